Context: an optimization exercise on an open-source flow, tuned for small area, a short achievable clock period and few clock cycles per item. The choices shown serve that exercise and are no tape-out recipe.
RTL that was checked went through simulation tests only; none was proved equivalent to the original.
Runs are listed by start time; runs that overlapped did not see each other's results, and the first one shown may already differ from the original design.
The series may have gaps, and a smaller design here may also do less where the tests do not look.
No functional check of the RTL was part of runs 1, 3 to 8, 11 to 17, 27, 31, 38, 39, 41, 42, 49, 52 and 53.
Power is estimated from default activity; no workload was simulated.

### run.sh
#!/bin/bash
# synth_recipe.tcl (not shown) runs the flow's synth.tcl, then flattens the netlist and writes it again
# the make line also repeats each setting of config.mk as NAME=value (left out here)
make -C /OpenROAD-flow-scripts/flow DESIGN_CONFIG=/design/flow/config.mk WORK_HOME=/design/flow/orfs CLKGATE_MAP_FILE= SYNTH_SCRIPT=/design/flow/synth_recipe.tcl finish
### config.mk
export PLATFORM = sky130hd
export DESIGN_NAME = tone_divisor_search
export DESIGN_NICKNAME = tone_divisor_search
export VERILOG_FILES = /design/flow/design.v
export SDC_FILE = /design/flow/constraint.sdc
export NUM_CORES = 4
export LEC_CHECK = 0
export CAP_MARGIN = 20
export CORE_MARGIN = 2
export CORE_UTILIZATION = 40
export PLACE_DENSITY = 0.6
export SLEW_MARGIN = 20
### constraint.sdc
create_clock -name core_clock -period 10.0 [get_ports {clk}]
set_input_delay 2.0000 -clock core_clock [delete_from_list [all_inputs] [get_ports {clk}]]
set_output_delay 2.0000 -clock core_clock [all_outputs]
set_load 0.01 [all_outputs]
### design.v
module tone_divisor_search (
    input  wire        clk,
    input  wire        rst,       
    input  wire        start,
    input  wire [31:0] hz,        
    output wire        ready,
    output reg         done,
    output reg  [7:0]  div,       
    output reg  [15:0] cmp,       
    output reg  [33:0] err        
);
    localparam [26:0] TONE_CLK = 27'd84000000;
    localparam [15:0] CMP_MIN  = 16'd2;
    localparam [15:0] CMP_MAX  = 16'd65535;
    localparam [2:0] S_IDLE = 3'd0,
                     S_DIV  = 3'd1,
                     S_MUL  = 3'd2,
                     S_CMP  = 3'd3,
                     S_FIN  = 3'd4;
    reg [2:0]  state;
    reg [31:0] hz_r;
    reg [1:0]  di;           
    reg [4:0]  bitcnt;       
    reg [27:0] rem;          
    reg [26:0] quo;          
    reg        cand;         
    reg [15:0] c_r;          
    reg [47:0] prod;         
    reg        have_best;
    reg [55:0] best_err;
    reg [1:0]  best_di;
    reg [15:0] best_c;
    assign ready = (state == S_IDLE);
    wire [2:0]  sh      = {di, 1'b1};
    wire [39:0] dvsr    = {8'd0, hz_r} << sh;
    wire [27:0] rem_sh  = {rem[26:0], TONE_CLK[bitcnt]};
    wire        q_bit   = ({12'd0, rem_sh} >= dvsr);
    wire [27:0] rem_nx  = q_bit ? (rem_sh - dvsr[27:0]) : rem_sh;
    wire [26:0] c0      = quo + {26'd0, cand};
    wire [15:0] c_clamp = (c0 < {11'd0, CMP_MIN}) ? CMP_MIN :
                          (c0 > {11'd0, CMP_MAX}) ? CMP_MAX : c0[15:0];
    wire [55:0] full    = {8'd0, prod} << sh;
    wire [55:0] clk56   = {29'd0, TONE_CLK};
    wire [55:0] cur_err = (full > clk56) ? (full - clk56) : (clk56 - full);
    wire        better  = !have_best || (cur_err < best_err);
    always @(posedge clk) begin
        if (rst) begin
            state     <= S_IDLE;
            done      <= 1'b0;
            have_best <= 1'b0;
        end else begin
            done <= 1'b0;
            case (state)
                S_IDLE: begin
                    if (start) begin
                        hz_r      <= hz;
                        di        <= 2'd0;
                        rem       <= 28'd0;
                        quo       <= 27'd0;
                        bitcnt    <= 5'd26;
                        have_best <= 1'b0;
                        state     <= S_DIV;
                    end
                end
                S_DIV: begin
                    rem    <= rem_nx;
                    quo    <= {quo[25:0], q_bit};
                    bitcnt <= bitcnt - 5'd1;
                    if (bitcnt == 5'd0) begin
                        cand  <= 1'b0;
                        state <= S_MUL;
                    end
                end
                S_MUL: begin
                    c_r   <= c_clamp;
                    prod  <= hz_r * c_clamp;
                    state <= S_CMP;
                end
                S_CMP: begin
                    if (better) begin
                        have_best <= 1'b1;
                        best_err  <= cur_err;
                        best_di   <= di;
                        best_c    <= c_r;
                    end
                    if (!cand) begin
                        cand  <= 1'b1;
                        state <= S_MUL;
                    end else if (di == 2'd3) begin
                        state <= S_FIN;
                    end else begin
                        di     <= di + 2'd1;
                        rem    <= 28'd0;
                        quo    <= 27'd0;
                        bitcnt <= 5'd26;
                        state  <= S_DIV;
                    end
                end
                S_FIN: begin
                    div   <= 8'd1 << {best_di, 1'b1};
                    cmp   <= best_c;
                    err   <= best_err[33:0];
                    done  <= 1'b1;
                    state <= S_IDLE;
                end
                default: state <= S_IDLE;
            endcase
        end
    end
endmodule
==> results.txt, run 1 <==
- Width of the chip: roughly 290 um
- Measured against the total synthesized area, the mux share comes to 0.04827.
* Total clock sinks: slightly below 300
- Worst-skew pair later-pin latency: 0.57 ns
- In this design, the stage delay of the slowest critical-path cell is 0.60 ns.
- The flow ran to the end and the layout has no timing, DRC or antenna violations.
- For this run, the top clock speed supported by timing is 106.0 MHz.
- Final antenna diode count: 0
* Largest net degree at the start of global routing: between 60 and 70
- The critical path contains buffers and inverters numbering 7 combined.
- The most used flip-flop cell after synthesis is edfxtp_1.
* Cell type with the highest occurrence count on the critical path: fa_1
* First-iteration detailed-routing DRC count: about 1,500
* Clock Tree Buf Depth: 3
- A synthesized cell averages ~10 um^2.
- The final layout contains roughly 4,000 nets.
- Arithmetic-cell share of the synthesized area counting full adders, half adders and majority gates: 0.3374
* Number of cells on the critical path: 33
- Port buffering added 89 buffers.
* Part of the cycle the worst path needs: 0.9432
- The layout has about 7,700 filler cells.
* Nature of the critical path endpoint: flop
- Counting distinct cell types in the post-synthesis netlist gives 84.
- After detailed routing, the number of remaining DRC violations is 0.
- The number of antenna violations at the first check in global routing is 3.
- The finished cells cover between 0.03 and 0.04 mm^2.
- Number of vias per cell: ~5.3
* Initial cell density of the core: 0.4048
- Required time of the critical path: ~10 ns
- After synthesis, the largest family of logic cells by area is adder cells.
* Area fraction in and, or, nand and nor cells after synthesis: 0.1532
- Worst-path clk slew: 0.06 ns
- In this run, synthesis produced a sequential element count of between 200 and 300.
- Data on the critical path arrives at its endpoint at 9.73 ns.
- Clock skew on the completed layout was measured at between 0.03 and 0.04 ns.
* Accumulated negative setup slack: 0 ns
- Post-CTS repair timing setup buffer count: 0
- Worst r2r path cells: 33
- Share of post-route cells with drive strength above 1: 0.06276
- Synth Cell Area: 0.03266 mm^2
* Maxcap violations: 0
* Worst-path fanout max: 16
- RSZ-0062 raised after global routing: false
* Grt total ovfl: 0
* Vias post-DR: 23,128
- Global placer's final weighted congestion: ~0.9
- Row generation in the floorplan step produced roughly 100 rows.
- The H-tree was split into 2 levels.
* Start-to-end type of the worst setup path: flop to flop
* Overall die area: around 0.084 mm^2
- Count of nets left with antenna violations after detail routing: 0
- The clock period could shrink to 9.432 ns.
- The HPWL after detailed placement is 63,550 um.
- After detailed routing, the average wire length per cell comes to ~19 um.
- The first global-routing pass estimated about 140,000 um of wire.
* Number of I/O pins: 95
- The number of max-slew violations in the final report came to 0.
- CP startpoint kind: flop
* Worst Hold Depth: 0
- Hold timing on the final database bottoms out at a slack of around 0.42 ns.
* CTS tree: done
* Length of the first detailed-routing pass in iterations: 5
* Final hold violation count: 0
- Number of global-route vias before repair: approximately 24,000
- Number of endpoints failing setup at the final stage: 0
- The kind of cell with the highest combined delay along the critical path is adder cells.
- Clock tree root buffer cell: clkbuf_16
* Sequential-to-total area share from yosys stat: 0.2642
- Number of instances in the synthesized netlist: 3,269
- Area of the core: just over 0.08 mm^2
* Number of enable-type register cells in the synthesized netlist: 284
- Of all flip-flops after synthesis, the portion carrying an async set or reset was 0.
- For this run, the number of Yosys warnings is 1.
- Of the total synthesized cell area, the portion taken by XOR and XNOR cells is 0.03540.
* Compound-cell area share of the yosys netlist: 0.07758
- Total routed wirelength: 84,290 um
* Hold crit path type: flop to flop
* Area of placed instances: 0.03484 mm^2
- Compared with the post-synthesis result, the final layout area differs by 10.37%.
* Clock buffers created by TritonCTS: 37
- Slew at the pin with the worst max-slew slack: approximately 1.1 ns
- Die height: ~290 um
- Across every metal layer, demand over resource in global routing totals 0.2084.
- Headroom to the max-slew limit: 0.2660
- The slowest stage of the critical path is the fa_1 cell.
worst reg2reg max path, delay by kind of cell (launching register included):
kind	cells	cell delay (ns)
adder cells (fa/ha/maj)	8	3.77
AND/OR/NAND/NOR	9	2.03
buffers and inverters	7	1.08
flip-flops	1	0.43
XOR/XNOR	1	0.14
AO/OA/AOI/OAI	8	1.72
sequential cells by signal (all words and copies together) (netlist names):
name,flops
best_c,16
best_di,2
best_err,55
bitcnt,5
c_r,16
cand,1
cmp,16
di,2
div,4
done,1
err,33
have_best,1
hz_r,32
prod,48
quo,27
rem,27
state,3
what timing repair did:
item / CTS / global route
gates resized for setup: 0 / 6
setup endpoints to repair: 0 / 9
hold buffers: 0 / 0
worst paths after layout:
| kind | end | slack [ns] | startpoint |
|---|---|---|---|
| max | prod[47] | 0.57 | cand |
| min | best_c[2] | 0.42 | c_r[2] |
| max reg2reg | prod[47] | 0.57 | cand |
| min reg2reg | best_c[2] | 0.42 | c_r[2] |
cell usage in the layout (no fill, tap or decap), drive strengths merged, types with 54 or more instances in the layout:
cell	n
and2	246
fa	418
buf	58
clkdlybuf4s50	89
xnor2	76
o21ai	76
inv	551
nor2	138
ha	212
nand2	418
mux2i	54
a21oi	123
edfxtp	284
a21o	58
xor2	56
synthesized netlist by cell type, types with 7 or more instances:
cell / n / area, um^2
a211oi_1: 13 / 97.59
mux2_2: 14 / 157.7
o21ai_1: 10 / 50.05
a211o_1: 8 / 70.07
nor3_1: 36 / 180.2
a21o_1: 58 / 435.4
xor2_1: 56 / 490.5
a31oi_1: 23 / 143.9
xnor2_1: 76 / 665.6
a221oi_1: 7 / 61.31
nor4_1: 10 / 62.56
o21bai_1: 14 / 105.1
and3_1: 14 / 87.58
a21oi_1: 122 / 610.6
mux4_2: 39 / 878.3
inv_1: 546 / 2049
edfxtp_1: 284 / 8528
o31ai_1: 8 / 60.06
buf_2: 14 / 70.07
nor3b_1: 7 / 52.55
nor2b_1: 17 / 106.4
o21ai_0: 64 / 320.3
and4_1: 8 / 70.07
nand4_1: 26 / 162.7
fa_1: 418 / 8368
buf_1: 14 / 52.55
o211ai_1: 8 / 60.06
nor2_1: 137 / 514.2
o21a_1: 9 / 67.56
buf_4: 10 / 75.07
nand2_1: 418 / 1569
and2_1: 246 / 1539
clkbuf_1: 108 / 405.4
ha_1: 212 / 2653
nand3_1: 31 / 155.2
mux2i_1: 54 / 540.5
or3_1: 13 / 81.33
nand2b_1: 15 / 93.84
a21boi_0: 8 / 60.06
final cells by class:
| type | instances | area, um^2 | area share |
|---|---|---|---|
| Clock buffer | 47 | 1015 | 0.02815 |
| Clock inverter | 18 | 170.2 | 0.004721 |
| Inverter | 546 | 2049 | 0.05686 |
| Multi-Input combinational cell | 2283 | 21380 | 0.5931 |
| Sequential cell | 289 | 8628 | 0.2394 |
| Tap cell | 1060 | 1326 | 0.03679 |
| Timing Repair Buffer | 147 | 1476 | 0.04096 |
routing by layer:
| layer | vias up | global-route usage | wire length, um |
|---|---|---|---|
| li1 | 10711 | - | - |
| met1 | 11668 | 0.2883 | 38020 |
| met2 | 636 | 0.3475 | 39790 |
| met3 | 113 | 0.02857 | 4609 |
| met4 | 0 | 0.04885 | 1865 |
| met5 | - | 0 | 0 |
metrics by stage:
step	cells	util	setup slack (ns)
after floorplan	3273	-	0.5351
after global placement	4325	0.4319	0.5110
final	4390	0.4468	0.5681
after global routing	4390	0.4468	0.06659
after detailed placement	4325	0.4319	0.4550
after CTS	4390	0.4465	0.4147
cells by family (layout without fill, tap and decap cells):
family,count (synthesis),after routing
other cells,1,5
xor+xnor,132,132
simple gates,1014,1014
mux,107,107
buf+inv,701,758
fa+ha+maj,630,630
compound gates,395,395
flops,289,289
Power of run 1 is not shown: default switching activity piles up to over one toggle a cycle in this logic, so the estimate is an artifact.
==> run 2, diff against run 1 <==
==> design.v (replaced) <==
module tone_divisor_search (
    input  wire        clk,
    input  wire        rst,       
    input  wire        start,
    input  wire [31:0] hz,        
    output wire        ready,
    output reg         done,
    output wire [7:0]  div,       
    output wire [15:0] cmp,       
    output wire [33:0] err        
);
    localparam [25:0] N = 26'd42000000;
    localparam [1:0] P_DIV = 2'd0, P_FRAC = 2'd1, P_FIN = 2'd2;
    reg        busy;
    reg [1:0]  ph;
    reg [3:0]  cnt;       
    reg [31:0] hzr;       
    reg [32:0] R;         
    reg [15:0] X;         
    reg [1:0]  K;         
    reg        tiny;     
    reg        hi;        
    assign ready = ~busy;
    assign div   = {K == 2'd3, 1'b0, K == 2'd2, 1'b0, K == 2'd1, 1'b0, K == 2'd0, 1'b0};
    assign cmp   = X;
    assign err   = {R, 1'b0};
    wire ge641 = (hz >= 32'd641);
    wire ge161 = (hz >= 32'd161);
    wire ge41  = (hz >= 32'd41);
    wire [1:0]  k_in  = ge641 ? 2'd0 : ge161 ? 2'd1 : ge41 ? 2'd2 : 2'd3;
    wire [31:0] hz_in = ge641 ? hz : ge161 ? {hz[29:0], 2'b0} :
                        ge41 ? {hz[27:0], 4'b0} : {hz[25:0], 6'b0};
    reg [4:0] j_in;
    integer p;
    always @(*) begin
        j_in = 5'd16;
        for (p = 11; p <= 26; p = p + 1)
            if (|(hz >> p)) j_in = 5'd26 - p[4:0];
    end
    wire [25:0] r_in = N >> j_in;
    wire        nbit = N[cnt];
    wire [26:0] A    = {R[25:0], (ph == P_DIV) ? nbit : 1'b0};
    wire        x0   = (X == 16'd0);
    wire        xlt2 = (X[15:1] == 15'd0);
    wire [33:0] B    = (ph != P_FIN) ? {2'b0, hzr} :
                       x0 ? {hzr, 2'b0} : {1'b0, hzr, 1'b0};
    wire        cin  = (ph == P_DIV);
    wire [34:0] S    = {8'd0, A} + {1'b1, ~B} + {34'd0, cin};
    wire        ge   = ~S[34];
    wire [3:0]  hs     = hzr[9:6];
    wire [3:0]  s_hi   = 4'd10 - hs;
    wire [9:0]  s_lo   = 10'd890 + {6'd0, hs};
    wire [32:0] r_small = {7'd0, s_hi, 6'd0, s_lo, 6'd0};
    always @(posedge clk) begin
        if (rst) begin
            busy <= 1'b0;
            done <= 1'b0;
        end else begin
            done <= 1'b0;
            if (!busy) begin
                if (start) begin
                    busy  <= 1'b1;
                    hzr   <= hz_in;
                    K     <= k_in;
                    tiny <= (hz <= 32'd10);
                    R     <= {7'd0, r_in};
                    X     <= 16'd0;
                    cnt   <= j_in[3:0] - 4'd1;
                    ph    <= (hz <= 32'd10) ? P_FIN : (j_in == 5'd0) ? P_FRAC : P_DIV;
                end
            end else begin
                case (ph)
                    P_DIV: begin
                        R   <= ge ? {7'd0, S[25:0]} : {7'd0, A[25:0]};
                        X   <= {X[14:0], ge};
                        cnt <= cnt - 4'd1;
                        if (cnt == 4'd0) ph <= P_FRAC;
                    end
                    P_FRAC: begin
                        hi <= ge;
                        ph <= P_FIN;
                    end
                    default: begin
                        if (tiny) begin
                            R <= r_small;
                            X <= 16'hFFFF;
                        end else begin
                            if (hi || xlt2) R <= ~S[33:1];
                            X <= xlt2 ? 16'd2 : X + {15'd0, hi};
                        end
                        busy <= 1'b0;
                        done <= 1'b1;
                    end
                endcase
            end
        end
    end
endmodule
==> run 2 against run 1 <==
Largest cell class unchanged. Synthesized cell count is 72% lower. Cell area fell by 75%. Final cell count down 72%. First-iteration DRC count is 59% lower. Maximum frequency up 69%. Setup slack improved by 3.9 ns. Wire length is 72% lower. Utilization rose by 3.6 points. Die area fell by 76%. Global-route usage grew 2.5 points. Worst hold slack improved by 0.20 ns. Critical endpoint is now R[12]. Register-to-register slack better by 4.0 ns. Critical path type is now input port to flop.
==> results.txt, run 2 <==
- Nature of the critical path endpoint: flop
* Most instantiated library cell after synthesis: nand2_1
* Worst-path clk slew: ~0.070 ns
- Entering global routing, the biggest net connects 45 pins.
- Number of buffers inserted by port buffering: ~90
* Number of flip-flops in the largest register: 33
- The critical path is of the input port to flop type.
- Accumulated negative setup slack: 0 ns
* Power density normalized to cell area: roughly 120 mW/mm^2
- Worst-skew pair later-pin latency: 0.36 ns
* Warnings, synthesis: 1
- In this run the deepest clock path goes through 2 buffers.
* Top routing layer in use: met4
* CP startpoint kind: input port
* Share of post-route cells with drive strength above 1: 0.05799
- Biggest register: R
- Final antenna diode count: 0
- The number of hold violations in the final report came to 0.
* Final HPWL DP: around 18,000 um
- Share of flip-flops with an asynchronous set or reset: 0
* Combinational power share: 0.246
- The die covers between 0.02 and 0.025 mm^2.
- In the detailed route, the total length drawn on met2 is about 11,000 um.
- Hold buffer count at cts: 0
- After detailed routing, the number of vias per cell comes to 5.781.
- In the finished design, the share of the clock period the worst path needs comes to 0.5580.
- Post-synth top area cell: edfxtp_1
- Synth Register Bits: 93
- FMAX: approximately 180 MHz
- Largest registers: R: 33 flops, hzr: 32 flops, X: 16 flops
- Detailed-routed wire length on met3: roughly 1500 um
- Wire length of the first global-routing pass: 36,800 um
- Seq pwr share: 0.446
- For this design, the sink count on the clock tree is between 90 and 100.
- The detail route stage leaves a number of antenna-violating nets equal to 0.
* Number of I/O pins: 95
- Of the total power, the clock network draws 0.308.
* M1 wire length: about 11,000 um
* Layout filler cell count: between 1,500 and 2,000
- Synthesis handed over a netlist of approximately 900 instances.
- Grt total ovfl: 0
- Compared with the post-synthesis result, the final layout area differs by 17.24%.
- Commonest cells after routing, fill and taps aside: nand2_1, a21oi_1, edfxtp_1, clkdlybuf4s50_1, nor2_1
- Peak supply drop: approximately 0.071 mV
- The tightest hold path in the finished design has a slack of between 0.6 and 0.7 ns.
- Area of the core: between 0.015 and 0.02 mm^2
- Cell row count: 50
- Counting instances in the post-synthesis netlist gives the leading cell types as nand2_1, a21oi_1, edfxtp_1.
- Worst path arrival time: 5.65 ns
- The tool flagged a number of max-cap violations equal to 0.
- The library cell used most frequently in the layout, excluding fill and tap cells, is nand2_1.
* Post-layout minimum cycle time: about 5.6 ns
- Post-layout total power: roughly 1.1 mW
* Clock tree root buffer cell: clkbuf_16
* Post-Route Skew: around 0.012 ns
- Length of the first detailed-routing pass in iterations: 7
- After detailed routing, the number of remaining DRC violations is 0.
- Worst-path fanout max: 13
- Width of the chip: about 140 um
* Number of endpoints failing setup at the final stage: 0
- Post-CTS repair timing setup buffer count: 0
- Area share of the largest cell type after synthesis: 0.3525
- Measured against its own limit, the worst slew margin works out to 0.2944.
* Power Internal: ~0.74 mW
- Detailed-route wire length per cell: approximately 19 um
- The most used flip-flop cell after synthesis is edfxtp_1.
- In this run the power spent charging and discharging nets is ~0.33 mW.
* Post-Synthesis Mean Instance Area: between 8 and 9 um^2
* Vias post-DR: ~7,200
* Number of enable-type register cells in the synthesized netlist: 91
- The min-delay analysis places its worst path in the category flop to flop.
- Final count of pins violating max slew: 0
* Die height: approximately 140 um
- Global placer's final weighted congestion: slightly below 0.9
* Result of the run: timing/DRC/antenna clean
- GRT Util Overall: 0.2330
- STA puts the critical path data required time at 10.07 ns.
- Setup repair after global routing left no endpoint under its margin.
* Number of global-route vias before repair: 6,644
- TritonCTS built the clock tree.
- Once the clock tree was built, the resizer swapped 0 gates to a different size.
- After synthesis, the cell types taking the most area are edfxtp_1, a21oi_1, nand2_1.
- The number of clock buffers added by TritonCTS is 9.
- The number of antenna violations at the first check in global routing is 0.
- Sw Share: 0.3111
- At the pin with the least slew margin, the transition time is approximately 1.0 ns.
* Initial cell density of the core: 0.4116
- After the first detailed-routing iteration, the DRC count stood at between 600 and 700.
* Sequential-to-total area share from yosys stat: 0.3577
* Number of nets in the finished design: 1,055
- The final layout contains routed wiring with a total length of between 20,000 and 25,000 um.
- H-tree lvl count: 3
* Synth Cell Area: between 0.007 and 0.008 mm^2
- For this design the static power due to leakage is between 3 and 4 nW.
- Yosys mapped the design onto between 70 and 80 distinct sky130hd cell types.
-- run 2: through the flow --
| stage | instances | cell area [um^2] | worst slack [ns] | util |
|---|---|---|---|---|
| floorplan | 931 | 7766 | 3.737 | - |
| global placement | 1226 | 8792 | 4.193 | 0.4669 |
| detailed placement | 1226 | 8792 | 4.080 | 0.4669 |
| CTS | 1242 | 9060 | 4.440 | 0.4811 |
| global route | 1243 | 9087 | 4.202 | 0.4826 |
| finish | 1243 | 9087 | 4.420 | 0.4826 |
-- run 2: final timing paths --
path	from	to	slack [ns]	depth (start not counted)
worst min register to register	ph[1]	done	0.62	2
worst min-delay path	ph[1]	done	0.62	2
worst max register to register	ph[1]	R[4]	4.55	17
worst max-delay path	hz[22]	R[12]	4.42	13
-- run 2: per-layer routing --
metal  track usage  up-vias
li1              -     3503
met1        0.3221     3413
met2        0.3820      246
met3       0.03286       24
met4       0.06305        0
met5             0        -
-- run 2: worst max-delay path: stages --
cell	delay [ns]
clkdlybuf4s50_1	0.48
or4_4	0.61
or3_1	0.38
o31ai_1	0.26
a21o_1	0.16
a21oi_1	0.08
o21bai_2	0.54
inv_2	0.16
ha_1	0.33
mux2i_1	0.30
o22ai_1	0.15
nand2_1	0.11
o211ai_1	0.08
-- run 2: final cells by class --
cell class / instances / area [um^2] / area share
Timing Repair Buffer: 99 / 985.9 / 0.1085
Tap cell: 260 / 325.3 / 0.03580
Sequential cell: 93 / 2773 / 0.3051
Inverter: 24 / 90.09 / 0.009913
Clock buffer: 11 / 232.7 / 0.02561
Clock inverter: 5 / 35.03 / 0.003855
Multi-Input combinational cell: 751 / 4646 / 0.5112
-- run 2: cell families after synthesis --
| family | share of synthesized area |
|---|---|
| multiplexers | 0.04746 |
| AO/OA/AOI/OAI | 0.2476 |
| other | 0.0004838 |
| XOR/XNOR | 0.04068 |
| buffers and inverters | 0.04826 |
| AND/OR/NAND/NOR | 0.1881 |
| flip-flops | 0.3577 |
| adder cells (fa/ha/maj) | 0.06973 |
-- run 2: power groups by stage --
stage | logic, mW | registers, mW | clock network (mW)
6_report | 0.264 | 0.479 | 0.331
5_1_grt | 0.291 | 0.482 | 0.350
4_1_cts | 0.262 | 0.479 | 0.338
3_5_place_dp | 0.261 | 0.487 | 0
3_3_place_gp | 0.260 | 0.488 | 0
2_1_floorplan | 0.166 | 0.486 | 0
Testbench counts for the RTL of run 2, summed over its fixed seeds: cycles 19,554, items 1,280.
==> run 3, diff against run 2 <==
--- a/design.v
+++ b/design.v
@@ -10,16 +10,15 @@
     output wire [33:0] err        
 );
     localparam [25:0] N = 26'd42000000;
-    localparam [1:0] P_DIV = 2'd0, P_FRAC = 2'd1, P_FIN = 2'd2;
+    localparam P_DIV = 1'b0, P_FIN = 1'b1;
     reg        busy;
-    reg [1:0]  ph;
+    reg        ph;
     reg [3:0]  cnt;       
     reg [31:0] hzr;       
     reg [32:0] R;         
     reg [15:0] X;         
     reg [1:0]  K;         
     reg        tiny;     
-    reg        hi;        
     assign ready = ~busy;
     assign div   = {K == 2'd3, 1'b0, K == 2'd2, 1'b0, K == 2'd1, 1'b0, K == 2'd0, 1'b0};
     assign cmp   = X;
@@ -39,14 +38,15 @@
     end
     wire [25:0] r_in = N >> j_in;
     wire        nbit = N[cnt];
-    wire [26:0] A    = {R[25:0], (ph == P_DIV) ? nbit : 1'b0};
+    wire [26:0] A    = {R[25:0], (ph == P_DIV) & nbit};
     wire        x0   = (X == 16'd0);
     wire        xlt2 = (X[15:1] == 15'd0);
-    wire [33:0] B    = (ph != P_FIN) ? {2'b0, hzr} :
+    wire [33:0] B    = (ph == P_DIV) ? {2'b0, hzr} :
                        x0 ? {hzr, 2'b0} : {1'b0, hzr, 1'b0};
     wire        cin  = (ph == P_DIV);
     wire [34:0] S    = {8'd0, A} + {1'b1, ~B} + {34'd0, cin};
     wire        ge   = ~S[34];
+    wire        hi   = ({R[25:0], 1'b0} > {1'b0, hzr});    
     wire [3:0]  hs     = hzr[9:6];
     wire [3:0]  s_hi   = 4'd10 - hs;
     wire [9:0]  s_lo   = 10'd890 + {6'd0, hs};
@@ -66,7 +66,7 @@
                     R     <= {7'd0, r_in};
                     X     <= 16'd0;
                     cnt   <= j_in[3:0] - 4'd1;
-                    ph    <= (hz <= 32'd10) ? P_FIN : (j_in == 5'd0) ? P_FRAC : P_DIV;
+                    ph    <= (hz <= 32'd10) ? P_FIN : (j_in == 5'd0) ? P_FIN : P_DIV;
                 end
             end else begin
                 case (ph)
@@ -74,11 +74,7 @@
                         R   <= ge ? {7'd0, S[25:0]} : {7'd0, A[25:0]};
                         X   <= {X[14:0], ge};
                         cnt <= cnt - 4'd1;
-                        if (cnt == 4'd0) ph <= P_FRAC;
-                    end
-                    P_FRAC: begin
-                        hi <= ge;
-                        ph <= P_FIN;
+                        if (cnt == 4'd0) ph <= P_FIN;
                     end
                     default: begin
                         if (tiny) begin
--- a/config.mk
+++ b/config.mk
@@ -5,8 +5,10 @@
 export SDC_FILE = /design/flow/constraint.sdc
 export NUM_CORES = 4
 export LEC_CHECK = 0
+export ABC_CLOCK_PERIOD_IN_PS = 3000
 export CAP_MARGIN = 20
 export CORE_MARGIN = 2
 export CORE_UTILIZATION = 40
 export PLACE_DENSITY = 0.6
+export SETUP_SLACK_MARGIN = 5
 export SLEW_MARGIN = 20
==> run 3 against run 2 <==
Die area rose by 6.2%. Via count rose by 8.3%. Total power rose by 4.0%. Wire length rose by 12%. Critical endpoint is now R[4].
==> results.txt, run 3 <==
- Of the total power, the share spent switching nets is 0.3138.
* Clock Tree Buf Depth: 2
* Post-Route Skew: roughly 0.0057 ns
- The initial utilization of the core area, before any placement, comes to 0.4076.
- Across the VDD grid, the largest voltage drop is just under 0.1 mV.
- Synthesis produced a netlist whose cell count is approximately 960.
- Clock latency on the worst-skew pair, taken at its later pin, is around 0.36 ns.
* Worst-path fanout max: 11
* Worst path setup slack after routing: between 5 and 6 ns
- After global routing the overflow that remains totals 0.
- The multi-input combinational cells in the finished layout cover a total of roughly 0.0053 mm^2.
- Warnings, synthesis: 1
- Flop-to-flop setup slack: between 5 and 6 ns
- For the pin with the worst max-slew slack, the measured transition is 1.137 ns.
- Across the run, the number of max-cap violations was 0.
- Worst r2r path cells: 16
* Total clock sinks: roughly 90
- Registers take around 0.0027 mm^2.
* Stage delay of the slowest cell on the critical path: 0.54 ns
- Detailed-route wire length per cell: around 20 um
- The first global-routing pass estimated a little over 40,000 um of wire.
- Antenna violations before repair: 0
- The layout has just under 2,000 filler cells.
- Length of the first detailed-routing pass in iterations: 5
- Required time of the critical path: a little over 10 ns
- Dividing the final minimum period by the clock period gives 0.4846.
* Clock buffers created by TritonCTS: 9
- The signal on the critical path passes through clkdlybuf4s50_1 -> nor4_4 -> and3b_2 -> nand2b_4 -> a211oi_4 -> o31a_1 -> or2_4 -> buf_4 -> ha_1 -> nand2_1 -> a21boi_0 -> a21oi_1 -> o31ai_1 -> o221ai_1.
- For this design, the slowest cell found on the critical path is clkdlybuf4s50_1.
* Worst path arrival time: ~4.9 ns
* Synth Cell Area: 0.008248 mm^2
* Post-layout total power: about 1.1 mW
- Dominant register cell in the synthesized netlist: edfxtp_1
- For this run, asynchronously set or reset flops after synthesis account for 0.
- Ranked by total cell area, the synthesized netlist is headed by edfxtp_1, ha_1, a21oi_1.
* Number of nets in the finished design: between 1,000 and 1,500
- For this run, design rule violations remaining after detail routing come to 0.
- Number of I/O pins: 95
- Area of the core: 0.02023 mm^2
- Portion of total power attributed to the clock network: 0.303
- The netlist uses a little over 80 different library cells.
* Seq pwr share: 0.429
- Headroom to the max-slew limit: 0.2384
- The register with the most flip-flops in the layout has 33 of them.
* CTS tree: done
* Worst r2r src: X[0]
- In this run the power spent charging and discharging nets is roughly 0.35 mW.
* Largest registers: R: 33 flops, hzr: 32 flops, X: 16 flops
- Area of placed instances: 0.009299 mm^2
- FMAX: between 200 and 250 MHz
* Number of enable-type register cells in the synthesized netlist: 89
* Commonest cells after routing, fill and taps aside: nand2_1, edfxtp_1, clkdlybuf4s50_1, o21ai_0, nor2_1
- Post-Synthesis Mean Instance Area: around 8.6 um^2
* First-iteration detailed-routing DRC count: 590
- Clock tree root buffer cell: clkbuf_16
- Timing startpoint of the critical path: hz[26]
- Static Leak: around 3.7 nW
- The worst register-to-register path ends at R[17].
- Setup violations remaining at the end of the flow were counted as 0.
- Tightest hold margin: a little under 0.7 ns
- Synth Register Bits: between 90 and 100
- Most instantiated library cell after synthesis: nand2_1
- Most common cell after layout, fill and taps aside: nand2_1
* Die height: 147.6 um
- Once detail routing completed, the nets flagged for antenna violations numbered 0.
- In the synthesized netlist, the cells that appear most often are nand2_1, edfxtp_1, nor2_1.
* Sequential-to-total area share from yosys stat: 0.3289
* Power density normalized to cell area: 112.0 mW/mm^2
- From synthesis to final layout, the design area changed by 20.90%.
* Global placer's final weighted congestion: 0.9518
- Port buffering added slightly below 90 buffers.
- Across every metal layer, demand over resource in global routing totals 0.2402.
- The routed layout has 7,780 vias.
- In the final layout, the share of cells above drive strength 1 is 0.08897.
* H-tree lvl count: 3
- Counting flops per register, the top entry is R.
- Detailed placement finished with a half-perimeter wire length of approximately 20,000 um.
- Post-synth top area cell: edfxtp_1
- The finished cells cover 0.009972 mm^2.
* Area share of the largest cell type after synthesis: 0.3240
* Worst-path clk slew: roughly 0.060 ns
* CP startpoint kind: input port
* Nature of the critical path endpoint: flop
- RSZ-0062 raised after global routing: false
- The number of hold violations in the final report came to 0.
* Hold crit path type: flop to flop
- Final count of pins violating max slew: 0
- The die covers approximately 0.022 mm^2.
* Cell row count: 52
- The flow ran to the end and the layout has no timing, DRC or antenna violations.
- Combinational power share: 0.268
- The die is around 150 um wide.
* Worst-case setup slack after placement: 3.875 ns
- Post-layout minimum cycle time: around 4.8 ns
- Total routed wirelength: 26,740 um
* Final antenna diode count: 0
- For the final routed database, the setup TNS stands at 0 ns.
- The via count of the first global-routing pass is 7,057.
- Largest net degree at the start of global routing: 61
- Power Internal: 0.7666 mW
* Capturing element of the worst setup path: R[4]
* Start-to-end type of the worst setup path: input port to flop
* Number of vias per cell: a little under 6
[run 3: cell types whose count changed after synthesis, moves of 7 or more]
cell	previous run	this run
o211ai_1	10	38
xnor2_1	21	29
ha_1	40	66
a21oi_1	123	81
mux2i_1	30	18
nand4_1	2	9
inv_1	21	43
nand2_1	140	91
o21ai_0	59	81
[run 3: power groups by stage]
| stage | combinational (mW) | clock (mW) | sequential, mW |
|---|---|---|---|
| floorplan | 0.177 | 0 | 0.479 |
| global placement | 0.279 | 0 | 0.486 |
| detailed placement | 0.279 | 0 | 0.486 |
| CTS | 0.285 | 0.345 | 0.478 |
| global route | 0.329 | 0.357 | 0.482 |
| finish | 0.300 | 0.338 | 0.479 |
[run 3: cell families (layout without fill, tap and decap cells)]
family	after synthesis	after routing	share of synthesized area
simple gates	293	294	0.1710
mux	26	26	0.03277
flops	91	91	0.3289
xor+xnor	46	46	0.04885
buf+inv	109	177	0.05370
fa+ha+maj	68	68	0.1050
other cells	1	5	0.0004547
compound gates	327	327	0.2594
[run 3: worst min path at each step]
stage           from     to  cells after the start
2_1_floorplan   busy   done                      3
6_report        X[1]   X[2]                      2
3_5_place_dp    X[1]   X[2]                      2
5_1_grt        R[13]  R[14]                      1
3_3_place_gp    X[1]   X[2]                      2
4_1_cts         X[1]   X[2]                      2
[run 3: routing by layer]
layer,GRT usage,share of wire
met5,0,0
met4,0.06010,0.019
met3,0.04784,0.078
met2,0.3684,0.45
met1,0.3476,0.46
[run 3: worst max-delay path, delay by kind of cell]
| family | cells | cell delay (ns) |
|---|---|---|
| adders and majority gates | 1 | 0.25 |
| AOI/OAI and AO/OA | 6 | 1.16 |
| and+or+nand+nor | 5 | 0.81 |
| buffers and inverters | 2 | 0.71 |
[run 3: layout make-up]
class                   count  share of cell area
flip-flops and latches     91              0.2720
clock buffers               9             0.02258
repair buffers            117              0.1147
inverters                  45             0.01694
well taps                 270             0.03388
clock inverters             6            0.005772
multi-input cells         766              0.5341
[run 3: repair_timing]
| item | in CTS | in global routing |
|---|---|---|
| hold buffers | 0 | 0 |
| resized for setup | 17 | 21 |
| cloned | 1 | 1 |
| setup endpoints to repair | 32 | 32 |
| pin swaps | 4 | 6 |
| setup buffers | 3 | 16 |
[run 3: stage by stage]
stage                     utilization  instances
after floorplan                     -        965
after global placement         0.4594       1268
after detailed placement       0.4596       1268
after CTS                      0.4791       1287
after global routing           0.4928       1304
final                          0.4928       1304
==> run 4, diff against run 3 <==
--- a/config.mk
+++ b/config.mk
@@ -5,10 +5,8 @@
 export SDC_FILE = /design/flow/constraint.sdc
 export NUM_CORES = 4
 export LEC_CHECK = 0
-export ABC_CLOCK_PERIOD_IN_PS = 3000
 export CAP_MARGIN = 20
 export CORE_MARGIN = 2
 export CORE_UTILIZATION = 40
 export PLACE_DENSITY = 0.6
-export SETUP_SLACK_MARGIN = 5
 export SLEW_MARGIN = 20
==> run 4 against run 3 <==
Register-to-register slack got worse by 0.85 ns. Setup slack got worse by 1.1 ns. Largest cell class unchanged. Critical path depth shrank 1. Total power down 4.0%. Global-route usage is 0.67 points lower. First-iteration DRC count decreased by 2.2%. Largest power group unchanged. Die area stayed put. Sequential power about the same. Non-clock buffer count fell by 19. Clock-buffer cell count up 1.
==> results.txt, run 4 <==
* Flip-flop and latch area: 0.002713 mm^2
* Worst min-delay path endpoint: X[2]
- CTS built an H-tree with a depth of 3.
- Dividing the final minimum period by the clock period gives 0.5899.
* Detailed-route wire length per cell: between 15 and 20 um
* Synth Cell Area: just over 0.008 mm^2
* Sequential-to-total area share from yosys stat: 0.3289
- After technology mapping, the gate count stands at 961.
- Width of the chip: approximately 150 um
* Result of the run: timing/DRC/antenna clean
* Worst-path fanout max: 11
- Grt total ovfl: 0
- The most used flip-flop cell after synthesis is edfxtp_1.
- Area share of the largest cell type after synthesis: 0.3240
- Accumulated negative setup slack: 0 ns
- Worst r2r src: X[9]
- The clock drives 91 sinks.
* First-iteration detailed-routing DRC count: 577
* Vias post-DR: 7,541
* Global placer's final weighted congestion: 0.9347
* Number of endpoints failing setup at the final stage: 0
* Cell row count: 52
- Nature of the critical path endpoint: flop
* Largest net degree at the start of global routing: slightly above 60
- Endpoint of the most critical register-to-register path: R[12]
- Clock tree root buffer cell: clkbuf_16
- Post-Route Skew: between 0.007 and 0.008 ns
- Number of resized instances in the post-cts repair step: 0
- Share of flip-flops with an asynchronous set or reset: 0
- Worst hold path startpoint: X[1]
* Post-CTS repair timing setup buffer count: 0
- The worst setup path is of the input port to flop kind.
* Cell at the slowest stage of the critical path: a211oi_1
* Count of buffer and inverter cells on the critical path: 2
- Ranked by flip-flop count, first place goes to R.
* CTS tree: done
* FMAX: 169.5 MHz
- The longest clock path from root to sink contains 2 buffers.
* Number of flip-flops in the largest register: 33
* Number of nets in the finished design: ~1,100
- The area growth from synthesis to layout is 15.87%.
* Worst path setup slack after routing: 4.101 ns
- Synth Register Bits: 91
- Overall die area: 0.02178 mm^2
- Total routed wirelength: around 26,000 um
* Commonest cells after routing, fill and taps aside: nand2_1, edfxtp_1, clkdlybuf4s50_1
- Post-synth top area cell: edfxtp_1
- The critical path goes through clkdlybuf4s50_1 -> nor4_1 -> and3b_1 -> nand2b_1 -> a211oi_1 -> o31a_1 -> or2_2 -> inv_1 -> ha_1 -> and2_1 -> a221oi_1 -> nor2_1 -> a311o_1.
- The min-delay analysis places its worst path in the category flop to flop.
- Post-Synthesis Mean Instance Area: between 8 and 9 um^2
- Sorting the synthesized cells by area gives the leading types as edfxtp_1, ha_1, a21oi_1.
- Number of global-route vias before repair: around 7,000
- Hold buffer count at cts: 0
- Final HPWL DP: between 15,000 and 20,000 um
- Hold is met by between 0.6 and 0.7 ns.
- The first global-routing pass estimated 39,950 um of wire.
- Initial cell density of the core: 0.4076
- Number of buffers inserted by port buffering: 89
* Number of I/O pins: 95
- Most instantiated library cell after synthesis: nand2_1
* Worst-case setup slack after placement: about 3.8 ns
- The tool flagged a number of max-cap violations equal to 0.
- Setup slack on the worst reg-to-reg path comes out at approximately 4.4 ns.
- Post-layout minimum cycle time: between 5 and 6 ns
* Warnings, synthesis: 1
* Worst path arrival time: about 6 ns
- DRC errors left: 0
- The number of max-slew violations in the final report is 0.
* Share of post-route cells with drive strength above 1: 0.04438
- Setup repair after global routing left no endpoint under its margin.
* Length of the first detailed-routing pass in iterations: 5
- Most common cell after layout, fill and taps aside: nand2_1
* CP startpoint kind: input port
- From bottom edge to top edge, the die measures between 100 and 150 um.
* Worst-skew pair later-pin latency: between 0.3 and 0.4 ns
* Stage delay of the slowest cell on the critical path: approximately 0.57 ns
- 0 antenna diodes ended up in the layout.
- Netlist cell types: 83
- Buffers inserted during clock tree synthesis total 9.
- Required time of the critical path: 10.10 ns
- Worst Hold Depth: 2
- For this run, the total global-route usage over all layers was measured as 0.2335.
- Count of nets left with antenna violations after detail routing: 0
* Worst r2r path cells: 17
- Antenna violations before repair: 0
* CP delay by family, top: simple AND/OR/NAND/NOR gates
- Number of vias per cell: about 5.9
- The worst pin sits at a relative slew slack of 0.2139.
- In this run the power density over the cells is ~110 mW/mm^2.
- After layout, the design draws a total of roughly 1.1 mW.
- The number of hold violations in the final report came to 0.
- Counting flops with a built-in enable in the synthesized netlist gives 89.
* Area of the core: 0.02023 mm^2
- The multi-input combinational cells in the finished layout cover a total of between 0.005 and 0.006 mm^2.
* Worst-path clk slew: 0.07 ns
* Static Leak: between 3 and 4 nW
- Largest registers: R: 33 flops, hzr: 32 flops, X: 16 flops
- At the pin with the least slew margin, the transition time is around 1.2 ns.
- After filler insertion, the fill cell instance count of the layout stands at a little under 2,000.
* Synth top cells by count: nand2_1, edfxtp_1, nor2_1
- Peak supply drop: 0.06250 mV
run 4: cell count changes in the layout (fill, tap and decap cells not counted), moves of 3 or more:
cell / previous run / this run
a21oi_1: 77 / 81
a21oi_2: 4 / 0
buf_4: 25 / 9
nor4_1: 2 / 8
nor4_2: 3 / 0
nor4_4: 4 / 1
run 4: area by class of cell:
class,count,share of cell area
Inverter,45,0.01767
Tap cell,270,0.03535
Clock buffer,10,0.02396
Clock inverter,5,0.003142
Multi-Input combinational cell,765,0.5357
Timing Repair Buffer,98,0.1003
Sequential cell,91,0.2838
run 4: worst max path at each step:
stage	start	endpoint	slack, ns	cells after the start
floorplan	rst	K[0]	4.93	1
global placement	hz[27]	R[9]	3.94	13
detailed placement	hz[27]	R[9]	3.82	13
CTS	hz[27]	R[9]	4.19	13
global route	hz[27]	R[9]	3.83	13
finish	hz[27]	R[9]	4.10	13
run 4: kinds of logic (layout without fill, tap and decap cells):
logic type | Yosys count | count (layout) | synth area share
other cells | 1 | 5 | 0.0004547
buf+inv | 109 | 158 | 0.05370
compound gates | 327 | 327 | 0.2594
xor+xnor | 46 | 46 | 0.04885
simple gates | 293 | 293 | 0.1710
flops | 91 | 91 | 0.3289
fa+ha+maj | 68 | 68 | 0.1050
mux | 26 | 26 | 0.03277
run 4: report_power, final:
part	switching, mW	total (mW)	internal (mW)
Clock	0.145	0.311	0.166
Combinational	0.162	0.283	0.121
Sequential	0.0311	0.479	0.447
run 4: worst reg2reg max path, stage by stage (launching register included):
cell and delay [ns]:
edfxtp_1 0.49, nor4_1 0.53, nand2_1 0.23, nor2_4 0.12, buf_4 0.49, nand2_1 0.15
o211ai_1 0.12, o21ai_0 0.12, ha_1 0.42, nand4_1 0.20, or2_0 0.28, a211oi_2 0.38
o21ai_2 0.15, a31oi_4 0.32, nand4_4 0.51, mux2_2 0.48, o211ai_1 0.23, nand2_1 0.08
run 4: metrics by stage:
stage / instance area, um^2 / instances / util
after detailed placement: 9298 / 1269 / 0.4595
after global routing: 9557 / 1284 / 0.4723
after global placement: 9298 / 1269 / 0.4595
final: 9557 / 1284 / 0.4723
after floorplan: 8263 / 965 / -
after CTS: 9557 / 1284 / 0.4723
run 4: per-layer routing:
metal  GRT usage  vias to the layer above  wire length [um]
met5           0                        -                 0
met4     0.05385                        0               340
met3     0.03858                       25              1688
met2      0.3537                      252             11290
met1      0.3483                     3593             12220
li1            -                     3671                 -
==> run 5, diff against run 4 <==
==> design.v (replaced) <==
module tone_divisor_search (
    input  wire        clk,
    input  wire        rst,       
    input  wire        start,
    input  wire [31:0] hz,        
    output wire        ready,
    output reg         done,
    output wire [7:0]  div,       
    output wire [15:0] cmp,       
    output wire [33:0] err        
);
    localparam [25:0] N = 26'd42000000;
    localparam [1:0] P_DIV = 2'd0, P_FIN = 2'd1, P_SHF = 2'd2;
    reg        busy;
    reg [1:0]  ph;
    reg [4:0]  cnt;       
    reg [31:0] hzr;
    reg [32:0] R;         
    reg [15:0] X;         
    reg [1:0]  K;         
    assign ready = ~busy;
    assign div   = {K == 2'd3, 1'b0, K == 2'd2, 1'b0, K == 2'd1, 1'b0, K == 2'd0, 1'b0};
    assign cmp   = X;
    assign err   = {R, 1'b0};
    reg [4:0] j_in;
    integer p;
    always @(*) begin
        j_in = 5'd22;
        for (p = 5; p <= 25; p = p + 1)
            if (|(hz >> p)) j_in = 5'd26 - p[4:0];
    end
    wire [25:0] r_div  = N >> j_in;
    wire        tiny   = (hz[31:4] == 28'd0) && (hz[3:0] <= 4'd10);
    wire [3:0]  t_hi   = 4'd10 - hz[3:0];
    wire [9:0]  t_lo   = 10'd890 + {6'd0, hz[3:0]};
    wire [32:0] r_tiny = {7'd0, t_hi, 6'd0, t_lo, 6'd0};
    wire [1:0] k = (hzr >= 32'd641) ? 2'd0 : (hzr >= 32'd161) ? 2'd1 :
                   (hzr >= 32'd41)  ? 2'd2 : 2'd3;
    wire        fin   = (ph == P_FIN);
    wire        nbit  = N[cnt];
    wire [33:0] A     = fin ? {R[32], R} : {8'd0, R[24:0], nbit};
    wire [33:0] S     = A + {2'b11, ~hzr} + {33'd0, ~fin};
    wire        ge    = ~S[33];
    wire        force0 = (X == 16'd0) && (cnt == 5'd0);
    wire        hi    = ({R[25:0], 1'b0} > {1'b0, hzr});      
    wire        xlt2  = (X[15:1] == 15'd0);
    wire        take  = fin ? (hi | xlt2) : (ph == P_DIV) & (ge | force0);
    wire [32:0] r_nx  = take ? (S[32:0] ^ {33{fin}}) : A[32:0];
    always @(posedge clk) begin
        if (rst) begin
            busy <= 1'b0;
            done <= 1'b0;
        end else begin
            done <= 1'b0;
            if (!busy) begin
                if (start) begin
                    hzr <= hz;
                    R   <= tiny ? r_tiny : {7'd0, r_div};
                    X   <= {16{tiny}};
                    cnt <= j_in - 5'd1;
                    ph  <= P_DIV;
                    if (tiny) begin
                        K    <= 2'd3;
                        done <= 1'b1;
                    end else begin
                        busy <= 1'b1;
                    end
                end
            end else begin
                R <= r_nx;
                case (ph)
                    P_DIV: begin
                        X   <= {X[14:0], take};
                        cnt <= cnt - 5'd1;
                        if (cnt == {2'd0, k, 1'b0}) ph <= P_FIN;
                    end
                    P_FIN: begin
                        X <= X + {15'd0, take};
                        K <= k;
                        if (k == 2'd0) begin
                            busy <= 1'b0;
                            done <= 1'b1;
                        end else begin
                            ph <= P_SHF;
                        end
                    end
                    default: begin
                        cnt <= cnt - 5'd1;
                        if (cnt == 5'd0) begin
                            busy <= 1'b0;
                            done <= 1'b1;
                        end
                    end
                endcase
            end
        end
    end
endmodule
==> flow/run.sh (new file) <==
#!/bin/bash
set -euo pipefail
export SETUP_SLACK_MARGIN=6.5
bash standard.sh > standard.log 2>&1
==> standard.sh (new file) <==
#!/bin/bash
# synth_recipe.tcl (not shown) runs the flow's synth.tcl, then flattens the netlist and writes it again
# the make line also repeats each setting of config.mk as NAME=value (left out here)
make -C /OpenROAD-flow-scripts/flow DESIGN_CONFIG=/design/flow/config.mk WORK_HOME=/design/flow/orfs CLKGATE_MAP_FILE= SYNTH_SCRIPT=/design/flow/synth_recipe.tcl "${@:-finish}"
removed: run.sh
==> run 5 against run 4 <==
Utilization grew 13 points. Clock power grew 15%. Sequential power is essentially flat. Die area grew 2.6%. Cell area grew 33%. Clock-buffer cell count grew 1. Sequential share of layout area shrank 6.7 points. Global-route usage grew 4.6 points. Register-to-register slack gained 1.5 ns. Combinational power grew 93%. Critical path type unchanged. Highest routed layer unchanged.
==> results.txt, run 5 <==
- Most common cell after layout, fill and taps aside: nand2_1
- After detailed routing, the number of vias per cell comes to about 6.
* Number of nets in the finished design: between 1,000 and 1,500
* Area of the core: approximately 0.021 mm^2
- Hold crit path type: flop to flop
- In the layout the commonest cells are nand2_1, buf_4, edfxtp_1, a21oi_1, clkdlybuf4s50_1.
- After clock tree synthesis, the flow added hold-fix buffers numbering 0.
- Share of synthesized area spent on multiplexers: 0.03531
- Ranked by flip-flop count, first place goes to R.
- For this run, the total global-route usage over all layers was measured as 0.2797.
- Input and output buffers added on the ports amount to 89.
* Number of global-route vias before repair: roughly 8,000
- CP startpoint kind: input port
- Cell row count: 53
- Of all cell types, the one taking the most synthesized area is edfxtp_1.
* Slew at the pin with the worst max-slew slack: 1.052 ns
- Number of instances in the synthesized netlist: about 980
* Accumulated negative setup slack: 0 ns
- Synth Cell Area: between 0.008 and 0.009 mm^2
- For this run, design rule violations remaining after detail routing come to 0.
* Xor/xnor cell area share of the yosys netlist: 0.06825
- Final count of pins violating max slew: 0
* Cell type with the highest occurrence count on the critical path: buf_6
- Part of the cycle the worst path needs: 0.4187
- The initial utilization of the core area, before any placement, comes to 0.4055.
- The number of antenna violations at the first check in global routing is 0.
- Most instantiated library cell after synthesis: nand2_1
- Worst path arrival time: 4.29 ns
- Clock tree root buffer cell: clkbuf_16
- Sorting the synthesized cells by area gives the leading types as edfxtp_1, ha_1, nand2_1.
- Maxcap violations: 0
- Worst-path fanout max: 5
- Tightest hold margin: between 0.7 and 0.8 ns
- Arithmetic-cell share of the synthesized area counting full adders, half adders and majority gates: 0.1111
* Clock Tree Buf Depth: 2
- Detailed placement ended at an HPWL of ~21,000 um.
* Share of flip-flops with an asynchronous set or reset: 0
- Start-to-end type of the worst setup path: input port to flop
* Number of flip-flops in the largest register: 33
- Of the total synthesized cell area, the portion taken by AND, OR, NAND and NOR gates is 0.1879.
- Stage delay of the slowest cell on the critical path: around 0.27 ns
* Clock buffers created by TritonCTS: 9
* Required time of the critical path: about 10 ns
* Static Leak: a little over 5 nW
- The largest individual stage delay along the critical path comes from the cell nor4_4.
* H-tree lvl count: 3
- Total clock sinks: slightly above 90
- Total routed wirelength: approximately 33,000 um
* Number of I/O pins: 95
- Largest registers: R: 33 flops, hzr: 32 flops, X: 16 flops
* Number of endpoints failing setup at the final stage: 0
- For this run, the register share of the synthesized area comes to 0.3238.
- Largest net degree at the start of global routing: 50
- After clock tree synthesis, the clock-pin slew on the worst setup and hold paths is roughly 0.070 ns.
- Netlist cell types: 82
* Layout area overhead: 49.52%
- 0 antenna diodes ended up in the layout.
* Final std cell area, no fill: 0.01266 mm^2
- A synthesized cell averages between 8 and 9 um^2.
- Global placer's final weighted congestion: between 0.9 and 1
* Warnings, synthesis: 1
- Synth top cells by count: nand2_1, a21oi_1, edfxtp_1
* Share of post-route cells with drive strength above 1: 0.3269
- Count of nets left with antenna violations after detail routing: 0
* Crit path cell chain: buf_6 -> nor4_4 -> buf_6 -> nand4_1 -> o21a_1 -> o41ai_4 -> buf_6 -> inv_6 -> ha_4 -> or2_4 -> and3_4 -> nand3_2 -> o21ai_1 -> a31oi_1 -> o21ai_1
* Wire length of the first global-routing pass: roughly 47,000 um
- RSZ-0062 raised after global routing: true
* Length of the first detailed-routing pass in iterations: 7
- CTS tree: done
- Derived from the worst setup path, the maximum achievable clock frequency is between 200 and 250 MHz.
- Dividing the detail-routed wire length by the instance count gives roughly 22 um.
* Final hold violation count: 0
- Measured along the y axis, the die boundary spans between 100 and 150 um.
- Area share of the largest cell type after synthesis: 0.3191
* Power density normalized to cell area: 109.2 mW/mm^2
- Headroom to the max-slew limit: 0.2985
- In this run the most critical hold path is launched from R[32].
* Count of buffer and inverter cells on the critical path: 4
- The most used flip-flop cell after synthesis is edfxtp_1.
* First-iteration detailed-routing DRC count: just under 900
- The flow ran to the end and the layout has no timing, DRC or antenna violations.
- Area of placed instances: between 0.009 and 0.01 mm^2
* Synth Register Bits: 92
* Worst r2r src: ph[1]
* Vias post-DR: approximately 8,900
- Peak supply drop: 0.07554 mV
- Overall die area: ~0.022 mm^2
- Main combinational cell family by area after synthesis: compound AO/OA/AOI/OAI gates
- Post-layout total power: 1.383 mW
- Width of the chip: around 150 um
- Yosys mapped a number of flops with a built-in enable equal to 90.
- Post-layout minimum cycle time: roughly 4.2 ns
- Timing startpoint of the critical path: hz[27]
- For the worst-skew pair, the clock arrives at the later sink with an insertion delay of between 0.3 and 0.4 ns.
- The clock arrives with between 0.009 and 0.01 ns of skew.
* Nature of the critical path endpoint: flop
- Summed over all layers, the global routing overflow is 0.
- CP delay by family, top: simple AND/OR/NAND/NOR gates
- Compound-cell area share of the yosys netlist: 0.2207
==> run 5: cell count changes after synthesis, sizes merged, moves of 10 or more <==
cell    change
nor2       -19
clkbuf     -25
nand2      +40
xnor2      +22
o211ai     -34
inv        +12
a21oi      +14
o21ai      -33
o221ai     -10
==> run 5: layout make-up <==
class	count	area [um^2]
fill	1802	8225
multi-input combinational	793	6669
sequential	92	2744
timing repair buffer	238	2352
tap	275	344.1
inverter	55	237.7
clock buffer	11	232.7
clock inverter	5	61.31
timing repair inverter	2	22.52
==> run 5: report_power, final <==
group / total [mW] / internal, mW / switching [mW]
Clock: 0.357 / 0.196 / 0.161
Combinational: 0.545 / 0.255 / 0.290
Sequential: 0.482 / 0.453 / 0.0280
==> run 5: what timing repair did <==
action	in CTS	in global routing
setup buffers	82	56
gates cloned	8	0
resized for setup	258	119
endpoints found under the setup margin	130	105
pin swaps	81	69
==> run 5: path summary, 6_finish.rpt <==
kind	endpoint	slack (ns)	cells after the start
setup / recovery	R[11]	5.81	15
hold / removal	R[32]	0.76	2
setup reg to reg	R[30]	5.88	18
hold reg to reg	R[32]	0.76	2
==> run 5: logic make-up after synthesis <==
family / count (synthesis)
simple gates: 336
other cells: 1
buf+inv: 99
mux: 29
fa+ha+maj: 74
flops: 92
xor+xnor: 66
compound gates: 282
==> run 5: routing by layer <==
metal	track usage	routed length, um	vias up
met5	0	0	-
met2	0.4440	15400	436
met1	0.3926	14070	4276
met3	0.03811	2381	74
met4	0.09286	1106	0
li1	-	-	4065
==> run 5: worst register-to-register path: stages (launching register included) <==
cell	delay [ns]
edfxtp_1	0.40
nand2b_4	0.22
inv_8	0.10
buf_12	0.11
a221o_1	0.16
o21ai_2	0.09
fa_2	0.40
buf_4	0.15
buf_6	0.10
fa_2	0.33
nor2b_2	0.14
o31a_1	0.19
o221a_4	0.25
a31oi_4	0.14
a311o_1	0.42
a21oi_4	0.23
a311oi_2	0.14
xnor2_1	0.19
a211oi_2	0.09
==> run 5: stage by stage <==
| stage | util | setup WS, ns | std cells |
|---|---|---|---|
| finish | 0.6062 | 5.813 | 1471 |
| floorplan | - | 5.423 | 983 |
| CTS | 0.5599 | 5.851 | 1415 |
| global placement | 0.4776 | 3.657 | 1309 |
| detailed placement | 0.4776 | 3.636 | 1309 |
| global route | 0.6062 | 5.700 | 1471 |
==> run 6, diff against run 5 <==
==> flow/run.sh (replaced) <==
#!/bin/bash
set -euo pipefail
export SETUP_SLACK_MARGIN=6.5
export BUFFER_PORTS_ARGS="-buffer_cell sky130_fd_sc_hd__buf_2"
bash standard.sh > standard.log 2>&1
==> run 6 against run 5 <==
Cell area down 2.5%. Maximum frequency down 3.6%. Sequential share of layout area up 0.55 points. Area after synthesis unchanged. Synthesized cell count unchanged. Wire length up 2.3%. Critical endpoint unchanged. Largest power group unchanged.
==> results.txt, run 6 <==
- Largest registers: R: 33 flops, hzr: 32 flops, X: 16 flops
* Post-Synthesis Mean Instance Area: slightly below 9 um^2
- Summed over all cells, the static leakage comes to 5.043 nW.
- Overall die area: 0.02235 mm^2
* Post-Layout Cell Count: around 1,500
- Layout filler cell count: around 1,700
- Of the post-synthesis cell area, the dominant cell type holds 0.3191.
- For this run, the number of Yosys warnings is 1.
- Share of flip-flops with an asynchronous set or reset: 0
* Clock tree root buffer cell: clkbuf_16
- The top cell types in the final layout, fill and taps aside, are nand2_1, buf_4, edfxtp_1, buf_2, a21oi_1.
* Number of flip-flops in the largest register: 33
* Total routed wirelength: 33,720 um
* Leading post-synthesis cells by cell area: edfxtp_1, ha_1, nand2_1
- Synth Cell Area: 0.008469 mm^2
* Maxcap violations: 0
- Result of the run: timing/DRC/antenna clean
- Hold buffer count at cts: 0
* Cell type with the highest occurrence count on the critical path: buf_4
- Power density normalized to cell area: 110.9 mW/mm^2
- In the global route stage, met2 resource usage came out at 0.4686.
- Worst-path fanout max: 4
- Count of nets left with antenna violations after detail routing: 0
- Setup violations remaining at the end of the flow were counted as 0.
- Number of instances in the synthesized netlist: between 900 and 1,000
- The setup check on the worst reg-to-reg path leaves a slack of around 5.9 ns.
- In the finished design, the share of the clock period the worst path needs comes to 0.4343.
- After synthesis the netlist holds a flip-flop and latch count of 92.
- Post-synth top area cell: edfxtp_1
- Start-to-end type of the worst setup path: input port to flop
* Accumulated negative setup slack: 0 ns
- Antenna violations before repair: 1
- Flip-flop and latch area: 0.002744 mm^2
- The slowest stage of the critical path belongs to the cell or2_4.
- VDD sags by at most approximately 0.092 mV.
- Biggest register: R
- Nature of the critical path endpoint: flop
* Number of global-route vias before repair: 8,427
- Length of the first detailed-routing pass in iterations: 6
* Utilization after layout: 0.5911
- Sequential-to-total area share from yosys stat: 0.3238
- Width of the chip: about 150 um
- For the pin with the worst max-slew slack, the measured transition is 1.028 ns.
- Area of the core: roughly 0.021 mm^2
- RSZ-0062 raised after global routing: true
- Summing all placed instances gives a cell area of between 0.009 and 0.01 mm^2.
- The clock passes through at most 2 buffers.
* Share of post-route cells with drive strength above 1: 0.3790
- For this run, global-route usage on met1 was measured as 0.3953.
- Synth top cells by count: nand2_1, a21oi_1, edfxtp_1
- In the routed layout, each cell is associated on average with a via count of between 6 and 7.
- Number of buffers inserted by port buffering: 89
- Crit path cell chain: buf_8 -> nor4_4 -> buf_4 -> nand4_1 -> buf_4 -> o21a_1 -> o41ai_4 -> buf_4 -> inv_4 -> ha_4 -> or2_4 -> and3_4 -> nand3_2 -> o21ai_2 -> a31oi_1 -> o21ai_1
* Layout area overhead: 45.80%
* Required time of the critical path: about 10 ns
- The first global-routing pass estimated 49,880 um of wire.
* Number of enable-type register cells in the synthesized netlist: 90
- Global placer's final weighted congestion: a little over 0.9
- Final hold violation count: 0
- Among all cell types in the netlist, the one instantiated most often is nand2_1.
* Worst path arrival time: 4.43 ns
- CP startpoint kind: input port
- TritonCTS built the clock tree.
- Most common cell after layout, fill and taps aside: nand2_1
* Worst-path clk slew: about 0.07 ns
- In this run, the number of DRC markers left after iteration 0 of detailed routing was 798.
* Detailed-route wire length per cell: between 20 and 25 um
- Post-layout minimum cycle time: roughly 4.3 ns
- GRT Util Overall: 0.2946
- Global routing met3 resource utilization: 0.05000
* Vias post-DR: 9,003
- Between clock sinks in the finished design, the worst skew comes to 0.01078 ns.
- The clock tree synthesis step divided the H-tree into 3 levels.
* Dominant register cell in the synthesized netlist: edfxtp_1
- Counting distinct cell types in the post-synthesis netlist gives just over 80.
* Number of nets in the finished design: 1,302
* Largest net degree at the start of global routing: 43
- Derived from the worst setup path, the maximum achievable clock frequency is roughly 230 MHz.
- In this design, the stage delay of the slowest critical-path cell is 0.26 ns.
- The total overflow left after global routing is 0.
* Clock buffers created by TritonCTS: 9
- Headroom to the max-slew limit: 0.3150
- Initial cell density of the core: 0.4055
* Number of placed instances, taps included: around 1,300
- Final count of pins violating max slew: 0
* Final std cell area, no fill: between 0.01 and 0.015 mm^2
- Measured along the y axis, the die boundary spans 149.5 um.
- After detailed routing, the number of remaining DRC violations is 0.
- In this run the core area contains 53 standard-cell rows.
- Hold crit path type: flop to flop
- Worst-skew pair later-pin latency: roughly 0.36 ns
* Final HPWL DP: 21,650 um
* GRT busiest layer: met2
- For this design the top-level I/O count stands at 95.
* Footprint of the multi-input gates: approximately 0.0067 mm^2
- CTS saw about 90 sinks.
## run 6: critical path, delay by kind of cell
family | cells | cell delay [ns]
and+or+nand+nor | 5 | 0.88
AOI/OAI and AO/OA | 5 | 0.68
buffers and inverters | 5 | 0.69
adders and majority gates | 1 | 0.17
## run 6: kinds of logic (layout without fill, tap and decap cells)
logic type / after synthesis / count (layout) / synth area share
xor gates and xnor gates: 66 / 66 / 0.06825
muxes: 29 / 29 / 0.03531
buffers and inverters: 99 / 313 / 0.05244
AOI/OAI and AO/OA: 282 / 282 / 0.2207
and+or+nand+nor: 336 / 337 / 0.1879
other: 1 / 6 / 0.0004428
DFF: 92 / 92 / 0.3238
adders and majority gates: 74 / 74 / 0.1111
## run 6: cell type report
| cell class | count | share of cell area |
|---|---|---|
| multi-input combinational | 793 | 0.5407 |
| sequential | 92 | 0.2222 |
| timing repair buffer | 238 | 0.1605 |
| tap | 275 | 0.02787 |
| clock buffer | 13 | 0.02108 |
| inverter | 55 | 0.01956 |
| timing repair inverter | 4 | 0.004053 |
| clock inverter | 3 | 0.003850 |
| antenna | 1 | 0.0002027 |
## run 6: layer usage
layer  up-vias  part of all wire
met1      4405              0.42
met4         0             0.043
met5         -                 0
met3       101             0.085
met2       447              0.46
li1       4050                 -
## run 6: power breakdown
group / switching [mW] / internal, mW / total (mW) / leakage [nW]
Sequential: 0.0323 / 0.454 / 0.486 / 0.868
Combinational: 0.282 / 0.230 / 0.512 / 4.03
Clock: 0.162 / 0.209 / 0.372 / 0.150
Total: 0.477 / 0.893 / 1.37 / 5.04
## run 6: path summary, 6_finish.rpt
path,end,start,cells past startpoint
worst max-delay path,R[11],hz[27],16
worst min-delay path,K[0],busy,1
worst max register to register,X[10],ph[0],24
worst min register to register,K[0],busy,1
## run 6: through the flow
| stage | hold slack [ns] | setup WS [ns] | power (mW) |
|---|---|---|---|
| 2_1_floorplan | 0.6040 | 5.423 | 0.7770 |
| 3_3_place_gp | 0.5848 | 4.026 | 0.8762 |
| 3_5_place_dp | 0.5868 | 4.003 | 0.8787 |
| 4_1_cts | 0.6087 | 5.778 | 1.328 |
| 5_1_grt | 0.6420 | 5.555 | 1.423 |
| 6_report | 0.6226 | 5.657 | 1.369 |
## run 6: timing repair
action / 4_1_cts / 5_1_grt
endpoints found under the setup margin: 61 / 61
resized for setup: 194 / 69
pin swaps: 70 / 57
setup buffers: 108 / 32
cloned: 9 / 0
==> run 7, diff against run 6 <==
==> design.v (replaced) <==
module tone_divisor_search (
    input  wire        clk,
    input  wire        rst,       
    input  wire        start,
    input  wire [31:0] hz,        
    output wire        ready,
    output reg         done,
    output wire [7:0]  div,       
    output wire [15:0] cmp,       
    output wire [33:0] err        
);
    localparam [25:0] N    = 26'd42000000;
    localparam [26:0] HALF = 27'd21000000;
    localparam [1:0] P_DIV = 2'd0, P_RND = 2'd1, P_NEG = 2'd2, P_SHF = 2'd3;
    reg        busy;
    reg [1:0]  ph;
    reg        big;       
    reg [4:0]  cnt;       
    reg [31:0] hzr;
    reg [33:0] R;         
    reg [15:0] X;         
    reg [1:0]  K;         
    assign ready = ~busy;
    assign div   = {K == 2'd3, 1'b0, K == 2'd2, 1'b0, K == 2'd1, 1'b0, K == 2'd0, 1'b0};
    assign cmp   = X;
    assign err   = {R[33:1], 1'b0};
    wire t10 = |hz[31:10];
    wire t12 = |hz[31:12];
    wire t13 = |hz[31:13];
    wire t14 = |hz[31:14];
    wire t15 = |hz[31:15];
    wire t18 = |hz[31:18];
    wire tiny_in = (hz[31:4] == 28'd0) && (hz[3:0] <= 4'd10);
    wire big_in  = (hz > 32'd21000000);
    reg [26:0] r_in;
    reg [4:0]  c_in;      
    always @(*) begin
        if (big_in)   begin r_in = HALF;               c_in = 5'd1;  end
        else if (t18) begin r_in = {1'b0, N >> 8};     c_in = 5'd7;  end
        else if (t15) begin r_in = {1'b0, N >> 11};    c_in = 5'd10; end
        else if (t14) begin r_in = {1'b0, N >> 12};    c_in = 5'd11; end
        else if (t13) begin r_in = {1'b0, N >> 13};    c_in = 5'd12; end
        else if (t12) begin r_in = {1'b0, N >> 14};    c_in = 5'd13; end
        else if (t10) begin r_in = {1'b0, N >> 16};    c_in = 5'd15; end
        else          begin r_in = {1'b0, N >> 22};    c_in = 5'd21; end
    end
    wire [3:0]  t_hi   = 4'd10 - hz[3:0];
    wire [9:0]  t_lo   = 10'd890 + {6'd0, hz[3:0]};
    wire [33:0] r_tiny = {7'd0, t_hi, 6'd0, t_lo, 7'd0};
    wire [1:0] k = (hzr >= 32'd641) ? 2'd0 : (hzr >= 32'd161) ? 2'd1 :
                   (hzr >= 32'd41)  ? 2'd2 : 2'd3;
    wire        neg   = (ph == P_NEG);
    wire        nbit  = (ph == P_DIV) & N[cnt];
    wire [26:0] A     = neg ? ~R[26:0] : {R[25:0], nbit};
    wire [26:0] Bx    = hzr[26:0] ^ {27{~neg}};
    wire        cin   = neg ? big : (ph == P_DIV);
    wire [27:0] S     = {1'b0, A} + {1'b0, Bx} + {27'd0, cin};
    wire        co    = S[27];
    wire        take  = neg | ((ph == P_DIV || ph == P_RND) & co);
    wire [26:0] r_lo  = take ? S[26:0] : A;
    wire [4:0]  hi5   = hzr[31:27] - {4'd0, ~co};
    wire [6:0]  r_hi  = (ph == P_SHF) ? R[32:26] : (neg & big) ? {2'b0, hi5} : 7'd0;
    wire [15:0] x_inc = X + 16'd1;
    always @(posedge clk) begin
        if (rst) begin
            busy <= 1'b0;
            done <= 1'b0;
        end else begin
            done <= 1'b0;
            if (!busy) begin
                if (start) begin
                    hzr <= hz;
                    big <= big_in;
                    R   <= tiny_in ? r_tiny : {7'd0, r_in};
                    X   <= tiny_in ? 16'hFFFF : big_in ? 16'd2 : 16'd0;
                    cnt <= c_in;
                    ph  <= big_in ? P_NEG : P_DIV;
                    if (tiny_in) begin
                        K    <= 2'd3;
                        done <= 1'b1;
                    end else begin
                        busy <= 1'b1;
                    end
                end
            end else begin
                R <= {r_hi, r_lo};
                case (ph)
                    P_DIV: begin
                        X   <= {X[14:0], co};
                        cnt <= cnt - 5'd1;
                        if (cnt == {2'd0, k, 1'b0}) ph <= P_RND;
                    end
                    P_RND, P_NEG: begin
                        if (ph == P_RND && co) X <= x_inc;
                        K <= k;
                        if (ph == P_RND && co) begin
                            ph <= P_NEG;
                        end else if (k == 2'd0 && !big) begin
                            busy <= 1'b0;
                            done <= 1'b1;
                        end else begin
                            ph <= P_SHF;
                        end
                    end
                    default: begin
                        cnt <= cnt - 5'd1;
                        if (cnt == 5'd0) begin
                            busy <= 1'b0;
                            done <= 1'b1;
                        end
                    end
                endcase
            end
        end
    end
endmodule
==> run.sh (new file) <==
#!/bin/bash
# synth_recipe.tcl (not shown) runs the flow's synth.tcl, then flattens the netlist and writes it again
# the make line also repeats each setting of config.mk as NAME=value (left out here)
make -C /OpenROAD-flow-scripts/flow DESIGN_CONFIG=/design/flow/config.mk WORK_HOME=/design/flow/orfs CLKGATE_MAP_FILE= SYNTH_SCRIPT=/design/flow/synth_recipe.tcl finish
--- a/config.mk
+++ b/config.mk
@@ -9,4 +9,5 @@
 export CORE_MARGIN = 2
 export CORE_UTILIZATION = 40
 export PLACE_DENSITY = 0.6
+export SETUP_SLACK_MARGIN = 5
 export SLEW_MARGIN = 20
removed: flow/run.sh
removed: standard.sh
==> run 7 against run 6 <==
Still clean. Area after synthesis is 12% lower. Non-clock buffer count decreased by 139. Setup slack got worse by 0.49 ns. Worst hold slack got worse by 0.032 ns. Clock-buffer cell count down 4. Critical endpoint is now R[10].
==> results.txt, run 7 <==
- Length of the first detailed-routing pass in iterations: 5
- Of the total power, registers draw 0.337.
* Maxcap violations: 0
- For this run the aggregate overflow at the end of global routing stands at 0.
* Clock tree root buffer cell: clkbuf_16
* Biggest register: R
- Layout filler cell count: about 1,700
- Layout area overhead: 15.96%
- Final count of pins violating max slew: 0
- The share of total power dissipated in combinational logic is 0.453.
* Hold crit path type: flop to flop
* Required time of the critical path: approximately 10 ns
* Warnings, synthesis: 1
* Vias post-DR: ~6,100
- Leading post-synthesis cells by cell area: edfxtp_1, ha_1, xnor2_1
* Worst path arrival time: 4.90 ns
* Synth Cell Area: about 0.0074 mm^2
- The largest registers in the layout are R: 34 flops, hzr: 32 flops, X: 16 flops.
- RSZ-0062 raised after global routing: false
* Initial cell density of the core: 0.4104
- The share of the Yosys chip area taken by registers is 0.3763.
- Of the total power, the share spent switching nets is 0.3835.
- First-iteration detailed-routing DRC count: 367
* Antenna violations before repair: 0
- In this run the standard cell core region covers about 0.018 mm^2.
- 0 antenna diodes ended up in the layout.
- Synth Register Bits: 94
* Worst-skew pair later-pin latency: 0.36 ns
- After layout, the design draws a total of around 1.6 mW.
* Width of the chip: 140.5 um
* Number of buffers inserted by port buffering: 89
* Headroom to the max-slew limit: 0.4174
- Net switching power of the design: ~0.6 mW
- Entering global routing, the biggest net connects just under 50 pins.
- Global placer's final weighted congestion: about 0.86
- Using the TritonRoute via totals, the vias-per-cell ratio works out to 5.640.
- DRC errors left: 0
* FMAX: 207.0 MHz
- Detailed-route wire length per cell: 18.91 um
- The H-tree was split into 3 levels.
* Share of post-route cells with drive strength above 1: 0.07665
- Of the total power, the clock network draws 0.210.
- Die height: ~140 um
- Setup violations remaining at the end of the flow were counted as 0.
- The floorplan step defined a die boundary enclosing around 0.02 mm^2.
* GRT Util Overall: 0.2066
- Commonest cells after routing, fill and taps aside: edfxtp_1, clkdlybuf4s50_1, nand2_1, nor2_1, a21oi_1
* Number of I/O pins: 95
- Number of flip-flops in the largest register: 34
- CTS tree: done
* Hold buffer count at cts: 0
- Share of flip-flops with an asynchronous set or reset: 0
- Netlist cell types: 72
* Power Internal: approximately 0.96 mW
- In this run the remaining antenna-violating nets after routing total 0.
- CP startpoint kind: input port
- The via count of the first global-routing pass was slightly below 6,000.
- Result of the run: timing/DRC/antenna clean
* Number of instances in the synthesized netlist: between 800 and 900
- Final hold violation count: 0
- Static Leak: 3.167 nW
* Number of nets in the finished design: between 900 and 1,000
- In this run the core area contains 49 standard-cell rows.
- Peak supply drop: roughly 0.085 mV
* Wire length of the first global-routing pass: between 30,000 and 40,000 um
- In this run, CTS created clock tree buffers numbering 9.
- Of the post-synthesis cell area, the dominant cell type holds 0.3709.
* Nature of the critical path endpoint: flop
* Power density normalized to cell area: roughly 180 mW/mm^2
* Total routed wirelength: 20,370 um
- After synthesis, the mean cell area works out to between 9 and 10 um^2.
- The biggest area contributor in the post-synthesis netlist is edfxtp_1.
- Dominant register cell in the synthesized netlist: edfxtp_1
* Final HPWL DP: 15,210 um
- Dividing the final minimum period by the clock period gives 0.4831.
- Clock tree synthesis found a total of 94 sinks.
- Sorting the synthesized cells by how often they occur yields edfxtp_1, nand2_1, nor2_1.
- Worst-path fanout max: 10
- Post-layout minimum cycle time: between 4 and 5 ns
* Most instantiated library cell after synthesis: edfxtp_1
- Post-Route Skew: a little over 0.008 ns
- Worst-path clk slew: 0.07 ns
* Most common cell after layout, fill and taps aside: edfxtp_1
- Clock Tree Buf Depth: 2
* Slew at the pin with the worst max-slew slack: a little under 0.9 ns
- Start-to-end type of the worst setup path: input port to flop
- Yosys mapped a number of flops with a built-in enable equal to between 90 and 100.
- After routing, the total negative slack on setup checks comes to 0 ns.
run 7: worst max-delay path, cell delays in order:
cell and delay, ns:
clkdlybuf4s50_1 0.57, inv_1 0.18, ha_1 0.17, and4_1 0.24
a31oi_1 0.10, o22ai_1 0.37, a31oi_1 0.15, or2_2 0.41
nor3_1 0.53, a222oi_1 0.17
run 7: per-layer routing:
metal / vias to the layer above / wire, um / global-route usage / share of wire
li1: 2989 / - / - / -
met1: 2923 / 9580 / 0.2848 / 0.47
met2: 147 / 9602 / 0.3390 / 0.47
met3: 15 / 975 / 0.04205 / 0.048
met4: 0 / 208 / 0.04211 / 0.010
met5: - / 0 / 0 / 0
run 7: through the flow:
step	utilization	instance area, um^2	std cells	hold slack, ns	worst slack, ns
after floorplan	-	7467	805	0.5607	5.047
after global placement	0.4566	8287	1058	0.5835	4.281
after detailed placement	0.4566	8287	1058	0.5778	4.097
after CTS	0.4746	8613	1077	0.5946	5.091
after global routing	0.4759	8637	1077	0.6055	5.023
final	0.4759	8637	1077	0.5907	5.169
run 7: repair_timing:
item | 4_1_cts | 5_1_grt
endpoints found under the setup margin | 57 | 34
setup buffers | 3 | 0
resized for setup | 5 | 6
pin swaps | 2 | 0
run 7: kinds of logic (layout without fill, tap and decap cells):
group                      count (synthesis)  count (layout)  share of synthesized area
and+or+nand+nor                          240             240                     0.1623
AOI/OAI and AO/OA                        204             204                     0.1764
buffers and inverters                    117             160                    0.07878
DFF                                       94              94                     0.3763
xor gates and xnor gates                  56              56                    0.06585
adders and majority gates                 47              47                    0.08097
muxes                                     42              42                    0.05896
other                                      1               5                  0.0005035
run 7: power groups by stage:
stage	clock network, mW	logic [mW]	registers [mW]
after global placement	0	0.698	0.537
final	0.328	0.709	0.528
after detailed placement	0	0.696	0.537
after floorplan	0	0.525	0.527
after CTS	0.336	0.703	0.528
after global routing	0.350	0.788	0.534
run 7: cell type report:
cell class,count,area [um^2],share of cell area
inverters,45,168.9,0.01956
well taps,229,286.5,0.03317
flip-flops and latches,94,2803,0.3245
clock buffers,9,225.2,0.02608
multi-input cells,594,4119,0.4769
repair buffers,99,985.9,0.1142
clock inverters,7,48.80,0.005650
run 7: worst paths after layout:
check	end	cells past startpoint	slack (ns)	startpoint
worst max-delay path	R[10]	10	5.17	hz[1]
worst min-delay path	R[32]	1	0.59	R[31]
worst max register to register	R[24]	16	5.38	ph[0]
worst min register to register	R[32]	1	0.59	R[31]
==> run 8, diff against run 7 <==
==> flow/run.sh (new file) <==
#!/bin/bash
# Standard ORFS layout (standard.sh), with a larger setup-slack
# target for timing repair and buf_2 cells as the port buffers.
set -euo pipefail
export SETUP_SLACK_MARGIN=5.5
export BUFFER_PORTS_ARGS="-buffer_cell sky130_fd_sc_hd__buf_2"
bash standard.sh > standard.log 2>&1
==> standard.sh (new file) <==
#!/bin/bash
# synth_recipe.tcl (not shown) runs the flow's synth.tcl, then flattens the netlist and writes it again
# the make line also repeats each setting of config.mk as NAME=value (left out here)
make -C /OpenROAD-flow-scripts/flow DESIGN_CONFIG=/design/flow/config.mk WORK_HOME=/design/flow/orfs CLKGATE_MAP_FILE= SYNTH_SCRIPT=/design/flow/synth_recipe.tcl "${@:-finish}"
--- a/config.mk
+++ b/config.mk
@@ -9,5 +9,4 @@
 export CORE_MARGIN = 2
 export CORE_UTILIZATION = 40
 export PLACE_DENSITY = 0.6
-export SETUP_SLACK_MARGIN = 5
 export SLEW_MARGIN = 20
removed: run.sh
==> run 8 against run 7 <==
Still clean. Flip-flop and latch count stayed put. Die area stayed put. Setup slack better by 0.48 ns. Critical path type unchanged. Critical endpoint unchanged. Largest cell class unchanged.
==> results.txt, run 8 <==
- Measured in cells, the most critical reg-to-reg path has a length of 19.
- Die height: approximately 140 um
- The number of hold buffers added after CTS was 0.
* Netlist cell types: about 70
* Worst-path fanout max: 10
* Dominant register cell in the synthesized netlist: edfxtp_1
- Number of I/O pins: 95
- Most instantiated library cell after synthesis: edfxtp_1
- Synthesis produced a netlist whose cell count is 801.
- The congestion estimate from routability-driven global placement came to 0.8664.
- Sorting the synthesized cells by how often they occur yields edfxtp_1, nand2_1, nor2_1.
* Required time of the critical path: between 10 and 15 ns
- Of the synthesized area, sequential elements account for 0.3763.
- Slew at the pin with the worst max-slew slack: between 0.6 and 0.7 ns
- Vias post-DR: between 6,000 and 7,000
* Number of global-route vias before repair: about 5,700
- For flop-to-flop paths, the worst setup slack is 5.72 ns.
- The floorplan step defined a core boundary enclosing 0.01815 mm^2.
- CP startpoint kind: input port
- Across every metal layer, demand over resource in global routing totals 0.2032.
- Part of the cycle the worst path needs: 0.4347
- Once detail routing completed, the nets flagged for antenna violations numbered 0.
- Commonest cells after routing, fill and taps aside: edfxtp_1, buf_2, nand2_1, nor2_1, a21oi_1
* Largest net degree at the start of global routing: 50
- Counting instances, the worst hold path has a depth of 1.
* Capturing element of the worst setup path: R[10]
* Wire length of the first global-routing pass: ~31,000 um
- Headroom to the max-slew limit: 0.5699
- Worst path setup slack after routing: roughly 5.7 ns
- Final count of pins violating max slew: 0
- First-iteration detailed-routing DRC count: 620
- Across all hold checks on the routed design, the worst slack comes to a little under 0.6 ns.
* DRC errors left: 0
- Final HPWL DP: between 15,000 and 20,000 um
* Post-Synthesis Mean Instance Area: roughly 9.3 um^2
- Final antenna diode count: 0
* Final std cell area, no fill: roughly 0.0083 mm^2
- Endpoint of the most critical register-to-register path: R[24]
- Number of flip-flops in the largest register: 34
- Sorting the synthesized cells by area gives the leading types as edfxtp_1, ha_1, xnor2_1.
* Accumulated negative setup slack: 0 ns
- Clock Tree Buf Depth: 2
- Antenna violations before repair: 0
- Once placement completed, the tool counted placed cells totaling ~1,100.
* Start-to-end type of the worst setup path: input port to flop
* Final hold violation count: 0
- Post-synth top area cell: edfxtp_1
* Most common cell after layout, fill and taps aside: edfxtp_1
- Compared with the post-synthesis result, the final layout area differs by 11.56%.
* Maxcap violations: 0
- Detailed-route wire length per cell: approximately 19 um
* Worst-skew pair later-pin latency: about 0.36 ns
* Nature of the critical path endpoint: flop
* Overall die area: ~0.020 mm^2
- For this run the aggregate overflow at the end of global routing stands at 0.
* Post-Layout Cell Count: roughly 1,100
* Peak supply drop: around 0.088 mV
- Number of endpoints failing setup at the final stage: 0
- The clock period could shrink to around 4.3 ns.
- In the final layout, the share of cells above drive strength 1 is 0.1909.
- Synth Cell Area: 0.007448 mm^2
* Worst-case setup slack after placement: ~4.5 ns
- Post-layout total power: 1.580 mW
* RSZ-0062 raised after global routing: true
* Length of the first detailed-routing pass in iterations: 5
- The run finished with no timing, DRC or antenna violations.
- After clock tree synthesis, the clock-pin slew on the worst setup and hold paths is roughly 0.070 ns.
* Synth Register Bits: 94
- Width of the chip: ~140 um
- Power density normalized to cell area: approximately 190 mW/mm^2
- CTS tree: done
- Port buffering added 89 buffers.
* Area of placed instances: just under 0.008 mm^2
- Of the post-synthesis cell area, the dominant cell type holds 0.3709.
* Cell row count: 49
- Worst r2r src: cnt[0]
- The H-tree was split into 3 levels.
- Timing startpoint of the critical path: hz[0]
* Utilization after layout: 0.4579
* Static Leak: between 3 and 4 nW
- Hold crit path type: flop to flop
* Largest registers: R: 34 flops, hzr: 32 flops, X: 16 flops
- At the worst endpoint, the arrival time is 4.41 ns.
- Number of enable-type register cells in the synthesized netlist: 92
- Clock tree synthesis inserted a total of 9 buffers.
- After synthesis, the share of flip-flops with an asynchronous set or reset is 0.
* Post-Route Skew: 0.01058 ns
* Initial cell density of the core: 0.4104
- After detailed routing, the number of vias per cell comes to 5.765.
* Total clock sinks: between 90 and 100
* Biggest register: R
* Warnings, synthesis: 1
- For this run, the post-layout net count is 931.
- Total routed wirelength: between 20,000 and 25,000 um
* FMAX: between 200 and 250 MHz
- Clock tree root buffer cell: clkbuf_16
==> run 8: worst min path at each step <==
stage	start	end	slack (ns)
after global placement	R[32]	R[33]	0.58
after detailed placement	R[31]	R[32]	0.58
final	R[31]	R[32]	0.59
after global routing	R[31]	R[32]	0.61
after CTS	R[31]	R[32]	0.60
after floorplan	R[27]	R[28]	0.56
==> run 8: cell families (layout without fill, tap and decap cells) <==
kind of cell,Yosys count,count (layout),share of synthesized area
simple gates,240,240,0.1623
compound gates,204,204,0.1764
buf+inv,117,166,0.07878
flops,94,94,0.3763
xor+xnor,56,56,0.06585
fa+ha+maj,47,47,0.08097
mux,42,42,0.05896
other cells,1,5,0.0005035
==> run 8: metal layers <==
| metal | routed length, um | part of all wire | vias to the layer above | global-route usage |
|---|---|---|---|---|
| li1 | - | - | 3015 | - |
| met3 | 1421 | 0.069 | 38 | 0.04513 |
| met5 | 0 | 0 | - | 0 |
| met4 | 641 | 0.031 | 0 | 0.08105 |
| met1 | 9426 | 0.46 | 2967 | 0.2841 |
| met2 | 9041 | 0.44 | 224 | 0.3062 |
==> run 8: critical path, cell delays in order <==
cell and delay [ns]:
buf_2 0.14, inv_1 0.13, ha_1 0.16, and4_1 0.24, a31oi_1 0.09, o22ai_1 0.34, a31oi_1 0.15, or2_2 0.41
nor3_1 0.57, a222oi_1 0.18
==> run 8: report_power, final <==
part | internal [mW] | switching [mW]
Combinational | 0.280 | 0.412
Sequential | 0.491 | 0.0364
Clock | 0.201 | 0.160
Total | 0.972 | 0.608
==> run 8: cell type report <==
type	count	area [um^2]
clock buffer	11	242.7
clock inverter	5	57.56
fill	1738	9838
inverter	45	168.9
multi-input combinational	594	4153
sequential	94	2803
tap	229	286.5
timing repair buffer	105	598.1
==> run 8: repair_timing <==
action / 4_1_cts / 5_1_grt
pin swaps: 2 / 1
endpoints found under the setup margin: 70 / 41
setup buffers: 3 / 6
gates resized for setup: 9 / 9
==> run 9, diff against run 8 <==
==> design.v (replaced) <==
module tone_divisor_search (
    input  wire        clk,
    input  wire        rst,       
    input  wire        start,
    input  wire [31:0] hz,        
    output wire        ready,
    output reg         done,
    output wire [7:0]  div,       
    output wire [15:0] cmp,       
    output wire [33:0] err        
);
    localparam [25:0] N    = 26'd42000000;
    localparam [26:0] HALF = 27'd21000000;
    localparam [1:0] P_DIV = 2'd0, P_RND = 2'd1, P_NEG = 2'd2, P_SHF = 2'd3;
    reg        busy;
    reg [1:0]  ph;
    reg        bigq;      
    reg [4:0]  cnt;       
    reg        nb;        
    reg [31:0] hzr;
    reg [33:0] R;         
    reg [15:0] X;         
    reg [1:0]  K;         
    assign ready = ~busy;
    assign div   = {K == 2'd3, 1'b0, K == 2'd2, 1'b0, K == 2'd1, 1'b0, K == 2'd0, 1'b0};
    assign cmp   = X;
    assign err   = {R[33:1], 1'b0};
    wire acc = start & ~busy;
    wire t10 = |hz[31:10];
    wire t12 = |hz[31:12];
    wire t13 = |hz[31:13];
    wire t14 = |hz[31:14];
    wire t15 = |hz[31:15];
    wire t18 = |hz[31:18];
    wire s8  = t18;
    wire s11 = t15 & ~t18;
    wire s12 = t14 & ~t15;
    wire s13 = t13 & ~t14;
    wire s14 = t12 & ~t13;
    wire s16 = t10 & ~t12;
    wire s22 = ~t10;
    wire [25:0] r_in = ({26{s8}}  & (N >> 8))  | ({26{s11}} & (N >> 11)) |
                       ({26{s12}} & (N >> 12)) | ({26{s13}} & (N >> 13)) |
                       ({26{s14}} & (N >> 14)) | ({26{s16}} & (N >> 16)) |
                       ({26{s22}} & (N >> 22));
    wire [4:0]  c_in = ({5{s8}}  & 5'd7)  | ({5{s11}} & 5'd10) | ({5{s12}} & 5'd11) |
                       ({5{s13}} & 5'd12) | ({5{s14}} & 5'd13) | ({5{s16}} & 5'd15) |
                       ({5{s22}} & 5'd21);    
    wire        n_in = |({s8, s11, s12, s13, s14, s16, s22} &
                         {N[7], N[10], N[11], N[12], N[13], N[15], N[21]});
    wire ge641 = (hzr >= 32'd641);
    wire ge161 = (hzr >= 32'd161);
    wire ge41  = (hzr >= 32'd41);
    wire [1:0] k    = {~ge161, (~ge641 & ge161) | ~ge41};
    wire       tiny = (hzr[31:4] == 28'd0) && (hzr[3:0] <= 4'd10);
    wire       big  = (hzr > 32'd21000000);
    wire [3:0]  t_hi   = 4'd10 - hzr[3:0];
    wire [9:0]  t_lo   = 10'd890 + {6'd0, hzr[3:0]};
    wire [33:0] r_tiny = {7'd0, t_hi, 6'd0, t_lo, 7'd0};
    wire        dv    = busy & (ph == P_DIV);
    wire        rn    = busy & (ph == P_RND);
    wire        ng    = busy & (ph == P_NEG);
    wire        sh    = busy & (ph == P_SHF);
    wire        unsh  = ~busy | ng;
    wire [26:0] A     = unsh ? R[26:0] : {R[25:0], dv & nb};
    wire        cin   = dv | (ng & ~bigq);
    wire [28:0] S2    = {1'b0, A, 1'b1} + {1'b0, ~hzr[26:0], cin};
    wire [26:0] S     = S2[27:1];
    wire        cy    = S2[28];
    wire        take  = ng | ((dv | rn) & cy);
    wire [26:0] r_lo  = take ? (S ^ {27{ng}}) : A;
    wire [4:0]  hi5   = hzr[31:27] - {4'd0, cy};
    wire [6:0]  r_hi  = sh ? R[32:26] : ng ? (bigq ? {2'b0, hi5} : 7'd0) :
                        busy ? 7'd0 : R[33:27];
    wire [15:0] x_inc = X + 16'd1;
    always @(posedge clk) begin
        if (rst) begin
            busy <= 1'b0;
            done <= 1'b0;
        end else begin
            done <= 1'b0;
            if (!busy) begin
                if (start) busy <= 1'b1;
            end else begin
                case (ph)
                    P_DIV: begin
                        if (tiny) begin
                            busy <= 1'b0;
                            done <= 1'b1;
                        end
                    end
                    P_RND, P_NEG: begin
                        if (!(ph == P_RND && cy) && k == 2'd0 && !bigq) begin
                            busy <= 1'b0;
                            done <= 1'b1;
                        end
                    end
                    default: begin
                        if (cnt == 5'd0) begin
                            busy <= 1'b0;
                            done <= 1'b1;
                        end
                    end
                endcase
            end
        end
    end
    wire last = (cnt == {2'd0, k, 1'b0});
    wire [1:0] ph_nx = {~busy ? 1'b0 : (ph[1] | ph[0] | big), 
                        ~busy ? 1'b0 : ((dv & ~big & last) | (rn & ~cy) | ng | sh)};
    always @(posedge clk) ph <= ph_nx;
    always @(posedge clk) begin
        if (!busy) begin
            hzr  <= hz;
            cnt  <= c_in;
            nb   <= n_in;
            bigq <= 1'b0;
        end else begin
            K <= k;
            case (ph)
                P_DIV: begin
                    if (big) begin
                        bigq <= 1'b1;
                        cnt  <= 5'd1;
                    end else begin
                        cnt <= cnt - 5'd1;
                        nb  <= N[cnt - 5'd1];
                    end
                end
                P_RND, P_NEG: ;
                default: cnt <= cnt - 5'd1;
            endcase
        end
        if (acc)
            R <= {8'd0, r_in};
        else if (dv && tiny)
            R <= r_tiny;
        else if (dv && big)
            R <= {7'd0, HALF};
        else
            R <= {r_hi, r_lo};
        if (acc)
            X <= 16'd0;
        else if (dv)
            X <= tiny ? 16'hFFFF : big ? 16'd2 : {X[14:0], cy};
        else if (rn && cy)
            X <= x_inc;
    end
endmodule
==> flow/run.sh (replaced) <==
#!/bin/bash
# Standard ORFS layout (standard.sh), with a larger setup-slack
# target for timing repair and buf_2 cells as the port buffers.
set -euo pipefail
export SETUP_SLACK_MARGIN=5.0
export BUFFER_PORTS_ARGS="-buffer_cell sky130_fd_sc_hd__buf_2"
bash standard.sh > standard.log 2>&1
==> run 9 against run 8 <==
Critical path depth up 4. Via count grew 5.1%. Sequential power shrank 1%. Die area decreased by 1.5%. Worst hold slack lost 0.12 ns. Clock skew down 0.0033 ns. Setup slack got worse by 0.24 ns. Maximum frequency is 5.2% lower. Global-route usage grew 1.6 points. Clock power decreased by 4%. Non-clock buffer count decreased by 9. Sequential share of layout area decreased by 4.9 points.
==> results.txt, run 9 <==
* Nature of the critical path endpoint: flop
* Antenna violations before repair: 0
* Stage delay of the slowest cell on the critical path: between 0.5 and 0.6 ns
- The share of synthesized area in the top cell type comes to 0.1637.
- Accumulated negative setup slack: 0 ns
- At the worst endpoint, the required time is about 10 ns.
* Worst-path clk slew: 0.07 ns
- Final HPWL DP: around 16,000 um
- After detailed routing, the wire length on met1 is roughly 9600 um.
* DRC errors left: 0
* Combinational power share: 0.450
- Synth Cell Area: around 0.0073 mm^2
- Of the cells placed in the final design, the portion with a size suffix greater than 1 is 0.1789.
- Biggest register: R
- Share of flip-flops with an asynchronous set or reset: 0
* Static Leak: around 3.4 nW
- Leading post-synthesis cells by cell area: edfxtp_1, dfxtp_1, ha_1
* Clock tree root buffer cell: clkbuf_16
- Before CTS, the worst setup slack after placement is approximately 5.2 ns.
- Count of buffer and inverter cells on the critical path: 1
- Detailed routing inserted a total of between 6,000 and 7,000 vias.
- Leaving out fill and tap cells, the most frequent cell in the layout is buf_2.
- Cell at the slowest stage of the critical path: nand2_1
* Detailed-route wire length per cell: around 19 um
- Synth top cells by count: a21oi_1, nor2_1, nand2_1
- At the end of the flow, the number of nets in the layout was roughly 980.
- The detail route stage leaves a number of antenna-violating nets equal to 0.
- The core region is 0.01796 mm^2.
- Total clock sinks: 95
* Portion of total power attributed to the clock network: 0.220
- Dominant register cell in the synthesized netlist: dfxtp_1
* RSZ-0062 raised after global routing: false
* CP delay by family, top: compound AO/OA/AOI/OAI gates
- Maxcap violations: 0
- Number of vias per cell: around 5.8
- Netlist cell types: 78
- Subtracting the final worst setup slack from the clock period gives roughly 4.6 ns.
* Start-to-end type of the worst setup path: flop to flop
- Warnings, synthesis: 1
- Tightest hold margin: about 0.47 ns
- H-tree lvl count: 3
- Number of flip-flops in the largest register: 34
- The share of the Yosys chip area taken by registers is 0.3138.
* Layout area overhead: 8.767%
- The clock passes through at most 2 buffers.
- For this run, the detailed router's first-pass iteration total came to 5.
* Sw Share: 0.3958
- Setup violations remaining at the end of the flow were counted as 0.
* Seq pwr share: 0.330
* Worst-path fanout max: 28
- Headroom to the max-slew limit: 0.3445
* CP startpoint kind: flop
- Port buffering added 89 buffers.
* Number of instances in the synthesized netlist: about 860
- The die covers approximately 0.019 mm^2.
* Post-Route Skew: around 0.0073 ns
- Wire length of the first global-routing pass: roughly 34,000 um
- Summed over all nets, the switching power comes to 0.6245 mW.
- Final count of pins violating max slew: 0
- Clock buffers created by TritonCTS: 9
* Worst-skew pair later-pin latency: approximately 0.36 ns
- Global placer's final weighted congestion: 0.9598
* Total routed wirelength: roughly 22,000 um
- Most instantiated library cell after synthesis: a21oi_1
- TritonCTS built the clock tree.
- The tightest min-delay check is of the flop to flop type.
* Width of the chip: around 140 um
- Final hold violation count: 0
* Post-synth top area cell: edfxtp_1
- In the finished design, the share of the clock period the worst path needs comes to 0.4586.
* Largest net degree at the start of global routing: 51
- Post-Synthesis Mean Instance Area: 8.550 um^2
- Top routing layer in use: met4
- Across the VDD grid, the largest voltage drop is 0.09512 mV.
- Data arrives at the worst endpoint at 4.82 ns.
- Grt total ovfl: 0
* Commonest cells after routing, fill and taps aside: buf_2, a21oi_1, nor2_1, nand2_1, dfxtp_1
* Synth Register Bits: 95
- GRT Util Overall: 0.2189
- The run finished with no timing, DRC or antenna violations.
- For the pin with the worst max-slew slack, the measured transition is slightly below 1 ns.
* Power Internal: between 0.9 and 1 mW
- In this run the post-CTS setup repair buffer count came out at 0.
- Initial cell density of the core: 0.4084
- Crit path cell chain: buf_4 -> nand2_1 -> nor2_1 -> nor2_1 -> fa_1 -> nor2b_1 -> o311a_1 -> o2111ai_1 -> a211oi_1 -> o21ai_1 -> a21oi_1 -> o21ai_1 -> a2111oi_0 -> nor3_1
* Worst path setup slack after routing: 5.414 ns
* Largest registers: R: 34 flops, hzr: 32 flops, X: 16 flops
- Number of enable-type register cells in the synthesized netlist: 40
* Number of I/O pins: 95
- Derived from the worst setup path, the maximum achievable clock frequency is 218.1 MHz.
- The repair_antennas step left the layout with diodes totalling 0.
- For this block, the initial DRC count from the detailed router was approximately 570.
- Cell row count: 49
- Number of global-route vias before repair: around 6,000
- Power spread over the standard cell area amounts to between 150 and 200 mW/mm^2.
- The die is about 140 um tall.
- Detailed-routed wire length on met3: 1372 um
* Detail Route met2 WL: ~10,000 um
==> run 9: changes by cell type after synthesis, sizes merged, moves of 7 or more <==
cell,change
mux2,+11
a21oi,+16
mux2i,-13
dfxtp,+53
xnor2,-29
nor2b,+7
a211oi,+7
edfxtp,-52
inv,+7
nor2,+10
==> run 9: cells by family after synthesis <==
group / after synthesis / synth area share
AOI/OAI and AO/OA: 254 / 0.2335
xor gates and xnor gates: 33 / 0.03940
adders and majority gates: 49 / 0.08460
buffers and inverters: 126 / 0.08818
DFF: 95 / 0.3138
muxes: 40 / 0.05901
other: 1 / 0.0005112
and+or+nand+nor: 260 / 0.1810
==> run 9: timing repair <==
item	in CTS	in global routing
setup endpoints to repair	0	15
gates resized for setup	0	2
hold buffers	0	0
==> run 9: final cells by class <==
cell class              count  area (um^2)
fillers                  1804         9985
multi-input cells         641         4408
flip-flops and latches     95         2302
repair buffers             96        498.0
well taps                 229        286.5
clock buffers              14        275.3
inverters                  52        195.2
clock inverters             2        13.76
==> run 9: final timing paths <==
check	cells past startpoint	end	slack [ns]	from
min	2	R[33]	0.47	R[33]
max reg2reg	14	X[4]	5.41	busy
max	14	X[4]	5.41	busy
min reg2reg	2	R[33]	0.47	R[33]
==> run 9: per-stage QoR <==
stage	instance area [um^2]	power (mW)	utilization	cells
detailed placement	7686	1.230	0.4279	1113
finish	7979	1.578	0.4442	1129
global route	7979	1.681	0.4442	1129
global placement	7686	1.229	0.4279	1113
floorplan	7351	1.085	-	862
CTS	7975	1.578	0.4440	1129
==> run 9: worst register-to-register path: stages, from the launching register on <==
cell	delay, ns
dfxtp_1	0.34
buf_4	0.29
nand2_1	0.58
nor2_1	0.25
nor2_1	0.08
fa_1	0.43
nor2b_1	0.18
o311a_1	0.21
o2111ai_1	0.19
a211oi_1	0.42
o21ai_1	0.21
a21oi_1	0.39
o21ai_1	0.34
a2111oi_0	0.47
nor3_1	0.07
==> run 9: layer usage <==
layer | vias to the layer above | GRT usage
met3 | 31 | 0.03785
met1 | 3082 | 0.2967
met5 | - | 0
met2 | 252 | 0.3514
met4 | 0 | 0.07921
li1 | 3197 | -
==> run 9: power groups by stage <==
stage                     sequential, mW  combinational, mW  clock, mW
after floorplan                    0.514              0.571          0
after global placement             0.532              0.696          0
after CTS                          0.522              0.704      0.352
after detailed placement           0.530              0.700          0
final                              0.521              0.710      0.346
after global routing               0.530              0.784      0.366
Testbench counts for the RTL of run 9, summed over its fixed seeds: cycles 19,890, items 1,280.
==> run 10, diff against run 9 <==
==> flow/run.sh (replaced) <==
#!/bin/bash
# Standard ORFS layout (standard.sh), with a larger setup-slack
# target for timing repair and buf_2 cells as the port buffers.
set -euo pipefail
export SETUP_SLACK_MARGIN=6.0
export BUFFER_PORTS_ARGS="-buffer_cell sky130_fd_sc_hd__buf_2"
bash standard.sh > standard.log 2>&1
==> run 10 against run 9 <==
Cell area grew 8.4%. Clock power grew 7.5%. Global-route usage grew 1.0 points. Via count grew 4.2%. Worst hold slack lost 0.0059 ns. Maximum frequency grew 17%. Flip-flop and latch count is the same. Critical endpoint is now R[23]. Largest power group unchanged.
==> results.txt, run 10 <==
- Hold crit path type: flop to flop
- The number of placed instances, taps included, is 1,113.
* Cell at the slowest stage of the critical path: fa_1
* Synth Register Bits: 95
- Area of the core: about 0.018 mm^2
- Along the worst path, the maximum fanout reaches 26.
* Overall die area: ~0.02 mm^2
- Using the TritonRoute via totals, the vias-per-cell ratio works out to 5.921.
* Clock Tree Buf Depth: 2
* Met2 track demand over resource in global routing: 0.3527
- CTS tree: done
- Setup repair after global routing left no endpoint under its margin.
- Largest net degree at the start of global routing: between 50 and 60
- GRT busiest layer: met2
- Once layout is done, the placed cells without fillers occupy around 0.0086 mm^2.
- The largest single stage delay on the critical path is about 0.44 ns.
- After detailed routing, the average wire length per cell comes to 20.46 um.
- In this run the power density over the cells is ~200 mW/mm^2.
* H-tree lvl count: 3
* Post-layout total power: between 1.5 and 2 mW
- Worst Hold Depth: 2
* Sequential-to-total area share from yosys stat: 0.3138
- TritonCTS created 9 clock buffers.
- Post-synth top area cell: edfxtp_1
- Summed over all nets, the half-perimeter wirelength after detailed placement is about 16,000 um.
* Initial cell density of the core: 0.4084
* Clock tree root buffer cell: clkbuf_16
* Final hold violation count: 0
* First-iteration detailed-routing DRC count: ~630
- Part of the cycle the worst path needs: 0.3910
- After synthesis, the share of flip-flops with an asynchronous set or reset is 0.
* Start-to-end type of the worst setup path: flop to flop
* Number of instances in the synthesized netlist: 858
- Worst-case setup slack after placement: 4.900 ns
* Worst r2r path cells: 19
* Worst hold path startpoint: R[33]
- Worst r2r src: busy
- Result of the run: timing/DRC/antenna clean
- The via count of the first global-routing pass came to 6,317.
* Area share of the largest cell type after synthesis: 0.1637
* Maxcap violations: 0
- The critical path goes through inv_2 -> buf_12 -> nor2_4 -> buf_12 -> buf_4 -> o21ai_2 -> inv_1 -> fa_1 -> nor2b_2 -> o311a_4 -> o2111ai_4 -> a211oi_4 -> o21ai_4 -> buf_6 -> a21boi_4 -> buf_8 -> mux2i_1 -> mux2i_1 -> a22o_1.
- For hold timing, the worst endpoint is R[33].
- The die is approximately 140 um tall.
* Synth Cell Area: 0.007336 mm^2
- Leaving out fill and tap cells, the most frequent cell in the layout is buf_2.
- Number of nets in the finished design: ~1,000
- DRC errors left: 0
- Number of enable-type register cells in the synthesized netlist: 40
- The first detailed-routing pass took 6 iterations.
* Number of buffers inserted by port buffering: 89
* Most instantiated library cell after synthesis: a21oi_1
* Count of buffer and inverter cells on the critical path: 7
* Layout area overhead: 17.91%
* Headroom to the max-slew limit: 0.3661
- Number of endpoints failing setup at the final stage: 0
- The tightest hold path in the finished design has a slack of between 0.4 and 0.5 ns.
- Warnings, synthesis: 1
* Commonest cells after routing, fill and taps aside: buf_2, a21oi_1, nor2_1, nand2_1, dfxtp_1
* Worst path arrival time: between 4 and 5 ns
- Cell row count: approximately 50
* Vias post-DR: 6,839
- Wire length of the first global-routing pass: 35,080 um
* Global routing met3 resource utilization: 0.04336
* Biggest register: R
* Leading post-synthesis cells by cell area: edfxtp_1, dfxtp_1, ha_1
- The register with the most flip-flops in the layout has 34 of them.
* Final antenna diode count: 0
* Worst-path clk slew: about 0.070 ns
- At the later pin of the worst-skew pair, clock insertion delay measures around 0.37 ns.
- IR analysis of the VDD net gives a maximum drop of ~0.094 mV.
- Slew at the pin with the worst max-slew slack: 0.9473 ns
* Antenna violations before repair: 0
- Grt total ovfl: 0
* Largest registers: R: 34 flops, hzr: 32 flops, X: 16 flops
- Grt met1 use: 0.3115
- Endpoint of the most critical register-to-register path: R[23]
- In this design, the largest share of critical-path delay is due to compound AO/OA/AOI/OAI gates.
* Dominant register cell in the synthesized netlist: dfxtp_1
- The number of max-slew violations in the final report is 0.
- The routed design could run at a clock period as short as 3.910 ns.
- Derived from the worst setup path, the maximum achievable clock frequency is between 200 and 300 MHz.
- Flop-to-flop setup slack: between 6 and 7 ns
- Nature of the critical path endpoint: flop
* Worst path setup slack after routing: approximately 6.1 ns
- Static Leak: roughly 3.6 nW
- Number of I/O pins: 95
* Accumulated negative setup slack: 0 ns
* Total routed wirelength: approximately 24,000 um
* Total clock sinks: 95
* Netlist cell types: 78
- Across the routed clock network, the largest skew measured is between 0.008 and 0.009 ns.
* Area of placed instances: between 0.007 and 0.008 mm^2
- Count of nets left with antenna violations after detail routing: 0
- Utilization after layout: 0.4815
* CP startpoint kind: flop
- For this run, the total global-route usage over all layers was measured as 0.2293.
- Global placer's final weighted congestion: about 0.95
- Required time of the critical path: approximately 10 ns
- Share of post-route cells with drive strength above 1: 0.2516
- The commonest cells after synthesis are a21oi_1, nor2_1, nand2_1.
- Averaged over all synthesized cells, the footprint is roughly 8.5 um^2.
* Width of the chip: between 100 and 150 um
* Post-Layout Cell Count: about 1,200
==> run 10: cell type report <==
class / instances / area [um^2]
flip-flops and latches: 95 / 2305
clock inverters: 5 / 42.54
clock buffers: 11 / 275.3
repair buffers: 119 / 758.2
well taps: 229 / 286.5
fillers: 1756 / 9314
multi-input cells: 644 / 4787
inverters: 52 / 195.2
==> run 10: how the worst max path moves through the flow <==
stage / start / end / slack, ns / cells after the start
2_1_floorplan: busy / R[31] / 6.07 / 18
3_3_place_gp: busy / X[3] / 4.97 / 16
3_5_place_dp: busy / X[2] / 4.90 / 16
4_1_cts: ph[0] / R[23] / 5.97 / 17
5_1_grt: busy / R[31] / 5.95 / 20
6_report: busy / R[23] / 6.09 / 19
==> run 10: kinds of logic after synthesis <==
group | count (synthesis) | synth area share
simple gates | 260 | 0.1810
compound gates | 254 | 0.2335
buf+inv | 126 | 0.08818
flops | 95 | 0.3138
fa+ha+maj | 49 | 0.08460
mux | 40 | 0.05901
xor+xnor | 33 | 0.03940
other cells | 1 | 0.0005112
==> run 10: power breakdown <==
group	switching, mW	internal (mW)	total, mW
combinational	0.474	0.369	0.844
clock	0.169	0.203	0.372
sequential	0.0599	0.465	0.525
==> run 10: routing by layer <==
metal / wire (um) / part of all wire
met3: 1735 / 0.073
met1: 10310 / 0.44
met2: 10640 / 0.45
met5: 0 / 0
met4: 939 / 0.040
==> run 10: tightest hold or removal path: cells and delay by family (launching register included) <==
family | cells | cell delay (ns)
compound gates | 1 | 0.05
flops | 1 | 0.31
simple gates | 1 | 0.06
==> run 10: what timing repair did <==
item,CTS,global route
setup endpoints to repair,51,48
setup buffers,5,15
endpoints found under the hold margin,0,0
hold buffers,0,0
gates cloned,2,4
pin swaps,5,12
gates resized for setup,26,51
==> run 11, diff against run 10 <==
==> design.v (replaced) <==
module tone_divisor_search (
    input  wire        clk,
    input  wire        rst,       
    input  wire        start,
    input  wire [31:0] hz,        
    output wire        ready,
    output reg         done,
    output wire [7:0]  div,       
    output wire [15:0] cmp,       
    output wire [33:0] err        
);
    localparam [25:0] N = 26'd42000000;
    localparam [1:0] P_DIV = 2'd0, P_RND = 2'd1, P_NEG = 2'd2, P_SHF = 2'd3;
    reg        busy;
    reg [1:0]  ph;
    reg        bigq;      
    reg [4:0]  cnt;       
    reg        nb;        
    reg [31:0] hzr;
    reg [33:0] R;         
    reg [15:0] X;         
    reg [1:0]  K;         
    assign ready = ~busy;
    assign div   = {K == 2'd3, 1'b0, K == 2'd2, 1'b0, K == 2'd1, 1'b0, K == 2'd0, 1'b0};
    assign cmp   = X;
    assign err   = {R[33:1], 1'b0};
    wire acc = start & ~busy;
    wire t10 = |hz[31:10];
    wire t12 = |hz[31:12];
    wire t13 = |hz[31:13];
    wire t14 = |hz[31:14];
    wire t15 = |hz[31:15];
    wire t18 = |hz[31:18];
    wire tiny_in = ~t10 && (hz[9:4] == 6'd0) && (hz[3:0] <= 4'd10);
    wire s8  = t18;
    wire s11 = t15 & ~t18;
    wire s12 = t14 & ~t15;
    wire s13 = t13 & ~t14;
    wire s14 = t12 & ~t13;
    wire s16 = t10 & ~t12;
    wire s22 = ~t10 & ~tiny_in;
    wire [3:0]  t_hi   = 4'd10 - hz[3:0];
    wire [9:0]  t_lo   = 10'd890 + {6'd0, hz[3:0]};
    wire [26:0] r_tiny = {t_hi, 6'd0, t_lo, 7'd0};
    wire [26:0] r_in = ({27{s8}}  & (N >> 8))  | ({27{s11}} & (N >> 11)) |
                       ({27{s12}} & (N >> 12)) | ({27{s13}} & (N >> 13)) |
                       ({27{s14}} & (N >> 14)) | ({27{s16}} & (N >> 16)) |
                       ({27{s22}} & (N >> 22)) | ({27{tiny_in}} & r_tiny);
    wire [4:0]  c_in = ({5{s8}}  & 5'd7)  | ({5{s11}} & 5'd10) | ({5{s12}} & 5'd11) |
                       ({5{s13}} & 5'd12) | ({5{s14}} & 5'd13) | ({5{s16}} & 5'd15) |
                       ({5{s22}} & 5'd21);    
    wire        n_in = |({s8, s11, s12, s13, s14, s16, s22} &
                         {N[7], N[10], N[11], N[12], N[13], N[15], N[21]});
    wire ge641 = (hzr >= 32'd641);
    wire ge161 = (hzr >= 32'd161);
    wire ge41  = (hzr >= 32'd41);
    wire [1:0] k   = {~ge161, (~ge641 & ge161) | ~ge41};
    wire       big = (hzr > 32'd21000000);
    wire       lo25 = (hzr[31:25] == 7'd0);
    wire        dv    = busy & (ph == P_DIV);
    wire        rn    = busy & (ph == P_RND);
    wire        ng    = busy & (ph == P_NEG);
    wire        sh    = busy & (ph == P_SHF);
    wire        bhold = dv & big & (cnt == 5'd0);    
    wire        unsh  = ~busy | ng | bhold;
    wire [25:0] A     = unsh ? {1'b0, R[24:0]} : {R[24:0], dv & nb};
    wire        cin   = dv | (ng & ~bigq);
    wire [26:0] S2    = {1'b0, A[24:0], 1'b1} + {1'b0, ~hzr[24:0], cin};
    wire [24:0] S     = S2[25:1];
    wire        c25   = S2[26];
    wire        cy    = (c25 | A[25]) & lo25;        
    wire        take  = ng | ((dv | rn) & cy & ~bhold);
    wire [24:0] r_lo  = take ? (S ^ {25{ng}}) : A[24:0];
    wire [6:0]  hi7   = hzr[31:25] - {6'd0, c25};
    wire [8:0]  r_hi  = (sh | (rn & ~cy)) ? R[32:24] :
                        ng ? {2'b0, hi7 & {7{bigq}}} :
                        busy ? 9'd0 : R[33:25];
    wire [15:0] x_inc = X + 16'd1;
    wire        x_up  = (rn & cy) | (ng & bigq);
    wire last = (cnt == {2'd0, k, 1'b0});
    wire [1:0] ph_nx = {busy & (ph[1] | ph[0] | bhold),
                        busy & ((dv & ~big & last) | (rn & ~cy) | ng | sh)};
    always @(posedge clk) begin
        if (rst) begin
            busy <= 1'b0;
            done <= 1'b0;
        end else begin
            done <= 1'b0;
            if (!busy) begin
                busy <= acc & ~tiny_in;
                done <= acc & tiny_in;
            end else if ((rn && !cy && k == 2'd0) || (ng && k == 2'd0 && !bigq) ||
                         (sh && cnt == 5'd0)) begin
                busy <= 1'b0;
                done <= 1'b1;
            end
        end
    end
    always @(posedge clk) begin
        ph <= ph_nx;
        if (!busy) begin
            hzr  <= hz;
            cnt  <= c_in;
            nb   <= n_in;
            bigq <= 1'b0;
        end else begin
            K <= k;
            if (bhold) begin
                bigq <= 1'b1;
                cnt  <= 5'd1;
            end else if (dv || sh) begin
                cnt <= cnt - 5'd1;
                nb  <= N[cnt - 5'd1];
            end
        end
        if (acc && tiny_in)
            K <= 2'd3;
        R <= acc ? {7'd0, r_in} : {r_hi, r_lo};
        if (acc)
            X <= {16{tiny_in}};
        else if (dv)
            X <= {X[14:0], cy | bhold};
        else if (x_up)
            X <= x_inc;
    end
endmodule
==> run 11 against run 10 <==
Critical path depth shrank 2. Setup slack lost 0.98 ns. Clock power increased by 5%. Die area is 2.6% lower. Flip-flop and latch count unchanged. Register-to-register slack worse by 0.98 ns. Non-clock buffer count up 23. Total power down 4.7%. Area after synthesis down 2.7%. Critical endpoint is now X[9]. Highest routed layer unchanged.
==> results.txt, run 11 <==
- The run finished with no timing, DRC or antenna violations.
- At the worst endpoint, the required time is ~10 ns.
- Once layout is complete, the cells apart from fillers number ~1,100.
- Count of buffer and inverter cells on the critical path: 2
* CP delay by family, top: compound AO/OA/AOI/OAI gates
- Part of the cycle the worst path needs: 0.4886
* Commonest cells after routing, fill and taps aside: buf_2, nor2_1, nand2_1, edfxtp_1, a21oi_1
* Static Leak: 3.749 nW
- Largest net degree at the start of global routing: 47
* Hold buffer count at cts: 0
- Netlist cell types: just over 70
* Wire length of the first global-routing pass: 34,740 um
- Worst Hold Depth: 1
- Headroom to the max-slew limit: 0.4703
* Cell at the slowest stage of the critical path: a221o_2
- First-iteration detailed-routing DRC count: roughly 530
- Measured in cells, the most critical reg-to-reg path has a length of 17.
- Worst-path fanout max: 8
- The register with the most flip-flops in the layout has 34 of them.
- From bottom edge to top edge, the die measures approximately 140 um.
* Worst-skew pair later-pin latency: 0.36 ns
- Utilization after layout: 0.5263
- Clock Tree Buf Depth: 2
* Final hold violation count: 0
* Global placer's final weighted congestion: ~0.91
* CP startpoint kind: flop
- In the synthesized netlist the dominant register cell turns out to be edfxtp_1.
- Total routed wirelength: roughly 23,000 um
- From synthesis to final layout, the design area changed by 27.95%.
- Cell type with the highest occurrence count on the critical path: o21ai_2
- Count of nets left with antenna violations after detail routing: 0
* Area share of the largest cell type after synthesis: 0.2355
- Worst path arrival time: about 5 ns
- Endpoint of the most critical register-to-register path: X[9]
- Share of post-route cells with drive strength above 1: 0.3341
- The min-delay analysis places its worst path in the category flop to flop.
- For this run the aggregate overflow at the end of global routing stands at 0.
- Worst-path clk slew: around 0.070 ns
* Vias post-DR: ~6,800
- Leading post-synthesis cells by cell area: edfxtp_1, dfxtp_1, ha_1
- Area of the core: 0.01736 mm^2
* FMAX: 204.7 MHz
- Post-Route Skew: around 0.013 ns
* Number of endpoints failing setup at the final stage: 0
* Post-layout minimum cycle time: ~4.9 ns
* Largest registers: R: 34 flops, hzr: 32 flops, X: 16 flops
* Number of nets in the finished design: 985
- In this design, the stage delay of the slowest critical-path cell is 0.48 ns.
- Number of instances in the synthesized netlist: between 800 and 900
* Clock buffers created by TritonCTS: 9
- Worst r2r src: hzr[19]
- The wire-length estimate of the detail-placed layout is roughly 16,000 um.
- After detailed routing, the number of remaining DRC violations is 0.
* Length of the first detailed-routing pass in iterations: 6
* Number of enable-type register cells in the synthesized netlist: between 50 and 60
- Number of global-route vias before repair: approximately 6,200
- The die covers ~0.019 mm^2.
- The clock tree synthesis step divided the H-tree into 3 levels.
- The completed layout was analyzed and its total power is between 1.5 and 2 mW.
- The path with the worst hold slack has its endpoint at R[33].
- By instance count, the leading cell after synthesis is nor2_1.
- Power density normalized to cell area: about 180 mW/mm^2
- The worst setup path is captured at a flop.
- For this run, the number of Yosys warnings is 1.
* Synth top cells by count: nor2_1, nand2_1, a21oi_1
- Peak supply drop: 0.08677 mV
* Width of the chip: approximately 140 um
- Number of buffers inserted by port buffering: slightly below 90
- Initial cell density of the core: 0.4113
- Of the synthesized area, sequential elements account for 0.3449.
* Crit path cell chain: nor4_4 -> nand3_2 -> o41ai_4 -> o21ai_2 -> a21oi_4 -> buf_6 -> mux2_4 -> ha_4 -> a21o_1 -> or3_1 -> o211a_1 -> a211oi_2 -> o21ai_2 -> buf_4 -> a22oi_2 -> o21ai_2 -> a221o_2
* Final antenna diode count: 0
- In the routed layout, each cell is associated on average with a via count of between 5 and 6.
* Total clock sinks: 95
- By startpoint and endpoint, the worst setup path is classified as flop to flop.
* Flop-to-flop setup slack: just over 5 ns
- Setup repair after global routing could not meet its margin everywhere.
- GRT Util Overall: 0.2421
* Maxcap violations: 0
- The largest total area in the synthesized netlist belongs to edfxtp_1.
- Worst hold path startpoint: R[33]
* Synth Cell Area: 0.007139 mm^2
- For this run, asynchronously set or reset flops after synthesis account for 0.
- Each instance of the synthesized netlist takes up on average around 8.7 um^2.
* Synth Register Bits: 95
- Antenna violations before repair: 0
- At the pin with the least slew margin, the transition time is slightly below 0.8 ns.
- Biggest register: R
- Detailed-route wire length per cell: slightly above 20 um
- The tree is rooted in a clkbuf_16.
* CTS tree: done
* Number of I/O pins: 95
- For the final routed database, the setup TNS stands at 0 ns.
- Cell row count: 48
* Most common cell after layout, fill and taps aside: buf_2
- In this run, placement finished with an instance count of about 1,100.
- Final count of pins violating max slew: 0
-- run 11: changes by cell type after synthesis, moves of 6 or more --
cell      delta
nand2_1     +12
dfxtp_1     -16
edfxtp_1    +16
nor3b_1      -6
a32oi_1      +6
ha_1        -10
a21oi_1      -9
a221o_1     +11
or2_2        +6
a211oi_1     -7
-- run 11: power breakdown --
part	switching, mW	internal [mW]	total [mW]	leakage, nW
Clock	0.167	0.223	0.390	0.158
Combinational	0.395	0.343	0.738	2.70
Sequential	0.0572	0.474	0.531	0.890
Total	0.620	1.04	1.66	3.75
-- run 11: final cells by class --
type                            count  area, um^2
Clock buffer                        9       225.2
Clock inverter                      7       101.3
Fill cell                        1593        8222
Inverter                           50       187.7
Multi-Input combinational cell    613        4922
Sequential cell                    95        2466
Tap cell                          225       281.5
Timing Repair Buffer              142       950.9
-- run 11: worst max-delay path by stage --
stage,start,to,cells after the start
6_report,hzr[19],X[9],17
5_1_grt,hzr[19],R[29],21
4_1_cts,hzr[5],R[29],22
3_5_place_dp,hzr[16],R[14],15
3_3_place_gp,hzr[16],R[29],21
2_1_floorplan,hzr[3],R[29],21
-- run 11: per-layer routing --
metal | global-route usage | vias up | wire length, um
li1 | - | 3178 | -
met1 | 0.3194 | 3266 | 9980
met2 | 0.3939 | 257 | 11080
met3 | 0.02391 | 54 | 1314
met4 | 0.1237 | 0 | 842
met5 | 0 | - | 0
-- run 11: cell families after synthesis --
kind of cell,share of synthesized area
and+or+nand+nor,0.1819
AOI/OAI and AO/OA,0.2177
buffers and inverters,0.08517
DFF,0.3449
adders and majority gates,0.06940
muxes,0.05748
xor gates and xnor gates,0.04294
other,0.0005253
-- run 11: stage by stage --
stage | cell area (um^2) | setup WS [ns] | hold slack (ns)
4_1_cts | 8583 | 5.092 | 0.4798
3_5_place_dp | 7654 | 4.071 | 0.4638
2_1_floorplan | 7357 | 5.405 | 0.4434
5_1_grt | 9135 | 4.990 | 0.5104
3_3_place_gp | 7654 | 4.209 | 0.4604
6_report | 9135 | 5.114 | 0.4747
-- run 11: timing repair --
item,4_1_cts,5_1_grt
setup endpoints to repair,72,61
setup buffers,32,15
cloned,3,1
pin swaps,21,48
resized for setup,54,84
==> run 12, diff against run 11 <==
--- a/design.v
+++ b/design.v
@@ -12,6 +12,7 @@
     localparam [25:0] N = 26'd42000000;
     localparam [1:0] P_DIV = 2'd0, P_RND = 2'd1, P_NEG = 2'd2, P_SHF = 2'd3;
     reg        busy;
+    reg        uq;        
     reg [1:0]  ph;
     reg        bigq;      
     reg [4:0]  cnt;       
@@ -61,40 +62,33 @@
     wire        rn    = busy & (ph == P_RND);
     wire        ng    = busy & (ph == P_NEG);
     wire        sh    = busy & (ph == P_SHF);
-    wire        bhold = dv & big & (cnt == 5'd0);    
-    wire        unsh  = ~busy | ng | bhold;
+    wire        bstop = dv & big & (cnt == 5'd1);    
+    wire        unsh  = uq;              
     wire [25:0] A     = unsh ? {1'b0, R[24:0]} : {R[24:0], dv & nb};
     wire        cin   = dv | (ng & ~bigq);
     wire [26:0] S2    = {1'b0, A[24:0], 1'b1} + {1'b0, ~hzr[24:0], cin};
     wire [24:0] S     = S2[25:1];
     wire        c25   = S2[26];
     wire        cy    = (c25 | A[25]) & lo25;        
-    wire        take  = ng | ((dv | rn) & cy & ~bhold);
-    wire [24:0] r_lo  = take ? (S ^ {25{ng}}) : A[24:0];
+    wire        take  = ng | ((dv | rn) & cy);
+    wire [24:0] r_lo  = take ? (S ^ {25{ng}}) : acc ? r_in[24:0] : A[24:0];
     wire [6:0]  hi7   = hzr[31:25] - {6'd0, c25};
     wire [8:0]  r_hi  = (sh | (rn & ~cy)) ? R[32:24] :
                         ng ? {2'b0, hi7 & {7{bigq}}} :
-                        busy ? 9'd0 : R[33:25];
+                        busy ? 9'd0 : acc ? {7'd0, r_in[26:25]} : R[33:25];
     wire [15:0] x_inc = X + 16'd1;
     wire        x_up  = (rn & cy) | (ng & bigq);
     wire last = (cnt == {2'd0, k, 1'b0});
-    wire [1:0] ph_nx = {busy & (ph[1] | ph[0] | bhold),
+    wire [1:0] ph_nx = {busy & (ph[1] | ph[0] | bstop),
                         busy & ((dv & ~big & last) | (rn & ~cy) | ng | sh)};
+    wire fin = (rn & ~cy & (k == 2'd0)) | (ng & (k == 2'd0) & ~bigq) |
+               (sh & (cnt == 5'd0));
+    wire busy_nx = ~rst & (busy ? ~fin : (acc & ~tiny_in));
+    wire done_nx = ~rst & (busy ? fin : (acc & tiny_in));
     always @(posedge clk) begin
-        if (rst) begin
-            busy <= 1'b0;
-            done <= 1'b0;
-        end else begin
-            done <= 1'b0;
-            if (!busy) begin
-                busy <= acc & ~tiny_in;
-                done <= acc & tiny_in;
-            end else if ((rn && !cy && k == 2'd0) || (ng && k == 2'd0 && !bigq) ||
-                         (sh && cnt == 5'd0)) begin
-                busy <= 1'b0;
-                done <= 1'b1;
-            end
-        end
+        busy <= busy_nx;
+        done <= done_nx;
+        uq   <= ~busy_nx | (ph_nx == P_NEG);
     end
     always @(posedge clk) begin
         ph <= ph_nx;
@@ -105,7 +99,7 @@
             bigq <= 1'b0;
         end else begin
             K <= k;
-            if (bhold) begin
+            if (bstop) begin
                 bigq <= 1'b1;
                 cnt  <= 5'd1;
             end else if (dv || sh) begin
@@ -115,11 +109,11 @@
         end
         if (acc && tiny_in)
             K <= 2'd3;
-        R <= acc ? {7'd0, r_in} : {r_hi, r_lo};
+        R <= {r_hi, r_lo};
         if (acc)
             X <= {16{tiny_in}};
         else if (dv)
-            X <= {X[14:0], cy | bhold};
+            X <= {X[14:0], cy | bstop};
         else if (x_up)
             X <= x_inc;
     end
==> run 12 against run 11 <==
Total power decreased by 22%. Setup slack improved by 0.97 ns. Flip-flop and latch count increased by 1. Via count decreased by 6.3%. Clock power decreased by 9.2%. Non-clock buffer count decreased by 41. Register-to-register slack improved by 1.1 ns. Critical path depth decreased by 10. Combinational power decreased by 41%. Critical path type is now input port to flop.
==> results.txt, run 12 <==
- Worst Hold Depth: 2
* Share of post-route cells with drive strength above 1: 0.2009
* Result of the run: timing/DRC/antenna clean
- Initial cell density of the core: 0.4112
* Worst path arrival time: approximately 4 ns
- The critical path contains buffers and inverters numbering 2 combined.
- Maxcap violations: 0
- The via count of the first global-routing pass is roughly 5,600.
- Number of nets in the finished design: slightly above 900
- Among all flip-flop cells after synthesis, the most frequent one is edfxtp_1.
- Entering global routing, the biggest net connects 42 pins.
* Length of the first detailed-routing pass in iterations: 5
* Number of instances in the synthesized netlist: approximately 800
* CP startpoint kind: input port
* Warnings, synthesis: 1
- Largest registers: R: 34 flops, hzr: 32 flops, X: 16 flops
* Endpoint of the most critical register-to-register path: X[0]
- Walking the worst path, the cells encountered are buf_2 -> nor4_1 -> nand4_1 -> buf_4 -> nand2b_1 -> a2111oi_0 -> a21oi_1.
* H-tree lvl count: 3
- Worst-path clk slew: roughly 0.080 ns
- First-iteration detailed-routing DRC count: 540
* Post-Synthesis Mean Instance Area: 8.789 um^2
* Start-to-end type of the worst setup path: input port to flop
* Flop-to-flop setup slack: approximately 6.2 ns
- The startpoint identified for the worst register-to-register timing path is uq.
- After floorplanning, the core was sized to cover ~0.017 mm^2.
* Layout filler cell count: approximately 1,700
- The most common cell in the synthesized netlist is nor2_1.
- Worst r2r path cells: 10
- Post-synth top area cell: edfxtp_1
- The register with the most flip-flops in the final layout is R.
- Broken down by cell family, the worst path's largest delay share belongs to simple AND/OR/NAND/NOR gates.
- Registers take about 0.0026 mm^2.
- Area share of the largest cell type after synthesis: 0.2651
- Dividing the final minimum period by the clock period gives 0.3919.
- Across the routed clock network, the largest skew measured is between 0.01 and 0.015 ns.
- Worst-path fanout max: 13
* Footprint of the multi-input gates: between 0.004 and 0.005 mm^2
* Total routed wirelength: 20,610 um
* Number of flip-flops in the largest register: 34
- Worst-skew pair later-pin latency: approximately 0.36 ns
- Vias post-DR: between 6,000 and 7,000
- The number of antenna diodes in the final layout is 0.
- Headroom to the max-slew limit: 0.3996
* Most common cell after layout, fill and taps aside: buf_2
- The count of nets left with antenna violations once routing finished came out at 0.
- Leading post-synthesis cells by cell area: edfxtp_1, dfxtp_1, ha_1
- Clock Tree Buf Depth: 2
- During placement, the flow inserted port buffers numbering about 90.
* Synth top cells by count: nor2_1, edfxtp_1, a21oi_1
* Timing startpoint of the critical path: hz[19]
- DRC errors left: 0
* Number of endpoints failing setup at the final stage: 0
- The tightest min-delay check is of the flop to flop type.
* Global placer's final weighted congestion: a little over 0.9
- Final hold violation count: 0
* Final count of pins violating max slew: 0
- Buffers inserted during clock tree synthesis total 9.
* Antenna violations before repair: 0
- Static Leak: 3.317 nW
- Power density normalized to cell area: around 160 mW/mm^2
* Cell at the slowest stage of the critical path: a2111oi_0
* Synth Register Bits: 96
- Width of the chip: about 140 um
- For this run, the top clock speed supported by timing is between 200 and 300 MHz.
- The synthesized design contains 63 enable-type register cells.
- Setup repair after global routing could not meet its margin everywhere.
* CTS tree: done
- The critical path runs through a total of 7 cells.
- Stage delay of the slowest cell on the critical path: ~0.63 ns
- For this run the aggregate overflow at the end of global routing stands at 0.
- Dividing the detail-routed wire length by the instance count gives around 19 um.
- Number of I/O pins: 95
- Capturing element of the worst setup path: cnt[1]
* Slew at the pin with the worst max-slew slack: ~0.89 ns
- Cell row count: 48
* Post-layout minimum cycle time: 3.919 ns
- The tree built by TritonCTS fans out to 96 sinks.
* Commonest cells after routing, fill and taps aside: buf_2, nor2_1, edfxtp_1, a21oi_1, inv_1
- The worst setup path is captured at a flop.
- Hold buffer count at cts: 0
- Synth Cell Area: 0.007137 mm^2
- Layout area overhead: 11.68%
- CTS placed an instance of clkbuf_16 at the clock tree root.
* Sequential-to-total area share from yosys stat: 0.3576
* Die height: 137.6 um
- Dividing the detail-routed via count by the number of cells gives 5.830.
- Across the VDD grid, the largest voltage drop is 0.09495 mV.
* Final HPWL DP: 15,420 um
- GRT Util Overall: 0.2155
* Overall die area: approximately 0.019 mm^2
- Summed over all failing endpoints, the final setup total negative slack is 0 ns.
- Required time of the critical path: a little over 10 ns
- Share of flip-flops with an asynchronous set or reset: 0
* Wire length of the first global-routing pass: just over 30,000 um
- Worst hold path startpoint: bigq
* Netlist cell types: between 60 and 70
- Tightest hold margin: ~0.53 ns
## run 12: area by class of cell
cell class                 instances  area share
tap                              225     0.03532
inverter                          58     0.02794
multi-input combinational        590      0.5068
timing repair buffer             101     0.07174
clock buffer                       9     0.02826
clock inverter                     7    0.008791
sequential                        96      0.3212
## run 12: stage by stage
step | cell area [um^2] | instances | power, mW | utilization | setup WS [ns]
3_3_place_gp | 7503 | 1063 | 0.9288 | 0.4323 | 4.701
3_5_place_dp | 7503 | 1063 | 0.9290 | 0.4323 | 4.555
2_1_floorplan | 7167 | 816 | 0.8296 | - | 6.013
4_1_cts | 7864 | 1082 | 1.284 | 0.4531 | 5.972
6_report | 7970 | 1086 | 1.290 | 0.4592 | 6.081
5_1_grt | 7970 | 1086 | 1.358 | 0.4592 | 5.983
## run 12: kinds of logic after synthesis
| family | share of synthesized area |
|---|---|
| buffers and inverters | 0.09046 |
| xor gates and xnor gates | 0.03559 |
| DFF | 0.3576 |
| AOI/OAI and AO/OA | 0.2193 |
| muxes | 0.05470 |
| adders and majority gates | 0.07118 |
| other | 0.0005254 |
| and+or+nand+nor | 0.1706 |
## run 12: what timing repair did
item                       in CTS  in global routing
setup buffers                   3                  3
resized for setup              11                 21
pin swaps                       2                  4
setup endpoints to repair      74                 45
## run 12: worst min-delay path by stage
stage	end	slack, ns
5_1_grt	bigq	0.57
3_3_place_gp	bigq	0.52
2_1_floorplan	bigq	0.47
3_5_place_dp	bigq	0.51
4_1_cts	bigq	0.52
6_report	bigq	0.53
## run 12: worst reg2reg max path, stage by stage, from the launching register on
cell,delay (ns)
dfxtp_1,0.36
buf_12,0.20
mux2_2,0.41
ha_1,0.38
and3_1,0.23
a211oi_1,0.35
o21ai_0,0.27
or3_1,0.49
o21ai_1,0.33
a21oi_1,0.14
or3_1,0.36
## run 12: power breakdown
part	switching [mW]	leakage, nW	internal (mW)
Clock	0.177	0.144	0.177
Combinational	0.254	2.26	0.179
Sequential	0.0378	0.917	0.466
## run 12: layer usage
metal / wire (um) / GRT usage / vias to the layer above
met5: 0 / 0 / -
met4: 428 / 0.07446 / 0
met3: 1244 / 0.02796 / 27
met2: 9102 / 0.3234 / 229
met1: 9834 / 0.3177 / 3006
li1: - / - / 3069
==> run 13, diff against run 12 <==
==> flow/run.sh (replaced) <==
#!/bin/bash
# Standard ORFS layout (standard.sh), with a larger setup-slack
# target for timing repair and buf_2 cells as the port buffers.
set -euo pipefail
export SETUP_SLACK_MARGIN=6.5
export BUFFER_PORTS_ARGS="-buffer_cell sky130_fd_sc_hd__buf_2"
bash standard.sh > standard.log 2>&1
==> run 13 against run 12 <==
Synthesized cell count stayed put. Sequential share of layout area down 2.4 points. Worst hold slack worse by 0.0066 ns. Critical path type unchanged. Critical endpoint is now R[14]. Largest cell class unchanged.
==> results.txt, run 13 <==
* Number of endpoints failing setup at the final stage: 0
- Initial cell density of the core: 0.4112
- Clock tree synthesis found a total of 96 sinks.
* Synth Register Bits: 96
* Slew at the pin with the worst max-slew slack: a little over 0.7 ns
* Layout area overhead: 21.11%
- In this run the static leakage power is around 3.5 nW.
* Clock Tree Buf Depth: 2
- GRT Util Overall: 0.2280
* Post-Layout Cell Count: ~1,100
- Post-synth top area cell: edfxtp_1
- Die height: 137.6 um
- Of the available clock period, the critical path in the final layout requires 0.3670.
- Crit path cell chain: buf_6 -> or4_4 -> a2111oi_4 -> buf_4 -> buf_6 -> nand3_4 -> o221ai_1 -> o21ai_0 -> a31oi_1
- Leading post-synthesis cells by cell area: edfxtp_1, dfxtp_1, ha_1
- For this run, the register share of the synthesized area comes to 0.3576.
- Setup repair after global routing could not meet its margin everywhere.
- Dominant register cell in the synthesized netlist: edfxtp_1
* Tightest hold margin: roughly 0.52 ns
* Area of the core: about 0.017 mm^2
- IR analysis of the VDD net gives a maximum drop of a little over 0.09 mV.
* Final HPWL DP: approximately 15,000 um
* Netlist cell types: 68
* Worst-path fanout max: 6
- For this design the ratio of total power to cell area is 158.6 mW/mm^2.
- The register with the most flip-flops in the layout has 34 of them.
- Headroom to the max-slew limit: 0.5216
* FMAX: 272.5 MHz
* Stage delay of the slowest cell on the critical path: approximately 0.54 ns
- The number of max-slew violations in the final report came to 0.
- Number of global-route vias before repair: between 5,000 and 6,000
- The most common cell in the synthesized netlist is nor2_1.
- Counting I/O delays and the setup requirement, the final critical path takes 3.670 ns.
- In this run the mean area of a mapped cell was between 8 and 9 um^2.
- Registers take roughly 0.0026 mm^2.
- Worst-skew pair later-pin latency: between 0.3 and 0.4 ns
* Share of flip-flops with an asynchronous set or reset: 0
* Grt total ovfl: 0
- Layout filler cell count: around 1,600
- Largest registers: R: 34 flops, hzr: 32 flops, X: 16 flops
- The critical path is of the input port to flop type.
* CTS tree: done
- Buffers placed on the I/O ports in this run total between 80 and 90.
- The share of synthesized area in the top cell type comes to 0.2651.
- DRC errors left: 0
- For this block, the initial DRC count from the detailed router was 654.
- In the final layout, the share of cells above drive strength 1 is 0.2851.
- Data on the critical path is required at its endpoint by ~10 ns.
* Largest net degree at the start of global routing: 42
- CP delay by family, top: compound AO/OA/AOI/OAI gates
- Between clock sinks in the finished design, the worst skew comes to 0.008796 ns.
* Clock buffers created by TritonCTS: 9
* Cell row count: between 40 and 50
- In the synthesized netlist, the number of instances is between 800 and 900.
- Wire length of the first global-routing pass: 32,660 um
* Commonest cells after routing, fill and taps aside: buf_2, edfxtp_1, nor2_1, inv_1, a21oi_1
- Detailed-route wire length per cell: around 20 um
- Adding up every negative setup slack in the final design gives 0 ns.
- Synth top cells by count: nor2_1, edfxtp_1, a21oi_1
* Number of nets in the finished design: between 900 and 1,000
* Global placer's final weighted congestion: 0.9247
* Length of the first detailed-routing pass in iterations: 5
- 0 antenna diodes ended up in the layout.
- STA classifies the critical path startpoint as an input port.
* Width of the chip: around 140 um
* Final hold violation count: 0
- For this run, the number of Yosys warnings is 1.
- The floorplan step defined a die boundary enclosing 0.01893 mm^2.
- Counting flops with a built-in enable in the synthesized netlist gives 63.
- Summing all multi-input logic gate instances after layout gives 0.004431 mm^2.
* Antenna violations before repair: 0
* Biggest register: R
- The number of buffers and inverters on the critical path is 3.
- Leaving out fill and tap cells, the most frequent cell in the layout is buf_2.
* Vias post-DR: between 6,000 and 7,000
- The number of placed instances, taps included, is ~1,100.
- Nature of the critical path endpoint: flop
- Total routed wirelength: approximately 22,000 um
* Cell at the slowest stage of the critical path: or4_4
- After clock tree synthesis, the clock-pin slew on the worst setup and hold paths is approximately 0.080 ns.
- 95 I/O pins were placed.
* Maxcap violations: 0
- Worst path arrival time: ~4 ns
* Hold crit path type: flop to flop
- CTS placed an instance of clkbuf_16 at the clock tree root.
* H-tree lvl count: 3
- In the routed layout, each cell is associated on average with a via count of just under 6.
- In this run the remaining antenna-violating nets after routing total 0.
* Synth Cell Area: slightly above 0.007 mm^2
- Counting stages on the worst path, the most repeated cell is buf_6.
- Hold buffer count at cts: 0
- The flow ran to the end and the layout has no timing, DRC or antenna violations.
## run 13: report_power, final
part           leakage (nW)  internal (mW)  switching [mW]  total, mW
sequential            0.918          0.465          0.0390      0.504
combinational          2.45          0.210           0.274      0.484
clock                 0.158          0.203           0.179      0.382
## run 13: worst paths after layout
check,start,to,slack (ns),cells past startpoint
max,hz[5],R[14],6.33,9
min,bigq,bigq,0.52,2
max reg2reg,uq,X[0],6.56,10
min reg2reg,bigq,bigq,0.52,2
## run 13: per-layer routing
layer / vias up / global-route usage / routed length (um)
met2: 289 / 0.3510 / 9837
met3: 32 / 0.02575 / 1745
met1: 3086 / 0.3366 / 9970
met4: 0 / 0.06415 / 394
li1: 3106 / - / -
met5: - / 0 / 0
## run 13: metrics by stage
step / util / setup slack, ns / instance area (um^2) / power (mW)
finish: 0.4980 / 6.330 / 8643 / 1.371
global route: 0.4980 / 6.274 / 8643 / 1.443
CTS: 0.4739 / 6.428 / 8225 / 1.333
detailed placement: 0.4355 / 5.193 / 7559 / 0.9288
global placement: 0.4355 / 5.312 / 7559 / 0.9307
floorplan: - / 6.279 / 7283 / 0.8347
## run 13: what timing repair did
action                                  in CTS  in global routing
setup buffers                               17                 12
pin swaps                                    8                 25
gates resized for setup                     42                 76
gates cloned                                 2                  1
endpoints found under the setup margin      79                 65
## run 13: layout make-up
| cell class | count | area share |
|---|---|---|
| multi-input combinational | 591 | 0.5126 |
| sequential | 96 | 0.2970 |
| timing repair buffer | 123 | 0.09366 |
| tap | 225 | 0.03257 |
| inverter | 58 | 0.02707 |
| clock buffer | 9 | 0.02606 |
| clock inverter | 7 | 0.01100 |
## run 13: kinds of logic after synthesis
logic type | synth area share
simple gates | 0.1706
compound gates | 0.2193
buf+inv | 0.09046
flops | 0.3576
fa+ha+maj | 0.07118
mux | 0.05470
xor+xnor | 0.03559
other cells | 0.0005254
## run 13: worst reg2reg max path, cell delays in order, from the launching register on
cell and delay [ns]:
dfxtp_4 0.41, buf_12 0.17, mux2_2 0.37, ha_1 0.37
and3_1 0.23, a211oi_2 0.25, o21ai_1 0.18, or3_4 0.45
o21ai_2 0.24, a21oi_1 0.14, or3_1 0.38
==> run 14, diff against run 13 <==
--- a/design.v
+++ b/design.v
@@ -56,13 +56,13 @@
     wire ge161 = (hzr >= 32'd161);
     wire ge41  = (hzr >= 32'd41);
     wire [1:0] k   = {~ge161, (~ge641 & ge161) | ~ge41};
-    wire       big = (hzr > 32'd21000000);
     wire       lo25 = (hzr[31:25] == 7'd0);
     wire        dv    = busy & (ph == P_DIV);
     wire        rn    = busy & (ph == P_RND);
     wire        ng    = busy & (ph == P_NEG);
     wire        sh    = busy & (ph == P_SHF);
-    wire        bstop = dv & big & (cnt == 5'd1);    
+    wire        x0    = (X == 16'd0);
+    wire        bstop = dv & (cnt == 5'd1) & x0 & ~cy;    
     wire        unsh  = uq;              
     wire [25:0] A     = unsh ? {1'b0, R[24:0]} : {R[24:0], dv & nb};
     wire        cin   = dv | (ng & ~bigq);
@@ -80,7 +80,7 @@
     wire        x_up  = (rn & cy) | (ng & bigq);
     wire last = (cnt == {2'd0, k, 1'b0});
     wire [1:0] ph_nx = {busy & (ph[1] | ph[0] | bstop),
-                        busy & ((dv & ~big & last) | (rn & ~cy) | ng | sh)};
+                        busy & ((dv & last) | (rn & ~cy) | ng | sh)};
     wire fin = (rn & ~cy & (k == 2'd0)) | (ng & (k == 2'd0) & ~bigq) |
                (sh & (cnt == 5'd0));
     wire busy_nx = ~rst & (busy ? ~fin : (acc & ~tiny_in));
@@ -113,7 +113,7 @@
         if (acc)
             X <= {16{tiny_in}};
         else if (dv)
-            X <= {X[14:0], cy | bstop};
+            X <= {X[14:0], cy | (cnt == 5'd1 && x0)};
         else if (x_up)
             X <= x_inc;
     end
==> flow/run.sh (replaced) <==
#!/bin/bash
# Standard ORFS layout (standard.sh), with a larger setup-slack
# target for timing repair and buf_2 cells as the port buffers.
set -euo pipefail
export SETUP_SLACK_MARGIN=6.0
export BUFFER_PORTS_ARGS="-buffer_cell sky130_fd_sc_hd__buf_2"
bash standard.sh > standard.log 2>&1
==> run 14 against run 13 <==
Combinational power increased by 6.2%. Setup slack got worse by 0.26 ns. Maximum frequency shrank 6.7%. Register-to-register slack worse by 0.33 ns. Synthesized cell count rose by 1.8%. Clock-buffer cell count grew 2. Die area up 3.1%. Critical path depth fell by 1. Utilization fell by 4.7 points. Non-clock buffer count down 25. Sequential power rose by 3%. Total power is 3.7% higher.
==> results.txt, run 14 <==
- Length of the first detailed-routing pass in iterations: 5
- For this design the ratio of total power to cell area is between 150 and 200 mW/mm^2.
* Area of the core: about 0.018 mm^2
- The tree is rooted in a clkbuf_16.
- Post-layout minimum cycle time: about 3.9 ns
- Data arrives at the worst endpoint at ~4.2 ns.
* Number of global-route vias before repair: just under 6,000
- GRT busiest layer: met2
* Layout area overhead: 10.26%
* Final std cell area, no fill: slightly above 0.008 mm^2
- Of the post-synthesis cell area, the dominant cell type holds 0.2568.
- Once layout is complete, the utilization of the core stands at 0.4506.
- The worst register-to-register path has a setup slack of 6.23 ns.
- Global placer's final weighted congestion: between 0.9 and 1
- Initial cell density of the core: 0.4086
- Of the cells placed in the final design, the portion with a size suffix greater than 1 is 0.2082.
- Start-to-end type of the worst setup path: input port to flop
- Post-synth top area cell: edfxtp_1
- First-iteration detailed-routing DRC count: 456
- Warnings, synthesis: 1
- RSZ-0062 raised after global routing: true
- Synth top cells by count: nand2_1, a21oi_1, nor2_1
* Worst Hold Depth: 2
- CP startpoint kind: input port
* Final antenna diode count: 0
* Met2 track demand over resource in global routing: 0.3158
* Dominant register cell in the synthesized netlist: edfxtp_1
* Width of the chip: about 140 um
* Most instantiated library cell after synthesis: nand2_1
- Share of flip-flops with an asynchronous set or reset: 0
- Headroom to the max-slew limit: 0.3150
- Number of nets in the finished design: about 950
- Dividing the detail-routed wire length by the instance count gives about 19 um.
* Largest registers: R: 34 flops, hzr: 32 flops, X: 16 flops
- The run finished with no timing, DRC or antenna violations.
* Die height: 139.7 um
* Synth Register Bits: 96
* Cell row count: 49
- Slew at the pin with the worst max-slew slack: 1.025 ns
- The first global-routing pass estimated between 30,000 and 40,000 um of wire.
- Hold buffer count at cts: 0
- FMAX: 254.2 MHz
- The tightest hold path in the finished design has a slack of 0.5452 ns.
- Most common cell after layout, fill and taps aside: buf_2
- Nature of the critical path endpoint: flop
- Along the worst path, the maximum fanout reaches 5.
- Grt met1 use: 0.2999
- Total clock sinks: 96
- After filler insertion, the fill cell instance count of the layout stands at between 1,500 and 2,000.
* Clock buffers created by TritonCTS: 9
- Accumulated negative setup slack: 0 ns
- Averaged over all synthesized cells, the footprint is ~8.9 um^2.
- Post-Route Skew: approximately 0.011 ns
- In the layout the commonest cells are buf_2, a21oi_1, nand2_1, edfxtp_1, nor2_1.
* Peak supply drop: 0.1210 mV
- Worst r2r path cells: 18
* Required time of the critical path: a little over 10 ns
- Overall die area: 0.01952 mm^2
- The count of nets left with antenna violations once routing finished came out at 0.
- Number of instances in the synthesized netlist: around 830
- Worst min-delay path endpoint: K[0]
- The clock passes through at most 2 buffers.
- In this run the critical register-to-register path is launched from busy.
- Worst-path clk slew: 0.07 ns
* Number of enable-type register cells in the synthesized netlist: between 60 and 70
* CTS tree: done
* Final hold violation count: 0
- Detailed routing inserted a total of 6,286 vias.
* Global routing met3 resource utilization: 0.04818
- Area of placed instances: between 0.007 and 0.008 mm^2
* Sequential-to-total area share from yosys stat: 0.3465
- Input and output buffers added on the ports amount to 89.
* Largest net degree at the start of global routing: 43
- Netlist cell types: 94
- DRC errors left: 0
- In the post-synthesis netlist, the biggest area contributors are edfxtp_1, dfxtp_1, ha_1.
- In this run the worst hold path is classified as flop to flop.
- Number of I/O pins: between 90 and 100
* Total routed wirelength: 21,020 um
- The wire-length estimate of the detail-placed layout is about 15,000 um.
* Synth Cell Area: about 0.0074 mm^2
- More flip-flops sit in one register than any other, and that register is R.
- Number of flip-flops in the largest register: 34
- Worst-skew pair later-pin latency: 0.36 ns
* GRT Util Overall: 0.2100
* H-tree lvl count: 3
* Number of endpoints failing setup at the final stage: 0
* Part of the cycle the worst path needs: 0.3934
- Final count of pins violating max slew: 0
- The number of antenna violations at the first check in global routing is 0.
* Static Leak: 3.428 nW
- Worst hold path startpoint: K[0]
- Across the run, the number of max-cap violations was 0.
- The worst register-to-register path ends at R[31].
* Grt total ovfl: 0
- After detailed routing, the number of vias per cell comes to 5.699.
run 14: changes by cell type in the layout (fill, tap and decap cells not counted), moves of 8 or more:
cell	before	now
buf_4	25	8
nor3_1	18	30
ha_2	8	0
nand2_1	49	66
a21oi_1	53	66
ha_1	25	40
o211ai_1	15	7
run 14: layer usage:
layer,share of wire,wire [um],up-vias
li1,-,-,3087
met1,0.48,10040,2938
met2,0.43,9102,227
met3,0.069,1460,34
met4,0.020,415,0
met5,0,0,-
run 14: through the flow:
| step | cells | power [mW] | worst slack, ns |
|---|---|---|---|
| after floorplan | 831 | 0.9232 | 6.110 |
| after global placement | 1082 | 1.027 | 5.200 |
| after detailed placement | 1082 | 1.030 | 5.123 |
| after CTS | 1098 | 1.423 | 5.954 |
| after global routing | 1103 | 1.505 | 5.962 |
| final | 1103 | 1.422 | 6.066 |
run 14: where the power goes:
| group | total (mW) | switching [mW] | internal [mW] | leakage [nW] |
|---|---|---|---|---|
| registers | 0.518 | 0.0444 | 0.473 | 0.919 |
| logic | 0.514 | 0.297 | 0.216 | 2.35 |
| clock network | 0.391 | 0.159 | 0.232 | 0.155 |
run 14: critical path, stage by stage:
cell and delay (ns):
buf_2 0.10, or4_1 0.54, nor3_2 0.28, o21ai_1 0.23, nand3b_1 0.33, buf_4 0.23
o32ai_1 0.26, mux2_4 0.19
run 14: cells by family (layout without fill, tap and decap cells):
family	after synthesis	count (layout)	share of synthesized area
buf+inv	128	170	0.09258
simple gates	262	263	0.1818
fa+ha+maj	41	41	0.07066
flops	96	96	0.3465
compound gates	224	224	0.2060
other cells	1	5	0.0005091
mux	40	40	0.05928
xor+xnor	35	35	0.04264
run 14: repair_timing:
action                                  CTS  global route
pin swaps                                 0             3
resized for setup                        11            10
setup buffers                             0             4
endpoints found under the setup margin   75            48
cloned                                    0             1
run 14: final cells by class:
class	count	area (um^2)	area share
Multi-Input combinational cell	608	4219	0.5195
Sequential cell	96	2557	0.3149
Timing Repair Buffer	98	516.7	0.06363
Tap cell	229	286.5	0.03528
Clock buffer	11	252.7	0.03112
Inverter	56	210.2	0.02588
Clock inverter	5	78.83	0.009706
run 14: worst max path at each step:
stage / from / to / slack (ns) / depth (start not counted)
after floorplan: ph[1] / X[0] / 6.11 / 14
after global placement: busy / R[31] / 5.20 / 18
after detailed placement: busy / R[31] / 5.12 / 18
after CTS: busy / R[31] / 5.95 / 18
after global routing: busy / R[31] / 5.96 / 18
final: hz[7] / R[25] / 6.07 / 8
==> run 15, diff against run 14 <==
--- a/design.v
+++ b/design.v
@@ -56,13 +56,13 @@
     wire ge161 = (hzr >= 32'd161);
     wire ge41  = (hzr >= 32'd41);
     wire [1:0] k   = {~ge161, (~ge641 & ge161) | ~ge41};
+    wire       big = (hzr > 32'd21000000);
     wire       lo25 = (hzr[31:25] == 7'd0);
     wire        dv    = busy & (ph == P_DIV);
     wire        rn    = busy & (ph == P_RND);
     wire        ng    = busy & (ph == P_NEG);
     wire        sh    = busy & (ph == P_SHF);
-    wire        x0    = (X == 16'd0);
-    wire        bstop = dv & (cnt == 5'd1) & x0 & ~cy;    
+    wire        bstop = dv & big & (cnt == 5'd1);    
     wire        unsh  = uq;              
     wire [25:0] A     = unsh ? {1'b0, R[24:0]} : {R[24:0], dv & nb};
     wire        cin   = dv | (ng & ~bigq);
@@ -80,7 +80,7 @@
     wire        x_up  = (rn & cy) | (ng & bigq);
     wire last = (cnt == {2'd0, k, 1'b0});
     wire [1:0] ph_nx = {busy & (ph[1] | ph[0] | bstop),
-                        busy & ((dv & last) | (rn & ~cy) | ng | sh)};
+                        busy & ((dv & ~big & last) | (rn & ~cy) | ng | sh)};
     wire fin = (rn & ~cy & (k == 2'd0)) | (ng & (k == 2'd0) & ~bigq) |
                (sh & (cnt == 5'd0));
     wire busy_nx = ~rst & (busy ? ~fin : (acc & ~tiny_in));
@@ -113,7 +113,7 @@
         if (acc)
             X <= {16{tiny_in}};
         else if (dv)
-            X <= {X[14:0], cy | (cnt == 5'd1 && x0)};
+            X <= {X[14:0], cy | bstop};
         else if (x_up)
             X <= x_inc;
     end
--- a/config.mk
+++ b/config.mk
@@ -7,6 +7,6 @@
 export LEC_CHECK = 0
 export CAP_MARGIN = 20
 export CORE_MARGIN = 2
-export CORE_UTILIZATION = 40
-export PLACE_DENSITY = 0.6
+export CORE_UTILIZATION = 60
+export PLACE_DENSITY = 0.75
 export SLEW_MARGIN = 20
==> run 15 against run 14 <==
Clock-buffer cell count shrank 2. Utilization increased by 23 points. Synthesized cell count fell by 1.8%. Combinational power shrank 16%. Critical path type unchanged. Largest cell class unchanged.
==> results.txt, run 15 <==
- The flow ran to the end and the layout has no timing, DRC or antenna violations.
* Portion of total power attributed to the clock network: 0.278
- The die is roughly 110 um tall.
- Net switching power of the design: between 0.4 and 0.5 mW
- In the global route stage, overall resource usage came out at 0.3199.
- For this run, the register share of the synthesized area comes to 0.3576.
- CTS tree: done
* RSZ-0062 raised after global routing: false
- Commonest cells after routing, fill and taps aside: buf_2, nor2_1, edfxtp_1, a21oi_1, inv_1
* Worst-path fanout max: 8
- Cell type with the highest occurrence count on the critical path: buf_4
- Length of the first detailed-routing pass in iterations: 16
- At the end of routability-driven placement, the weighted congestion stood at ~1.0.
- After clock tree synthesis, the clock-pin slew on the worst setup and hold paths is 0.07 ns.
- Detailed routing inserted a total of 6,609 vias.
- Most common cell after layout, fill and taps aside: buf_2
- At the placement stage, the worst setup path has a slack of approximately 4.5 ns.
* Number of enable-type register cells in the synthesized netlist: 63
- Count of buffer and inverter cells on the critical path: 3
- The via count of the first global-routing pass is between 6,000 and 7,000.
- Area of placed instances: between 0.007 and 0.008 mm^2
- Of the cells placed in the final design, the portion with a size suffix greater than 1 is 0.2032.
- Area of the core: around 0.012 mm^2
* Worst-skew pair later-pin latency: around 0.36 ns
* Largest net degree at the start of global routing: between 40 and 50
- Part of the cycle the worst path needs: 0.3973
- Number of flip-flops in the largest register: 34
- Final std cell area, no fill: between 0.007 and 0.008 mm^2
* Layout filler cell count: 945
* Number of buffers inserted by port buffering: 89
* Crit path cell chain: buf_2 -> nor4_1 -> nand4_1 -> buf_4 -> buf_4 -> nand2b_1 -> a2111oi_0 -> a21oi_1
- Number of endpoints failing setup at the final stage: 0
- Cell row count: 39
- Area share of the largest cell type after synthesis: 0.2651
- The largest registers in the layout are R: 34 flops, hzr: 32 flops, X: 16 flops.
- Share of flip-flops with an asynchronous set or reset: 0
- Once detail routing completed, the nets flagged for antenna violations numbered 0.
- In this run the clock root is driven by a clkbuf_16.
* Number of cells on the critical path: 8
- For the pin with the worst max-slew slack, the measured transition is between 0.8 and 0.9 ns.
- Leading post-synthesis cells by cell area: edfxtp_1, dfxtp_1, ha_1
* Number of instances in the synthesized netlist: around 810
* Cell at the slowest stage of the critical path: a2111oi_0
* Overall die area: 0.01278 mm^2
- The min-delay analysis places its worst path in the category flop to flop.
- The design draws roughly 1.3 mW.
- Required time of the critical path: approximately 10 ns
- First-iteration detailed-routing DRC count: between 700 and 800
- Stage delay of the slowest cell on the critical path: between 0.6 and 0.7 ns
* Total clock sinks: 96
- Post-Synthesis Mean Instance Area: about 8.8 um^2
- Yosys instantiated no cell more often than nor2_1.
- Counting flops per register, the top entry is R.
* DRC errors left: 0
- Start-to-end type of the worst setup path: input port to flop
- CP startpoint kind: input port
- H-tree lvl count: 3
- Netlist cell types: 68
- Internal power comes to about 0.84 mW.
* Final HPWL DP: 14,660 um
- The number of antenna diodes in the final layout is 0.
- Number of vias per cell: between 6 and 7
* Final hold violation count: 0
- In the synthesized netlist, the cells that appear most often are nor2_1, edfxtp_1, a21oi_1.
- Detailed-route wire length per cell: ~20 um
- The worst hold path was traced through 2 stages.
- The clock arrives with 0.009671 ns of skew.
- Number of nets in the finished design: about 940
* Antenna violations before repair: 0
- From left edge to right edge, the die measures ~110 um.
- Worst path arrival time: just over 4 ns
- Worst path setup slack after routing: around 6.0 ns
* Post-synth top area cell: edfxtp_1
- Summing every instance area after synthesis gives just over 0.007 mm^2.
- Warnings, synthesis: 1
* Clock buffers created by TritonCTS: 9
- The worst-case IR drop observed on VDD is about 0.11 mV.
* Accumulated negative setup slack: 0 ns
- Headroom to the max-slew limit came out at 0.4270.
- Derived from the worst setup path, the maximum achievable clock frequency is roughly 250 MHz.
* Nature of the critical path endpoint: flop
- Synth Register Bits: 96
- The analysis attributes to cell leakage a power of roughly 3.3 nW.
* Number of I/O pins: 95
- Tightest hold margin: 0.5237 ns
* Sw Share: 0.3518
- For this run, the leading register cell type out of synthesis is edfxtp_1.
* Seq pwr share: 0.388
- Final count of pins violating max slew: 0
* Power density normalized to cell area: approximately 160 mW/mm^2
- Max-cap violations in this run came to 0.
- From synthesis to final layout, the design area changed by 10.36%.
- The total overflow left after global routing is 0.
- Initial cell density of the core: 0.6197
- Combinational power share: 0.334
- After detailed routing, the total wire length is 20,180 um.
* CP delay by family, top: simple AND/OR/NAND/NOR gates
* Worst r2r path cells: 17
- The first global-routing pass estimated approximately 32,000 um of wire.
- The clock period could shrink to slightly below 4 ns.
* Clock Tree Buf Depth: 2
## run 15: cell count changes after synthesis, moves of 6 or more
cell      before  now
a21oi_1       66   59
a31oi_1       13    6
buf_6          6    0
clkbuf_1      17   26
nand2_1       68   53
nand3_1       18   28
nor3_1        31   24
o211ai_1       7   15
o21ai_0       40   46
o22ai_1        1    7
## run 15: metrics by stage
stage / utilization / std cells
floorplan: - / 816
global placement: 0.6427 / 981
detailed placement: 0.6427 / 981
CTS: 0.6760 / 1003
global route: 0.6839 / 1009
finish: 0.6839 / 1009
## run 15: layer usage
layer  vias to the layer above  part of all wire  GRT usage
met3                        65             0.086    0.05356
li1                       3066                 -          -
met4                         0             0.039     0.1472
met2                       342              0.48     0.5277
met1                      3136              0.40     0.4133
met5                         -                 0          0
## run 15: path summary, 6_finish.rpt
check / start / end / slack, ns
worst min-delay path: bigq / bigq / 0.52
worst max-delay path: hz[26] / cnt[1] / 6.03
worst min register to register: bigq / bigq / 0.52
worst max register to register: busy / R[31] / 6.21
## run 15: cell type report
class                           instances  area, um^2  area share
Sequential cell                        96        2557      0.3247
Clock inverter                          7       80.08     0.01017
Multi-Input combinational cell        590        4025      0.5110
Clock buffer                            9       225.2     0.02859
Inverter                               58       225.2     0.02859
Timing Repair Buffer                  106       584.3     0.07419
Tap cell                              143       178.9     0.02272
## run 15: logic make-up (layout without fill, tap and decap cells)
family          Yosys count  count (layout)  share of synthesized area
buf+inv                 130             180                    0.09046
mux                      36              36                    0.05470
xor+xnor                 29              29                    0.03559
flops                    96              96                     0.3576
compound gates          230             230                     0.2193
other cells               1               5                  0.0005254
fa+ha+maj                40              40                    0.07118
simple gates            250             250                     0.1706
## run 15: power by group through the flow
stage | Sequential (mW) | Combinational (mW) | Clock, mW
2_1_floorplan | 0.503 | 0.327 | 0
3_3_place_gp | 0.510 | 0.407 | 0
3_5_place_dp | 0.513 | 0.413 | 0
4_1_cts | 0.504 | 0.418 | 0.364
5_1_grt | 0.509 | 0.473 | 0.377
6_report | 0.504 | 0.433 | 0.362
## run 15: timing repair
action | in CTS | in global routing
setup buffers | 6 | 6
hold buffers | 0 | 0
setup endpoints to repair | 74 | 43
cloned | 0 | 0
pin swaps | 3 | 3
gates resized for setup | 10 | 15
## run 15: tightest hold or removal path: cells and delay by family, from the launching register on
kind,cells,cell delay [ns]
DFF,1,0.33
AOI/OAI and AO/OA,1,0.06
buffers and inverters,1,0.08
==> run 16, diff against run 15 <==
--- a/design.v
+++ b/design.v
@@ -32,21 +32,17 @@
     wire t14 = |hz[31:14];
     wire t15 = |hz[31:15];
     wire t18 = |hz[31:18];
-    wire tiny_in = ~t10 && (hz[9:4] == 6'd0) && (hz[3:0] <= 4'd10);
     wire s8  = t18;
     wire s11 = t15 & ~t18;
     wire s12 = t14 & ~t15;
     wire s13 = t13 & ~t14;
     wire s14 = t12 & ~t13;
     wire s16 = t10 & ~t12;
-    wire s22 = ~t10 & ~tiny_in;
-    wire [3:0]  t_hi   = 4'd10 - hz[3:0];
-    wire [9:0]  t_lo   = 10'd890 + {6'd0, hz[3:0]};
-    wire [26:0] r_tiny = {t_hi, 6'd0, t_lo, 7'd0};
+    wire s22 = ~t10;
     wire [26:0] r_in = ({27{s8}}  & (N >> 8))  | ({27{s11}} & (N >> 11)) |
                        ({27{s12}} & (N >> 12)) | ({27{s13}} & (N >> 13)) |
                        ({27{s14}} & (N >> 14)) | ({27{s16}} & (N >> 16)) |
-                       ({27{s22}} & (N >> 22)) | ({27{tiny_in}} & r_tiny);
+                       ({27{s22}} & (N >> 22));
     wire [4:0]  c_in = ({5{s8}}  & 5'd7)  | ({5{s11}} & 5'd10) | ({5{s12}} & 5'd11) |
                        ({5{s13}} & 5'd12) | ({5{s14}} & 5'd13) | ({5{s16}} & 5'd15) |
                        ({5{s22}} & 5'd21);    
@@ -56,13 +52,17 @@
     wire ge161 = (hzr >= 32'd161);
     wire ge41  = (hzr >= 32'd41);
     wire [1:0] k   = {~ge161, (~ge641 & ge161) | ~ge41};
-    wire       big = (hzr > 32'd21000000);
     wire       lo25 = (hzr[31:25] == 7'd0);
+    wire        tiny   = (hzr[31:4] == 28'd0) && (hzr[3:0] <= 4'd10);
+    wire [3:0]  t_hi   = 4'd10 - hzr[3:0];
+    wire [9:0]  t_lo   = 10'd890 + {6'd0, hzr[3:0]};
+    wire [26:0] r_tiny = {t_hi, 6'd0, t_lo, 7'd0};
     wire        dv    = busy & (ph == P_DIV);
     wire        rn    = busy & (ph == P_RND);
     wire        ng    = busy & (ph == P_NEG);
     wire        sh    = busy & (ph == P_SHF);
-    wire        bstop = dv & big & (cnt == 5'd1);    
+    wire        x0    = (X == 16'd0);
+    wire        bstop = dv & (cnt == 5'd1) & x0 & ~cy;    
     wire        unsh  = uq;              
     wire [25:0] A     = unsh ? {1'b0, R[24:0]} : {R[24:0], dv & nb};
     wire        cin   = dv | (ng & ~bigq);
@@ -70,21 +70,24 @@
     wire [24:0] S     = S2[25:1];
     wire        c25   = S2[26];
     wire        cy    = (c25 | A[25]) & lo25;        
-    wire        take  = ng | ((dv | rn) & cy);
-    wire [24:0] r_lo  = take ? (S ^ {25{ng}}) : acc ? r_in[24:0] : A[24:0];
+    wire        take  = ng | (((dv & ~tiny) | rn) & cy);
+    wire        tdv   = dv & tiny;
+    wire [24:0] r_lo  = take ? (S ^ {25{ng}}) : acc ? r_in[24:0] :
+                        tdv ? r_tiny[24:0] : A[24:0];
     wire [6:0]  hi7   = hzr[31:25] - {6'd0, c25};
     wire [8:0]  r_hi  = (sh | (rn & ~cy)) ? R[32:24] :
                         ng ? {2'b0, hi7 & {7{bigq}}} :
+                        tdv ? {7'd0, r_tiny[26:25]} :
                         busy ? 9'd0 : acc ? {7'd0, r_in[26:25]} : R[33:25];
     wire [15:0] x_inc = X + 16'd1;
     wire        x_up  = (rn & cy) | (ng & bigq);
     wire last = (cnt == {2'd0, k, 1'b0});
     wire [1:0] ph_nx = {busy & (ph[1] | ph[0] | bstop),
-                        busy & ((dv & ~big & last) | (rn & ~cy) | ng | sh)};
-    wire fin = (rn & ~cy & (k == 2'd0)) | (ng & (k == 2'd0) & ~bigq) |
+                        busy & ((dv & last) | (rn & ~cy) | ng | sh)};
+    wire fin = tdv | (rn & ~cy & (k == 2'd0)) | (ng & (k == 2'd0) & ~bigq) |
                (sh & (cnt == 5'd0));
-    wire busy_nx = ~rst & (busy ? ~fin : (acc & ~tiny_in));
-    wire done_nx = ~rst & (busy ? fin : (acc & tiny_in));
+    wire busy_nx = ~rst & (busy ? ~fin : acc);
+    wire done_nx = ~rst & busy & fin;
     always @(posedge clk) begin
         busy <= busy_nx;
         done <= done_nx;
@@ -107,13 +110,13 @@
                 nb  <= N[cnt - 5'd1];
             end
         end
-        if (acc && tiny_in)
-            K <= 2'd3;
         R <= {r_hi, r_lo};
         if (acc)
-            X <= {16{tiny_in}};
+            X <= 16'd0;
+        else if (tdv)
+            X <= 16'hFFFF;
         else if (dv)
-            X <= {X[14:0], cy | bstop};
+            X <= {X[14:0], cy | (cnt == 5'd1 && x0)};
         else if (x_up)
             X <= x_inc;
     end
--- a/config.mk
+++ b/config.mk
@@ -7,6 +7,6 @@
 export LEC_CHECK = 0
 export CAP_MARGIN = 20
 export CORE_MARGIN = 2
-export CORE_UTILIZATION = 60
-export PLACE_DENSITY = 0.75
+export CORE_UTILIZATION = 40
+export PLACE_DENSITY = 0.6
 export SLEW_MARGIN = 20
==> run 16 against run 15 <==
Register-to-register slack worse by 0.13 ns. Utilization is 22 points lower. Via count is 4.5% lower. Area after synthesis is 0.44% lower. Total power is 0.87% lower. Clock skew hardly changed. Critical path type is now flop to flop. Critical endpoint is now R[29]. Largest power group unchanged.
==> results.txt, run 16 <==
* First-iteration detailed-routing DRC count: 641
- For this block, the via count after detailed routing is 6,309.
* Result of the run: timing/DRC/antenna clean
* Final HPWL DP: 14,820 um
- Worst path setup slack after routing: 6.084 ns
- Required time of the critical path: roughly 10 ns
* GRT Util Overall: 0.2254
- Summed over all instances, the cell type with the most area after synthesis is edfxtp_1.
- Pin placement for this block handled 95 I/O pins.
- Clock latency on the worst-skew pair, taken at its later pin, is roughly 0.37 ns.
* Count of nets left with antenna violations after detail routing: 0
* Share of flip-flops with an asynchronous set or reset: 0
- Leaving out fill and tap cells, the most frequent cells in the layout are buf_2, nand2_1, nor2_1, a21oi_1, inv_1.
- Final antenna diode count: 0
- H-tree lvl count: 3
- The analysis attributes to cell leakage a power of 3.449 nW.
- The die covers 0.01885 mm^2.
* Clock tree root buffer cell: clkbuf_16
* Sequential-to-total area share from yosys stat: 0.3395
- In this run the horizontal extent of the chip is roughly 140 um.
* DRC errors left: 0
- Of the cells placed in the final design, the portion with a size suffix greater than 1 is 0.2338.
- Post-Route Skew: 0.009375 ns
- Clock buffers created by TritonCTS: 9
* Most common cell after layout, fill and taps aside: buf_2
- At the end of the flow, the number of nets in the layout was 937.
- Antenna violations before repair: 0
* Grt total ovfl: 0
- In this run, synthesis produced a sequential element count of 96.
- Synth top cells by count: nand2_1, nor2_1, a21oi_1
- For this run, global-route usage on met2 was measured as 0.3413.
* Count of buffer and inverter cells on the critical path: 3
* Flop-to-flop setup slack: 6.08 ns
* Worst r2r path cells: 20
- Number of enable-type register cells in the synthesized netlist: between 40 and 50
- Number of placed instances, taps included: about 1,100
* Post-Synthesis Mean Instance Area: 8.860 um^2
* RSZ-0062 raised after global routing: true
- STA classifies the critical path endpoint as a flop.
* Global routing met3 resource utilization: 0.03385
- Synth Cell Area: 0.007106 mm^2
- TritonCTS built the clock tree.
- Die height: between 100 and 150 um
- Netlist cell types: between 80 and 90
* Number of instances in the synthesized netlist: about 800
- Cell row count: 48
- Power density normalized to cell area: ~160 mW/mm^2
- For this configuration, the core starts out at a cell density of 0.4094.
* Cell at the slowest stage of the critical path: fa_2
* Final count of pins violating max slew: 0
- Traced cell by cell, the critical path runs through clkinvlp_4 -> buf_12 -> nor3_4 -> nand2_1 -> nor2_2 -> a21oi_1 -> fa_2 -> and2b_2 -> o2111ai_4 -> a31oi_4 -> a31oi_4 -> o311ai_4 -> nand2_2 -> o21ai_2 -> ha_2 -> ha_4 -> inv_1 -> or3_1 -> xor2_1 -> o21ai_0.
- Post-layout minimum cycle time: between 3 and 4 ns
- Slew at the pin with the worst max-slew slack: approximately 0.95 ns
- Headroom to the max-slew limit: 0.3618
- Detailed-route wire length per cell: 19.29 um
* Worst path arrival time: 4.01 ns
- The setup path with the least slack is of type flop to flop.
* Total clock sinks: 96
- Setup violations remaining at the end of the flow were counted as 0.
- The finished layout holds between 1,000 and 1,500 standard cells, fillers aside.
- Area share of the largest cell type after synthesis: 0.2071
* Utilization after layout: 0.4648
* Number of buffers inserted by port buffering: 89
* Number of flip-flops in the largest register: 34
- In the synthesized netlist the dominant register cell turns out to be edfxtp_1.
* Global placer's final weighted congestion: 0.8877
- Layout area overhead: 13.54%
* Hold crit path type: flop to flop
* Warnings, synthesis: 1
- Final hold violation count: 0
- Area of the core: roughly 0.017 mm^2
- Worst-path clk slew: roughly 0.070 ns
* Tightest hold margin: between 0.5 and 0.6 ns
- Cell type with the highest occurrence count on the critical path: a31oi_4
- FMAX: about 260 MHz
- The largest single stage delay on the critical path is 0.39 ns.
* Grt met1 use: 0.3118
* Clock Tree Buf Depth: 2
* Maxcap violations: 0
- Entering global routing, the biggest net connects 31 pins.
* Accumulated negative setup slack: 0 ns
- CP delay by family, top: compound AO/OA/AOI/OAI gates
- Part of the cycle the worst path needs: 0.3916
* Number of vias per cell: 5.793
- Worst Hold Depth: 2
- Largest registers: R: 34 flops, hzr: 32 flops, X: 16 flops
- Biggest register: R
- Peak supply drop: between 0.09 and 0.1 mV
- Worst-case setup slack after placement: 4.876 ns
- Worst-path fanout max: 3
- Wire length of the first global-routing pass: between 30,000 and 40,000 um
- Wires add up to ~21,000 um.
- GRT busiest layer: met2
- CP startpoint kind: flop
- In the post-synthesis netlist, the biggest area contributors are edfxtp_1, dfxtp_1, ha_1.
- Most instantiated library cell after synthesis: nand2_1
- Number of global-route vias before repair: just under 6,000
- In this run the number of cells on the critical path is 20.
- Length of the first detailed-routing pass in iterations: 5
[run 16: cell count changes after synthesis, moves of 5 or more]
cell and delta:
nand2b_1 -7, o21ai_0 -9, a211oi_1 +8, nor2_1 -10, dfxtp_1 +14, edfxtp_1 -14
and3_1 -6, a32oi_1 -5, nand2_1 +14, o211ai_1 -10, inv_1 -6, a221o_1 -6
[run 16: what timing repair did]
action | CTS | global route
setup buffers | 13 | 4
resized for setup | 10 | 14
pin swaps | 10 | 7
hold buffers | 0 | 0
setup endpoints to repair | 63 | 39
gates cloned | 2 | 0
[run 16: cell families (layout without fill, tap and decap cells)]
kind of cell	after synthesis	count (layout)	synth area share
multiplexers	36	36	0.05494
buffers and inverters	122	179	0.08804
AO/OA/AOI/OAI	223	224	0.2257
flip-flops	96	96	0.3395
adder cells (fa/ha/maj)	43	43	0.07677
other	1	5	0.0005278
XOR/XNOR	33	33	0.04068
AND/OR/NAND/NOR	248	248	0.1738
[run 16: path summary, 6_finish.rpt]
| kind | to | start |
|---|---|---|
| setup / recovery | R[29] | busy |
| hold / removal | X[15] | X[15] |
| setup reg to reg | R[29] | busy |
| hold reg to reg | X[15] | X[15] |
[run 16: area by class of cell]
cell class                      count  area [um^2]
Timing Repair Buffer              112        671.9
Inverter                           51        195.2
Clock buffer                        9        225.2
Multi-Input combinational cell    589         4208
Clock inverter                      7        70.07
Fill cell                        1676         9289
Tap cell                          225        281.5
Sequential cell                    96         2416
[run 16: metrics by stage]
step | instance area [um^2] | power [mW]
detailed placement | 7487 | 0.8971
global route | 8068 | 1.354
global placement | 7487 | 0.8970
floorplan | 7176 | 0.8089
finish | 8068 | 1.288
CTS | 7976 | 1.273
[run 16: worst min-delay path, cell delays in order, from the launching register on]
cell and delay [ns]:
dfxtp_1 0.36, nand2_1 0.07, a21oi_1 0.05
[run 16: where the power goes]
group,switching (mW),total (mW),internal (mW)
Combinational,0.254,0.445,0.191
Clock,0.164,0.358,0.194
Sequential,0.0342,0.485,0.451
[run 16: layer usage]
metal,vias to the layer above,routed length (um)
met5,-,0
met1,2954,9462
li1,3048,-
met2,266,9416
met4,0,707
met3,41,1415
==> run 17, diff against run 16 <==
==> design.v: back to that of run 12 <==
--- a/config.mk
+++ b/config.mk
@@ -8,5 +8,6 @@
 export CAP_MARGIN = 20
 export CORE_MARGIN = 2
 export CORE_UTILIZATION = 40
+export CTS_BUF_LIST = sky130_fd_sc_hd__clkbuf_4 sky130_fd_sc_hd__clkbuf_8
 export PLACE_DENSITY = 0.6
 export SLEW_MARGIN = 20
==> run 17 against run 16 <==
Utilization is 1.2 points lower. Still clean. Sequential share of layout area up 2.6 points. Register-to-register slack improved by 0.11 ns. Non-clock buffer count is 10 lower. Area after synthesis rose by 0.44%. Sequential power rose by 4%. Via count up 0.29%. Total power decreased by 6.7%. Maximum frequency is 1.7% higher. Clock skew increased by 0.015 ns. Wire length fell by 2.0%.
==> results.txt, run 17 <==
- Result of the run: timing/DRC/antenna clean
* Final HPWL DP: ~15,000 um
* Number of placed instances, taps included: between 1,000 and 1,500
- Count of buffer and inverter cells on the critical path: 2
- Of all nets on the critical path, the largest fanout is 13.
- Initial cell density of the core: 0.4112
- The detailed router placed 6,327 vias in this run.
* Antenna violations before repair: 0
- For this design, the slowest cell found on the critical path is a2111oi_0.
- Post-Layout Cell Count: around 1,100
- Worst path setup slack after routing: between 6 and 7 ns
- Across the VDD grid, the largest voltage drop is ~0.064 mV.
- After clock tree synthesis, the clock-pin slew on the worst setup and hold paths is ~0.11 ns.
- Final antenna diode count: 0
* Overall die area: 0.01893 mm^2
- Setup repair after global routing left no endpoint under its margin.
* Worst r2r path cells: 9
- Area of the core: between 0.015 and 0.02 mm^2
* Endpoint of the most critical register-to-register path: X[8]
* DRC errors left: 0
- Total routed wirelength: 20,570 um
- Clock tree synthesis inserted a total of 9 buffers.
* Worst-case setup slack after placement: about 4.6 ns
- Clock skew on the completed layout was measured at ~0.024 ns.
- The post-synthesis compound-gate area fraction is 0.2193.
- Biggest register: R
- Arithmetic-cell share of the synthesized area counting full adders, half adders and majority gates: 0.07118
- Leading post-synthesis cells by cell area: edfxtp_1, dfxtp_1, ha_1
- Clock Tree Buf Depth: 2
- Measured against its own limit, the worst slew margin works out to 0.2100.
* Tightest hold margin: roughly 0.53 ns
- Number of instances in the synthesized netlist: a little over 800
- During I/O placement, the number of pins put on the boundary was 95.
- In the final design database the tool counted roughly 930 nets.
* Main combinational cell family by area after synthesis: compound AO/OA/AOI/OAI gates
- Crit path cell chain: buf_2 -> nor4_1 -> nand4_1 -> buf_4 -> nand2b_1 -> a2111oi_0 -> a21oi_1
- The worst register-to-register path begins at uq.
- Of the post-synthesis cell area, the part taken by muxes is 0.05470.
- The register with the most flip-flops in the layout has 34 of them.
- For this run, the number of Yosys warnings is 1.
- Share of post-route cells with drive strength above 1: 0.2019
- The path class of the tightest hold or removal check is flop to flop.
* Worst min-delay path endpoint: bigq
* Largest net degree at the start of global routing: 42
- In the global route stage, overall resource usage came out at 0.2156.
- Detailed-route wire length per cell: about 19 um
- CP startpoint kind: input port
* Global placer's final weighted congestion: 0.9304
- Share of flip-flops with an asynchronous set or reset: 0
* Total clock sinks: 96
- The worst hold path passes through 2 cells.
- Nature of the critical path endpoint: flop
- Post-Synthesis Mean Instance Area: between 8 and 9 um^2
- Dominant register cell in the synthesized netlist: edfxtp_1
- Compared with the post-synthesis result, the final layout area differs by 10.19%.
- Buffers placed on the I/O ports in this run total between 80 and 90.
* Post-layout total power: 1.201 mW
- Commonest cells after routing, fill and taps aside: buf_2, nor2_1, edfxtp_1, a21oi_1, inv_1
* Grt total ovfl: 0
- The number of max-slew violations in the final report came to 0.
- In this design, the stage delay of the slowest critical-path cell is 0.63 ns.
- For flop-to-flop paths, the worst setup slack is 6.19 ns.
* Hold buffer count at cts: 0
* Width of the chip: 137.6 um
- In the finished design, the share of the clock period the worst path needs comes to 0.3850.
- The cell area that synthesis handed to floorplanning was a little over 0.007 mm^2.
- Sequential-to-total area share from yosys stat: 0.3576
- For the worst setup path, the data required time is a little over 10 ns.
* Synth Register Bits: 96
* Post-synth top area cell: edfxtp_1
* CP delay by family, top: simple AND/OR/NAND/NOR gates
* Number of global-route vias before repair: 5,569
- The most common cell in the synthesized netlist is nor2_1.
- The floorplan step set the die height to 137.6 um.
- Leaving out fill and tap cells, the most frequent cell in the layout is buf_2.
- Xor/xnor cell area share of the yosys netlist: 0.03559
- Area share of the largest cell type after synthesis: 0.2651
- Cell row count: 48
* Length of the first detailed-routing pass in iterations: 5
- Accumulated negative setup slack: 0 ns
- Ranked by instance count, the synthesized netlist is headed by nor2_1, edfxtp_1, a21oi_1.
* Slew at the pin with the worst max-slew slack: 1.182 ns
- Once detail routing completed, the nets flagged for antenna violations numbered 0.
* H-tree lvl count: 3
- Setup violations remaining at the end of the flow were counted as 0.
* First-iteration detailed-routing DRC count: about 520
- The worst setup path is of the input port to flop kind.
* Wire length of the first global-routing pass: ~31,000 um
- After detailed routing, the number of vias per cell comes to roughly 5.8.
* Netlist cell types: ~70
- Power density normalized to cell area: 152.7 mW/mm^2
* Area fraction in and, or, nand and nor cells after synthesis: 0.1706
- Largest registers: R: 34 flops, hzr: 32 flops, X: 16 flops
- Counting flops with a built-in enable in the synthesized netlist gives 63.
- Clock tree synthesis selected as its root buffer the cell clkbuf_8.
* CTS tree: done
* Maxcap violations: 0
- FMAX: 259.7 MHz
* Static Leak: 3.272 nW
* Worst-skew pair later-pin latency: 0.40 ns
* Final hold violation count: 0
- Worst hold path startpoint: bigq
- Post-layout minimum cycle time: about 3.9 ns
- Worst path arrival time: 3.96 ns
## run 17: per-layer routing
layer  GRT usage  up-vias  wire, um
met3     0.02907       31      1290
met5           0        -         0
met1      0.3161     2986      9727
met4     0.07617        0       439
met2      0.3239      241      9115
li1            -     3069         -
## run 17: worst max path at each step
stage | from | endpoint | depth (start not counted)
floorplan | ph[1] | R[31] | 19
global placement | busy | R[31] | 16
detailed placement | busy | R[31] | 16
CTS | busy | R[31] | 17
global route | hz[1] | R[16] | 10
finish | hz[19] | cnt[1] | 7
## run 17: logic make-up (layout without fill, tap and decap cells)
logic type / count (synthesis) / in the layout
AND/OR/NAND/NOR: 250 / 250
other: 1 / 5
adder cells (fa/ha/maj): 40 / 40
flip-flops: 96 / 96
XOR/XNOR: 29 / 29
buffers and inverters: 130 / 176
multiplexers: 36 / 36
AO/OA/AOI/OAI: 230 / 230
## run 17: what timing repair did
action                                  4_1_cts  5_1_grt
pin swaps                                     2        4
endpoints found under the hold margin         0        0
resized for setup                            10       21
endpoints found under the setup margin       74       44
setup buffers                                 3        5
## run 17: area by class of cell
type | count | area [um^2]
tap | 225 | 281.5
inverter | 58 | 222.7
clock buffer | 9 | 123.9
timing repair buffer | 102 | 566.8
sequential | 96 | 2560
multi-input combinational | 590 | 4039
fill | 1706 | 9493
clock inverter | 7 | 70.07
## run 17: report_power, final
group / switching, mW / leakage, nW / internal, mW
Clock: 0.166 / 0.0977 / 0.0988
Sequential: 0.0373 / 0.917 / 0.466
Combinational: 0.254 / 2.26 / 0.178
## run 17: worst min-delay path, cell delays in order, from the launching register on
cell	delay [ns]
dfxtp_1	0.35
inv_1	0.08
a21oi_1	0.06
## run 17: stage by stage
stage	area, um^2	utilization
2_1_floorplan	7167	-
3_3_place_gp	7503	0.4323
3_5_place_dp	7503	0.4323
4_1_cts	7761	0.4472
5_1_grt	7864	0.4531
6_report	7864	0.4531
==> run 18, diff against run 17 <==
==> design.v (replaced) <==
module tone_divisor_search (
    input  wire        clk,
    input  wire        rst,       
    input  wire        start,
    input  wire [31:0] hz,        
    output wire        ready,
    output reg         done,
    output wire [7:0]  div,       
    output wire [15:0] cmp,       
    output wire [33:0] err        
);
    localparam [25:0] N = 26'd42000000;
    localparam [1:0] P_DIV = 2'd0, P_RND = 2'd1, P_NEG = 2'd2, P_SHF = 2'd3;
    reg        busy;
    reg        uq;        
    reg        cq;        
    reg        tq;        
    reg        nq;        
    reg [1:0]  ph;
    reg        bigq;      
    reg [4:0]  cnt;       
    reg        nb;        
    reg [31:0] hzr;
    reg [33:0] R;         
    reg [15:0] X;         
    reg [1:0]  K;         
    assign ready = ~busy;
    assign div   = {K == 2'd3, 1'b0, K == 2'd2, 1'b0, K == 2'd1, 1'b0, K == 2'd0, 1'b0};
    assign cmp   = X;
    assign err   = {R[33:1], 1'b0};
    wire acc = start & ~busy;
    wire t10 = |hz[31:10];
    wire t12 = |hz[31:12];
    wire t13 = |hz[31:13];
    wire t14 = |hz[31:14];
    wire t15 = |hz[31:15];
    wire t18 = |hz[31:18];
    wire s8  = t18;
    wire s11 = t15 & ~t18;
    wire s12 = t14 & ~t15;
    wire s13 = t13 & ~t14;
    wire s14 = t12 & ~t13;
    wire s16 = t10 & ~t12;
    wire s22 = ~t10;
    wire [26:0] r_in = ({27{s8}}  & (N >> 8))  | ({27{s11}} & (N >> 11)) |
                       ({27{s12}} & (N >> 12)) | ({27{s13}} & (N >> 13)) |
                       ({27{s14}} & (N >> 14)) | ({27{s16}} & (N >> 16)) |
                       ({27{s22}} & (N >> 22));
    wire [4:0]  c_in = ({5{s8}}  & 5'd7)  | ({5{s11}} & 5'd10) | ({5{s12}} & 5'd11) |
                       ({5{s13}} & 5'd12) | ({5{s14}} & 5'd13) | ({5{s16}} & 5'd15) |
                       ({5{s22}} & 5'd21);    
    wire        n_in = |({s8, s11, s12, s13, s14, s16, s22} &
                         {N[7], N[10], N[11], N[12], N[13], N[15], N[21]});
    wire ge641 = (hzr >= 32'd641);
    wire ge161 = (hzr >= 32'd161);
    wire ge41  = (hzr >= 32'd41);
    wire [1:0] k   = {~ge161, (~ge641 & ge161) | ~ge41};
    wire       lo25 = (hzr[31:25] == 7'd0);
    wire [6:0] hm1  = hzr[31:25] - 7'd1;
    wire        tiny   = (hzr[31:4] == 28'd0) && (hzr[3:0] <= 4'd10);
    wire [3:0]  t_hi   = 4'd10 - hzr[3:0];
    wire [9:0]  t_lo   = 10'd890 + {6'd0, hzr[3:0]};
    wire [26:0] r_tiny = {t_hi, 6'd0, t_lo, 7'd0};
    wire        dv    = busy & (ph == P_DIV);
    wire        rn    = busy & (ph == P_RND);
    wire        ng    = busy & (ph == P_NEG);
    wire        sh    = busy & (ph == P_SHF);
    wire        x0    = (X == 16'd0);
    wire        bstop = dv & (cnt == 5'd1) & x0 & ~cy;    
    wire [25:0] A     = uq ? {1'b0, R[24:0]} : {R[24:0], nb};
    wire [26:0] S2    = {1'b0, A[24:0], 1'b1} + {1'b0, ~hzr[24:0], cq};
    wire [24:0] S     = S2[25:1];
    wire        c25   = S2[26];
    wire        cy    = (c25 | A[25]) & lo25 & ~tiny;   
    wire        take  = nq | (tq & cy);
    wire        tdv   = dv & tiny;
    wire [24:0] r_lo  = take ? (S ^ {25{nq}}) : acc ? r_in[24:0] :
                        tdv ? r_tiny[24:0] : A[24:0];
    wire [6:0]  hi7   = c25 ? hm1 : hzr[31:25];
    wire [8:0]  r_hi  = (sh | (rn & ~cy)) ? R[32:24] :
                        ng ? {2'b0, hi7 & {7{bigq}}} :
                        tdv ? {7'd0, r_tiny[26:25]} :
                        busy ? 9'd0 : acc ? {7'd0, r_in[26:25]} : R[33:25];
    wire [15:0] x_inc = X + 16'd1;
    wire        x_up  = (rn & cy) | (ng & bigq);
    wire last = (cnt == {2'd0, k, 1'b0});
    wire [1:0] ph_nx = {busy & (ph[1] | ph[0] | bstop),
                        busy & ((dv & last) | (rn & ~cy) | ng | sh)};
    wire fin = tdv | (rn & ~cy & (k == 2'd0)) | (ng & (k == 2'd0) & ~bigq) |
               (sh & (cnt == 5'd0));
    wire busy_nx = ~rst & (busy ? ~fin : acc);
    wire done_nx = ~rst & busy & fin;
    wire bigq_nx = busy & (bigq | bstop);
    always @(posedge clk) begin
        busy <= busy_nx;
        done <= done_nx;
        uq   <= ~busy_nx | (ph_nx == P_NEG);
        cq   <= busy_nx & ((ph_nx == P_DIV) | ((ph_nx == P_NEG) & ~bigq_nx));
        tq   <= busy_nx & ((ph_nx == P_DIV) | (ph_nx == P_RND));
        nq   <= busy_nx & (ph_nx == P_NEG);
    end
    always @(posedge clk) begin
        ph <= ph_nx;
        if (!busy) begin
            hzr  <= hz;
            cnt  <= c_in;
            nb   <= n_in;
        end else begin
            K <= k;
            nb <= dv & ~last & N[cnt - 5'd1];
            if (bstop)
                cnt <= 5'd1;
            else if (dv || sh)
                cnt <= cnt - 5'd1;
        end
        bigq <= bigq_nx;
        R <= {r_hi, r_lo};
        if (acc)
            X <= 16'd0;
        else if (tdv)
            X <= 16'hFFFF;
        else if (dv)
            X <= {X[14:0], cy | (cnt == 5'd1 && x0)};
        else if (x_up)
            X <= x_inc;
    end
endmodule
--- a/config.mk
+++ b/config.mk
@@ -8,6 +8,5 @@
 export CAP_MARGIN = 20
 export CORE_MARGIN = 2
 export CORE_UTILIZATION = 40
-export CTS_BUF_LIST = sky130_fd_sc_hd__clkbuf_4 sky130_fd_sc_hd__clkbuf_8
 export PLACE_DENSITY = 0.6
 export SLEW_MARGIN = 20
==> run 18 against run 17 <==
Still clean on timing, DRC and antenna. Cell area increased by 1.3%. Sequential power decreased by 2%. Wire length down 2.0%. Flip-flop and latch count rose by 3. Worst hold slack improved by 0.0014 ns. Die area rose by 0.87%. Critical path depth rose by 6. Setup slack improved by 0.0072 ns. Maximum frequency is 0.19% higher. Global-route usage shrank 0.86 points. Critical path type is now flop to flop. Highest routed layer unchanged.
==> results.txt, run 18 <==
- The run finished with no timing, DRC or antenna violations.
* Largest net degree at the start of global routing: between 40 and 50
- Final count of pins violating max slew: 0
- Global placer's final weighted congestion: about 0.92
- RSZ-0062 raised after global routing: true
* Worst-path clk slew: approximately 0.08 ns
* Synth top cells by count: a21oi_1, nor2_1, inv_1
* Post-synth top area cell: edfxtp_1
- The number of antenna diodes in the final layout is 0.
* Nature of the critical path endpoint: flop
- Power density normalized to cell area: approximately 150 mW/mm^2
- For this design, the CTS-stage hold fixing added 0 buffers.
- Post-Route Skew: just under 0.01 ns
* Layout area overhead: 10.58%
- Detail Route met2 WL: between 9000 and 10,000 um
* Headroom to the max-slew limit: 0.3674
- Initial cell density of the core: 0.4036
- The register with the most flip-flops in the layout has 34 of them.
* Number of global-route vias before repair: 5,961
- Worst path arrival time: ~4.1 ns
* Most instantiated library cell after synthesis: a21oi_1
* Worst-path fanout max: 26
- Hold crit path type: flop to flop
- Number of vias per cell: about 5.8
- Share of flip-flops with an asynchronous set or reset: 0
- By area the synthesized netlist is led by edfxtp_1, dfxtp_1, ha_1.
- The number of placed instances, taps included, is 1,085.
- Netlist cell types: 71
* M1 wire length: slightly above 9000 um
- Length of the first detailed-routing pass in iterations: 5
- Most common cell after layout, fill and taps aside: buf_2
- Static Leak: 3.313 nW
- Worst path setup slack after routing: approximately 6.2 ns
- For the pin with the worst max-slew slack, the measured transition is 0.9455 ns.
- The share of synthesized area in the top cell type comes to 0.2002.
- Total routed wirelength: ~20,000 um
- Warnings, synthesis: 1
- The worst path in the final design needs a cycle of about 3.8 ns, including I/O delays and setup.
- Commonest cells after routing, fill and taps aside: buf_2, nor2_1, a21oi_1, dfxtp_1, inv_1
- Area of the core: ~0.018 mm^2
- After detailed routing, the met3 layer carries between 1000 and 1500 um of wire.
- Routed signal wires occupy layers up through met4.
- Worst-skew pair later-pin latency: between 0.3 and 0.4 ns
- The floorplan step set the die height to 138.2 um.
- Across the run, the number of max-cap violations was 0.
- Dividing the detail-routed wire length by the instance count gives approximately 18 um.
- For the final routed database, the setup TNS stands at 0 ns.
* Number of endpoints failing setup at the final stage: 0
- In the routed design, unresolved DRC markers number 0.
* Grt total ovfl: 0
- In this design, the largest share of critical-path delay is due to compound AO/OA/AOI/OAI gates.
* Final hold violation count: 0
- In the final layout, the share of cells above drive strength 1 is 0.1911.
- The critical path is of the flop to flop type.
- Counting flops with a built-in enable in the synthesized netlist gives 48.
* Clock buffers created by TritonCTS: 9
- Width of the chip: approximately 140 um
- Number of I/O pins: 95
* Cell at the slowest stage of the critical path: o211ai_1
- Clock tree root buffer cell: clkbuf_16
* Peak supply drop: approximately 0.085 mV
- Crit path cell chain: buf_6 -> mux2_2 -> ha_1 -> nor2b_1 -> o31a_1 -> o31a_1 -> o211ai_1 -> buf_4 -> a211oi_2 -> o21ai_2 -> buf_4 -> mux2_2 -> o21ai_0
* Vias post-DR: around 6,400
- Part of the cycle the worst path needs: 0.3843
* Sequential-to-total area share from yosys stat: 0.3420
- The number of antenna violations at the first check in global routing is 0.
- Overall die area: ~0.019 mm^2
* CP startpoint kind: flop
- GRT Util Overall: 0.2070
- Stage delay of the slowest cell on the critical path: about 0.40 ns
- Post-layout total power: around 1.2 mW
- Dominant register cell in the synthesized netlist: dfxtp_1
- Number of buffers inserted by port buffering: between 80 and 90
* Number of nets in the finished design: around 950
- Counting the fill cells in the layout gives about 1,800.
- Measured on the finished design, the core utilization comes to 0.4463.
- The HPWL after detailed placement is about 15,000 um.
* Synth Register Bits: 99
- Synthesis produced a netlist whose cell count is about 830.
- Wire length of the first global-routing pass: approximately 32,000 um
- Post-Layout Cell Count: 1,103
* Cell row count: 49
- For the worst setup path, the data required time is slightly above 10 ns.
* Total clock sinks: between 90 and 100
* CTS tree: done
* Count of nets left with antenna violations after detail routing: 0
- Count of buffer and inverter cells on the critical path: 3
- Worst-case setup slack after placement: 5.812 ns
- Derived from the worst setup path, the maximum achievable clock frequency is around 260 MHz.
* Clock Tree Buf Depth: 2
- Largest registers: R: 34 flops, hzr: 32 flops, X: 16 flops
* First-iteration detailed-routing DRC count: 652
- Post-Synthesis Mean Instance Area: slightly below 9 um^2
* H-tree lvl count: 3
- Biggest register: R
* Synth Cell Area: 0.007201 mm^2
==> run 18: cell count changes in the layout (fill, tap and decap cells not counted), moves of 11 or more <==
cell      previous run  this run
dfxtp_1             31        51
edfxtp_1            63        48
a211oi_1             7        19
nor3_1              23        34
==> run 18: power by group <==
group / internal (mW) / switching, mW / total, mW
Clock: 0.199 / 0.174 / 0.372
Combinational: 0.145 / 0.202 / 0.347
Sequential: 0.460 / 0.0343 / 0.494
Total: 0.803 / 0.410 / 1.21
==> run 18: cells by family (layout without fill, tap and decap cells) <==
family	count (synthesis)	in the layout	share of synthesized area
AND/OR/NAND/NOR	251	251	0.1755
buffers and inverters	127	170	0.08792
XOR/XNOR	33	33	0.04014
adder cells (fa/ha/maj)	41	41	0.07229
multiplexers	43	43	0.06499
other	1	5	0.0005208
flip-flops	99	99	0.3420
AO/OA/AOI/OAI	232	232	0.2167
==> run 18: worst paths after layout <==
path | to | slack [ns] | cells past startpoint | from
worst max register to register | R[0] | 6.16 | 13 | uq
worst min register to register | bigq | 0.53 | 2 | bigq
worst max-delay path | R[0] | 6.16 | 13 | uq
worst min-delay path | bigq | 0.53 | 2 | bigq
==> run 18: layout make-up <==
class                   count  area, um^2  share of cell area
repair buffers            101       539.3             0.06772
multi-input cells         605        4169              0.5236
clock inverters             7       81.33             0.01021
flip-flops and latches     99        2462              0.3092
clock buffers               9       225.2             0.02828
inverters                  53       198.9             0.02498
well taps                 229       286.5             0.03598
==> run 18: through the flow <==
stage | instance area, um^2 | hold WS (ns)
global route | 7963 | 0.5549
global placement | 7605 | 0.5197
detailed placement | 7605 | 0.5233
floorplan | 7216 | 0.4630
CTS | 7926 | 0.5341
finish | 7963 | 0.5332
==> run 18: what timing repair did <==
item,in CTS,in global routing
pin swaps,1,0
setup buffers,2,0
gates cloned,0,0
endpoints found under the setup margin,23,37
resized for setup,0,10
==> run 18: worst reg2reg max path, cell delays in order, from the launching register on <==
cell and delay (ns):
dfxtp_1 0.33, buf_6 0.27, mux2_2 0.39, ha_1 0.33, nor2b_1 0.16, o31a_1 0.28, o31a_1 0.29, o211ai_1 0.40
buf_4 0.21, a211oi_2 0.08, o21ai_2 0.18, buf_4 0.34, mux2_2 0.38, o21ai_0 0.13
==> run 18: routing by layer <==
metal  GRT usage  vias to the layer above
met3     0.03983                       24
met4     0.06660                        0
met5           0                        -
met1      0.2856                     2993
li1            -                     3114
met2      0.3288                      233
Testbench counts for the RTL of run 18, summed over its fixed seeds: cycles 19,890, items 1,280.
==> run 19, diff against run 18 <==
--- a/config.mk
+++ b/config.mk
@@ -8,5 +8,6 @@
 export CAP_MARGIN = 20
 export CORE_MARGIN = 2
 export CORE_UTILIZATION = 40
+export CTS_BUF_LIST = sky130_fd_sc_hd__clkbuf_4 sky130_fd_sc_hd__clkbuf_8
 export PLACE_DENSITY = 0.6
 export SLEW_MARGIN = 20
==> run 19 against run 18 <==
Maximum frequency grew 1.9%. Critical path type unchanged. Cell area is 1.2% lower. Largest cell class unchanged. Wire length grew 0.30%. Worst hold slack better by 0.0089 ns. Critical path depth decreased by 2. First-iteration DRC count rose by 6.7%. Largest power group unchanged. Total power shrank 7.1%.
==> results.txt, run 19 <==
* Post-layout minimum cycle time: roughly 3.8 ns
* Worst min-delay path endpoint: bigq
- 0 antenna diodes ended up in the layout.
* Area of the core: 0.01784 mm^2
* Most common cell after layout, fill and taps aside: buf_2
- Clock buffers created by TritonCTS: 9
- Overall die area: between 0.015 and 0.02 mm^2
- The die is ~140 um tall.
- The biggest area contributor in the post-synthesis netlist is edfxtp_1.
* Endpoint of the most critical register-to-register path: R[31]
- Internal power comes to about 0.72 mW.
* Antenna violations before repair: 0
* Area share of the largest cell type after synthesis: 0.2002
- H-tree lvl count: 3
- Number of global-route vias before repair: about 6,000
- Total routed wirelength: just over 20,000 um
- After detailed placement, the total cell area comes to around 0.0076 mm^2.
- After synthesis, the most frequently instantiated cells are a21oi_1, nor2_1, inv_1.
* Part of the cycle the worst path needs: 0.3773
- Traced cell by cell, the critical path runs through buf_6 -> mux2_2 -> ha_1 -> and3_1 -> o21a_1 -> a311oi_2 -> and3_1 -> a211o_2 -> nand2_1 -> a211oi_4 -> a22o_1.
- 95 I/O pins were placed.
- Number of vias per cell: between 5 and 6
- Synthesis handed over a netlist of 827 instances.
- Post-Synthesis Mean Instance Area: slightly below 9 um^2
- Headroom to the max-slew limit: 0.3686
* Final hold violation count: 0
- Layout area overhead: 9.262%
- At the end of routability-driven placement, the weighted congestion stood at roughly 0.92.
* Flop-to-flop setup slack: 6.23 ns
* Number of endpoints failing setup at the final stage: 0
- Post-Route Skew: about 0.021 ns
* Cell at the slowest stage of the critical path: a211oi_4
* RSZ-0062 raised after global routing: false
* Leading post-synthesis cells by cell area: edfxtp_1, dfxtp_1, ha_1
- For this run, the number of Yosys warnings is 1.
* Grt total ovfl: 0
- Commonest cells after routing, fill and taps aside: buf_2, nor2_1, a21oi_1, dfxtp_1, inv_1
- Wire length of the first global-routing pass: ~32,000 um
* Clock tree root buffer cell: clkbuf_8
- Count of nets left with antenna violations after detail routing: 0
- The clock drives 99 sinks.
- Peak supply drop: around 0.063 mV
* Initial cell density of the core: 0.4036
* CTS tree: done
- Seq pwr share: 0.438
- Number of flip-flops in the largest register: 34
- In the synthesized netlist the dominant register cell turns out to be dfxtp_1.
- Counting distinct cell types in the post-synthesis netlist gives just over 70.
- Final HPWL DP: between 15,000 and 20,000 um
- Worst r2r path cells: 11
- Detailed routing inserted a total of 6,354 vias.
* Worst-path fanout max: 26
- In this run the critical register-to-register path is launched from uq.
- Largest net degree at the start of global routing: between 40 and 50
- STA classifies the critical path startpoint as a flop.
- The die is 138.2 um wide.
- The number of max-slew violations in the final report came to 0.
- Sw Share: 0.3569
- In this run, synthesis produced a sequential element count of between 90 and 100.
* FMAX: 265.1 MHz
- Most instantiated library cell after synthesis: a21oi_1
* Largest registers: R: 34 flops, hzr: 32 flops, X: 16 flops
- The cell area that synthesis handed to floorplanning was just over 0.007 mm^2.
* Combinational power share: 0.308
- Worst-skew pair later-pin latency: ~0.4 ns
- After synthesis, the share of flip-flops with an asynchronous set or reset is 0.
- Data on the critical path is required at its endpoint by about 10 ns.
- For the worst setup path, the data arrival time is 4.03 ns.
- In this run the worst hold path is classified as flop to flop.
- Summing all flip-flop and latch instances after layout gives 0.002462 mm^2.
- DRC errors left: 0
* Start-to-end type of the worst setup path: flop to flop
- Worst Hold Depth: 2
- Input and output buffers added on the ports amount to 89.
* Footprint of the multi-input gates: 0.004175 mm^2
* Detailed-route wire length per cell: approximately 18 um
- In this run the power density over the cells is ~140 mW/mm^2.
- Counting the fill cells in the layout gives ~1,800.
- Summed over all nets, the switching power comes to about 0.40 mW.
* Number of enable-type register cells in the synthesized netlist: between 40 and 50
* Accumulated negative setup slack: 0 ns
- In this run the most critical hold path is launched from bigq.
- For this block, the initial DRC count from the detailed router was approximately 700.
* Worst-path clk slew: between 0.1 and 0.15 ns
- The first detailed-routing pass ran for 5 iterations.
* Final std cell area, no fill: slightly below 0.008 mm^2
* Static Leak: about 3.3 nW
* Biggest register: R
- Number of nets in the finished design: about 950
* Share of post-route cells with drive strength above 1: 0.1911
- Buffers inserted to repair hold after CTS numbered 0.
- Maxcap violations: 0
* Cell row count: between 40 and 50
- Result of the run: timing/DRC/antenna clean
- Stage delay of the slowest cell on the critical path: approximately 0.45 ns
- Nature of the critical path endpoint: flop
* Slew at the pin with the worst max-slew slack: between 0.9 and 1 ns
- Portion of total power attributed to the clock network: 0.254
- For this run, the total global-route usage over all layers was measured as 0.2070.
- Cell type with the highest occurrence count on the critical path: and3_1
- The share of the Yosys chip area taken by registers is 0.3420.
* Clock Tree Buf Depth: 2
-- run 19: cell counts after synthesis --
Identical to the previous run, type by type.
-- run 19: metrics by stage --
stage	util	setup WS (ns)	instances	total power, mW	hold slack (ns)
after floorplan	-	6.131	831	0.7647	0.4630
after global placement	0.4263	5.957	1085	0.8427	0.5197
after detailed placement	0.4263	5.812	1085	0.8433	0.5233
after CTS	0.4386	5.941	1103	1.126	0.5396
after global routing	0.4410	6.001	1103	1.190	0.5608
final	0.4410	6.227	1103	1.127	0.5421
-- run 19: worst max-delay path: cells and delay by family, from the launching register on --
family | cells | cell delay [ns]
DFF | 1 | 0.34
adders and majority gates | 1 | 0.39
buffers and inverters | 1 | 0.25
AOI/OAI and AO/OA | 5 | 1.47
muxes | 1 | 0.40
and+or+nand+nor | 3 | 0.76
-- run 19: timing repair --
item                                    CTS  global route
setup buffers                             2             0
gates resized for setup                   0            10
endpoints found under the setup margin   23            39
-- run 19: worst max-delay path by stage --
stage | slack [ns] | cells after the start | end | startpoint
after CTS | 5.94 | 12 | R[1] | uq
after global routing | 6.00 | 11 | X[7] | uq
after detailed placement | 5.81 | 11 | X[0] | uq
after floorplan | 6.13 | 13 | R[24] | uq
after global placement | 5.96 | 12 | R[8] | uq
final | 6.23 | 11 | R[31] | uq
-- run 19: final cells by class --
type / instances / area share
clock buffers: 9 / 0.01574
clock inverters: 7 / 0.01034
well taps: 229 / 0.03642
flip-flops and latches: 99 / 0.3130
inverters: 53 / 0.02529
repair buffers: 101 / 0.06854
multi-input cells: 605 / 0.5307
-- run 19: power groups by stage --
stage,sequential (mW),clock (mW),combinational (mW)
after floorplan,0.490,0,0.274
after global placement,0.503,0,0.339
after detailed placement,0.503,0,0.340
after CTS,0.494,0.290,0.342
after global routing,0.498,0.305,0.387
final,0.494,0.286,0.347
-- run 19: routing by layer --
layer  part of all wire  wire (um)  global-route usage  up-vias
met3              0.055       1106             0.03741       27
li1                   -          -                   -     3110
met1               0.46       9389              0.2874     3006
met4              0.020        403             0.06660        0
met5                  0          0                   0        -
met2               0.46       9323              0.3283      211
-- run 19: cells by family (layout without fill, tap and decap cells) --
group | after synthesis | after routing | synth area share
compound gates | 232 | 232 | 0.2167
other cells | 1 | 5 | 0.0005208
flops | 99 | 99 | 0.3420
buf+inv | 127 | 170 | 0.08792
fa+ha+maj | 41 | 41 | 0.07229
mux | 43 | 43 | 0.06499
simple gates | 251 | 251 | 0.1755
xor+xnor | 33 | 33 | 0.04014
==> run 20, diff against run 19 <==
==> flow/run.sh (replaced) <==
#!/bin/bash
# Standard ORFS layout (standard.sh), with a larger setup-slack
# target for timing repair and buf_2 cells as the port buffers.
set -euo pipefail
export SETUP_SLACK_MARGIN=7.0
export BUFFER_PORTS_ARGS="-buffer_cell sky130_fd_sc_hd__buf_2"
bash standard.sh > standard.log 2>&1
--- a/config.mk
+++ b/config.mk
@@ -8,6 +8,5 @@
 export CAP_MARGIN = 20
 export CORE_MARGIN = 2
 export CORE_UTILIZATION = 40
-export CTS_BUF_LIST = sky130_fd_sc_hd__clkbuf_4 sky130_fd_sc_hd__clkbuf_8
 export PLACE_DENSITY = 0.6
 export SLEW_MARGIN = 20
==> run 20 against run 19 <==
Register-to-register slack better by 0.42 ns. Critical path type unchanged. Still clean. Clock-buffer cell count up 2. Wire length up 15%. First-iteration DRC count down 23%. Critical endpoint is now R[25]. Final cell count up 6.9%. Highest routed layer unchanged. Synthesized cell count unchanged.
==> results.txt, run 20 <==
* H-tree lvl count: 3
- Setup violations remaining at the end of the flow were counted as 0.
- Start-to-end type of the worst setup path: flop to flop
- From left edge to right edge, the die measures between 100 and 150 um.
* Power density normalized to cell area: roughly 140 mW/mm^2
- Hold crit path type: flop to flop
- Data on the critical path arrives at its endpoint at 3.46 ns.
- Hold buffer count at cts: 0
* Final antenna diode count: 0
* Length of the first detailed-routing pass in iterations: 5
* Number of enable-type register cells in the synthesized netlist: between 40 and 50
- Count of nets left with antenna violations after detail routing: 0
- Number of flip-flops in the largest register: 34
- Share of flip-flops with an asynchronous set or reset: 0
- Number of vias per cell: about 5.9
* Largest net degree at the start of global routing: 40
- Global routing finished with a remaining overflow of 0.
- After detailed placement, the total cell area comes to 0.007940 mm^2.
* Total clock sinks: 99
- The largest registers in the layout are R: 34 flops, hzr: 32 flops, X: 16 flops.
- The final route contains 6,944 vias.
* Synth Cell Area: between 0.007 and 0.008 mm^2
* Worst-path clk slew: around 0.070 ns
- Clock buffers created by TritonCTS: 9
* Sequential-to-total area share from yosys stat: 0.3420
* Detailed-route wire length per cell: between 15 and 20 um
- After synthesis, the cell types taking the most area are edfxtp_1, dfxtp_1, ha_1.
- Static Leak: approximately 4 nW
* Number of instances in the synthesized netlist: 827
- Number of global-route vias before repair: 6,570
* Number of I/O pins: 95
- Clock Tree Buf Depth: 2
- Biggest register: R
- DRC errors left: 0
* Slew at the pin with the worst max-slew slack: 0.8974 ns
- After synthesis the netlist holds a flip-flop and latch count of around 100.
- CP startpoint kind: flop
- The commonest cells after synthesis are a21oi_1, nor2_1, inv_1.
- Maxcap violations: 0
* Grt met1 use: 0.3161
- Required time of the critical path: 10.10 ns
- The share of synthesized area in the top cell type comes to 0.2002.
* GRT Util Overall: 0.2334
* FMAX: just under 300 MHz
- In this design, the stage delay of the slowest critical-path cell is approximately 0.42 ns.
- Crit path cell chain: buf_12 -> buf_16 -> mux2_2 -> ha_4 -> nand2_1 -> o21ai_2 -> a311oi_2 -> and3_4 -> a211o_4 -> nand2_4 -> a211oi_4 -> buf_4 -> a221o_1
* Number of nets in the finished design: 1,021
* Most common cell after layout, fill and taps aside: buf_2
* Final hold violation count: 0
- The biggest area contributor in the post-synthesis netlist is edfxtp_1.
- Accumulated negative setup slack: 0 ns
* Worst-path fanout max: 7
- The run finished with no timing, DRC or antenna violations.
* Initial cell density of the core: 0.4036
- Once layout is done, the placed cells without fillers occupy around 0.0099 mm^2.
- The floorplan step defined a die boundary enclosing around 0.019 mm^2.
* Global routing met3 resource utilization: 0.02944
* Count of buffer and inverter cells on the critical path: 3
* Total routed wirelength: about 23,000 um
- RSZ-0062 raised after global routing: true
* Nature of the critical path endpoint: flop
* Most instantiated library cell after synthesis: a21oi_1
* Netlist cell types: 71
- During placement, the flow inserted port buffers numbering a little under 90.
* Commonest cells after routing, fill and taps aside: buf_2, buf_4, inv_1, nor2_1, edfxtp_1
- Global placer's final weighted congestion: approximately 0.9
- The number of antenna violations at the first check in global routing is 0.
* Met2 track demand over resource in global routing: 0.3835
- TritonCTS built the clock tree.
- Number of cells on the critical path: 13
- Post-Route Skew: approximately 0.011 ns
* Wire length of the first global-routing pass: 35,690 um
* Cell row count: slightly below 50
* Peak supply drop: around 0.087 mV
* Layout filler cell count: about 1,600
- For the worst-skew pair, the clock arrives at the later sink with an insertion delay of around 0.36 ns.
* Dominant register cell in the synthesized netlist: dfxtp_1
* Share of post-route cells with drive strength above 1: 0.4105
- Cell at the slowest stage of the critical path: dfxtp_4
* Final count of pins violating max slew: 0
- Subtracting the final worst setup slack from the clock period gives between 3 and 4 ns.
- Layout area overhead: 37.50%
- Dividing the synthesized area by the synthesized cell count gives between 8 and 9 um^2.
- The wire-length estimate of the detail-placed layout is 15,360 um.
- The core region is 0.01784 mm^2.
- Die height: around 140 um
* Headroom to the max-slew limit: 0.3977
* CP delay by family, top: compound AO/OA/AOI/OAI gates
- Worst r2r path cells: 13
- Worst Hold Depth: 2
* Clock tree root buffer cell: clkbuf_16
- GRT busiest layer: met2
* Part of the cycle the worst path needs: 0.3351
- First-iteration detailed-routing DRC count: ~540
- For this run, the number of Yosys warnings is 1.
## run 20: cell counts after synthesis
Identical to the previous run, type by type.
## run 20: repair_timing
item	in CTS	in global routing
pin swaps	66	36
resized for setup	153	59
endpoints found under the hold margin	0	0
setup buffers	63	15
endpoints found under the setup margin	81	74
cloned	3	0
## run 20: routing by layer
metal / up-vias / routed length [um]
met5: - / 0
met4: 0 / 558
met3: 36 / 1113
met2: 225 / 11230
met1: 3407 / 10440
li1: 3276 / -
## run 20: metrics by stage
| step | total power, mW | util | instances | setup WS [ns] | hold slack [ns] |
|---|---|---|---|---|---|
| 3_3_place_gp | 0.8690 | 0.4451 | 1082 | 6.041 | 0.5286 |
| 2_1_floorplan | 0.7922 | - | 831 | 6.708 | 0.4630 |
| 4_1_cts | 1.334 | 0.5327 | 1164 | 6.713 | 0.5133 |
| 6_report | 1.383 | 0.5549 | 1179 | 6.649 | 0.5088 |
| 3_5_place_dp | 0.8712 | 0.4451 | 1082 | 5.898 | 0.5335 |
| 5_1_grt | 1.446 | 0.5549 | 1179 | 6.603 | 0.5276 |
## run 20: layout make-up
cell class	instances	area, um^2	share of cell area
Clock buffer	11	255.2	0.02578
Clock inverter	5	60.06	0.006066
Inverter	53	203.9	0.02060
Multi-Input combinational cell	605	5245	0.5298
Sequential cell	99	2494	0.2519
Tap cell	229	286.5	0.02894
Timing Repair Buffer	177	1356	0.1370
## run 20: final timing paths
check | from | to | slack [ns]
max | uq | R[25] | 6.65
min | X[1] | X[1] | 0.51
max reg2reg | uq | R[25] | 6.65
min reg2reg | X[1] | X[1] | 0.51
## run 20: worst register-to-register path: stages (launching register included)
cell	delay (ns)
dfxtp_4	0.42
buf_12	0.12
buf_16	0.12
mux2_2	0.39
ha_4	0.31
nand2_1	0.10
o21ai_2	0.18
a311oi_2	0.14
and3_4	0.22
a211o_4	0.41
nand2_4	0.12
a211oi_4	0.07
buf_4	0.16
a221o_1	0.34
## run 20: kinds of logic after synthesis
logic type	count (synthesis)	synth area share
simple gates	251	0.1755
compound gates	232	0.2167
buf+inv	127	0.08792
flops	99	0.3420
mux	43	0.06499
fa+ha+maj	41	0.07229
xor+xnor	33	0.04014
other cells	1	0.0005208
## run 20: report_power, final
group / total, mW / internal, mW / switching [mW] / leakage [nW]
clock: 0.378 / 0.211 / 0.167 / 0.154
sequential: 0.496 / 0.460 / 0.0359 / 0.918
combinational: 0.509 / 0.243 / 0.266 / 2.93
==> run 21, diff against run 20 <==
==> flow/run.sh (replaced) <==
#!/bin/bash
# Standard ORFS layout (standard.sh), with a larger setup-slack
# target for timing repair and buf_2 cells as the port buffers.
set -euo pipefail
export SETUP_SLACK_MARGIN=6.5
export BUFFER_PORTS_ARGS="-buffer_cell sky130_fd_sc_hd__buf_2"
bash standard.sh > standard.log 2>&1
--- a/config.mk
+++ b/config.mk
@@ -8,5 +8,6 @@
 export CAP_MARGIN = 20
 export CORE_MARGIN = 2
 export CORE_UTILIZATION = 40
+export CTS_BUF_LIST = sky130_fd_sc_hd__clkbuf_4 sky130_fd_sc_hd__clkbuf_8
 export PLACE_DENSITY = 0.6
 export SLEW_MARGIN = 20
==> run 21 against run 20 <==
Area after synthesis stayed put. Combinational power is 15% lower. Critical path depth is 2 higher. Flip-flop and latch count stayed put. First-iteration DRC count is 7.8% lower. Still clean. Worst hold slack better by 0.028 ns. Setup slack worse by 0.11 ns. Clock power is 21% lower. Final cell count is 4.1% lower. Via count is 4.9% lower. Sequential share of layout area is 3.2 points higher.
==> results.txt, run 21 <==
* Result of the run: timing/DRC/antenna clean
* Post-Synthesis Mean Instance Area: roughly 8.7 um^2
- Peak supply drop: 0.07181 mV
* Worst-skew pair later-pin latency: approximately 0.40 ns
- H-tree lvl count: 3
- In the routed layout, each cell is associated on average with a via count of just under 6.
* Area of the core: approximately 0.018 mm^2
- Part of the cycle the worst path needs: 0.3458
- At the end of routability-driven placement, the weighted congestion stood at 0.9247.
* Worst-path fanout max: 7
- The worst hold path terminates at X[13].
- Length of the first detailed-routing pass in iterations: 6
* Area share of the largest cell type after synthesis: 0.2002
* Number of I/O pins: 95
- Number of flip-flops in the largest register: 34
- After clock tree synthesis, the clock-pin slew on the worst setup and hold paths is 0.11 ns.
- Worst hold path startpoint: X[13]
* Cell row count: 49
* CTS tree: done
- Synth Cell Area: a little over 0.007 mm^2
- Data on the critical path is required at its endpoint by between 10 and 15 ns.
- For the pin with the worst max-slew slack, the measured transition is 0.7151 ns.
- The synthesized netlist contains 71 unique library cells.
- STA classifies the critical path startpoint as a flop.
- Largest registers: R: 34 flops, hzr: 32 flops, X: 16 flops
- For the worst flop-to-flop path, the logic depth is 15.
- Number of placed instances, taps included: approximately 1,100
- Of the synthesized area, sequential elements account for 0.3420.
* RSZ-0062 raised after global routing: true
* Hold crit path type: flop to flop
- The via count of the first global-routing pass came to 6,078.
* Final count of pins violating max slew: 0
* DRC errors left: 0
- Buffers placed on the I/O ports in this run total 89.
- Biggest register: R
- The die is approximately 140 um tall.
- Overall power consumption after layout is estimated at approximately 1.2 mW.
* Dominant register cell in the synthesized netlist: dfxtp_1
* Wire length of the first global-routing pass: approximately 33,000 um
- For this run, the number of Yosys warnings is 1.
- Ranked by total cell area, the synthesized netlist is headed by edfxtp_1, dfxtp_1, ha_1.
- First-iteration detailed-routing DRC count: 496
- Data on the critical path arrives at its endpoint at roughly 3.8 ns.
- Counting every sink on the clock net gives 99.
- Post-synth top area cell: edfxtp_1
* Number of nets in the finished design: a little under 1,000
* Flop-to-flop setup slack: ~6.5 ns
- Total routed wirelength: 21,630 um
- Width of the chip: between 100 and 150 um
* Power density normalized to cell area: about 140 mW/mm^2
- Area of placed instances: ~0.0076 mm^2
* FMAX: roughly 290 MHz
- STA classifies the critical path endpoint as a flop.
- In this run the static leakage power is approximately 3.5 nW.
- Ranked by instance count, the synthesized netlist is headed by a21oi_1, nor2_1, inv_1.
- Initial cell density of the core: 0.4036
* Most common cell after layout, fill and taps aside: buf_2
- Number of endpoints failing setup at the final stage: 0
- In this run the critical register-to-register path is captured at uq.
* Tightest hold margin: 0.5364 ns
- Clock buffers created by TritonCTS: 9
- Between clock sinks in the finished design, the worst skew comes to 0.01927 ns.
* Final antenna diode count: 0
- Commonest cells after routing, fill and taps aside: buf_2, nor2_1, a21oi_1, inv_1
* Utilization after layout: 0.4875
- Across every metal layer, demand over resource in global routing totals 0.2152.
- At the placement stage, the worst setup path has a slack of roughly 5.8 ns.
* Post-layout minimum cycle time: 3.458 ns
- The number of hold violations in the final report came to 0.
- Headroom to the max-slew limit: 0.5200
* Final HPWL DP: approximately 15,000 um
* Layout area overhead: 20.78%
- Start-to-end type of the worst setup path: flop to flop
- After detailed routing, the average wire length per cell comes to 19.13 um.
- Clock Tree Buf Depth: 2
* Worst r2r src: uq
* Hold buffer count at cts: 0
* Grt total ovfl: 0
- Share of post-route cells with drive strength above 1: 0.2794
* Maxcap violations: 0
* Most instantiated library cell after synthesis: a21oi_1
- Count of nets left with antenna violations after detail routing: 0
- Accumulated negative setup slack: 0 ns
- Worst path setup slack after routing: approximately 6.5 ns
* Number of instances in the synthesized netlist: approximately 830
- Entering global routing, the biggest net connects 43 pins.
- Counting flops with a built-in enable in the synthesized netlist gives 48.
* Synth Register Bits: just under 100
- Of all flip-flops after synthesis, the portion carrying an async set or reset was 0.
- Clock tree root buffer cell: clkbuf_8
- Post-Layout Cell Count: between 1,000 and 1,500
- Antenna violations before repair: 0
- The finished cells cover just under 0.009 mm^2.
- The worst hold path was traced through 2 stages.
- The final route contains roughly 6,600 vias.
- Overall die area: around 0.019 mm^2
-- run 21: changes by cell type in the layout (fill, tap and decap cells not counted), moves of 7 or more --
cell and change:
dfxtp_1 +15, nor3_1 +8, o21ai_2 -7, dfxtp_2 -12, buf_2 +7, clkbuf_8 +9, buf_6 -19, o21ai_0 +12
clkbuf_16 -9, buf_4 -30
-- run 21: final cells by class --
class	instances	area, um^2
fill	1699	9144
clock inverter	7	98.84
tap	229	286.5
sequential	99	2467
clock buffer	9	123.9
inverter	53	198.9
multi-input combinational	605	4684
timing repair buffer	129	837.1
-- run 21: logic make-up after synthesis --
kind of cell	count (synthesis)	synth area share
flip-flops	99	0.3420
buffers and inverters	127	0.08792
XOR/XNOR	33	0.04014
adder cells (fa/ha/maj)	41	0.07229
multiplexers	43	0.06499
other	1	0.0005208
AND/OR/NAND/NOR	251	0.1755
AO/OA/AOI/OAI	232	0.2167
-- run 21: metal layers --
layer / GRT usage / wire length [um] / up-vias
met4: 0.08163 / 442 / 0
met1: 0.2835 / 9588 / 3169
met2: 0.3515 / 10440 / 232
met5: 0 / 0 / -
met3: 0.04157 / 1165 / 30
li1: - / - / 3172
-- run 21: worst max-delay path by stage --
stage / start / to / slack, ns / depth (start not counted)
after global routing: uq / X[5] / 6.43 / 11
final: uq / uq / 6.54 / 15
after detailed placement: uq / X[7] / 5.81 / 11
after global placement: uq / X[10] / 5.95 / 11
after floorplan: uq / X[13] / 6.50 / 13
after CTS: uq / cq / 6.46 / 13
-- run 21: report_power, final --
group	internal (mW)	leakage, nW	switching [mW]
logic	0.199	2.51	0.232
clock network	0.143	0.105	0.158
registers	0.460	0.911	0.0356
total	0.802	3.53	0.425
-- run 21: critical path, stage by stage (launching register included) --
cell	delay (ns)
dfxtp_4	0.42
buf_12	0.15
mux2_4	0.32
ha_4	0.28
nor2b_4	0.15
o31a_1	0.19
o31a_1	0.19
o211ai_1	0.10
buf_4	0.18
buf_6	0.13
a211oi_4	0.36
nor2_4	0.08
a2111o_1	0.52
buf_6	0.16
inv_1	0.05
o21ai_1	0.06
-- run 21: repair_timing --
| item | CTS | global route |
|---|---|---|
| setup buffers | 8 | 20 |
| gates cloned | 1 | 2 |
| endpoints found under the setup margin | 64 | 61 |
| pin swaps | 4 | 22 |
| resized for setup | 33 | 80 |
==> run 22, diff against run 21 <==
--- a/design.v
+++ b/design.v
@@ -21,13 +21,13 @@
     reg [4:0]  cnt;       
     reg        nb;        
     reg [31:0] hzr;
-    reg [33:0] R;         
+    reg [26:0] R;         
     reg [15:0] X;         
     reg [1:0]  K;         
     assign ready = ~busy;
     assign div   = {K == 2'd3, 1'b0, K == 2'd2, 1'b0, K == 2'd1, 1'b0, K == 2'd0, 1'b0};
     assign cmp   = X;
-    assign err   = {R[33:1], 1'b0};
+    assign err   = {hzr[31:25], R[26:1], 1'b0};
     wire acc = start & ~busy;
     wire t10 = |hz[31:10];
     wire t12 = |hz[31:12];
@@ -77,10 +77,9 @@
     wire [24:0] r_lo  = take ? (S ^ {25{nq}}) : acc ? r_in[24:0] :
                         tdv ? r_tiny[24:0] : A[24:0];
     wire [6:0]  hi7   = c25 ? hm1 : hzr[31:25];
-    wire [8:0]  r_hi  = (sh | (rn & ~cy)) ? R[32:24] :
-                        ng ? {2'b0, hi7 & {7{bigq}}} :
-                        tdv ? {7'd0, r_tiny[26:25]} :
-                        busy ? 9'd0 : acc ? {7'd0, r_in[26:25]} : R[33:25];
+    wire [1:0]  r_hi  = (sh | (rn & ~cy)) ? R[25:24] :
+                        tdv ? r_tiny[26:25] :
+                        busy ? 2'd0 : acc ? r_in[26:25] : R[26:25];
     wire [15:0] x_inc = X + 16'd1;
     wire        x_up  = (rn & cy) | (ng & bigq);
     wire last = (cnt == {2'd0, k, 1'b0});
@@ -102,11 +101,11 @@
     always @(posedge clk) begin
         ph <= ph_nx;
         if (!busy) begin
-            hzr  <= hz;
             cnt  <= c_in;
             nb   <= n_in;
         end else begin
-            K <= k;
+            if (dv)
+                K <= k;
             nb <= dv & ~last & N[cnt - 5'd1];
             if (bstop)
                 cnt <= 5'd1;
@@ -115,6 +114,10 @@
         end
         bigq <= bigq_nx;
         R <= {r_hi, r_lo};
+        if (acc)
+            hzr <= hz;
+        else if (ng && bigq)
+            hzr[31:25] <= hi7;
         if (acc)
             X <= 16'd0;
         else if (tdv)
--- a/config.mk
+++ b/config.mk
@@ -8,6 +8,5 @@
 export CAP_MARGIN = 20
 export CORE_MARGIN = 2
 export CORE_UTILIZATION = 40
-export CTS_BUF_LIST = sky130_fd_sc_hd__clkbuf_4 sky130_fd_sc_hd__clkbuf_8
 export PLACE_DENSITY = 0.6
 export SLEW_MARGIN = 20
==> run 22 against run 21 <==
Final cell count shrank 2.9%. Critical path type is now input port to flop. Setup slack better by 0.022 ns. Still clean. Total power up 0.83%. Highest routed layer unchanged. Clock-buffer cell count rose by 4. Sequential share of layout area down 0.16 points.
==> results.txt, run 22 <==
- Biggest register: hzr
* Worst-path clk slew: ~0.06 ns
- Warnings, synthesis: 1
- Worst-skew pair later-pin latency: 0.35 ns
- CP delay by family, top: simple AND/OR/NAND/NOR gates
* Cell row count: between 40 and 50
- The largest registers in the layout are hzr: 32 flops, R: 27 flops, X: 16 flops.
* Result of the run: timing/DRC/antenna clean
* Number of buffers inserted by port buffering: 89
- Across the run, the number of max-cap violations was 0.
* Count of nets left with antenna violations after detail routing: 0
- In the final design database the tool counted roughly 940 nets.
- a21oi_1 is the most common cell in the netlist.
- Synth Register Bits: 92
- Crit path cell chain: buf_2 -> nor4_2 -> nand4_1 -> buf_4 -> nor3_4 -> nand2b_1 -> nor3_1 -> o21ai_0 -> nor4b_1 -> a211oi_1
* H-tree lvl count: 3
- Clock Tree Buf Depth: 2
- The biggest area contributor in the post-synthesis netlist is edfxtp_1.
* Dominant register cell in the synthesized netlist: dfxtp_1
* Worst path arrival time: approximately 3.7 ns
- Leading post-synthesis cells by cell area: edfxtp_1, dfxtp_1, ha_1
- Worst path setup slack after routing: 6.564 ns
* Worst-path fanout max: 5
* Share of post-route cells with drive strength above 1: 0.2440
- CTS saw 92 sinks.
- The slowest stage of the critical path is the nor4_2 cell.
* Stage delay of the slowest cell on the critical path: ~0.30 ns
- The pre-antenna-repair detailed-routing pass consisted of 5 iterations.
- TritonCTS built the clock tree.
- The share of synthesized area in the top cell type comes to 0.1754.
- Synth Cell Area: roughly 0.007 mm^2
* Nature of the critical path endpoint: flop
- Power density normalized to cell area: 154.7 mW/mm^2
* Part of the cycle the worst path needs: 0.3436
- RSZ-0062 raised after global routing: true
- Global placer's final weighted congestion: between 0.8 and 0.9
* Largest net degree at the start of global routing: 56
* Slew at the pin with the worst max-slew slack: 0.6000 ns
- The min-delay analysis places its worst path in the category flop to flop.
- Headroom to the max-slew limit: 0.5976
* FMAX: approximately 290 MHz
- Detailed-route wire length per cell: between 15 and 20 um
- DRC errors left: 0
- The floorplan step set the die width to around 140 um.
- Number of global-route vias before repair: ~5,700
* Utilization after layout: 0.4640
- For this design the top-level I/O count stands at 95.
- Together, buffers and inverters on the worst path number 2.
- In the final timing run, aggregate negative setup slack is 0 ns.
- The first routing iteration left 436 violations.
* Final count of pins violating max slew: 0
- Clock tree synthesis selected as its root buffer the cell clkbuf_16.
- Summed over all layers, the global routing overflow is 0.
* Clock buffers created by TritonCTS: 9
* Commonest cells after routing, fill and taps aside: buf_2, a21oi_1, nor2_1, nand2_1, o21ai_0
* Area of the core: between 0.015 and 0.02 mm^2
* Layout area overhead: 13.96%
* Post-Route Skew: between 0.01 and 0.015 ns
- Final antenna diode count: 0
- The share of the Yosys chip area taken by registers is 0.3209.
* Number of vias per cell: between 5 and 6
* Share of flip-flops with an asynchronous set or reset: 0
- After clock tree synthesis, the flow added hold-fix buffers numbering 0.
- The number of antenna violations at the first check in global routing came to 0.
- Summed over all nets, the half-perimeter wirelength after detailed placement is roughly 14,000 um.
- Post-Synthesis Mean Instance Area: ~8.5 um^2
- The detailed router placed 6,249 vias in this run.
- Required time of the critical path: around 10 ns
- By count the netlist is led by a21oi_1, nor2_1, nand2_1.
- Die height: 136.5 um
- Static Leak: 3.271 nW
* Number of enable-type register cells in the synthesized netlist: 41
- CP startpoint kind: input port
* Overall die area: 0.01862 mm^2
- After detailed placement, the design holds a cell count of 1,069.
* Number of endpoints failing setup at the final stage: 0
- Leaving out fill and tap cells, the most frequent cell in the layout is buf_2.
- Start-to-end type of the worst setup path: input port to flop
* Worst-case setup slack after placement: approximately 5.5 ns
* Final hold violation count: 0
* Total routed wirelength: 19,280 um
* Wire length of the first global-routing pass: between 30,000 and 40,000 um
* GRT Util Overall: 0.2089
* Post-Layout Cell Count: ~1,100
- Post-layout total power: around 1.2 mW
* Initial cell density of the core: 0.4072
* Post-layout minimum cycle time: between 3 and 4 ns
- Netlist cell types: between 80 and 90
* Number of flip-flops in the largest register: 32
- Peak supply drop: between 0.08 and 0.09 mV
* Number of instances in the synthesized netlist: a little over 800
run 22: cell count changes after synthesis, sizes merged, moves of 6 or more:
cell and change:
nor3 -10, edfxtp -7, o221ai -7, a21o -7
or3 -7, buf +12, a21oi +8, and2 -6
o21ai +22, nor2 +9, nand2 +12, mux2i -8
nand3 +9
run 22: where the power goes:
group | switching, mW | internal, mW | total [mW]
combinational | 0.245 | 0.186 | 0.431
clock | 0.150 | 0.189 | 0.339
sequential | 0.0374 | 0.429 | 0.467
total | 0.432 | 0.805 | 1.24
run 22: through the flow:
step	hold slack (ns)	area, um^2
5_1_grt	0.5118	7998
4_1_cts	0.4769	7749
3_5_place_dp	0.4656	7332
6_report	0.4737	7998
2_1_floorplan	0.4434	7039
3_3_place_gp	0.4563	7332
run 22: final timing paths:
kind	start	endpoint	slack, ns	cells past startpoint
setup / recovery	hz[18]	R[7]	6.56	10
hold / removal	bigq	bigq	0.47	2
setup reg to reg	uq	nq	6.66	13
hold reg to reg	bigq	bigq	0.47	2
run 22: final cells by class:
type | instances | area, um^2
fill | 1675 | 9239
multi-input combinational | 608 | 4348
sequential | 92 | 2256
timing repair buffer | 109 | 639.4
tap | 225 | 281.5
clock buffer | 13 | 270.3
inverter | 48 | 181.4
clock inverter | 3 | 21.27
run 22: kinds of logic after synthesis:
logic type                 after synthesis  synth area share
and+or+nand+nor                        251            0.1754
AOI/OAI and AO/OA                      244            0.2414
DFF                                     92            0.3209
muxes                                   30           0.04725
buffers and inverters                  129           0.09413
adders and majority gates               41           0.07417
other                                    1         0.0005343
xor gates and xnor gates                37           0.04618
run 22: metal layers:
layer / vias to the layer above / share of wire / GRT usage
met5: - / 0 / 0
met4: 0 / 0.030 / 0.08218
met3: 36 / 0.058 / 0.02647
met1: 2921 / 0.45 / 0.2875
li1: 3076 / - / -
met2: 216 / 0.46 / 0.3325
run 22: repair_timing:
action,4_1_cts,5_1_grt
hold endpoints to repair,0,0
pin swaps,4,13
endpoints found under the setup margin,54,41
gates cloned,0,1
resized for setup,17,39
setup buffers,7,5
run 22: tightest hold or removal path, cell delays in order, from the launching register on:
cell and delay (ns):
dfxtp_1 0.31, inv_1 0.06, a21oi_1 0.06
Testbench counts for the RTL of run 22, summed over its fixed seeds: cycles 19,890, items 1,280.
==> run 23, diff against run 22 <==
--- a/design.v
+++ b/design.v
@@ -21,13 +21,13 @@
     reg [4:0]  cnt;       
     reg        nb;        
     reg [31:0] hzr;
-    reg [26:0] R;         
+    reg [33:0] R;         
     reg [15:0] X;         
     reg [1:0]  K;         
     assign ready = ~busy;
     assign div   = {K == 2'd3, 1'b0, K == 2'd2, 1'b0, K == 2'd1, 1'b0, K == 2'd0, 1'b0};
     assign cmp   = X;
-    assign err   = {hzr[31:25], R[26:1], 1'b0};
+    assign err   = {R[33:1], 1'b0};
     wire acc = start & ~busy;
     wire t10 = |hz[31:10];
     wire t12 = |hz[31:12];
@@ -77,9 +77,10 @@
     wire [24:0] r_lo  = take ? (S ^ {25{nq}}) : acc ? r_in[24:0] :
                         tdv ? r_tiny[24:0] : A[24:0];
     wire [6:0]  hi7   = c25 ? hm1 : hzr[31:25];
-    wire [1:0]  r_hi  = (sh | (rn & ~cy)) ? R[25:24] :
-                        tdv ? r_tiny[26:25] :
-                        busy ? 2'd0 : acc ? r_in[26:25] : R[26:25];
+    wire [8:0]  r_hi  = (sh | (rn & ~cy)) ? R[32:24] :
+                        ng ? {2'b0, hi7 & {7{bigq}}} :
+                        tdv ? {7'd0, r_tiny[26:25]} :
+                        busy ? 9'd0 : acc ? {7'd0, r_in[26:25]} : R[33:25];
     wire [15:0] x_inc = X + 16'd1;
     wire        x_up  = (rn & cy) | (ng & bigq);
     wire last = (cnt == {2'd0, k, 1'b0});
@@ -101,11 +102,11 @@
     always @(posedge clk) begin
         ph <= ph_nx;
         if (!busy) begin
+            hzr  <= hz;
             cnt  <= c_in;
             nb   <= n_in;
         end else begin
-            if (dv)
-                K <= k;
+            K <= k;
             nb <= dv & ~last & N[cnt - 5'd1];
             if (bstop)
                 cnt <= 5'd1;
@@ -114,10 +115,6 @@
         end
         bigq <= bigq_nx;
         R <= {r_hi, r_lo};
-        if (acc)
-            hzr <= hz;
-        else if (ng && bigq)
-            hzr[31:25] <= hi7;
         if (acc)
             X <= 16'd0;
         else if (tdv)
==> run 23 against run 22 <==
Still clean on timing, DRC and antenna. Flip-flop and latch count increased by 7. Critical path type is now flop to flop. Highest routed layer unchanged. Critical endpoint is now R[23]. Maximum frequency decreased by 0.13%. Utilization increased by 1.6 points. First-iteration DRC count increased by 18%. Clock power increased by 14%. Sequential share of layout area increased by 0.59 points. Global-route usage increased by 0.61 points. Total power increased by 4.1%. Sequential power increased by 6.0%. Combinational power decreased by 6.0%.
==> results.txt, run 23 <==
- Wire length of the first global-routing pass: approximately 33,000 um
- For this run, the total global-route usage over all layers was measured as 0.2150.
- Post-Synthesis Mean Instance Area: 8.707 um^2
- Detailed-route wire length per cell: 18.82 um
* Number of nets in the finished design: about 960
* Worst hold path startpoint: X[13]
- CTS built an H-tree with a depth of 3.
- Largest net degree at the start of global routing: 43
- The analysis attributes to cell leakage a power of about 3.5 nW.
* Crit path cell chain: buf_12 -> mux2_2 -> inv_1 -> fa_2 -> nor2b_2 -> o31a_1 -> o31a_1 -> o211ai_1 -> buf_4 -> buf_4 -> a21boi_0 -> or3_1 -> and2_1 -> a221o_1
- Summing every instance area after synthesis gives roughly 0.0072 mm^2.
- The tool flagged a number of max-cap violations equal to 0.
- Warnings, synthesis: 1
- Number of flip-flops in the largest register: 34
* Dominant register cell in the synthesized netlist: dfxtp_1
- Across the routed clock network, the largest skew measured is ~0.013 ns.
* Layout area overhead: 19.01%
* Worst r2r src: uq
- Clock tree root buffer cell: clkbuf_16
- Worst-skew pair later-pin latency: 0.36 ns
- Final count of pins violating max slew: 0
- Required time of the critical path: slightly above 10 ns
* Grt met1 use: 0.2862
* Peak supply drop: 0.08750 mV
* Synth Register Bits: about 100
- Length of the first detailed-routing pass in iterations: 5
* Width of the chip: between 100 and 150 um
- For this run, the register share of the synthesized area comes to 0.3420.
* Synth top cells by count: a21oi_1, nor2_1, inv_1
- Post-layout minimum cycle time: around 3.4 ns
* Hold crit path type: flop to flop
- Area share of the largest cell type after synthesis: 0.2002
- In the final timing run, aggregate negative setup slack is 0 ns.
- Cell at the slowest stage of the critical path: dfxtp_4
- Count of buffer and inverter cells on the critical path: 4
- Die height: about 140 um
- CP delay by family, top: compound AO/OA/AOI/OAI gates
- In the synthesized netlist the async set-or-reset flop fraction comes to 0.
- Summed over all layers, the global routing overflow is 0.
* Final antenna diode count: 0
* Initial cell density of the core: 0.4036
* Count of nets left with antenna violations after detail routing: 0
* Total clock sinks: a little under 100
- The library cell used most frequently in the layout, excluding fill and tap cells, is buf_2.
* CTS tree: done
* Global placer's final weighted congestion: about 0.92
- Number of instances in the synthesized netlist: around 830
- Number of I/O pins: 95
- The number of hold violations in the final report is 0.
* Post-synth top area cell: edfxtp_1
* Post-layout total power: 1.288 mW
* Netlist cell types: 71
* Layout filler cell count: about 1,700
- Number of global-route vias before repair: between 6,000 and 7,000
- STA classifies the critical path startpoint as a flop.
- Headroom to the max-slew limit: 0.5131
- For this block, the initial DRC count from the detailed router was between 500 and 600.
- Antenna violations before repair: 0
* Part of the cycle the worst path needs: 0.3441
- Final HPWL DP: 15,280 um
* Commonest cells after routing, fill and taps aside: buf_2, nor2_1, a21oi_1, inv_1
- Power spread over the standard cell area amounts to 150.3 mW/mm^2.
- Largest registers: R: 34 flops, hzr: 32 flops, X: 16 flops
* Vias post-DR: between 6,000 and 7,000
- Slew at the pin with the worst max-slew slack: just over 0.7 ns
* Stage delay of the slowest cell on the critical path: around 0.38 ns
- Clock buffers created by TritonCTS: 9
* Worst path arrival time: approximately 3.7 ns
- After clock tree synthesis, the clock-pin slew on the worst setup and hold paths is about 0.080 ns.
- The die covers 0.01909 mm^2.
* Area of the core: around 0.018 mm^2
- DRC errors left: 0
- Total routed wirelength: between 20,000 and 25,000 um
- In this run the worst setup path begins at uq.
- Of the cells placed in the final design, the portion with a size suffix greater than 1 is 0.2616.
- Number of vias per cell: slightly below 6
* Number of endpoints failing setup at the final stage: 0
* GRT busiest layer: met2
- Number of enable-type register cells in the synthesized netlist: between 40 and 50
* Most instantiated library cell after synthesis: a21oi_1
- The run finished with no timing, DRC or antenna violations.
- For met2 alone, demand over resource in global routing was 0.3575.
- In this run the deepest clock path goes through 2 buffers.
- Leading post-synthesis cells by cell area: edfxtp_1, dfxtp_1, ha_1
- Number of buffers inserted by port buffering: just under 90
- STA classifies the critical path endpoint as a flop.
* Worst-path fanout max: 13
* Cell row count: between 40 and 50
- FMAX: between 200 and 300 MHz
- RSZ-0062 raised after global routing: true
- The register with the most flip-flops in the final layout is R.
- The worst setup path is of the flop to flop kind.
- Global routing met3 resource utilization: 0.04157
[run 23: cell types whose count changed in the layout (fill, tap and decap cells not counted), sizes merged, moves of 8 or more]
cell | before | now
o21ai | 66 | 44
mux2i | 5 | 13
nand2 | 62 | 50
a21oi | 66 | 58
nor2 | 66 | 57
nand3 | 27 | 18
nor3 | 27 | 37
[run 23: kinds of logic after synthesis]
family / count (synthesis) / synth area share
xor gates and xnor gates: 33 / 0.04014
other: 1 / 0.0005208
buffers and inverters: 127 / 0.08792
AOI/OAI and AO/OA: 232 / 0.2167
adders and majority gates: 41 / 0.07229
DFF: 99 / 0.3420
muxes: 43 / 0.06499
and+or+nand+nor: 251 / 0.1755
[run 23: stage by stage]
step | hold slack [ns] | instances | worst slack [ns] | area (um^2) | util
3_3_place_gp | 0.5271 | 1084 | 5.948 | 7605 | 0.4263
4_1_cts | 0.5350 | 1109 | 6.434 | 8207 | 0.4600
5_1_grt | 0.5692 | 1116 | 6.450 | 8569 | 0.4803
3_5_place_dp | 0.5230 | 1084 | 5.810 | 7605 | 0.4263
6_report | 0.5293 | 1116 | 6.559 | 8569 | 0.4803
2_1_floorplan | 0.4630 | 831 | 6.503 | 7238 | -
[run 23: repair_timing]
item	CTS	global route
hold buffers	0	0
resized for setup	33	56
gates cloned	1	0
endpoints found under the setup margin	64	56
pin swaps	4	17
setup buffers	8	7
[run 23: final timing paths]
path	slack, ns	endpoint	depth (start not counted)
worst max-delay path	6.56	R[23]	14
worst min-delay path	0.53	X[13]	2
worst max register to register	6.56	R[23]	14
worst min register to register	0.53	X[13]	2
[run 23: final cells by class]
cell class / count / area, um^2 / share of cell area
Clock inverter: 7 / 98.84 / 0.01153
Clock buffer: 9 / 225.2 / 0.02628
Inverter: 53 / 198.9 / 0.02322
Timing Repair Buffer: 114 / 703.2 / 0.08206
Sequential cell: 99 / 2467 / 0.2879
Tap cell: 229 / 286.5 / 0.03344
Multi-Input combinational cell: 605 / 4589 / 0.5356
[run 23: power by group]
group          internal (mW)  leakage [nW]  switching [mW]
Clock                  0.221         0.152           0.167
Combinational          0.181          2.40           0.224
Sequential             0.460         0.911          0.0354
[run 23: metal layers]
metal,up-vias,wire [um],part of all wire
li1,3139,-,-
met4,0,392,0.019
met1,3092,9416,0.45
met5,-,0,0
met2,246,9958,0.47
met3,31,1239,0.059
Testbench counts for the RTL of run 23, summed over its fixed seeds: cycles 19,890, items 1,280.
==> run 24, diff against run 23 <==
--- a/design.v
+++ b/design.v
@@ -21,13 +21,13 @@
     reg [4:0]  cnt;       
     reg        nb;        
     reg [31:0] hzr;
-    reg [33:0] R;         
+    reg [26:0] R;         
     reg [15:0] X;         
     reg [1:0]  K;         
     assign ready = ~busy;
     assign div   = {K == 2'd3, 1'b0, K == 2'd2, 1'b0, K == 2'd1, 1'b0, K == 2'd0, 1'b0};
     assign cmp   = X;
-    assign err   = {R[33:1], 1'b0};
+    assign err   = {hzr[31:25], R[26:1], 1'b0};
     wire acc = start & ~busy;
     wire t10 = |hz[31:10];
     wire t12 = |hz[31:12];
@@ -77,10 +77,9 @@
     wire [24:0] r_lo  = take ? (S ^ {25{nq}}) : acc ? r_in[24:0] :
                         tdv ? r_tiny[24:0] : A[24:0];
     wire [6:0]  hi7   = c25 ? hm1 : hzr[31:25];
-    wire [8:0]  r_hi  = (sh | (rn & ~cy)) ? R[32:24] :
-                        ng ? {2'b0, hi7 & {7{bigq}}} :
-                        tdv ? {7'd0, r_tiny[26:25]} :
-                        busy ? 9'd0 : acc ? {7'd0, r_in[26:25]} : R[33:25];
+    wire [1:0]  r_hi  = (sh | (rn & ~cy)) ? R[25:24] :
+                        tdv ? r_tiny[26:25] :
+                        busy ? 2'd0 : acc ? r_in[26:25] : R[26:25];
     wire [15:0] x_inc = X + 16'd1;
     wire        x_up  = (rn & cy) | (ng & bigq);
     wire last = (cnt == {2'd0, k, 1'b0});
@@ -102,11 +101,11 @@
     always @(posedge clk) begin
         ph <= ph_nx;
         if (!busy) begin
-            hzr  <= hz;
             cnt  <= c_in;
             nb   <= n_in;
         end else begin
-            K <= k;
+            if (dv)
+                K <= k;
             nb <= dv & ~last & N[cnt - 5'd1];
             if (bstop)
                 cnt <= 5'd1;
@@ -115,6 +114,10 @@
         end
         bigq <= bigq_nx;
         R <= {r_hi, r_lo};
+        if (acc)
+            hzr <= hz;
+        else if (ng && bigq)
+            hzr[31:25] <= hi7;
         if (acc)
             X <= 16'd0;
         else if (tdv)
==> flow/run.sh (replaced) <==
#!/bin/bash
# Standard ORFS layout (standard.sh), with a larger setup-slack
# target for timing repair and buf_2 cells as the port buffers.
set -euo pipefail
export SETUP_SLACK_MARGIN=6.75
export BUFFER_PORTS_ARGS="-buffer_cell sky130_fd_sc_hd__buf_2"
bash standard.sh > standard.log 2>&1
--- a/config.mk
+++ b/config.mk
@@ -10,3 +10,4 @@
 export CORE_UTILIZATION = 40
 export PLACE_DENSITY = 0.6
 export SLEW_MARGIN = 20
+export TNS_END_PERCENT = 0
==> run 24 against run 23 <==
Still clean. Sequential share of layout area is 0.92 points lower. Via count decreased by 4.5%. Utilization decreased by 1.1 points. Non-clock buffer count up 3. Maximum frequency grew 1.2%. First-iteration DRC count down 5.1%. Combinational power increased by 5.7%. Worst hold slack lost 0.047 ns. Critical path type is now input port to flop. Largest power group unchanged.
==> results.txt, run 24 <==
- The number of antenna violations at the first check in global routing was 0.
- Overall die area: approximately 0.019 mm^2
- Worst-path clk slew: around 0.07 ns
- Commonest cells after routing, fill and taps aside: buf_2, a21oi_1, nor2_1, nand2_1, o21ai_0
- Layout filler cell count: 1,685
* FMAX: 294.0 MHz
* CP startpoint kind: input port
* Largest registers: hzr: 32 flops, R: 27 flops, X: 16 flops
- Final HPWL DP: roughly 14,000 um
- After synthesis, the netlist uses between 80 and 90 different library cells.
- H-tree lvl count: 3
* Leading post-synthesis cells by cell area: edfxtp_1, dfxtp_1, ha_1
- Largest net degree at the start of global routing: between 50 and 60
- Number of nets in the finished design: roughly 950
- Dividing the final minimum period by the clock period gives 0.3401.
- Synthesis inferred 92 register bits.
- TritonCTS built the clock tree.
- Hold timing on the final database bottoms out at a slack of a little under 0.5 ns.
- First-iteration detailed-routing DRC count: about 490
- Setup violations remaining at the end of the flow were counted as 0.
- Number of global-route vias before repair: ~5,800
- The root buffer cell chosen for the clock tree is clkbuf_16.
- Detailed routing placed a total of roughly 9100 um of wire on met2.
* Worst Hold Depth: 2
- Initial cell density of the core: 0.4072
- Summing internal, switching and leakage power gives 1.226 mW.
- Compared with the post-synthesis result, the final layout area differs by 15.31%.
* Total clock sinks: 92
* Post-Route Skew: roughly 0.011 ns
* Grt total ovfl: 0
- The analysis attributes to cell leakage a power of 3.318 nW.
- Count of nets left with antenna violations after detail routing: 0
* Compound-cell area share of the yosys netlist: 0.2414
- Share of flip-flops with an asynchronous set or reset: 0
- Setup repair after global routing could not meet its margin everywhere.
- The register with the most flip-flops in the layout has 32 of them.
* Power density normalized to cell area: 151.5 mW/mm^2
- Of the total synthesized cell area, the portion taken by XOR and XNOR cells is 0.04618.
- Worst-path fanout max: 3
- Measured against the total synthesized area, the mux share comes to 0.04725.
- The critical path is of the input port to flop type.
* Most instantiated library cell after synthesis: a21oi_1
- M1 wire length: about 9000 um
* Clock Tree Buf Depth: 2
- Of the total power, combinational logic draws 0.349.
* Final count of pins violating max slew: 0
* Area share of the largest cell type after synthesis: 0.1754
* Worst-skew pair later-pin latency: roughly 0.35 ns
- Counting flops with a built-in enable in the synthesized netlist gives between 40 and 50.
- At the worst endpoint, the arrival time is 3.71 ns.
* Worst r2r src: uq
* Hold buffer count at cts: 0
* Peak supply drop: 0.08616 mV
- Most common cell after layout, fill and taps aside: buf_2
* Headroom to the max-slew limit: 0.6353
- The worst hold path belongs to the class flop to flop.
- Worst hold path startpoint: bigq
* Number of buffers inserted by port buffering: 89
- Post-synth top area cell: edfxtp_1
* DRC errors left: 0
- The internal power of the cells totals between 0.7 and 0.8 mW.
- At the pin with the least slew margin, the transition time is between 0.5 and 0.6 ns.
* GRT Util Overall: 0.2163
- Sequential-to-total area share from yosys stat: 0.3209
* Vias post-DR: a little over 6,000
- Timing startpoint of the critical path: hz[18]
- Portion of total power attributed to the clock network: 0.271
- Of the total synthesized cell area, the portion taken by full adders, half adders and majority gates is 0.07417.
- A synthesized cell averages ~8.5 um^2.
* Number of instances in the synthesized netlist: 825
- Required time of the critical path: about 10 ns
- The core region is roughly 0.017 mm^2.
* Maxcap violations: 0
- The number of hold violations in the final report came to 0.
- The number of antenna diodes in the final layout is 0.
- Clock buffers created by TritonCTS: 9
* Dominant register cell in the synthesized netlist: dfxtp_1
- Sw Share: 0.3509
- In this run the cell area of the synthesized design comes to around 0.007 mm^2.
- For this run, the number of standard cells in the final layout without fillers is ~1,100.
- The highest layer touched by signal routing is met4.
- Global placer's final weighted congestion: slightly above 0.9
* Detailed-routed wire length on met3: 985 um
- Cell row count: 48
- Area fraction in and, or, nand and nor cells after synthesis: 0.1754
- Counting flops per register, the top entry is hzr.
- The first global-routing pass estimated a little over 30,000 um of wire.
- The flow ran to the end and the layout has no timing, DRC or antenna violations.
- Ranked by instance count, the synthesized netlist is headed by a21oi_1, nor2_1, nand2_1.
- 95 I/O pins were placed.
- The die is between 100 and 150 um tall.
* Main combinational cell family by area after synthesis: compound AO/OA/AOI/OAI gates
* Post-layout minimum cycle time: around 3.4 ns
- The share of total power dissipated in sequential elements is 0.380.
- In the routed layout, each cell is associated on average with a via count of 5.621.
- Utilization after layout: 0.4695
* Total routed wirelength: 19,530 um
- Counting cells, the worst reg-to-reg path comes to 13.
- Width of the chip: 136.5 um
- Accumulated negative setup slack: 0 ns
* Number of placed instances, taps included: approximately 1,100
- Share of post-route cells with drive strength above 1: 0.2565
- The pre-antenna-repair detailed-routing pass consisted of 5 iterations.
- The analysis attributes to net switching a power of 0.4304 mW.
* Detailed-route wire length per cell: about 18 um
* Warnings, synthesis: 1
- Nature of the critical path endpoint: flop
[run 24: timing repair]
| action | 4_1_cts | 5_1_grt |
|---|---|---|
| pin swaps | 14 | 4 |
| gates cloned | 2 | 0 |
| setup buffers | 17 | 3 |
| gates resized for setup | 41 | 14 |
| endpoints found under the setup margin | 65 | 61 |
[run 24: power by group through the flow]
stage	Clock (mW)	Combinational, mW	Sequential, mW
2_1_floorplan	0	0.323	0.462
3_3_place_gp	0	0.391	0.473
3_5_place_dp	0	0.391	0.474
4_1_cts	0.340	0.417	0.467
5_1_grt	0.350	0.472	0.473
6_report	0.332	0.428	0.466
[run 24: through the flow]
stage | worst slack [ns] | instance area [um^2]
after floorplan | 6.644 | 7067
after global placement | 5.730 | 7348
after detailed placement | 5.653 | 7348
after CTS | 6.685 | 8001
after global routing | 6.517 | 8093
final | 6.599 | 8093
[run 24: path summary, 6_finish.rpt]
path                             end  slack, ns
worst max-delay path            R[1]       6.60
worst min-delay path            bigq       0.48
worst max register to register    nq       6.70
worst min register to register  bigq       0.48
[run 24: metal layers]
| layer | up-vias | GRT usage |
|---|---|---|
| met1 | 2923 | 0.2988 |
| met5 | - | 0 |
| met2 | 179 | 0.3445 |
| li1 | 3091 | - |
| met4 | 0 | 0.07870 |
| met3 | 24 | 0.02946 |
[run 24: cell families after synthesis]
kind of cell | after synthesis
and+or+nand+nor | 251
AOI/OAI and AO/OA | 244
buffers and inverters | 129
DFF | 92
adders and majority gates | 41
xor gates and xnor gates | 37
muxes | 30
other | 1
[run 24: cell type report]
cell class	count	area, um^2	share of cell area
Multi-Input combinational cell	609	4383	0.5416
Sequential cell	92	2256	0.2788
Timing Repair Buffer	117	713.2	0.08813
Tap cell	225	281.5	0.03479
Clock buffer	11	254.0	0.03139
Inverter	48	181.4	0.02242
Clock inverter	4	23.77	0.002938
[run 24: worst max-delay path: stages]
cell and delay, ns:
buf_2 0.12, nor4_4 0.28, nand4_1 0.11, buf_4 0.18, nor3_4 0.18, buf_4 0.15
o31ai_1 0.10, a2111oi_0 0.44, a211o_1 0.15
Testbench counts for the RTL of run 24, summed over its fixed seeds: cycles 19,890, items 1,280.
==> run 25, diff against run 24 <==
==> flow/run.sh (replaced) <==
#!/bin/bash
# Standard ORFS layout (standard.sh), with a larger setup-slack
# target for timing repair and buf_2 cells as the port buffers.
set -euo pipefail
export SETUP_SLACK_MARGIN=6.5
export BUFFER_PORTS_ARGS="-buffer_cell sky130_fd_sc_hd__buf_2"
bash standard.sh > standard.log 2>&1
==> run 25 against run 24 <==
Sequential power about the same. Area after synthesis unchanged. Critical path depth up 3. Combinational power down 1%. Cell area down 1.5%. Worst hold slack worse by 0.0085 ns. Clock power up 9.9%. Total power up 2.2%. Flip-flop and latch count unchanged.
==> results.txt, run 25 <==
* RSZ-0062 raised after global routing: true
- Summed over all instances, the cell type with the most area after synthesis is edfxtp_1.
* Number of vias per cell: 5.589
- By instance count, the leading cell after synthesis is a21oi_1.
- The design draws between 1 and 1.5 mW.
* Number of I/O pins: 95
- Total clock sinks: 92
- The run finished with no timing, DRC or antenna violations.
* Width of the chip: around 140 um
- Share of synthesized area spent on multiplexers: 0.04725
- Hold crit path type: flop to flop
- Antenna violations before repair: 0
* Number of flip-flops in the largest register: 32
- Yosys mapped a number of flops with a built-in enable equal to 41.
* Warnings, synthesis: 1
- The worst setup path is captured at a flop.
- Post-Synthesis Mean Instance Area: 8.507 um^2
* Worst path arrival time: 3.69 ns
- Overall die area: 0.01862 mm^2
- Hold buffer count at cts: 0
* Number of buffers inserted by port buffering: between 80 and 90
- Clock Tree Buf Depth: 2
* Number of global-route vias before repair: between 5,000 and 6,000
- Area of the core: ~0.017 mm^2
* Part of the cycle the worst path needs: 0.3418
- Final antenna diode count: 0
* Length of the first detailed-routing pass in iterations: 5
* Share of flip-flops with an asynchronous set or reset: 0
- Worst-skew pair later-pin latency: about 0.36 ns
- After detailed routing, the average wire length per cell comes to 17.81 um.
- In this run, synthesis produced a sequential element count of 92.
- The synthesized netlist contains 82 unique library cells.
- Power spread over the standard cell area amounts to around 160 mW/mm^2.
- Start-to-end type of the worst setup path: flop to flop
* Portion of total power attributed to the clock network: 0.291
- Across the run, the number of max-cap violations was 0.
- Hold timing on the final database bottoms out at a slack of 0.4736 ns.
- Of the total power, registers draw 0.373.
- Commonest cells after routing, fill and taps aside: buf_2, a21oi_1, nor2_1, nand2_1, o21ai_0
* Vias post-DR: ~6,100
- Count of nets left with antenna violations after detail routing: 0
- The area growth from synthesis to layout is 13.60%.
- Final count of pins violating max slew: 0
- Largest registers: hzr: 32 flops, R: 27 flops, X: 16 flops
* Number of endpoints failing setup at the final stage: 0
* Wire length of the first global-routing pass: around 31,000 um
* Worst-path clk slew: 0.07 ns
- The post-synthesis compound-gate area fraction is 0.2414.
* H-tree lvl count: 3
* Number of placed instances, taps included: roughly 1,100
- Worst r2r path cells: 12
- Of the post-synthesis cell area, the dominant cell type holds 0.1754.
- The share of the Yosys chip area taken by registers is 0.3209.
- Across every metal layer, demand over resource in global routing totals 0.2116.
- The layout has ~1,700 filler cells.
* Area fraction in and, or, nand and nor cells after synthesis: 0.1754
* Initial cell density of the core: 0.4072
- Across the whole layout, storage elements account for 0.002256 mm^2.
- Worst r2r src: uq
- The library cell used most frequently in the layout, excluding fill and tap cells, is buf_2.
* Clock buffers created by TritonCTS: 9
- In this run the most critical hold path is launched from bigq.
- Summed over all cells, the static leakage comes to around 3.3 nW.
* CP startpoint kind: flop
* Post-Route Skew: 0.01566 ns
* Biggest register: hzr
- Net switching power of the design: 0.4459 mW
* Accumulated negative setup slack: 0 ns
- For the pin with the worst max-slew slack, the measured transition is 0.5892 ns.
- Arithmetic-cell share of the synthesized area counting full adders, half adders and majority gates: 0.07417
- In the routed design, unresolved DRC markers number 0.
- Peak supply drop: 0.08785 mV
- The die is 136.5 um tall.
- The number of hold violations in the final report came to 0.
- The internal power of the cells totals approximately 0.81 mW.
- Grt total ovfl: 0
- Cell row count: 48
- Synth Cell Area: approximately 0.007 mm^2
- Routability-driven placement finished with a final weighted congestion of between 0.9 and 1.
* Post-layout minimum cycle time: 3.418 ns
- Main combinational cell family by area after synthesis: compound AO/OA/AOI/OAI gates
* CTS tree: done
- Across all register-to-register paths, the minimum setup slack is around 6.6 ns.
- In this run the critical register-to-register path is captured at cq.
- Number of instances in the synthesized netlist: 825
- Leading post-synthesis cells by cell area: edfxtp_1, dfxtp_1, ha_1
* Worst path setup slack after routing: 6.582 ns
- Entering global routing, the biggest net connects 56 pins.
- STA puts the critical path data required time at roughly 10 ns.
- Number of nets in the finished design: 944
- Worst-path fanout max: 13
- Among all flip-flop cells after synthesis, the most frequent one is dfxtp_1.
- First-iteration detailed-routing DRC count: 431
- Clock tree root buffer cell: clkbuf_16
* Total routed wirelength: 19,560 um
- OpenSTA, run right after detailed placement, puts the worst setup slack at 5.546 ns.
- Xor/xnor cell area share of the yosys netlist: 0.04618
- Headroom to the max-slew limit: 0.6041
- Worst min-delay path endpoint: bigq
* Post-Layout Cell Count: 1,098
* Final HPWL DP: between 10,000 and 15,000 um
* Footprint of the multi-input gates: roughly 0.0043 mm^2
- Ranked by instance count, the synthesized netlist is headed by a21oi_1, nor2_1, nand2_1.
- Counting instances, the worst hold path has a depth of 2.
- Combinational power share: 0.337
* Share of post-route cells with drive strength above 1: 0.2383
- FMAX: between 200 and 300 MHz
- Sw Share: 0.3556
-- run 25: cell counts after synthesis --
No cell type changed its count.
-- run 25: per-stage QoR --
stage,util,instance area (um^2)
6_report,0.4625,7973
5_1_grt,0.4625,7973
2_1_floorplan,-,7037
4_1_cts,0.4452,7674
3_3_place_gp,0.4258,7340
3_5_place_dp,0.4258,7340
-- run 25: worst max-delay path by stage --
stage,startpoint,endpoint,slack [ns],cells past startpoint
global route,uq,cq,6.43,12
detailed placement,hz[18],R[7],5.55,9
global placement,hz[27],R[7],5.61,9
CTS,start,R[0],6.09,9
finish,uq,cq,6.58,12
floorplan,start,hzr[25],6.45,5
-- run 25: cells by family (layout without fill, tap and decap cells) --
family          count (synthesis)  in the layout
xor+xnor                       37             37
fa+ha+maj                      41             41
simple gates                  251            251
mux                            30             30
other cells                     1              5
compound gates                244            244
buf+inv                       129            173
flops                          92             92
-- run 25: timing repair --
item,CTS,global route
gates resized for setup,3,40
setup buffers,3,8
cloned,0,1
endpoints found under the setup margin,53,63
pin swaps,1,10
-- run 25: final cells by class --
type	instances	area share
repair buffers	109	0.08286
multi-input cells	608	0.5378
clock buffers	9	0.02825
flip-flops and latches	92	0.2830
well taps	225	0.03531
inverters	48	0.02276
clock inverters	7	0.01004
-- run 25: power by group through the flow --
stage	Sequential (mW)	Clock (mW)	Combinational, mW
3_5_place_dp	0.474	0	0.393
6_report	0.467	0.365	0.422
2_1_floorplan	0.462	0	0.322
4_1_cts	0.466	0.369	0.395
3_3_place_gp	0.474	0	0.392
5_1_grt	0.473	0.388	0.469
-- run 25: critical path, cell delays in order, from the launching register on --
cell and delay (ns):
dfxtp_4 0.40, buf_12 0.16, mux2_2 0.36, ha_1 0.34, o21ai_1 0.14, a211oi_4 0.33, o2111ai_4 0.21, nor2_4 0.14
o21a_4 0.18, o21ai_4 0.12, a32o_2 0.29, a2111oi_4 0.40, nor3b_2 0.25
-- run 25: layer usage --
metal / part of all wire / GRT usage / routed length, um
met5: 0 / 0 / 0
met4: 0.013 / 0.05150 / 246
met3: 0.054 / 0.03579 / 1050
met2: 0.47 / 0.3526 / 9163
met1: 0.47 / 0.2851 / 9098
==> run 26, diff against run 25 <==
==> flow/run.sh (replaced) <==
#!/bin/bash
# Standard ORFS layout (standard.sh), with a larger setup-slack
# target for timing repair and buf_1 cells as the port buffers.
set -euo pipefail
export SETUP_SLACK_MARGIN=6.5
export BUFFER_PORTS_ARGS="-buffer_cell sky130_fd_sc_hd__buf_1"
bash standard.sh > standard.log 2>&1
==> run 26 against run 25 <==
Still clean. Utilization shrank 1.7 points. Total power decreased by 3.5%. Critical path depth is 3 lower. Global-route usage about the same. Synthesized cell count stayed put. Clock power down 5.5%. Wire length shrank 0.88%. Combinational power is 5.7% lower. Non-clock buffer count decreased by 3. Clock-buffer cell count up 1. Critical endpoint is now R[0]. Largest cell class unchanged.
==> results.txt, run 26 <==
- The path class of the tightest hold or removal check is flop to flop.
- Biggest register: hzr
* Number of instances in the synthesized netlist: roughly 830
- The worst hold path begins at bigq.
* Headroom to the max-slew limit: 0.4415
- The kind of cell with the highest combined delay along the critical path is buffers and inverters.
- Synth top cells by count: a21oi_1, nor2_1, nand2_1
* Number of global-route vias before repair: 5,568
* Overall die area: around 0.019 mm^2
* Antenna violations before repair: 0
- In the final layout, the share of cells above drive strength 1 is 0.1184.
- Counting instances, the worst hold path has a depth of 2.
- Synthesis inferred 92 register bits.
- In this run the deepest clock path goes through 2 buffers.
- Length of the first detailed-routing pass in iterations: 5
- The clock drives 92 sinks.
- The number of hold violations in the final report was 0.
- The tightest hold path in the finished design has a slack of 0.4697 ns.
- In this run the most used layer during global routing was met2.
* Maxcap violations: 0
- Across the VDD grid, the largest voltage drop is a little over 0.09 mV.
- The initial utilization of the core area, before any placement, comes to 0.4072.
* Cell at the slowest stage of the critical path: nor2_2
* Largest net degree at the start of global routing: between 50 and 60
- Count of nets left with antenna violations after detail routing: 0
* Met2 track demand over resource in global routing: 0.3395
- For the pin with the worst max-slew slack, the measured transition is around 0.83 ns.
- Worst r2r src: uq
- After detailed routing, the total wire length is between 15,000 and 20,000 um.
- For the worst flop-to-flop path, the logic depth is 13.
* Result of the run: timing/DRC/antenna clean
- In this run, the number of DRC markers left after iteration 0 of detailed routing was about 560.
* Start-to-end type of the worst setup path: input port to flop
* Nature of the critical path endpoint: flop
* Static Leak: approximately 2.9 nW
- The number of clock buffers added by TritonCTS is 9.
- Clock tree root buffer cell: clkbuf_16
- Compound-cell area share of the yosys netlist: 0.2414
* Warnings, synthesis: 1
- Of the total synthesized cell area, the portion taken by AND, OR, NAND and NOR gates is 0.1754.
- The finished layout holds around 1,100 standard cells, fillers aside.
- In the synthesized netlist the async set-or-reset flop fraction comes to 0.
* Number of endpoints failing setup at the final stage: 0
* Area share of the largest cell type after synthesis: 0.1754
- For this run, the register share of the synthesized area comes to 0.3209.
* Post-synth top area cell: edfxtp_1
* Number of vias per cell: about 5.7
- The number of antenna diodes in the final layout is 0.
- Compared with the post-synthesis result, the final layout area differs by 9.378%.
- Area of the core: between 0.015 and 0.02 mm^2
- Grt total ovfl: 0
- The die is 136.5 um wide.
- Die height: 136.5 um
* Worst-path fanout max: between 50 and 60
- Of the total synthesized cell area, the portion taken by XOR and XNOR cells is 0.04618.
* Hold buffer count at cts: 0
- Number of flip-flops in the largest register: 32
- Crit path cell chain: buf_1 -> nand2_1 -> buf_4 -> inv_2 -> buf_6 -> nor2_2 -> a221oi_1 -> a211o_1 -> nand2_1
- The synthesized netlist contains 82 unique library cells.
- Among all flip-flop cells after synthesis, the most frequent one is dfxtp_1.
- The clock tree synthesis step divided the H-tree into 3 levels.
* Commonest cells after routing, fill and taps aside: buf_1, a21oi_1, nor2_1, nand2_1, o21ai_0
* Post-layout minimum cycle time: 3.609 ns
- Data on the critical path arrives at its endpoint at approximately 3.9 ns.
- The number of max-slew violations in the final report was 0.
- Most common cell after layout, fill and taps aside: buf_1
- Worst min-delay path endpoint: bigq
* Worst-skew pair later-pin latency: about 0.36 ns
* Wire length of the first global-routing pass: ~30,000 um
* RSZ-0062 raised after global routing: true
* Vias post-DR: roughly 6,200
## run 26: changes by cell type in the layout (fill, tap and decap cells not counted), moves of 4 or more
cell,change
buf_1,+89
buf_2,-89
ha_1,+4
nor4_1,+4
nor4_2,-4
## run 26: how the worst max path moves through the flow
stage,startpoint,slack (ns),depth (start not counted),to
2_1_floorplan,start,6.45,5,hzr[25]
5_1_grt,start,6.26,9,R[0]
3_5_place_dp,hz[27],5.52,9,R[7]
3_3_place_gp,hz[27],5.60,9,R[7]
4_1_cts,start,6.32,9,R[6]
6_report,start,6.39,9,R[0]
## run 26: kinds of logic (layout without fill, tap and decap cells)
family,after synthesis,in the layout
multiplexers,30,30
flip-flops,92,92
AND/OR/NAND/NOR,251,251
adder cells (fa/ha/maj),41,41
XOR/XNOR,37,37
other,1,5
buffers and inverters,129,170
AO/OA/AOI/OAI,244,244
## run 26: worst register-to-register path: stages, from the launching register on
cell and delay, ns:
dfxtp_4 0.39, buf_12 0.15, mux2_2 0.38, ha_2 0.41, nand3_1 0.12, a211oi_2 0.33
o2111ai_2 0.24, nor2_2 0.18, o21a_4 0.19, o21ai_4 0.12, a32o_1 0.30, a2111oi_4 0.35
buf_4 0.19, nor2b_1 0.16
## run 26: area by class of cell
type / count / area (um^2)
repair buffers: 106 / 495.5
clock buffers: 10 / 239.0
clock inverters: 6 / 55.05
flip-flops and latches: 92 / 2256
fillers: 1715 / 9560
inverters: 48 / 181.4
multi-input cells: 608 / 4168
well taps: 225 / 281.5
## run 26: power breakdown
group | internal, mW | switching, mW
Combinational | 0.164 | 0.234
Sequential | 0.429 | 0.0375
Clock | 0.180 | 0.165
Total | 0.773 | 0.436
## run 26: timing repair
| item | in CTS | in global routing |
|---|---|---|
| setup endpoints to repair | 54 | 62 |
| pin swaps | 3 | 5 |
| cloned | 0 | 1 |
| setup buffers | 5 | 4 |
| resized for setup | 7 | 11 |
## run 26: metrics by stage
step	power (mW)	worst slack (ns)	util	cell area, um^2
after global placement	0.8578	5.598	0.4189	7221
final	1.210	6.391	0.4453	7676
after detailed placement	0.8579	5.520	0.4189	7221
after floorplan	0.7834	6.451	-	7037
after CTS	1.207	6.325	0.4396	7577
after global routing	1.284	6.263	0.4453	7676
## run 26: per-layer routing
metal	up-vias	wire length (um)	part of all wire
met5	-	0	0
met3	28	1014	0.052
li1	3059	-	-
met1	2920	8941	0.46
met4	0	421	0.022
met2	193	9009	0.46
==> run 27, diff against run 26 <==
--- a/design.v
+++ b/design.v
@@ -30,27 +30,38 @@
     assign err   = {hzr[31:25], R[26:1], 1'b0};
     wire acc = start & ~busy;
     wire t10 = |hz[31:10];
+    wire t11 = |hz[31:11];
     wire t12 = |hz[31:12];
     wire t13 = |hz[31:13];
     wire t14 = |hz[31:14];
     wire t15 = |hz[31:15];
+    wire t16 = |hz[31:16];
     wire t18 = |hz[31:18];
+    wire p10 = t10 & ~t11;
+    wire p11 = t11 & ~t12;
+    wire p12 = t12 & ~t13;
+    wire p13 = t13 & ~t14;
+    wire p14 = t14 & ~t15;
+    wire p15 = t15 & ~t16;
     wire s8  = t18;
-    wire s11 = t15 & ~t18;
-    wire s12 = t14 & ~t15;
-    wire s13 = t13 & ~t14;
-    wire s14 = t12 & ~t13;
-    wire s16 = t10 & ~t12;
+    wire s10 = p15 & hz[14];
+    wire s11 = (p15 & ~hz[14]) | (p14 & hz[13]) | (t16 & ~t18);
+    wire s12 = (p14 & ~hz[13]) | (p13 & hz[12]);
+    wire s13 = (p13 & ~hz[12]) | (p12 & hz[11]);
+    wire s14 = (p12 & ~hz[11]) | (p11 & hz[10]);
+    wire s15 = p11 & ~hz[10];
+    wire s16 = p10;
     wire s22 = ~t10;
-    wire [26:0] r_in = ({27{s8}}  & (N >> 8))  | ({27{s11}} & (N >> 11)) |
-                       ({27{s12}} & (N >> 12)) | ({27{s13}} & (N >> 13)) |
-                       ({27{s14}} & (N >> 14)) | ({27{s16}} & (N >> 16)) |
+    wire [26:0] r_in = ({27{s8}}  & (N >> 8))  | ({27{s10}} & (N >> 10)) |
+                       ({27{s11}} & (N >> 11)) | ({27{s12}} & (N >> 12)) |
+                       ({27{s13}} & (N >> 13)) | ({27{s14}} & (N >> 14)) |
+                       ({27{s15}} & (N >> 15)) | ({27{s16}} & (N >> 16)) |
                        ({27{s22}} & (N >> 22));
-    wire [4:0]  c_in = ({5{s8}}  & 5'd7)  | ({5{s11}} & 5'd10) | ({5{s12}} & 5'd11) |
-                       ({5{s13}} & 5'd12) | ({5{s14}} & 5'd13) | ({5{s16}} & 5'd15) |
-                       ({5{s22}} & 5'd21);    
-    wire        n_in = |({s8, s11, s12, s13, s14, s16, s22} &
-                         {N[7], N[10], N[11], N[12], N[13], N[15], N[21]});
+    wire [4:0]  c_in = ({5{s8}}  & 5'd7)  | ({5{s10}} & 5'd9)  | ({5{s11}} & 5'd10) |
+                       ({5{s12}} & 5'd11) | ({5{s13}} & 5'd12) | ({5{s14}} & 5'd13) |
+                       ({5{s15}} & 5'd14) | ({5{s16}} & 5'd15) | ({5{s22}} & 5'd21);   
+    wire        n_in = |({s8, s10, s11, s12, s13, s14, s15, s16, s22} &
+                         {N[7], N[9], N[10], N[11], N[12], N[13], N[14], N[15], N[21]});
     wire ge641 = (hzr >= 32'd641);
     wire ge161 = (hzr >= 32'd161);
     wire ge41  = (hzr >= 32'd41);
==> flow/run.sh (replaced) <==
#!/bin/bash
# Standard ORFS layout (standard.sh), with a larger setup-slack
# target for timing repair and buf_2 cells as the port buffers.
set -euo pipefail
export SETUP_SLACK_MARGIN=6.5
export BUFFER_PORTS_ARGS="-buffer_cell sky130_fd_sc_hd__buf_2"
bash standard.sh > standard.log 2>&1
==> run 27 against run 26 <==
Utilization up 0.43 points. Clock power down 7.2%. Still clean on timing, DRC and antenna. Synthesized cell count up 3.0%. Sequential share of layout area down 0.43 points. Flip-flop and latch count unchanged. Critical path depth up 1. First-iteration DRC count down 20%. Die area up 0.81%. Largest power group unchanged. Sequential power down 1%. Critical path type unchanged. Largest cell class unchanged.
==> results.txt, run 27 <==
- Hold buffer count at cts: 0
- Result of the run: timing/DRC/antenna clean
* Final antenna diode count: 0
- Dividing the detail-routed via count by the number of cells gives around 5.7.
- Final HPWL DP: approximately 15,000 um
- Of the cells placed in the final design, the portion with a size suffix greater than 1 is 0.1883.
- Start-to-end type of the worst setup path: input port to flop
- Global placer's final weighted congestion: about 0.9
- Number of placed instances, taps included: between 1,000 and 1,500
- Static Leak: ~3.3 nW
- Slew at the pin with the worst max-slew slack: just over 0.8 ns
- Final count of pins violating max slew: 0
- Detailed-route wire length per cell: about 18 um
- Part of the cycle the worst path needs: 0.3803
- Largest net degree at the start of global routing: 59
- Share of flip-flops with an asynchronous set or reset: 0
- Of the post-synthesis cell area, the dominant cell type holds 0.1740.
- For this run, the number of Yosys warnings is 1.
- GRT Util Overall: 0.2186
- Grt total ovfl: 0
- Worst-path fanout max: 4
* Hold crit path type: flop to flop
* FMAX: roughly 260 MHz
- Clock buffers created by TritonCTS: 9
- Vias post-DR: between 6,000 and 7,000
* RSZ-0062 raised after global routing: true
* Power density normalized to cell area: ~150 mW/mm^2
- For the worst setup path, the data arrival time is around 4.1 ns.
- Biggest register: hzr
* Commonest cells after routing, fill and taps aside: buf_2, nand2_1, a21oi_1, nor2_1, inv_1
- Most common cell after layout, fill and taps aside: buf_2
- Clock Tree Buf Depth: 2
* Synth Register Bits: roughly 90
* H-tree lvl count: 3
- Post-layout total power: around 1.2 mW
* Worst path setup slack after routing: between 6 and 7 ns
- Number of I/O pins: 95
- The floorplan step defined a die boundary enclosing around 0.019 mm^2.
- First-iteration detailed-routing DRC count: approximately 450
- Clock-pin slew was measured on the worst setup and hold paths at about 0.070 ns.
- Port buffering added 89 buffers.
- Peak supply drop: 0.08129 mV
* Final hold violation count: 0
- Yosys instantiated no cell more often than nand2_1.
* Nature of the critical path endpoint: flop
* Accumulated negative setup slack: 0 ns
* Number of nets in the finished design: 958
- Across the run, the number of max-cap violations was 0.
- In this run the vertical extent of the chip is approximately 140 um.
* Number of endpoints failing setup at the final stage: 0
* Post-synth top area cell: edfxtp_1
- Antenna violations before repair: 0
* Post-Route Skew: ~0.013 ns
- OpenSTA, run right after detailed placement, puts the worst setup slack at about 5.5 ns.
* Width of the chip: between 100 and 150 um
- STA classifies the critical path startpoint as an input port.
- CTS tree: done
- In this run, distinct cell masters in the synthesized netlist total a little under 80.
* Number of flip-flops in the largest register: 32
- CTS saw slightly above 90 sinks.
* Dominant register cell in the synthesized netlist: dfxtp_1
- The finished layout holds around 1,100 standard cells, fillers aside.
- In this run the remaining antenna-violating nets after routing total 0.
- Row generation in the floorplan step produced 48 rows.
* Post-layout minimum cycle time: ~3.8 ns
- Number of instances in the synthesized netlist: 850
- Total routed wirelength: between 20,000 and 25,000 um
- Of the synthesized area, sequential elements account for 0.3182.
- Clock tree root buffer cell: clkbuf_16
* Layout area overhead: 9.901%
- The clock reaches the later pin of the worst-skew pair after roughly 0.36 ns.
- The placed instances occupy a cell area of 0.007403 mm^2.
* Synth Cell Area: a little over 0.007 mm^2
* Area of the core: 0.01730 mm^2
* Headroom to the max-slew limit: 0.4567
* Number of enable-type register cells in the synthesized netlist: 41
* Number of global-route vias before repair: between 5,000 and 6,000
- The commonest cells after synthesis are nand2_1, a21oi_1, nor2_1.
- Final std cell area, no fill: 0.007777 mm^2
- The largest registers in the layout are hzr: 32 flops, R: 27 flops, X: 16 flops.
* Length of the first detailed-routing pass in iterations: 5
- Wire length of the first global-routing pass: 31,640 um
- Post-Synthesis Mean Instance Area: 8.326 um^2
- Initial cell density of the core: 0.4091
- Leading post-synthesis cells by cell area: edfxtp_1, dfxtp_1, ha_1
* Required time of the critical path: just over 10 ns
- In the routed design, unresolved DRC markers number 0.
-- run 27: cells by family after synthesis --
group | synth area share
flops | 0.3182
simple gates | 0.1977
xor+xnor | 0.03960
fa+ha+maj | 0.07355
mux | 0.05852
buf+inv | 0.09724
other cells | 0.0005299
compound gates | 0.2146
-- run 27: what timing repair did --
action	4_1_cts	5_1_grt
setup buffers	3	0
endpoints found under the setup margin	63	63
gates resized for setup	15	6
pin swaps	1	1
-- run 27: metrics by stage --
step,util,hold slack (ns)
floorplan,-,0.4737
CTS,0.4478,0.5181
global placement,0.4280,0.5067
global route,0.4497,0.5738
finish,0.4497,0.5201
detailed placement,0.4280,0.5067
-- run 27: cell type report --
cell class	count	area [um^2]
inverters	57	214.0
repair buffers	98	516.7
clock buffers	10	229.0
well taps	225	281.5
clock inverters	6	31.28
multi-input cells	624	4253
flip-flops and latches	92	2252
fillers	1734	9519
-- run 27: path summary, 6_finish.rpt --
kind / from / end / slack (ns) / cells past startpoint
setup / recovery: hz[23] / R[9] / 6.20 / 10
hold / removal: bigq / bigq / 0.52 / 2
setup reg to reg: uq / R[14] / 6.21 / 13
hold reg to reg: bigq / bigq / 0.52 / 2
-- run 27: per-layer routing --
layer	GRT usage	up-vias	routed length [um]
li1	-	3118	-
met1	0.3084	2976	9746
met2	0.3284	176	8851
met3	0.04000	37	942
met4	0.08763	0	618
met5	0	-	0
-- run 27: critical path: stages --
cell      delay, ns
buf_2          0.11
nor4_2         0.28
nand4_1        0.21
nand2b_4       0.21
or4_4          0.48
nor3_4         0.16
nand2_1        0.10
a22oi_1        0.21
nor3_1         0.09
a211oi_1       0.22
-- run 27: power by group --
part	total, mW	switching, mW	leakage (nW)	internal (mW)
Clock	0.320	0.153	0.131	0.166
Sequential	0.462	0.0326	0.820	0.429
Combinational	0.404	0.235	2.34	0.170
==> run 28, diff against run 27 <==
--- a/design.v
+++ b/design.v
@@ -30,38 +30,27 @@
     assign err   = {hzr[31:25], R[26:1], 1'b0};
     wire acc = start & ~busy;
     wire t10 = |hz[31:10];
-    wire t11 = |hz[31:11];
     wire t12 = |hz[31:12];
     wire t13 = |hz[31:13];
     wire t14 = |hz[31:14];
     wire t15 = |hz[31:15];
-    wire t16 = |hz[31:16];
     wire t18 = |hz[31:18];
-    wire p10 = t10 & ~t11;
-    wire p11 = t11 & ~t12;
-    wire p12 = t12 & ~t13;
-    wire p13 = t13 & ~t14;
-    wire p14 = t14 & ~t15;
-    wire p15 = t15 & ~t16;
     wire s8  = t18;
-    wire s10 = p15 & hz[14];
-    wire s11 = (p15 & ~hz[14]) | (p14 & hz[13]) | (t16 & ~t18);
-    wire s12 = (p14 & ~hz[13]) | (p13 & hz[12]);
-    wire s13 = (p13 & ~hz[12]) | (p12 & hz[11]);
-    wire s14 = (p12 & ~hz[11]) | (p11 & hz[10]);
-    wire s15 = p11 & ~hz[10];
-    wire s16 = p10;
+    wire s11 = t15 & ~t18;
+    wire s12 = t14 & ~t15;
+    wire s13 = t13 & ~t14;
+    wire s14 = t12 & ~t13;
+    wire s16 = t10 & ~t12;
     wire s22 = ~t10;
-    wire [26:0] r_in = ({27{s8}}  & (N >> 8))  | ({27{s10}} & (N >> 10)) |
-                       ({27{s11}} & (N >> 11)) | ({27{s12}} & (N >> 12)) |
-                       ({27{s13}} & (N >> 13)) | ({27{s14}} & (N >> 14)) |
-                       ({27{s15}} & (N >> 15)) | ({27{s16}} & (N >> 16)) |
+    wire [26:0] r_in = ({27{s8}}  & (N >> 8))  | ({27{s11}} & (N >> 11)) |
+                       ({27{s12}} & (N >> 12)) | ({27{s13}} & (N >> 13)) |
+                       ({27{s14}} & (N >> 14)) | ({27{s16}} & (N >> 16)) |
                        ({27{s22}} & (N >> 22));
-    wire [4:0]  c_in = ({5{s8}}  & 5'd7)  | ({5{s10}} & 5'd9)  | ({5{s11}} & 5'd10) |
-                       ({5{s12}} & 5'd11) | ({5{s13}} & 5'd12) | ({5{s14}} & 5'd13) |
-                       ({5{s15}} & 5'd14) | ({5{s16}} & 5'd15) | ({5{s22}} & 5'd21);   
-    wire        n_in = |({s8, s10, s11, s12, s13, s14, s15, s16, s22} &
-                         {N[7], N[9], N[10], N[11], N[12], N[13], N[14], N[15], N[21]});
+    wire [4:0]  c_in = ({5{s8}}  & 5'd7)  | ({5{s11}} & 5'd10) | ({5{s12}} & 5'd11) |
+                       ({5{s13}} & 5'd12) | ({5{s14}} & 5'd13) | ({5{s16}} & 5'd15) |
+                       ({5{s22}} & 5'd21);    
+    wire        n_in = |({s8, s11, s12, s13, s14, s16, s22} &
+                         {N[7], N[10], N[11], N[12], N[13], N[15], N[21]});
     wire ge641 = (hzr >= 32'd641);
     wire ge161 = (hzr >= 32'd161);
     wire ge41  = (hzr >= 32'd41);
--- a/config.mk
+++ b/config.mk
@@ -8,6 +8,7 @@
 export CAP_MARGIN = 20
 export CORE_MARGIN = 2
 export CORE_UTILIZATION = 40
+export CTS_BUF_LIST = sky130_fd_sc_hd__clkbuf_8 sky130_fd_sc_hd__clkbuf_16
 export PLACE_DENSITY = 0.6
 export SLEW_MARGIN = 20
 export TNS_END_PERCENT = 0
==> run 28 against run 27 <==
Still clean on timing, DRC and antenna. Final cell count shrank 1.3%. Total power increased by 5.8%. Cell area rose by 2.5%. Critical path depth increased by 2. Sequential power rose by 1%. Synthesized cell count shrank 2.9%. Area after synthesis fell by 0.83%. Register-to-register slack improved by 0.37 ns. Maximum frequency is 11% higher. Non-clock buffer count is 11 higher. Largest power group unchanged.
==> results.txt, run 28 <==
- The number of hold violations in the final report came to 0.
* Count of nets left with antenna violations after detail routing: 0
- Most common cell after layout, fill and taps aside: buf_2
- Clock buffers created by TritonCTS: 9
- STA classifies the critical path startpoint as a flop.
- Post-Route Skew: between 0.015 and 0.02 ns
* Hold crit path type: flop to flop
* Largest registers: hzr: 32 flops, R: 27 flops, X: 16 flops
- The longest clock path from root to sink contains 2 buffers.
- Result of the run: timing/DRC/antenna clean
- Vias post-DR: a little over 6,000
- Layout filler cell count: roughly 1,700
- For this run the aggregate overflow at the end of global routing stands at 0.
- CTS tree: done
- The register with the most flip-flops in the layout has 32 of them.
* DRC errors left: 0
- Static Leak: ~3.3 nW
- The first routing iteration left around 430 violations.
* H-tree lvl count: 3
* Share of flip-flops with an asynchronous set or reset: 0
- The cell sitting at the root of the clock tree is a clkbuf_16.
* Accumulated negative setup slack: 0 ns
- Length of the first detailed-routing pass in iterations: 5
- After floorplanning, the core was divided into 48 placement rows.
* Layout area overhead: 13.60%
- The netlist uses 82 different library cells.
- Total clock sinks: 92
- Final count of pins violating max slew: 0
* Total routed wirelength: roughly 20,000 um
- The number of antenna violations at the first check in global routing was 0.
- Area share of the largest cell type after synthesis: 0.1754
- After the last flow step, the layout net total stands at between 900 and 1,000.
- Hold buffer count at cts: 0
- Sequential-to-total area share from yosys stat: 0.3209
- Post-Synthesis Mean Instance Area: 8.507 um^2
- Detailed-route wire length per cell: about 18 um
* Width of the chip: 136.5 um
- Post-layout minimum cycle time: between 3 and 4 ns
* Share of post-route cells with drive strength above 1: 0.2383
- The number of antenna diodes in the final layout is 0.
- Summing every instance area after synthesis gives approximately 0.007 mm^2.
- FMAX: between 200 and 300 MHz
* Final HPWL DP: approximately 14,000 um
- Number of I/O pins: 95
- Yosys mapped a number of flops with a built-in enable equal to just over 40.
- Wire length of the first global-routing pass: roughly 31,000 um
- RSZ-0062 raised after global routing: true
- Synthesis inferred between 90 and 100 register bits.
* Post-synth top area cell: edfxtp_1
- Worst-path clk slew: ~0.070 ns
- Required time of the critical path: just over 10 ns
- On the final layout, the worst hold slack is roughly 0.47 ns.
- The finished layout holds between 1,000 and 1,500 standard cells, fillers aside.
- Dividing total power by cell area gives a power density of roughly 160 mW/mm^2.
- Counting tap cells, the placed design contains a total of roughly 1,100 instances.
- Warnings, synthesis: 1
* Utilization after layout: 0.4625
- Commonest cells after routing, fill and taps aside: buf_2, a21oi_1, nor2_1, nand2_1, o21ai_0
* Synth top cells by count: a21oi_1, nor2_1, nand2_1
- Worst-skew pair later-pin latency: between 0.3 and 0.4 ns
- Once routing completed, OpenROAD measured the worst setup slack at roughly 6.6 ns.
* Dominant register cell in the synthesized netlist: dfxtp_1
- In the routed layout, each cell is associated on average with a via count of 5.589.
- The tool flagged a number of max-cap violations equal to 0.
* Largest net degree at the start of global routing: between 50 and 60
* Number of endpoints failing setup at the final stage: 0
- Headroom to the max-slew limit: 0.6041
- Worst-path fanout max: 13
- The initial utilization of the core area, before any placement, comes to 0.4072.
* Most instantiated library cell after synthesis: a21oi_1
- In the final layout, the multi-input gates occupy ~0.0043 mm^2.
- Summing all flip-flop and latch instances after layout gives between 0.002 and 0.0025 mm^2.
* Peak supply drop: 0.08785 mV
* Number of global-route vias before repair: ~5,700
- Start-to-end type of the worst setup path: flop to flop
- Global placer's final weighted congestion: just over 0.9
- Worst-case setup slack after placement: 5.546 ns
* Overall die area: 0.01862 mm^2
- For the worst setup path, the data arrival time is 3.69 ns.
- By area the synthesized netlist is led by edfxtp_1, dfxtp_1, ha_1.
* Part of the cycle the worst path needs: 0.3418
- Biggest register: hzr
* Number of instances in the synthesized netlist: between 800 and 900
* Area of the core: about 0.017 mm^2
- STA classifies the critical path endpoint as a flop.
- In this run the vertical extent of the chip is 136.5 um.
- Number of buffers inserted by port buffering: 89
- For the pin with the worst max-slew slack, the measured transition is ~0.59 ns.
- GRT Util Overall: 0.2116
[run 28: cell count changes after synthesis, moves of 8 or more]
| cell | before | now |
|---|---|---|
| xor2_1 | 10 | 18 |
| inv_1 | 55 | 46 |
| and2_1 | 12 | 4 |
| nand3_1 | 15 | 27 |
| o21ai_0 | 28 | 57 |
| a31oi_1 | 19 | 8 |
| nand2_1 | 76 | 62 |
[run 28: kinds of logic after synthesis]
kind of cell,after synthesis,synth area share
AND/OR/NAND/NOR,251,0.1754
AO/OA/AOI/OAI,244,0.2414
buffers and inverters,129,0.09413
flip-flops,92,0.3209
adder cells (fa/ha/maj),41,0.07417
XOR/XNOR,37,0.04618
multiplexers,30,0.04725
other,1,0.0005343
[run 28: path summary, 6_finish.rpt]
path,from,endpoint,slack (ns),depth (start not counted)
max,uq,cq,6.58,12
min,bigq,bigq,0.47,2
max reg2reg,uq,cq,6.58,12
min reg2reg,bigq,bigq,0.47,2
[run 28: worst max-delay path, stage by stage (launching register included)]
cell       delay [ns]
dfxtp_4          0.40
buf_12           0.16
mux2_2           0.36
ha_1             0.34
o21ai_1          0.14
a211oi_4         0.33
o2111ai_4        0.21
nor2_4           0.14
o21a_4           0.18
o21ai_4          0.12
a32o_2           0.29
a2111oi_4        0.40
nor3b_2          0.25
[run 28: per-stage QoR]
step                      area (um^2)  total power [mW]
after floorplan                  7037            0.7834
after global placement           7340            0.8658
after detailed placement         7340            0.8670
after CTS                        7674             1.230
after global routing             7973             1.330
final                            7973             1.254
[run 28: area by class of cell]
cell class | count | share of cell area
inverter | 48 | 0.02276
multi-input combinational | 608 | 0.5378
clock inverter | 7 | 0.01004
clock buffer | 9 | 0.02825
sequential | 92 | 0.2830
timing repair buffer | 109 | 0.08286
tap | 225 | 0.03531
[run 28: where the power goes]
part           total, mW  internal (mW)  leakage (nW)  switching, mW
clock              0.365          0.198         0.149          0.166
sequential         0.467          0.429         0.818         0.0378
combinational      0.422          0.181          2.30          0.242
total               1.25          0.808          3.26          0.446
[run 28: repair_timing]
item                                   4_1_cts  5_1_grt
setup buffers                                3        8
cloned                                       0        1
endpoints found under the hold margin        0        0
setup endpoints to repair                   53       63
pin swaps                                    1       10
gates resized for setup                      3       40
[run 28: per-layer routing]
layer  track usage  vias up  wire, um  part of all wire
li1              -     3052         -                 -
met1        0.2851     2872      9098              0.47
met2        0.3526      195      9163              0.47
met3       0.03579       18      1050             0.054
met4       0.05150        0       246             0.013
met5             0        -         0                 0
Testbench counts for the RTL of run 28, summed over its fixed seeds: cycles 19,890, items 1,280.
==> run 29, diff against run 28 <==
==> config.mk (replaced) <==
export PLATFORM = sky130hd
export DESIGN_NAME = tone_divisor_search
export DESIGN_NICKNAME = tone_divisor_search
export VERILOG_FILES = /design/flow/design.v
export SDC_FILE = /design/flow/constraint.sdc
export NUM_CORES = 4
export LEC_CHECK = 0
export CAP_MARGIN = 5
export CORE_MARGIN = 2
export CORE_UTILIZATION = 40
export PLACE_DENSITY = 0.6
export SLEW_MARGIN = 5
export TNS_END_PERCENT = 0
==> run 29 against run 28 <==
Maximum frequency unchanged. Sequential power about the same. Utilization unchanged. Largest cell class unchanged. Total power unchanged. Largest power group unchanged. Via count unchanged.
==> results.txt, run 29 <==
* Worst min-delay path endpoint: bigq
- Dividing total power by cell area gives a power density of roughly 160 mW/mm^2.
- Post-layout minimum cycle time: roughly 3.4 ns
- Entering global routing, the biggest net connects 56 pins.
- Synth Cell Area: between 0.007 and 0.008 mm^2
- For this run, the slowest stage of the critical path takes around 0.4 ns.
- Worst r2r path cells: 12
- The number of antenna violations at the first check in global routing was 0.
- First-iteration detailed-routing DRC count: 431
- Crit path cell chain: buf_12 -> mux2_2 -> ha_1 -> o21ai_1 -> a211oi_4 -> o2111ai_4 -> nor2_4 -> o21a_4 -> o21ai_4 -> a32o_2 -> a2111oi_4 -> nor3b_2
* FMAX: between 200 and 300 MHz
* Worst-path clk slew: 0.07 ns
- In this run the clock root is driven by a clkbuf_16.
* Most common cell after layout, fill and taps aside: buf_2
- The via count of the first global-routing pass is roughly 5,700.
- Static Leak: about 3.3 nW
- For this design the top-level I/O count stands at 95.
* Peak supply drop: 0.08785 mV
- Sequential-to-total area share from yosys stat: 0.3209
- For this run, the total global-route usage over all layers was measured as 0.2116.
- Dominant register cell in the synthesized netlist: dfxtp_1
- Overall die area: between 0.015 and 0.02 mm^2
- Count of nets left with antenna violations after detail routing: 0
- For this run, the share of the core covered by cells in the final layout is 0.4625.
- The final route contains 6,137 vias.
- Endpoint of the most critical register-to-register path: cq
* Post-Synthesis Mean Instance Area: approximately 8.5 um^2
- STA puts the critical path data required time at a little over 10 ns.
- Of the cells placed in the final design, the portion with a size suffix greater than 1 is 0.2383.
* Flop-to-flop setup slack: roughly 6.6 ns
* Part of the cycle the worst path needs: 0.3418
- Clock Tree Buf Depth: 2
- For this run, the number of Yosys warnings is 1.
- Synth Register Bits: between 90 and 100
- Summing all non-filler instances in the final layout gives an area of ~0.0080 mm^2.
* Worst path arrival time: approximately 3.7 ns
* Grt total ovfl: 0
- For the pin with the worst max-slew slack, the measured transition is 0.5892 ns.
- Leading post-synthesis cells by cell area: edfxtp_1, dfxtp_1, ha_1
- The most common cell in the synthesized netlist is a21oi_1.
* Number of buffers inserted by port buffering: 89
- CTS tree: done
- Final count of pins violating max slew: 0
- Biggest register: hzr
- CP startpoint kind: flop
- The critical path in this run is classified as flop to flop.
* Commonest cells after routing, fill and taps aside: buf_2, a21oi_1, nor2_1, nand2_1, o21ai_0
- By count the netlist is led by a21oi_1, nor2_1, nand2_1.
- Worst r2r src: uq
- Total clock sinks: just over 90
- Result of the run: timing/DRC/antenna clean
- Global placer's final weighted congestion: around 0.93
* Nature of the critical path endpoint: flop
* Hold crit path type: flop to flop
- Initial cell density of the core: 0.4072
- Die height: around 140 um
- Netlist cell types: 82
* Layout area overhead: 13.60%
- Using the TritonRoute via totals, the vias-per-cell ratio works out to ~5.6.
- Worst-case setup slack after placement: between 5 and 6 ns
- Summing all placed instances gives a cell area of 0.007340 mm^2.
* Number of flip-flops in the largest register: 32
- RSZ-0062 raised after global routing: true
* Cell row count: 48
* Accumulated negative setup slack: 0 ns
- The die is between 100 and 150 um wide.
* Final HPWL DP: between 10,000 and 15,000 um
- Worst hold path startpoint: bigq
- For this block, the routed nets add up to around 20,000 um of wire.
* Area share of the largest cell type after synthesis: 0.1754
- Final antenna diode count: 0
- Worst-path fanout max: 13
- On the critical path, the stage with the largest delay is an instance of dfxtp_4.
* Layout filler cell count: approximately 1,700
- Worst path setup slack after routing: between 6 and 7 ns
- edfxtp_1 takes more of the synthesized area than any other cell.
- The tool flagged a number of max-cap violations equal to 0.
- Post-Route Skew: roughly 0.016 ns
- The first global-routing pass estimated around 31,000 um of wire.
* Worst Hold Depth: 2
- In the final layout, the registers with the most flip-flops are hzr: 32 flops, R: 27 flops, X: 16 flops.
- Number of instances in the synthesized netlist: 825
- Clock buffers created by TritonCTS: 9
- Measured against its own limit, the worst slew margin works out to 0.6041.
- The number of hold violations in the final report was 0.
* Number of endpoints failing setup at the final stage: 0
- Dividing the detail-routed wire length by the instance count gives ~18 um.
- Area of the core: ~0.017 mm^2
- Worst-skew pair later-pin latency: about 0.36 ns
- H-tree lvl count: 3
- DRC errors left: 0
* Number of enable-type register cells in the synthesized netlist: 41
- Share of flip-flops with an asynchronous set or reset: 0
- The first detailed-routing pass took 5 iterations.
* Number of nets in the finished design: 944
[run 29: worst max path at each step]
stage | startpoint | endpoint | depth (start not counted)
3_5_place_dp | hz[18] | R[7] | 9
3_3_place_gp | hz[27] | R[7] | 9
5_1_grt | uq | cq | 12
2_1_floorplan | start | hzr[25] | 5
4_1_cts | start | R[0] | 9
6_report | uq | cq | 12
[run 29: kinds of logic (layout without fill, tap and decap cells)]
kind of cell    count (synthesis)  count (layout)  share of synthesized area
fa+ha+maj                      41              41                    0.07417
other cells                     1               5                  0.0005343
compound gates                244             244                     0.2414
simple gates                  251             251                     0.1754
mux                            30              30                    0.04725
buf+inv                       129             173                    0.09413
xor+xnor                       37              37                    0.04618
flops                          92              92                     0.3209
[run 29: per-stage QoR]
stage,cells,hold WS [ns],total power [mW]
global placement,1070,0.4563,0.8658
finish,1098,0.4736,1.254
CTS,1089,0.4728,1.230
floorplan,829,0.4434,0.7834
detailed placement,1070,0.4605,0.8670
global route,1098,0.5019,1.330
[run 29: cell type report]
| cell class | instances | area, um^2 | share of cell area |
|---|---|---|---|
| Clock buffer | 9 | 225.2 | 0.02825 |
| Clock inverter | 7 | 80.08 | 0.01004 |
| Inverter | 48 | 181.4 | 0.02276 |
| Multi-Input combinational cell | 608 | 4288 | 0.5378 |
| Sequential cell | 92 | 2256 | 0.2830 |
| Tap cell | 225 | 281.5 | 0.03531 |
| Timing Repair Buffer | 109 | 660.6 | 0.08286 |
[run 29: worst max-delay path, delay by kind of cell (launching register included)]
kind                     cells  cell delay (ns)
buffers and inverters        1             0.16
flip-flops                   1             0.40
adder cells (fa/ha/maj)      1             0.34
AND/OR/NAND/NOR              2             0.39
AO/OA/AOI/OAI                7             1.67
multiplexers                 1             0.36
[run 29: report_power, final]
group / switching [mW] / internal [mW] / leakage (nW)
registers: 0.0378 / 0.429 / 0.818
logic: 0.242 / 0.181 / 2.30
clock network: 0.166 / 0.198 / 0.149
total: 0.446 / 0.808 / 3.26
[run 29: metal layers]
layer,share of wire,track usage
met5,0,0
met4,0.013,0.05150
met3,0.054,0.03579
met2,0.47,0.3526
met1,0.47,0.2851
[run 29: repair_timing]
item / CTS / global route
setup buffers: 3 / 8
pin swaps: 1 / 10
resized for setup: 3 / 40
cloned: 0 / 1
setup endpoints to repair: 53 / 63
hold buffers: 0 / 0
==> run 30, diff against run 29 <==
--- a/config.mk
+++ b/config.mk
@@ -5,9 +5,9 @@
 export SDC_FILE = /design/flow/constraint.sdc
 export NUM_CORES = 4
 export LEC_CHECK = 0
-export CAP_MARGIN = 5
+export CAP_MARGIN = 20
 export CORE_MARGIN = 2
 export CORE_UTILIZATION = 40
-export PLACE_DENSITY = 0.6
-export SLEW_MARGIN = 5
+export PLACE_DENSITY = 0.7
+export SLEW_MARGIN = 20
 export TNS_END_PERCENT = 0
==> run 30 against run 29 <==
Sequential share of layout area rose by 0.23 points. Register-to-register slack got worse by 0.04 ns. Global-route usage fell by 0.27 points. First-iteration DRC count rose by 41%. Synthesized cell count did not move. Die area did not move. Setup slack got worse by 0.036 ns.
==> results.txt, run 30 <==
- Number of flip-flops in the largest register: 32
* Worst path arrival time: 3.73 ns
- Compound-cell area share of the yosys netlist: 0.2414
- Xor/xnor cell area share of the yosys netlist: 0.04618
- Largest registers: hzr: 32 flops, R: 27 flops, X: 16 flops
- Ranked by total cell area, the synthesized netlist is headed by edfxtp_1, dfxtp_1, ha_1.
- Layout area overhead: 12.62%
- For this design the static power due to leakage is 3.249 nW.
- Setup repair after global routing could not meet its margin everywhere.
* Main combinational cell family by area after synthesis: compound AO/OA/AOI/OAI gates
* Utilization after layout: 0.4586
- Wires add up to 19,560 um.
- For this design, the slowest cell found on the critical path is dfxtp_2.
* Worst-skew pair later-pin latency: around 0.36 ns
- The first detailed-routing pass ran for 5 iterations.
* Footprint of the multi-input gates: about 0.0043 mm^2
- Arithmetic-cell share of the synthesized area counting full adders, half adders and majority gates: 0.07417
- Vias post-DR: ~6,300
- Net switching power of the design: roughly 0.43 mW
- Synth Cell Area: roughly 0.007 mm^2
- After clock tree synthesis, the clock-pin slew on the worst setup and hold paths is roughly 0.070 ns.
* Stage delay of the slowest cell on the critical path: ~0.42 ns
- The number of different library cells used by synthesis comes to roughly 80.
* Number of buffers inserted by port buffering: roughly 90
- By startpoint and endpoint, the worst setup path is classified as flop to flop.
* Warnings, synthesis: 1
- At the worst endpoint, the required time is approximately 10 ns.
* Post-Route Skew: around 0.011 ns
* Number of nets in the finished design: roughly 950
* Maxcap violations: 0
* Antenna violations before repair: 0
- Power density normalized to cell area: 155.9 mW/mm^2
- Number of enable-type register cells in the synthesized netlist: 41
* DRC errors left: 0
- Die height: 136.5 um
- Synth Register Bits: just over 90
- First-iteration detailed-routing DRC count: between 600 and 700
* Seq pwr share: 0.381
- The worst setup path is captured at a flop.
- Area fraction in and, or, nand and nor cells after synthesis: 0.1754
- The share of the Yosys chip area taken by registers is 0.3209.
- edfxtp_1 takes more of the synthesized area than any other cell.
- For this run, global-route usage on met1 was measured as 0.2870.
- CP startpoint kind: flop
* Number of vias per cell: 5.766
- Final HPWL DP: approximately 14,000 um
- In the final layout, flip-flops and latches occupy between 0.002 and 0.0025 mm^2.
- Number of instances in the synthesized netlist: roughly 830
- Crit path cell chain: buf_12 -> mux2_2 -> ha_1 -> o21ai_0 -> a21oi_1 -> o2111ai_4 -> nor2_2 -> o21a_4 -> o21ai_4 -> a32o_2 -> a2111oi_4 -> nor3b_2
* Layout filler cell count: around 1,700
- TritonCTS created 9 clock buffers.
- In this run the mean area of a mapped cell was between 8 and 9 um^2.
* Met2 track demand over resource in global routing: 0.3297
- Initial cell density of the core: 0.4072
- Among all flip-flop cells after synthesis, the most frequent one is dfxtp_1.
- Grt total ovfl: 0
- Measured along the x axis, the die boundary spans 136.5 um.
- Number of I/O pins: between 90 and 100
- Area share of the largest cell type after synthesis: 0.1754
- Part of the cycle the worst path needs: 0.3454
- In the global route stage, met3 resource usage came out at 0.02871.
- Headroom to the max-slew limit: 0.5839
- Share of synthesized area spent on multiplexers: 0.04725
* Cell row count: 48
- The layer flagged by global routing as most heavily used is met2.
- After detailed routing, the average wire length per cell comes to roughly 18 um.
- TritonCTS built the clock tree.
* Post-layout minimum cycle time: roughly 3.5 ns
- Peak supply drop: roughly 0.094 mV
- Setup violations remaining at the end of the flow were counted as 0.
* Most common cell after layout, fill and taps aside: buf_2
- For the final routed database, the setup TNS stands at 0 ns.
- In this run the worst path has a maximum fanout of 13.
- Synth top cells by count: a21oi_1, nor2_1, nand2_1
- At the pin with the least slew margin, the transition time is 0.6227 ns.
* Number of global-route vias before repair: ~5,800
- Entering global routing, the biggest net connects 56 pins.
- Hold crit path type: flop to flop
- The repair_antennas step left the layout with diodes totalling 0.
* Final hold violation count: 0
- Biggest register: hzr
- Portion of total power attributed to the clock network: 0.280
- Result of the run: timing/DRC/antenna clean
- FMAX: a little under 300 MHz
- The clock passes through at most 2 buffers.
- The clock tree synthesis step divided the H-tree into 3 levels.
* Global placer's final weighted congestion: roughly 0.92
- Sw Share: 0.3509
* Share of flip-flops with an asynchronous set or reset: 0
- Hold buffer count at cts: 0
* Overall die area: between 0.015 and 0.02 mm^2
* Count of nets left with antenna violations after detail routing: 0
- For this run, the total global-route usage over all layers was measured as 0.2089.
- Most instantiated library cell after synthesis: a21oi_1
* Commonest cells after routing, fill and taps aside: buf_2, a21oi_1, nor2_1, nand2_1, o21ai_0
- Area of the core: 0.01724 mm^2
* Combinational power share: 0.340
* Share of post-route cells with drive strength above 1: 0.2300
* Clock tree root buffer cell: clkbuf_16
* Power Internal: about 0.8 mW
* Total clock sinks: 92
* Final count of pins violating max slew: 0
- Wire length of the first global-routing pass: approximately 30,000 um
run 30: cell counts after synthesis:
Identical to the previous run, type by type.
run 30: cell families (layout without fill, tap and decap cells):
group / count (synthesis) / count (layout)
compound gates: 244 / 245
xor+xnor: 37 / 37
fa+ha+maj: 41 / 41
buf+inv: 129 / 173
flops: 92 / 92
mux: 30 / 30
other cells: 1 / 5
simple gates: 251 / 251
run 30: per-stage QoR:
step | std cells | power, mW | hold slack (ns) | area (um^2) | setup slack (ns)
after floorplan | 829 | 0.7834 | 0.4434 | 7037 | 6.451
after global placement | 1068 | 0.8603 | 0.4543 | 7325 | 5.577
after detailed placement | 1068 | 0.8639 | 0.4660 | 7325 | 5.516
after CTS | 1087 | 1.209 | 0.4767 | 7656 | 6.302
after global routing | 1099 | 1.300 | 0.4938 | 7904 | 6.446
final | 1099 | 1.232 | 0.4775 | 7904 | 6.546
run 30: final cells by class:
| type | count | area share |
|---|---|---|
| clock inverters | 5 | 0.006807 |
| flip-flops and latches | 92 | 0.2853 |
| well taps | 225 | 0.03562 |
| multi-input cells | 609 | 0.5398 |
| inverters | 48 | 0.02295 |
| clock buffers | 11 | 0.02944 |
| repair buffers | 109 | 0.08010 |
run 30: power groups by stage:
stage / combinational, mW / clock (mW) / sequential [mW]
floorplan: 0.322 / 0 / 0.462
global placement: 0.385 / 0 / 0.475
detailed placement: 0.388 / 0 / 0.476
CTS: 0.392 / 0.349 / 0.468
global route: 0.463 / 0.363 / 0.475
finish: 0.419 / 0.345 / 0.469
run 30: repair_timing:
item	4_1_cts	5_1_grt
gates cloned	0	2
setup endpoints to repair	49	64
gates resized for setup	7	30
setup buffers	3	10
pin swaps	1	11
run 30: path summary, 6_finish.rpt:
path	startpoint	to	slack, ns	depth (start not counted)
max	uq	cq	6.55	12
min	bigq	bigq	0.48	2
max reg2reg	uq	cq	6.55	12
min reg2reg	bigq	bigq	0.48	2
run 30: critical path, delay by kind of cell (launching register included):
family | cells | cell delay [ns]
AOI/OAI and AO/OA | 7 | 1.64
adders and majority gates | 1 | 0.38
buffers and inverters | 1 | 0.17
DFF | 1 | 0.42
muxes | 1 | 0.36
and+or+nand+nor | 2 | 0.40
run 30: metal layers:
layer | share of wire | vias to the layer above
met3 | 0.066 | 35
met5 | 0 | -
met2 | 0.46 | 251
met1 | 0.45 | 2976
li1 | - | 3075
met4 | 0.028 | 0
==> run 31, diff against run 30 <==
--- a/design.v
+++ b/design.v
@@ -42,10 +42,15 @@
     wire s14 = t12 & ~t13;
     wire s16 = t10 & ~t12;
     wire s22 = ~t10;
+    wire        tiny   = ~t10 && (hz[9:4] == 6'd0) && (hz[3:0] <= 4'd10);
+    wire [3:0]  t_hi   = 4'd10 - hz[3:0];
+    wire [9:0]  t_lo   = 10'd890 + {6'd0, hz[3:0]};
+    wire [26:0] r_tiny = {t_hi, 6'd0, t_lo, 7'd0};
+    wire [26:0] n22    = (N >> 22) & {27{~tiny}};
     wire [26:0] r_in = ({27{s8}}  & (N >> 8))  | ({27{s11}} & (N >> 11)) |
                        ({27{s12}} & (N >> 12)) | ({27{s13}} & (N >> 13)) |
                        ({27{s14}} & (N >> 14)) | ({27{s16}} & (N >> 16)) |
-                       ({27{s22}} & (N >> 22));
+                       ({27{s22}} & n22) | ({27{tiny}} & r_tiny);
     wire [4:0]  c_in = ({5{s8}}  & 5'd7)  | ({5{s11}} & 5'd10) | ({5{s12}} & 5'd11) |
                        ({5{s13}} & 5'd12) | ({5{s14}} & 5'd13) | ({5{s16}} & 5'd15) |
                        ({5{s22}} & 5'd21);    
@@ -57,10 +62,6 @@
     wire [1:0] k   = {~ge161, (~ge641 & ge161) | ~ge41};
     wire       lo25 = (hzr[31:25] == 7'd0);
     wire [6:0] hm1  = hzr[31:25] - 7'd1;
-    wire        tiny   = (hzr[31:4] == 28'd0) && (hzr[3:0] <= 4'd10);
-    wire [3:0]  t_hi   = 4'd10 - hzr[3:0];
-    wire [9:0]  t_lo   = 10'd890 + {6'd0, hzr[3:0]};
-    wire [26:0] r_tiny = {t_hi, 6'd0, t_lo, 7'd0};
     wire        dv    = busy & (ph == P_DIV);
     wire        rn    = busy & (ph == P_RND);
     wire        ng    = busy & (ph == P_NEG);
@@ -71,24 +72,22 @@
     wire [26:0] S2    = {1'b0, A[24:0], 1'b1} + {1'b0, ~hzr[24:0], cq};
     wire [24:0] S     = S2[25:1];
     wire        c25   = S2[26];
-    wire        cy    = (c25 | A[25]) & lo25 & ~tiny;   
+    wire        cy    = (c25 | A[25]) & lo25;        
     wire        take  = nq | (tq & cy);
-    wire        tdv   = dv & tiny;
     wire [24:0] r_lo  = take ? (S ^ {25{nq}}) : acc ? r_in[24:0] :
-                        tdv ? r_tiny[24:0] : A[24:0];
+                        A[24:0];
     wire [6:0]  hi7   = c25 ? hm1 : hzr[31:25];
     wire [1:0]  r_hi  = (sh | (rn & ~cy)) ? R[25:24] :
-                        tdv ? r_tiny[26:25] :
                         busy ? 2'd0 : acc ? r_in[26:25] : R[26:25];
     wire [15:0] x_inc = X + 16'd1;
     wire        x_up  = (rn & cy) | (ng & bigq);
     wire last = (cnt == {2'd0, k, 1'b0});
     wire [1:0] ph_nx = {busy & (ph[1] | ph[0] | bstop),
                         busy & ((dv & last) | (rn & ~cy) | ng | sh)};
-    wire fin = tdv | (rn & ~cy & (k == 2'd0)) | (ng & (k == 2'd0) & ~bigq) |
+    wire fin = (rn & ~cy & (k == 2'd0)) | (ng & (k == 2'd0) & ~bigq) |
                (sh & (cnt == 5'd0));
-    wire busy_nx = ~rst & (busy ? ~fin : acc);
-    wire done_nx = ~rst & busy & fin;
+    wire busy_nx = ~rst & (busy ? ~fin : (acc & ~tiny));
+    wire done_nx = ~rst & (busy ? fin : (acc & tiny));
     wire bigq_nx = busy & (bigq | bstop);
     always @(posedge clk) begin
         busy <= busy_nx;
@@ -114,14 +113,14 @@
         end
         bigq <= bigq_nx;
         R <= {r_hi, r_lo};
+        if (acc && tiny)
+            K <= 2'd3;
         if (acc)
             hzr <= hz;
         else if (ng && bigq)
             hzr[31:25] <= hi7;
         if (acc)
-            X <= 16'd0;
-        else if (tdv)
-            X <= 16'hFFFF;
+            X <= {16{tiny}};
         else if (dv)
             X <= {X[14:0], cy | (cnt == 5'd1 && x0)};
         else if (x_up)
--- a/config.mk
+++ b/config.mk
@@ -8,6 +8,6 @@
 export CAP_MARGIN = 20
 export CORE_MARGIN = 2
 export CORE_UTILIZATION = 40
-export PLACE_DENSITY = 0.7
+export PLACE_DENSITY = 0.6
 export SLEW_MARGIN = 20
 export TNS_END_PERCENT = 0
==> run 31 against run 30 <==
Synthesized cell count is 0.73% lower. Final cell count increased by 0.82%. Utilization is 1.1 points higher. Total power increased by 7.8%. Global-route usage rose by 1.0 points. Area after synthesis is 1.2% lower. Largest power group unchanged. Clock-buffer cell count unchanged. Combinational power up 13%. Critical endpoint is now R[14]. First-iteration DRC count fell by 7.2%. Largest cell class unchanged.
==> results.txt, run 31 <==
- Detailed-route wire length per cell: around 18 um
- The first TritonRoute pass finished after 5 iterations.
- Most common cell after layout, fill and taps aside: buf_2
- Share of post-route cells with drive strength above 1: 0.2310
* Power density normalized to cell area: between 150 and 200 mW/mm^2
* CTS tree: done
* Overall die area: ~0.018 mm^2
- Number of placed instances, taps included: roughly 1,100
- By count the netlist is led by nor2_1, a21oi_1, inv_1.
* Total routed wirelength: 20,070 um
- Flip-flop and latch area: 0.002397 mm^2
* Footprint of the multi-input gates: between 0.004 and 0.005 mm^2
- Counting flops with an async set or reset pin after synthesis yields a share of 0.
* Count of buffer and inverter cells on the critical path: 1
* Cell row count: 48
- By area, the combinational part of the netlist is dominated by compound AO/OA/AOI/OAI gates.
- The worst register-to-register path has a depth of 12.
- FMAX: between 200 and 300 MHz
- Headroom to the max-slew limit came out at 0.4439.
- The startpoint identified for the worst hold timing path is bigq.
* Grt met1 use: 0.2994
- At the worst endpoint, the arrival time is 3.86 ns.
- The number of antenna diodes in the final layout is 0.
- Buffers placed on the I/O ports in this run total slightly below 90.
* Arithmetic-cell share of the synthesized area counting full adders, half adders and majority gates: 0.07145
- GRT busiest layer: met2
- Width of the chip: 135.7 um
* Number of enable-type register cells in the synthesized netlist: 55
- Number of endpoints failing setup at the final stage: 0
- Number of instances in the synthesized netlist: 819
- The flow ran to the end and the layout has no timing, DRC or antenna violations.
- Clock tree synthesis inserted a total of 9 buffers.
- Number of flip-flops in the largest register: 32
- In this run the vertical extent of the chip is about 140 um.
- The worst setup path is launched from an input port.
- Along the worst hold path, the cell count comes to 2.
- Global routing met3 resource utilization: 0.03966
* Post-synth top area cell: edfxtp_1
- Cell at the slowest stage of the critical path: nor4_4
- Initial cell density of the core: 0.4051
- In this run the count of I/O pins placed on the die edge is 95.
- At the worst endpoint, the required time is between 10 and 15 ns.
* Leading post-synthesis cells by cell area: edfxtp_1, dfxtp_1, ha_1
- For this run, the number of Yosys warnings is 1.
- Post-Layout Cell Count: roughly 1,100
- Post-Synthesis Mean Instance Area: between 8 and 9 um^2
- The layout has around 1,700 filler cells.
- Final HPWL DP: between 10,000 and 15,000 um
- Xor/xnor cell area share of the yosys netlist: 0.04294
* DRC errors left: 0
- Of the synthesized area, sequential elements account for 0.3450.
- Summed over all cells, the static leakage comes to 3.351 nW.
- Slew at the pin with the worst max-slew slack: slightly above 0.8 ns
- Summed over all layers, the global routing overflow is 0.
- Global placer's final weighted congestion: approximately 0.9
* Commonest cells after routing, fill and taps aside: buf_2, nor2_1, a21oi_1, inv_1
- From synthesis to final layout, the design area changed by 16.02%.
- Accumulated negative setup slack: 0 ns
- Dominant register cell in the synthesized netlist: edfxtp_1
- Stage delay of the slowest cell on the critical path: 0.40 ns
* Largest net degree at the start of global routing: between 40 and 50
* Worst-skew pair later-pin latency: 0.36 ns
- The critical path goes through buf_2 -> nor4_4 -> nor3b_4 -> nand2b_4 -> or2_4 -> o221ai_2 -> o21ai_1 -> and3_1 -> a211oi_1.
- The min-delay analysis places its worst path in the category flop to flop.
- Total clock sinks: 92
* Part of the cycle the worst path needs: 0.3581
* Synth Cell Area: just under 0.007 mm^2
- H-tree lvl count: 3
- Post-layout minimum cycle time: about 3.6 ns
* Most instantiated library cell after synthesis: nor2_1
- The via count of the first global-routing pass was roughly 5,900.
* Post-Route Skew: 0.008936 ns
- Final hold violation count: 0
* Antenna violations before repair: 0
- Met2 track demand over resource in global routing: 0.3530
- By startpoint and endpoint, the worst setup path is classified as input port to flop.
* Peak supply drop: 0.09522 mV
- Maxcap violations: 0
- Of the total synthesized cell area, the portion taken by AND, OR, NAND and NOR gates is 0.1790.
- In this run, post-CTS hold repair placed 0 buffers.
- For this run, the total global-route usage over all layers was measured as 0.2191.
* Clock tree root buffer cell: clkbuf_16
- Worst-path clk slew: approximately 0.070 ns
* Area share of the largest cell type after synthesis: 0.2382
- Area of the core: 0.01712 mm^2
- Once detail routing completed, the nets flagged for antenna violations numbered 0.
- The netlist uses 66 different library cells.
- Largest registers: hzr: 32 flops, R: 27 flops, X: 16 flops
* Number of nets in the finished design: roughly 950
- Among cell families on the critical path, the largest total delay comes from simple AND/OR/NAND/NOR gates.
- Counting flops per register, the top entry is hzr.
- The worst setup path is captured at a flop.
- In this run, synthesis produced a sequential element count of slightly above 90.
* Wire length of the first global-routing pass: 31,370 um
- The startpoint identified for the worst register-to-register timing path is uq.
* RSZ-0062 raised after global routing: true
* Number of cells on the critical path: 9
- Share of synthesized area spent on multiplexers: 0.05648
- Of all nets on the critical path, the largest fanout is 6.
- In this run, the number of DRC markers left after iteration 0 of detailed routing was between 500 and 600.
- Clock Tree Buf Depth: 2
- Final count of pins violating max slew: 0
- The post-synthesis compound-gate area fraction is 0.2079.
* Number of vias per cell: 5.688
* Vias post-DR: between 6,000 and 7,000
- Tracing the worst setup path back leads to its startpoint at hz[17].
-- run 31: cell type report --
| class | instances | area share |
|---|---|---|
| multi-input combinational | 597 | 0.5118 |
| sequential | 92 | 0.2980 |
| timing repair buffer | 115 | 0.08834 |
| tap | 225 | 0.03499 |
| clock buffer | 11 | 0.03017 |
| inverter | 63 | 0.02939 |
| clock inverter | 5 | 0.007309 |
-- run 31: routing by layer --
| layer | wire, um | share of wire |
|---|---|---|
| met5 | 0 | 0 |
| met4 | 453 | 0.023 |
| met3 | 1263 | 0.063 |
| met2 | 9318 | 0.46 |
| met1 | 9030 | 0.45 |
-- run 31: cell families after synthesis --
logic type,after synthesis
compound gates,227
simple gates,255
fa+ha+maj,39
xor+xnor,34
other cells,1
flops,92
mux,36
buf+inv,135
-- run 31: power by group --
part / internal (mW) / switching [mW]
clock: 0.202 / 0.156
sequential: 0.450 / 0.0468
combinational: 0.200 / 0.275
-- run 31: metrics by stage --
step	cell area, um^2	util	hold slack, ns	power [mW]	setup WS, ns
floorplan	7000	-	0.4559	0.8437	6.300
global placement	7333	0.4284	0.4767	0.9384	5.541
detailed placement	7333	0.4284	0.4861	0.9389	5.460
CTS	7891	0.4610	0.4963	1.312	6.392
global route	8045	0.4700	0.5386	1.407	6.311
finish	8045	0.4700	0.4980	1.329	6.419
-- run 31: final timing paths --
| path | end | slack (ns) |
|---|---|---|
| worst min-delay path | bigq | 0.50 |
| worst max register to register | R[20] | 6.48 |
| worst min register to register | bigq | 0.50 |
| worst max-delay path | R[14] | 6.42 |
-- run 31: worst register-to-register path: cells and delay by family, from the launching register on --
| kind | cells | cell delay (ns) |
|---|---|---|
| AOI/OAI and AO/OA | 5 | 1.28 |
| xor gates and xnor gates | 1 | 0.20 |
| adders and majority gates | 1 | 0.32 |
| buffers and inverters | 1 | 0.17 |
| DFF | 1 | 0.44 |
| muxes | 2 | 0.73 |
| and+or+nand+nor | 2 | 0.30 |
-- run 31: what timing repair did --
action | 4_1_cts | 5_1_grt
pin swaps | 12 | 8
cloned | 2 | 1
gates resized for setup | 31 | 22
setup endpoints to repair | 84 | 73
setup buffers | 13 | 5
==> run 32, diff against run 31 <==
==> design.v: back to that of run 22 <==
==> flow/run.sh (replaced) <==
#!/bin/bash
# Standard ORFS layout (standard.sh), with a larger setup-slack
# target for timing repair and buf_2 cells as the port buffers.
set -euo pipefail
export SETUP_SLACK_MARGIN=6.4
export BUFFER_PORTS_ARGS="-buffer_cell sky130_fd_sc_hd__buf_2"
bash standard.sh > standard.log 2>&1
==> run 32 against run 31 <==
Still clean. Worst hold slack got worse by 0.024 ns. Sequential share of layout area shrank 0.89 points. Combinational power down 15%. Total power is 7.1% lower. Largest power group unchanged.
==> results.txt, run 32 <==
- The library cells used most frequently in the layout, excluding fill and tap cells, are buf_2, a21oi_1, nor2_1, nand2_1, o21ai_0.
- Setup repair after global routing could not meet its margin everywhere.
- The register with the most flip-flops in the layout has 32 of them.
* Share of post-route cells with drive strength above 1: 0.2175
- Sequential-to-total area share from yosys stat: 0.3209
- After synthesis, the netlist uses just over 80 different library cells.
* Worst-path clk slew: 0.07 ns
- Worst r2r path cells: 12
* Worst-path fanout max: 26
- Detail Route met2 WL: roughly 9000 um
- For the worst-skew pair, the clock arrives at the later sink with an insertion delay of around 0.36 ns.
- Warnings, synthesis: 1
- Detailed routing placed a total of 858 um of wire on met3.
- For this block, the initial DRC count from the detailed router was 447.
- Synthesis inferred 92 register bits.
* Total clock sinks: 92
* Headroom to the max-slew limit: 0.4626
* Antenna violations before repair: 0
* Detailed-route wire length per cell: between 15 and 20 um
- Most instantiated library cell after synthesis: a21oi_1
- 95 I/O pins were placed.
- Among all flip-flop cells after synthesis, the most frequent one is dfxtp_1.
* Peak supply drop: between 0.08 and 0.09 mV
- Final hold violation count: 0
- Number of endpoints failing setup at the final stage: 0
- The floorplan step set the die height to between 100 and 150 um.
- Post-Synthesis Mean Instance Area: 8.507 um^2
- Number of global-route vias before repair: approximately 5,700
- STA classifies the critical path endpoint as a flop.
- Worst path setup slack after routing: 6.475 ns
- DRC errors left: 0
- Area share of the largest cell type after synthesis: 0.1754
- Clock tree synthesis inserted a total of 9 buffers.
- After detailed routing, no signal wire sits above met4.
- The synthesized design contains 41 enable-type register cells.
* Vias post-DR: between 6,000 and 7,000
- Dividing the final minimum period by the clock period gives 0.3525.
- In the routed layout, each cell is associated on average with a via count of roughly 5.6.
- Static Leak: approximately 3.2 nW
* Final std cell area, no fill: about 0.008 mm^2
- Start-to-end type of the worst setup path: flop to flop
- The floorplan has 48 rows.
- Summed over all failing endpoints, the final setup total negative slack is 0 ns.
- Worst path arrival time: between 3 and 4 ns
- hzr holds more flip-flops than any other register.
- Length of the first detailed-routing pass in iterations: 5
- Leading post-synthesis cells by cell area: edfxtp_1, dfxtp_1, ha_1
- Final antenna diode count: 0
- Final HPWL DP: 14,000 um
* Grt total ovfl: 0
* Final count of pins violating max slew: 0
- Share of flip-flops with an asynchronous set or reset: 0
- Along the worst hold path, the cell count comes to 2.
- TritonCTS built the clock tree.
* CP startpoint kind: flop
- The synthesized design spends more area on one cell type than any other, namely edfxtp_1.
- Maxcap violations: 0
- GRT Util Overall: 0.2116
* Count of nets left with antenna violations after detail routing: 0
- Compared with the post-synthesis result, the final layout area differs by 11.02%.
- For this design the ratio of total power to cell area is roughly 160 mW/mm^2.
- Largest registers: hzr: 32 flops, R: 27 flops, X: 16 flops
- Required time of the critical path: 10.27 ns
- For this block, the routed nets add up to between 15,000 and 20,000 um of wire.
- Synth top cells by count: a21oi_1, nor2_1, nand2_1
- The initial utilization of the core area, before any placement, comes to 0.4072.
- In this run the worst hold path is classified as flop to flop.
- H-tree lvl count: 3
* Post-Route Skew: ~0.015 ns
- Layout filler cell count: 1,725
- Hold repair after CTS inserted 0 buffers.
* Clock Tree Buf Depth: 2
- The worst path in the final design needs a cycle of around 3.5 ns, including I/O delays and setup.
* FMAX: approximately 280 MHz
* Worst-case setup slack after placement: 5.546 ns
- Largest net degree at the start of global routing: between 50 and 60
* Area of placed instances: between 0.007 and 0.008 mm^2
- The tree is rooted in a clkbuf_16.
- At the pin with the least slew margin, the transition time is around 0.8 ns.
* Number of buffers inserted by port buffering: between 80 and 90
* Width of the chip: between 100 and 150 um
- M1 wire length: 9139 um
* Global placer's final weighted congestion: 0.9295
- Most common cell after layout, fill and taps aside: buf_2
* Overall die area: 0.01862 mm^2
- Wire length of the first global-routing pass: ~31,000 um
* Area of the core: 0.01724 mm^2
* Synth Cell Area: 0.007018 mm^2
- After layout, the design draws a total of ~1.2 mW.
- At the end of the flow, the number of nets in the layout was between 900 and 1,000.
* Number of instances in the synthesized netlist: a little over 800
- Result of the run: timing/DRC/antenna clean
run 32: cell types whose count changed after synthesis, sizes merged, moves of 6 or more:
cell,delta
buf,+15
clkbuf,-6
dfxtp,+14
edfxtp,-14
inv,-15
mux2i,-6
o211ai,+7
o21ai,+10
o22ai,+6
run 32: worst max-delay path: stages (launching register included):
cell,delay (ns)
dfxtp_1,0.36
buf_12,0.20
mux2_2,0.39
ha_1,0.41
nand3_1,0.15
a211oi_4,0.25
o2111ai_2,0.21
nor2_2,0.18
o21a_4,0.20
o21ai_4,0.12
a32o_1,0.30
a2111oi_4,0.41
nor3b_2,0.25
run 32: area by class of cell:
type                       instances  area [um^2]  area share
multi-input combinational        608         4177      0.5361
clock inverter                     7        80.08     0.01028
clock buffer                       9        225.2     0.02891
tap                              225        281.5     0.03613
sequential                        92         2252      0.2891
inverter                          48        181.4     0.02329
timing repair buffer             105        594.3     0.07628
run 32: power by group:
group	internal [mW]	switching [mW]	leakage [nW]
clock	0.198	0.166	0.149
combinational	0.170	0.234	2.25
sequential	0.429	0.0370	0.817
run 32: final timing paths:
path / startpoint / to / slack [ns]
max: uq / cq / 6.48
min: bigq / bigq / 0.47
max reg2reg: uq / cq / 6.48
min reg2reg: bigq / bigq / 0.47
run 32: cell families after synthesis:
| kind of cell | synth area share |
|---|---|
| AOI/OAI and AO/OA | 0.2414 |
| xor gates and xnor gates | 0.04618 |
| adders and majority gates | 0.07417 |
| buffers and inverters | 0.09413 |
| DFF | 0.3209 |
| muxes | 0.04725 |
| other | 0.0005343 |
| and+or+nand+nor | 0.1754 |
run 32: metal layers:
layer | global-route usage | up-vias
li1 | - | 3051
met1 | 0.2851 | 2897
met2 | 0.3526 | 174
met3 | 0.03579 | 14
met4 | 0.05150 | 0
met5 | 0 | -
run 32: what timing repair did:
action                                  CTS  global route
hold endpoints to repair                  0             0
endpoints found under the setup margin   46            61
setup buffers                             3             5
resized for setup                         3            15
pin swaps                                 1             4
run 32: per-stage QoR:
stage / utilization / hold slack [ns] / instances
6_report: 0.4520 / 0.4740 / 1094
5_1_grt: 0.4520 / 0.5019 / 1094
4_1_cts: 0.4452 / 0.4728 / 1089
3_5_place_dp: 0.4258 / 0.4605 / 1070
3_3_place_gp: 0.4258 / 0.4563 / 1070
2_1_floorplan: - / 0.4434 / 829
Testbench counts for the RTL of run 32, summed over its fixed seeds: cycles 19,890, items 1,280.
==> run 33, diff against run 32 <==
--- a/design.v
+++ b/design.v
@@ -56,7 +56,6 @@
     wire ge41  = (hzr >= 32'd41);
     wire [1:0] k   = {~ge161, (~ge641 & ge161) | ~ge41};
     wire       lo25 = (hzr[31:25] == 7'd0);
-    wire [6:0] hm1  = hzr[31:25] - 7'd1;
     wire        tiny   = (hzr[31:4] == 28'd0) && (hzr[3:0] <= 4'd10);
     wire [3:0]  t_hi   = 4'd10 - hzr[3:0];
     wire [9:0]  t_lo   = 10'd890 + {6'd0, hzr[3:0]};
@@ -76,7 +75,6 @@
     wire        tdv   = dv & tiny;
     wire [24:0] r_lo  = take ? (S ^ {25{nq}}) : acc ? r_in[24:0] :
                         tdv ? r_tiny[24:0] : A[24:0];
-    wire [6:0]  hi7   = c25 ? hm1 : hzr[31:25];
     wire [1:0]  r_hi  = (sh | (rn & ~cy)) ? R[25:24] :
                         tdv ? r_tiny[26:25] :
                         busy ? 2'd0 : acc ? r_in[26:25] : R[26:25];
@@ -116,8 +114,8 @@
         R <= {r_hi, r_lo};
         if (acc)
             hzr <= hz;
-        else if (ng && bigq)
-            hzr[31:25] <= hi7;
+        else if (ng && bigq && c25)      
+            hzr[31:25] <= hzr[31:25] - 7'd1;
         if (acc)
             X <= 16'd0;
         else if (tdv)
==> flow/run.sh (replaced) <==
#!/bin/bash
# Standard ORFS layout (standard.sh), with a larger setup-slack
# target for timing repair and buf_2 cells as the port buffers.
set -euo pipefail
export SETUP_SLACK_MARGIN=6.5
export BUFFER_PORTS_ARGS="-buffer_cell sky130_fd_sc_hd__buf_2"
bash standard.sh > standard.log 2>&1
--- a/config.mk
+++ b/config.mk
@@ -8,6 +8,8 @@
 export CAP_MARGIN = 20
 export CORE_MARGIN = 2
 export CORE_UTILIZATION = 40
+export CTS_CLUSTER_DIAMETER = 200
+export CTS_CLUSTER_SIZE = 50
 export PLACE_DENSITY = 0.6
 export SLEW_MARGIN = 20
 export TNS_END_PERCENT = 0
==> run 33 against run 32 <==
Clock skew down 0.0081 ns. Via count down 0.34%. Final cell count down 1.9%. Clock power down 5%. Critical endpoint is now R[10]. Highest routed layer unchanged.
==> results.txt, run 33 <==
* Global placer's final weighted congestion: 0.8860
* Synth Cell Area: a little under 0.007 mm^2
- Along the worst path, the maximum fanout reaches 16.
- Entering global routing, the biggest net connects 63 pins.
* Cell row count: between 40 and 50
- H-tree lvl count: 3
* Peak supply drop: 0.08823 mV
* Result of the run: timing/DRC/antenna clean
- The initial utilization of the core area, before any placement, comes to 0.4109.
- Synth top cells by count: a21oi_1, nor2_1, nand2_1, o21ai_0, inv_1
- Power density normalized to cell area: about 160 mW/mm^2
- With fillers left out, the area of the finished cells amounts to slightly below 0.008 mm^2.
- The detail route stage leaves a number of antenna-violating nets equal to 0.
- In the global route stage, met2 resource usage came out at 0.3328.
- Number of enable-type register cells in the synthesized netlist: 41
* Hold crit path type: flop to flop
- Netlist cell types: 82
* Number of endpoints failing setup at the final stage: 0
- The floorplan step set the die height to 134.8 um.
- After technology mapping, the gate count stands at ~800.
* Share of post-route cells with drive strength above 1: 0.2309
- The number of max-slew violations in the final report was 0.
- GRT busiest layer: met2
* Cell at the slowest stage of the critical path: dfxtp_4
* Number of vias per cell: between 5 and 6
- The die is about 130 um wide.
* Area share of the largest cell type after synthesis: 0.1800
* Required time of the critical path: 10.23 ns
- Grt total ovfl: 0
* Area of the core: 0.01664 mm^2
* Share of flip-flops with an asynchronous set or reset: 0
- The critical path is of the flop to flop type.
* Slew at the pin with the worst max-slew slack: about 0.76 ns
- Number of buffers inserted by port buffering: 89
- Leaving out fill and tap cells, the most frequent cell in the layout is buf_2.
* Length of the first detailed-routing pass in iterations: 7
- The biggest area contributor in the post-synthesis netlist is edfxtp_1.
- Of the synthesized area, sequential elements account for 0.3293.
- The cell that appears most often on the critical path is o31ai_4.
- 95 I/O pins were placed.
- In the global route stage, overall resource usage came out at 0.2097.
- The most used flip-flop cell after synthesis is dfxtp_1.
- Detailed-route wire length per cell: between 15 and 20 um
- STA classifies the critical path endpoint as a flop.
* Clock tree root buffer cell: clkbuf_16
* Stage delay of the slowest cell on the critical path: about 0.39 ns
- The average instance in the mapped netlist occupies about 8.5 um^2.
* Post-layout minimum cycle time: between 3 and 4 ns
* Static Leak: between 3 and 4 nW
- Clock latency on the worst-skew pair, taken at its later pin, is around 0.36 ns.
- Setup repair after global routing could not meet its margin everywhere.
* Leading post-synthesis cells by cell area: edfxtp_1, dfxtp_1, ha_1
* Grt met1 use: 0.2937
- The HPWL after detailed placement is between 10,000 and 15,000 um.
- Across the routed clock network, the largest skew measured is between 0.006 and 0.007 ns.
* Clock Tree Buf Depth: 2
- Clock tree synthesis found a total of a little over 90 sinks.
- Relative to the synthesized area, the layout overhead comes to 14.29%.
* DRC errors left: 0
- Overall die area: around 0.018 mm^2
* Largest registers: hzr: 32 flops, R: 27 flops, X: 16 flops
- The number of hold violations in the final report is 0.
* Number of nets in the finished design: ~900
- The critical path goes through buf_12 -> mux2_2 -> ha_4 -> a21o_1 -> a21oi_4 -> o211ai_1 -> o31ai_4 -> o31ai_4 -> buf_4 -> o21a_4 -> nor2_1 -> o311a_1 -> a211oi_1.
* FMAX: between 200 and 300 MHz
* CP startpoint kind: flop
- The first routing iteration left approximately 400 violations.
- Area of placed instances: 0.007191 mm^2
- Synth Register Bits: just over 90
- The number of antenna violations at the first check in global routing came to 0.
* Number of global-route vias before repair: approximately 5,600
* Accumulated negative setup slack: 0 ns
* Worst path arrival time: around 3.7 ns
- The first global-routing pass estimated 30,060 um of wire.
- Headroom to the max-slew limit: 0.4899
* CTS tree: done
- After detailed routing, the total wire length is slightly below 20,000 um.
- In the global route stage, met3 resource usage came out at 0.02815.
- Counting flops per register, the top entry is hzr.
- Maxcap violations: 0
* Vias post-DR: 6,115
- The register with the most flip-flops in the layout has 32 of them.
- Commonest cells after routing, fill and taps aside: buf_2, nor2_1, nand2_1, o21ai_0, a21oi_1
* Part of the cycle the worst path needs: 0.3507
- Clock buffers created by TritonCTS: 9
- Warnings, synthesis: 1
* Final antenna diode count: 0
- Clock-pin slew was measured on the worst setup and hold paths at 0.07 ns.
run 33: changes by cell type in the layout (fill, tap and decap cells not counted), sizes merged, moves of 6 or more:
cell    change
a21o        +8
mux2i       +7
nand3      -13
xor2        -9
o211ai      -7
xnor2       +6
nor3       -12
run 33: cells by family (layout without fill, tap and decap cells):
logic type	after synthesis	count (layout)	share of synthesized area
and+or+nand+nor	230	230	0.1663
AOI/OAI and AO/OA	240	241	0.2336
DFF	92	92	0.3293
adders and majority gates	41	41	0.07611
other	1	5	0.0005483
buffers and inverters	126	173	0.09184
xor gates and xnor gates	34	34	0.04354
muxes	37	37	0.05873
run 33: what timing repair did:
action                                  in CTS  in global routing
setup buffers                                3                  4
resized for setup                           14                 38
hold buffers                                 0                  0
pin swaps                                    1                  5
cloned                                       0                  2
endpoints found under the setup margin      71                 57
run 33: area by class of cell:
| cell class | count | area [um^2] |
|---|---|---|
| fillers | 1603 | 8826 |
| flip-flops and latches | 92 | 2256 |
| well taps | 220 | 275.3 |
| multi-input cells | 588 | 4202 |
| inverters | 55 | 210.2 |
| clock buffers | 11 | 242.7 |
| repair buffers | 102 | 579.3 |
| clock inverters | 5 | 51.30 |
run 33: final timing paths:
kind                            start     to  slack [ns]  cells past startpoint
worst min register to register   bigq   bigq        0.52                      1
worst min-delay path             bigq   bigq        0.52                      1
worst max register to register     uq  R[10]        6.49                     13
worst max-delay path               uq  R[10]        6.49                     13
run 33: stage by stage:
stage                     power, mW  hold WS, ns  worst slack [ns]  cells  utilization
after floorplan              0.7706       0.4710             6.494    805            -
after global placement       0.8560       0.4990             5.568   1048       0.4321
after detailed placement     0.8572       0.5080             5.597   1048       0.4321
after CTS                     1.213       0.5232             6.263   1067       0.4546
after global routing          1.299       0.5545             6.428   1073       0.4697
final                         1.229       0.5208             6.493   1073       0.4697
run 33: per-layer routing:
layer / up-vias / wire length (um)
met3: 24 / 1071
met2: 204 / 9043
met1: 2909 / 9066
li1: 2978 / -
met5: - / 0
met4: 0 / 397
run 33: power by group:
part / switching [mW] / internal (mW)
Combinational: 0.239 / 0.172
Clock: 0.147 / 0.199
Sequential: 0.0392 / 0.432
run 33: critical path, delay by kind of cell (launching register included):
kind,cells,cell delay (ns)
AOI/OAI and AO/OA,8,1.67
DFF,1,0.39
buffers and inverters,2,0.30
muxes,1,0.39
and+or+nand+nor,1,0.35
adders and majority gates,1,0.26
Testbench counts for the RTL of run 33, summed over its fixed seeds: cycles 19,890, items 1,280.
==> run 34, diff against run 33 <==
==> flow/run.sh (replaced) <==
#!/bin/bash
# Standard ORFS layout (standard.sh), with a larger setup-slack
# target for timing repair and buf_2 cells as the port buffers.
set -euo pipefail
export SETUP_SLACK_MARGIN=6.6
export BUFFER_PORTS_ARGS="-buffer_cell sky130_fd_sc_hd__buf_2"
bash standard.sh > standard.log 2>&1
--- a/config.mk
+++ b/config.mk
@@ -8,8 +8,6 @@
 export CAP_MARGIN = 20
 export CORE_MARGIN = 2
 export CORE_UTILIZATION = 40
-export CTS_CLUSTER_DIAMETER = 200
-export CTS_CLUSTER_SIZE = 50
 export PLACE_DENSITY = 0.6
 export SLEW_MARGIN = 20
 export TNS_END_PERCENT = 0
==> run 34 against run 33 <==
Still clean on timing, DRC and antenna. Critical path depth is the same. Utilization rose by 2.2 points. Total power up 3.8%. Register-to-register slack better by 0.04 ns. Synthesized cell count did not move. Area after synthesis is the same. Highest routed layer unchanged.
==> results.txt, run 34 <==
* Worst-path clk slew: approximately 0.07 ns
- Post-Synthesis Mean Instance Area: ~8.5 um^2
* Layout area overhead: 19.74%
- In this design, the largest share of critical-path delay is due to compound AO/OA/AOI/OAI gates.
* Layout filler cell count: 1,604
- Largest registers: hzr: 32 flops, R: 27 flops, X: 16 flops
- The slowest stage of the critical path is the dfxtp_4 cell.
* Number of instances in the synthesized netlist: 801
- Worst-path fanout max: 7
* Final count of pins violating max slew: 0
- H-tree lvl count: 3
- Length of the first detailed-routing pass in iterations: 7
* Synth top cells by count: a21oi_1, nor2_1, nand2_1, o21ai_0, inv_1
* Leading post-synthesis cells by cell area: edfxtp_1, dfxtp_1, ha_1
- Headroom to the max-slew limit: 0.4837
- Total clock sinks: ~90
- Cell type with the highest occurrence count on the critical path: o31ai_4
- Vias post-DR: 6,262
- For the final database, setup skew stands at 0.01119 ns.
* Post-synth top area cell: edfxtp_1
* First-iteration detailed-routing DRC count: around 520
* Largest net degree at the start of global routing: between 60 and 70
- CP startpoint kind: flop
- Area of the core: 0.01664 mm^2
- In the routed design, unresolved DRC markers number 0.
- Most common cell after layout, fill and taps aside: buf_2
- Start-to-end type of the worst setup path: flop to flop
- Biggest register: hzr
- The die covers about 0.018 mm^2.
- Width of the chip: between 100 and 150 um
- Dividing the detail-routed wire length by the instance count gives 18.82 um.
- Number of buffers inserted by port buffering: between 80 and 90
- The synthesized netlist contains just over 80 unique library cells.
* Slew at the pin with the worst max-slew slack: approximately 0.77 ns
- The number of clock buffers added by TritonCTS is 9.
* Part of the cycle the worst path needs: 0.3470
* Number of I/O pins: between 90 and 100
- Max-cap violations in this run came to 0.
- Dominant register cell in the synthesized netlist: dfxtp_1
- FMAX: roughly 290 MHz
* Synth Register Bits: between 90 and 100
* Nature of the critical path endpoint: flop
* RSZ-0062 raised after global routing: true
* Share of post-route cells with drive strength above 1: 0.2718
- The initial utilization of the core area, before any placement, comes to 0.4109.
- Cell row count: between 40 and 50
- For the worst-skew pair, the clock arrives at the later sink with an insertion delay of between 0.3 and 0.4 ns.
- Accumulated negative setup slack: 0 ns
- Final hold violation count: 0
- Final antenna diode count: 0
- Warnings, synthesis: 1
* Peak supply drop: ~0.084 mV
* Number of enable-type register cells in the synthesized netlist: approximately 40
- GRT Util Overall: 0.2192
- Together, buffers and inverters on the worst path number 2.
- Total routed wirelength: between 20,000 and 25,000 um
- In this run the clock root is driven by a clkbuf_16.
* Sequential-to-total area share from yosys stat: 0.3293
- Data on the critical path is required at its endpoint by between 10 and 15 ns.
- The number of antenna violations at the first check in global routing was 0.
* Final HPWL DP: 14,030 um
- The detail route stage leaves a number of antenna-violating nets equal to 0.
- The design draws between 1 and 1.5 mW.
- Global placer's final weighted congestion: approximately 0.89
- For this run, the slowest stage of the critical path takes a little over 0.4 ns.
- Number of endpoints failing setup at the final stage: 0
* Grt total ovfl: 0
- The via count of the first global-routing pass is between 5,000 and 6,000.
- Dividing the detail-routed via count by the number of cells gives ~5.7.
- Leaving out fill and tap cells, the most frequent cells in the layout are buf_2, nand2_1, nor2_1, o21ai_0, a21oi_1.
- The critical path goes through buf_12 -> mux2_2 -> ha_4 -> nand2_1 -> a211oi_4 -> o211a_1 -> o31ai_4 -> o31ai_4 -> o211a_4 -> buf_4 -> a2bb2oi_2 -> o21ai_2 -> or3_1.
- Hold buffer count at cts: 0
* Share of flip-flops with an asynchronous set or reset: 0
* Number of flip-flops in the largest register: 32
- Clock Tree Buf Depth: 2
- For the worst setup path, the data arrival time is roughly 3.7 ns.
- Result of the run: timing/DRC/antenna clean
- CTS tree: done
- The floorplan step set the die height to 134.8 um.
* Post-layout minimum cycle time: 3.470 ns
* Wire length of the first global-routing pass: approximately 31,000 um
- Hold crit path type: flop to flop
- Static Leak: 3.375 nW
- The cell area that synthesis handed to floorplanning was between 0.006 and 0.007 mm^2.
* Power density normalized to cell area: 155.8 mW/mm^2
* Area share of the largest cell type after synthesis: 0.1800
* Number of nets in the finished design: ~940
-- run 34: timing repair --
item | CTS | global route
endpoints found under the setup margin | 97 | 63
pin swaps | 7 | 16
setup buffers | 8 | 17
gates resized for setup | 28 | 62
gates cloned | 2 | 1
-- run 34: power breakdown --
group	internal, mW	switching [mW]	total [mW]
sequential	0.432	0.0391	0.471
clock	0.197	0.153	0.350
combinational	0.201	0.253	0.454
-- run 34: cells by family after synthesis --
group,share of synthesized area
buffers and inverters,0.09184
XOR/XNOR,0.04354
other,0.0005483
adder cells (fa/ha/maj),0.07611
flip-flops,0.3293
AO/OA/AOI/OAI,0.2336
multiplexers,0.05873
AND/OR/NAND/NOR,0.1663
-- run 34: worst paths after layout --
check / startpoint / end / slack (ns) / cells past startpoint
worst max-delay path: uq / uq / 6.53 / 13
worst min-delay path: bigq / bigq / 0.53 / 1
worst max register to register: uq / uq / 6.53 / 13
worst min register to register: bigq / bigq / 0.53 / 1
-- run 34: cell type report --
cell class,instances,area [um^2],area share
clock inverter,3,17.52,0.002139
sequential,92,2257,0.2756
timing repair buffer,121,768.2,0.09381
tap,220,275.3,0.03361
inverter,55,210.2,0.02567
clock buffer,13,281.5,0.03438
multi-input combinational,588,4379,0.5348
-- run 34: routing by layer --
metal,up-vias,track usage,wire (um)
li1,3012,-,-
met1,3003,0.3041,9289
met2,213,0.3412,9662
met3,34,0.02890,1071
met4,0,0.09708,526
met5,-,0,0
-- run 34: stage by stage --
stage	setup WS (ns)	instance area (um^2)	std cells	hold WS, ns	util
6_report	6.530	8189	1092	0.5272	0.4921
3_3_place_gp	5.583	7191	1048	0.5007	0.4321
2_1_floorplan	6.498	6872	805	0.4710	-
3_5_place_dp	5.492	7191	1048	0.5150	0.4321
5_1_grt	6.475	8189	1092	0.5682	0.4921
4_1_cts	6.506	7696	1074	0.5303	0.4624
-- run 34: worst reg2reg max path: stages, from the launching register on --
cell       delay (ns)
dfxtp_4          0.41
buf_12           0.14
mux2_2           0.39
ha_4             0.31
nand2_1          0.12
a211oi_4         0.24
o211a_1          0.30
o31ai_4          0.12
o31ai_4          0.34
o211a_4          0.26
buf_4            0.13
a2bb2oi_2        0.15
o21ai_2          0.11
or3_1            0.35
==> run 35, diff against run 34 <==
==> flow/run.sh (replaced) <==
#!/bin/bash
# Standard ORFS layout (standard.sh), with a larger setup-slack
# target for timing repair and buf_2 cells as the port buffers.
set -euo pipefail
export SETUP_SLACK_MARGIN=6.5
export BUFFER_PORTS_ARGS="-buffer_cell sky130_fd_sc_hd__buf_2"
bash standard.sh > standard.log 2>&1
==> run 35 against run 34 <==
Flip-flop and latch count did not move. Setup slack lost 0.037 ns. Die area unchanged. Largest cell class unchanged.
==> results.txt, run 35 <==
* Worst r2r path cells: 13
- Number of nets in the finished design: between 900 and 1,000
- Grt total ovfl: 0
- After the first detailed-routing iteration, the DRC count stood at just under 400.
- Leaving out fill and tap cells, the most frequent cell in the layout is buf_2.
- In the synthesized netlist the dominant register cell turns out to be dfxtp_1.
* Headroom to the max-slew limit: 0.4899
* Sequential-to-total area share from yosys stat: 0.3293
- Peak supply drop: slightly below 0.09 mV
- Result of the run: timing/DRC/antenna clean
* Final HPWL DP: about 14,000 um
* Worst hold path startpoint: bigq
- Width of the chip: roughly 130 um
- Number of endpoints failing setup at the final stage: 0
- The share of synthesized area in the top cell type comes to 0.1800.
- Stage delay of the slowest cell on the critical path: a little under 0.4 ns
- Of all nets on the critical path, the largest fanout is 16.
* Post-layout minimum cycle time: roughly 3.5 ns
* Worst min-delay path endpoint: bigq
* Slew at the pin with the worst max-slew slack: 0.7582 ns
- The tree is rooted in a clkbuf_16.
* Detailed-route wire length per cell: about 18 um
- Number of instances in the synthesized netlist: roughly 800
- Counting instances, the worst hold path has a depth of 1.
- The signal on the critical path passes through buf_12 -> mux2_2 -> ha_4 -> a21o_1 -> a21oi_4 -> o211ai_1 -> o31ai_4 -> o31ai_4 -> buf_4 -> o21a_4 -> nor2_1 -> o311a_1 -> a211oi_1.
- The core region is around 0.017 mm^2.
* Post-synth top area cell: edfxtp_1
- Endpoint of the most critical register-to-register path: R[10]
- Final count of pins violating max slew: 0
* Antenna violations before repair: 0
- In this run the critical register-to-register path is launched from uq.
- The congestion estimate from routability-driven global placement came to ~0.89.
* Maxcap violations: 0
- Of the total synthesized cell area, the portion taken by XOR and XNOR cells is 0.04354.
* Tightest hold margin: between 0.5 and 0.6 ns
* Number of global-route vias before repair: 5,628
* Accumulated negative setup slack: 0 ns
- For this run, the number of Yosys warnings is 1.
- Worst-skew pair later-pin latency: 0.36 ns
- Share of synthesized area spent on multiplexers: 0.05873
- Cell row count: 47
* Share of flip-flops with an asynchronous set or reset: 0
- A synthesized cell averages about 8.5 um^2.
- Final hold violation count: 0
- Number of I/O pins: between 90 and 100
- Post-Route Skew: ~0.0064 ns
- Share of post-route cells with drive strength above 1: 0.2309
* Wire length of the first global-routing pass: ~30,000 um
- Across every metal layer, demand over resource in global routing totals 0.2097.
* Part of the cycle the worst path needs: 0.3507
* Count of nets left with antenna violations after detail routing: 0
- Area fraction in and, or, nand and nor cells after synthesis: 0.1663
* Number of buffers inserted by port buffering: 89
- STA classifies the critical path startpoint as a flop.
* Layout area overhead: 14.29%
- In the routed design, unresolved DRC markers number 0.
- The commonest cells after synthesis are a21oi_1, nor2_1, nand2_1, o21ai_0, inv_1.
- Flop-to-flop setup slack: around 6.5 ns
- Cell at the slowest stage of the critical path: dfxtp_4
* CTS tree: done
* H-tree lvl count: 3
- Total routed wirelength: 19,580 um
- Final antenna diode count: 0
- The largest registers in the layout are hzr: 32 flops, R: 27 flops, X: 16 flops.
- Hold crit path type: flop to flop
- Setup repair after global routing could not meet its margin everywhere.
- After synthesis, the largest family of logic cells by area is compound AO/OA/AOI/OAI gates.
- Compound-cell area share of the yosys netlist: 0.2336
- Total clock sinks: between 90 and 100
* Vias post-DR: just over 6,000
- STA classifies the critical path endpoint as a flop.
* Required time of the critical path: approximately 10 ns
* Leading post-synthesis cells by cell area: edfxtp_1, dfxtp_1, ha_1
- The register with the most flip-flops in the layout has 32 of them.
- The setup path with the least slack is of type flop to flop.
- The analysis attributes to cell leakage a power of around 3.2 nW.
- Netlist cell types: 82
* Largest net degree at the start of global routing: 63
* Arithmetic-cell share of the synthesized area counting full adders, half adders and majority gates: 0.07611
* Overall die area: ~0.018 mm^2
- Clock Tree Buf Depth: 2
- Number of enable-type register cells in the synthesized netlist: between 40 and 50
* Worst-path clk slew: about 0.07 ns
* Clock buffers created by TritonCTS: 9
- Length of the first detailed-routing pass in iterations: 7
- Initial cell density of the core: 0.4109
- Synth Cell Area: roughly 0.007 mm^2
- hzr holds more flip-flops than any other register.
* Cell type with the highest occurrence count on the critical path: o31ai_4
* Hold buffer count at cts: 0
- Timing startpoint of the critical path: uq
- Worst path arrival time: ~3.7 ns
* Synth Register Bits: between 90 and 100
- Timing would allow up to 285.2 MHz.
- After detailed routing, the number of vias per cell comes to 5.699.
* Die height: approximately 130 um
- Commonest cells after routing, fill and taps aside: buf_2, nor2_1, nand2_1, o21ai_0, a21oi_1
* Power density normalized to cell area: 157.2 mW/mm^2
==> run 35: cell counts after synthesis <==
Identical to the previous run, type by type.
==> run 35: area by class of cell <==
type | count | area, um^2
Clock buffer | 11 | 242.7
Timing Repair Buffer | 102 | 579.3
Fill cell | 1603 | 8826
Clock inverter | 5 | 51.30
Tap cell | 220 | 275.3
Multi-Input combinational cell | 588 | 4202
Inverter | 55 | 210.2
Sequential cell | 92 | 2256
==> run 35: how the worst max path moves through the flow <==
stage / endpoint / slack, ns / cells past startpoint
2_1_floorplan: hzr[25] / 6.49 / 6
3_3_place_gp: R[1] / 5.57 / 8
3_5_place_dp: R[1] / 5.60 / 9
4_1_cts: X[5] / 6.26 / 12
5_1_grt: R[10] / 6.43 / 13
6_report: R[10] / 6.49 / 13
==> run 35: metrics by stage <==
stage	setup slack [ns]	power, mW	cells	instance area (um^2)	util
after floorplan	6.494	0.7706	805	6870	-
after global placement	5.568	0.8560	1048	7191	0.4321
after detailed placement	5.597	0.8572	1048	7191	0.4321
after CTS	6.263	1.213	1067	7566	0.4546
after global routing	6.428	1.299	1073	7816	0.4697
final	6.493	1.229	1073	7816	0.4697
==> run 35: timing repair <==
item                                    in CTS  in global routing
setup buffers                                3                  4
gates cloned                                 0                  2
endpoints found under the setup margin      71                 57
resized for setup                           14                 38
pin swaps                                    1                  5
==> run 35: metal layers <==
layer,share of wire,vias up,global-route usage
li1,-,2978,-
met1,0.46,2909,0.2937
met2,0.46,204,0.3328
met3,0.055,24,0.02815
met4,0.020,0,0.07251
met5,0,-,0
==> run 35: worst max-delay path, delay by kind of cell (launching register included) <==
| family | cells | cell delay, ns |
|---|---|---|
| fa+ha+maj | 1 | 0.26 |
| flops | 1 | 0.39 |
| buf+inv | 2 | 0.30 |
| mux | 1 | 0.39 |
| simple gates | 1 | 0.35 |
| compound gates | 8 | 1.67 |
==> run 35: power breakdown <==
part           internal, mW  switching (mW)
Sequential            0.432          0.0392
Clock                 0.199           0.147
Combinational         0.172           0.239
Total                 0.803           0.425
==> run 36, diff against run 35 <==
--- a/config.mk
+++ b/config.mk
@@ -8,6 +8,6 @@
 export CAP_MARGIN = 20
 export CORE_MARGIN = 2
 export CORE_UTILIZATION = 40
-export PLACE_DENSITY = 0.6
+export PLACE_DENSITY = 0.7
 export SLEW_MARGIN = 20
 export TNS_END_PERCENT = 0
==> run 36 against run 35 <==
Still clean. Clock power about the same. Non-clock buffer count grew 3. Clock-buffer cell count is 1 higher. Final cell count up 0.28%. Clock skew up 0.0062 ns. Utilization is 0.15 points higher. Cell area increased by 0.32%. Largest cell class unchanged.
==> results.txt, run 36 <==
- Hold crit path type: flop to flop
- Post-Route Skew: 0.01262 ns
* M1 wire length: between 8000 and 9000 um
* Portion of total power attributed to the clock network: 0.282
- The flow ran to the end and the layout has no timing, DRC or antenna violations.
- Number of endpoints failing setup at the final stage: 0
* Detailed-routed wire length on met3: 1272 um
* Die height: approximately 130 um
- GRT Util Overall: 0.2113
- Net switching power of the design: 0.4290 mW
- Post-layout minimum cycle time: about 3.5 ns
- Part of the cycle the worst path needs: 0.3511
- Number of I/O pins: 95
* Post-Layout Cell Count: between 1,000 and 1,500
- The netlist uses 82 different library cells.
* Synth Cell Area: approximately 0.0068 mm^2
- Number of vias per cell: between 5 and 6
- Total routed wirelength: about 19,000 um
- The register with the most flip-flops in the layout has 32 of them.
- STA classifies the critical path endpoint as a flop.
- Timing would allow up to roughly 280 MHz.
- In this run the power density over the cells is roughly 160 mW/mm^2.
- The critical path starts at uq.
* CTS tree: done
- Final count of pins violating max slew: 0
- The clock tree synthesis step divided the H-tree into 3 levels.
- The first global-routing pass estimated a little over 30,000 um of wire.
* Commonest cells after routing, fill and taps aside: buf_2, nor2_1, a21oi_1, nand2_1, o21ai_0
* Global placer's final weighted congestion: roughly 0.94
- Post-synth top area cell: edfxtp_1
- The finished cells cover a little under 0.008 mm^2.
- For this run, the number of Yosys warnings is 1.
* Layout area overhead: 14.65%
* Detailed-route wire length per cell: between 15 and 20 um
- Number of instances in the synthesized netlist: approximately 800
* Capturing element of the worst setup path: X[5]
- At the pin with the least slew margin, the transition time is slightly above 0.8 ns.
* Clock Tree Buf Depth: 2
* Antenna violations before repair: 0
* Hold buffer count at cts: 0
- Static Leak: between 3 and 4 nW
* Post-Synthesis Mean Instance Area: 8.538 um^2
- Share of flip-flops with an asynchronous set or reset: 0
* Combinational power share: 0.339
- Clock tree root buffer cell: clkbuf_16
- Summing all placed instances gives a cell area of approximately 0.007 mm^2.
* Length of the first detailed-routing pass in iterations: 6
* Grt total ovfl: 0
* Final antenna diode count: 0
- Setup repair after global routing could not meet its margin everywhere.
- Area of the core: 0.01664 mm^2
- Summed over all nets, wire length on met2 after detailed routing comes to ~9200 um.
- Once detailed placement completed, the half-perimeter wirelength came to between 10,000 and 15,000 um.
- VDD sags by at most 0.08273 mV.
- In this run the tightest slew margin relative to its limit is 0.4575.
* Power Internal: ~0.81 mW
- Worst path arrival time: around 3.8 ns
- In the routed design, unresolved DRC markers number 0.
- Number of enable-type register cells in the synthesized netlist: about 40
* Worst r2r path cells: 12
- Worst-case setup slack after placement: about 5.6 ns
- For this configuration, the core starts out at a cell density of 0.4109.
- The count of nets left with antenna violations once routing finished came out at 0.
* Number of buffers inserted by port buffering: 89
- Share of post-route cells with drive strength above 1: 0.2325
- Flop-to-flop setup slack: about 6.5 ns
- CP startpoint kind: flop
- Ranked by instance count, the synthesized netlist is headed by a21oi_1, nor2_1, nand2_1, o21ai_0, inv_1.
- Required time of the critical path: between 10 and 15 ns
- The share of total power dissipated in sequential elements is 0.379.
- The die covers between 0.015 and 0.02 mm^2.
* Utilization after layout: 0.4712
- For this run, the register share of the synthesized area comes to 0.3293.
- The most used flip-flop cell after synthesis is dfxtp_1.
- Leading post-synthesis cells by cell area: edfxtp_1, dfxtp_1, ha_1
* Synth Register Bits: just over 90
* Clock buffers created by TritonCTS: 9
- The number of hold violations in the final report is 0.
- Setup slack on the critical path of the routed design comes to about 6.5 ns.
- Sw Share: 0.3466
- Cell row count: 47
- Accumulated negative setup slack: 0 ns
- Number of global-route vias before repair: 5,676
- Number of nets in the finished design: slightly above 900
- Width of the chip: about 130 um
- Endpoint of the most critical register-to-register path: X[5]
- Number of placed instances, taps included: 1,048
* Worst-path clk slew: 0.07 ns
- Post-layout total power: ~1.2 mW
* Area share of the largest cell type after synthesis: 0.1800
- Total clock sinks: 92
* Worst-path fanout max: 13
- The critical path is of the flop to flop type.
- The highest layer touched by signal routing is met4.
- Tightest hold margin: 0.5218 ns
* Largest registers: hzr: 32 flops, R: 27 flops, X: 16 flops
- Biggest register: hzr
* Vias post-DR: 6,208
- Worst-skew pair later-pin latency: approximately 0.36 ns
- Worst r2r src: uq
- Most common cell after layout, fill and taps aside: buf_2
- Entering global routing, the biggest net connects 63 pins.
- First-iteration detailed-routing DRC count: around 540
* Maxcap violations: 0
-- run 36: final cells by class --
| class | instances | area [um^2] |
|---|---|---|
| fillers | 1624 | 8801 |
| flip-flops and latches | 92 | 2256 |
| multi-input cells | 588 | 4205 |
| clock buffers | 12 | 246.5 |
| inverters | 55 | 210.2 |
| repair buffers | 105 | 599.3 |
| clock inverters | 4 | 48.80 |
| well taps | 220 | 275.3 |
-- run 36: routing by layer --
| metal | up-vias | global-route usage |
|---|---|---|
| li1 | 2987 | - |
| met1 | 2958 | 0.2842 |
| met2 | 237 | 0.3373 |
| met3 | 26 | 0.04279 |
| met4 | 0 | 0.07544 |
| met5 | - | 0 |
-- run 36: critical path, cell delays in order (launching register included) --
cell	delay, ns
dfxtp_4	0.40
buf_12	0.15
mux2_2	0.36
ha_1	0.35
a21oi_1	0.33
a21boi_0	0.34
a31oi_2	0.11
o31ai_4	0.12
o31ai_4	0.13
o211a_4	0.29
a21o_4	0.27
and2_4	0.20
a2111oi_4	0.33
-- run 36: kinds of logic after synthesis --
| kind of cell | synth area share |
|---|---|
| compound gates | 0.2336 |
| simple gates | 0.1663 |
| buf+inv | 0.09184 |
| flops | 0.3293 |
| fa+ha+maj | 0.07611 |
| mux | 0.05873 |
| xor+xnor | 0.04354 |
| other cells | 0.0005483 |
-- run 36: worst min-delay path by stage --
stage          slack [ns]  endpoint  startpoint  cells past startpoint
3_3_place_gp         0.49      bigq        bigq                      1
6_report             0.52     X[15]       X[15]                      2
5_1_grt              0.55     X[15]       X[15]                      2
2_1_floorplan        0.47      bigq        bigq                      1
3_5_place_dp         0.52     X[15]       X[15]                      2
4_1_cts              0.52     X[15]       X[15]                      2
-- run 36: what timing repair did --
item                                    in CTS  in global routing
resized for setup                           17                 35
pin swaps                                    4                  6
cloned                                       1                  1
setup buffers                                4                  6
endpoints found under the setup margin      70                 56
-- run 36: power by group through the flow --
stage | Sequential, mW | Clock [mW] | Combinational, mW
floorplan | 0.467 | 0 | 0.303
global placement | 0.476 | 0 | 0.374
detailed placement | 0.476 | 0 | 0.377
CTS | 0.469 | 0.352 | 0.391
global route | 0.476 | 0.373 | 0.462
finish | 0.470 | 0.348 | 0.420
==> run 37, diff against run 36 <==
--- a/config.mk
+++ b/config.mk
@@ -8,6 +8,7 @@
 export CAP_MARGIN = 20
 export CORE_MARGIN = 2
 export CORE_UTILIZATION = 40
-export PLACE_DENSITY = 0.7
+export GPL_ROUTABILITY_DRIVEN = 0
+export PLACE_DENSITY = 0.6
 export SLEW_MARGIN = 20
 export TNS_END_PERCENT = 0
==> run 37 against run 36 <==
Cell area about the same. Global-route usage up 0.13 points. Flip-flop and latch count did not move. Total power is 1.5% lower. Largest cell class unchanged.
==> results.txt, run 37 <==
- Of all nets on the critical path, the largest fanout is 13.
- Most common cell after layout, fill and taps aside: buf_2
- Vias post-DR: around 6,100
* Area of the core: 0.01664 mm^2
- Wire length of the first global-routing pass: just over 30,000 um
- The finished layout holds approximately 1,100 standard cells, fillers aside.
* Seq pwr share: 0.386
- Sorting the synthesized cells by how often they occur yields a21oi_1, nor2_1, nand2_1, o21ai_0, inv_1.
* Sequential-to-total area share from yosys stat: 0.3293
* Synth Cell Area: roughly 0.0068 mm^2
- Sw Share: 0.3486
* Number of placed instances, taps included: between 1,000 and 1,500
- For this design the static power due to leakage is approximately 3.3 nW.
- The floorplan step defined a die boundary enclosing between 0.015 and 0.02 mm^2.
- Net switching power of the design: 0.4252 mW
- The synthesized design contains slightly above 40 enable-type register cells.
- TritonCTS built the clock tree.
- For this design the ratio of total power to cell area is around 160 mW/mm^2.
* Die height: 134.8 um
* Footprint of the multi-input gates: 0.004198 mm^2
* Share of post-route cells with drive strength above 1: 0.2319
- In the routed design, unresolved DRC markers number 0.
- Initial cell density of the core: 0.4109
- Number of flip-flops in the largest register: 32
* Final count of pins violating max slew: 0
- Number of endpoints failing setup at the final stage: 0
- Post-layout minimum cycle time: around 3.5 ns
- Post-layout total power: around 1.2 mW
- Antenna violations before repair: 0
- Clock-pin slew was measured on the worst setup and hold paths at 0.07 ns.
- CP startpoint kind: flop
- Area share of the largest cell type after synthesis: 0.1800
- Start-to-end type of the worst setup path: flop to flop
- Combinational power share: 0.339
* Number of I/O pins: 95
- After synthesis, the netlist uses around 80 different library cells.
- The HPWL after detailed placement is 13,980 um.
- Area of placed instances: 0.007191 mm^2
- GRT Util Overall: 0.2126
* Part of the cycle the worst path needs: 0.3543
- Traced cell by cell, the critical path runs through buf_12 -> mux2_2 -> ha_1 -> and3_1 -> and2_1 -> nor2b_2 -> o31ai_4 -> o31ai_4 -> buf_4 -> o21a_4 -> nor2_1 -> o311a_1 -> a211oi_1.
- Leading post-synthesis cells by cell area: edfxtp_1, dfxtp_1, ha_1
- Cell type with the highest occurrence count on the critical path: o31ai_4
- The tightest min-delay check is of the flop to flop type.
- At the worst endpoint, the arrival time is around 3.8 ns.
- Counting the fill cells in the layout gives 1,645.
* Portion of total power attributed to the clock network: 0.276
* FMAX: roughly 280 MHz
- Post-Synthesis Mean Instance Area: about 8.5 um^2
* Grt total ovfl: 0
- The via count of the first global-routing pass came to roughly 5,600.
- Peak supply drop: about 0.084 mV
- In this run the core area contains 47 standard-cell rows.
- Total clock sinks: 92
- Measured along the x axis, the die boundary spans roughly 130 um.
- Clock tree root buffer cell: clkbuf_16
- Among all flip-flop cells after synthesis, the most frequent one is dfxtp_1.
- In the layout the commonest cells are buf_2, nor2_1, nand2_1, o21ai_0, a21oi_1.
- For this run, the number of Yosys warnings is 1.
- The repair_antennas step left the layout with diodes totalling 0.
* Detailed-route wire length per cell: 18.50 um
- Relative to the synthesized area, the layout overhead comes to 14.62%.
- Nature of the critical path endpoint: flop
* Final hold violation count: 0
- Required time of the critical path: slightly above 10 ns
- For the pin with the worst max-slew slack, the measured transition is roughly 0.81 ns.
* Share of flip-flops with an asynchronous set or reset: 0
- Setup repair after global routing could not meet its margin everywhere.
- Across all hold checks on the routed design, the worst slack comes to approximately 0.52 ns.
* H-tree lvl count: 3
- Biggest register: hzr
- For this run, the detailed router's first-pass iteration total came to 8.
- The detailed router finished its first iteration with roughly 420 violations.
- Post-synth top area cell: edfxtp_1
- Power Internal: around 0.79 mW
* Count of nets left with antenna violations after detail routing: 0
- In the final layout, the registers with the most flip-flops are hzr: 32 flops, R: 27 flops, X: 16 flops.
- Total routed wirelength: about 20,000 um
* Cell at the slowest stage of the critical path: dfxtp_4
* Utilization after layout: 0.4710
- Final std cell area, no fill: around 0.008 mm^2
- Accumulated negative setup slack: 0 ns
- Flip-flop and latch area: roughly 0.0023 mm^2
* Worst path setup slack after routing: 6.457 ns
- Synth Register Bits: 92
- For the worst-skew pair, the clock arrives at the later sink with an insertion delay of around 0.35 ns.
- The worst pin sits at a relative slew slack of 0.4533.
- In the routed layout, each cell is associated on average with a via count of about 5.7.
- The longest clock path from root to sink contains 2 buffers.
- In this run, CTS created clock tree buffers numbering 9.
- Result of the run: timing/DRC/antenna clean
- Post-Route Skew: approximately 0.013 ns
* Maxcap violations: 0
- Entering global routing, the biggest net connects 63 pins.
- Number of instances in the synthesized netlist: 801
- Number of buffers inserted by port buffering: between 80 and 90
* Hold buffer count at cts: 0
- Number of nets in the finished design: 929
- For this run, the slowest stage of the critical path takes around 0.40 ns.
- OpenSTA, run right after detailed placement, puts the worst setup slack at ~5.6 ns.
run 37: cell counts after synthesis:
No cell type changed its count.
run 37: power groups by stage:
stage	combinational [mW]	clock [mW]	sequential, mW
2_1_floorplan	0.303	0	0.467
3_3_place_gp	0.379	0	0.477
3_5_place_dp	0.379	0	0.477
4_1_cts	0.387	0.344	0.469
5_1_grt	0.454	0.357	0.476
6_report	0.413	0.336	0.470
run 37: critical path: cells and delay by family, from the launching register on:
kind / cells / cell delay (ns)
AOI/OAI and AO/OA: 5 / 1.07
and+or+nand+nor: 4 / 0.91
DFF: 1 / 0.40
muxes: 1 / 0.35
adders and majority gates: 1 / 0.35
buffers and inverters: 2 / 0.31
run 37: path summary, 6_finish.rpt:
path,cells past startpoint,end,slack [ns],from
setup / recovery,13,R[10],6.46,uq
hold / removal,1,bigq,0.52,bigq
setup reg to reg,13,R[10],6.46,uq
hold reg to reg,1,bigq,0.52,bigq
run 37: cell families (layout without fill, tap and decap cells):
| kind of cell | after synthesis | after routing | synth area share |
|---|---|---|---|
| mux | 37 | 37 | 0.05873 |
| fa+ha+maj | 41 | 41 | 0.07611 |
| compound gates | 240 | 241 | 0.2336 |
| buf+inv | 126 | 178 | 0.09184 |
| other cells | 1 | 5 | 0.0005483 |
| simple gates | 230 | 230 | 0.1663 |
| xor+xnor | 34 | 34 | 0.04354 |
| flops | 92 | 92 | 0.3293 |
run 37: final cells by class:
class                           instances  share of cell area
Timing Repair Buffer                  107             0.07837
Sequential cell                        92              0.2879
Clock buffer                           15             0.03543
Clock inverter                          1           0.0007981
Tap cell                              220             0.03512
Inverter                               55             0.02682
Multi-Input combinational cell        588              0.5355
run 37: routing by layer:
metal  vias to the layer above  track usage  share of wire
met5                         -            0              0
met2                       197       0.3426           0.47
met4                         0      0.06257          0.016
li1                       2988            -              -
met1                      2908       0.2927           0.46
met3                        17      0.03641          0.056
run 37: repair_timing:
action / in CTS / in global routing
resized for setup: 15 / 35
cloned: 0 / 2
setup endpoints to repair: 71 / 58
pin swaps: 2 / 8
setup buffers: 3 / 9
==> run 38, diff against run 37 <==
--- a/design.v
+++ b/design.v
@@ -67,9 +67,76 @@
     wire        x0    = (X == 16'd0);
     wire        bstop = dv & (cnt == 5'd1) & x0 & ~cy;    
     wire [25:0] A     = uq ? {1'b0, R[24:0]} : {R[24:0], nb};
-    wire [26:0] S2    = {1'b0, A[24:0], 1'b1} + {1'b0, ~hzr[24:0], cq};
-    wire [24:0] S     = S2[25:1];
-    wire        c25   = S2[26];
+    wire [24:0] S;
+    wire        c25;
+    wire [24:0] nhz   = ~hzr[24:0];
+    wire [24:0] ad_p = A[24:0] ^ nhz;
+    wire [24:0] ad_g = A[24:0] & nhz;
+    wire ad_G0 = ad_g[0] | (ad_p[0] & cq);
+    wire ad_G1 = ad_g[2] | (ad_p[2] & ad_g[1]);
+    wire ad_P1 = ad_p[2] & ad_p[1];
+    wire ad_G2 = ad_g[4] | (ad_p[4] & ad_g[3]);
+    wire ad_P2 = ad_p[4] & ad_p[3];
+    wire ad_G3 = ad_g[6] | (ad_p[6] & ad_g[5]);
+    wire ad_P3 = ad_p[6] & ad_p[5];
+    wire ad_G4 = ad_g[8] | (ad_p[8] & ad_g[7]);
+    wire ad_P4 = ad_p[8] & ad_p[7];
+    wire ad_G5 = ad_g[10] | (ad_p[10] & ad_g[9]);
+    wire ad_P5 = ad_p[10] & ad_p[9];
+    wire ad_G6 = ad_g[12] | (ad_p[12] & ad_g[11]);
+    wire ad_P6 = ad_p[12] & ad_p[11];
+    wire ad_G7 = ad_g[14] | (ad_p[14] & ad_g[13]);
+    wire ad_P7 = ad_p[14] & ad_p[13];
+    wire ad_G8 = ad_g[16] | (ad_p[16] & ad_g[15]);
+    wire ad_P8 = ad_p[16] & ad_p[15];
+    wire ad_G9 = ad_g[18] | (ad_p[18] & ad_g[17]);
+    wire ad_P9 = ad_p[18] & ad_p[17];
+    wire ad_G10 = ad_g[20] | (ad_p[20] & ad_g[19]);
+    wire ad_P10 = ad_p[20] & ad_p[19];
+    wire ad_G11 = ad_g[22] | (ad_p[22] & ad_g[21]);
+    wire ad_P11 = ad_p[22] & ad_p[21];
+    wire ad_G12 = ad_g[24] | (ad_p[24] & ad_g[23]);
+    wire ad_P12 = ad_p[24] & ad_p[23];
+    wire ad_G13 = ad_G1 | (ad_P1 & ad_G0);
+    wire ad_G14 = ad_G3 | (ad_P3 & ad_G2);
+    wire ad_P14 = ad_P3 & ad_P2;
+    wire ad_G15 = ad_G5 | (ad_P5 & ad_G4);
+    wire ad_P15 = ad_P5 & ad_P4;
+    wire ad_G16 = ad_G7 | (ad_P7 & ad_G6);
+    wire ad_P16 = ad_P7 & ad_P6;
+    wire ad_G17 = ad_G9 | (ad_P9 & ad_G8);
+    wire ad_P17 = ad_P9 & ad_P8;
+    wire ad_G18 = ad_G11 | (ad_P11 & ad_G10);
+    wire ad_P18 = ad_P11 & ad_P10;
+    wire ad_G19 = ad_G14 | (ad_P14 & ad_G13);
+    wire ad_G20 = ad_G16 | (ad_P16 & ad_G15);
+    wire ad_P20 = ad_P16 & ad_P15;
+    wire ad_G21 = ad_G18 | (ad_P18 & ad_G17);
+    wire ad_P21 = ad_P18 & ad_P17;
+    wire ad_G22 = ad_G20 | (ad_P20 & ad_G19);
+    wire ad_G23 = ad_G21 | (ad_P21 & ad_G22);
+    wire ad_G24 = ad_G15 | (ad_P15 & ad_G19);
+    wire ad_G25 = ad_G17 | (ad_P17 & ad_G22);
+    wire ad_G26 = ad_G2 | (ad_P2 & ad_G13);
+    wire ad_G27 = ad_G4 | (ad_P4 & ad_G19);
+    wire ad_G28 = ad_G6 | (ad_P6 & ad_G24);
+    wire ad_G29 = ad_G8 | (ad_P8 & ad_G22);
+    wire ad_G30 = ad_G10 | (ad_P10 & ad_G25);
+    wire ad_G31 = ad_G12 | (ad_P12 & ad_G23);
+    wire ad_G32 = ad_g[1] | (ad_p[1] & ad_G0);
+    wire ad_G33 = ad_g[3] | (ad_p[3] & ad_G13);
+    wire ad_G34 = ad_g[5] | (ad_p[5] & ad_G26);
+    wire ad_G35 = ad_g[7] | (ad_p[7] & ad_G19);
+    wire ad_G36 = ad_g[9] | (ad_p[9] & ad_G27);
+    wire ad_G37 = ad_g[11] | (ad_p[11] & ad_G24);
+    wire ad_G38 = ad_g[13] | (ad_p[13] & ad_G28);
+    wire ad_G39 = ad_g[15] | (ad_p[15] & ad_G22);
+    wire ad_G40 = ad_g[17] | (ad_p[17] & ad_G29);
+    wire ad_G41 = ad_g[19] | (ad_p[19] & ad_G25);
+    wire ad_G42 = ad_g[21] | (ad_p[21] & ad_G30);
+    wire ad_G43 = ad_g[23] | (ad_p[23] & ad_G23);
+    assign S = ad_p ^ {ad_G43, ad_G23, ad_G42, ad_G30, ad_G41, ad_G25, ad_G40, ad_G29, ad_G39, ad_G22, ad_G38, ad_G28, ad_G37, ad_G24, ad_G36, ad_G27, ad_G35, ad_G19, ad_G34, ad_G26, ad_G33, ad_G13, ad_G32, ad_G0, cq};
+    assign c25 = ad_G31;
     wire        cy    = (c25 | A[25]) & lo25 & ~tiny;   
     wire        take  = nq | (tq & cy);
     wire        tdv   = dv & tiny;
--- a/config.mk
+++ b/config.mk
@@ -8,7 +8,6 @@
 export CAP_MARGIN = 20
 export CORE_MARGIN = 2
 export CORE_UTILIZATION = 40
-export GPL_ROUTABILITY_DRIVEN = 0
 export PLACE_DENSITY = 0.6
 export SLEW_MARGIN = 20
 export TNS_END_PERCENT = 0
==> run 38 against run 37 <==
Still clean on timing, DRC and antenna. Non-clock buffer count up 11. Clock-buffer cell count down 3. Via count down 3.7%. Worst hold slack worse by 0.0066 ns. Die area down 1.7%. Final cell count down 3.6%. Area after synthesis down 1.7%. Largest cell class unchanged.
==> results.txt, run 38 <==
- Worst path arrival time: roughly 3.8 ns
- The number of max-slew violations in the final report is 0.
* Die height: around 130 um
- Setup violations remaining at the end of the flow were counted as 0.
- Area share of the largest cell type after synthesis: 0.1832
- On the worst path, the slowest cell contributes a delay of roughly 0.25 ns.
- Cell row count: between 40 and 50
- Worst-path clk slew: around 0.070 ns
* Dominant register cell in the synthesized netlist: dfxtp_1
- Share of post-route cells with drive strength above 1: 0.2674
- Antenna violations before repair: 1
* Layout area overhead: 17.09%
- Of all nets on the critical path, the largest fanout is 28.
* Clock buffers created by TritonCTS: 9
* Maxcap violations: 0
- The number of hold violations in the final report was 0.
* Start-to-end type of the worst setup path: input port to flop
- Hold crit path type: flop to flop
* Worst-skew pair later-pin latency: 0.36 ns
- Width of the chip: roughly 130 um
* Post-Route Skew: approximately 0.011 ns
- Total clock sinks: around 90
- Number of placed instances, taps included: 998
* Slew at the pin with the worst max-slew slack: between 0.7 and 0.8 ns
- Crit path cell chain: buf_2 -> nand2_1 -> buf_4 -> inv_2 -> buf_12 -> nand2b_1 -> nor2_1 -> a21oi_1 -> and4_1 -> a211oi_1
- Across every metal layer, demand over resource in global routing totals 0.2089.
- Overall die area: 0.01785 mm^2
- The register with the most flip-flops in the layout has 32 of them.
- Synth top cells by count: nand2_1, dfxtp_1, o21ai_0
- Total routed wirelength: 19,360 um
- A synthesized cell averages 8.901 um^2.
- Utilization after layout: 0.4762
* Post-layout total power: approximately 1.2 mW
- The initial utilization of the core area, before any placement, comes to 0.4067.
* Wire length of the first global-routing pass: 29,150 um
* Detail Route met2 WL: between 8000 and 9000 um
- The worst-case IR drop observed on VDD is between 0.09 and 0.1 mV.
- Of the synthesized area, sequential elements account for 0.3351.
- The number of different library cells used by synthesis comes to between 70 and 80.
- Clock Tree Buf Depth: 2
- Number of enable-type register cells in the synthesized netlist: roughly 40
- The number of buffers and inverters on the critical path is 4.
* Number of buffers inserted by port buffering: between 80 and 90
- Entering global routing, the biggest net connects 57 pins.
- Power density normalized to cell area: ~150 mW/mm^2
- For the worst setup path, the data required time is slightly above 10 ns.
- Leaving out fill and tap cells, the most frequent cell in the layout is buf_2.
- The slowest stage of the critical path is the nor2_1 cell.
- Headroom to the max-slew limit came out at 0.5212.
- The via count of the first global-routing pass came to between 5,000 and 6,000.
- Wire segments on met3 add up to 1202 um in the final route.
- Synth Register Bits: 92
* Number of vias per cell: around 5.7
* H-tree lvl count: 3
- Number of instances in the synthesized netlist: approximately 760
* Share of flip-flops with an asynchronous set or reset: 0
- After detailed routing, the number of remaining DRC violations is 0.
* First-iteration detailed-routing DRC count: between 500 and 600
- Length of the first detailed-routing pass in iterations: 5
* Final HPWL DP: 13,280 um
- Static Leak: approximately 3.2 nW
* RSZ-0062 raised after global routing: true
* Leading post-synthesis cells by cell area: edfxtp_1, dfxtp_1, ha_1
- Synth Cell Area: 0.006720 mm^2
- Post-Layout Cell Count: just over 1,000
* Detailed-route wire length per cell: 18.63 um
- Count of nets left with antenna violations after detail routing: 0
* Largest registers: hzr: 32 flops, R: 27 flops, X: 16 flops
- The top cell types in the final layout, fill and taps aside, are buf_2, nand2_1, dfxtp_1, inv_1, o21ai_0.
- Accumulated negative setup slack: 0 ns
- Vias post-DR: ~6,000
- For this run, the number of Yosys warnings is 1.
- Routability-driven placement finished with a final weighted congestion of approximately 0.89.
* Number of I/O pins: 95
- CP startpoint kind: input port
* M1 wire length: just under 9000 um
- CP delay by family, top: buffers and inverters
- Top routing layer in use: met5
- The cell sitting at the root of the clock tree is a clkbuf_16.
* Area of the core: between 0.015 and 0.02 mm^2
- Result of the run: timing/DRC/antenna clean
- Among all cell types in the netlist, the one instantiated most often is nand2_1.
- STA classifies the critical path endpoint as a flop.
- Biggest register: hzr
- For this run, the post-layout net count is between 900 and 1,000.
* CTS tree: done
* Post-layout minimum cycle time: ~3.5 ns
* Final antenna diode count: 0
- Of the available clock period, the critical path in the final layout requires 0.3498.
- The total overflow left after global routing is 0.
- Post-synth top area cell: edfxtp_1
- FMAX: ~290 MHz
-- run 38: final timing paths --
| check | start | to | slack [ns] | cells after the start |
|---|---|---|---|---|
| max reg2reg | uq | R[22] | 6.51 | 14 |
| max | start | R[13] | 6.50 | 10 |
| min reg2reg | bigq | bigq | 0.51 | 2 |
| min | bigq | bigq | 0.51 | 2 |
-- run 38: power by group --
part | switching, mW | internal (mW) | leakage (nW)
logic | 0.184 | 0.158 | 2.26
registers | 0.0453 | 0.430 | 0.821
clock network | 0.154 | 0.182 | 0.135
-- run 38: through the flow --
| step | hold WS (ns) | area, um^2 | setup slack, ns |
|---|---|---|---|
| after CTS | 0.5049 | 7550 | 6.457 |
| final | 0.5088 | 7869 | 6.502 |
| after floorplan | 0.4603 | 6745 | 6.210 |
| after global placement | 0.4939 | 7058 | 5.798 |
| after global routing | 0.5404 | 7869 | 6.397 |
| after detailed placement | 0.4954 | 7061 | 5.771 |
-- run 38: timing repair --
action	in CTS	in global routing
setup buffers	13	9
gates resized for setup	22	46
pin swaps	6	12
gates cloned	0	3
setup endpoints to repair	65	52
hold buffers	0	0
-- run 38: worst min-delay path: stages (launching register included) --
cell and delay, ns:
dfxtp_1 0.33, inv_1 0.07, a21oi_1 0.06
-- run 38: kinds of logic (layout without fill, tap and decap cells) --
group | Yosys count | in the layout | share of synthesized area
compound gates | 193 | 193 | 0.1968
xor+xnor | 23 | 23 | 0.02998
fa+ha+maj | 52 | 52 | 0.1113
buf+inv | 125 | 183 | 0.09495
flops | 92 | 92 | 0.3351
mux | 26 | 26 | 0.04338
other cells | 1 | 5 | 0.0005580
simple gates | 243 | 245 | 0.1879
-- run 38: layout make-up --
class / count / area [um^2]
multi-input combinational: 544 / 4145
sequential: 92 / 2257
tap: 220 / 275.3
fill: 1587 / 8656
timing repair buffer: 118 / 720.7
inverter: 49 / 188.9
clock buffer: 12 / 256.5
clock inverter: 4 / 25.02
-- run 38: per-layer routing --
metal	vias to the layer above	track usage
li1	2864	-
met1	2792	0.2901
met5	-	0
met4	2	0.08629
met3	35	0.02968
met2	188	0.3270
--- run 39: outline of the changes from run 38 ---
design.v: 195 -> 221 lines; modules unchanged: 0
  tone_divisor_search: edited, 195 -> 221 lines, shown in part
==> module tone_divisor_search, changes in run 39, first 40 of 113 lines <==
@@ -97,46 +97,72 @@
     wire ad_P11 = ad_p[22] & ad_p[21];
     wire ad_G12 = ad_g[24] | (ad_p[24] & ad_g[23]);
     wire ad_P12 = ad_p[24] & ad_p[23];
-    wire ad_G13 = ad_G1 | (ad_P1 & ad_G0);
-    wire ad_G14 = ad_G3 | (ad_P3 & ad_G2);
-    wire ad_P14 = ad_P3 & ad_P2;
-    wire ad_G15 = ad_G5 | (ad_P5 & ad_G4);
-    wire ad_P15 = ad_P5 & ad_P4;
-    wire ad_G16 = ad_G7 | (ad_P7 & ad_G6);
-    wire ad_P16 = ad_P7 & ad_P6;
-    wire ad_G17 = ad_G9 | (ad_P9 & ad_G8);
-    wire ad_P17 = ad_P9 & ad_P8;
-    wire ad_G18 = ad_G11 | (ad_P11 & ad_G10);
-    wire ad_P18 = ad_P11 & ad_P10;
-    wire ad_G19 = ad_G14 | (ad_P14 & ad_G13);
-    wire ad_G20 = ad_G16 | (ad_P16 & ad_G15);
-    wire ad_P20 = ad_P16 & ad_P15;
-    wire ad_G21 = ad_G18 | (ad_P18 & ad_G17);
-    wire ad_P21 = ad_P18 & ad_P17;
-    wire ad_G22 = ad_G20 | (ad_P20 & ad_G19);
-    wire ad_G23 = ad_G21 | (ad_P21 & ad_G22);
-    wire ad_G24 = ad_G15 | (ad_P15 & ad_G19);
-    wire ad_G25 = ad_G17 | (ad_P17 & ad_G22);
-    wire ad_G26 = ad_G2 | (ad_P2 & ad_G13);
-    wire ad_G27 = ad_G4 | (ad_P4 & ad_G19);
-    wire ad_G28 = ad_G6 | (ad_P6 & ad_G24);
-    wire ad_G29 = ad_G8 | (ad_P8 & ad_G22);
-    wire ad_G30 = ad_G10 | (ad_P10 & ad_G25);
-    wire ad_G31 = ad_G12 | (ad_P12 & ad_G23);
-    wire ad_G32 = ad_g[1] | (ad_p[1] & ad_G0);
-    wire ad_G33 = ad_g[3] | (ad_p[3] & ad_G13);
-    wire ad_G34 = ad_g[5] | (ad_p[5] & ad_G26);
-    wire ad_G35 = ad_g[7] | (ad_p[7] & ad_G19);
-    wire ad_G36 = ad_g[9] | (ad_p[9] & ad_G27);
-    wire ad_G37 = ad_g[11] | (ad_p[11] & ad_G24);
-    wire ad_G38 = ad_g[13] | (ad_p[13] & ad_G28);
-    wire ad_G39 = ad_g[15] | (ad_p[15] & ad_G22);
-    wire ad_G40 = ad_g[17] | (ad_p[17] & ad_G29);
-    wire ad_G41 = ad_g[19] | (ad_p[19] & ad_G25);
==> run 39 against run 38 <==
Area after synthesis down 0.37%. Still clean on timing, DRC and antenna. Clock power down 4%. Cell area fell by 2.8%. Die area decreased by 0.36%. Largest cell class unchanged. Critical path depth shrank 2.
==> results.txt, run 39 <==
- In the post-synthesis netlist, the cell with the most instances is nand2_1.
- The number of antenna violations at the first check in global routing was 1.
* Synth Cell Area: 0.006695 mm^2
- Worst-skew pair later-pin latency: between 0.3 and 0.4 ns
- Prior to clock tree synthesis, the placed netlist has a worst setup slack of 5.664 ns.
- GRT Util Overall: 0.2093
- Count of nets left with antenna violations after detail routing: 0
* Post-Layout Cell Count: roughly 1,000
* Synth Register Bits: just over 90
- The tree is rooted in a clkbuf_16.
* Commonest cells after routing, fill and taps aside: buf_2, nand2_1, dfxtp_1, inv_1, a21oi_1
- The clock passes through at most 2 buffers.
- STA classifies the critical path endpoint as a flop.
* Die height: approximately 130 um
- Counting instances, the worst hold path has a depth of 2.
- Largest net degree at the start of global routing: 64
- Dividing the synthesized area by the synthesized cell count gives just under 9 um^2.
- Final antenna diode count: 0
- Dividing total power by cell area gives a power density of around 140 mW/mm^2.
- For the pin with the worst max-slew slack, the measured transition is about 0.99 ns.
- Clock buffers created by TritonCTS: 9
- The internal portion of the total power is just over 0.7 mW.
- Wire length of the first global-routing pass: around 30,000 um
- In this run the static leakage power is ~3.1 nW.
* H-tree lvl count: 3
- Post-Route Skew: a little under 0.009 ns
- After detailed placement, the total cell area comes to a little over 0.007 mm^2.
- Buffers inserted to repair hold after CTS numbered 0.
- The worst register-to-register path has a setup slack of ~6.5 ns.
* Most common cell after layout, fill and taps aside: buf_2
- For the worst flop-to-flop path, the logic depth is 12.
* Warnings, synthesis: 1
- For this block, the via count after detailed routing is between 5,000 and 6,000.
* Number of instances in the synthesized netlist: 756
* Netlist cell types: 85
- Cell at the slowest stage of the critical path: or3_1
- Worst hold path startpoint: X[8]
- Post-synth top area cell: edfxtp_1
- The share of total power dissipated in the clock network is 0.301.
* Accumulated negative setup slack: 0 ns
- Of the total power, registers draw 0.428.
- Number of buffers inserted by port buffering: 89
- Hold crit path type: flop to flop
- For the worst setup path, the data required time is approximately 10 ns.
* Sequential-to-total area share from yosys stat: 0.3364
* Crit path cell chain: buf_2 -> or3_1 -> nor2_4 -> nand2_4 -> or4_4 -> o21ai_2 -> nor3_2 -> a211oi_2
- Worst path arrival time: around 3.9 ns
- First-iteration detailed-routing DRC count: 458
- In the post-synthesis netlist, the biggest area contributors are edfxtp_1, dfxtp_1, ha_1.
- Hold timing on the final database bottoms out at a slack of ~0.54 ns.
- Number of global-route vias before repair: 5,438
- The number of hold violations in the final report was 0.
- The initial utilization of the core area, before any placement, comes to 0.4066.
- Number of flip-flops in the largest register: 32
- Final HPWL DP: 13,410 um
- In this run the horizontal extent of the chip is approximately 130 um.
* CP startpoint kind: input port
* Sw Share: 0.3232
- The congestion estimate from routability-driven global placement came to between 0.8 and 0.9.
- Layout filler cell count: between 1,500 and 2,000
- The floorplan step defined a die boundary enclosing roughly 0.018 mm^2.
- In this run the worst path has a maximum fanout of 8.
- hzr holds more flip-flops than any other register.
- The worst path in the final design needs a cycle of about 3.6 ns, including I/O delays and setup.
* Total clock sinks: 92
* Number of nets in the finished design: just under 900
* Peak supply drop: roughly 0.077 mV
- Headroom to the max-slew limit: 0.3411
- Summing all non-filler instances in the final layout gives an area of ~0.0076 mm^2.
* FMAX: 278.2 MHz
* Worst r2r src: uq
* Net switching power of the design: between 0.3 and 0.4 mW
* Number of endpoints failing setup at the final stage: 0
- The run finished with no timing, DRC or antenna violations.
- Share of flip-flops with an asynchronous set or reset: 0
* Stage delay of the slowest cell on the critical path: 0.57 ns
- Number of placed instances, taps included: around 1,000
- The critical path in this run is classified as input port to flop.
- In the synthesized netlist the dominant register cell turns out to be dfxtp_1.
- Cell row count: 47
* Area share of the largest cell type after synthesis: 0.1839
- The path with the worst hold slack has its endpoint at X[8].
- The core region is about 0.016 mm^2.
- Number of enable-type register cells in the synthesized netlist: between 40 and 50
- Footprint of the multi-input gates: approximately 0.004 mm^2
- DRC errors left: 0
* Endpoint of the most critical register-to-register path: cnt[3]
- Grt total ovfl: 0
- From synthesis to final layout, the design area changed by 14.22%.
* Final count of pins violating max slew: 0
* Share of post-route cells with drive strength above 1: 0.2466
- CTS tree: done
* Combinational power share: 0.271
- The completed layout was analyzed and its total power is 1.064 mW.
- The sequential cells in the finished layout cover a total of 0.002253 mm^2.
* Largest registers: hzr: 32 flops, R: 27 flops, X: 16 flops
* Length of the first detailed-routing pass in iterations: 5
- Total routed wirelength: between 15,000 and 20,000 um
- Across the run, the number of max-cap violations was 0.
- Setup slack on the critical path of the routed design comes to 6.405 ns.
* Worst-path clk slew: ~0.060 ns
- Measured on the finished design, the core utilization comes to 0.4644.
* RSZ-0062 raised after global routing: true
- Detailed-route wire length per cell: approximately 18 um
- Part of the cycle the worst path needs: 0.3595
- Synth top cells by count: nand2_1, dfxtp_1, inv_1
- Number of I/O pins: 95
- Number of vias per cell: 5.654
-- run 39: changes by cell type in the layout (fill, tap and decap cells not counted), moves of 6 or more --
cell,delta
buf_4,-7
a31oi_1,+6
a21oi_1,+18
o21ai_0,-8
ha_4,-8
ha_1,+9
a311oi_1,-6
xor2_1,+6
nor4_1,-8
-- run 39: critical path: cells and delay by family --
kind / cells / cell delay (ns)
buffers and inverters: 1 / 0.10
AND/OR/NAND/NOR: 5 / 1.45
AO/OA/AOI/OAI: 2 / 0.31
-- run 39: final cells by class --
cell class / count / share of cell area
clock buffer: 11 / 0.03174
inverter: 52 / 0.02601
sequential: 92 / 0.2947
clock inverter: 5 / 0.003599
timing repair buffer: 108 / 0.08639
multi-input combinational: 543 / 0.5216
tap: 220 / 0.03599
-- run 39: worst max path at each step --
stage	end	slack, ns	from	depth (start not counted)
2_1_floorplan	R[9]	6.43	hz[27]	8
3_3_place_gp	R[2]	5.78	start	7
3_5_place_dp	R[11]	5.66	uq	13
4_1_cts	R[9]	6.41	hz[18]	9
5_1_grt	cnt[3]	6.34	uq	12
6_report	R[9]	6.41	hz[16]	8
-- run 39: cell families (layout without fill, tap and decap cells) --
family                     Yosys count  after routing  synth area share
and+or+nand+nor                    229            229            0.1775
AOI/OAI and AO/OA                  208            208            0.2170
buffers and inverters              125            176           0.09624
DFF                                 92             92            0.3364
adders and majority gates           44             44           0.08783
xor gates and xnor gates            29             29           0.03794
muxes                               28             28           0.04653
other                                1              5         0.0005601
-- run 39: power by group through the flow --
| stage | clock network (mW) | logic, mW | registers [mW] |
|---|---|---|---|
| 2_1_floorplan | 0 | 0.222 | 0.452 |
| 3_3_place_gp | 0 | 0.269 | 0.463 |
| 3_5_place_dp | 0 | 0.271 | 0.462 |
| 4_1_cts | 0.331 | 0.278 | 0.454 |
| 5_1_grt | 0.344 | 0.321 | 0.459 |
| 6_report | 0.321 | 0.289 | 0.455 |
-- run 39: repair_timing --
item / 4_1_cts / 5_1_grt
cloned: 0 / 1
setup buffers: 7 / 6
endpoints found under the setup margin: 62 / 58
pin swaps: 6 / 14
resized for setup: 14 / 31
-- run 39: per-layer routing --
layer	track usage	wire length, um	up-vias
met5	0	0	-
met4	0.05142	341	0
met3	0.04566	1183	20
met2	0.3242	8459	190
met1	0.2980	8846	2767
li1	-	-	2852
==> run 40, diff against run 39 <==
--- a/design.v
+++ b/design.v
@@ -166,8 +166,9 @@
     wire        cy    = (c25 | A[25]) & lo25 & ~tiny;   
     wire        take  = nq | (tq & cy);
     wire        tdv   = dv & tiny;
-    wire [24:0] r_lo  = take ? (S ^ {25{nq}}) : acc ? r_in[24:0] :
-                        tdv ? r_tiny[24:0] : A[24:0];
+    wire [24:0] r_keep = tdv ? r_tiny[24:0] : A[24:0];
+    wire [24:0] r_lo  = ({25{take}} & (S ^ {25{nq}})) | ({25{acc}} & r_in[24:0]) |
+                        ({25{~take & ~acc}} & r_keep);
     wire [1:0]  r_hi  = (sh | (rn & ~cy)) ? R[25:24] :
                         tdv ? r_tiny[26:25] :
                         busy ? 2'd0 : acc ? r_in[26:25] : R[26:25];
@@ -198,10 +199,8 @@
             if (dv)
                 K <= k;
             nb <= dv & ~last & N[cnt - 5'd1];
-            if (bstop)
-                cnt <= 5'd1;
-            else if (dv || sh)
-                cnt <= cnt - 5'd1;
+            if (dv || sh)        
+                cnt <= (cnt - 5'd1) | {4'd0, bstop};
         end
         bigq <= bigq_nx;
         R <= {r_hi, r_lo};
==> run 40 against run 39 <==
Sequential power is essentially flat. Synthesized cell count rose by 2.1%. Utilization fell by 0.67 points. Maximum frequency is 0.66% higher. Largest cell class unchanged. Critical path depth down 6. Flip-flop and latch count unchanged. Clock skew rose by 0.0047 ns. Clock-buffer cell count is 3 higher. Largest power group unchanged.
==> results.txt, run 40 <==
* Clock Tree Buf Depth: 2
* Synth Cell Area: about 0.0068 mm^2
* CP delay by family, top: buffers and inverters
- The top cell types in the final layout, fill and taps aside, are buf_2, nand2_1, a21oi_1, inv_1, dfxtp_1.
* Area share of the largest cell type after synthesis: 0.1802
* Leading post-synthesis cells by cell area: edfxtp_1, dfxtp_1, ha_1
* Most instantiated library cell after synthesis: nand2_1
- At the worst endpoint, the arrival time is ~1.6 ns.
* DRC errors left: 0
- Count of buffer and inverter cells on the critical path: 2
- Final hold analysis gives a worst-case slack of around 0.56 ns.
- Dividing the final minimum period by the clock period gives 0.3571.
- For this run, the detailed router's first-pass iteration total came to 6.
- Number of enable-type register cells in the synthesized netlist: a little over 40
* Power density normalized to cell area: between 100 and 150 mW/mm^2
* Stage delay of the slowest cell on the critical path: 0.58 ns
- Maxcap violations: 0
- Largest registers: hzr: 32 flops, R: 27 flops, X: 16 flops
- Utilization after layout: 0.4577
- Clock buffers created by TritonCTS: 9
- STA classifies the critical path endpoint as an output pin.
- After clock tree synthesis, the clock-pin slew on the worst setup and hold paths is around 0.070 ns.
* Final antenna diode count: 0
* Post-layout minimum cycle time: approximately 3.6 ns
* GRT Util Overall: 0.2128
* Number of instances in the synthesized netlist: 772
* Net switching power of the design: ~0.35 mW
* Warnings, synthesis: 1
* Most common cell after layout, fill and taps aside: buf_2
- Area of placed instances: 0.007157 mm^2
- Area of the core: 0.01664 mm^2
- Of the total power, the share spent switching nets is 0.3188.
* Start-to-end type of the worst setup path: flop to output pin
- Power Internal: between 0.7 and 0.8 mW
* RSZ-0062 raised after global routing: true
- Among all stages on the critical path, the largest delay is contributed by dfxtp_2.
- Largest net degree at the start of global routing: 57
* Synth top cells by count: nand2_1, a21oi_1, dfxtp_1, inv_1, nor2_1
- Along the worst path, the maximum fanout reaches 21.
- Fill cells in the final layout number roughly 1,600.
- The first global-routing pass estimated 30,210 um of wire.
- Of the total power, the clock network draws 0.312.
* Static Leak: about 3.3 nW
- Worst-case setup slack after placement: roughly 5.3 ns
- The finished layout holds 1,040 standard cells, fillers aside.
- Sequential-to-total area share from yosys stat: 0.3295
- During placement, the flow inserted port buffers numbering 89.
- The tree built by TritonCTS fans out to just over 90 sinks.
- Across the VDD grid, the largest voltage drop is ~0.085 mV.
* H-tree lvl count: 3
- After synthesis, the share of flip-flops with an asynchronous set or reset is 0.
- Detailed placement ended at an HPWL of approximately 14,000 um.
* CP startpoint kind: flop
* Overall die area: ~0.018 mm^2
- Final hold violation count: 0
* Seq pwr share: 0.422
- Number of endpoints failing setup at the final stage: 0
- TritonCTS built the clock tree.
* Number of placed instances, taps included: 1,015
- Number of nets in the finished design: approximately 900
- Using the TritonRoute via totals, the vias-per-cell ratio works out to approximately 5.6.
- Die height: between 100 and 150 um
* Worst path setup slack after routing: approximately 6.4 ns
- The detailed router finished its first iteration with around 430 violations.
* Number of I/O pins: 95
- The synthesized netlist contains 84 unique library cells.
- Accumulated negative setup slack: 0 ns
- After synthesis the netlist holds a flip-flop and latch count of between 90 and 100.
- Slew at the pin with the worst max-slew slack: 0.8412 ns
- Combinational power share: 0.266
- The number of antenna violations at the first check in global routing came to 0.
- Number of global-route vias before repair: approximately 5,600
- Clock tree root buffer cell: clkbuf_16
- Dominant register cell in the synthesized netlist: dfxtp_1
- Headroom to the max-slew limit: 0.4333
* Grt total ovfl: 0
- In the final layout, the multi-input gates occupy 0.004023 mm^2.
- The flow ran to the end and the layout has no timing, DRC or antenna violations.
- Required time of the critical path: 8.00 ns
- After detailed routing, the average wire length per cell comes to around 18 um.
* Final std cell area, no fill: 0.007617 mm^2
* Hold crit path type: flop to flop
- Post-Synthesis Mean Instance Area: between 8 and 9 um^2
- Clock latency on the worst-skew pair, taken at its later pin, is 0.36 ns.
- Crit path cell chain: clkinv_1 -> buf_2
* Flip-flop and latch area: 0.002257 mm^2
- Derived from the worst setup path, the maximum achievable clock frequency is between 200 and 300 MHz.
* Layout area overhead: 11.46%
- Width of the chip: ~130 um
- Final count of pins violating max slew: 0
- Vias post-DR: just under 6,000
- The biggest area contributor in the post-synthesis netlist is edfxtp_1.
- Initial cell density of the core: 0.4106
- The register with the most flip-flops in the layout has 32 of them.
* Post-layout total power: 1.085 mW
- Of the cells placed in the final design, the portion with a size suffix greater than 1 is 0.2256.
- Across the routed clock network, the largest skew measured is ~0.014 ns.
- Row generation in the floorplan step produced 47 rows.
- Biggest register: hzr
- Count of nets left with antenna violations after detail routing: 0
- Global placer's final weighted congestion: roughly 0.87
* Total routed wirelength: between 15,000 and 20,000 um
## run 40: cell types whose count changed after synthesis, moves of 7 or more
cell,before,now
nor3_1,31,20
and3_1,2,9
o21ai_1,1,11
mux2i_1,3,11
a221o_1,2,9
nand2_1,60,71
a211oi_1,17,6
a31oi_1,11,4
## run 40: timing repair
item / in CTS / in global routing
setup buffers: 7 / 2
pin swaps: 5 / 3
gates cloned: 1 / 0
hold buffers: 0 / 0
endpoints found under the setup margin: 92 / 46
gates resized for setup: 11 / 10
## run 40: power groups by stage
stage	Clock [mW]	Combinational (mW)	Sequential [mW]
final	0.338	0.289	0.458
after global routing	0.356	0.321	0.462
after CTS	0.341	0.283	0.457
after detailed placement	0	0.274	0.465
after global placement	0	0.273	0.465
after floorplan	0	0.226	0.453
## run 40: worst paths after layout
| path | endpoint | cells past startpoint | slack [ns] | startpoint |
|---|---|---|---|---|
| worst max-delay path | ready | 2 | 6.43 | busy |
| worst min register to register | bigq | 1 | 0.56 | bigq |
| worst max register to register | R[15] | 13 | 6.47 | uq |
| worst min-delay path | bigq | 1 | 0.56 | bigq |
## run 40: cell type report
class | count | area share
multi-input combinational | 558 | 0.5281
sequential | 92 | 0.2963
timing repair buffer | 102 | 0.07622
tap | 220 | 0.03614
clock buffer | 14 | 0.03597
inverter | 53 | 0.02645
clock inverter | 1 | 0.0008213
## run 40: metal layers
layer	wire (um)	GRT usage	vias to the layer above
met4	344	0.06608	0
met2	9144	0.3534	159
met1	8718	0.2880	2800
met3	797	0.02890	20
met5	0	0	-
li1	-	-	2864
## run 40: cell families (layout without fill, tap and decap cells)
kind of cell,after synthesis,in the layout,synth area share
other cells,1,5,0.0005487
fa+ha+maj,44,44,0.08605
xor+xnor,24,24,0.03076
buf+inv,126,170,0.09612
simple gates,248,248,0.1888
flops,92,92,0.3295
compound gates,198,198,0.2060
mux,39,39,0.06225
Testbench counts for the RTL of run 40, summed over its fixed seeds: cycles 19,890, items 1,280.
==> run 41, diff against run 40 <==
--- a/design.v
+++ b/design.v
@@ -3,7 +3,7 @@
     input  wire        rst,       
     input  wire        start,
     input  wire [31:0] hz,        
-    output wire        ready,
+    output reg         ready,
     output reg         done,
     output wire [7:0]  div,       
     output wire [15:0] cmp,       
@@ -24,7 +24,6 @@
     reg [26:0] R;         
     reg [15:0] X;         
     reg [1:0]  K;         
-    assign ready = ~busy;
     assign div   = {K == 2'd3, 1'b0, K == 2'd2, 1'b0, K == 2'd1, 1'b0, K == 2'd0, 1'b0};
     assign cmp   = X;
     assign err   = {hzr[31:25], R[26:1], 1'b0};
@@ -184,6 +183,7 @@
     wire bigq_nx = busy & (bigq | bstop);
     always @(posedge clk) begin
         busy <= busy_nx;
+        ready <= ~busy_nx;   
         done <= done_nx;
         uq   <= ~busy_nx | (ph_nx == P_NEG);
         cq   <= busy_nx & ((ph_nx == P_DIV) | ((ph_nx == P_NEG) & ~bigq_nx));
==> run 41 against run 40 <==
Still clean on timing, DRC and antenna. Combinational power is 7.6% lower. Total power is 4.3% lower. Register-to-register slack worse by 0.14 ns. Synthesized cell count is 1.3% lower.
==> results.txt, run 41 <==
- Worst-skew pair later-pin latency: around 0.36 ns
* Worst r2r src: uq
* Number of nets in the finished design: 890
- The number of antenna violations at the first check in global routing was 2.
- The floorplan step defined a core boundary enclosing 0.01652 mm^2.
- After detailed routing, the met2 layer carries ~8700 um of wire.
* Slew at the pin with the worst max-slew slack: between 0.8 and 0.9 ns
- Xor/xnor cell area share of the yosys netlist: 0.03908
* Total routed wirelength: approximately 19,000 um
- Synthesis produced a netlist whose cell count is 762.
- FMAX: between 200 and 300 MHz
* CP delay by family, top: compound AO/OA/AOI/OAI gates
- In the final layout, flip-flops and latches occupy around 0.0023 mm^2.
- Detailed placement ended at an HPWL of 13,590 um.
- The worst hold path begins at bigq.
- Power Internal: slightly above 0.7 mW
* Static Leak: between 3 and 4 nW
* Seq pwr share: 0.441
- Largest registers: hzr: 32 flops, R: 27 flops, X: 16 flops
- The mapped netlist covers 0.006724 mm^2.
- Of the post-synthesis cell area, the dominant cell type holds 0.1831.
- The post-synthesis compound-gate area fraction was 0.1801.
- Combinational power share: 0.257
- Routability-driven placement finished with a final weighted congestion of 0.8899.
- The synthesized design contains 41 enable-type register cells.
* CP startpoint kind: flop
- Cell at the slowest stage of the critical path: a2111o_2
* Leading post-synthesis cells by cell area: edfxtp_1, dfxtp_1, ha_1
- Count of buffer and inverter cells on the critical path: 2
- Commonest cells after routing, fill and taps aside: buf_2, nand2_1, a21oi_1, dfxtp_1, nor2_1
* Area of placed instances: just over 0.007 mm^2
* Number of global-route vias before repair: approximately 5,400
- Area fraction in and, or, nand and nor cells after synthesis: 0.1829
- Of the post-synthesis cell area, the part taken by muxes is 0.08206.
* Worst-path clk slew: 0.06 ns
* Length of the first detailed-routing pass in iterations: 5
- In the final layout, the share of cells above drive strength 1 is 0.2206.
- Sequential-to-total area share from yosys stat: 0.3379
- The initialized floorplan defines 47 standard-cell rows.
- Clock buffers created by TritonCTS: 9
- Data on the critical path is required at its endpoint by 10.24 ns.
- Hold crit path type: flop to flop
- Post-synth top area cell: edfxtp_1
- In this run the worst path has a maximum fanout of 26.
- The worst-case IR drop observed on VDD is between 0.08 and 0.09 mV.
- In this run the count of I/O pins placed on the die edge is 95.
- The flow ran to the end and the layout has no timing, DRC or antenna violations.
* Width of the chip: 133.7 um
- Worst Hold Depth: 1
* Overall die area: 0.01786 mm^2
* Post-Route Skew: about 0.010 ns
* RSZ-0062 raised after global routing: true
- Power density normalized to cell area: roughly 140 mW/mm^2
- Timing startpoint of the critical path: uq
- The number of hold buffers added after CTS was 0.
- No sink is reached through more buffers than the 2 on the longest clock path.
- In this run the remaining antenna-violating nets after routing total 0.
- Part of the cycle the worst path needs: 0.3672
* Final hold violation count: 0
- Largest net degree at the start of global routing: 52
- By area, the combinational part of the netlist is dominated by simple AND/OR/NAND/NOR gates.
- Most instantiated library cell after synthesis: nand2_1
* Maxcap violations: 0
- Final count of pins violating max slew: 0
* Warnings, synthesis: 1
- Synth top cells by count: nand2_1, a21oi_1, nor2_1
- Top routing layer in use: met5
- Accumulated negative setup slack: 0 ns
* Wire length of the first global-routing pass: 29,400 um
- Die height: ~130 um
* CTS tree: done
* Clock tree root buffer cell: clkbuf_16
- The area growth from synthesis to layout is 11.83%.
- Number of flip-flops in the largest register: 32
- Once layout is done, the placed cells without fillers occupy 0.007520 mm^2.
* Share of flip-flops with an asynchronous set or reset: 0
- Setup violations remaining at the end of the flow were counted as 0.
- The path with the worst hold slack has its endpoint at bigq.
- Number of buffers inserted by port buffering: 89
* H-tree lvl count: 3
* Most common cell after layout, fill and taps aside: buf_2
- In this run the register-to-register setup slack is 6.33 ns.
- Worst r2r path cells: 12
- Clock tree synthesis found a total of 93 sinks.
- The synthesized netlist contains 81 unique library cells.
- The final route contains roughly 5,700 vias.
- Of the total synthesized cell area, the portion taken by full adders, half adders and majority gates is 0.08746.
- M1 wire length: about 8000 um
* Start-to-end type of the worst setup path: flop to flop
- Walking the worst path, the cells encountered are buf_12 -> mux2_2 -> ha_1 -> and4_1 -> and3_1 -> nand2_1 -> o211ai_1 -> buf_4 -> o21a_1 -> o32ai_1 -> a2111o_2 -> a31o_1.
- Number of vias per cell: 5.472
- More flip-flops sit in one register than any other, and that register is hzr.
- Worst path arrival time: approximately 4 ns
* Layout filler cell count: between 1,500 and 2,000
- Detailed-routed wire length on met3: just under 1000 um
* Headroom to the max-slew limit: 0.4047
- Summed over all layers, the global routing overflow is 0.
* Stage delay of the slowest cell on the critical path: 0.57 ns
- DRC errors left: 0
- Initial cell density of the core: 0.4069
* Post-Synthesis Mean Instance Area: about 8.8 um^2
- Of the total power, the share spent switching nets is 0.3127.
run 41: layout make-up:
type / instances / area share
Clock inverter: 2 / 0.001498
Clock buffer: 14 / 0.03245
Tap cell: 220 / 0.03661
Sequential cell: 93 / 0.3022
Timing Repair Buffer: 101 / 0.07454
Inverter: 50 / 0.02496
Antenna cell: 1 / 0.0003328
Multi-Input combinational cell: 556 / 0.5275
run 41: worst max-delay path by stage:
stage | slack (ns) | end | depth (start not counted)
floorplan | 6.10 | cnt[3] | 9
global placement | 5.51 | cnt[3] | 8
detailed placement | 5.45 | cnt[3] | 8
CTS | 6.36 | cnt[0] | 8
global route | 6.19 | nb | 9
finish | 6.33 | uq | 12
run 41: kinds of logic after synthesis:
kind of cell               Yosys count
AOI/OAI and AO/OA                  186
xor gates and xnor gates            30
adders and majority gates           44
buffers and inverters              118
DFF                                 93
muxes                               51
other                                1
and+or+nand+nor                    239
run 41: worst register-to-register path, cell delays in order, from the launching register on:
cell,delay [ns]
dfxtp_1,0.36
buf_12,0.20
mux2_2,0.40
ha_1,0.37
and4_1,0.26
and3_1,0.20
nand2_1,0.08
o211ai_1,0.29
buf_4,0.19
o21a_1,0.25
o32ai_1,0.16
a2111o_2,0.57
a31o_1,0.22
run 41: metrics by stage:
stage	hold WS, ns	instances	setup slack (ns)	total power [mW]	utilization
6_report	0.5045	1037	6.328	1.038	0.4551
5_1_grt	0.5539	1036	6.188	1.091	0.4549
4_1_cts	0.5043	1035	6.361	1.044	0.4534
3_5_place_dp	0.4894	1014	5.450	0.7246	0.4314
3_3_place_gp	0.4839	1014	5.512	0.7241	0.4314
2_1_floorplan	0.4637	766	6.097	0.6670	-
run 41: what timing repair did:
action | 4_1_cts | 5_1_grt
pin swaps | 3 | 1
gates cloned | 1 | 0
endpoints found under the setup margin | 57 | 52
setup buffers | 4 | 1
resized for setup | 17 | 1
run 41: per-layer routing:
layer  up-vias  global-route usage
met5         -                   0
met4         2             0.09043
met3        36             0.03691
met2       147              0.3445
met1      2674              0.2767
li1       2815                   -
run 41: power by group through the flow:
stage                     Clock [mW]  Combinational (mW)  Sequential (mW)
final                          0.314               0.267            0.458
after global routing           0.331               0.297            0.462
after CTS                      0.322               0.265            0.458
after detailed placement           0               0.259            0.466
after global placement             0               0.258            0.466
after floorplan                    0               0.212            0.455
==> run 42, diff against run 41 <==
--- a/design.v
+++ b/design.v
@@ -3,7 +3,7 @@
     input  wire        rst,       
     input  wire        start,
     input  wire [31:0] hz,        
-    output reg         ready,
+    output wire        ready,
     output reg         done,
     output wire [7:0]  div,       
     output wire [15:0] cmp,       
@@ -24,32 +24,44 @@
     reg [26:0] R;         
     reg [15:0] X;         
     reg [1:0]  K;         
+    assign ready = ~busy;
     assign div   = {K == 2'd3, 1'b0, K == 2'd2, 1'b0, K == 2'd1, 1'b0, K == 2'd0, 1'b0};
     assign cmp   = X;
     assign err   = {hzr[31:25], R[26:1], 1'b0};
     wire acc = start & ~busy;
     wire t10 = |hz[31:10];
+    wire t11 = |hz[31:11];
     wire t12 = |hz[31:12];
     wire t13 = |hz[31:13];
     wire t14 = |hz[31:14];
     wire t15 = |hz[31:15];
+    wire t16 = |hz[31:16];
     wire t18 = |hz[31:18];
+    wire p10 = t10 & ~t11;
+    wire p11 = t11 & ~t12;
+    wire p12 = t12 & ~t13;
+    wire p13 = t13 & ~t14;
+    wire p14 = t14 & ~t15;
+    wire p15 = t15 & ~t16;
     wire s8  = t18;
-    wire s11 = t15 & ~t18;
-    wire s12 = t14 & ~t15;
-    wire s13 = t13 & ~t14;
-    wire s14 = t12 & ~t13;
-    wire s16 = t10 & ~t12;
+    wire s10 = p15 & hz[14];
+    wire s11 = (p15 & ~hz[14]) | (p14 & hz[13]) | (t16 & ~t18);
+    wire s12 = (p14 & ~hz[13]) | (p13 & hz[12]);
+    wire s13 = (p13 & ~hz[12]) | (p12 & hz[11]);
+    wire s14 = (p12 & ~hz[11]) | (p11 & hz[10]);
+    wire s15 = p11 & ~hz[10];
+    wire s16 = p10;
     wire s22 = ~t10;
-    wire [26:0] r_in = ({27{s8}}  & (N >> 8))  | ({27{s11}} & (N >> 11)) |
-                       ({27{s12}} & (N >> 12)) | ({27{s13}} & (N >> 13)) |
-                       ({27{s14}} & (N >> 14)) | ({27{s16}} & (N >> 16)) |
+    wire [26:0] r_in = ({27{s8}}  & (N >> 8))  | ({27{s10}} & (N >> 10)) |
+                       ({27{s11}} & (N >> 11)) | ({27{s12}} & (N >> 12)) |
+                       ({27{s13}} & (N >> 13)) | ({27{s14}} & (N >> 14)) |
+                       ({27{s15}} & (N >> 15)) | ({27{s16}} & (N >> 16)) |
                        ({27{s22}} & (N >> 22));
-    wire [4:0]  c_in = ({5{s8}}  & 5'd7)  | ({5{s11}} & 5'd10) | ({5{s12}} & 5'd11) |
-                       ({5{s13}} & 5'd12) | ({5{s14}} & 5'd13) | ({5{s16}} & 5'd15) |
-                       ({5{s22}} & 5'd21);    
-    wire        n_in = |({s8, s11, s12, s13, s14, s16, s22} &
-                         {N[7], N[10], N[11], N[12], N[13], N[15], N[21]});
+    wire [4:0]  c_in = ({5{s8}}  & 5'd7)  | ({5{s10}} & 5'd9)  | ({5{s11}} & 5'd10) |
+                       ({5{s12}} & 5'd11) | ({5{s13}} & 5'd12) | ({5{s14}} & 5'd13) |
+                       ({5{s15}} & 5'd14) | ({5{s16}} & 5'd15) | ({5{s22}} & 5'd21);   
+    wire        n_in = |({s8, s10, s11, s12, s13, s14, s15, s16, s22} &
+                         {N[7], N[9], N[10], N[11], N[12], N[13], N[14], N[15], N[21]});
     wire ge641 = (hzr >= 32'd641);
     wire ge161 = (hzr >= 32'd161);
     wire ge41  = (hzr >= 32'd41);
@@ -183,7 +195,6 @@
     wire bigq_nx = busy & (bigq | bstop);
     always @(posedge clk) begin
         busy <= busy_nx;
-        ready <= ~busy_nx;   
         done <= done_nx;
         uq   <= ~busy_nx | (ph_nx == P_NEG);
         cq   <= busy_nx & ((ph_nx == P_DIV) | ((ph_nx == P_NEG) & ~bigq_nx));
==> run 42 against run 41 <==
Clock power up 11%. Flip-flop and latch count down 1. Final cell count up 4.0%. Maximum frequency down 1.4%. Via count up 6.8%. Worst hold slack better by 0.026 ns. Total power up 38%. Combinational power up 120%. Area after synthesis up 3.5%. Critical path type is now input port to flop. Critical endpoint is now R[8].
==> results.txt, run 42 <==
- The run finished with no timing, DRC or antenna violations.
- The number of antenna violations at the first check in global routing came to 0.
- Required time of the critical path: 10.29 ns
- Top routing layer in use: met4
* RSZ-0062 raised after global routing: true
* Detailed-routed wire length on met3: slightly above 900 um
- Derived from the worst setup path, the maximum achievable clock frequency is between 200 and 300 MHz.
- Total clock sinks: roughly 90
* Number of nets in the finished design: around 930
- Clock Tree Buf Depth: 2
* Peak supply drop: a little over 0.09 mV
- Number of global-route vias before repair: 5,482
- CP delay by family, top: simple AND/OR/NAND/NOR gates
- Summed over all cells, the static leakage comes to ~3.3 nW.
- The share of the Yosys chip area taken by registers is 0.3237.
- Share of flip-flops with an asynchronous set or reset: 0
- Detailed-route wire length per cell: approximately 19 um
- Final count of pins violating max slew: 0
- Met2 track demand over resource in global routing: 0.3364
- Final HPWL DP: approximately 15,000 um
* Final antenna diode count: 0
* Cell at the slowest stage of the critical path: or4_4
- Along the worst path, the maximum fanout reaches 4.
- Summed over all nets, wire length on met2 after detailed routing comes to 9084 um.
- Maxcap violations: 0
- More flip-flops sit in one register than any other, and that register is hzr.
- CTS built an H-tree with a depth of 3.
- Row generation in the floorplan step produced 48 rows.
- Number of instances in the synthesized netlist: about 800
* Width of the chip: about 140 um
- Part of the cycle the worst path needs: 0.3723
- The cell area that synthesis handed to floorplanning was slightly below 0.007 mm^2.
- Together, buffers and inverters on the worst path number 1.
* Worst-path clk slew: around 0.070 ns
- Clock buffers created by TritonCTS: 9
- For this run, the slowest stage of the critical path takes between 0.4 and 0.5 ns.
* Area share of the largest cell type after synthesis: 0.1770
- Power spread over the standard cell area amounts to approximately 180 mW/mm^2.
- Global routing met3 resource utilization: 0.02610
- Post-Route Skew: 0.007966 ns
- Dividing the synthesized area by the synthesized cell count gives 8.707 um^2.
- For this design the top-level I/O count stands at 95.
- The die covers roughly 0.018 mm^2.
- M1 wire length: between 9000 and 10,000 um
- The commonest cells after synthesis are nand2_1, inv_1, o21ai_0.
* Number of vias per cell: around 5.6
- Fill cells in the final layout number 1,740.
* Number of flip-flops in the largest register: 32
- Buffers placed on the I/O ports in this run total 89.
- Slew at the pin with the worst max-slew slack: 0.8926 ns
- The global routing stage identified its most utilized layer as met2.
* Synth Register Bits: 92
- GRT Util Overall: 0.2191
- Final hold violation count: 0
* Final std cell area, no fill: just under 0.008 mm^2
* Post-layout minimum cycle time: between 3 and 4 ns
- Data arrives at the worst endpoint at around 4 ns.
* Number of enable-type register cells in the synthesized netlist: roughly 40
* Count of nets left with antenna violations after detail routing: 0
- Area of placed instances: ~0.0073 mm^2
* Nature of the critical path endpoint: flop
- Wire length of the first global-routing pass: 30,880 um
* Dominant register cell in the synthesized netlist: dfxtp_1
- Accumulated negative setup slack: 0 ns
* DRC errors left: 0
* Start-to-end type of the worst setup path: input port to flop
- Worst-skew pair later-pin latency: 0.36 ns
* Headroom to the max-slew limit: 0.4041
* Initial cell density of the core: 0.4050
* Hold crit path type: flop to flop
- Post-synth top area cell: edfxtp_1
- From synthesis to final layout, the design area changed by 11.96%.
- Netlist cell types: 79
* CP startpoint kind: input port
* Commonest cells after routing, fill and taps aside: buf_2, nand2_1, inv_1, o21ai_0, dfxtp_1
- The detailed router finished its first iteration with 533 violations.
- In the final layout, the registers with the most flip-flops are hzr: 32 flops, R: 27 flops, X: 16 flops.
- Leaving out fill and tap cells, the most frequent cell in the layout is buf_2.
* Number of endpoints failing setup at the final stage: 0
- Global routing finished with a remaining overflow of 0.
* Leading post-synthesis cells by cell area: edfxtp_1, dfxtp_1, ha_1
* Total routed wirelength: 20,060 um
- CTS tree: done
- Entering global routing, the biggest net connects 55 pins.
- The die is between 100 and 150 um tall.
- Of the cells placed in the final design, the portion with a size suffix greater than 1 is 0.2052.
- Before antenna repair, the detailed router went through 5 iterations.
- The cell sitting at the root of the clock tree is a clkbuf_16.
- For met1 alone, demand over resource in global routing was 0.3177.
- The design draws 1.431 mW.
- Global placer's final weighted congestion: a little under 0.9
- Crit path cell chain: buf_8 -> nor4_4 -> nand4_2 -> or3_4 -> or4_4 -> nor4b_4 -> a21oi_1 -> o211ai_1
* Warnings, synthesis: 1
- Most instantiated library cell after synthesis: nand2_1
- Across all layers, the routed design uses a little over 6,000 vias.
- Area of the core: around 0.017 mm^2
run 42: changes by cell type after synthesis, sizes merged, moves of 5 or more:
cell | before | now
nor2b | 8 | 15
o21ai | 45 | 53
inv | 48 | 55
mux2 | 33 | 26
a21oi | 59 | 44
nand2 | 65 | 75
o211ai | 9 | 21
a31oi | 7 | 12
run 42: worst reg2reg max path: stages (launching register included):
cell	delay [ns]
edfxtp_1	0.49
nor4_1	0.68
nand4_1	0.32
nor4bb_2	0.70
nand2_2	0.39
a211oi_1	0.58
a21oi_1	0.12
o32a_1	0.20
o211ai_1	0.08
run 42: final timing paths:
check | start | cells after the start | slack, ns | to
max | hz[31] | 8 | 6.28 | R[8]
min | bigq | 2 | 0.53 | bigq
max reg2reg | hzr[31] | 8 | 6.37 | R[11]
min reg2reg | bigq | 2 | 0.53 | bigq
run 42: area by class of cell:
cell class	instances	area, um^2	share of cell area
Tap cell	225	281.5	0.03614
Clock buffer	11	232.7	0.02988
Multi-Input combinational cell	588	4194	0.5385
Clock inverter	5	51.30	0.006586
Sequential cell	92	2256	0.2896
Timing Repair Buffer	101	559.3	0.07181
Inverter	56	214.0	0.02747
run 42: through the flow:
stage                       util  cells  hold WS (ns)  setup WS (ns)
after floorplan                -    803        0.4737          5.991
after detailed placement  0.4265   1054        0.5256          5.406
after CTS                 0.4486   1075        0.5413          6.203
final                     0.4535   1078        0.5301          6.277
after global placement    0.4265   1054        0.5064          5.425
after global routing      0.4535   1078        0.5769          6.214
run 42: kinds of logic (layout without fill, tap and decap cells):
family | count (synthesis) | in the layout | share of synthesized area
compound gates | 209 | 209 | 0.2050
fa+ha+maj | 44 | 44 | 0.08453
mux | 42 | 42 | 0.06511
buf+inv | 123 | 173 | 0.08849
flops | 92 | 92 | 0.3237
simple gates | 259 | 259 | 0.1960
other cells | 1 | 5 | 0.0005391
xor+xnor | 29 | 29 | 0.03651
run 42: power by group:
group,internal (mW),switching [mW],leakage (nW)
Combinational,0.260,0.321,2.30
Sequential,0.446,0.0542,0.816
Clock,0.193,0.157,0.139
run 42: repair_timing:
action / 4_1_cts / 5_1_grt
cloned: 0 / 0
pin swaps: 7 / 6
hold buffers: 0 / 0
setup buffers: 5 / 3
endpoints found under the setup margin: 71 / 65
resized for setup: 16 / 13
==> run 43, diff against run 42 <==
--- a/design.v
+++ b/design.v
@@ -30,38 +30,27 @@
     assign err   = {hzr[31:25], R[26:1], 1'b0};
     wire acc = start & ~busy;
     wire t10 = |hz[31:10];
-    wire t11 = |hz[31:11];
     wire t12 = |hz[31:12];
     wire t13 = |hz[31:13];
     wire t14 = |hz[31:14];
     wire t15 = |hz[31:15];
-    wire t16 = |hz[31:16];
     wire t18 = |hz[31:18];
-    wire p10 = t10 & ~t11;
-    wire p11 = t11 & ~t12;
-    wire p12 = t12 & ~t13;
-    wire p13 = t13 & ~t14;
-    wire p14 = t14 & ~t15;
-    wire p15 = t15 & ~t16;
     wire s8  = t18;
-    wire s10 = p15 & hz[14];
-    wire s11 = (p15 & ~hz[14]) | (p14 & hz[13]) | (t16 & ~t18);
-    wire s12 = (p14 & ~hz[13]) | (p13 & hz[12]);
-    wire s13 = (p13 & ~hz[12]) | (p12 & hz[11]);
-    wire s14 = (p12 & ~hz[11]) | (p11 & hz[10]);
-    wire s15 = p11 & ~hz[10];
-    wire s16 = p10;
+    wire s11 = t15 & ~t18;
+    wire s12 = t14 & ~t15;
+    wire s13 = t13 & ~t14;
+    wire s14 = t12 & ~t13;
+    wire s16 = t10 & ~t12;
     wire s22 = ~t10;
-    wire [26:0] r_in = ({27{s8}}  & (N >> 8))  | ({27{s10}} & (N >> 10)) |
-                       ({27{s11}} & (N >> 11)) | ({27{s12}} & (N >> 12)) |
-                       ({27{s13}} & (N >> 13)) | ({27{s14}} & (N >> 14)) |
-                       ({27{s15}} & (N >> 15)) | ({27{s16}} & (N >> 16)) |
+    wire [26:0] r_in = ({27{s8}}  & (N >> 8))  | ({27{s11}} & (N >> 11)) |
+                       ({27{s12}} & (N >> 12)) | ({27{s13}} & (N >> 13)) |
+                       ({27{s14}} & (N >> 14)) | ({27{s16}} & (N >> 16)) |
                        ({27{s22}} & (N >> 22));
-    wire [4:0]  c_in = ({5{s8}}  & 5'd7)  | ({5{s10}} & 5'd9)  | ({5{s11}} & 5'd10) |
-                       ({5{s12}} & 5'd11) | ({5{s13}} & 5'd12) | ({5{s14}} & 5'd13) |
-                       ({5{s15}} & 5'd14) | ({5{s16}} & 5'd15) | ({5{s22}} & 5'd21);   
-    wire        n_in = |({s8, s10, s11, s12, s13, s14, s15, s16, s22} &
-                         {N[7], N[9], N[10], N[11], N[12], N[13], N[14], N[15], N[21]});
+    wire [4:0]  c_in = ({5{s8}}  & 5'd7)  | ({5{s11}} & 5'd10) | ({5{s12}} & 5'd11) |
+                       ({5{s13}} & 5'd12) | ({5{s14}} & 5'd13) | ({5{s16}} & 5'd15) |
+                       ({5{s22}} & 5'd21);    
+    wire        n_in = |({s8, s11, s12, s13, s14, s16, s22} &
+                         {N[7], N[10], N[11], N[12], N[13], N[15], N[21]});
     wire ge641 = (hzr >= 32'd641);
     wire ge161 = (hzr >= 32'd161);
     wire ge41  = (hzr >= 32'd41);
@@ -76,7 +65,6 @@
     wire        ng    = busy & (ph == P_NEG);
     wire        sh    = busy & (ph == P_SHF);
     wire        x0    = (X == 16'd0);
-    wire        bstop = dv & (cnt == 5'd1) & x0 & ~cy;    
     wire [25:0] A     = uq ? {1'b0, R[24:0]} : {R[24:0], nb};
     wire [24:0] S;
     wire        c25;
@@ -186,23 +174,36 @@
     wire [15:0] x_inc = X + 16'd1;
     wire        x_up  = (rn & cy) | (ng & bigq);
     wire last = (cnt == {2'd0, k, 1'b0});
-    wire [1:0] ph_nx = {busy & (ph[1] | ph[0] | bstop),
-                        busy & ((dv & last) | (rn & ~cy) | ng | sh)};
-    wire fin = tdv | (rn & ~cy & (k == 2'd0)) | (ng & (k == 2'd0) & ~bigq) |
-               (sh & (cnt == 5'd0));
-    wire busy_nx = ~rst & (busy ? ~fin : acc);
-    wire done_nx = ~rst & busy & fin;
-    wire bigq_nx = busy & (bigq | bstop);
+    wire k0   = (k == 2'd0);
+    wire c1   = (cnt == 5'd1);
+    function automatic [8:0] ctl(input c);
+        reg       bs, fn, bn, dn, gn;
+        reg [1:0] pn;
+        begin
+            bs = dv & c1 & x0 & ~c;                         
+            pn = {busy & (ph[1] | ph[0] | bs),
+                  busy & ((dv & last) | (rn & ~c) | ng | sh)};
+            fn = tdv | (rn & ~c & k0) | (ng & k0 & ~bigq) | (sh & (cnt == 5'd0));
+            bn = ~rst & (busy ? ~fn : acc);
+            dn = ~rst & busy & fn;
+            gn = busy & (bigq | bs);
+            ctl = {bn, dn, gn, pn,
+                   ~bn | (pn == P_NEG),                      
+                   bn & ((pn == P_DIV) | ((pn == P_NEG) & ~gn)),    
+                   bn & ((pn == P_DIV) | (pn == P_RND)),     
+                   bn & (pn == P_NEG)};                      
+        end
+    endfunction
+    wire [8:0] ctl0 = ctl(1'b0);
+    wire [8:0] ctl1 = ctl(1'b1);
+    wire [8:0] ctl_nx = cy ? ctl1 : ctl0;
+    wire       busy_nx = ctl_nx[8];
+    wire       bstop   = dv & c1 & x0 & ~cy;
+    wire [1:0] ph_nx   = ctl_nx[5:4];
     always @(posedge clk) begin
-        busy <= busy_nx;
-        done <= done_nx;
-        uq   <= ~busy_nx | (ph_nx == P_NEG);
-        cq   <= busy_nx & ((ph_nx == P_DIV) | ((ph_nx == P_NEG) & ~bigq_nx));
-        tq   <= busy_nx & ((ph_nx == P_DIV) | (ph_nx == P_RND));
-        nq   <= busy_nx & (ph_nx == P_NEG);
+        {busy, done, bigq, ph, uq, cq, tq, nq} <= ctl_nx;
     end
     always @(posedge clk) begin
-        ph <= ph_nx;
         if (!busy) begin
             cnt  <= c_in;
             nb   <= n_in;
@@ -213,7 +214,6 @@
             if (dv || sh)        
                 cnt <= (cnt - 5'd1) | {4'd0, bstop};
         end
-        bigq <= bigq_nx;
         R <= {r_hi, r_lo};
         if (acc)
             hzr <= hz;
==> run 43 against run 42 <==
Total power rose by 1.7%. Non-clock buffer count is 9 higher. Critical endpoint is now R[12]. Largest cell class unchanged. Still clean. Synthesized cell count down 5.8%. Highest routed layer unchanged.
==> results.txt, run 43 <==
* CP startpoint kind: input port
- Number of buffers inserted by port buffering: 89
* Part of the cycle the worst path needs: 0.3527
- Length of the first detailed-routing pass in iterations: 5
* Flip-flop and latch area: roughly 0.0023 mm^2
* Peak supply drop: roughly 0.098 mV
- Final hold violation count: 0
* Total clock sinks: 92
- Counting distinct cell types in the post-synthesis netlist gives 76.
- Derived from the worst setup path, the maximum achievable clock frequency is ~280 MHz.
- In this run the count of I/O pins placed on the die edge is 95.
- Synth top cells by count: nand2_1, nor2_1, inv_1
- Number of vias per cell: approximately 5.5
- GRT Util Overall: 0.2079
- Number of instances in the synthesized netlist: 753
* Commonest cells after routing, fill and taps aside: buf_2, nand2_1, nor2_1, inv_1, dfxtp_1
- Number of global-route vias before repair: 5,288
* Static Leak: ~3.3 nW
- H-tree lvl count: 3
- Main combinational cell family by area after synthesis: simple AND/OR/NAND/NOR gates
* Biggest register: hzr
* Initial cell density of the core: 0.4070
- Worst-skew pair later-pin latency: approximately 0.36 ns
- The repair_antennas step left the layout with diodes totalling 0.
* Post-layout minimum cycle time: 3.527 ns
- The register with the most flip-flops in the layout has 32 of them.
- Compared with the post-synthesis result, the final layout area differs by 13.80%.
- Post-Synthesis Mean Instance Area: approximately 8.9 um^2
* Most common cell after layout, fill and taps aside: buf_2
* Utilization after layout: 0.4631
- After detailed routing, the number of remaining DRC violations is 0.
* Area share of the largest cell type after synthesis: 0.1837
* Footprint of the multi-input gates: roughly 0.0039 mm^2
- Xor/xnor cell area share of the yosys netlist: 0.03659
- Start-to-end type of the worst setup path: input port to flop
* Detailed-route wire length per cell: 17.62 um
- CTS placed an instance of clkbuf_16 at the clock tree root.
- Headroom to the max-slew limit: 0.2669
* Required time of the critical path: 10.30 ns
- Number of endpoints failing setup at the final stage: 0
- Hold crit path type: flop to flop
* Largest net degree at the start of global routing: 52
* Accumulated negative setup slack: 0 ns
- Warnings, synthesis: 1
- In this run the vertical extent of the chip is around 130 um.
- Measured against the total synthesized area, the mux share comes to 0.07767.
- The synthesized design contains 92 register bits.
- The flow ran to the end and the layout has no timing, DRC or antenna violations.
- The total area inside the core boundary comes to roughly 0.016 mm^2.
* Worst-case setup slack after placement: 5.809 ns
- Worst path setup slack after routing: approximately 6.5 ns
- The count of nets left with antenna violations once routing finished came out at 0.
- After layout, the design draws a total of approximately 1.5 mW.
* Number of nets in the finished design: slightly below 900
- After the first detailed-routing iteration, the DRC count stood at between 500 and 600.
- Largest registers: hzr: 32 flops, R: 27 flops, X: 16 flops
- Synth Cell Area: roughly 0.0067 mm^2
- The synthesized design contains 41 enable-type register cells.
- Flop-to-flop setup slack: between 6 and 7 ns
- Final HPWL DP: between 10,000 and 15,000 um
* Nature of the critical path endpoint: flop
* Most instantiated library cell after synthesis: nand2_1
- Wire length of the first global-routing pass: 28,880 um
- The number of antenna violations at the first check in global routing came to 0.
- Clock buffers created by TritonCTS: 9
* CTS tree: done
- The floorplan step defined a die boundary enclosing 0.01780 mm^2.
- The synthesized design spends more area on one cell type than any other, namely edfxtp_1.
- At the worst endpoint, the arrival time is about 3.8 ns.
- Power density normalized to cell area: between 150 and 200 mW/mm^2
* Layout filler cell count: ~1,700
- Area fraction in and, or, nand and nor cells after synthesis: 0.1897
* Slew at the pin with the worst max-slew slack: 1.098 ns
- The initialized floorplan defines 47 standard-cell rows.
- Tightest hold margin: roughly 0.52 ns
- Share of flip-flops with an asynchronous set or reset: 0
- For this run, the register share of the synthesized area comes to 0.3361.
- In this run the worst path has a maximum fanout of 8.
- After global routing the overflow that remains totals 0.
- The number of hold buffers added after CTS was 0.
- The post-synthesis compound-gate area fraction is 0.1802.
- Width of the chip: around 130 um
- Total routed wirelength: 18,290 um
- Routability-driven placement finished with a final weighted congestion of about 0.87.
- Clock-pin slew was measured on the worst setup and hold paths at roughly 0.070 ns.
* Clock Tree Buf Depth: 2
- RSZ-0062 raised after global routing: true
- The number of max-slew violations in the final report came to 0.
* Dominant register cell in the synthesized netlist: dfxtp_1
- Arithmetic-cell share of the synthesized area counting full adders, half adders and majority gates: 0.08775
- Vias post-DR: 5,679
- Post-Route Skew: approximately 0.01 ns
* Global routing met3 resource utilization: 0.02930
- GRT busiest layer: met2
- Leading post-synthesis cells by cell area: edfxtp_1, dfxtp_1, ha_1
- The tool flagged a number of max-cap violations equal to 0.
- Met2 track demand over resource in global routing: 0.3345
- In the final layout, the share of cells above drive strength 1 is 0.2262.
* Grt met1 use: 0.2790
[run 43: kinds of logic (layout without fill, tap and decap cells)]
family                   after synthesis  count (layout)
AO/OA/AOI/OAI                        177             177
XOR/XNOR                              28              28
adder cells (fa/ha/maj)               44              44
buffers and inverters                122             183
flip-flops                            92              92
multiplexers                          49              49
other                                  1               5
AND/OR/NAND/NOR                      240             240
[run 43: final cells by class]
type | count | area share
well taps | 220 | 0.03610
multi-input cells | 543 | 0.5150
clock buffers | 15 | 0.04200
repair buffers | 110 | 0.08236
clock inverters | 1 | 0.0009844
inverters | 57 | 0.02806
flip-flops and latches | 92 | 0.2955
[run 43: final timing paths]
path / start / endpoint / depth (start not counted)
hold / removal: X[15] / X[15] / 1
setup reg to reg: uq / X[2] / 12
setup / recovery: hz[18] / R[12] / 7
hold reg to reg: X[15] / X[15] / 1
[run 43: where the power goes]
| part | switching (mW) | internal, mW |
|---|---|---|
| Sequential | 0.0518 | 0.448 |
| Clock | 0.153 | 0.220 |
| Combinational | 0.316 | 0.267 |
[run 43: through the flow]
step	area [um^2]	std cells
final	7626	1038
after global routing	7626	1038
after CTS	7517	1028
after detailed placement	7083	1006
after global placement	7083	1006
after floorplan	6724	757
[run 43: repair_timing]
action,CTS,global route
pin swaps,3,8
endpoints found under the setup margin,62,62
resized for setup,10,12
setup buffers,6,10
[run 43: critical path, cell delays in order]
cell and delay, ns:
buf_2 0.11, or3_1 0.40, nor2b_1 0.18, nor2b_2 0.33, nand2b_1 0.24, or3_1 0.46
nand4b_1 0.11
[run 43: routing by layer]
layer / vias to the layer above / part of all wire / wire (um)
met5: - / 0 / 0
met4: 0 / 0.030 / 555
met3: 28 / 0.040 / 732
met2: 151 / 0.48 / 8761
met1: 2696 / 0.45 / 8244
li1: 2804 / - / -
Testbench counts for the RTL of run 43, summed over its fixed seeds: cycles 19,890, items 1,280.
==> run 44, diff against run 43 <==
--- a/config.mk
+++ b/config.mk
@@ -8,6 +8,7 @@
 export CAP_MARGIN = 20
 export CORE_MARGIN = 2
 export CORE_UTILIZATION = 40
+export CTS_BUF_LIST = sky130_fd_sc_hd__clkbuf_4 sky130_fd_sc_hd__clkbuf_8
 export PLACE_DENSITY = 0.6
 export SLEW_MARGIN = 20
 export TNS_END_PERCENT = 0
==> run 44 against run 43 <==
Still clean. Final cell count fell by 0.39%. Clock-buffer cell count is 2 lower. Total power shrank 4.8%. Maximum frequency fell by 0.31%. Cell area down 1.7%. Non-clock buffer count decreased by 4. Synthesized cell count unchanged. Combinational power hardly changed. Flip-flop and latch count unchanged. Highest routed layer unchanged.
==> results.txt, run 44 <==
- No sink is reached through more buffers than the 2 on the longest clock path.
- Global placer's final weighted congestion: 0.8667
- Number of endpoints failing setup at the final stage: 0
* Die height: between 100 and 150 um
* Biggest register: hzr
- Power Internal: about 0.88 mW
* Static Leak: 3.196 nW
* CP delay by family, top: simple AND/OR/NAND/NOR gates
- In this run, the number of DRC markers left after iteration 0 of detailed routing was around 510.
- The floorplan step set the die width to between 100 and 150 um.
- The setup path with the least slack is of type input port to flop.
* CP startpoint kind: input port
- The share of total power dissipated in combinational logic is 0.419.
- Based on the critical path, the design can be clocked at up to 282.6 MHz.
- Of the post-synthesis cell area, the dominant cell type holds 0.1837.
- In this run the remaining antenna-violating nets after routing total 0.
- Hold crit path type: flop to flop
- For this design the ratio of total power to cell area is 184.8 mW/mm^2.
* Net switching power of the design: a little over 0.5 mW
- Synth Cell Area: approximately 0.0067 mm^2
- For this block, the routed nets add up to approximately 18,000 um of wire.
- Wire length of the first global-routing pass: approximately 29,000 um
- After synthesis, the mean cell area works out to around 8.9 um^2.
* Vias post-DR: 5,674
* H-tree lvl count: 3
- Number of enable-type register cells in the synthesized netlist: 41
* Leading post-synthesis cells by cell area: edfxtp_1, dfxtp_1, ha_1
* Sw Share: 0.3669
- Dividing the detail-routed wire length by the instance count gives about 18 um.
- Portion of total power attributed to the clock network: 0.221
- Accumulated negative setup slack: 0 ns
- Number of resized instances in the post-cts repair step: 10
* Number of global-route vias before repair: approximately 5,300
* Flip-flop and latch area: between 0.002 and 0.0025 mm^2
* Total clock sinks: approximately 90
- Hold buffer count at cts: 0
- The number of hold violations in the final report came to 0.
- Entering global routing, the biggest net connects 52 pins.
- DRC errors left: 0
- Summing all multi-input logic gate instances after layout gives 0.003918 mm^2.
* Number of buffers inserted by port buffering: between 80 and 90
* Stage delay of the slowest cell on the critical path: 0.61 ns
- The final layout contains about 900 nets.
- The slowest stage of the critical path is the nor3_1 cell.
- Number of flip-flops in the largest register: 32
* Headroom to the max-slew limit: 0.2638
- Maxcap violations: 0
* Most instantiated library cell after synthesis: nand2_1
- The largest registers in the layout are hzr: 32 flops, R: 27 flops, X: 16 flops.
- Number of I/O pins: 95
- The most critical setup path has its startpoint at hz[22].
- For this run, the total global-route usage over all layers was measured as 0.2070.
- Post-CTS repair timing setup buffer count: 6
* Initial cell density of the core: 0.4070
* Worst hold path startpoint: X[15]
- Post-layout minimum cycle time: approximately 3.5 ns
- Clock buffers created by TritonCTS: 9
- Between clock sinks in the finished design, the worst skew comes to between 0.015 and 0.02 ns.
* Part of the cycle the worst path needs: 0.3538
- Yosys mapped the design onto 76 distinct sky130hd cell types.
- For this run, the share of the core covered by cells in the final layout is 0.4554.
* Post-synth top area cell: edfxtp_1
- Layout area overhead: 11.89%
* Share of post-route cells with drive strength above 1: 0.2199
- Synth Register Bits: between 90 and 100
- Synth top cells by count: nand2_1, nor2_1, inv_1
* Cell row count: 47
- STA puts the critical path data required time at around 10 ns.
- The repair_antennas step left the layout with diodes totalling 0.
- Peak supply drop: approximately 0.071 mV
- Nature of the critical path endpoint: flop
- The total overflow left after global routing is 0.
- Summed over all nets, the half-perimeter wirelength after detailed placement is around 14,000 um.
* Warnings, synthesis: 1
- Clock tree root buffer cell: clkbuf_8
- The share of the Yosys chip area taken by registers is 0.3361.
- Length of the first detailed-routing pass in iterations: 5
- In the synthesized netlist the async set-or-reset flop fraction comes to 0.
- Leaving out fill and tap cells, the most frequent cells in the layout are buf_2, nand2_1, nor2_1, inv_1, dfxtp_1.
- Worst-path clk slew: around 0.090 ns
- Crit path cell chain: buf_2 -> nor4_1 -> nand3_1 -> or2_2 -> nor3_1 -> nor2b_1 -> o211ai_1
- Result of the run: timing/DRC/antenna clean
- Area of the core: roughly 0.016 mm^2
- The clock reaches the later pin of the worst-skew pair after roughly 0.4 ns.
* Seq pwr share: 0.360
- The library cell used most frequently in the layout, excluding fill and tap cells, is buf_2.
* Worst-path fanout max: 5
- Slew at the pin with the worst max-slew slack: between 1 and 1.5 ns
- Layout filler cell count: around 1,700
* Dominant register cell in the synthesized netlist: dfxtp_1
- Synthesis produced 753 cells.
- Number of vias per cell: between 5 and 6
* Antenna violations before repair: 0
* Worst r2r src: uq
- STA puts the critical path data arrival time at 3.85 ns.
* CTS tree: done
- Final count of pins violating max slew: 0
- The number of buffers and inverters on the critical path is 1.
- The die covers roughly 0.018 mm^2.
* RSZ-0062 raised after global routing: true
[run 44: cell counts after synthesis]
Identical to the previous run, type by type.
[run 44: final cells by class]
cell class / instances / area share
multi-input cells: 543 / 0.5224
well taps: 220 / 0.03671
clock buffers: 13 / 0.02303
repair buffers: 106 / 0.07976
flip-flops and latches: 92 / 0.3005
inverters: 57 / 0.02853
clock inverters: 3 / 0.009011
[run 44: worst paths after layout]
path	end	slack, ns	cells past startpoint
worst max register to register	X[2]	6.54	12
worst min-delay path	X[15]	0.53	1
worst min register to register	X[15]	0.53	1
worst max-delay path	R[0]	6.46	7
[run 44: worst register-to-register path: stages (launching register included)]
cell	delay, ns
dfxtp_1	0.37
buf_12	0.19
mux2_2	0.40
ha_1	0.33
o21ai_1	0.14
a2111oi_4	0.45
o21ai_2	0.17
a21oi_4	0.23
o21ai_4	0.14
a211oi_4	0.47
buf_12	0.17
o21ai_1	0.07
a221oi_1	0.25
[run 44: per-layer routing]
| metal | vias to the layer above | track usage | part of all wire |
|---|---|---|---|
| met1 | 2681 | 0.2798 | 0.45 |
| li1 | 2796 | - | - |
| met4 | 0 | 0.08452 | 0.028 |
| met5 | - | 0 | 0 |
| met3 | 31 | 0.02854 | 0.044 |
| met2 | 166 | 0.3345 | 0.47 |
[run 44: logic make-up after synthesis]
kind of cell	Yosys count	share of synthesized area
flops	92	0.3361
buf+inv	122	0.09148
mux	49	0.07767
compound gates	177	0.1802
simple gates	240	0.1897
other cells	1	0.0005596
fa+ha+maj	44	0.08775
xor+xnor	28	0.03660
[run 44: metrics by stage]
stage / hold WS, ns / instance area [um^2] / power, mW / std cells / worst slack (ns)
finish: 0.5277 / 7498 / 1.386 / 1034 / 6.462
global route: 0.5638 / 7498 / 1.478 / 1034 / 6.328
CTS: 0.5422 / 7430 / 1.390 / 1028 / 6.402
detailed placement: 0.5190 / 7083 / 1.072 / 1006 / 5.809
global placement: 0.5203 / 7083 / 1.070 / 1006 / 5.792
floorplan: 0.5090 / 6724 / 0.9772 / 757 / 6.346
[run 44: power by group through the flow]
stage / logic [mW] / clock network (mW) / registers, mW
6_report: 0.580 / 0.307 / 0.499
5_1_grt: 0.646 / 0.326 / 0.506
4_1_cts: 0.578 / 0.314 / 0.498
3_5_place_dp: 0.565 / 0 / 0.507
3_3_place_gp: 0.563 / 0 / 0.507
2_1_floorplan: 0.488 / 0 / 0.489
==> run 45, diff against run 44 <==
--- a/config.mk
+++ b/config.mk
@@ -8,7 +8,7 @@
 export CAP_MARGIN = 20
 export CORE_MARGIN = 2
 export CORE_UTILIZATION = 40
-export CTS_BUF_LIST = sky130_fd_sc_hd__clkbuf_4 sky130_fd_sc_hd__clkbuf_8
+export CTS_BUF_LIST = sky130_fd_sc_hd__clkbuf_8
 export PLACE_DENSITY = 0.6
 export SLEW_MARGIN = 20
 export TNS_END_PERCENT = 0
==> run 45 against run 44 <==
Clock power down 1%. Combinational power is essentially flat. Critical path depth unchanged. Global-route usage did not move. Register-to-register slack hardly changed. Clock-buffer cell count is 1 lower. Critical path type unchanged. Critical endpoint unchanged. Largest power group unchanged. Highest routed layer unchanged.
==> results.txt, run 45 <==
* Result of the run: timing/DRC/antenna clean
- The analysis attributes to cell leakage a power of around 3.2 nW.
* Sequential-to-total area share from yosys stat: 0.3361
- For this run, the slowest stage of the critical path takes 0.61 ns.
- Clock buffers created by TritonCTS: 9
* Share of post-route cells with drive strength above 1: 0.2187
* Number of I/O pins: 95
- RSZ-0062 raised after global routing: true
- Final antenna diode count: 0
- Most common cell after layout, fill and taps aside: buf_2
- The core region is 0.01647 mm^2.
* Required time of the critical path: about 10 ns
- After synthesis the netlist holds a flip-flop and latch count of a little over 90.
- Count of buffer and inverter cells on the critical path: 1
- Once detail routing completed, the nets flagged for antenna violations numbered 0.
- After synthesis, the netlist uses 76 different library cells.
* Total routed wirelength: ~18,000 um
- Area share of the largest cell type after synthesis: 0.1837
- Peak supply drop: just over 0.07 mV
* Most instantiated library cell after synthesis: nand2_1
- Number of placed instances, taps included: approximately 1,000
* Share of flip-flops with an asynchronous set or reset: 0
- Cell row count: 47
- Synth top cells by count: nand2_1, nor2_1, inv_1
- In this run the power density over the cells is 184.4 mW/mm^2.
* Die height: 133.4 um
- After clock tree synthesis, the clock-pin slew on the worst setup and hold paths is approximately 0.090 ns.
* Area of placed instances: roughly 0.0071 mm^2
- Largest registers: hzr: 32 flops, R: 27 flops, X: 16 flops
* Wire length of the first global-routing pass: around 29,000 um
- Worst-path fanout max: 5
- Number of flip-flops in the largest register: 32
- Worst-skew pair later-pin latency: 0.39 ns
- Summed over all instances, the cell type with the most area after synthesis is edfxtp_1.
- Once layout is complete, the utilization of the core stands at 0.4552.
- CP startpoint kind: input port
- Slew at the pin with the worst max-slew slack: ~1.1 ns
- First-iteration detailed-routing DRC count: 506
- Part of the cycle the worst path needs: 0.3538
- The worst setup path is captured at a flop.
- With fillers left out, the area of the finished cells amounts to ~0.0075 mm^2.
- GRT Util Overall: 0.2070
- Counting flops with a built-in enable in the synthesized netlist gives 41.
- The H-tree was split into 3 levels.
- Final HPWL DP: between 10,000 and 15,000 um
* Synth Cell Area: about 0.0067 mm^2
- Vias post-DR: between 5,000 and 6,000
- Length of the first detailed-routing pass in iterations: 5
- Post-layout total power: about 1.4 mW
* Accumulated negative setup slack: 0 ns
- At the end of routability-driven placement, the weighted congestion stood at between 0.8 and 0.9.
- CTS tree: done
- The most used flip-flop cell after synthesis is dfxtp_1.
- Initial cell density of the core: 0.4070
- Overall die area: roughly 0.018 mm^2
- After detailed routing, the average wire length per cell comes to approximately 18 um.
* DRC errors left: 0
- The critical path is of the input port to flop type.
- Number of vias per cell: between 5 and 6
- The number of hold violations in the final report was 0.
- Width of the chip: between 100 and 150 um
- Number of endpoints failing setup at the final stage: 0
* Hold buffer count at cts: 0
* Worst path arrival time: ~3.9 ns
- Leading post-synthesis cells by cell area: edfxtp_1, dfxtp_1, ha_1
* Crit path cell chain: buf_2 -> nor4_1 -> nand3_1 -> or2_2 -> nor3_1 -> nor2b_1 -> o211ai_1
* Biggest register: hzr
- Antenna violations before repair: 0
- In this run the worst hold path is classified as flop to flop.
* CP delay by family, top: simple AND/OR/NAND/NOR gates
- Dividing the synthesized area by the synthesized cell count gives 8.900 um^2.
- Among all stages on the critical path, the largest delay is contributed by nor3_1.
- Warnings, synthesis: 1
* Maxcap violations: 0
- Total clock sinks: just over 90
* Clock tree root buffer cell: clkbuf_8
* Largest net degree at the start of global routing: 52
- The total overflow left after global routing is 0.
- In the synthesized netlist, the number of instances is approximately 750.
* Post-Route Skew: between 0.01 and 0.015 ns
- The finished layout holds approximately 1,000 standard cells, fillers aside.
* Number of nets in the finished design: 888
- Compared with the post-synthesis result, the final layout area differs by 11.84%.
- The clock passes through at most 2 buffers.
- The count of buffers added on input and output ports is between 80 and 90.
- The worst pin sits at a relative slew slack of 0.2638.
- Number of global-route vias before repair: between 5,000 and 6,000
- The number of max-slew violations in the final report is 0.
* Post-layout minimum cycle time: between 3 and 4 ns
* Commonest cells after routing, fill and taps aside: buf_2, nand2_1, inv_1, nor2_1, dfxtp_1
- FMAX: ~280 MHz
==> run 45: path summary, 6_finish.rpt <==
check | depth (start not counted) | endpoint | slack [ns] | from
worst max-delay path | 7 | R[0] | 6.46 | hz[22]
worst min-delay path | 1 | X[15] | 0.53 | X[15]
worst max register to register | 12 | R[1] | 6.53 | uq
worst min register to register | 1 | X[15] | 0.53 | X[15]
==> run 45: worst register-to-register path, stage by stage, from the launching register on <==
cell      delay (ns)
dfxtp_1         0.37
buf_12          0.19
mux2_2          0.41
ha_1            0.33
a21oi_1         0.26
o21ai_0         0.20
a221oi_2        0.43
a21oi_4         0.14
o21ai_4         0.30
nor3_2          0.06
buf_4           0.27
a221oi_1        0.35
nand2_1         0.08
==> run 45: where the power goes <==
group / total [mW] / leakage, nW / internal [mW] / switching [mW]
sequential: 0.499 / 0.818 / 0.447 / 0.0515
combinational: 0.581 / 2.26 / 0.266 / 0.315
clock: 0.303 / 0.120 / 0.161 / 0.142
total: 1.38 / 3.20 / 0.873 / 0.509
==> run 45: cells by family (layout without fill, tap and decap cells) <==
kind of cell | count (synthesis) | after routing | share of synthesized area
compound gates | 177 | 177 | 0.1802
xor+xnor | 28 | 28 | 0.03660
fa+ha+maj | 44 | 44 | 0.08775
buf+inv | 122 | 179 | 0.09148
flops | 92 | 92 | 0.3361
mux | 49 | 49 | 0.07767
other cells | 1 | 5 | 0.0005596
simple gates | 240 | 240 | 0.1897
==> run 45: timing repair <==
item	4_1_cts	5_1_grt
gates resized for setup	10	8
setup buffers	6	6
endpoints found under the setup margin	61	61
pin swaps	4	6
==> run 45: metal layers <==
metal,track usage,vias to the layer above,share of wire
met3,0.02854,29,0.047
met5,0,-,0
met1,0.2798,2691,0.45
li1,-,2799,-
met4,0.08452,0,0.028
met2,0.3345,166,0.47
==> run 45: area by class of cell <==
cell class	count	area, um^2
Timing Repair Buffer	106	598.1
Sequential cell	92	2253
Clock buffer	12	165.2
Tap cell	220	275.3
Fill cell	1680	8971
Clock inverter	4	71.32
Multi-Input combinational cell	543	3918
Inverter	57	214.0
==> run 45: stage by stage <==
step           setup WS (ns)  hold slack, ns
2_1_floorplan          6.346          0.5090
3_3_place_gp           5.792          0.5203
3_5_place_dp           5.809          0.5190
4_1_cts                6.402          0.5422
5_1_grt                6.328          0.5638
6_report               6.462          0.5270
==> run 46, diff against run 45 <==
==> flow/run.sh (replaced) <==
#!/bin/bash
# Standard ORFS layout (standard.sh), with a larger setup-slack
# target for timing repair and buf_2 cells as the port buffers.
set -euo pipefail
export SETUP_SLACK_MARGIN=6.7
export BUFFER_PORTS_ARGS="-buffer_cell sky130_fd_sc_hd__buf_2"
bash standard.sh > standard.log 2>&1
==> run 46 against run 45 <==
Via count increased by 2.9%. Cell area increased by 5.5%. Combinational power increased by 13%. Critical path type is now flop to flop. Largest power group unchanged.
==> results.txt, run 46 <==
- Maxcap violations: 0
- Number of nets in the finished design: about 910
- In this run the worst hold path is classified as flop to flop.
- The clock passes through at most 2 buffers.
* Number of I/O pins: 95
- In this run the tightest slew margin relative to its limit is 0.2548.
- At the placement stage, the worst setup path has a slack of 4.629 ns.
* Biggest register: hzr
- Dividing the detail-routed via count by the number of cells gives around 5.5.
- In the final timing run, aggregate negative setup slack is 0 ns.
* Synth Cell Area: 0.006701 mm^2
- After legalization and detailed placement, the total HPWL measured 13,220 um.
* Most instantiated library cell after synthesis: nand2_1
* Post-Route Skew: 0.01966 ns
* Cell row count: 47
- Number of flip-flops in the largest register: 32
* Clock buffers created by TritonCTS: 9
* Combinational power share: 0.466
* Portion of total power attributed to the clock network: 0.180
* DRC errors left: 0
- Warnings, synthesis: 1
- Post-synth top area cell: edfxtp_1
- Yosys attributes the largest share of cell area to edfxtp_1, dfxtp_1, ha_1.
- The multi-input combinational cells in the finished layout cover a total of 0.004167 mm^2.
- CTS tree: done
* Static Leak: 3.328 nW
* Largest registers: hzr: 32 flops, R: 27 flops, X: 16 flops
- Share of post-route cells with drive strength above 1: 0.2743
- Result of the run: timing/DRC/antenna clean
- Net switching power of the design: about 0.54 mW
- In this run the standard cell core region covers about 0.016 mm^2.
- The die covers approximately 0.018 mm^2.
* Netlist cell types: 76
- From synthesis to final layout, the design area changed by 17.94%.
- RSZ-0062 raised after global routing: true
- Of the total power, the share spent switching nets is 0.3823.
* Worst path setup slack after routing: around 6.6 ns
* Hold buffer count at cts: 0
- Number of endpoints failing setup at the final stage: 0
- Number of buffers inserted by port buffering: 89
- Clock tree root buffer cell: clkbuf_8
- CTS saw just over 90 sinks.
- Synthesis inferred between 90 and 100 register bits.
* Final antenna diode count: 0
* Die height: ~130 um
- Synthesis produced a netlist whose cell count is approximately 750.
- Slew at the pin with the worst max-slew slack: approximately 1.1 ns
* Nature of the critical path endpoint: flop
- Synth top cells by count: nand2_1, nor2_1, inv_1
- CP startpoint kind: flop
* Worst-path fanout max: 7
- Among all flip-flop cells after synthesis, the most frequent one is dfxtp_1.
- FMAX: between 200 and 300 MHz
- Flip-flop and latch area: roughly 0.0023 mm^2
- Vias post-DR: approximately 5,900
- Of the total power, registers draw 0.354.
- Number of global-route vias before repair: between 5,000 and 6,000
- Worst-skew pair later-pin latency: 0.40 ns
* Power density normalized to cell area: around 180 mW/mm^2
* Required time of the critical path: between 10 and 15 ns
- For this configuration, the core starts out at a cell density of 0.4070.
- Grt total ovfl: 0
- Detailed-route wire length per cell: roughly 18 um
- IR analysis of the VDD net gives a maximum drop of between 0.08 and 0.09 mV.
- Power Internal: between 0.8 and 0.9 mW
- Counting flops with a built-in enable in the synthesized netlist gives 41.
* Width of the chip: 133.4 um
* Post-Synthesis Mean Instance Area: approximately 8.9 um^2
- In this run the remaining antenna-violating nets after routing total 0.
- The critical path is of the flop to flop type.
- Layout filler cell count: approximately 1,600
* Utilization after layout: 0.4800
- Clock-pin slew was measured on the worst setup and hold paths at about 0.1 ns.
- The number of max-slew violations in the final report is 0.
- In the synthesized netlist the async set-or-reset flop fraction comes to 0.
- Most common cell after layout, fill and taps aside: buf_2
- Final hold violation count: 0
- Part of the cycle the worst path needs: 0.3359
- Worst path arrival time: 3.68 ns
- The first routing iteration left around 420 violations.
- Commonest cells after routing, fill and taps aside: buf_2, nand2_1, inv_1, nor2_1, dfxtp_1
- GRT Util Overall: 0.2082
- Antenna violations before repair: 0
* Wire length of the first global-routing pass: roughly 29,000 um
- Global placer's final weighted congestion: around 0.92
- Of the post-synthesis cell area, the dominant cell type holds 0.1837.
- Total routed wirelength: 19,420 um
- Length of the first detailed-routing pass in iterations: 5
* Sequential-to-total area share from yosys stat: 0.3361
- The worst path in the final design needs a cycle of around 3.4 ns, including I/O delays and setup.
* Largest net degree at the start of global routing: 28
- H-tree lvl count: 3
[run 46: cell counts after synthesis]
Identical to the previous run, type by type.
[run 46: layer usage]
layer	part of all wire	global-route usage	wire length, um	up-vias
met5	0	0	0	-
met2	0.48	0.3402	9367	195
li1	-	-	-	2834
met1	0.44	0.2741	8538	2790
met3	0.053	0.04224	1028	32
met4	0.025	0.07447	486	0
[run 46: per-stage QoR]
step / total power, mW / area (um^2) / instances / hold WS [ns]
CTS: 1.343 / 7502 / 1034 / 0.5341
floorplan: 0.9790 / 6769 / 757 / 0.5272
detailed placement: 1.069 / 7091 / 1003 / 0.5177
global placement: 1.067 / 7091 / 1003 / 0.5240
global route: 1.503 / 7904 / 1055 / 0.5675
finish: 1.415 / 7904 / 1055 / 0.5315
[run 46: critical path, cell delays in order, from the launching register on]
cell,delay [ns]
dfxtp_4,0.42
buf_12,0.15
mux2_4,0.34
ha_4,0.29
nand4_1,0.18
a2111oi_4,0.48
o21ai_2,0.16
a21oi_4,0.21
o21ai_4,0.09
buf_12,0.16
a211o_4,0.36
a221o_1,0.30
a31oi_1,0.16
[run 46: final cells by class]
cell class | instances | area share
inverters | 57 | 0.02913
well taps | 220 | 0.03483
multi-input cells | 544 | 0.5271
repair buffers | 124 | 0.09767
repair inverters | 2 | 0.001741
clock buffers | 9 | 0.01567
flip-flops and latches | 92 | 0.2861
clock inverters | 7 | 0.007757
[run 46: cells by family after synthesis]
family / Yosys count / share of synthesized area
buffers and inverters: 122 / 0.09148
other: 1 / 0.0005596
xor gates and xnor gates: 28 / 0.03660
muxes: 49 / 0.07767
AOI/OAI and AO/OA: 177 / 0.1802
adders and majority gates: 44 / 0.08775
and+or+nand+nor: 240 / 0.1897
DFF: 92 / 0.3361
[run 46: power groups by stage]
stage	logic, mW	clock network [mW]	registers [mW]
finish	0.659	0.254	0.502
floorplan	0.490	0	0.489
global route	0.721	0.272	0.509
detailed placement	0.562	0	0.507
CTS	0.584	0.261	0.499
global placement	0.561	0	0.506
[run 46: path summary, 6_finish.rpt]
path,startpoint,slack (ns),depth (start not counted),end
max,uq,6.64,12,X[14]
min,X[15],0.53,1,X[15]
max reg2reg,uq,6.64,12,X[14]
min reg2reg,X[15],0.53,1,X[15]
[run 46: timing repair]
item,4_1_cts,5_1_grt
gates resized for setup,29,33
pin swaps,9,15
setup buffers,12,19
gates cloned,3,2
endpoints found under the setup margin,80,61
==> run 47, diff against run 46 <==
==> flow/run.sh (replaced) <==
#!/bin/bash
# Standard ORFS layout (standard.sh), with a larger setup-slack
# target for timing repair and buf_2 cells as the port buffers.
set -euo pipefail
export SETUP_SLACK_MARGIN=6.8
export BUFFER_PORTS_ARGS="-buffer_cell sky130_fd_sc_hd__buf_2"
bash standard.sh > standard.log 2>&1
==> run 47 against run 46 <==
Still clean. Flip-flop and latch count is the same. Wire length grew 2.5%. Clock-buffer cell count is the same. Synthesized cell count is the same. Sequential power is essentially flat. Final cell count is essentially flat. Clock skew grew 0.0011 ns.
==> results.txt, run 47 <==
- Result of the run: timing/DRC/antenna clean
- Post-synth top area cell: edfxtp_1
- Nature of the critical path endpoint: flop
- The detailed router finished its first iteration with 440 violations.
* Clock buffers created by TritonCTS: 9
- In this run the register-to-register setup slack is about 6.7 ns.
* Clock Tree Buf Depth: 2
- Of the available clock period, the critical path in the final layout requires 0.3319.
- Buffers inserted to repair hold after CTS numbered 0.
- Of all flip-flops after synthesis, the portion carrying an async set or reset was 0.
- H-tree lvl count: 3
* Width of the chip: 133.4 um
- Grt total ovfl: 0
- Setup violations remaining at the end of the flow were counted as 0.
- GRT Util Overall: 0.2175
* Worst path arrival time: around 3.7 ns
- The number of hold violations in the final report is 0.
- The number of max-slew violations in the final report came to 0.
- Share of post-route cells with drive strength above 1: 0.2907
* CP startpoint kind: flop
- At the end of the flow the core is filled with cells to 0.4921.
- For this run, the top clock speed supported by timing is approximately 300 MHz.
- Total clock sinks: between 90 and 100
* Post-layout total power: 1.464 mW
- CTS tree: done
- Final antenna diode count: 0
- Clock tree root buffer cell: clkbuf_8
* Overall die area: 0.01780 mm^2
- Dominant register cell in the synthesized netlist: dfxtp_1
- Commonest cells after routing, fill and taps aside: buf_2, nand2_1, inv_1, nor2_1, dfxtp_1
- The floorplan has 47 rows.
- Clock skew on the completed layout was measured at roughly 0.021 ns.
- After synthesis the cells add up to around 0.0067 mm^2.
- Required time of the critical path: 10.33 ns
- At the end of routability-driven placement, the weighted congestion stood at approximately 0.9.
* Final HPWL DP: 13,220 um
- IR analysis of the VDD net gives a maximum drop of between 0.08 and 0.09 mV.
- Setup total negative slack on the finished layout was measured at 0 ns.
* Tightest hold margin: 0.5316 ns
* Synth top cells by count: nand2_1, nor2_1, inv_1
* Synth Register Bits: 92
- Warnings, synthesis: 1
- The smallest clock period supported by the final layout is computed as approximately 3.3 ns.
- Detail Route met2 WL: around 9600 um
- Maxcap violations: 0
- The number of antenna violations at the first check in global routing is 0.
- Post-Layout Cell Count: approximately 1,100
- RSZ-0062 raised after global routing: true
- The routed design has 19,910 um of wire.
* Slew at the pin with the worst max-slew slack: approximately 0.64 ns
- Worst-path clk slew: approximately 0.10 ns
- Detailed-routed wire length on met3: 1113 um
- Measured in cells, the most critical reg-to-reg path has a length of 12.
- Counting instances, the worst hold path has a depth of 1.
- Netlist cell types: 76
- Die height: approximately 130 um
* Number of placed instances, taps included: between 1,000 and 1,500
* Vias post-DR: between 5,000 and 6,000
- The critical path is of the flop to flop type.
* M1 wire length: about 8500 um
* Number of flip-flops in the largest register: 32
- For this run, the register share of the synthesized area comes to 0.3361.
- Length of the first detailed-routing pass in iterations: 5
- Largest registers: hzr: 32 flops, R: 27 flops, X: 16 flops
- More flip-flops sit in one register than any other, and that register is hzr.
* Most common cell after layout, fill and taps aside: buf_2
- The most common cell in the synthesized netlist is nand2_1.
- Area share of the largest cell type after synthesis: 0.1837
* DRC errors left: 0
- Entering global routing, the biggest net connects 28 pins.
- After synthesis, the cell types taking the most area are edfxtp_1, dfxtp_1, ha_1.
* Power density normalized to cell area: roughly 180 mW/mm^2
- In this run the top signal layer used is met4.
* Number of I/O pins: 95
* Static Leak: between 3 and 4 nW
- Headroom to the max-slew limit: 0.5703
- Area of the core: 0.01647 mm^2
- The via count of the first global-routing pass came to 5,479.
* Count of nets left with antenna violations after detail routing: 0
- Layout area overhead: 20.91%
- Worst-skew pair later-pin latency: ~0.4 ns
- During placement, the flow inserted port buffers numbering between 80 and 90.
- Number of vias per cell: between 5 and 6
* Wire length of the first global-routing pass: around 30,000 um
- Number of enable-type register cells in the synthesized netlist: a little over 40
- Initial cell density of the core: 0.4070
- Fill cells in the final layout number between 1,500 and 2,000.
* Number of nets in the finished design: between 900 and 1,000
- Dividing the synthesized area by the synthesized cell count gives between 8 and 9 um^2.
- Of all nets on the critical path, the largest fanout is 7.
- Synthesis produced ~750 cells.
- Hold crit path type: flop to flop
- Dividing the detail-routed wire length by the instance count gives 18.85 um.
## run 47: report_power, final
part	switching (mW)	total [mW]	internal, mW
registers	0.0551	0.502	0.447
logic	0.362	0.707	0.345
clock network	0.142	0.255	0.113
total	0.558	1.46	0.906
## run 47: kinds of logic (layout without fill, tap and decap cells)
kind of cell             Yosys count  count (layout)  share of synthesized area
AO/OA/AOI/OAI                    177             178                     0.1802
multiplexers                      49              49                    0.07767
flip-flops                        92              92                     0.3361
AND/OR/NAND/NOR                  240             240                     0.1897
XOR/XNOR                          28              28                    0.03660
buffers and inverters            122             200                    0.09148
adder cells (fa/ha/maj)           44              44                    0.08775
other                              1               5                  0.0005596
## run 47: timing repair
action,4_1_cts,5_1_grt
cloned,6,2
gates resized for setup,55,36
setup buffers,18,11
setup endpoints to repair,94,62
hold endpoints to repair,0,0
pin swaps,14,10
## run 47: through the flow
| step | area [um^2] | worst slack (ns) |
|---|---|---|
| after global routing | 8103 | 6.592 |
| after CTS | 7729 | 6.713 |
| after floorplan | 6769 | 6.563 |
| after global placement | 7091 | 4.769 |
| final | 8103 | 6.681 |
| after detailed placement | 7091 | 4.629 |
## run 47: path summary, 6_finish.rpt
check / to / startpoint
min reg2reg: X[15] / X[15]
min: X[15] / X[15]
max reg2reg: X[14] / uq
max: X[14] / uq
## run 47: metal layers
layer,GRT usage,vias to the layer above
met5,0,-
met4,0.08452,0
met3,0.04262,50
met2,0.3617,211
met1,0.2794,2806
li1,-,2851
## run 47: final cells by class
type                       count  area, um^2  share of cell area
timing repair buffer         125       810.8              0.1001
tap                          220       275.3             0.03397
sequential                    92        2262              0.2792
clock buffer                   9       123.9             0.01529
timing repair inverter         2       13.76            0.001699
clock inverter                 7       61.31            0.007566
inverter                      57       232.7             0.02872
multi-input combinational    544        4323              0.5335
## run 47: critical path: stages (launching register included)
cell and delay [ns]:
dfxtp_4 0.45, buf_12 0.17, mux2_4 0.34, ha_4 0.30
nand4_1 0.17, a2111oi_4 0.34, o21ai_2 0.15, a21oi_4 0.21
o21ai_4 0.15, buf_6 0.16, a211o_4 0.35, a221o_1 0.30
a31oi_1 0.16
==> run 48, diff against run 47 <==
==> flow/run.sh (replaced) <==
#!/bin/bash
# Standard ORFS layout (standard.sh), with a larger setup-slack
# target for timing repair and buf_2 cells as the port buffers.
set -euo pipefail
export SETUP_SLACK_MARGIN=6.6
export BUFFER_PORTS_ARGS="-buffer_cell sky130_fd_sc_hd__buf_2"
bash standard.sh > standard.log 2>&1
==> run 48 against run 47 <==
Wire length shrank 6.5%. Sequential share of layout area increased by 1.9 points. Area after synthesis stayed put. Still clean on timing, DRC and antenna. Combinational power is 15% lower. First-iteration DRC count grew 24%. Maximum frequency decreased by 2.1%. Highest routed layer unchanged. Largest power group unchanged.
==> results.txt, run 48 <==
- Area of the core: around 0.016 mm^2
- The critical path starts at uq.
- Across the run, the number of max-cap violations was 0.
- The first detailed-routing pass ran for 5 iterations.
- Accumulated negative setup slack: 0 ns
* H-tree lvl count: 3
* Global placer's final weighted congestion: 0.8735
- After clock tree synthesis, the flow added hold-fix buffers numbering 0.
- Part of the cycle the worst path needs: 0.3392
- The worst setup path is launched from a flop.
- Number of buffers inserted by port buffering: 89
- The number of antenna diodes in the final layout is 0.
- The share of the Yosys chip area taken by registers is 0.3361.
* Headroom to the max-slew limit: 0.2747
* Power density normalized to cell area: 178.8 mW/mm^2
- Overall die area: 0.01780 mm^2
* Wire length of the first global-routing pass: 28,900 um
- The largest registers in the layout are hzr: 32 flops, R: 27 flops, X: 16 flops.
- Result of the run: timing/DRC/antenna clean
- Clock latency on the worst-skew pair, taken at its later pin, is between 0.3 and 0.4 ns.
* Slew at the pin with the worst max-slew slack: between 1 and 1.5 ns
- Vias post-DR: ~5,600
* Number of global-route vias before repair: ~5,300
- Dominant register cell in the synthesized netlist: dfxtp_1
- The register with the most flip-flops in the layout has 32 of them.
* Post-synth top area cell: edfxtp_1
- Clock tree synthesis inserted a total of 9 buffers.
- Post-Route Skew: 0.01096 ns
- For this configuration, the core starts out at a cell density of 0.4070.
* Total routed wirelength: between 15,000 and 20,000 um
- Relative to the synthesized area, the layout overhead comes to 12.92%.
- By startpoint and endpoint, the worst setup path is classified as flop to flop.
* Count of nets left with antenna violations after detail routing: 0
* Synth Cell Area: between 0.006 and 0.007 mm^2
- Number of vias per cell: between 5 and 6
* Share of post-route cells with drive strength above 1: 0.2323
- In the synthesized netlist, the number of instances is 753.
- Detailed-route wire length per cell: around 18 um
- After detailed routing, the number of remaining DRC violations is 0.
* GRT Util Overall: 0.2075
- Area share of the largest cell type after synthesis: 0.1837
- Yosys instantiated no cell more often than nand2_1.
- The net count of the finished layout is between 800 and 900.
* Number of endpoints failing setup at the final stage: 0
- Global routing finished with a remaining overflow of 0.
- Required time of the critical path: roughly 10 ns
- FMAX: about 290 MHz
- Netlist cell types: 76
- Leading post-synthesis cells by cell area: edfxtp_1, dfxtp_1, ha_1
* CTS tree: done
- Post-layout total power: 1.353 mW
- Most common cell after layout, fill and taps aside: buf_2
* Worst hold path startpoint: X[15]
- Post-layout minimum cycle time: 3.392 ns
- Share of flip-flops with an asynchronous set or reset: 0
- Setup repair after global routing could not meet its margin everywhere.
- Number of I/O pins: 95
* Number of enable-type register cells in the synthesized netlist: 41
- The analysis attributes to cell leakage a power of ~3.2 nW.
- Clock tree root buffer cell: clkbuf_8
- The number of hold violations in the final report came to 0.
- Commonest cells after routing, fill and taps aside: buf_2, nand2_1, inv_1, nor2_1, dfxtp_1
* Clock Tree Buf Depth: 2
- First-iteration detailed-routing DRC count: 546
- Synth Register Bits: ~90
* Final count of pins violating max slew: 0
- From bottom edge to top edge, the die measures roughly 130 um.
- Ranked by instance count, the synthesized netlist is headed by nand2_1, nor2_1, inv_1.
- The floorplan step set the die width to ~130 um.
- For this run, the number of Yosys warnings is 1.
- The worst register-to-register path begins at uq.
* Peak supply drop: ~0.067 mV
* Worst-path fanout max: 13
- Clock tree synthesis found a total of between 90 and 100 sinks.
- STA classifies the critical path endpoint as a flop.
- Biggest register: hzr
* Post-Synthesis Mean Instance Area: approximately 8.9 um^2
- Antenna violations before repair: 0
* Worst-path clk slew: 0.09 ns
- Worst path arrival time: between 3 and 4 ns
- Hold crit path type: flop to flop
- Largest net degree at the start of global routing: 52
- The floorplan has 47 rows.
- Final HPWL DP: 13,380 um
[run 48: metal layers]
metal / wire [um] / part of all wire / up-vias / GRT usage
met1: 8418 / 0.45 / 2657 / 0.2771
met5: 0 / 0 / - / 0
li1: - / - / 2793 / -
met4: 378 / 0.020 / 0 / 0.07506
met2: 8870 / 0.48 / 167 / 0.3445
met3: 946 / 0.051 / 22 / 0.02778
[run 48: path summary, 6_finish.rpt]
check | slack [ns] | cells after the start | end
setup / recovery | 6.61 | 13 | X[2]
hold / removal | 0.53 | 1 | X[15]
setup reg to reg | 6.61 | 13 | X[2]
hold reg to reg | 0.53 | 1 | X[15]
[run 48: stage by stage]
step                instance area (um^2)  utilization  setup slack (ns)  hold slack, ns  instances
global route                        7567       0.4596             6.509          0.5696       1038
global placement                    7083       0.4302             5.792          0.5210       1006
floorplan                           6725            -             6.415          0.5090        757
CTS                                 7370       0.4476             6.442          0.5441       1028
finish                              7567       0.4596             6.608          0.5284       1038
detailed placement                  7083       0.4302             5.837          0.5291       1006
[run 48: worst max-delay path, stage by stage (launching register included)]
cell and delay, ns:
dfxtp_4 0.39, buf_12 0.16, mux2_2 0.37, ha_1 0.34, nand2_1 0.13, a2111oi_4 0.41
o21ai_2 0.17, a21oi_4 0.25, o21ai_4 0.10, buf_12 0.16, a211oi_4 0.33, buf_4 0.18
o21ai_1 0.07, a221oi_2 0.24
[run 48: repair_timing]
item,4_1_cts,5_1_grt
pin swaps,4,9
gates cloned,1,1
gates resized for setup,13,21
endpoints found under the setup margin,63,62
setup buffers,5,9
[run 48: where the power goes]
| part | total (mW) | internal (mW) | switching (mW) |
|---|---|---|---|
| combinational | 0.601 | 0.276 | 0.325 |
| sequential | 0.499 | 0.447 | 0.0522 |
| clock | 0.253 | 0.112 | 0.141 |
[run 48: cell families (layout without fill, tap and decap cells)]
logic type	count (synthesis)	in the layout	share of synthesized area
and+or+nand+nor	240	240	0.1897
AOI/OAI and AO/OA	177	178	0.1802
buffers and inverters	122	182	0.09148
DFF	92	92	0.3361
muxes	49	49	0.07767
adders and majority gates	44	44	0.08775
xor gates and xnor gates	28	28	0.03660
other	1	5	0.0005596
[run 48: layout make-up]
type                       instances  area [um^2]
inverter                          57        214.0
clock buffer                       9        123.9
clock inverter                     7        58.81
multi-input combinational        544         3999
tap                              220        275.3
sequential                        92         2258
timing repair buffer             109        638.1
fill                            1673         8899
==> run 49, diff against run 48 <==
--- a/design.v
+++ b/design.v
@@ -172,10 +172,13 @@
                         tdv ? r_tiny[26:25] :
                         busy ? 2'd0 : acc ? r_in[26:25] : R[26:25];
     wire [15:0] x_inc = X + 16'd1;
-    wire        x_up  = (rn & cy) | (ng & bigq);
     wire last = (cnt == {2'd0, k, 1'b0});
     wire k0   = (k == 2'd0);
     wire c1   = (cnt == 5'd1);
+    wire        xdv    = dv & ~tiny;
+    wire [15:0] x_base = acc ? 16'd0 : tdv ? 16'hFFFF : (ng & bigq) ? x_inc : X;
+    wire [15:0] x_c0   = xdv ? {X[14:0], c1 & x0} : x_base;
+    wire [15:0] x_c1   = xdv ? {X[14:0], 1'b1} : rn ? x_inc : x_base;
     function automatic [8:0] ctl(input c);
         reg       bs, fn, bn, dn, gn;
         reg [1:0] pn;
@@ -219,13 +222,6 @@
             hzr <= hz;
         else if (ng && bigq && c25)      
             hzr[31:25] <= hzr[31:25] - 7'd1;
-        if (acc)
-            X <= 16'd0;
-        else if (tdv)
-            X <= 16'hFFFF;
-        else if (dv)
-            X <= {X[14:0], cy | (cnt == 5'd1 && x0)};
-        else if (x_up)
-            X <= x_inc;
+        X <= cy ? x_c1 : x_c0;
     end
 endmodule
==> run 49 against run 48 <==
Still clean on timing, DRC and antenna. Synthesized cell count grew 9.2%. Flip-flop and latch count did not move. Clock power shrank 2%. Sequential power shrank 11%. Critical path depth decreased by 5. Final cell count increased by 5.5%. Clock-buffer cell count unchanged. Global-route usage is 0.85 points higher. Area after synthesis rose by 5.2%. Largest cell class unchanged.
==> results.txt, run 49 <==
- The flow ran to the end and the layout has no timing, DRC or antenna violations.
* Biggest register: hzr
- Across the run, the number of max-cap violations was 0.
- Vias post-DR: 6,244
* Post-layout minimum cycle time: ~3.3 ns
- Setup repair after global routing could not meet its margin everywhere.
* Commonest cells after routing, fill and taps aside: buf_2, nand2_1, nor2_1, inv_1, dfxtp_1
- The number of antenna diodes in the final layout is 0.
* Worst-path fanout max: 7
- Share of flip-flops with an asynchronous set or reset: 0
* Number of global-route vias before repair: roughly 5,700
- Count of nets left with antenna violations after detail routing: 0
* Final HPWL DP: around 15,000 um
- Nature of the critical path endpoint: flop
- In this run the critical register-to-register path is launched from hzr[27].
- Netlist cell types: 86
- In the post-synthesis netlist, the biggest area contributors are edfxtp_1, dfxtp_1, ha_1.
- For this run, the register share of the synthesized area comes to 0.3194.
* Share of post-route cells with drive strength above 1: 0.2264
- nand2_1 is the most common cell in the netlist.
- The critical path is of the input port to flop type.
- Counting every instance in the synthesized netlist gives 822.
- First-iteration detailed-routing DRC count: roughly 530
- Of the available clock period, the critical path in the final layout requires 0.3347.
* Number of endpoints failing setup at the final stage: 0
* Worst path arrival time: about 3.5 ns
- Largest registers: hzr: 32 flops, R: 27 flops, X: 16 flops
* Detailed-route wire length per cell: around 19 um
* Hold crit path type: flop to flop
* Peak supply drop: between 0.07 and 0.08 mV
* Width of the chip: between 100 and 150 um
- Overall die area: around 0.019 mm^2
- Summing internal, switching and leakage power gives 0.9543 mW.
* Endpoint of the most critical register-to-register path: R[12]
* CP startpoint kind: input port
- After clock tree synthesis, the clock-pin slew on the worst setup and hold paths is around 0.10 ns.
- Final count of pins violating max slew: 0
- Number of flip-flops in the largest register: 32
- The synthesized netlist occupies a cell area of ~0.0071 mm^2.
- The number of antenna violations at the first check in global routing is 0.
- Worst hold path startpoint: bigq
- On the final layout, the worst clock skew is roughly 0.018 ns.
- Initial cell density of the core: 0.4090
* Number of vias per cell: about 5.7
* Dominant register cell in the synthesized netlist: dfxtp_1
- Warnings, synthesis: 1
- Number of enable-type register cells in the synthesized netlist: slightly above 40
- CTS tree: done
* Global placer's final weighted congestion: about 0.88
- Worst r2r path cells: 9
* FMAX: 298.8 MHz
- In this run the cell area measured after placement is 0.007350 mm^2.
- H-tree lvl count: 3
- For this design the top-level I/O count stands at 95.
- The first global-routing pass estimated 30,990 um of wire.
- Cell row count: 48
* Number of nets in the finished design: 945
- Final std cell area, no fill: between 0.007 and 0.008 mm^2
- Summed over all instances, the cell type with the most area after synthesis is edfxtp_1.
* Final hold violation count: 0
- Dividing total power by cell area gives a power density of between 100 and 150 mW/mm^2.
- Slew at the pin with the worst max-slew slack: between 0.8 and 0.9 ns
* Length of the first detailed-routing pass in iterations: 5
- From synthesis to final layout, the design area changed by 11.85%.
- Total routed wirelength: around 20,000 um
* Clock tree root buffer cell: clkbuf_8
- Counting along the longest clock path gives a buffer depth of 2.
* Worst path setup slack after routing: between 6 and 7 ns
* Total clock sinks: ~90
* Largest net degree at the start of global routing: 51
* DRC errors left: 0
- Setup slack on the worst reg-to-reg path comes out at 6.67 ns.
- Clock buffers created by TritonCTS: 9
- Global routing finished with a remaining overflow of 0.
* Headroom to the max-slew limit: 0.4015
- Accumulated negative setup slack: 0 ns
- In the global route stage, overall resource usage came out at 0.2160.
- Worst-skew pair later-pin latency: between 0.4 and 0.5 ns
- Most common cell after layout, fill and taps aside: buf_2
- The region available for standard cell placement spans between 0.015 and 0.02 mm^2.
* Worst min-delay path endpoint: bigq
* Worst Hold Depth: 2
- Area share of the largest cell type after synthesis: 0.1746
* Synth top cells by count: nand2_1, nor2_1, inv_1
* Post-Synthesis Mean Instance Area: between 8 and 9 um^2
* Worst-case setup slack after placement: around 5.5 ns
* Number of buffers inserted by port buffering: 89
* Required time of the critical path: ~10 ns
- From bottom edge to top edge, the die measures roughly 140 um.
* Hold buffer count at cts: 0
- The synthesized design contains just over 90 register bits.
* Static Leak: 3.198 nW
run 49: power by group:
part | internal [mW] | switching (mW) | total, mW
registers | 0.418 | 0.0266 | 0.445
logic | 0.110 | 0.151 | 0.262
clock network | 0.0915 | 0.156 | 0.248
total | 0.620 | 0.334 | 0.954
run 49: how the worst max path moves through the flow:
stage	startpoint	to	slack [ns]	cells past startpoint
after global placement	hz[25]	cnt[0]	5.56	8
after detailed placement	uq	R[9]	5.49	12
after CTS	uq	uq	6.38	12
final	hz[25]	cnt[0]	6.65	8
after global routing	uq	X[3]	6.53	11
after floorplan	uq	hzr[25]	6.46	11
run 49: kinds of logic (layout without fill, tap and decap cells):
kind of cell / after synthesis / in the layout / synth area share
AOI/OAI and AO/OA: 181 / 182 / 0.1858
xor gates and xnor gates: 40 / 40 / 0.04969
adders and majority gates: 45 / 45 / 0.08518
buffers and inverters: 134 / 177 / 0.09689
DFF: 92 / 92 / 0.3194
muxes: 34 / 34 / 0.05288
other: 1 / 5 / 0.0005319
and+or+nand+nor: 295 / 295 / 0.2096
run 49: critical path, cell delays in order:
cell	delay (ns)
buf_2	0.11
nor4_2	0.31
nand4_1	0.21
nand2b_2	0.34
nor2_4	0.25
a21oi_1	0.12
nor2_1	0.10
a31oi_1	0.04
run 49: layout make-up:
cell class	count	area, um^2
fillers	1674	9350
multi-input cells	601	4340
flip-flops and latches	92	2260
repair buffers	107	626.9
well taps	225	281.5
inverters	54	202.7
clock buffers	9	123.9
clock inverters	7	51.30
run 49: routing by layer:
| layer | track usage | part of all wire | vias up |
|---|---|---|---|
| li1 | - | - | 3040 |
| met1 | 0.3053 | 0.45 | 2950 |
| met2 | 0.3300 | 0.46 | 212 |
| met5 | 0 | 0 | - |
| met4 | 0.08102 | 0.022 | 0 |
| met3 | 0.03556 | 0.065 | 42 |
run 49: what timing repair did:
action,CTS,global route
cloned,0,2
pin swaps,3,5
endpoints found under the setup margin,65,64
setup buffers,4,8
gates resized for setup,18,34
run 49: through the flow:
| step | hold slack, ns | utilization | instances |
|---|---|---|---|
| 2_1_floorplan | 0.4668 | - | 826 |
| 3_3_place_gp | 0.4879 | 0.4264 | 1065 |
| 3_5_place_dp | 0.4865 | 0.4264 | 1065 |
| 4_1_cts | 0.5020 | 0.4425 | 1085 |
| 5_1_grt | 0.5293 | 0.4575 | 1095 |
| 6_report | 0.5019 | 0.4575 | 1095 |
==> run 50, diff against run 49 <==
--- a/design.v
+++ b/design.v
@@ -172,13 +172,10 @@
                         tdv ? r_tiny[26:25] :
                         busy ? 2'd0 : acc ? r_in[26:25] : R[26:25];
     wire [15:0] x_inc = X + 16'd1;
+    wire        x_up  = (rn & cy) | (ng & bigq);
     wire last = (cnt == {2'd0, k, 1'b0});
     wire k0   = (k == 2'd0);
     wire c1   = (cnt == 5'd1);
-    wire        xdv    = dv & ~tiny;
-    wire [15:0] x_base = acc ? 16'd0 : tdv ? 16'hFFFF : (ng & bigq) ? x_inc : X;
-    wire [15:0] x_c0   = xdv ? {X[14:0], c1 & x0} : x_base;
-    wire [15:0] x_c1   = xdv ? {X[14:0], 1'b1} : rn ? x_inc : x_base;
     function automatic [8:0] ctl(input c);
         reg       bs, fn, bn, dn, gn;
         reg [1:0] pn;
@@ -222,6 +219,13 @@
             hzr <= hz;
         else if (ng && bigq && c25)      
             hzr[31:25] <= hzr[31:25] - 7'd1;
-        X <= cy ? x_c1 : x_c0;
+        if (acc)
+            X <= 16'd0;
+        else if (tdv)
+            X <= 16'hFFFF;
+        else if (dv)
+            X <= {X[14:0], cy | (cnt == 5'd1 && x0)};
+        else if (x_up)
+            X <= x_inc;
     end
 endmodule
--- a/config.mk
+++ b/config.mk
@@ -9,6 +9,6 @@
 export CORE_MARGIN = 2
 export CORE_UTILIZATION = 40
 export CTS_BUF_LIST = sky130_fd_sc_hd__clkbuf_8
-export PLACE_DENSITY = 0.6
+export PLACE_DENSITY = 0.65
 export SLEW_MARGIN = 20
 export TNS_END_PERCENT = 0
==> run 50 against run 49 <==
Sequential power increased by 12%. Combinational power increased by 130%. Final cell count decreased by 5.5%. Critical path type unchanged. Clock-buffer cell count unchanged. Non-clock buffer count decreased by 4. Wire length decreased by 9.7%. Highest routed layer unchanged.
==> results.txt, run 50 <==
- Area share of the largest cell type after synthesis: 0.1837
- At the end of the flow, the number of nets in the layout was 887.
- Post-layout minimum cycle time: about 3.4 ns
* Cell type with the highest occurrence count on the critical path: or3_1
- Leading post-synthesis cells by cell area: edfxtp_1, dfxtp_1, ha_1
- TritonCTS built the clock tree.
* RSZ-0062 raised after global routing: true
- Clock tree root buffer cell: clkbuf_8
* Stage delay of the slowest cell on the critical path: approximately 0.43 ns
- Number of instances in the synthesized netlist: about 750
* Crit path cell chain: buf_2 -> or3_1 -> nor2b_1 -> nor2b_4 -> nand2b_2 -> or3_1 -> nand4b_1
* Total routed wirelength: between 15,000 and 20,000 um
- Sequential-to-total area share from yosys stat: 0.3361
- Based on the critical path, the design can be clocked at up to 293.0 MHz.
* Number of flip-flops in the largest register: 32
- Worst path setup slack after routing: ~6.6 ns
* Largest registers: hzr: 32 flops, R: 27 flops, X: 16 flops
- On the critical path, the stage with the largest delay is an instance of or3_1.
* Power density normalized to cell area: between 150 and 200 mW/mm^2
- Global routing met3 resource utilization: 0.03767
* Post-Route Skew: between 0.01 and 0.015 ns
* Result of the run: timing/DRC/antenna clean
- The tree built by TritonCTS fans out to 92 sinks.
- Width of the chip: between 100 and 150 um
- For this configuration, the core starts out at a cell density of 0.4070.
- Post-synth top area cell: edfxtp_1
- Hold crit path type: flop to flop
* Most common cell after layout, fill and taps aside: buf_2
- Final std cell area, no fill: roughly 0.0075 mm^2
- H-tree lvl count: 3
- Global placer's final weighted congestion: around 0.87
* Dominant register cell in the synthesized netlist: dfxtp_1
- Slew at the pin with the worst max-slew slack: ~0.75 ns
- The number of hold violations in the final report came to 0.
- Tightest hold margin: 0.5242 ns
- The first global-routing pass estimated roughly 29,000 um of wire.
- Start-to-end type of the worst setup path: input port to flop
- Post-layout total power: 1.312 mW
* Final count of pins violating max slew: 0
* Share of post-route cells with drive strength above 1: 0.2263
- Excluding fillers, the count of instances in the completed layout stands at 1,035.
- Entering global routing, the biggest net connects between 50 and 60 pins.
* Headroom to the max-slew limit: 0.5009
- Count of nets left with antenna violations after detail routing: 0
* Grt total ovfl: 0
- Worst-skew pair later-pin latency: ~0.38 ns
- GRT busiest layer: met2
* Seq pwr share: 0.380
- In this run the core area contains between 40 and 50 standard-cell rows.
* Worst path arrival time: approximately 3.7 ns
* Area of the core: roughly 0.016 mm^2
- Net switching power of the design: ~0.51 mW
- Die height: about 130 um
- Number of placed instances, taps included: about 1,000
* Portion of total power attributed to the clock network: 0.169
- The internal power of the cells totals approximately 0.8 mW.
* Area of placed instances: roughly 0.0071 mm^2
* CP startpoint kind: input port
- In the finished design, the share of the clock period the worst path needs comes to 0.3413.
- The worst register-to-register path has a setup slack of ~6.7 ns.
* Warnings, synthesis: 1
- The wire-length estimate of the detail-placed layout is ~13,000 um.
- Among all cell types in the netlist, the one instantiated most often is nand2_1.
- Yosys mapped a number of flops with a built-in enable equal to slightly above 40.
- Accumulated negative setup slack: 0 ns
- Required time of the critical path: between 10 and 15 ns
* Number of endpoints failing setup at the final stage: 0
- Ranked by flip-flop count, first place goes to hzr.
- Counting flops with an async set or reset pin after synthesis yields a share of 0.
* Vias post-DR: around 5,700
- Synth top cells by count: nand2_1, nor2_1, inv_1
- Nature of the critical path endpoint: flop
- The die covers 0.01780 mm^2.
- The via count of the first global-routing pass came to about 5,400.
* Worst-path clk slew: around 0.09 ns
* Worst-path fanout max: 8
- Number of buffers inserted by port buffering: about 90
- The analysis attributes to cell leakage a power of 3.178 nW.
- The first detailed-routing pass took 5 iterations.
* Synth Cell Area: between 0.006 and 0.007 mm^2
- Combinational power share: 0.451
- OpenSTA, run right after detailed placement, puts the worst setup slack at between 5 and 6 ns.
- For this run, global-route usage on met1 was measured as 0.2680.
* Layout area overhead: 12.25%
- In the routed design, unresolved DRC markers number 0.
- Maxcap violations: 0
- Post-Synthesis Mean Instance Area: 8.900 um^2
- Antenna violations before repair: 2
- The detailed router finished its first iteration with between 400 and 500 violations.
- Peak supply drop: 0.06676 mV
- In this run, distinct cell masters in the synthesized netlist total between 70 and 80.
* Met2 track demand over resource in global routing: 0.3431
* GRT Util Overall: 0.2063
- Dividing the detail-routed wire length by the instance count gives approximately 18 um.
- Of the total power, the share spent switching nets is 0.3876.
* Utilization after layout: 0.4568
- Using the TritonRoute via totals, the vias-per-cell ratio works out to 5.496.
* Synth Register Bits: between 90 and 100
* Clock Tree Buf Depth: 2
- Commonest cells after routing, fill and taps aside: buf_2, nand2_1, inv_1, nor2_1, dfxtp_1
* Clock buffers created by TritonCTS: 9
* Number of I/O pins: 95
## run 50: cell count changes in the layout (fill, tap and decap cells not counted), moves of 6 or more
cell | before | now
a21oi_1 | 24 | 38
inv_1 | 52 | 59
xnor2_1 | 25 | 19
nand4_1 | 11 | 5
o221ai_1 | 11 | 0
mux2i_1 | 7 | 25
o211ai_1 | 25 | 13
o21ai_0 | 30 | 42
xor2_1 | 15 | 9
nor2_1 | 71 | 56
nand2_1 | 77 | 63
## run 50: metal layers
metal,routed length (um),share of wire,vias to the layer above
met4,346,0.019,0
met2,9107,0.49,179
met1,8083,0.44,2684
met3,902,0.049,24
met5,0,0,-
li1,-,-,2801
## run 50: critical path, delay by kind of cell
family                 cells  cell delay, ns
buffers and inverters      1            0.10
and+or+nand+nor            6            1.64
## run 50: cells by family (layout without fill, tap and decap cells)
group	after synthesis	count (layout)	share of synthesized area
adder cells (fa/ha/maj)	44	44	0.08775
other	1	7	0.0005596
AO/OA/AOI/OAI	177	178	0.1802
AND/OR/NAND/NOR	240	241	0.1897
multiplexers	49	49	0.07767
flip-flops	92	92	0.3361
buffers and inverters	122	176	0.09148
XOR/XNOR	28	28	0.03660
## run 50: final timing paths
kind	startpoint	to	cells after the start
min	X[15]	X[15]	1
max reg2reg	uq	X[12]	12
min reg2reg	X[15]	X[15]	1
max	hz[18]	R[12]	7
## run 50: area by class of cell
type | count | area, um^2
clock inverter | 7 | 30.03
tap | 220 | 275.3
timing repair buffer | 103 | 618.1
multi-input combinational | 545 | 3998
inverter | 57 | 214.0
clock buffer | 9 | 123.9
sequential | 92 | 2258
antenna | 2 | 5.005
fill | 1647 | 8944
## run 50: timing repair
item | 4_1_cts | 5_1_grt
hold buffers | 0 | 0
endpoints found under the setup margin | 63 | 59
gates cloned | 2 | 1
pin swaps | 4 | 8
setup buffers | 7 | 2
gates resized for setup | 13 | 20
## run 50: power groups by stage
stage / logic, mW / registers (mW) / clock network (mW)
3_5_place_dp: 0.559 / 0.506 / 0
6_report: 0.592 / 0.499 / 0.221
5_1_grt: 0.655 / 0.507 / 0.243
3_3_place_gp: 0.557 / 0.508 / 0
4_1_cts: 0.571 / 0.498 / 0.229
2_1_floorplan: 0.488 / 0.489 / 0
Testbench counts for the RTL of run 50, summed over its fixed seeds: cycles 19,890, items 1,280.
==> run 51, diff against run 50 <==
--- a/config.mk
+++ b/config.mk
@@ -7,8 +7,8 @@
 export LEC_CHECK = 0
 export CAP_MARGIN = 20
 export CORE_MARGIN = 2
-export CORE_UTILIZATION = 40
+export CORE_UTILIZATION = 50
 export CTS_BUF_LIST = sky130_fd_sc_hd__clkbuf_8
-export PLACE_DENSITY = 0.65
+export PLACE_DENSITY = 0.6
 export SLEW_MARGIN = 20
 export TNS_END_PERCENT = 0
==> run 51 against run 50 <==
Sequential power barely moved. Non-clock buffer count up 18. Synthesized cell count unchanged. Cell area increased by 2.3%. Global-route usage grew 5.3 points. Sequential share of layout area down 0.68 points. Maximum frequency down 1.1%. Critical path type is now flop to flop. Highest routed layer unchanged.
==> results.txt, run 51 <==
- Result of the run: timing/DRC/antenna clean
* Largest registers: hzr: 32 flops, R: 27 flops, X: 16 flops
- Dominant register cell in the synthesized netlist: dfxtp_1
- Worst-path clk slew: 0.10 ns
* Number of flip-flops in the largest register: 32
- Antenna violations before repair: 0
* Stage delay of the slowest cell on the critical path: about 0.45 ns
- Synth top cells by count: nand2_1, nor2_1, inv_1
- GRT Util Overall: 0.2592
- The detailed router placed ~5,900 vias in this run.
* Hold buffer count at cts: 0
* Width of the chip: roughly 120 um
- Leading post-synthesis cells by cell area: edfxtp_1, dfxtp_1, ha_1
* Detailed-route wire length per cell: ~19 um
- The critical path starts at uq.
- Die height: between 100 and 150 um
- Static Leak: 3.285 nW
- At the pin with the least slew margin, the transition time is between 0.7 and 0.8 ns.
- Setup violations remaining at the end of the flow were counted as 0.
- Layout area overhead: 14.79%
- The H-tree was split into 3 levels.
- Synth Register Bits: between 90 and 100
- Final HPWL DP: between 10,000 and 15,000 um
- Dividing total power by cell area gives a power density of around 180 mW/mm^2.
- Sequential-to-total area share from yosys stat: 0.3361
- Clock tree root buffer cell: clkbuf_8
* Most instantiated library cell after synthesis: nand2_1
* Peak supply drop: 0.05962 mV
* Biggest register: hzr
* Final count of pins violating max slew: 0
- Overall die area: approximately 0.014 mm^2
* Number of cells on the critical path: 13
* Warnings, synthesis: 1
- Count of nets left with antenna violations after detail routing: 0
- For the final database, setup skew stands at 0.01451 ns.
- The number of hold violations in the final report came to 0.
* DRC errors left: 0
- Initial cell density of the core: 0.5081
- Synthesis instantiated 76 different standard cells from the library.
- RSZ-0062 raised after global routing: true
- Maxcap violations: 0
- Data on the critical path is required at its endpoint by 10.28 ns.
* Cell at the slowest stage of the critical path: a2111oi_4
- The first global-routing pass estimated 28,920 um of wire.
- Count of buffer and inverter cells on the critical path: 3
- CTS tree: done
* Worst-path fanout max: 13
* Worst path arrival time: roughly 3.7 ns
* Capturing element of the worst setup path: X[7]
- Number of I/O pins: 95
- Clock buffers created by TritonCTS: 9
* Nature of the critical path endpoint: flop
- Counting flops with an async set or reset pin after synthesis yields a share of 0.
* CP delay by family, top: compound AO/OA/AOI/OAI gates
- Number of buffers inserted by port buffering: 89
* Length of the first detailed-routing pass in iterations: 5
- The synthesized design spends more area on one cell type than any other, namely edfxtp_1.
- Largest net degree at the start of global routing: 52
- Total routed wirelength: around 19,000 um
* Endpoint of the most critical register-to-register path: X[7]
- Number of instances in the synthesized netlist: 753
- In this run the critical register-to-register path is launched from uq.
* Area of the core: around 0.013 mm^2
- Post-layout minimum cycle time: approximately 3.5 ns
- Number of nets in the finished design: around 900
- The worst setup path is launched from a flop.
- After floorplanning, the core was divided into 42 placement rows.
* Utilization after layout: 0.5832
- The via count of the first global-routing pass came to roughly 5,500.
* Headroom to the max-slew limit: 0.5106
- After routing, the total negative slack on setup checks comes to 0 ns.
- For this run, the top clock speed supported by timing is 289.8 MHz.
- For the worst-skew pair, the clock arrives at the later sink with an insertion delay of around 0.39 ns.
- Number of placed instances, taps included: between 900 and 1,000
* Final antenna diode count: 0
- The critical path goes through buf_12 -> mux2_2 -> ha_1 -> nand4_1 -> a2111oi_4 -> o21ai_2 -> a21oi_4 -> o21ai_4 -> buf_4 -> a21oi_4 -> o21ai_2 -> buf_4 -> a22o_1.
- The path class of the tightest hold or removal check is flop to flop.
* Global placer's final weighted congestion: around 0.93
- The share of synthesized area in the top cell type comes to 0.1837.
* First-iteration detailed-routing DRC count: a little over 400
- Commonest cells after routing, fill and taps aside: buf_2, nand2_1, inv_1, nor2_1, dfxtp_1
- Start-to-end type of the worst setup path: flop to flop
* Most common cell after layout, fill and taps aside: buf_2
- Layout filler cell count: approximately 1,200
* Clock Tree Buf Depth: 2
* Number of vias per cell: between 5 and 6
- Of the cells placed in the final design, the portion with a size suffix greater than 1 is 0.2515.
* Part of the cycle the worst path needs: 0.3450
- The synthesized netlist occupies a cell area of ~0.0067 mm^2.
- Total clock sinks: just over 90
- Number of enable-type register cells in the synthesized netlist: 41
* Flop-to-flop setup slack: approximately 6.5 ns
- For the worst flop-to-flop path, the logic depth is 13.
* Post-Synthesis Mean Instance Area: roughly 8.9 um^2
* Post-Layout Cell Count: approximately 1,000
- Grt total ovfl: 0
run 51: metrics by stage:
stage | area, um^2 | hold slack [ns] | worst slack (ns) | total power, mW
finish | 7692 | 0.5528 | 6.550 | 1.391
global route | 7692 | 0.5743 | 6.461 | 1.477
CTS | 7468 | 0.5516 | 6.440 | 1.370
detailed placement | 7024 | 0.5350 | 5.555 | 1.069
global placement | 7024 | 0.5246 | 5.674 | 1.060
floorplan | 6725 | 0.5090 | 6.415 | 0.9772
run 51: per-layer routing:
layer	vias up	routed length, um	track usage
met2	201	8983	0.4236
li1	2828	-	-
met5	-	0	0
met3	31	1024	0.03755
met4	0	434	0.08971
met1	2828	8437	0.3521
run 51: worst min path at each step:
stage | endpoint | slack (ns) | startpoint | cells past startpoint
after floorplan | bigq | 0.51 | bigq | 2
after global placement | X[3] | 0.52 | X[3] | 2
after detailed placement | X[3] | 0.54 | X[3] | 2
after CTS | X[3] | 0.55 | X[3] | 2
after global routing | X[15] | 0.57 | X[15] | 1
final | X[3] | 0.55 | X[3] | 2
run 51: cells by family after synthesis:
| family | count (synthesis) | share of synthesized area |
|---|---|---|
| simple gates | 240 | 0.1897 |
| buf+inv | 122 | 0.09148 |
| other cells | 1 | 0.0005596 |
| xor+xnor | 28 | 0.03660 |
| compound gates | 177 | 0.1802 |
| flops | 92 | 0.3361 |
| fa+ha+maj | 44 | 0.08775 |
| mux | 49 | 0.07767 |
run 51: repair_timing:
action	4_1_cts	5_1_grt
endpoints found under the hold margin	0	0
setup buffers	15	13
cloned	2	1
pin swaps	8	10
endpoints found under the setup margin	65	64
gates resized for setup	16	25
run 51: cell type report:
class / count / area (um^2) / share of cell area
timing repair inverter: 1 / 5.005 / 0.0006506
sequential: 92 / 2257 / 0.2934
tap: 176 / 220.2 / 0.02863
clock buffer: 10 / 137.6 / 0.01789
inverter: 57 / 217.7 / 0.02830
timing repair buffer: 121 / 744.5 / 0.09678
multi-input combinational: 544 / 4031 / 0.5241
clock inverter: 6 / 78.83 / 0.01025
run 51: report_power, final:
part	total, mW	internal, mW	switching, mW	leakage (nW)
clock network	0.286	0.146	0.141	0.119
logic	0.606	0.279	0.327	2.35
registers	0.498	0.447	0.0510	0.819
==> run 52, diff against run 51 <==
--- a/design.v
+++ b/design.v
@@ -37,8 +37,8 @@
     wire t18 = |hz[31:18];
     wire s8  = t18;
     wire s11 = t15 & ~t18;
-    wire s12 = t14 & ~t15;
-    wire s13 = t13 & ~t14;
+    wire s12 = (t14 & ~t15) | (t13 & ~t14 & hz[12]);
+    wire s13 = t13 & ~t14 & ~hz[12];
     wire s14 = t12 & ~t13;
     wire s16 = t10 & ~t12;
     wire s22 = ~t10;
--- a/config.mk
+++ b/config.mk
@@ -7,7 +7,7 @@
 export LEC_CHECK = 0
 export CAP_MARGIN = 20
 export CORE_MARGIN = 2
-export CORE_UTILIZATION = 50
+export CORE_UTILIZATION = 40
 export CTS_BUF_LIST = sky130_fd_sc_hd__clkbuf_8
 export PLACE_DENSITY = 0.6
 export SLEW_MARGIN = 20
==> run 52 against run 51 <==
Highest routed layer unchanged. Flip-flop and latch count did not move. Area after synthesis fell by 0.34%. Critical endpoint is now R[13]. Cell area rose by 1.8%. Utilization fell by 11 points. Wire length rose by 5.8%. Clock power fell by 15%. Register-to-register slack improved by 0.04 ns. Total power fell by 23%. Die area rose by 24%. Largest power group is now registers. Still clean. Synthesized cell count rose by 2.7%.
==> results.txt, run 52 <==
- Die height: 133.2 um
- The final layout contains approximately 910 nets.
* Number of instances in the synthesized netlist: between 700 and 800
- Buffers inserted during clock tree synthesis total 9.
* Crit path cell chain: clkbuf_16 -> mux2_4 -> ha_4 -> and4_4 -> o2111ai_2 -> a211oi_2 -> o2111ai_2 -> a2111oi_4 -> buf_6 -> buf_6 -> a211o_4 -> o22ai_1 -> a211o_1
- In this run the tool buffered the top-level ports with 89 buffer cells.
- At the end of routability-driven placement, the weighted congestion stood at roughly 0.85.
- The die covers 0.01775 mm^2.
* Clock tree root buffer cell: clkbuf_8
* Number of I/O pins: 95
* H-tree lvl count: 3
- The number of antenna violations at the first check in global routing is 0.
- CTS tree: done
* Worst r2r path cells: 13
- Total clock sinks: about 90
- The via count of the first global-routing pass came to between 5,000 and 6,000.
- Worst Hold Depth: 2
- Static Leak: around 3.2 nW
- At the pin with the least slew margin, the transition time is 0.7770 ns.
- Number of enable-type register cells in the synthesized netlist: 41
* Worst-path fanout max: 7
* Count of nets left with antenna violations after detail routing: 0
* Dominant register cell in the synthesized netlist: dfxtp_1
* Number of vias per cell: approximately 5.7
* Length of the first detailed-routing pass in iterations: 5
- The first global-routing pass estimated 30,020 um of wire.
- Biggest register: hzr
* Area of the core: roughly 0.016 mm^2
* Accumulated negative setup slack: 0 ns
- Relative to the synthesized area, the layout overhead comes to 17.29%.
- Final HPWL DP: 14,030 um
- Utilization after layout: 0.4758
- Sw Share: 0.3563
* Clock Tree Buf Depth: 2
- Setup repair after global routing could not meet its margin everywhere.
- For this run, the number of Yosys warnings is 1.
* Worst-skew pair later-pin latency: around 0.4 ns
* First-iteration detailed-routing DRC count: approximately 510
- In the global route stage, overall resource usage came out at 0.2167.
- For this design the ratio of total power to cell area is between 100 and 150 mW/mm^2.
* Area share of the largest cell type after synthesis: 0.1843
* Largest net degree at the start of global routing: 32
- Subtracting the final worst setup slack from the clock period gives 3.408 ns.
- Worst-path clk slew: approximately 0.10 ns
- Post-Route Skew: approximately 0.014 ns
- Nature of the critical path endpoint: flop
- edfxtp_1 takes more of the synthesized area than any other cell.
* Cell row count: 47
* Synth Cell Area: around 0.0067 mm^2
* Post-layout total power: roughly 1.1 mW
- Worst path arrival time: 3.70 ns
- The die is between 100 and 150 um wide.
- The number of max-slew violations in the final report is 0.
* Hold buffer count at cts: 0
- Layout filler cell count: between 1,500 and 2,000
- Net switching power of the design: approximately 0.38 mW
- Sequential-to-total area share from yosys stat: 0.3372
- Combinational power share: 0.343
- CP startpoint kind: flop
* Cell at the slowest stage of the critical path: dfxtp_4
- Global routing finished with a remaining overflow of 0.
- Number of flip-flops in the largest register: 32
* Final antenna diode count: 0
- Detailed routing inserted a total of approximately 6,100 vias.
- Start-to-end type of the worst setup path: flop to flop
- Seq pwr share: 0.432
- Setup violations remaining at the end of the flow were counted as 0.
- Maxcap violations: 0
* Required time of the critical path: about 10 ns
- Share of flip-flops with an asynchronous set or reset: 0
- For this run, the top clock speed supported by timing is just under 300 MHz.
- Hold crit path type: flop to flop
* Stage delay of the slowest cell on the critical path: roughly 0.42 ns
- Final hold violation count: 0
- Of the available clock period, the critical path in the final layout requires 0.3408.
* Detailed-route wire length per cell: about 19 um
* Total routed wirelength: about 20,000 um
- For this configuration, the core starts out at a cell density of 0.4056.
- Leaving out fill and tap cells, the most frequent cells in the layout are buf_2, nand2_1, nor2_1, inv_1, a21oi_1.
- After detailed routing, the number of remaining DRC violations is 0.
* Post-Synthesis Mean Instance Area: a little under 9 um^2
- Internal power comes to just under 0.7 mW.
* Leading post-synthesis cells by cell area: edfxtp_1, dfxtp_1, ha_1
- The library cell used most frequently in the layout, excluding fill and tap cells, is buf_2.
* Synth top cells by count: nand2_1, nor2_1, a21oi_1
- The share of total power dissipated in the clock network is 0.226.
- VDD sags by at most 0.06352 mV.
- Share of post-route cells with drive strength above 1: 0.2524
- The run finished with no timing, DRC or antenna violations.
* Largest registers: hzr: 32 flops, R: 27 flops, X: 16 flops
- The synthesized design contains 92 register bits.
- Headroom to the max-slew limit: 0.4813
* Most instantiated library cell after synthesis: nand2_1
- The number of different library cells used by synthesis comes to 76.
## run 52: layout make-up
type	count	area [um^2]	share of cell area
Multi-Input combinational cell	562	4220	0.5387
Clock buffer	10	137.6	0.01757
Tap cell	220	275.3	0.03514
Clock inverter	6	33.78	0.004312
Timing Repair inverter	1	5.005	0.0006389
Sequential cell	92	2257	0.2881
Timing Repair Buffer	112	680.7	0.08689
Inverter	57	224.0	0.02859
## run 52: per-stage QoR
stage | hold slack [ns] | area (um^2) | setup WS (ns) | instances
final | 0.5376 | 7834 | 6.592 | 1060
after global routing | 0.5818 | 7834 | 6.509 | 1060
after CTS | 0.5327 | 7442 | 6.475 | 1051
after detailed placement | 0.5146 | 7048 | 5.614 | 1023
after global placement | 0.4907 | 7048 | 5.729 | 1023
after floorplan | 0.4611 | 6709 | 6.539 | 777
## run 52: per-layer routing
metal  vias to the layer above  wire length [um]  global-route usage
met5                         -                 0                   0
met3                        28              1057             0.04072
met2                       197              9430              0.3607
li1                       2927                 -                   -
met4                         0               422             0.06678
met1                      2899              9061              0.2869
## run 52: cell families after synthesis
kind of cell             share of synthesized area
XOR/XNOR                                   0.03016
AND/OR/NAND/NOR                             0.1759
other                                    0.0005615
buffers and inverters                      0.09254
AO/OA/AOI/OAI                               0.2250
flip-flops                                  0.3372
adder cells (fa/ha/maj)                    0.08805
multiplexers                               0.05058
## run 52: worst paths after layout
| path | startpoint | endpoint | slack [ns] |
|---|---|---|---|
| min | bigq | bigq | 0.54 |
| max | uq | R[13] | 6.59 |
| min reg2reg | bigq | bigq | 0.54 |
| max reg2reg | uq | R[13] | 6.59 |
## run 52: timing repair
item                                    CTS  global route
pin swaps                                 5             9
endpoints found under the setup margin   65            75
gates resized for setup                  23            58
setup buffers                            11             5
gates cloned                              1             4
## run 52: power by group through the flow
stage                     Clock, mW  Combinational [mW]  Sequential (mW)
after floorplan                   0               0.252            0.455
after global placement            0               0.307            0.467
after detailed placement          0               0.310            0.467
after CTS                     0.246               0.321            0.459
after global routing          0.257               0.403            0.466
final                         0.242               0.367            0.463
## run 52: worst max-delay path: cells and delay by family (launching register included)
kind / cells / cell delay, ns
and+or+nand+nor: 1 / 0.24
AOI/OAI and AO/OA: 7 / 1.50
muxes: 1 / 0.33
buffers and inverters: 3 / 0.52
adders and majority gates: 1 / 0.30
DFF: 1 / 0.42
==> run 53, diff against run 52 <==
--- a/design.v
+++ b/design.v
@@ -36,8 +36,8 @@
     wire t15 = |hz[31:15];
     wire t18 = |hz[31:18];
     wire s8  = t18;
-    wire s11 = t15 & ~t18;
-    wire s12 = (t14 & ~t15) | (t13 & ~t14 & hz[12]);
+    wire s11 = (t15 & ~t18) | (t14 & ~t15 & hz[13]);
+    wire s12 = (t14 & ~t15 & ~hz[13]) | (t13 & ~t14 & hz[12]);
     wire s13 = t13 & ~t14 & ~hz[12];
     wire s14 = t12 & ~t13;
     wire s16 = t10 & ~t12;
==> run 53 against run 52 <==
Sequential power decreased by 3%. Global-route usage about the same. Clock power rose by 11%. Cell area fell by 1.4%. Synthesized cell count rose by 4.3%. Die area increased by 3.9%. Worst hold slack lost 0.0021 ns. Critical path type unchanged. Largest cell class unchanged. Highest routed layer is now met5.
==> results.txt, run 53 <==
- Dividing the detail-routed wire length by the instance count gives 18.39 um.
- The number of hold violations in the final report came to 0.
- Data arrives at the worst endpoint at about 3.8 ns.
* Worst-path clk slew: 0.10 ns
* Static Leak: 3.292 nW
- Accumulated negative setup slack: 0 ns
* Worst r2r src: hzr[29]
* Largest registers: hzr: 32 flops, R: 27 flops, X: 16 flops
* Layout area overhead: 11.19%
- Total routed wirelength: 19,990 um
* Required time of the critical path: just over 10 ns
- First-iteration detailed-routing DRC count: approximately 440
* Post-synth top area cell: edfxtp_1
- Post-layout total power: 0.9933 mW
- No sink is reached through more buffers than the 2 on the longest clock path.
* CP startpoint kind: flop
- Leaving out fill and tap cells, the most frequent cell in the layout is buf_2.
* Vias post-DR: 6,145
* Number of placed instances, taps included: about 1,100
- In this run the tightest slew margin relative to its limit is 0.2913.
- Number of vias per cell: roughly 5.7
- The congestion estimate from routability-driven global placement came to 0.8724.
- Grt total ovfl: 0
* FMAX: ~290 MHz
- In this run the clock root is driven by a clkbuf_8.
* Net switching power of the design: around 0.34 mW
- Measured in cells, the most critical reg-to-reg path has a length of 8.
- Antenna violations before repair: 2
- The register with the most flip-flops in the layout has 32 of them.
- H-tree lvl count: 3
- The placed instances occupy a cell area of approximately 0.0073 mm^2.
* Number of global-route vias before repair: 5,724
* Worst-skew pair later-pin latency: roughly 0.40 ns
- Peak supply drop: 0.08216 mV
- The tool flagged a number of max-cap violations equal to 0.
* Post-layout minimum cycle time: 3.508 ns
- The wire-length estimate of the detail-placed layout is between 10,000 and 15,000 um.
- The number of max-slew violations in the final report came to 0.
- For this design, the sink count on the clock tree is between 90 and 100.
- Number of nets in the finished design: 935
* Share of flip-flops with an asynchronous set or reset: 0
- Utilization after layout: 0.4512
- In the final layout, the share of cells above drive strength 1 is 0.2102.
- Of the total power, the clock network draws 0.270.
* Largest net degree at the start of global routing: 56
- Seq pwr share: 0.450
- Row generation in the floorplan step produced 48 rows.
- In this run the critical register-to-register path is captured at R[12].
- Number of endpoints failing setup at the final stage: 0
- The flow ran to the end and the layout has no timing, DRC or antenna violations.
* Timing startpoint of the critical path: hzr[29]
- Overall die area: approximately 0.018 mm^2
- After routing the design area is ~0.0077 mm^2.
- The first global-routing pass estimated around 31,000 um of wire.
- The first detailed-routing pass ran for 5 iterations.
- The number of clock buffers added by TritonCTS is 9.
* Netlist cell types: 83
- Averaged over all synthesized cells, the footprint is approximately 8.6 um^2.
- Power Internal: between 0.6 and 0.7 mW
- Hold repair after CTS inserted 0 buffers.
* Warnings, synthesis: 1
* Synth Register Bits: 92
- At the pin with the least slew margin, the transition time is 1.056 ns.
- Sorting the synthesized cells by how often they occur yields inv_1, nor2_1, a21oi_1.
* Tightest hold margin: 0.5355 ns
* CTS tree: done
- The floorplan step defined a core boundary enclosing roughly 0.017 mm^2.
- RSZ-0062 raised after global routing: true
- Start-to-end type of the worst setup path: flop to flop
* Sequential-to-total area share from yosys stat: 0.3243
* Power density normalized to cell area: 128.6 mW/mm^2
- GRT Util Overall: 0.2166
- In this run the vertical extent of the chip is 135.8 um.
- For the final database, setup skew stands at around 0.016 ns.
* Biggest register: hzr
- The min-delay analysis places its worst path in the category flop to flop.
- DRC errors left: 0
* Worst-case setup slack after placement: between 6 and 7 ns
* Number of enable-type register cells in the synthesized netlist: 41
- Number of I/O pins: 95
- Commonest cells after routing, fill and taps aside: buf_2, inv_1, nor2_1, a21oi_1
- Number of instances in the synthesized netlist: just over 800
- Worst-path fanout max: 10
- In this run the cell area of the synthesized design comes to roughly 0.0069 mm^2.
- The critical path ends at R[12].
- Nature of the critical path endpoint: flop
- Worst path setup slack after routing: about 6.5 ns
- In this run the remaining antenna-violating nets after routing total 0.
* Initial cell density of the core: 0.4058
* Number of buffers inserted by port buffering: 89
* Part of the cycle the worst path needs: 0.3508
- The finished layout holds about 1,100 standard cells, fillers aside.
- Most instantiated library cell after synthesis: inv_1
* Width of the chip: 135.8 um
- Flop-to-flop setup slack: approximately 6.5 ns
* Area share of the largest cell type after synthesis: 0.1773
- For this run, the leading register cell type out of synthesis is dfxtp_1.
- Of the total power, the share spent switching nets is 0.3442.
* Combinational power share: 0.280
- In the post-synthesis netlist, the biggest area contributors are edfxtp_1, dfxtp_1, ha_1.
[run 53: changes by cell type in the layout (fill, tap and decap cells not counted), sizes merged, moves of 8 or more]
cell	delta
buf	-12
nand2	-13
mux2i	+13
o21a	-8
o21ai	+11
inv	+14
[run 53: cell families (layout without fill, tap and decap cells)]
logic type,count (synthesis),count (layout),synth area share
other,1,6,0.0005399
AND/OR/NAND/NOR,246,246,0.1854
AO/OA/AOI/OAI,222,223,0.2165
flip-flops,92,92,0.3243
adder cells (fa/ha/maj),44,44,0.08467
XOR/XNOR,24,24,0.03026
buffers and inverters,139,189,0.09908
multiplexers,38,38,0.05927
[run 53: critical path, stage by stage (launching register included)]
cell and delay [ns]:
edfxtp_1 0.45, or4_4 0.59, nor4_4 0.46, and4bb_1 0.63
and2_1 0.62, nand2_1 0.21, a21boi_0 0.16, nand3b_1 0.17
nand4_1 0.15
[run 53: power groups by stage]
| stage | clock network, mW | logic [mW] | registers [mW] |
|---|---|---|---|
| 4_1_cts | 0.274 | 0.269 | 0.446 |
| 5_1_grt | 0.288 | 0.308 | 0.452 |
| 3_5_place_dp | 0 | 0.265 | 0.454 |
| 3_3_place_gp | 0 | 0.264 | 0.454 |
| 6_report | 0.268 | 0.278 | 0.447 |
| 2_1_floorplan | 0 | 0.213 | 0.446 |
[run 53: cell type report]
class	instances	area (um^2)
Clock inverter	7	75.07
Clock buffer	9	123.9
Inverter	72	277.8
Timing Repair Buffer	100	561.8
Multi-Input combinational cell	580	4135
Timing Repair inverter	1	5.005
Fill cell	1719	9394
Antenna cell	1	2.502
Tap cell	225	281.5
Sequential cell	92	2260
[run 53: worst min-delay path by stage]
stage	startpoint	endpoint	slack [ns]	cells after the start
CTS	bigq	bigq	0.55	2
detailed placement	bigq	bigq	0.53	2
global route	bigq	bigq	0.59	2
floorplan	bigq	bigq	0.48	2
finish	bigq	bigq	0.54	2
global placement	bigq	bigq	0.53	2
[run 53: what timing repair did]
action / CTS / global route
endpoints found under the setup margin: 62 / 64
setup buffers: 1 / 6
resized for setup: 12 / 19
pin swaps: 2 / 10
cloned: 2 / 1
[run 53: metal layers]
layer,up-vias,GRT usage,wire length (um)
li1,3020,-,-
met5,-,0,13
met1,2900,0.3037,9280
met2,199,0.3423,9251
met3,24,0.03330,1017
met4,2,0.06944,425

## port drivers added, routing unchanged
In the flow no input, the clock included, has a driving cell. The finished layouts below were timed again as built, in two steps. Step 1: set_driving_cell puts a clkbuf_16 on clk and a buf_2 on each other input, an assumption about the parent block. Step 2, shift: input delay + t, output delay - t, t = (earliest + latest rising clock arrival at the registers) / 2. This alone moves slack from input paths to output paths. a / b / c = ideal / step 1 / step 2; a / b = the first two.
run	t (ns)	setup WS [ns]	worst setup path after step 2	worst slew at a driven data input, ns	pins driven straight from the clock port
run 1	0.616	0.568 / 0.568 / 0.568	register to register	0.05	1
run 2	0.395	4.420 / 4.442 / 4.047	input to register	0.04	1
run 3	0.395	5.154 / 5.148 / 4.753	input to register	0.06	1
run 4	0.386	4.101 / 4.119 / 3.734	input to register	0.05	1
run 5	0.403	5.813 / 5.829 / 5.426	input to register	0.05	1
run 6	0.404	5.657 / 5.666 / 5.262	input to register	0.05	1
run 7	0.396	5.169 / 5.193 / 4.797	input to register	0.04	1
run 8	0.398	5.653 / 5.673 / 5.276	input to register	0.06	1
run 9	0.403	5.414 / 5.414 / 5.414	register to register	0.03	1
run 10	0.404	6.090 / 6.090 / 5.856	input to register	0.03	1
run 11	0.400	5.114 / 5.114 / 5.114	register to register	0.05	1
run 12	0.396	6.081 / 6.101 / 5.705	input to register	0.04	1
run 13	0.400	6.330 / 6.338 / 5.939	input to register	0.04	1
run 14	0.401	6.066 / 6.088 / 5.687	input to register	0.04	1
run 15	0.398	6.027 / 6.049 / 5.651	input to register	0.05	1
run 16	0.402	6.084 / 6.084 / 5.929	input to register	0.03	1
run 17	0.428	6.150 / 6.168 / 5.739	input to register	0.04	1
run 18	0.405	6.157 / 6.157 / 5.915	input to register	0.05	1
run 19	0.425	6.227 / 6.227 / 5.937	input to register	0.05	1
run 20	0.399	6.649 / 6.649 / 6.421	input to register	0.05	1
run 21	0.427	6.542 / 6.542 / 6.196	input to register	0.05	1
run 22	0.393	6.564 / 6.583 / 6.191	input to register	0.04	1
run 23	0.401	6.559 / 6.559 / 6.211	input to register	0.05	1
run 24	0.393	6.599 / 6.624 / 6.231	input to register	0.03	1
run 25	0.392	6.582 / 6.582 / 6.239	input to register	0.03	1
run 26	0.405	6.391 / 6.417 / 6.011	input to register	0.03	1
run 27	0.392	6.197 / 6.209 / 5.828	input to register	0.04	1
run 28	0.392	6.582 / 6.582 / 6.239	input to register	0.03	1
run 29	0.392	6.582 / 6.582 / 6.239	input to register	0.03	1
run 30	0.394	6.546 / 6.546 / 6.189	input to register	0.04	1
run 31	0.398	6.419 / 6.435 / 6.038	input to register	0.03	1
run 32	0.393	6.475 / 6.475 / 6.190	input to register	0.04	1
run 33	0.395	6.493 / 6.493 / 6.165	input to register	0.03	1
run 34	0.397	6.530 / 6.530 / 6.236	input to register	0.04	1
run 35	0.395	6.493 / 6.493 / 6.165	input to register	0.03	1
run 36	0.390	6.489 / 6.472 / 6.204	input to register	0.04	1
run 37	0.390	6.457 / 6.457 / 6.124	input to register	0.03	1
run 38	0.392	6.502 / 6.512 / 6.127	input to register	0.07	1
run 39	0.386	6.405 / 6.423 / 6.038	input to register	0.05	1
run 40	0.393	6.429 / 6.387 / 6.166	input to register	0.04	1
run 41	0.395	6.328 / 6.328 / 5.974	input to register	0.07	1
run 42	0.404	6.277 / 6.284 / 5.880	input to register	0.05	1
run 43	0.397	6.473 / 6.490 / 6.093	input to register	0.03	1
run 44	0.421	6.462 / 6.481 / 6.060	input to register	0.03	1
run 45	0.422	6.462 / 6.482 / 6.059	input to register	0.03	1
run 46	0.424	6.641 / 6.641 / 6.287	input to register	0.04	1
run 47	0.423	6.681 / 6.681 / 6.282	input to register	0.04	1
run 48	0.410	6.608 / 6.608 / 6.235	input to register	0.04	1
run 49	0.439	6.653 / 6.673 / 6.237	input to register	0.04	1
run 50	0.413	6.587 / 6.600 / 6.187	input to register	0.07	1
run 51	0.420	6.550 / 6.550 / 6.164	input to register	0.03	1
run 52	0.430	6.592 / 6.592 / 6.328	input to register	0.05	1
run 53	0.424	6.492 / 6.492 / 6.088	input to register	0.06	1
After both steps setup and hold are still met in every run listed. For run 49, which loses most, drivers alone change the setup slack by +0.020 ns; drivers and shift together by -0.416 ns.
